What follows belongs to an exercise in optimizing a design on an open flow for small area, a short achievable clock period and few clock cycles per item; a production flow would make more cautious choices. Function was checked by simulation only, so behaviour that the tests miss may differ from the original. Order is by start time. A run may have started before the one above it ended, and the first run may already hold edits. Some runs may be left out. An edit can pass the tests and still lose a function that they never use.

## constraint.sdc

```tcl
create_clock -name core_clock -period 15.0 [get_ports {clk}]
set_input_delay 3.0000 -clock core_clock [delete_from_list [all_inputs] [get_ports {clk}]]
set_output_delay 3.0000 -clock core_clock [all_outputs]
set_load 0.01 [all_outputs]
```

## design.v

```verilog
module qad_peak_note (
    input  wire        clk,
    input  wire        rst,           
    input  wire        in_valid,
    output wire        in_ready,
    input  wire [44:0] in_re,         
    input  wire [44:0] in_im,         
    input  wire [3:0]  log2n,         
    input  wire [19:0] sr,            
    output wire        out_valid,
    input  wire        out_ready,
    output reg  [3:0]  code,          
    output reg  [10:0] peak_bin,
    output reg  [43:0] peak_mag,
    output reg  [30:0] freq,          
    output reg  [8:0]  note_key,      
    output reg  [3:0]  note_pc,
    output reg  [5:0]  note_oct,      
    output reg  [15:0] note_name,     
    output reg  [31:0] note_freq,     
    output reg  [31:0] note_dev       
);
    localparam [2:0] S_IN   = 3'd0,
                     S_SQRT = 3'd1,
                     S_KEY  = 3'd2,
                     S_MAP  = 3'd3,
                     S_OUT  = 3'd4;
    reg [2:0]  state;
    reg [10:0] cnt;         
    reg [3:0]  l2n_q;
    reg [19:0] sr_q;
    reg [87:0] best_p;      
    reg [10:0] best_k;
    wire signed [44:0] re_s = in_re;
    wire signed [44:0] im_s = in_im;
    wire signed [89:0] re2 = re_s * re_s;
    wire signed [89:0] im2 = im_s * im_s;
    wire [87:0] p_k = re2[87:0] + im2[87:0];
    wire [3:0]  cur_l2n  = (cnt == 11'd0) ? log2n : l2n_q;
    wire [11:0] half     = 12'd1 << (cur_l2n - 4'd1);
    wire        last_bin = ({1'b0, cnt} == half - 12'd1);
    assign in_ready = (state == S_IN);
    wire   in_fire  = in_valid && in_ready;
    reg [87:0] sq_x;        
    reg [45:0] sq_rem;
    reg [43:0] sq_root;
    reg [5:0]  sq_cnt;
    wire [47:0] sq_rem_sh = {sq_rem, sq_x[87:86]};
    wire [47:0] sq_trial  = {2'b00, sq_root, 2'b01};
    wire        sq_ge     = sq_rem_sh >= sq_trial;
    wire [30:0] k_sr   = best_k * sr_q;
    wire [30:0] v_calc = k_sr << (4'd12 - l2n_q);
    reg  [30:0] v;          
    reg [4:0] p;
    integer i;
    always @(*) begin
        p = 5'd0;
        for (i = 0; i < 31; i = i + 1)
            if (v[i]) p = i[4:0];
    end
    wire [30:0] v_norm = v << (5'd30 - p);
    wire [32:0] mant   = {v_norm, 2'b00};
    wire [32:0] TH0  = 33'd4517966353;
    wire [32:0] TH1  = 33'd4786618612;
    wire [32:0] TH2  = 33'd5071245766;
    wire [32:0] TH3  = 33'd5372797732;
    wire [32:0] TH4  = 33'd5692280910;
    wire [32:0] TH5  = 33'd6030761547;
    wire [32:0] TH6  = 33'd6389369290;
    wire [32:0] TH7  = 33'd6769300959;
    wire [32:0] TH8  = 33'd7171824541;
    wire [32:0] TH9  = 33'd7598283420;
    wire [32:0] TH10 = 33'd8050100864;
    wire [32:0] TH11 = 33'd8528784771;
    wire [3:0] r = (mant >= TH0)  + (mant >= TH1)  + (mant >= TH2)  +
                   (mant >= TH3)  + (mant >= TH4)  + (mant >= TH5)  +
                   (mant >= TH6)  + (mant >= TH7)  + (mant >= TH8)  +
                   (mant >= TH9)  + (mant >= TH10) + (mant >= TH11);
    wire [4:0] q_calc  = (r == 4'd12) ? p + 5'd1 : p;
    wire [3:0] rr_calc = (r == 4'd12) ? 4'd0 : r;
    reg  [4:0] q;           
    reg  [3:0] rr;
    wire signed [9:0] key = $signed({1'b0, q, 3'b000}) + $signed({2'b00, q, 2'b00})
                            + $signed({6'b0, rr}) - 10'sd200;
    wire [4:0] rr4 = {1'b0, rr} + 5'd4;
    wire       wrap = (rr4 >= 5'd12);
    wire [3:0] pc  = wrap ? rr4 - 5'd12 : rr4[3:0];
    wire signed [5:0] oct = $signed({1'b0, q}) - 6'sd17 + $signed({5'b0, wrap});
    reg [30:0] cf;
    always @(*) begin
        case (rr)
            4'd0:  cf = 31'd1097337155;
            4'd1:  cf = 31'd1162588218;
            4'd2:  cf = 31'd1231719311;
            4'd3:  cf = 31'd1304961152;
            4'd4:  cf = 31'd1382558180;
            4'd5:  cf = 31'd1464769368;
            4'd6:  cf = 31'd1551869087;
            4'd7:  cf = 31'd1644148025;
            4'd8:  cf = 31'd1741914154;
            4'd9:  cf = 31'd1845493760;
            4'd10: cf = 31'd1955232530;
            default: cf = 31'd2071496706;
        endcase
    end
    reg [15:0] name;
    always @(*) begin
        case (pc)
            4'd0:  name = 16'h0043;
            4'd1:  name = 16'h2343;
            4'd2:  name = 16'h0044;
            4'd3:  name = 16'h2344;
            4'd4:  name = 16'h0045;
            4'd5:  name = 16'h0046;
            4'd6:  name = 16'h2346;
            4'd7:  name = 16'h0047;
            4'd8:  name = 16'h2347;
            4'd9:  name = 16'h0041;
            4'd10: name = 16'h2341;
            default: name = 16'h0042;
        endcase
    end
    wire [4:0]  nf_sh    = 5'd30 - q;
    wire [31:0] nf_round = ({1'b0, cf} + (32'd1 << (nf_sh - 5'd1))) >> nf_sh;
    wire [31:0] nf       = (q >= 5'd30) ? ({1'b0, cf} << (q - 5'd30)) : nf_round;
    wire [31:0] dev      = {1'b0, v} - nf;
    assign out_valid = (state == S_OUT);
    always @(posedge clk) begin
        if (rst) begin
            state <= S_IN;
            cnt   <= 11'd0;
        end else begin
            case (state)
                S_IN: if (in_fire) begin
                    if (cnt == 11'd0) begin
                        l2n_q  <= log2n;
                        sr_q   <= sr;
                        best_p <= p_k;
                        best_k <= 11'd0;
                    end else if (p_k > best_p) begin
                        best_p <= p_k;
                        best_k <= cnt;
                    end
                    if (last_bin) begin
                        cnt   <= 11'd0;
                        state <= S_SQRT;
                        sq_cnt  <= 6'd0;
                        sq_rem  <= 46'd0;
                        sq_root <= 44'd0;
                    end else begin
                        cnt <= cnt + 11'd1;
                    end
                end
                S_SQRT: begin
                    if (sq_cnt == 6'd0)
                        sq_x <= best_p;
                    else begin
                        sq_x <= {sq_x[85:0], 2'b00};
                        if (sq_ge) begin
                            sq_rem  <= sq_rem_sh[45:0] - sq_trial[45:0];
                            sq_root <= {sq_root[42:0], 1'b1};
                        end else begin
                            sq_rem  <= sq_rem_sh[45:0];
                            sq_root <= {sq_root[42:0], 1'b0};
                        end
                    end
                    if (sq_cnt == 6'd44)
                        state <= S_KEY;
                    sq_cnt <= sq_cnt + 6'd1;
                    v <= v_calc;
                end
                S_KEY: begin
                    q     <= q_calc;
                    rr    <= rr_calc;
                    state <= S_MAP;
                end
                S_MAP: begin
                    peak_bin <= best_k;
                    peak_mag <= sq_root;
                    if (best_k == 11'd0) begin
                        code      <= 4'd3;
                        freq      <= 31'd0;
                        note_key  <= 9'd0;
                        note_pc   <= 4'd0;
                        note_oct  <= 6'd0;
                        note_name <= 16'd0;
                        note_freq <= 32'd0;
                        note_dev  <= 32'd0;
                    end else begin
                        code      <= 4'd1;
                        freq      <= v;
                        note_key  <= key[8:0];
                        note_pc   <= pc;
                        note_oct  <= oct;
                        note_name <= name;
                        note_freq <= nf;
                        note_dev  <= dev;
                    end
                    state <= S_OUT;
                end
                S_OUT: if (out_ready)
                    state <= S_IN;
                default: state <= S_IN;
            endcase
        end
    end
endmodule
```

## config.mk

```make
export PLATFORM = sky130hd
export DESIGN_NAME = qad_peak_note
export DESIGN_NICKNAME = qad_peak_note
export VERILOG_FILES = /design/flow/design.v
export SDC_FILE = /design/flow/constraint.sdc
export NUM_CORES = 4
export LEC_CHECK = 0
export CAP_MARGIN = 20
export CORE_MARGIN = 2
export CORE_UTILIZATION = 40
export SLEW_MARGIN = 20
```

## run.sh

```bash
#!/bin/bash
# synth_recipe.tcl (not shown) runs the flow's synth.tcl, then flattens the netlist and writes it again
# the make line also repeats each setting of config.mk as NAME=value (left out here)
make -C /OpenROAD-flow-scripts/flow DESIGN_CONFIG=/design/flow/config.mk WORK_HOME=/design/flow/orfs CLKGATE_MAP_FILE= SYNTH_SCRIPT=/design/flow/synth_recipe.tcl finish
```

==> results of run 1 <==
## cell families (layout without fill, tap and decap cells)
family | Yosys count | after routing | synth area share
flops | 564 | 564 | 0.0988
other cells | 2 | 29 | 0.0000450
mux | 237 | 237 | 0.0184
buf+inv | 5405 | 5480 | 0.122
xor+xnor | 306 | 306 | 0.0161
fa+ha+maj | 5185 | 5185 | 0.581
simple gates | 3915 | 3915 | 0.109
compound gates | 1363 | 1363 | 0.0539
## per-layer routing
layer  global-route usage  wire length, um  vias to the layer above
li1                     -                -                    50400
met1                0.358           226000                    58700
met2                0.335           199000                     4063
met3               0.0440            40400                      398
met4               0.0396             8960                       32
met5                    0              194                        -
## worst max-delay path by stage
stage	from	to	slack [ns]
after global routing	in_re[6]	best_p[80]	0.17
after floorplan	in_im[0]	best_k[0]	0.004
after CTS	in_re[6]	best_p[76]	0.67
final	in_re[6]	best_p[77]	0.66
after detailed placement	in_re[6]	best_p[87]	-0.09
after global placement	in_re[32]	best_p[78]	-0.003
## cell usage after synthesis, types with 19 or more instances
master | count | area (um2)
sky130_fd_sc_hd__a211oi_1 | 63 | 473
sky130_fd_sc_hd__a21o_1 | 169 | 1270
sky130_fd_sc_hd__a21oi_1 | 332 | 1660
sky130_fd_sc_hd__a31oi_1 | 55 | 344
sky130_fd_sc_hd__and2_1 | 738 | 4620
sky130_fd_sc_hd__and3_1 | 38 | 238
sky130_fd_sc_hd__buf_1 | 31 | 116
sky130_fd_sc_hd__buf_4 | 19 | 143
sky130_fd_sc_hd__clkbuf_1 | 653 | 2450
sky130_fd_sc_hd__clkinv_1 | 20 | 75.1
sky130_fd_sc_hd__dfxtp_1 | 44 | 881
sky130_fd_sc_hd__edfxtp_1 | 520 | 15600
sky130_fd_sc_hd__fa_1 | 4291 | 85900
sky130_fd_sc_hd__ha_1 | 893 | 11200
sky130_fd_sc_hd__inv_1 | 4659 | 17500
sky130_fd_sc_hd__mux2_2 | 39 | 439
sky130_fd_sc_hd__mux2i_1 | 144 | 1440
sky130_fd_sc_hd__mux4_2 | 51 | 1150
sky130_fd_sc_hd__nand2_1 | 1864 | 7000
sky130_fd_sc_hd__nand2b_1 | 96 | 601
sky130_fd_sc_hd__nand3_1 | 106 | 531
sky130_fd_sc_hd__nand4_1 | 56 | 350
sky130_fd_sc_hd__nor2_1 | 611 | 2290
sky130_fd_sc_hd__nor2b_1 | 114 | 713
sky130_fd_sc_hd__nor3_1 | 123 | 616
sky130_fd_sc_hd__nor4_1 | 30 | 188
sky130_fd_sc_hd__o211ai_1 | 41 | 308
sky130_fd_sc_hd__o21a_1 | 47 | 353
sky130_fd_sc_hd__o21ai_0 | 305 | 1530
sky130_fd_sc_hd__o21bai_1 | 34 | 255
sky130_fd_sc_hd__o22ai_1 | 20 | 125
sky130_fd_sc_hd__o31ai_1 | 24 | 180
sky130_fd_sc_hd__or2_2 | 24 | 150
sky130_fd_sc_hd__or3_1 | 40 | 250
sky130_fd_sc_hd__xnor2_1 | 214 | 1870
sky130_fd_sc_hd__xor2_1 | 90 | 788
## through the flow
step | TNS [ns] | worst slack [ns]
global route | 0 | 0.172
detailed placement | -3.48 | -0.0947
global placement | -0.0436 | -0.00302
CTS | 0 | 0.672
floorplan | 0 | 0.00370
finish | 0 | 0.657
## final cells by class
class                      count  area (um2)  share of cell area
antenna                       17        42.5            0.000237
clock buffer                  76        1600             0.00893
clock inverter                40         460             0.00257
inverter                    4685       17600              0.0981
multi-input combinational  11000      130000               0.726
sequential                   564       16500              0.0920
tap                         5497        6880              0.0383
timing repair buffer         679        6040              0.0337
## flip-flops by register name, summed over array words and instances, names as in the netlist, 11 cells and up
name	cells
note_freq	32
cf	30
peak_bin	11
cnt	11
sq_root	44
best_k	11
sr_q	20
freq	31
peak_mag	44
best_p	88
note_dev	32
sq_rem	46
v	31
sq_x	88
==> impl_summary.log, run 1 <==
[metrics] most frequent cell on the critical path: sky130_fd_sc_hd__fa_1
[metrics] worst max-slew margin expressed relative to the limit: 0.229
[metrics] floorplan row count: approximately 240
[metrics] fraction of final layout cells with drive strength greater than 1: 0.0445
[metrics] wire length per cell: ~21 um
[metrics] final worst hold slack: 0.448 ns
[metrics] Worst path depth: 44
[metrics] number of cells on the worst reg-to-reg path: 37
[metrics] Die Ht: about 650 um
[metrics] Slew Viols, Final: 0
[metrics] Core Footprint: ~0.42 mm2
[metrics] Tot GR Track Use: 0.230
[metrics] highest fanout seen on the critical path: 20
[metrics] CTS H-Tree Depth: 2
[metrics] R2R Path End: note_dev[30]
[metrics] async set-or-reset flop fraction in the synthesized netlist: 0
[metrics] family with the most delay on the worst path: adder cells
[metrics] Port-buffer cells: ~300
[metrics] first-pass detailed-route iteration total: 7
[metrics] GR Overflow Total: 0
[metrics] number of warnings issued by yosys: 1
[metrics] CTS max path bufs: 3
[metrics] maximum number of pins on one net before global-route repair: slightly below 90
[metrics] clock tree from TritonCTS: built
[metrics] CTS sink count: around 560
[metrics] Max Clock Skew: 0.0880 ns
[metrics] leading cell types in the layout, fill and taps excluded: sky130_fd_sc_hd__inv_1 (4,656), sky130_fd_sc_hd__fa_1 (4,288), sky130_fd_sc_hd__nand2_1 (1,864)
[metrics] register bit count reported by yosys: between 500 and 600
[metrics] signal arrival time at the worst endpoint: between 10 and 15 ns
[metrics] post_cts resized: 0
[metrics] area of all placed cells without fillers: around 0.18 mm2
[metrics] classification of the worst-slack hold path: reg -> reg
[metrics] required time of the critical path: between 15 and 20 ns
[metrics] post-synthesis cell count: about 17,000
[metrics] hold-critical path depth: 0
[metrics] hold-fix buffers at CTS: 0
[metrics] mean instance size in the synthesized netlist: ~9.8 um2
[metrics] Routed Antenna Nets: 0
[metrics] count of routing violations after the opening detailed-route iteration: approximately 9,000
[metrics] count of filler cells inserted in the layout: between 40,000 and 50,000
[metrics] Primary FF master, synth: sky130_fd_sc_hd__edfxtp_1
[metrics] run status: timing/DRC/antenna clean
[metrics] placed wire-length estimate: roughly 420,000 um
[metrics] hold path startpoint: sq_root[41]
[metrics] global-route wire length before repair: 749,000 um
[metrics] global placement routability congestion: around 0.94
[metrics] via count of the first global-routing pass: 122,000
[metrics] number of hold violations in the final report: 0
[metrics] Cell Area, Synth: 0.167 mm2
[metrics] flop-to-flop setup slack: between 3 and 4 ns
[metrics] routed vias: between 100k and 150k
[metrics] proportion of synthesized chip area in sequential cells: 0.0988
[metrics] cell at the root of the clock tree: sky130_fd_sc_hd__clkbuf_16
[metrics] layout net count: ~22,000
[metrics] Post-Route Utilization: 0.431
[metrics] launching point of the worst reg2reg path: q[1]
[metrics] endpoints failing setup: 0
[metrics] antenna violations before repair: 42
[metrics] stage delay of the slowest cell on the critical path: about 0.66 ns
[metrics] RSZ-0062 raised after global routing: no
[metrics] number of cells in the finished layout apart from fillers: about 23,000
[metrics] Post-CTS Setup Repair Bufs: 0
[metrics] number of instances in the placed design: roughly 22,000
[metrics] Via density: roughly 5
[metrics] unique cell type count in the Yosys netlist: ~110
[metrics] nature of the critical path startpoint: primary input
[metrics] Critical-path top delay cell: sky130_fd_sc_hd__clkdlybuf4s50_1
[metrics] initial core utilization: 0.401
[metrics] wirelength, routed: between 400,000 and 500,000 um
[metrics] number of enable-type register cells in the synthesized netlist: 520
[metrics] max-cap viol count: 0
[metrics] total buffers and inverters traversed by the critical path: 13
[metrics] clk latency of the worst-skew pair: between 0.7 and 0.8 ns
[metrics] Highest Clock Rate: ~70 MHz
[metrics] hold worst-path end: peak_mag[41]
[metrics] area of the die: roughly 0.42 mm2
[metrics] leading cell type in the layout, fill and taps excluded: sky130_fd_sc_hd__inv_1
[metrics] slew at the pin closest to its max-slew limit: about 1.1 ns
[metrics] Placed Area: approximately 0.18 mm2
[metrics] Worst setup EP type: register
[metrics] shortest clock period the worst path allows after layout: about 14 ns
[metrics] ports placed on the boundary: roughly 300
[metrics] post-route fraction of the period consumed by the critical path: 0.956
[metrics] area delta synth->final: 7.45%
[metrics] Worst Path Class, Setup: in -> reg
[metrics] clock transition at the register clock pins on the worst setup and hold paths after CTS: about 0.07 ns
[metrics] Inserted Clock Buffers: between 60 and 70
[metrics] detailed-route DRC error count: 0
[metrics] Die X-Extent: ~650 um
Testbench counts, summed over its fixed seeds: cycles 117,760, bins 108,544.
Power of run 1 is not shown: default switching activity piles up to over one toggle a cycle in this logic, so the estimate is an artifact.
==> inputs of run 2 (changes only) <==
==> design.v (replaced) <==
module qad_peak_note (
    input  wire        clk,
    input  wire        rst,           
    input  wire        in_valid,
    output wire        in_ready,
    input  wire [44:0] in_re,         
    input  wire [44:0] in_im,         
    input  wire [3:0]  log2n,         
    input  wire [19:0] sr,            
    output wire        out_valid,
    input  wire        out_ready,
    output wire [3:0]  code,          
    output wire [10:0] peak_bin,
    output wire [43:0] peak_mag,
    output wire [30:0] freq,          
    output wire [8:0]  note_key,      
    output wire [3:0]  note_pc,
    output wire [5:0]  note_oct,      
    output wire [15:0] note_name,     
    output wire [31:0] note_freq,     
    output wire [31:0] note_dev       
);
    localparam M  = 14;               
    localparam WB = M + 1;
    localparam QW = 2 * WB + 1;       
    reg         in_ready_r;
    reg         expect_first;         
    reg  [10:0] cnt;                  
    reg  [3:0]  l2n_q;
    reg  [19:0] sr_q;
    reg         acc_done;             
    reg         s1_v, s1_first, s1_last;
    reg  [43:0] s1_a, s1_b;           
    assign in_ready = in_ready_r;
    wire   in_fire  = in_valid && in_ready_r;
    wire [3:0]  cur_l2n  = expect_first ? log2n : l2n_q;
    wire [10:0] nxt_idx  = expect_first ? 11'd0 : cnt + 11'd1;
    wire [11:0] half     = 12'd1 << (cur_l2n - 4'd1);
    wire        nxt_last = ({1'b0, nxt_idx} == half - 12'd1);
    wire [44:0] re_neg = 45'd0 - in_re;
    wire [44:0] im_neg = 45'd0 - in_im;
    wire [43:0] re_abs = in_re[44] ? re_neg[43:0] : in_re[43:0];
    wire [43:0] im_abs = in_im[44] ? im_neg[43:0] : in_im[43:0];
    localparam [2:0] S_RUN    = 3'd0,    
                     S_RENORM = 3'd1,    
                     S_LOD    = 3'd2,    
                     S_FBWAIT = 3'd3,    
                     S_FBCALC = 3'd4,    
                     S_FBCMP  = 3'd5;    
    reg  [2:0]  st;
    reg  [43:0] c_a, c_b;             
    reg  [43:0] cand_a, cand_b;       
    reg  [10:0] cand_k;
    reg  [10:0] best_k;
    reg  [QW-1:0] q_b;                
    reg  [4:0]  s_b;                  
    reg         fe_pend;              
    wire        src_cd = (st != S_RUN);
    wire [43:0] src_a  = src_cd ? c_a : s1_a;
    wire [43:0] src_b  = src_cd ? c_b : s1_b;
    wire [43:0] src_or = src_a | src_b;
    reg  [5:0] e_len;
    integer i;
    always @(*) begin
        e_len = 6'd0;
        for (i = 0; i < 44; i = i + 1)
            if (src_or[i]) e_len = i[5:0] + 6'd1;
    end
    wire [5:0] e_sub = e_len - M;
    wire [4:0] s_new = (e_len > M) ? e_sub[4:0] : 5'd0;
    wire [43:0] sh_a = src_a >> s_b;
    wire [43:0] sh_b = src_b >> s_b;
    wire [WB-1:0] w_a = sh_a[WB-1:0];
    wire [WB-1:0] w_b = sh_b[WB-1:0];
    wire [44:0] above_mask = {45{1'b1}} << ({1'b0, s_b} + WB);
    wire        above = |(src_or & above_mask[43:0]);
    wire [QW-1:0] sq_r0, sq_r1;
    qad_sq2 u_sq (.a(w_a), .b(w_b), .r0(sq_r0), .r1(sq_r1));
    wire [QW-1:0] q_k = sq_r0 + sq_r1;
    wire [QW:0]   dq  = {1'b0, sq_r0} + {1'b0, sq_r1} - {1'b0, q_b};
    wire d_neg  = dq[QW];
    wire gt_far = !d_neg && (|dq[QW-1:M+3]);
    wire lt_far = d_neg && !(&dq[QW-1:M+3]);
    wire exact  = (s_b == 5'd0);
    wire gt_ex  = !d_neg && (|dq[QW-1:0]);
    wire ev      = (st == S_RUN) && s1_v;
    wire ev_jump = ev && (s1_first || above);
    wire ev_gt   = ev && !ev_jump && (exact ? gt_ex : gt_far);
    wire ev_unc  = ev && !ev_jump && !exact && !gt_far && !lt_far;
    wire ev_top  = w_a[WB-1] | w_b[WB-1];
    reg         ex_busy, ex_fb, acc_full, pb_valid;
    reg  [5:0]  ex_cnt;
    reg  [45:0] ex_hi;
    reg  [43:0] ex_lo;
    reg  [87:0] p_best;               
    wire        xa_bit = c_a[ex_cnt];
    wire        xb_bit = c_b[ex_cnt];
    wire [46:0] ex_sum = {1'b0, ex_hi} + (xa_bit ? {3'b0, c_a} : 47'd0)
                                       + (xb_bit ? {3'b0, c_b} : 47'd0);
    wire [87:0] ex_p   = {ex_hi[43:0], ex_lo};
    wire        ex_gt  = (ex_p > p_best);
    reg         isq_busy;
    reg  [5:0]  isq_cnt;
    reg  [45:0] sq_rem;
    reg  [43:0] sq_root;
    wire [47:0] sq_rem_sh = {sq_rem, p_best[87:86]};
    wire [47:0] sq_trial  = {2'b00, sq_root, 2'b01};
    wire        sq_ge     = sq_rem_sh >= sq_trial;
    localparam [2:0] P_IDLE = 3'd0, P_HORN = 3'd1, P_NORM = 3'd2,
                     P_THR  = 3'd3, P_NF   = 3'd4, P_DEV  = 3'd5;
    reg  [2:0]  pst;
    reg  [3:0]  pcnt;
    reg  [10:0] pk;
    reg  [19:0] sr_p;
    reg  [3:0]  l2n_p;
    reg  [30:0] v;
    reg  [31:0] nf;
    reg  [31:0] dev;
    reg  [4:0]  p;
    reg  [4:0]  q;
    reg  [3:0]  rr;
    reg  [4:0]  sc;
    reg         out_v;
    reg         map_done;
    wire post_free = !isq_busy && (pst == P_IDLE) && !map_done && !out_v;
    wire handoff   = fe_pend && (st == S_RUN) && !ex_busy && pb_valid && post_free;
    wire [4:0]  hb_idx = {1'b0, l2n_p} - 5'd2 - {1'b0, pcnt};
    wire        h_bit  = !hb_idx[4] && pk[hb_idx[3:0]];
    wire [30:0] v_next = {v[29:0], 1'b0} + (h_bit ? {11'd0, sr_p} : 31'd0);
    reg [30:0] tq;
    always @(*) begin
        case (pcnt)
            4'd0:  tq = 31'd1129491589;
            4'd1:  tq = 31'd1196654653;
            4'd2:  tq = 31'd1267811442;
            4'd3:  tq = 31'd1343199433;
            4'd4:  tq = 31'd1423070228;
            4'd5:  tq = 31'd1507690387;
            4'd6:  tq = 31'd1597342323;
            4'd7:  tq = 31'd1692325240;
            4'd8:  tq = 31'd1792956136;
            4'd9:  tq = 31'd1899570855;
            4'd10: tq = 31'd2012525216;
            default: tq = 31'd2132196193;
        endcase
    end
    wire m_ge = (nf[30:0] >= tq);
    wire [3:0] rr_sel = (pcnt == 4'd12) ? 4'd0 : pcnt;
    reg [30:0] cf;
    always @(*) begin
        case (rr_sel)
            4'd0:  cf = 31'd1097337155;
            4'd1:  cf = 31'd1162588218;
            4'd2:  cf = 31'd1231719311;
            4'd3:  cf = 31'd1304961152;
            4'd4:  cf = 31'd1382558180;
            4'd5:  cf = 31'd1464769368;
            4'd6:  cf = 31'd1551869087;
            4'd7:  cf = 31'd1644148025;
            4'd8:  cf = 31'd1741914154;
            4'd9:  cf = 31'd1845493760;
            4'd10: cf = 31'd1955232530;
            default: cf = 31'd2071496706;
        endcase
    end
    wire [4:0] q_sel = (pcnt == 4'd12) ? p + 5'd1 : p;
    wire dc = (pk == 11'd0);
    assign out_valid = out_v;
    assign code      = {2'b00, dc, 1'b1};
    assign peak_bin  = pk;
    assign peak_mag  = sq_root;
    assign freq      = v;
    assign note_freq = nf;
    assign note_dev  = dev;
    wire signed [9:0] key = $signed({1'b0, q, 3'b000}) + $signed({2'b00, q, 2'b00})
                            + $signed({6'b0, rr}) - 10'sd200;
    wire [4:0] rr4  = {1'b0, rr} + 5'd4;
    wire       wrap = (rr4 >= 5'd12);
    wire [3:0] pc   = wrap ? rr4[3:0] - 4'd12 : rr4[3:0];
    wire signed [5:0] oct = $signed({1'b0, q}) - 6'sd17 + $signed({5'b0, wrap});
    reg [15:0] name;
    always @(*) begin
        case (pc)
            4'd0:  name = 16'h0043;
            4'd1:  name = 16'h2343;
            4'd2:  name = 16'h0044;
            4'd3:  name = 16'h2344;
            4'd4:  name = 16'h0045;
            4'd5:  name = 16'h0046;
            4'd6:  name = 16'h2346;
            4'd7:  name = 16'h0047;
            4'd8:  name = 16'h2347;
            4'd9:  name = 16'h0041;
            4'd10: name = 16'h2341;
            default: name = 16'h0042;
        endcase
    end
    assign note_key  = dc ? 9'd0  : key[8:0];
    assign note_pc   = dc ? 4'd0  : pc;
    assign note_oct  = dc ? 6'd0  : oct;
    assign note_name = dc ? 16'd0 : name;
    reg [2:0] st_nx;
    always @(*) begin
        st_nx = st;
        case (st)
            S_RUN:    if (ev_jump) st_nx = S_RENORM;
                      else if (ev_unc) st_nx = S_FBWAIT;
            S_RENORM: st_nx = S_RUN;
            S_LOD:    st_nx = S_RENORM;
            S_FBWAIT: if (!ex_busy && pb_valid && !isq_busy) st_nx = S_FBCALC;
            S_FBCALC: if (ex_cnt == 6'd43) st_nx = S_FBCMP;
            S_FBCMP:  st_nx = ex_gt ? S_LOD : S_RUN;
            default:  st_nx = S_RUN;
        endcase
    end
    wire s1_v_nx     = in_fire || (s1_v && !ev);
    wire acc_done_nx = (acc_done && !handoff) || (in_fire && nxt_last);
    wire ex_start    = ev_jump || ev_gt;                   
    wire fb_start    = (st == S_FBWAIT) && (st_nx == S_FBCALC);
    always @(posedge clk) begin
        if (rst) begin
            in_ready_r   <= 1'b0;
            expect_first <= 1'b1;
            acc_done     <= 1'b0;
            s1_v         <= 1'b0;
            st           <= S_RUN;
            fe_pend      <= 1'b0;
            ex_busy      <= 1'b0;
            ex_fb        <= 1'b0;
            acc_full     <= 1'b0;
            pb_valid     <= 1'b0;
            isq_busy     <= 1'b0;
            pst          <= P_IDLE;
            out_v        <= 1'b0;
            map_done     <= 1'b0;
        end else begin
            st         <= st_nx;
            s1_v       <= s1_v_nx;
            acc_done   <= acc_done_nx;
            in_ready_r <= !acc_done_nx && (!s1_v_nx || st_nx == S_RUN);
            if (in_fire) begin
                s1_a     <= re_abs;
                s1_b     <= im_abs;
                s1_first <= expect_first;
                s1_last  <= nxt_last;
                cnt      <= nxt_idx;
                expect_first <= nxt_last;
                if (expect_first) begin
                    l2n_q <= log2n;
                    sr_q  <= sr;
                end
            end
            if (ev && s1_last)
                fe_pend <= 1'b1;
            if (ev_jump) begin
                c_a    <= s1_a;
                c_b    <= s1_b;
                best_k <= cnt;
                s_b    <= s_new;
            end else if (ev_gt) begin
                c_a    <= s1_a;
                c_b    <= s1_b;
                best_k <= cnt;
                if (ev_top) begin
                    q_b <= q_k >> 2;
                    s_b <= s_b + 5'd1;
                end else
                    q_b <= q_k;
            end else if (ev_unc) begin
                cand_a <= s1_a;
                cand_b <= s1_b;
                cand_k <= cnt;
            end
            if (st == S_RENORM)
                q_b <= q_k;
            if (st == S_LOD)
                s_b <= s_new;
            if (fb_start) begin
                c_a <= cand_a;
                c_b <= cand_b;
            end
            if (ex_start || fb_start) begin
                ex_busy  <= 1'b1;
                ex_fb    <= fb_start;
                ex_cnt   <= 6'd0;
                ex_hi    <= 46'd0;
                acc_full <= 1'b0;
                if (ex_start)
                    pb_valid <= 1'b0;
            end else if (ex_busy) begin
                ex_hi  <= ex_sum[46:1];
                ex_lo  <= {ex_sum[0], ex_lo[43:1]};
                ex_cnt <= ex_cnt + 6'd1;
                if (ex_cnt == 6'd43) begin
                    ex_busy  <= 1'b0;
                    acc_full <= !ex_fb;
                end
            end else if (acc_full && !isq_busy) begin
                p_best   <= ex_p;
                pb_valid <= 1'b1;
                acc_full <= 1'b0;
            end
            if (st == S_FBCMP && ex_gt) begin
                p_best <= ex_p;
                best_k <= cand_k;
            end
            if (handoff) begin
                fe_pend  <= 1'b0;
                pb_valid <= 1'b0;
                isq_busy <= 1'b1;
                isq_cnt  <= 6'd0;
                sq_rem   <= 46'd0;
                sq_root  <= 44'd0;
                pk       <= best_k;
                sr_p     <= sr_q;
                l2n_p    <= l2n_q;
                v        <= 31'd0;
                pcnt     <= 4'd0;
                pst      <= P_HORN;
            end
            if (isq_busy) begin
                p_best <= {p_best[85:0], 2'b00};
                if (sq_ge) begin
                    sq_rem  <= sq_rem_sh[45:0] - sq_trial[45:0];
                    sq_root <= {sq_root[42:0], 1'b1};
                end else begin
                    sq_rem  <= sq_rem_sh[45:0];
                    sq_root <= {sq_root[42:0], 1'b0};
                end
                isq_cnt <= isq_cnt + 6'd1;
                if (isq_cnt == 6'd43)
                    isq_busy <= 1'b0;
            end
            case (pst)
                P_HORN: begin
                    v    <= v_next;
                    pcnt <= pcnt + 4'd1;
                    if (pcnt == 4'd10) begin
                        nf   <= {1'b0, v_next};
                        p    <= 5'd30;
                        pst  <= dc ? P_DEV : P_NORM;
                    end
                end
                P_NORM: begin
                    if (nf[30:23] == 8'd0) begin
                        nf <= {1'b0, nf[22:0], 8'd0};
                        p  <= p - 5'd8;
                    end else if (!nf[30]) begin
                        nf <= {1'b0, nf[29:0], 1'b0};
                        p  <= p - 5'd1;
                    end else begin
                        pcnt <= 4'd0;
                        pst  <= P_THR;
                    end
                end
                P_THR: begin
                    if (pcnt != 4'd12 && m_ge)
                        pcnt <= pcnt + 4'd1;
                    else begin
                        q  <= q_sel;
                        rr <= rr_sel;
                        if (q_sel >= 5'd30) begin
                            nf  <= (q_sel == 5'd31) ? {cf, 1'b0} : {1'b0, cf};
                            pst <= P_DEV;
                        end else begin
                            nf  <= {1'b0, cf};
                            sc  <= 5'd29 - q_sel;
                            pst <= P_NF;
                        end
                    end
                end
                P_NF: begin
                    if (sc >= 5'd8) begin
                        nf <= nf >> 8;
                        sc <= sc - 5'd8;
                    end else if (sc != 5'd0) begin
                        nf <= nf >> 1;
                        sc <= sc - 5'd1;
                    end else begin
                        nf  <= (nf >> 1) + {31'd0, nf[0]};
                        pst <= P_DEV;
                    end
                end
                P_DEV: begin
                    if (dc) begin
                        nf  <= 32'd0;
                        dev <= 32'd0;
                    end else
                        dev <= {1'b0, v} - nf;
                    pst <= P_IDLE;
                end
                default: ;
            endcase
            if (pst == P_DEV)
                map_done <= 1'b1;
            if (map_done && !isq_busy) begin
                map_done <= 1'b0;
                out_v    <= 1'b1;
            end
            if (out_v && out_ready)
                out_v <= 1'b0;
        end
    end
endmodule
module qad_sq2 (
    input  wire [14:0] a,
    input  wire [14:0] b,
    output wire [30:0] r0,
    output wire [30:0] r1
);
    wire t1, t2;
    assign t1 = (a[0] & a[11]) ^ (a[1] & a[10]);
    assign t2 = (a[0] & a[11]) & (a[1] & a[10]);
    wire t3, t4;
    assign t3 = (a[0] & a[13]) ^ (a[1] & a[12]) ^ (a[2] & a[11]);
    assign t4 = ((a[0] & a[13]) & (a[1] & a[12])) | ((a[0] & a[13]) & (a[2] & a[11])) | ((a[1] & a[12]) & (a[2] & a[11]));
    wire t5, t6;
    assign t5 = (a[3] & a[10]) ^ (a[4] & a[9]);
    assign t6 = (a[3] & a[10]) & (a[4] & a[9]);
    wire t7, t8;
    assign t7 = (a[0] & a[14]) ^ (a[1] & a[13]) ^ (a[2] & a[12]);
    assign t8 = ((a[0] & a[14]) & (a[1] & a[13])) | ((a[0] & a[14]) & (a[2] & a[12])) | ((a[1] & a[13]) & (a[2] & a[12]));
    wire t9, t10;
    assign t9 = (a[3] & a[11]) ^ (a[4] & a[10]);
    assign t10 = (a[3] & a[11]) & (a[4] & a[10]);
    wire t11, t12;
    assign t11 = (a[1] & a[14]) ^ (a[2] & a[13]) ^ (a[3] & a[12]);
    assign t12 = ((a[1] & a[14]) & (a[2] & a[13])) | ((a[1] & a[14]) & (a[3] & a[12])) | ((a[2] & a[13]) & (a[3] & a[12]));
    wire t13, t14;
    assign t13 = (a[4] & a[11]) ^ (a[5] & a[10]) ^ (a[6] & a[9]);
    assign t14 = ((a[4] & a[11]) & (a[5] & a[10])) | ((a[4] & a[11]) & (a[6] & a[9])) | ((a[5] & a[10]) & (a[6] & a[9]));
    wire t15, t16;
    assign t15 = (a[7] & a[8]) ^ a[8];
    assign t16 = (a[7] & a[8]) & a[8];
    wire t17, t18;
    assign t17 = (a[2] & a[14]) ^ (a[3] & a[13]) ^ (a[4] & a[12]);
    assign t18 = ((a[2] & a[14]) & (a[3] & a[13])) | ((a[2] & a[14]) & (a[4] & a[12])) | ((a[3] & a[13]) & (a[4] & a[12]));
    wire t19, t20;
    assign t19 = (a[3] & a[14]) ^ (a[4] & a[13]) ^ (a[5] & a[12]);
    assign t20 = ((a[3] & a[14]) & (a[4] & a[13])) | ((a[3] & a[14]) & (a[5] & a[12])) | ((a[4] & a[13]) & (a[5] & a[12]));
    wire t21, t22;
    assign t21 = (a[0] & a[7]) ^ (a[1] & a[6]);
    assign t22 = (a[0] & a[7]) & (a[1] & a[6]);
    wire t23, t24;
    assign t23 = (a[0] & a[9]) ^ (a[1] & a[8]) ^ (a[2] & a[7]);
    assign t24 = ((a[0] & a[9]) & (a[1] & a[8])) | ((a[0] & a[9]) & (a[2] & a[7])) | ((a[1] & a[8]) & (a[2] & a[7]));
    wire t25, t26;
    assign t25 = (a[3] & a[6]) ^ (a[4] & a[5]);
    assign t26 = (a[3] & a[6]) & (a[4] & a[5]);
    wire t27, t28;
    assign t27 = (a[0] & a[10]) ^ (a[1] & a[9]) ^ (a[2] & a[8]);
    assign t28 = ((a[0] & a[10]) & (a[1] & a[9])) | ((a[0] & a[10]) & (a[2] & a[8])) | ((a[1] & a[9]) & (a[2] & a[8]));
    wire t29, t30;
    assign t29 = (a[3] & a[7]) ^ (a[4] & a[6]);
    assign t30 = (a[3] & a[7]) & (a[4] & a[6]);
    wire t31, t32;
    assign t31 = t1 ^ (a[2] & a[9]) ^ (a[3] & a[8]);
    assign t32 = (t1 & (a[2] & a[9])) | (t1 & (a[3] & a[8])) | ((a[2] & a[9]) & (a[3] & a[8]));
    wire t33, t34;
    assign t33 = (a[4] & a[7]) ^ (a[5] & a[6]) ^ a[6];
    assign t34 = ((a[4] & a[7]) & (a[5] & a[6])) | ((a[4] & a[7]) & a[6]) | ((a[5] & a[6]) & a[6]);
    wire t35, t36;
    assign t35 = (b[0] & b[11]) ^ (b[1] & b[10]) ^ (b[2] & b[9]);
    assign t36 = ((b[0] & b[11]) & (b[1] & b[10])) | ((b[0] & b[11]) & (b[2] & b[9])) | ((b[1] & b[10]) & (b[2] & b[9]));
    wire t37, t38;
    assign t37 = t2 ^ (a[0] & a[12]) ^ (a[1] & a[11]);
    assign t38 = (t2 & (a[0] & a[12])) | (t2 & (a[1] & a[11])) | ((a[0] & a[12]) & (a[1] & a[11]));
    wire t39, t40;
    assign t39 = (a[2] & a[10]) ^ (a[3] & a[9]) ^ (a[4] & a[8]);
    assign t40 = ((a[2] & a[10]) & (a[3] & a[9])) | ((a[2] & a[10]) & (a[4] & a[8])) | ((a[3] & a[9]) & (a[4] & a[8]));
    wire t41, t42;
    assign t41 = (a[5] & a[7]) ^ (b[0] & b[12]) ^ (b[1] & b[11]);
    assign t42 = ((a[5] & a[7]) & (b[0] & b[12])) | ((a[5] & a[7]) & (b[1] & b[11])) | ((b[0] & b[12]) & (b[1] & b[11]));
    wire t43, t44;
    assign t43 = (b[2] & b[10]) ^ (b[3] & b[9]);
    assign t44 = (b[2] & b[10]) & (b[3] & b[9]);
    wire t45, t46;
    assign t45 = t3 ^ t5 ^ (a[5] & a[8]);
    assign t46 = (t3 & t5) | (t3 & (a[5] & a[8])) | (t5 & (a[5] & a[8]));
    wire t47, t48;
    assign t47 = (a[6] & a[7]) ^ a[7] ^ (b[0] & b[13]);
    assign t48 = ((a[6] & a[7]) & a[7]) | ((a[6] & a[7]) & (b[0] & b[13])) | (a[7] & (b[0] & b[13]));
    wire t49, t50;
    assign t49 = (b[1] & b[12]) ^ (b[2] & b[11]) ^ (b[3] & b[10]);
    assign t50 = ((b[1] & b[12]) & (b[2] & b[11])) | ((b[1] & b[12]) & (b[3] & b[10])) | ((b[2] & b[11]) & (b[3] & b[10]));
    wire t51, t52;
    assign t51 = (b[4] & b[9]) ^ (b[5] & b[8]) ^ (b[6] & b[7]);
    assign t52 = ((b[4] & b[9]) & (b[5] & b[8])) | ((b[4] & b[9]) & (b[6] & b[7])) | ((b[5] & b[8]) & (b[6] & b[7]));
    wire t53, t54;
    assign t53 = t4 ^ t6 ^ t7;
    assign t54 = (t4 & t6) | (t4 & t7) | (t6 & t7);
    wire t55, t56;
    assign t55 = t9 ^ (a[5] & a[9]) ^ (a[6] & a[8]);
    assign t56 = (t9 & (a[5] & a[9])) | (t9 & (a[6] & a[8])) | ((a[5] & a[9]) & (a[6] & a[8]));
    wire t57, t58;
    assign t57 = (b[0] & b[14]) ^ (b[1] & b[13]) ^ (b[2] & b[12]);
    assign t58 = ((b[0] & b[14]) & (b[1] & b[13])) | ((b[0] & b[14]) & (b[2] & b[12])) | ((b[1] & b[13]) & (b[2] & b[12]));
    wire t59, t60;
    assign t59 = (b[3] & b[11]) ^ (b[4] & b[10]) ^ (b[5] & b[9]);
    assign t60 = ((b[3] & b[11]) & (b[4] & b[10])) | ((b[3] & b[11]) & (b[5] & b[9])) | ((b[4] & b[10]) & (b[5] & b[9]));
    wire t61, t62;
    assign t61 = t8 ^ t10 ^ t11;
    assign t62 = (t8 & t10) | (t8 & t11) | (t10 & t11);
    wire t63, t64;
    assign t63 = t13 ^ t15 ^ (b[1] & b[14]);
    assign t64 = (t13 & t15) | (t13 & (b[1] & b[14])) | (t15 & (b[1] & b[14]));
    wire t65, t66;
    assign t65 = (b[2] & b[13]) ^ (b[3] & b[12]) ^ (b[4] & b[11]);
    assign t66 = ((b[2] & b[13]) & (b[3] & b[12])) | ((b[2] & b[13]) & (b[4] & b[11])) | ((b[3] & b[12]) & (b[4] & b[11]));
    wire t67, t68;
    assign t67 = (b[5] & b[10]) ^ (b[6] & b[9]) ^ (b[7] & b[8]);
    assign t68 = ((b[5] & b[10]) & (b[6] & b[9])) | ((b[5] & b[10]) & (b[7] & b[8])) | ((b[6] & b[9]) & (b[7] & b[8]));
    wire t69, t70;
    assign t69 = t12 ^ t14 ^ t16;
    assign t70 = (t12 & t14) | (t12 & t16) | (t14 & t16);
    wire t71, t72;
    assign t71 = t17 ^ (a[5] & a[11]) ^ (a[6] & a[10]);
    assign t72 = (t17 & (a[5] & a[11])) | (t17 & (a[6] & a[10])) | ((a[5] & a[11]) & (a[6] & a[10]));
    wire t73, t74;
    assign t73 = (a[7] & a[9]) ^ (b[2] & b[14]) ^ (b[3] & b[13]);
    assign t74 = ((a[7] & a[9]) & (b[2] & b[14])) | ((a[7] & a[9]) & (b[3] & b[13])) | ((b[2] & b[14]) & (b[3] & b[13]));
    wire t75, t76;
    assign t75 = (b[4] & b[12]) ^ (b[5] & b[11]) ^ (b[6] & b[10]);
    assign t76 = ((b[4] & b[12]) & (b[5] & b[11])) | ((b[4] & b[12]) & (b[6] & b[10])) | ((b[5] & b[11]) & (b[6] & b[10]));
    wire t77, t78;
    assign t77 = t18 ^ t19 ^ (a[6] & a[11]);
    assign t78 = (t18 & t19) | (t18 & (a[6] & a[11])) | (t19 & (a[6] & a[11]));
    wire t79, t80;
    assign t79 = (a[7] & a[10]) ^ (a[8] & a[9]) ^ a[9];
    assign t80 = ((a[7] & a[10]) & (a[8] & a[9])) | ((a[7] & a[10]) & a[9]) | ((a[8] & a[9]) & a[9]);
    wire t81, t82;
    assign t81 = (b[3] & b[14]) ^ (b[4] & b[13]) ^ (b[5] & b[12]);
    assign t82 = ((b[3] & b[14]) & (b[4] & b[13])) | ((b[3] & b[14]) & (b[5] & b[12])) | ((b[4] & b[13]) & (b[5] & b[12]));
    wire t83, t84;
    assign t83 = (b[6] & b[11]) ^ (b[7] & b[10]) ^ (b[8] & b[9]);
    assign t84 = ((b[6] & b[11]) & (b[7] & b[10])) | ((b[6] & b[11]) & (b[8] & b[9])) | ((b[7] & b[10]) & (b[8] & b[9]));
    wire t85, t86;
    assign t85 = t20 ^ (a[4] & a[14]) ^ (a[5] & a[13]);
    assign t86 = (t20 & (a[4] & a[14])) | (t20 & (a[5] & a[13])) | ((a[4] & a[14]) & (a[5] & a[13]));
    wire t87, t88;
    assign t87 = (a[6] & a[12]) ^ (a[7] & a[11]) ^ (a[8] & a[10]);
    assign t88 = ((a[6] & a[12]) & (a[7] & a[11])) | ((a[6] & a[12]) & (a[8] & a[10])) | ((a[7] & a[11]) & (a[8] & a[10]));
    wire t89, t90;
    assign t89 = (b[4] & b[14]) ^ (b[5] & b[13]) ^ (b[6] & b[12]);
    assign t90 = ((b[4] & b[14]) & (b[5] & b[13])) | ((b[4] & b[14]) & (b[6] & b[12])) | ((b[5] & b[13]) & (b[6] & b[12]));
    wire t91, t92;
    assign t91 = (a[5] & a[14]) ^ (a[6] & a[13]) ^ (a[7] & a[12]);
    assign t92 = ((a[5] & a[14]) & (a[6] & a[13])) | ((a[5] & a[14]) & (a[7] & a[12])) | ((a[6] & a[13]) & (a[7] & a[12]));
    wire t93, t94;
    assign t93 = (a[8] & a[11]) ^ (a[9] & a[10]) ^ a[10];
    assign t94 = ((a[8] & a[11]) & (a[9] & a[10])) | ((a[8] & a[11]) & a[10]) | ((a[9] & a[10]) & a[10]);
    wire t95, t96;
    assign t95 = (b[5] & b[14]) ^ (b[6] & b[13]) ^ (b[7] & b[12]);
    assign t96 = ((b[5] & b[14]) & (b[6] & b[13])) | ((b[5] & b[14]) & (b[7] & b[12])) | ((b[6] & b[13]) & (b[7] & b[12]));
    wire t97, t98;
    assign t97 = (a[6] & a[14]) ^ (a[7] & a[13]) ^ (a[8] & a[12]);
    assign t98 = ((a[6] & a[14]) & (a[7] & a[13])) | ((a[6] & a[14]) & (a[8] & a[12])) | ((a[7] & a[13]) & (a[8] & a[12]));
    wire t99, t100;
    assign t99 = (a[7] & a[14]) ^ (a[8] & a[13]) ^ (a[9] & a[12]);
    assign t100 = ((a[7] & a[14]) & (a[8] & a[13])) | ((a[7] & a[14]) & (a[9] & a[12])) | ((a[8] & a[13]) & (a[9] & a[12]));
    wire t101, t102;
    assign t101 = (a[0] & a[5]) ^ (a[1] & a[4]) ^ (a[2] & a[3]);
    assign t102 = ((a[0] & a[5]) & (a[1] & a[4])) | ((a[0] & a[5]) & (a[2] & a[3])) | ((a[1] & a[4]) & (a[2] & a[3]));
    wire t103, t104;
    assign t103 = (a[0] & a[6]) ^ (a[1] & a[5]);
    assign t104 = (a[0] & a[6]) & (a[1] & a[5]);
    wire t105, t106;
    assign t105 = t21 ^ (a[2] & a[5]) ^ (a[3] & a[4]);
    assign t106 = (t21 & (a[2] & a[5])) | (t21 & (a[3] & a[4])) | ((a[2] & a[5]) & (a[3] & a[4]));
    wire t107, t108;
    assign t107 = a[4] ^ (b[0] & b[7]) ^ (b[1] & b[6]);
    assign t108 = (a[4] & (b[0] & b[7])) | (a[4] & (b[1] & b[6])) | ((b[0] & b[7]) & (b[1] & b[6]));
    wire t109, t110;
    assign t109 = t22 ^ (a[0] & a[8]) ^ (a[1] & a[7]);
    assign t110 = (t22 & (a[0] & a[8])) | (t22 & (a[1] & a[7])) | ((a[0] & a[8]) & (a[1] & a[7]));
    wire t111, t112;
    assign t111 = (a[2] & a[6]) ^ (a[3] & a[5]) ^ (b[0] & b[8]);
    assign t112 = ((a[2] & a[6]) & (a[3] & a[5])) | ((a[2] & a[6]) & (b[0] & b[8])) | ((a[3] & a[5]) & (b[0] & b[8]));
    wire t113, t114;
    assign t113 = (b[1] & b[7]) ^ (b[2] & b[6]);
    assign t114 = (b[1] & b[7]) & (b[2] & b[6]);
    wire t115, t116;
    assign t115 = t23 ^ t25 ^ a[5];
    assign t116 = (t23 & t25) | (t23 & a[5]) | (t25 & a[5]);
    wire t117, t118;
    assign t117 = (b[0] & b[9]) ^ (b[1] & b[8]) ^ (b[2] & b[7]);
    assign t118 = ((b[0] & b[9]) & (b[1] & b[8])) | ((b[0] & b[9]) & (b[2] & b[7])) | ((b[1] & b[8]) & (b[2] & b[7]));
    wire t119, t120;
    assign t119 = (b[3] & b[6]) ^ (b[4] & b[5]) ^ b[5];
    assign t120 = ((b[3] & b[6]) & (b[4] & b[5])) | ((b[3] & b[6]) & b[5]) | ((b[4] & b[5]) & b[5]);
    wire t121, t122;
    assign t121 = t24 ^ t26 ^ t27;
    assign t122 = (t24 & t26) | (t24 & t27) | (t26 & t27);
    wire t123, t124;
    assign t123 = t29 ^ (b[0] & b[10]) ^ (b[1] & b[9]);
    assign t124 = (t29 & (b[0] & b[10])) | (t29 & (b[1] & b[9])) | ((b[0] & b[10]) & (b[1] & b[9]));
    wire t125, t126;
    assign t125 = (b[2] & b[8]) ^ (b[3] & b[7]) ^ (b[4] & b[6]);
    assign t126 = ((b[2] & b[8]) & (b[3] & b[7])) | ((b[2] & b[8]) & (b[4] & b[6])) | ((b[3] & b[7]) & (b[4] & b[6]));
    wire t127, t128;
    assign t127 = t28 ^ t30 ^ t31;
    assign t128 = (t28 & t30) | (t28 & t31) | (t30 & t31);
    wire t129, t130;
    assign t129 = t33 ^ t35 ^ (b[3] & b[8]);
    assign t130 = (t33 & t35) | (t33 & (b[3] & b[8])) | (t35 & (b[3] & b[8]));
    wire t131, t132;
    assign t131 = (b[4] & b[7]) ^ (b[5] & b[6]) ^ b[6];
    assign t132 = ((b[4] & b[7]) & (b[5] & b[6])) | ((b[4] & b[7]) & b[6]) | ((b[5] & b[6]) & b[6]);
    wire t133, t134;
    assign t133 = t32 ^ t34 ^ t36;
    assign t134 = (t32 & t34) | (t32 & t36) | (t34 & t36);
    wire t135, t136;
    assign t135 = t37 ^ t39 ^ t41;
    assign t136 = (t37 & t39) | (t37 & t41) | (t39 & t41);
    wire t137, t138;
    assign t137 = t43 ^ (b[4] & b[8]) ^ (b[5] & b[7]);
    assign t138 = (t43 & (b[4] & b[8])) | (t43 & (b[5] & b[7])) | ((b[4] & b[8]) & (b[5] & b[7]));
    wire t139, t140;
    assign t139 = t38 ^ t40 ^ t42;
    assign t140 = (t38 & t40) | (t38 & t42) | (t40 & t42);
    wire t141, t142;
    assign t141 = t44 ^ t45 ^ t47;
    assign t142 = (t44 & t45) | (t44 & t47) | (t45 & t47);
    wire t143, t144;
    assign t143 = t49 ^ t51 ^ b[7];
    assign t144 = (t49 & t51) | (t49 & b[7]) | (t51 & b[7]);
    wire t145, t146;
    assign t145 = t46 ^ t48 ^ t50;
    assign t146 = (t46 & t48) | (t46 & t50) | (t48 & t50);
    wire t147, t148;
    assign t147 = t52 ^ t53 ^ t55;
    assign t148 = (t52 & t53) | (t52 & t55) | (t53 & t55);
    wire t149, t150;
    assign t149 = t57 ^ t59 ^ (b[6] & b[8]);
    assign t150 = (t57 & t59) | (t57 & (b[6] & b[8])) | (t59 & (b[6] & b[8]));
    wire t151, t152;
    assign t151 = t54 ^ t56 ^ t58;
    assign t152 = (t54 & t56) | (t54 & t58) | (t56 & t58);
    wire t153, t154;
    assign t153 = t60 ^ t61 ^ t63;
    assign t154 = (t60 & t61) | (t60 & t63) | (t61 & t63);
    wire t155, t156;
    assign t155 = t65 ^ t67 ^ b[8];
    assign t156 = (t65 & t67) | (t65 & b[8]) | (t67 & b[8]);
    wire t157, t158;
    assign t157 = t62 ^ t64 ^ t66;
    assign t158 = (t62 & t64) | (t62 & t66) | (t64 & t66);
    wire t159, t160;
    assign t159 = t68 ^ t69 ^ t71;
    assign t160 = (t68 & t69) | (t68 & t71) | (t69 & t71);
    wire t161, t162;
    assign t161 = t73 ^ t75 ^ (b[7] & b[9]);
    assign t162 = (t73 & t75) | (t73 & (b[7] & b[9])) | (t75 & (b[7] & b[9]));
    wire t163, t164;
    assign t163 = t70 ^ t72 ^ t74;
    assign t164 = (t70 & t72) | (t70 & t74) | (t72 & t74);
    wire t165, t166;
    assign t165 = t76 ^ t77 ^ t79;
    assign t166 = (t76 & t77) | (t76 & t79) | (t77 & t79);
    wire t167, t168;
    assign t167 = t81 ^ t83 ^ b[9];
    assign t168 = (t81 & t83) | (t81 & b[9]) | (t83 & b[9]);
    wire t169, t170;
    assign t169 = t78 ^ t80 ^ t82;
    assign t170 = (t78 & t80) | (t78 & t82) | (t80 & t82);
    wire t171, t172;
    assign t171 = t84 ^ t85 ^ t87;
    assign t172 = (t84 & t85) | (t84 & t87) | (t85 & t87);
    wire t173, t174;
    assign t173 = t89 ^ (b[7] & b[11]) ^ (b[8] & b[10]);
    assign t174 = (t89 & (b[7] & b[11])) | (t89 & (b[8] & b[10])) | ((b[7] & b[11]) & (b[8] & b[10]));
    wire t175, t176;
    assign t175 = t86 ^ t88 ^ t90;
    assign t176 = (t86 & t88) | (t86 & t90) | (t88 & t90);
    wire t177, t178;
    assign t177 = t91 ^ t93 ^ t95;
    assign t178 = (t91 & t93) | (t91 & t95) | (t93 & t95);
    wire t179, t180;
    assign t179 = (b[8] & b[11]) ^ (b[9] & b[10]) ^ b[10];
    assign t180 = ((b[8] & b[11]) & (b[9] & b[10])) | ((b[8] & b[11]) & b[10]) | ((b[9] & b[10]) & b[10]);
    wire t181, t182;
    assign t181 = t92 ^ t94 ^ t96;
    assign t182 = (t92 & t94) | (t92 & t96) | (t94 & t96);
    wire t183, t184;
    assign t183 = t97 ^ (a[9] & a[11]) ^ (b[6] & b[14]);
    assign t184 = (t97 & (a[9] & a[11])) | (t97 & (b[6] & b[14])) | ((a[9] & a[11]) & (b[6] & b[14]));
    wire t185, t186;
    assign t185 = (b[7] & b[13]) ^ (b[8] & b[12]) ^ (b[9] & b[11]);
    assign t186 = ((b[7] & b[13]) & (b[8] & b[12])) | ((b[7] & b[13]) & (b[9] & b[11])) | ((b[8] & b[12]) & (b[9] & b[11]));
    wire t187, t188;
    assign t187 = t98 ^ t99 ^ (a[10] & a[11]);
    assign t188 = (t98 & t99) | (t98 & (a[10] & a[11])) | (t99 & (a[10] & a[11]));
    wire t189, t190;
    assign t189 = a[11] ^ (b[7] & b[14]) ^ (b[8] & b[13]);
    assign t190 = (a[11] & (b[7] & b[14])) | (a[11] & (b[8] & b[13])) | ((b[7] & b[14]) & (b[8] & b[13]));
    wire t191, t192;
    assign t191 = (b[9] & b[12]) ^ (b[10] & b[11]) ^ b[11];
    assign t192 = ((b[9] & b[12]) & (b[10] & b[11])) | ((b[9] & b[12]) & b[11]) | ((b[10] & b[11]) & b[11]);
    wire t193, t194;
    assign t193 = t100 ^ (a[8] & a[14]) ^ (a[9] & a[13]);
    assign t194 = (t100 & (a[8] & a[14])) | (t100 & (a[9] & a[13])) | ((a[8] & a[14]) & (a[9] & a[13]));
    wire t195, t196;
    assign t195 = (a[10] & a[12]) ^ (b[8] & b[14]) ^ (b[9] & b[13]);
    assign t196 = ((a[10] & a[12]) & (b[8] & b[14])) | ((a[10] & a[12]) & (b[9] & b[13])) | ((b[8] & b[14]) & (b[9] & b[13]));
    wire t197, t198;
    assign t197 = (a[9] & a[14]) ^ (a[10] & a[13]) ^ (a[11] & a[12]);
    assign t198 = ((a[9] & a[14]) & (a[10] & a[13])) | ((a[9] & a[14]) & (a[11] & a[12])) | ((a[10] & a[13]) & (a[11] & a[12]));
    wire t199, t200;
    assign t199 = a[12] ^ (b[9] & b[14]) ^ (b[10] & b[13]);
    assign t200 = (a[12] & (b[9] & b[14])) | (a[12] & (b[10] & b[13])) | ((b[9] & b[14]) & (b[10] & b[13]));
    wire t201, t202;
    assign t201 = (a[0] & a[3]) ^ (a[1] & a[2]) ^ a[2];
    assign t202 = ((a[0] & a[3]) & (a[1] & a[2])) | ((a[0] & a[3]) & a[2]) | ((a[1] & a[2]) & a[2]);
    wire t203, t204;
    assign t203 = (a[0] & a[4]) ^ (a[1] & a[3]);
    assign t204 = (a[0] & a[4]) & (a[1] & a[3]);
    wire t205, t206;
    assign t205 = t101 ^ a[3] ^ (b[0] & b[5]);
    assign t206 = (t101 & a[3]) | (t101 & (b[0] & b[5])) | (a[3] & (b[0] & b[5]));
    wire t207, t208;
    assign t207 = (b[1] & b[4]) ^ (b[2] & b[3]);
    assign t208 = (b[1] & b[4]) & (b[2] & b[3]);
    wire t209, t210;
    assign t209 = t102 ^ t103 ^ (a[2] & a[4]);
    assign t210 = (t102 & t103) | (t102 & (a[2] & a[4])) | (t103 & (a[2] & a[4]));
    wire t211, t212;
    assign t211 = (b[0] & b[6]) ^ (b[1] & b[5]) ^ (b[2] & b[4]);
    assign t212 = ((b[0] & b[6]) & (b[1] & b[5])) | ((b[0] & b[6]) & (b[2] & b[4])) | ((b[1] & b[5]) & (b[2] & b[4]));
    wire t213, t214;
    assign t213 = t104 ^ t105 ^ t107;
    assign t214 = (t104 & t105) | (t104 & t107) | (t105 & t107);
    wire t215, t216;
    assign t215 = (b[2] & b[5]) ^ (b[3] & b[4]) ^ b[4];
    assign t216 = ((b[2] & b[5]) & (b[3] & b[4])) | ((b[2] & b[5]) & b[4]) | ((b[3] & b[4]) & b[4]);
    wire t217, t218;
    assign t217 = t106 ^ t108 ^ t109;
    assign t218 = (t106 & t108) | (t106 & t109) | (t108 & t109);
    wire t219, t220;
    assign t219 = t111 ^ t113 ^ (b[3] & b[5]);
    assign t220 = (t111 & t113) | (t111 & (b[3] & b[5])) | (t113 & (b[3] & b[5]));
    wire t221, t222;
    assign t221 = t110 ^ t112 ^ t114;
    assign t222 = (t110 & t112) | (t110 & t114) | (t112 & t114);
    wire t223, t224;
    assign t223 = t115 ^ t117 ^ t119;
    assign t224 = (t115 & t117) | (t115 & t119) | (t117 & t119);
    wire t225, t226;
    assign t225 = t116 ^ t118 ^ t120;
    assign t226 = (t116 & t118) | (t116 & t120) | (t118 & t120);
    wire t227, t228;
    assign t227 = t121 ^ t123 ^ t125;
    assign t228 = (t121 & t123) | (t121 & t125) | (t123 & t125);
    wire t229, t230;
    assign t229 = t122 ^ t124 ^ t126;
    assign t230 = (t122 & t124) | (t122 & t126) | (t124 & t126);
    wire t231, t232;
    assign t231 = t127 ^ t129 ^ t131;
    assign t232 = (t127 & t129) | (t127 & t131) | (t129 & t131);
    wire t233, t234;
    assign t233 = t128 ^ t130 ^ t132;
    assign t234 = (t128 & t130) | (t128 & t132) | (t130 & t132);
    wire t235, t236;
    assign t235 = t133 ^ t135 ^ t137;
    assign t236 = (t133 & t135) | (t133 & t137) | (t135 & t137);
    wire t237, t238;
    assign t237 = t134 ^ t136 ^ t138;
    assign t238 = (t134 & t136) | (t134 & t138) | (t136 & t138);
    wire t239, t240;
    assign t239 = t139 ^ t141 ^ t143;
    assign t240 = (t139 & t141) | (t139 & t143) | (t141 & t143);
    wire t241, t242;
    assign t241 = t140 ^ t142 ^ t144;
    assign t242 = (t140 & t142) | (t140 & t144) | (t142 & t144);
    wire t243, t244;
    assign t243 = t145 ^ t147 ^ t149;
    assign t244 = (t145 & t147) | (t145 & t149) | (t147 & t149);
    wire t245, t246;
    assign t245 = t146 ^ t148 ^ t150;
    assign t246 = (t146 & t148) | (t146 & t150) | (t148 & t150);
    wire t247, t248;
    assign t247 = t151 ^ t153 ^ t155;
    assign t248 = (t151 & t153) | (t151 & t155) | (t153 & t155);
    wire t249, t250;
    assign t249 = t152 ^ t154 ^ t156;
    assign t250 = (t152 & t154) | (t152 & t156) | (t154 & t156);
    wire t251, t252;
    assign t251 = t157 ^ t159 ^ t161;
    assign t252 = (t157 & t159) | (t157 & t161) | (t159 & t161);
    wire t253, t254;
    assign t253 = t158 ^ t160 ^ t162;
    assign t254 = (t158 & t160) | (t158 & t162) | (t160 & t162);
    wire t255, t256;
    assign t255 = t163 ^ t165 ^ t167;
    assign t256 = (t163 & t165) | (t163 & t167) | (t165 & t167);
    wire t257, t258;
    assign t257 = t164 ^ t166 ^ t168;
    assign t258 = (t164 & t166) | (t164 & t168) | (t166 & t168);
    wire t259, t260;
    assign t259 = t169 ^ t171 ^ t173;
    assign t260 = (t169 & t171) | (t169 & t173) | (t171 & t173);
    wire t261, t262;
    assign t261 = t170 ^ t172 ^ t174;
    assign t262 = (t170 & t172) | (t170 & t174) | (t172 & t174);
    wire t263, t264;
    assign t263 = t175 ^ t177 ^ t179;
    assign t264 = (t175 & t177) | (t175 & t179) | (t177 & t179);
    wire t265, t266;
    assign t265 = t176 ^ t178 ^ t180;
    assign t266 = (t176 & t178) | (t176 & t180) | (t178 & t180);
    wire t267, t268;
    assign t267 = t181 ^ t183 ^ t185;
    assign t268 = (t181 & t183) | (t181 & t185) | (t183 & t185);
    wire t269, t270;
    assign t269 = t182 ^ t184 ^ t186;
    assign t270 = (t182 & t184) | (t182 & t186) | (t184 & t186);
    wire t271, t272;
    assign t271 = t187 ^ t189 ^ t191;
    assign t272 = (t187 & t189) | (t187 & t191) | (t189 & t191);
    wire t273, t274;
    assign t273 = t188 ^ t190 ^ t192;
    assign t274 = (t188 & t190) | (t188 & t192) | (t190 & t192);
    wire t275, t276;
    assign t275 = t193 ^ t195 ^ (b[10] & b[12]);
    assign t276 = (t193 & t195) | (t193 & (b[10] & b[12])) | (t195 & (b[10] & b[12]));
    wire t277, t278;
    assign t277 = t194 ^ t196 ^ t197;
    assign t278 = (t194 & t196) | (t194 & t197) | (t196 & t197);
    wire t279, t280;
    assign t279 = t199 ^ (b[11] & b[12]) ^ b[12];
    assign t280 = (t199 & (b[11] & b[12])) | (t199 & b[12]) | ((b[11] & b[12]) & b[12]);
    wire t281, t282;
    assign t281 = t198 ^ t200 ^ (a[10] & a[14]);
    assign t282 = (t198 & t200) | (t198 & (a[10] & a[14])) | (t200 & (a[10] & a[14]));
    wire t283, t284;
    assign t283 = (a[11] & a[13]) ^ (b[10] & b[14]) ^ (b[11] & b[13]);
    assign t284 = ((a[11] & a[13]) & (b[10] & b[14])) | ((a[11] & a[13]) & (b[11] & b[13])) | ((b[10] & b[14]) & (b[11] & b[13]));
    wire t285, t286;
    assign t285 = (a[11] & a[14]) ^ (a[12] & a[13]) ^ a[13];
    assign t286 = ((a[11] & a[14]) & (a[12] & a[13])) | ((a[11] & a[14]) & a[13]) | ((a[12] & a[13]) & a[13]);
    wire t287, t288;
    assign t287 = (b[11] & b[14]) ^ (b[12] & b[13]) ^ b[13];
    assign t288 = ((b[11] & b[14]) & (b[12] & b[13])) | ((b[11] & b[14]) & b[13]) | ((b[12] & b[13]) & b[13]);
    wire t289, t290;
    assign t289 = (a[0] & a[1]) ^ a[1];
    assign t290 = (a[0] & a[1]) & a[1];
    wire t291, t292;
    assign t291 = t201 ^ (b[0] & b[3]);
    assign t292 = t201 & (b[0] & b[3]);
    wire t293, t294;
    assign t293 = t202 ^ t203 ^ (b[0] & b[4]);
    assign t294 = (t202 & t203) | (t202 & (b[0] & b[4])) | (t203 & (b[0] & b[4]));
    wire t295, t296;
    assign t295 = t204 ^ t205 ^ t207;
    assign t296 = (t204 & t205) | (t204 & t207) | (t205 & t207);
    wire t297, t298;
    assign t297 = t206 ^ t208 ^ t209;
    assign t298 = (t206 & t208) | (t206 & t209) | (t208 & t209);
    wire t299, t300;
    assign t299 = t210 ^ t212 ^ t213;
    assign t300 = (t210 & t212) | (t210 & t213) | (t212 & t213);
    wire t301, t302;
    assign t301 = t214 ^ t216 ^ t217;
    assign t302 = (t214 & t216) | (t214 & t217) | (t216 & t217);
    wire t303, t304;
    assign t303 = t218 ^ t220 ^ t221;
    assign t304 = (t218 & t220) | (t218 & t221) | (t220 & t221);
    wire t305, t306;
    assign t305 = t222 ^ t224 ^ t225;
    assign t306 = (t222 & t224) | (t222 & t225) | (t224 & t225);
    wire t307, t308;
    assign t307 = t226 ^ t228 ^ t229;
    assign t308 = (t226 & t228) | (t226 & t229) | (t228 & t229);
    wire t309, t310;
    assign t309 = t230 ^ t232 ^ t233;
    assign t310 = (t230 & t232) | (t230 & t233) | (t232 & t233);
    wire t311, t312;
    assign t311 = t234 ^ t236 ^ t237;
    assign t312 = (t234 & t236) | (t234 & t237) | (t236 & t237);
    wire t313, t314;
    assign t313 = t238 ^ t240 ^ t241;
    assign t314 = (t238 & t240) | (t238 & t241) | (t240 & t241);
    wire t315, t316;
    assign t315 = t242 ^ t244 ^ t245;
    assign t316 = (t242 & t244) | (t242 & t245) | (t244 & t245);
    wire t317, t318;
    assign t317 = t246 ^ t248 ^ t249;
    assign t318 = (t246 & t248) | (t246 & t249) | (t248 & t249);
    wire t319, t320;
    assign t319 = t250 ^ t252 ^ t253;
    assign t320 = (t250 & t252) | (t250 & t253) | (t252 & t253);
    wire t321, t322;
    assign t321 = t254 ^ t256 ^ t257;
    assign t322 = (t254 & t256) | (t254 & t257) | (t256 & t257);
    wire t323, t324;
    assign t323 = t258 ^ t260 ^ t261;
    assign t324 = (t258 & t260) | (t258 & t261) | (t260 & t261);
    wire t325, t326;
    assign t325 = t262 ^ t264 ^ t265;
    assign t326 = (t262 & t264) | (t262 & t265) | (t264 & t265);
    wire t327, t328;
    assign t327 = t266 ^ t268 ^ t269;
    assign t328 = (t266 & t268) | (t266 & t269) | (t268 & t269);
    wire t329, t330;
    assign t329 = t270 ^ t272 ^ t273;
    assign t330 = (t270 & t272) | (t270 & t273) | (t272 & t273);
    wire t331, t332;
    assign t331 = t274 ^ t276 ^ t277;
    assign t332 = (t274 & t276) | (t274 & t277) | (t276 & t277);
    wire t333, t334;
    assign t333 = t278 ^ t280 ^ t281;
    assign t334 = (t278 & t280) | (t278 & t281) | (t280 & t281);
    wire t335, t336;
    assign t335 = t282 ^ t284 ^ t285;
    assign t336 = (t282 & t284) | (t282 & t285) | (t284 & t285);
    wire t337, t338;
    assign t337 = t286 ^ t288 ^ (a[12] & a[14]);
    assign t338 = (t286 & t288) | (t286 & (a[12] & a[14])) | (t288 & (a[12] & a[14]));
    wire t339, t340;
    assign t339 = (a[13] & a[14]) ^ a[14] ^ (b[13] & b[14]);
    assign t340 = ((a[13] & a[14]) & a[14]) | ((a[13] & a[14]) & (b[13] & b[14])) | (a[14] & (b[13] & b[14]));
    wire t341, t342;
    assign t341 = t289 ^ (b[0] & b[1]);
    assign t342 = t289 & (b[0] & b[1]);
    wire t343, t344;
    assign t343 = t290 ^ (a[0] & a[2]) ^ (b[0] & b[2]);
    assign t344 = (t290 & (a[0] & a[2])) | (t290 & (b[0] & b[2])) | ((a[0] & a[2]) & (b[0] & b[2]));
    wire t345, t346;
    assign t345 = t291 ^ (b[1] & b[2]) ^ b[2];
    assign t346 = (t291 & (b[1] & b[2])) | (t291 & b[2]) | ((b[1] & b[2]) & b[2]);
    wire t347, t348;
    assign t347 = t292 ^ t293 ^ (b[1] & b[3]);
    assign t348 = (t292 & t293) | (t292 & (b[1] & b[3])) | (t293 & (b[1] & b[3]));
    wire t349, t350;
    assign t349 = t294 ^ t295 ^ b[3];
    assign t350 = (t294 & t295) | (t294 & b[3]) | (t295 & b[3]);
    wire t351, t352;
    assign t351 = t296 ^ t297 ^ t211;
    assign t352 = (t296 & t297) | (t296 & t211) | (t297 & t211);
    wire t353, t354;
    assign t353 = t298 ^ t299 ^ t215;
    assign t354 = (t298 & t299) | (t298 & t215) | (t299 & t215);
    wire t355, t356;
    assign t355 = t300 ^ t301 ^ t219;
    assign t356 = (t300 & t301) | (t300 & t219) | (t301 & t219);
    wire t357, t358;
    assign t357 = t302 ^ t303 ^ t223;
    assign t358 = (t302 & t303) | (t302 & t223) | (t303 & t223);
    wire t359, t360;
    assign t359 = t304 ^ t305 ^ t227;
    assign t360 = (t304 & t305) | (t304 & t227) | (t305 & t227);
    wire t361, t362;
    assign t361 = t306 ^ t307 ^ t231;
    assign t362 = (t306 & t307) | (t306 & t231) | (t307 & t231);
    wire t363, t364;
    assign t363 = t308 ^ t309 ^ t235;
    assign t364 = (t308 & t309) | (t308 & t235) | (t309 & t235);
    wire t365, t366;
    assign t365 = t310 ^ t311 ^ t239;
    assign t366 = (t310 & t311) | (t310 & t239) | (t311 & t239);
    wire t367, t368;
    assign t367 = t312 ^ t313 ^ t243;
    assign t368 = (t312 & t313) | (t312 & t243) | (t313 & t243);
    wire t369, t370;
    assign t369 = t314 ^ t315 ^ t247;
    assign t370 = (t314 & t315) | (t314 & t247) | (t315 & t247);
    wire t371, t372;
    assign t371 = t316 ^ t317 ^ t251;
    assign t372 = (t316 & t317) | (t316 & t251) | (t317 & t251);
    wire t373, t374;
    assign t373 = t318 ^ t319 ^ t255;
    assign t374 = (t318 & t319) | (t318 & t255) | (t319 & t255);
    wire t375, t376;
    assign t375 = t320 ^ t321 ^ t259;
    assign t376 = (t320 & t321) | (t320 & t259) | (t321 & t259);
    wire t377, t378;
    assign t377 = t322 ^ t323 ^ t263;
    assign t378 = (t322 & t323) | (t322 & t263) | (t323 & t263);
    wire t379, t380;
    assign t379 = t324 ^ t325 ^ t267;
    assign t380 = (t324 & t325) | (t324 & t267) | (t325 & t267);
    wire t381, t382;
    assign t381 = t326 ^ t327 ^ t271;
    assign t382 = (t326 & t327) | (t326 & t271) | (t327 & t271);
    wire t383, t384;
    assign t383 = t328 ^ t329 ^ t275;
    assign t384 = (t328 & t329) | (t328 & t275) | (t329 & t275);
    wire t385, t386;
    assign t385 = t330 ^ t331 ^ t279;
    assign t386 = (t330 & t331) | (t330 & t279) | (t331 & t279);
    wire t387, t388;
    assign t387 = t332 ^ t333 ^ t283;
    assign t388 = (t332 & t333) | (t332 & t283) | (t333 & t283);
    wire t389, t390;
    assign t389 = t334 ^ t335 ^ t287;
    assign t390 = (t334 & t335) | (t334 & t287) | (t335 & t287);
    wire t391, t392;
    assign t391 = t336 ^ t337 ^ (b[12] & b[14]);
    assign t392 = (t336 & t337) | (t336 & (b[12] & b[14])) | (t337 & (b[12] & b[14]));
    wire t393, t394;
    assign t393 = t338 ^ t339 ^ b[14];
    assign t394 = (t338 & t339) | (t338 & b[14]) | (t339 & b[14]);
    assign r0 = {1'b0, t394, t392, t390, t388, t386, t384, t382, t380, t378, t376, t374, t372, t370, t368, t366, t364, t362, t360, t358, t356, t354, t352, t350, t348, t346, t344, t342, t341, 1'b0, a[0]};
    assign r1 = {1'b0, t340, t393, t391, t389, t387, t385, t383, t381, t379, t377, t375, t373, t371, t369, t367, t365, t363, t361, t359, t357, t355, t353, t351, t349, t347, t345, t343, b[1], 1'b0, b[0]};
endmodule
==> run 2 against run 1 <==
Final cell count down 59%. Routed wire length down 59%. Die area down 60%. Register-to-register slack worse by 0.16 ns. Sequential share of layout area up 24 points. Maximum frequency up 21%. Area after synthesis down 61%. Synthesized cell count down 60%. Count of clock-buffer cells in the layout up 39. Largest cell class unchanged. Highest routed layer unchanged.
==> impl_summary.log, run 2 <==
[metrics] Critical-path top delay cell: sky130_fd_sc_hd__nor2_4
[metrics] GR Overflow Total: 0
[metrics] Port-buffer cells: 296
[metrics] clock transition at the register clock pins on the worst setup and hold paths after CTS: 0.06 ns
[metrics] share of the synthesized area in the top cell type: 0.363
[metrics] launching point of the worst reg2reg path: st[0]
[metrics] leading cell type by number of instances after synthesis: sky130_fd_sc_hd__nand2_1
[metrics] largest registers ranked by flip-flop count: p_best (88), ex_hi (46), sq_rem (46)
[metrics] fraction of final layout cells with drive strength greater than 1: 0.0662
[metrics] count of routing violations after the opening detailed-route iteration: roughly 4,700
[metrics] top cell type by total area after synthesis: sky130_fd_sc_hd__edfxtp_1
[metrics] number of hold violations in the final report: 0
[metrics] count of filler cells inserted in the layout: ~15,000
[metrics] setup total negative slack: 0 ns
[metrics] Slew Viols, Final: 0
[metrics] Max Clock Skew: approximately 0.047 ns
[metrics] most frequent cells after synthesis: sky130_fd_sc_hd__nand2_1 (812), sky130_fd_sc_hd__edfxtp_1 (792), sky130_fd_sc_hd__inv_1 (711)
[metrics] Die X-Extent: 409 um
[metrics] cell at the root of the clock tree: sky130_fd_sc_hd__clkbuf_16
[metrics] largest register by flop count: p_best
[metrics] proportion of synthesized chip area in sequential cells: 0.377
[metrics] Routed Antenna Nets: 0
[metrics] post-synthesis simple-gate area fraction: 0.156
[metrics] mean instance size in the synthesized netlist: between 9 and 10 um2
[metrics] nature of the critical path startpoint: register
[metrics] post_cts resized: 0
[metrics] unique cell type count in the Yosys netlist: 85
[metrics] ports placed on the boundary: between 300 and 400
[metrics] wirelength, routed: between 150,000 and 200,000 um
[metrics] Cell Area, Synth: about 0.066 mm2
[metrics] hold-fix buffers at CTS: 0
[metrics] number of warnings issued by yosys: 1
[metrics] shortest clock period the worst path allows after layout: 11.83 ns
[metrics] post-route fraction of the period consumed by the critical path: 0.789
[metrics] leading cell types by total area after synthesis: sky130_fd_sc_hd__edfxtp_1 (36%), sky130_fd_sc_hd__ha_1 (7.8%), sky130_fd_sc_hd__fa_1 (7.5%), sky130_fd_sc_hd__mux2i_1 (5.0%), sky130_fd_sc_hd__nand2_1 (4.6%)
[metrics] area of combinational cells with multiple inputs: approximately 0.037 mm2
[metrics] slew at the pin closest to its max-slew limit: 1.17 ns
[metrics] family with the most delay on the worst path: adder cells
[metrics] Worst Path Class, Setup: reg -> reg
[metrics] worst max-slew margin expressed relative to the limit: 0.221
[metrics] CTS max path bufs: 3
[metrics] area delta synth->final: 13.4%
[metrics] area of the die: about 0.17 mm2
[metrics] endpoints failing setup: 0
[metrics] stage delay of the slowest cell on the critical path: 0.67 ns
[metrics] leading cell type in the layout, fill and taps excluded: sky130_fd_sc_hd__nand2_1
[metrics] layout net count: 7,800
[metrics] initial core utilization: 0.403
[metrics] total buffers and inverters traversed by the critical path: 8
[metrics] area taken by flip-flops and latches: between 0.02 and 0.025 mm2
[metrics] clk latency of the worst-skew pair: ~0.74 ns
[metrics] crit path launch: st[0]
[metrics] leading cell types in the layout, fill and taps excluded: sky130_fd_sc_hd__nand2_1 (811), sky130_fd_sc_hd__edfxtp_1 (792), sky130_fd_sc_hd__inv_1 (710)
[metrics] Die Ht: 409 um
[metrics] Post-CTS Setup Repair Bufs: 0
[metrics] Primary FF master, synth: sky130_fd_sc_hd__edfxtp_1
[metrics] classification of the worst-slack hold path: reg -> reg
[metrics] clock tree from TritonCTS: built
[metrics] Adder-Cell Fraction of Synth Area: 0.154
[metrics] most frequent cell on the critical path: sky130_fd_sc_hd__fa_1
[metrics] global-route wire length before repair: approximately 300,000 um
[metrics] Via density: 5.57
[metrics] xor/xnor share of the synthesized area: 0.0449
[metrics] run status: timing/DRC/antenna clean
[metrics] highest fanout seen on the critical path: between 100 and 150
[metrics] floorplan row count: 148
[metrics] Highest Clock Rate: 84.5 MHz
[metrics] max reg flops: about 90
[metrics] async set-or-reset flop fraction in the synthesized netlist: 0
[metrics] detailed-route DRC error count: 0
[metrics] antenna violations before repair: 5
[metrics] placed wire-length estimate: 149,000 um
[metrics] number of enable-type register cells in the synthesized netlist: about 790
[metrics] max-cap viol count: 0
[metrics] required time of the critical path: 15.35 ns
[metrics] wire length per cell: approximately 21 um
[metrics] post-synthesis mux area share: 0.0804
[metrics] global placement routability congestion: approximately 0.96
[metrics] CTS sink count: 840
[metrics] first-pass detailed-route iteration total: 6
[metrics] hold path startpoint: sr_q[4]
[metrics] register bit count reported by yosys: 840
[metrics] maximum number of pins on one net before global-route repair: between 100 and 150
[metrics] Tot GR Track Use: 0.229
[metrics] Worst setup EP type: register
[metrics] complex-gate fraction of the synthesized area: 0.129
[metrics] largest family of logic cells by synthesized area: simple AND/OR/NAND/NOR gates
[metrics] signal arrival time at the worst endpoint: between 10 and 15 ns
[metrics] flop-to-flop setup slack: around 3.2 ns
[metrics] via count of the first global-routing pass: roughly 50,000
[metrics] Inserted Clock Buffers: 96
[metrics] Core Footprint: between 0.15 and 0.2 mm2
[metrics] CTS H-Tree Depth: 3
[metrics] routed vias: approximately 52,000
[metrics] RSZ-0062 raised after global routing: no
[metrics] post-synthesis cell count: 6,820
run 2: cells by family after synthesis:
family	after synthesis
XOR/XNOR	336
adder cells (fa/ha/maj)	658
AO/OA/AOI/OAI	1336
AND/OR/NAND/NOR	2184
flip-flops	840
multiplexers	454
buffers and inverters	1010
other	2
run 2: worst paths after layout:
check | to | cells after the start
setup / recovery | cand_a[40] | 34
hold / removal | sr_p[4] | 0
setup reg to reg | cand_a[40] | 34
hold reg to reg | sr_p[4] | 0
run 2: through the flow:
stage,instances,instance area [um2],hold WS [ns],setup WS (ns),util
2_1_floorplan,6830,65600,0.400,0.787,-
3_3_place_gp,9099,71100,0.403,3.28,0.437
3_5_place_dp,9099,71100,0.405,3.25,0.437
4_1_cts,9276,74300,0.420,3.21,0.457
5_1_grt,9278,74400,0.426,2.45,0.457
6_report,9279,74400,0.420,3.17,0.457
run 2: routing by layer:
| layer | vias up | track usage | wire length [um] |
|---|---|---|---|
| met4 | 4 | 0.0826 | 7200 |
| met3 | 355 | 0.0344 | 13200 |
| li1 | 24500 | - | - |
| met1 | 25100 | 0.322 | 88100 |
| met5 | - | 0 | 29 |
| met2 | 1780 | 0.357 | 86300 |
run 2: area by class of cell:
cell class	count	area share
Tap cell	2175	0.0366
Clock buffer	115	0.0344
Sequential cell	840	0.333
Antenna cell	1	0.0000336
Clock inverter	62	0.00871
Timing Repair Buffer	389	0.0502
Multi-Input combinational cell	4980	0.501
Inverter	717	0.0362
Testbench counts for the RTL of run 2, summed over its fixed seeds: cycles 112,668, bins 108,544.
Power of run 2 is not shown: the default activity estimate is doubtful for this run.
==> inputs of run 3 (changes only) <==
==> design.v (replaced) <==
module qad_peak_note (
    input  wire        clk,
    input  wire        rst,           
    input  wire        in_valid,
    output wire        in_ready,
    input  wire [44:0] in_re,         
    input  wire [44:0] in_im,         
    input  wire [3:0]  log2n,         
    input  wire [19:0] sr,            
    output wire        out_valid,
    input  wire        out_ready,
    output wire [3:0]  code,          
    output wire [10:0] peak_bin,
    output wire [43:0] peak_mag,
    output wire [30:0] freq,          
    output wire [8:0]  note_key,      
    output wire [3:0]  note_pc,
    output wire [5:0]  note_oct,      
    output wire [15:0] note_name,     
    output wire [31:0] note_freq,     
    output wire [31:0] note_dev       
);
    localparam M  = 14;               
    localparam QW = 2 * M + 2;        
    localparam DW = 2 * M + 5;        
    localparam LB = M + 2;            
    reg         in_ready_r;
    reg         expect_first;         
    reg  [10:0] cnt;                  
    reg  [3:0]  l2n_q;
    reg  [19:0] sr_q;
    reg         acc_done;             
    reg         s1_v, s1_first, s1_last;
    reg  [43:0] s1_a, s1_b;           
    reg  [M-1:0] s1_wa, s1_wb;        
    reg         s1_ga, s1_gb;         
    reg  [4:0]  s1_s;                 
    assign in_ready = in_ready_r;
    wire   in_fire  = in_valid && in_ready_r;
    wire [3:0]  cur_l2n  = expect_first ? log2n : l2n_q;
    wire [10:0] nxt_idx  = expect_first ? 11'd0 : cnt + 11'd1;
    wire [11:0] half     = 12'd1 << (cur_l2n - 4'd1);
    wire        nxt_last = ({1'b0, nxt_idx} == half - 12'd1);
    wire [44:0] re_neg = 45'd0 - in_re;
    wire [44:0] im_neg = 45'd0 - in_im;
    wire [43:0] re_abs = in_re[44] ? re_neg[43:0] : in_re[43:0];
    wire [43:0] im_abs = in_im[44] ? im_neg[43:0] : in_im[43:0];
    wire [43:0] y_re = in_re[43:0] ^ {44{in_re[44]}};
    wire [43:0] y_im = in_im[43:0] ^ {44{in_im[44]}};
    wire [43:0] y_or = y_re | y_im;
    reg  [5:0]  e_len;
    integer i;
    always @(*) begin
        e_len = 6'd0;
        for (i = 0; i < 44; i = i + 1)
            if (y_or[i]) e_len = i[5:0] + 6'd1;
    end
    wire [5:0]  e_sub = e_len - M;
    wire [4:0]  s_in  = (e_len > M) ? e_sub[4:0] : 5'd0;
    wire [43:0] ysh_re = y_re >> s_in;
    wire [43:0] ysh_im = y_im >> s_in;
    localparam [1:0] S_RUN    = 2'd0,    
                     S_FBWAIT = 2'd1,    
                     S_FBCALC = 2'd2,    
                     S_FBCMP  = 2'd3;    
    reg  [1:0]  st;
    reg  [43:0] c_a, c_b;             
    reg  [43:0] cand_a, cand_b;       
    reg  [10:0] cand_k;
    reg  [QW-1:0] cand_q;
    reg  [4:0]  cand_s;
    reg  [10:0] best_k;
    reg  [QW-1:0] q_b;                
    reg  [4:0]  s_b;                  
    reg         fe_pend;              
    wire [QW-1:0] sq_r0, sq_r1;
    qad_sq2 u_sq (.a(s1_wa), .b(s1_wb), .ga(s1_ga), .gb(s1_gb), .r0(sq_r0), .r1(sq_r1));
    wire [QW-1:0] q_k = sq_r0 + sq_r1;
    wire [5:0] s_k1 = {1'b0, s1_s} + 6'd1;
    wire [5:0] s_b1 = {1'b0, s_b} + 6'd1;
    wire d_eq  = (s1_s == s_b);
    wire d_p1  = ({1'b0, s1_s} == s_b1);
    wire d_m1  = (s_k1 == {1'b0, s_b});
    wire d_big = ({1'b0, s1_s} > s_b1);
    wire [DW-1:0] qb_al = d_m1 ? {1'b0, q_b, 2'b00} :
                          d_p1 ? {5'b0, q_b[QW-1:2]} : {3'b0, q_b};
    wire [DW-1:0] csa_x = {3'b0, sq_r0};
    wire [DW-1:0] csa_y = {3'b0, sq_r1};
    wire [DW-1:0] csa_z = ~qb_al;
    wire [DW-1:0] csa_s = csa_x ^ csa_y ^ csa_z;
    wire [DW-1:0] csa_c = (csa_x & csa_y) | (csa_x & csa_z) | (csa_y & csa_z);
    wire [DW-1:0] dq    = csa_s + {csa_c[DW-2:0], 1'b1};
    wire d_neg  = dq[DW-1];
    wire ge_b   = !d_neg && (|dq[DW-2:LB]);        
    wire ge_b2  = !d_neg && (|dq[DW-2:LB-1]);      
    wire ge_4b  = !d_neg && (|dq[DW-2:LB+2]);      
    wire ge_1   = !d_neg && (|dq[DW-2:0]);         
    wire le_mb  = d_neg && !(&dq[DW-2:LB]);        
    wire le_0   = d_neg || !(|dq[DW-2:0]);         
    wire gt_sure = d_big || (d_eq && ((s_b == 5'd0) ? ge_1 : ge_b))
                         || (d_p1 && ge_b2) || (d_m1 && ge_4b);
    wire near    = d_eq || d_p1 || d_m1;
    wire lt_sure = !d_big && (!near || ((s1_s == 5'd0) ? le_0 : le_mb));
    wire ev      = (st == S_RUN) && s1_v;
    wire ev_gt   = ev && (s1_first || gt_sure);
    wire ev_unc  = ev && !s1_first && !gt_sure && !lt_sure;
    reg         ex_busy, ex_fb, acc_full, pb_valid;
    reg  [5:0]  ex_cnt;
    reg  [45:0] ex_hi;
    reg  [43:0] ex_lo;
    reg  [87:0] p_best;               
    wire        xa_bit = c_a[ex_cnt];
    wire        xb_bit = c_b[ex_cnt];
    wire [46:0] ex_sum = {1'b0, ex_hi} + (xa_bit ? {3'b0, c_a} : 47'd0)
                                       + (xb_bit ? {3'b0, c_b} : 47'd0);
    wire [87:0] ex_p   = {ex_hi[43:0], ex_lo};
    wire        ex_gt  = (ex_p > p_best);
    reg         isq_busy;
    reg  [5:0]  isq_cnt;
    reg  [45:0] sq_rem;
    reg  [43:0] sq_root;
    wire [47:0] sq_rem_sh = {sq_rem, p_best[87:86]};
    wire [47:0] sq_trial  = {2'b00, sq_root, 2'b01};
    wire        sq_ge     = sq_rem_sh >= sq_trial;
    localparam [2:0] P_IDLE = 3'd0, P_HORN = 3'd1, P_NORM = 3'd2,
                     P_THR  = 3'd3, P_NF   = 3'd4, P_DEV  = 3'd5;
    reg  [2:0]  pst;
    reg  [3:0]  pcnt;
    reg  [10:0] pk;
    reg  [19:0] sr_p;
    reg  [3:0]  l2n_p;
    reg  [30:0] v;
    reg  [31:0] nf;
    reg  [31:0] dev;
    reg  [4:0]  p;
    reg  [4:0]  q;
    reg  [3:0]  rr;
    reg  [4:0]  sc;
    reg         out_v;
    reg         map_done;
    wire post_free = !isq_busy && (pst == P_IDLE) && !map_done && !out_v;
    wire handoff   = fe_pend && (st == S_RUN) && !ex_busy && pb_valid && post_free;
    wire [4:0]  hb_idx = {1'b0, l2n_p} - 5'd2 - {1'b0, pcnt};
    wire        h_bit  = !hb_idx[4] && pk[hb_idx[3:0]];
    wire [30:0] v_next = {v[29:0], 1'b0} + (h_bit ? {11'd0, sr_p} : 31'd0);
    reg [30:0] tq;
    always @(*) begin
        case (pcnt)
            4'd0:  tq = 31'd1129491589;
            4'd1:  tq = 31'd1196654653;
            4'd2:  tq = 31'd1267811442;
            4'd3:  tq = 31'd1343199433;
            4'd4:  tq = 31'd1423070228;
            4'd5:  tq = 31'd1507690387;
            4'd6:  tq = 31'd1597342323;
            4'd7:  tq = 31'd1692325240;
            4'd8:  tq = 31'd1792956136;
            4'd9:  tq = 31'd1899570855;
            4'd10: tq = 31'd2012525216;
            default: tq = 31'd2132196193;
        endcase
    end
    wire m_ge = (nf[30:0] >= tq);
    wire [3:0] rr_sel = (pcnt == 4'd12) ? 4'd0 : pcnt;
    reg [30:0] cf;
    always @(*) begin
        case (rr_sel)
            4'd0:  cf = 31'd1097337155;
            4'd1:  cf = 31'd1162588218;
            4'd2:  cf = 31'd1231719311;
            4'd3:  cf = 31'd1304961152;
            4'd4:  cf = 31'd1382558180;
            4'd5:  cf = 31'd1464769368;
            4'd6:  cf = 31'd1551869087;
            4'd7:  cf = 31'd1644148025;
            4'd8:  cf = 31'd1741914154;
            4'd9:  cf = 31'd1845493760;
            4'd10: cf = 31'd1955232530;
            default: cf = 31'd2071496706;
        endcase
    end
    wire [4:0] q_sel = (pcnt == 4'd12) ? p + 5'd1 : p;
    wire dc = (pk == 11'd0);
    assign out_valid = out_v;
    assign code      = {2'b00, dc, 1'b1};
    assign peak_bin  = pk;
    assign peak_mag  = sq_root;
    assign freq      = v;
    assign note_freq = nf;
    assign note_dev  = dev;
    wire signed [9:0] key = $signed({1'b0, q, 3'b000}) + $signed({2'b00, q, 2'b00})
                            + $signed({6'b0, rr}) - 10'sd200;
    wire [4:0] rr4  = {1'b0, rr} + 5'd4;
    wire       wrap = (rr4 >= 5'd12);
    wire [3:0] pc   = wrap ? rr4[3:0] - 4'd12 : rr4[3:0];
    wire signed [5:0] oct = $signed({1'b0, q}) - 6'sd17 + $signed({5'b0, wrap});
    reg [15:0] name;
    always @(*) begin
        case (pc)
            4'd0:  name = 16'h0043;
            4'd1:  name = 16'h2343;
            4'd2:  name = 16'h0044;
            4'd3:  name = 16'h2344;
            4'd4:  name = 16'h0045;
            4'd5:  name = 16'h0046;
            4'd6:  name = 16'h2346;
            4'd7:  name = 16'h0047;
            4'd8:  name = 16'h2347;
            4'd9:  name = 16'h0041;
            4'd10: name = 16'h2341;
            default: name = 16'h0042;
        endcase
    end
    assign note_key  = dc ? 9'd0  : key[8:0];
    assign note_pc   = dc ? 4'd0  : pc;
    assign note_oct  = dc ? 6'd0  : oct;
    assign note_name = dc ? 16'd0 : name;
    reg [1:0] st_nx;
    always @(*) begin
        st_nx = st;
        case (st)
            S_RUN:    if (ev_unc) st_nx = S_FBWAIT;
            S_FBWAIT: if (!ex_busy && pb_valid && !isq_busy) st_nx = S_FBCALC;
            S_FBCALC: if (ex_cnt == 6'd43) st_nx = S_FBCMP;
            default:  st_nx = S_RUN;
        endcase
    end
    wire s1_v_nx     = in_fire || (s1_v && !ev);
    wire acc_done_nx = (acc_done && !handoff) || (in_fire && nxt_last);
    wire ex_start    = ev_gt;                              
    wire fb_start    = (st == S_FBWAIT) && (st_nx == S_FBCALC);
    always @(posedge clk) begin
        if (rst) begin
            in_ready_r   <= 1'b0;
            expect_first <= 1'b1;
            acc_done     <= 1'b0;
            s1_v         <= 1'b0;
            st           <= S_RUN;
            fe_pend      <= 1'b0;
            ex_busy      <= 1'b0;
            ex_fb        <= 1'b0;
            acc_full     <= 1'b0;
            pb_valid     <= 1'b0;
            isq_busy     <= 1'b0;
            pst          <= P_IDLE;
            out_v        <= 1'b0;
            map_done     <= 1'b0;
        end else begin
            st         <= st_nx;
            s1_v       <= s1_v_nx;
            acc_done   <= acc_done_nx;
            in_ready_r <= !acc_done_nx && (!s1_v_nx || st_nx == S_RUN);
            if (in_fire) begin
                s1_a     <= re_abs;
                s1_b     <= im_abs;
                s1_wa    <= ysh_re[M-1:0];
                s1_wb    <= ysh_im[M-1:0];
                s1_ga    <= in_re[44] && (s_in == 5'd0);
                s1_gb    <= in_im[44] && (s_in == 5'd0);
                s1_s     <= s_in;
                s1_first <= expect_first;
                s1_last  <= nxt_last;
                cnt      <= nxt_idx;
                expect_first <= nxt_last;
                if (expect_first) begin
                    l2n_q <= log2n;
                    sr_q  <= sr;
                end
            end
            if (ev && s1_last)
                fe_pend <= 1'b1;
            if (ev_gt) begin
                c_a    <= s1_a;
                c_b    <= s1_b;
                best_k <= cnt;
                q_b    <= q_k;
                s_b    <= s1_s;
            end
            if (ev) begin
                cand_a <= s1_a;
                cand_b <= s1_b;
                cand_k <= cnt;
                cand_q <= q_k;
                cand_s <= s1_s;
            end
            if (fb_start) begin
                c_a <= cand_a;
                c_b <= cand_b;
            end
            if (ex_start || fb_start) begin
                ex_busy  <= 1'b1;
                ex_fb    <= fb_start;
                ex_cnt   <= 6'd0;
                ex_hi    <= 46'd0;
                acc_full <= 1'b0;
                if (ex_start)
                    pb_valid <= 1'b0;
            end else if (ex_busy) begin
                ex_hi  <= ex_sum[46:1];
                ex_lo  <= {ex_sum[0], ex_lo[43:1]};
                ex_cnt <= ex_cnt + 6'd1;
                if (ex_cnt == 6'd43) begin
                    ex_busy  <= 1'b0;
                    acc_full <= !ex_fb;
                end
            end else if (acc_full && !isq_busy) begin
                p_best   <= ex_p;
                pb_valid <= 1'b1;
                acc_full <= 1'b0;
            end
            if (st == S_FBCMP && ex_gt) begin
                p_best <= ex_p;
                best_k <= cand_k;
                q_b    <= cand_q;
                s_b    <= cand_s;
            end
            if (handoff) begin
                fe_pend  <= 1'b0;
                pb_valid <= 1'b0;
                isq_busy <= 1'b1;
                isq_cnt  <= 6'd0;
                sq_rem   <= 46'd0;
                sq_root  <= 44'd0;
                pk       <= best_k;
                sr_p     <= sr_q;
                l2n_p    <= l2n_q;
                v        <= 31'd0;
                pcnt     <= 4'd0;
                pst      <= P_HORN;
            end
            if (isq_busy) begin
                p_best <= {p_best[85:0], 2'b00};
                if (sq_ge) begin
                    sq_rem  <= sq_rem_sh[45:0] - sq_trial[45:0];
                    sq_root <= {sq_root[42:0], 1'b1};
                end else begin
                    sq_rem  <= sq_rem_sh[45:0];
                    sq_root <= {sq_root[42:0], 1'b0};
                end
                isq_cnt <= isq_cnt + 6'd1;
                if (isq_cnt == 6'd43)
                    isq_busy <= 1'b0;
            end
            case (pst)
                P_HORN: begin
                    v    <= v_next;
                    pcnt <= pcnt + 4'd1;
                    if (pcnt == 4'd10) begin
                        nf   <= {1'b0, v_next};
                        p    <= 5'd30;
                        pst  <= dc ? P_DEV : P_NORM;
                    end
                end
                P_NORM: begin
                    if (nf[30:23] == 8'd0) begin
                        nf <= {1'b0, nf[22:0], 8'd0};
                        p  <= p - 5'd8;
                    end else if (!nf[30]) begin
                        nf <= {1'b0, nf[29:0], 1'b0};
                        p  <= p - 5'd1;
                    end else begin
                        pcnt <= 4'd0;
                        pst  <= P_THR;
                    end
                end
                P_THR: begin
                    if (pcnt != 4'd12 && m_ge)
                        pcnt <= pcnt + 4'd1;
                    else begin
                        q  <= q_sel;
                        rr <= rr_sel;
                        if (q_sel >= 5'd30) begin
                            nf  <= (q_sel == 5'd31) ? {cf, 1'b0} : {1'b0, cf};
                            pst <= P_DEV;
                        end else begin
                            nf  <= {1'b0, cf};
                            sc  <= 5'd29 - q_sel;
                            pst <= P_NF;
                        end
                    end
                end
                P_NF: begin
                    if (sc >= 5'd8) begin
                        nf <= nf >> 8;
                        sc <= sc - 5'd8;
                    end else if (sc != 5'd0) begin
                        nf <= nf >> 1;
                        sc <= sc - 5'd1;
                    end else begin
                        nf  <= (nf >> 1) + {31'd0, nf[0]};
                        pst <= P_DEV;
                    end
                end
                P_DEV: begin
                    if (dc) begin
                        nf  <= 32'd0;
                        dev <= 32'd0;
                    end else
                        dev <= {1'b0, v} - nf;
                    pst <= P_IDLE;
                end
                default: ;
            endcase
            if (pst == P_DEV)
                map_done <= 1'b1;
            if (map_done && !isq_busy) begin
                map_done <= 1'b0;
                out_v    <= 1'b1;
            end
            if (out_v && out_ready)
                out_v <= 1'b0;
        end
    end
endmodule
module qad_sq2 (
    input  wire [13:0] a,
    input  wire [13:0] b,
    input  wire        ga,
    input  wire        gb,
    output wire [29:0] r0,
    output wire [29:0] r1
);
    wire t1, t2;
    assign t1 = (a[0] & a[9]) ^ (a[1] & a[8]);
    assign t2 = (a[0] & a[9]) & (a[1] & a[8]);
    wire t3, t4;
    assign t3 = (a[0] & a[11]) ^ (a[1] & a[10]) ^ (a[2] & a[9]);
    assign t4 = ((a[0] & a[11]) & (a[1] & a[10])) | ((a[0] & a[11]) & (a[2] & a[9])) | ((a[1] & a[10]) & (a[2] & a[9]));
    wire t5, t6;
    assign t5 = (a[3] & a[8]) ^ (a[4] & a[7]);
    assign t6 = (a[3] & a[8]) & (a[4] & a[7]);
    wire t7, t8;
    assign t7 = (a[0] & a[12]) ^ (a[1] & a[11]) ^ (a[2] & a[10]);
    assign t8 = ((a[0] & a[12]) & (a[1] & a[11])) | ((a[0] & a[12]) & (a[2] & a[10])) | ((a[1] & a[11]) & (a[2] & a[10]));
    wire t9, t10;
    assign t9 = (a[3] & a[9]) ^ (a[4] & a[8]);
    assign t10 = (a[3] & a[9]) & (a[4] & a[8]);
    wire t11, t12;
    assign t11 = (a[0] & a[13]) ^ (a[1] & a[12]) ^ (a[2] & a[11]);
    assign t12 = ((a[0] & a[13]) & (a[1] & a[12])) | ((a[0] & a[13]) & (a[2] & a[11])) | ((a[1] & a[12]) & (a[2] & a[11]));
    wire t13, t14;
    assign t13 = (a[3] & a[10]) ^ (a[4] & a[9]) ^ (a[5] & a[8]);
    assign t14 = ((a[3] & a[10]) & (a[4] & a[9])) | ((a[3] & a[10]) & (a[5] & a[8])) | ((a[4] & a[9]) & (a[5] & a[8]));
    wire t15, t16;
    assign t15 = (a[6] & a[7]) ^ a[7] ^ (ga & a[13]);
    assign t16 = ((a[6] & a[7]) & a[7]) | ((a[6] & a[7]) & (ga & a[13])) | (a[7] & (ga & a[13]));
    wire t17, t18;
    assign t17 = (b[0] & b[13]) ^ (b[1] & b[12]);
    assign t18 = (b[0] & b[13]) & (b[1] & b[12]);
    wire t19, t20;
    assign t19 = (a[1] & a[13]) ^ (a[2] & a[12]) ^ (a[3] & a[11]);
    assign t20 = ((a[1] & a[13]) & (a[2] & a[12])) | ((a[1] & a[13]) & (a[3] & a[11])) | ((a[2] & a[12]) & (a[3] & a[11]));
    wire t21, t22;
    assign t21 = (a[4] & a[10]) ^ (a[5] & a[9]);
    assign t22 = (a[4] & a[10]) & (a[5] & a[9]);
    wire t23, t24;
    assign t23 = (a[2] & a[13]) ^ (a[3] & a[12]) ^ (a[4] & a[11]);
    assign t24 = ((a[2] & a[13]) & (a[3] & a[12])) | ((a[2] & a[13]) & (a[4] & a[11])) | ((a[3] & a[12]) & (a[4] & a[11]));
    wire t25, t26;
    assign t25 = (a[5] & a[10]) ^ (a[6] & a[9]);
    assign t26 = (a[5] & a[10]) & (a[6] & a[9]);
    wire t27, t28;
    assign t27 = (a[0] & a[5]) ^ (a[1] & a[4]);
    assign t28 = (a[0] & a[5]) & (a[1] & a[4]);
    wire t29, t30;
    assign t29 = (a[0] & a[7]) ^ (a[1] & a[6]) ^ (a[2] & a[5]);
    assign t30 = ((a[0] & a[7]) & (a[1] & a[6])) | ((a[0] & a[7]) & (a[2] & a[5])) | ((a[1] & a[6]) & (a[2] & a[5]));
    wire t31, t32;
    assign t31 = (a[3] & a[4]) ^ a[4];
    assign t32 = (a[3] & a[4]) & a[4];
    wire t33, t34;
    assign t33 = (a[0] & a[8]) ^ (a[1] & a[7]) ^ (a[2] & a[6]);
    assign t34 = ((a[0] & a[8]) & (a[1] & a[7])) | ((a[0] & a[8]) & (a[2] & a[6])) | ((a[1] & a[7]) & (a[2] & a[6]));
    wire t35, t36;
    assign t35 = (a[3] & a[5]) ^ (ga & a[8]);
    assign t36 = (a[3] & a[5]) & (ga & a[8]);
    wire t37, t38;
    assign t37 = t1 ^ (a[2] & a[7]) ^ (a[3] & a[6]);
    assign t38 = (t1 & (a[2] & a[7])) | (t1 & (a[3] & a[6])) | ((a[2] & a[7]) & (a[3] & a[6]));
    wire t39, t40;
    assign t39 = (a[4] & a[5]) ^ a[5] ^ (ga & a[9]);
    assign t40 = ((a[4] & a[5]) & a[5]) | ((a[4] & a[5]) & (ga & a[9])) | (a[5] & (ga & a[9]));
    wire t41, t42;
    assign t41 = (b[0] & b[9]) ^ (b[1] & b[8]) ^ (b[2] & b[7]);
    assign t42 = ((b[0] & b[9]) & (b[1] & b[8])) | ((b[0] & b[9]) & (b[2] & b[7])) | ((b[1] & b[8]) & (b[2] & b[7]));
    wire t43, t44;
    assign t43 = t2 ^ (a[0] & a[10]) ^ (a[1] & a[9]);
    assign t44 = (t2 & (a[0] & a[10])) | (t2 & (a[1] & a[9])) | ((a[0] & a[10]) & (a[1] & a[9]));
    wire t45, t46;
    assign t45 = (a[2] & a[8]) ^ (a[3] & a[7]) ^ (a[4] & a[6]);
    assign t46 = ((a[2] & a[8]) & (a[3] & a[7])) | ((a[2] & a[8]) & (a[4] & a[6])) | ((a[3] & a[7]) & (a[4] & a[6]));
    wire t47, t48;
    assign t47 = (ga & a[10]) ^ (b[0] & b[10]) ^ (b[1] & b[9]);
    assign t48 = ((ga & a[10]) & (b[0] & b[10])) | ((ga & a[10]) & (b[1] & b[9])) | ((b[0] & b[10]) & (b[1] & b[9]));
    wire t49, t50;
    assign t49 = (b[2] & b[8]) ^ (b[3] & b[7]);
    assign t50 = (b[2] & b[8]) & (b[3] & b[7]);
    wire t51, t52;
    assign t51 = t3 ^ t5 ^ (a[5] & a[6]);
    assign t52 = (t3 & t5) | (t3 & (a[5] & a[6])) | (t5 & (a[5] & a[6]));
    wire t53, t54;
    assign t53 = a[6] ^ (ga & a[11]) ^ (b[0] & b[11]);
    assign t54 = (a[6] & (ga & a[11])) | (a[6] & (b[0] & b[11])) | ((ga & a[11]) & (b[0] & b[11]));
    wire t55, t56;
    assign t55 = (b[1] & b[10]) ^ (b[2] & b[9]) ^ (b[3] & b[8]);
    assign t56 = ((b[1] & b[10]) & (b[2] & b[9])) | ((b[1] & b[10]) & (b[3] & b[8])) | ((b[2] & b[9]) & (b[3] & b[8]));
    wire t57, t58;
    assign t57 = (b[4] & b[7]) ^ (b[5] & b[6]) ^ b[6];
    assign t58 = ((b[4] & b[7]) & (b[5] & b[6])) | ((b[4] & b[7]) & b[6]) | ((b[5] & b[6]) & b[6]);
    wire t59, t60;
    assign t59 = t4 ^ t6 ^ t7;
    assign t60 = (t4 & t6) | (t4 & t7) | (t6 & t7);
    wire t61, t62;
    assign t61 = t9 ^ (a[5] & a[7]) ^ (ga & a[12]);
    assign t62 = (t9 & (a[5] & a[7])) | (t9 & (ga & a[12])) | ((a[5] & a[7]) & (ga & a[12]));
    wire t63, t64;
    assign t63 = (b[0] & b[12]) ^ (b[1] & b[11]) ^ (b[2] & b[10]);
    assign t64 = ((b[0] & b[12]) & (b[1] & b[11])) | ((b[0] & b[12]) & (b[2] & b[10])) | ((b[1] & b[11]) & (b[2] & b[10]));
    wire t65, t66;
    assign t65 = (b[3] & b[9]) ^ (b[4] & b[8]) ^ (b[5] & b[7]);
    assign t66 = ((b[3] & b[9]) & (b[4] & b[8])) | ((b[3] & b[9]) & (b[5] & b[7])) | ((b[4] & b[8]) & (b[5] & b[7]));
    wire t67, t68;
    assign t67 = t8 ^ t10 ^ t11;
    assign t68 = (t8 & t10) | (t8 & t11) | (t10 & t11);
    wire t69, t70;
    assign t69 = t13 ^ t15 ^ t17;
    assign t70 = (t13 & t15) | (t13 & t17) | (t15 & t17);
    wire t71, t72;
    assign t71 = (b[2] & b[11]) ^ (b[3] & b[10]) ^ (b[4] & b[9]);
    assign t72 = ((b[2] & b[11]) & (b[3] & b[10])) | ((b[2] & b[11]) & (b[4] & b[9])) | ((b[3] & b[10]) & (b[4] & b[9]));
    wire t73, t74;
    assign t73 = (b[5] & b[8]) ^ (b[6] & b[7]) ^ b[7];
    assign t74 = ((b[5] & b[8]) & (b[6] & b[7])) | ((b[5] & b[8]) & b[7]) | ((b[6] & b[7]) & b[7]);
    wire t75, t76;
    assign t75 = t12 ^ t14 ^ t16;
    assign t76 = (t12 & t14) | (t12 & t16) | (t14 & t16);
    wire t77, t78;
    assign t77 = t18 ^ t19 ^ t21;
    assign t78 = (t18 & t19) | (t18 & t21) | (t19 & t21);
    wire t79, t80;
    assign t79 = (a[6] & a[8]) ^ (b[1] & b[13]) ^ (b[2] & b[12]);
    assign t80 = ((a[6] & a[8]) & (b[1] & b[13])) | ((a[6] & a[8]) & (b[2] & b[12])) | ((b[1] & b[13]) & (b[2] & b[12]));
    wire t81, t82;
    assign t81 = (b[3] & b[11]) ^ (b[4] & b[10]) ^ (b[5] & b[9]);
    assign t82 = ((b[3] & b[11]) & (b[4] & b[10])) | ((b[3] & b[11]) & (b[5] & b[9])) | ((b[4] & b[10]) & (b[5] & b[9]));
    wire t83, t84;
    assign t83 = t20 ^ t22 ^ t23;
    assign t84 = (t20 & t22) | (t20 & t23) | (t22 & t23);
    wire t85, t86;
    assign t85 = t25 ^ (a[7] & a[8]) ^ a[8];
    assign t86 = (t25 & (a[7] & a[8])) | (t25 & a[8]) | ((a[7] & a[8]) & a[8]);
    wire t87, t88;
    assign t87 = (b[2] & b[13]) ^ (b[3] & b[12]) ^ (b[4] & b[11]);
    assign t88 = ((b[2] & b[13]) & (b[3] & b[12])) | ((b[2] & b[13]) & (b[4] & b[11])) | ((b[3] & b[12]) & (b[4] & b[11]));
    wire t89, t90;
    assign t89 = (b[5] & b[10]) ^ (b[6] & b[9]) ^ (b[7] & b[8]);
    assign t90 = ((b[5] & b[10]) & (b[6] & b[9])) | ((b[5] & b[10]) & (b[7] & b[8])) | ((b[6] & b[9]) & (b[7] & b[8]));
    wire t91, t92;
    assign t91 = t24 ^ t26 ^ (a[3] & a[13]);
    assign t92 = (t24 & t26) | (t24 & (a[3] & a[13])) | (t26 & (a[3] & a[13]));
    wire t93, t94;
    assign t93 = (a[4] & a[12]) ^ (a[5] & a[11]) ^ (a[6] & a[10]);
    assign t94 = ((a[4] & a[12]) & (a[5] & a[11])) | ((a[4] & a[12]) & (a[6] & a[10])) | ((a[5] & a[11]) & (a[6] & a[10]));
    wire t95, t96;
    assign t95 = (a[7] & a[9]) ^ (b[3] & b[13]) ^ (b[4] & b[12]);
    assign t96 = ((a[7] & a[9]) & (b[3] & b[13])) | ((a[7] & a[9]) & (b[4] & b[12])) | ((b[3] & b[13]) & (b[4] & b[12]));
    wire t97, t98;
    assign t97 = (b[5] & b[11]) ^ (b[6] & b[10]);
    assign t98 = (b[5] & b[11]) & (b[6] & b[10]);
    wire t99, t100;
    assign t99 = (a[4] & a[13]) ^ (a[5] & a[12]) ^ (a[6] & a[11]);
    assign t100 = ((a[4] & a[13]) & (a[5] & a[12])) | ((a[4] & a[13]) & (a[6] & a[11])) | ((a[5] & a[12]) & (a[6] & a[11]));
    wire t101, t102;
    assign t101 = (a[7] & a[10]) ^ (a[8] & a[9]) ^ a[9];
    assign t102 = ((a[7] & a[10]) & (a[8] & a[9])) | ((a[7] & a[10]) & a[9]) | ((a[8] & a[9]) & a[9]);
    wire t103, t104;
    assign t103 = (b[4] & b[13]) ^ (b[5] & b[12]) ^ (b[6] & b[11]);
    assign t104 = ((b[4] & b[13]) & (b[5] & b[12])) | ((b[4] & b[13]) & (b[6] & b[11])) | ((b[5] & b[12]) & (b[6] & b[11]));
    wire t105, t106;
    assign t105 = (b[7] & b[10]) ^ (b[8] & b[9]);
    assign t106 = (b[7] & b[10]) & (b[8] & b[9]);
    wire t107, t108;
    assign t107 = (a[5] & a[13]) ^ (a[6] & a[12]) ^ (a[7] & a[11]);
    assign t108 = ((a[5] & a[13]) & (a[6] & a[12])) | ((a[5] & a[13]) & (a[7] & a[11])) | ((a[6] & a[12]) & (a[7] & a[11]));
    wire t109, t110;
    assign t109 = (a[8] & a[10]) ^ (b[5] & b[13]);
    assign t110 = (a[8] & a[10]) & (b[5] & b[13]);
    wire t111, t112;
    assign t111 = (a[6] & a[13]) ^ (a[7] & a[12]) ^ (a[8] & a[11]);
    assign t112 = ((a[6] & a[13]) & (a[7] & a[12])) | ((a[6] & a[13]) & (a[8] & a[11])) | ((a[7] & a[12]) & (a[8] & a[11]));
    wire t113, t114;
    assign t113 = (a[9] & a[10]) ^ a[10];
    assign t114 = (a[9] & a[10]) & a[10];
    wire t115, t116;
    assign t115 = (a[0] & a[3]) ^ (a[1] & a[2]) ^ a[2];
    assign t116 = ((a[0] & a[3]) & (a[1] & a[2])) | ((a[0] & a[3]) & a[2]) | ((a[1] & a[2]) & a[2]);
    wire t117, t118;
    assign t117 = (a[0] & a[4]) ^ (a[1] & a[3]);
    assign t118 = (a[0] & a[4]) & (a[1] & a[3]);
    wire t119, t120;
    assign t119 = t27 ^ (a[2] & a[3]) ^ a[3];
    assign t120 = (t27 & (a[2] & a[3])) | (t27 & a[3]) | ((a[2] & a[3]) & a[3]);
    wire t121, t122;
    assign t121 = (ga & a[5]) ^ (b[0] & b[5]) ^ (b[1] & b[4]);
    assign t122 = ((ga & a[5]) & (b[0] & b[5])) | ((ga & a[5]) & (b[1] & b[4])) | ((b[0] & b[5]) & (b[1] & b[4]));
    wire t123, t124;
    assign t123 = t28 ^ (a[0] & a[6]) ^ (a[1] & a[5]);
    assign t124 = (t28 & (a[0] & a[6])) | (t28 & (a[1] & a[5])) | ((a[0] & a[6]) & (a[1] & a[5]));
    wire t125, t126;
    assign t125 = (a[2] & a[4]) ^ (ga & a[6]) ^ (b[0] & b[6]);
    assign t126 = ((a[2] & a[4]) & (ga & a[6])) | ((a[2] & a[4]) & (b[0] & b[6])) | ((ga & a[6]) & (b[0] & b[6]));
    wire t127, t128;
    assign t127 = (b[1] & b[5]) ^ (b[2] & b[4]);
    assign t128 = (b[1] & b[5]) & (b[2] & b[4]);
    wire t129, t130;
    assign t129 = t29 ^ t31 ^ (ga & a[7]);
    assign t130 = (t29 & t31) | (t29 & (ga & a[7])) | (t31 & (ga & a[7]));
    wire t131, t132;
    assign t131 = (b[0] & b[7]) ^ (b[1] & b[6]) ^ (b[2] & b[5]);
    assign t132 = ((b[0] & b[7]) & (b[1] & b[6])) | ((b[0] & b[7]) & (b[2] & b[5])) | ((b[1] & b[6]) & (b[2] & b[5]));
    wire t133, t134;
    assign t133 = (b[3] & b[4]) ^ b[4] ^ (gb & b[7]);
    assign t134 = ((b[3] & b[4]) & b[4]) | ((b[3] & b[4]) & (gb & b[7])) | (b[4] & (gb & b[7]));
    wire t135, t136;
    assign t135 = t30 ^ t32 ^ t33;
    assign t136 = (t30 & t32) | (t30 & t33) | (t32 & t33);
    wire t137, t138;
    assign t137 = t35 ^ (b[0] & b[8]) ^ (b[1] & b[7]);
    assign t138 = (t35 & (b[0] & b[8])) | (t35 & (b[1] & b[7])) | ((b[0] & b[8]) & (b[1] & b[7]));
    wire t139, t140;
    assign t139 = (b[2] & b[6]) ^ (b[3] & b[5]) ^ (gb & b[8]);
    assign t140 = ((b[2] & b[6]) & (b[3] & b[5])) | ((b[2] & b[6]) & (gb & b[8])) | ((b[3] & b[5]) & (gb & b[8]));
    wire t141, t142;
    assign t141 = t34 ^ t36 ^ t37;
    assign t142 = (t34 & t36) | (t34 & t37) | (t36 & t37);
    wire t143, t144;
    assign t143 = t39 ^ t41 ^ (b[3] & b[6]);
    assign t144 = (t39 & t41) | (t39 & (b[3] & b[6])) | (t41 & (b[3] & b[6]));
    wire t145, t146;
    assign t145 = (b[4] & b[5]) ^ b[5] ^ (gb & b[9]);
    assign t146 = ((b[4] & b[5]) & b[5]) | ((b[4] & b[5]) & (gb & b[9])) | (b[5] & (gb & b[9]));
    wire t147, t148;
    assign t147 = t38 ^ t40 ^ t42;
    assign t148 = (t38 & t40) | (t38 & t42) | (t40 & t42);
    wire t149, t150;
    assign t149 = t43 ^ t45 ^ t47;
    assign t150 = (t43 & t45) | (t43 & t47) | (t45 & t47);
    wire t151, t152;
    assign t151 = t49 ^ (b[4] & b[6]) ^ (gb & b[10]);
    assign t152 = (t49 & (b[4] & b[6])) | (t49 & (gb & b[10])) | ((b[4] & b[6]) & (gb & b[10]));
    wire t153, t154;
    assign t153 = t44 ^ t46 ^ t48;
    assign t154 = (t44 & t46) | (t44 & t48) | (t46 & t48);
    wire t155, t156;
    assign t155 = t50 ^ t51 ^ t53;
    assign t156 = (t50 & t51) | (t50 & t53) | (t51 & t53);
    wire t157, t158;
    assign t157 = t55 ^ t57 ^ (gb & b[11]);
    assign t158 = (t55 & t57) | (t55 & (gb & b[11])) | (t57 & (gb & b[11]));
    wire t159, t160;
    assign t159 = t52 ^ t54 ^ t56;
    assign t160 = (t52 & t54) | (t52 & t56) | (t54 & t56);
    wire t161, t162;
    assign t161 = t58 ^ t59 ^ t61;
    assign t162 = (t58 & t59) | (t58 & t61) | (t59 & t61);
    wire t163, t164;
    assign t163 = t63 ^ t65 ^ (gb & b[12]);
    assign t164 = (t63 & t65) | (t63 & (gb & b[12])) | (t65 & (gb & b[12]));
    wire t165, t166;
    assign t165 = t60 ^ t62 ^ t64;
    assign t166 = (t60 & t62) | (t60 & t64) | (t62 & t64);
    wire t167, t168;
    assign t167 = t66 ^ t67 ^ t69;
    assign t168 = (t66 & t67) | (t66 & t69) | (t67 & t69);
    wire t169, t170;
    assign t169 = t71 ^ t73 ^ (gb & b[13]);
    assign t170 = (t71 & t73) | (t71 & (gb & b[13])) | (t73 & (gb & b[13]));
    wire t171, t172;
    assign t171 = t68 ^ t70 ^ t72;
    assign t172 = (t68 & t70) | (t68 & t72) | (t70 & t72);
    wire t173, t174;
    assign t173 = t74 ^ t75 ^ t77;
    assign t174 = (t74 & t75) | (t74 & t77) | (t75 & t77);
    wire t175, t176;
    assign t175 = t79 ^ t81 ^ (b[6] & b[8]);
    assign t176 = (t79 & t81) | (t79 & (b[6] & b[8])) | (t81 & (b[6] & b[8]));
    wire t177, t178;
    assign t177 = t76 ^ t78 ^ t80;
    assign t178 = (t76 & t78) | (t76 & t80) | (t78 & t80);
    wire t179, t180;
    assign t179 = t82 ^ t83 ^ t85;
    assign t180 = (t82 & t83) | (t82 & t85) | (t83 & t85);
    wire t181, t182;
    assign t181 = t87 ^ t89 ^ b[8];
    assign t182 = (t87 & t89) | (t87 & b[8]) | (t89 & b[8]);
    wire t183, t184;
    assign t183 = t84 ^ t86 ^ t88;
    assign t184 = (t84 & t86) | (t84 & t88) | (t86 & t88);
    wire t185, t186;
    assign t185 = t90 ^ t91 ^ t93;
    assign t186 = (t90 & t91) | (t90 & t93) | (t91 & t93);
    wire t187, t188;
    assign t187 = t95 ^ t97 ^ (b[7] & b[9]);
    assign t188 = (t95 & t97) | (t95 & (b[7] & b[9])) | (t97 & (b[7] & b[9]));
    wire t189, t190;
    assign t189 = t92 ^ t94 ^ t96;
    assign t190 = (t92 & t94) | (t92 & t96) | (t94 & t96);
    wire t191, t192;
    assign t191 = t98 ^ t99 ^ t101;
    assign t192 = (t98 & t99) | (t98 & t101) | (t99 & t101);
    wire t193, t194;
    assign t193 = t103 ^ t105 ^ b[9];
    assign t194 = (t103 & t105) | (t103 & b[9]) | (t105 & b[9]);
    wire t195, t196;
    assign t195 = t100 ^ t102 ^ t104;
    assign t196 = (t100 & t102) | (t100 & t104) | (t102 & t104);
    wire t197, t198;
    assign t197 = t106 ^ t107 ^ t109;
    assign t198 = (t106 & t107) | (t106 & t109) | (t107 & t109);
    wire t199, t200;
    assign t199 = (b[6] & b[12]) ^ (b[7] & b[11]) ^ (b[8] & b[10]);
    assign t200 = ((b[6] & b[12]) & (b[7] & b[11])) | ((b[6] & b[12]) & (b[8] & b[10])) | ((b[7] & b[11]) & (b[8] & b[10]));
    wire t201, t202;
    assign t201 = t108 ^ t110 ^ t111;
    assign t202 = (t108 & t110) | (t108 & t111) | (t110 & t111);
    wire t203, t204;
    assign t203 = t113 ^ (b[6] & b[13]) ^ (b[7] & b[12]);
    assign t204 = (t113 & (b[6] & b[13])) | (t113 & (b[7] & b[12])) | ((b[6] & b[13]) & (b[7] & b[12]));
    wire t205, t206;
    assign t205 = (b[8] & b[11]) ^ (b[9] & b[10]) ^ b[10];
    assign t206 = ((b[8] & b[11]) & (b[9] & b[10])) | ((b[8] & b[11]) & b[10]) | ((b[9] & b[10]) & b[10]);
    wire t207, t208;
    assign t207 = t112 ^ t114 ^ (a[7] & a[13]);
    assign t208 = (t112 & t114) | (t112 & (a[7] & a[13])) | (t114 & (a[7] & a[13]));
    wire t209, t210;
    assign t209 = (a[8] & a[12]) ^ (a[9] & a[11]) ^ (b[7] & b[13]);
    assign t210 = ((a[8] & a[12]) & (a[9] & a[11])) | ((a[8] & a[12]) & (b[7] & b[13])) | ((a[9] & a[11]) & (b[7] & b[13]));
    wire t211, t212;
    assign t211 = (b[8] & b[12]) ^ (b[9] & b[11]);
    assign t212 = (b[8] & b[12]) & (b[9] & b[11]);
    wire t213, t214;
    assign t213 = (a[8] & a[13]) ^ (a[9] & a[12]) ^ (a[10] & a[11]);
    assign t214 = ((a[8] & a[13]) & (a[9] & a[12])) | ((a[8] & a[13]) & (a[10] & a[11])) | ((a[9] & a[12]) & (a[10] & a[11]));
    wire t215, t216;
    assign t215 = a[11] ^ (b[8] & b[13]) ^ (b[9] & b[12]);
    assign t216 = (a[11] & (b[8] & b[13])) | (a[11] & (b[9] & b[12])) | ((b[8] & b[13]) & (b[9] & b[12]));
    wire t217, t218;
    assign t217 = (b[10] & b[11]) ^ b[11];
    assign t218 = (b[10] & b[11]) & b[11];
    wire t219, t220;
    assign t219 = (a[9] & a[13]) ^ (a[10] & a[12]);
    assign t220 = (a[9] & a[13]) & (a[10] & a[12]);
    wire t221, t222;
    assign t221 = (a[10] & a[13]) ^ (a[11] & a[12]);
    assign t222 = (a[10] & a[13]) & (a[11] & a[12]);
    wire t223, t224;
    assign t223 = (a[0] & a[1]) ^ a[1] ^ (ga & a[1]);
    assign t224 = ((a[0] & a[1]) & a[1]) | ((a[0] & a[1]) & (ga & a[1])) | (a[1] & (ga & a[1]));
    wire t225, t226;
    assign t225 = (a[0] & a[2]) ^ (ga & a[2]);
    assign t226 = (a[0] & a[2]) & (ga & a[2]);
    wire t227, t228;
    assign t227 = t115 ^ (ga & a[3]) ^ (b[0] & b[3]);
    assign t228 = (t115 & (ga & a[3])) | (t115 & (b[0] & b[3])) | ((ga & a[3]) & (b[0] & b[3]));
    wire t229, t230;
    assign t229 = (b[1] & b[2]) ^ b[2];
    assign t230 = (b[1] & b[2]) & b[2];
    wire t231, t232;
    assign t231 = t116 ^ t117 ^ (ga & a[4]);
    assign t232 = (t116 & t117) | (t116 & (ga & a[4])) | (t117 & (ga & a[4]));
    wire t233, t234;
    assign t233 = (b[0] & b[4]) ^ (b[1] & b[3]) ^ (gb & b[4]);
    assign t234 = ((b[0] & b[4]) & (b[1] & b[3])) | ((b[0] & b[4]) & (gb & b[4])) | ((b[1] & b[3]) & (gb & b[4]));
    wire t235, t236;
    assign t235 = t118 ^ t119 ^ t121;
    assign t236 = (t118 & t119) | (t118 & t121) | (t119 & t121);
    wire t237, t238;
    assign t237 = (b[2] & b[3]) ^ b[3] ^ (gb & b[5]);
    assign t238 = ((b[2] & b[3]) & b[3]) | ((b[2] & b[3]) & (gb & b[5])) | (b[3] & (gb & b[5]));
    wire t239, t240;
    assign t239 = t120 ^ t122 ^ t123;
    assign t240 = (t120 & t122) | (t120 & t123) | (t122 & t123);
    wire t241, t242;
    assign t241 = t125 ^ t127 ^ (gb & b[6]);
    assign t242 = (t125 & t127) | (t125 & (gb & b[6])) | (t127 & (gb & b[6]));
    wire t243, t244;
    assign t243 = t124 ^ t126 ^ t128;
    assign t244 = (t124 & t126) | (t124 & t128) | (t126 & t128);
    wire t245, t246;
    assign t245 = t129 ^ t131 ^ t133;
    assign t246 = (t129 & t131) | (t129 & t133) | (t131 & t133);
    wire t247, t248;
    assign t247 = t130 ^ t132 ^ t134;
    assign t248 = (t130 & t132) | (t130 & t134) | (t132 & t134);
    wire t249, t250;
    assign t249 = t135 ^ t137 ^ t139;
    assign t250 = (t135 & t137) | (t135 & t139) | (t137 & t139);
    wire t251, t252;
    assign t251 = t136 ^ t138 ^ t140;
    assign t252 = (t136 & t138) | (t136 & t140) | (t138 & t140);
    wire t253, t254;
    assign t253 = t141 ^ t143 ^ t145;
    assign t254 = (t141 & t143) | (t141 & t145) | (t143 & t145);
    wire t255, t256;
    assign t255 = t142 ^ t144 ^ t146;
    assign t256 = (t142 & t144) | (t142 & t146) | (t144 & t146);
    wire t257, t258;
    assign t257 = t147 ^ t149 ^ t151;
    assign t258 = (t147 & t149) | (t147 & t151) | (t149 & t151);
    wire t259, t260;
    assign t259 = t148 ^ t150 ^ t152;
    assign t260 = (t148 & t150) | (t148 & t152) | (t150 & t152);
    wire t261, t262;
    assign t261 = t153 ^ t155 ^ t157;
    assign t262 = (t153 & t155) | (t153 & t157) | (t155 & t157);
    wire t263, t264;
    assign t263 = t154 ^ t156 ^ t158;
    assign t264 = (t154 & t156) | (t154 & t158) | (t156 & t158);
    wire t265, t266;
    assign t265 = t159 ^ t161 ^ t163;
    assign t266 = (t159 & t161) | (t159 & t163) | (t161 & t163);
    wire t267, t268;
    assign t267 = t160 ^ t162 ^ t164;
    assign t268 = (t160 & t162) | (t160 & t164) | (t162 & t164);
    wire t269, t270;
    assign t269 = t165 ^ t167 ^ t169;
    assign t270 = (t165 & t167) | (t165 & t169) | (t167 & t169);
    wire t271, t272;
    assign t271 = t166 ^ t168 ^ t170;
    assign t272 = (t166 & t168) | (t166 & t170) | (t168 & t170);
    wire t273, t274;
    assign t273 = t171 ^ t173 ^ t175;
    assign t274 = (t171 & t173) | (t171 & t175) | (t173 & t175);
    wire t275, t276;
    assign t275 = t172 ^ t174 ^ t176;
    assign t276 = (t172 & t174) | (t172 & t176) | (t174 & t176);
    wire t277, t278;
    assign t277 = t177 ^ t179 ^ t181;
    assign t278 = (t177 & t179) | (t177 & t181) | (t179 & t181);
    wire t279, t280;
    assign t279 = t178 ^ t180 ^ t182;
    assign t280 = (t178 & t180) | (t178 & t182) | (t180 & t182);
    wire t281, t282;
    assign t281 = t183 ^ t185 ^ t187;
    assign t282 = (t183 & t185) | (t183 & t187) | (t185 & t187);
    wire t283, t284;
    assign t283 = t184 ^ t186 ^ t188;
    assign t284 = (t184 & t186) | (t184 & t188) | (t186 & t188);
    wire t285, t286;
    assign t285 = t189 ^ t191 ^ t193;
    assign t286 = (t189 & t191) | (t189 & t193) | (t191 & t193);
    wire t287, t288;
    assign t287 = t190 ^ t192 ^ t194;
    assign t288 = (t190 & t192) | (t190 & t194) | (t192 & t194);
    wire t289, t290;
    assign t289 = t195 ^ t197 ^ t199;
    assign t290 = (t195 & t197) | (t195 & t199) | (t197 & t199);
    wire t291, t292;
    assign t291 = t196 ^ t198 ^ t200;
    assign t292 = (t196 & t198) | (t196 & t200) | (t198 & t200);
    wire t293, t294;
    assign t293 = t201 ^ t203 ^ t205;
    assign t294 = (t201 & t203) | (t201 & t205) | (t203 & t205);
    wire t295, t296;
    assign t295 = t202 ^ t204 ^ t206;
    assign t296 = (t202 & t204) | (t202 & t206) | (t204 & t206);
    wire t297, t298;
    assign t297 = t207 ^ t209 ^ t211;
    assign t298 = (t207 & t209) | (t207 & t211) | (t209 & t211);
    wire t299, t300;
    assign t299 = t208 ^ t210 ^ t212;
    assign t300 = (t208 & t210) | (t208 & t212) | (t210 & t212);
    wire t301, t302;
    assign t301 = t213 ^ t215 ^ t217;
    assign t302 = (t213 & t215) | (t213 & t217) | (t215 & t217);
    wire t303, t304;
    assign t303 = t214 ^ t216 ^ t218;
    assign t304 = (t214 & t216) | (t214 & t218) | (t216 & t218);
    wire t305, t306;
    assign t305 = t219 ^ (b[9] & b[13]) ^ (b[10] & b[12]);
    assign t306 = (t219 & (b[9] & b[13])) | (t219 & (b[10] & b[12])) | ((b[9] & b[13]) & (b[10] & b[12]));
    wire t307, t308;
    assign t307 = t220 ^ t221 ^ a[12];
    assign t308 = (t220 & t221) | (t220 & a[12]) | (t221 & a[12]);
    wire t309, t310;
    assign t309 = (b[10] & b[13]) ^ (b[11] & b[12]) ^ b[12];
    assign t310 = ((b[10] & b[13]) & (b[11] & b[12])) | ((b[10] & b[13]) & b[12]) | ((b[11] & b[12]) & b[12]);
    wire t311, t312;
    assign t311 = t222 ^ (a[11] & a[13]);
    assign t312 = t222 & (a[11] & a[13]);
    wire t313, t314;
    assign t313 = (a[12] & a[13]) ^ a[13];
    assign t314 = (a[12] & a[13]) & a[13];
    wire t315, t316;
    assign t315 = a[0] ^ ga;
    assign t316 = a[0] & ga;
    wire t317, t318;
    assign t317 = t223 ^ (b[0] & b[1]);
    assign t318 = t223 & (b[0] & b[1]);
    wire t319, t320;
    assign t319 = t224 ^ t225 ^ (b[0] & b[2]);
    assign t320 = (t224 & t225) | (t224 & (b[0] & b[2])) | (t225 & (b[0] & b[2]));
    wire t321, t322;
    assign t321 = t226 ^ t227 ^ t229;
    assign t322 = (t226 & t227) | (t226 & t229) | (t227 & t229);
    wire t323, t324;
    assign t323 = t228 ^ t230 ^ t231;
    assign t324 = (t228 & t230) | (t228 & t231) | (t230 & t231);
    wire t325, t326;
    assign t325 = t232 ^ t234 ^ t235;
    assign t326 = (t232 & t234) | (t232 & t235) | (t234 & t235);
    wire t327, t328;
    assign t327 = t236 ^ t238 ^ t239;
    assign t328 = (t236 & t238) | (t236 & t239) | (t238 & t239);
    wire t329, t330;
    assign t329 = t240 ^ t242 ^ t243;
    assign t330 = (t240 & t242) | (t240 & t243) | (t242 & t243);
    wire t331, t332;
    assign t331 = t244 ^ t246 ^ t247;
    assign t332 = (t244 & t246) | (t244 & t247) | (t246 & t247);
    wire t333, t334;
    assign t333 = t248 ^ t250 ^ t251;
    assign t334 = (t248 & t250) | (t248 & t251) | (t250 & t251);
    wire t335, t336;
    assign t335 = t252 ^ t254 ^ t255;
    assign t336 = (t252 & t254) | (t252 & t255) | (t254 & t255);
    wire t337, t338;
    assign t337 = t256 ^ t258 ^ t259;
    assign t338 = (t256 & t258) | (t256 & t259) | (t258 & t259);
    wire t339, t340;
    assign t339 = t260 ^ t262 ^ t263;
    assign t340 = (t260 & t262) | (t260 & t263) | (t262 & t263);
    wire t341, t342;
    assign t341 = t264 ^ t266 ^ t267;
    assign t342 = (t264 & t266) | (t264 & t267) | (t266 & t267);
    wire t343, t344;
    assign t343 = t268 ^ t270 ^ t271;
    assign t344 = (t268 & t270) | (t268 & t271) | (t270 & t271);
    wire t345, t346;
    assign t345 = t272 ^ t274 ^ t275;
    assign t346 = (t272 & t274) | (t272 & t275) | (t274 & t275);
    wire t347, t348;
    assign t347 = t276 ^ t278 ^ t279;
    assign t348 = (t276 & t278) | (t276 & t279) | (t278 & t279);
    wire t349, t350;
    assign t349 = t280 ^ t282 ^ t283;
    assign t350 = (t280 & t282) | (t280 & t283) | (t282 & t283);
    wire t351, t352;
    assign t351 = t284 ^ t286 ^ t287;
    assign t352 = (t284 & t286) | (t284 & t287) | (t286 & t287);
    wire t353, t354;
    assign t353 = t288 ^ t290 ^ t291;
    assign t354 = (t288 & t290) | (t288 & t291) | (t290 & t291);
    wire t355, t356;
    assign t355 = t292 ^ t294 ^ t295;
    assign t356 = (t292 & t294) | (t292 & t295) | (t294 & t295);
    wire t357, t358;
    assign t357 = t296 ^ t298 ^ t299;
    assign t358 = (t296 & t298) | (t296 & t299) | (t298 & t299);
    wire t359, t360;
    assign t359 = t300 ^ t302 ^ t303;
    assign t360 = (t300 & t302) | (t300 & t303) | (t302 & t303);
    wire t361, t362;
    assign t361 = t304 ^ t306 ^ t307;
    assign t362 = (t304 & t306) | (t304 & t307) | (t306 & t307);
    wire t363, t364;
    assign t363 = t308 ^ t310 ^ t311;
    assign t364 = (t308 & t310) | (t308 & t311) | (t310 & t311);
    wire t365, t366;
    assign t365 = t312 ^ t313 ^ (b[12] & b[13]);
    assign t366 = (t312 & t313) | (t312 & (b[12] & b[13])) | (t313 & (b[12] & b[13]));
    wire t367, t368;
    assign t367 = t315 ^ b[0];
    assign t368 = t315 & b[0];
    wire t369, t370;
    assign t369 = t316 ^ (ga & a[0]) ^ (gb & b[0]);
    assign t370 = (t316 & (ga & a[0])) | (t316 & (gb & b[0])) | ((ga & a[0]) & (gb & b[0]));
    wire t371, t372;
    assign t371 = t317 ^ b[1] ^ (gb & b[1]);
    assign t372 = (t317 & b[1]) | (t317 & (gb & b[1])) | (b[1] & (gb & b[1]));
    wire t373, t374;
    assign t373 = t318 ^ t319 ^ (gb & b[2]);
    assign t374 = (t318 & t319) | (t318 & (gb & b[2])) | (t319 & (gb & b[2]));
    wire t375, t376;
    assign t375 = t320 ^ t321 ^ (gb & b[3]);
    assign t376 = (t320 & t321) | (t320 & (gb & b[3])) | (t321 & (gb & b[3]));
    wire t377, t378;
    assign t377 = t322 ^ t323 ^ t233;
    assign t378 = (t322 & t323) | (t322 & t233) | (t323 & t233);
    wire t379, t380;
    assign t379 = t324 ^ t325 ^ t237;
    assign t380 = (t324 & t325) | (t324 & t237) | (t325 & t237);
    wire t381, t382;
    assign t381 = t326 ^ t327 ^ t241;
    assign t382 = (t326 & t327) | (t326 & t241) | (t327 & t241);
    wire t383, t384;
    assign t383 = t328 ^ t329 ^ t245;
    assign t384 = (t328 & t329) | (t328 & t245) | (t329 & t245);
    wire t385, t386;
    assign t385 = t330 ^ t331 ^ t249;
    assign t386 = (t330 & t331) | (t330 & t249) | (t331 & t249);
    wire t387, t388;
    assign t387 = t332 ^ t333 ^ t253;
    assign t388 = (t332 & t333) | (t332 & t253) | (t333 & t253);
    wire t389, t390;
    assign t389 = t334 ^ t335 ^ t257;
    assign t390 = (t334 & t335) | (t334 & t257) | (t335 & t257);
    wire t391, t392;
    assign t391 = t336 ^ t337 ^ t261;
    assign t392 = (t336 & t337) | (t336 & t261) | (t337 & t261);
    wire t393, t394;
    assign t393 = t338 ^ t339 ^ t265;
    assign t394 = (t338 & t339) | (t338 & t265) | (t339 & t265);
    wire t395, t396;
    assign t395 = t340 ^ t341 ^ t269;
    assign t396 = (t340 & t341) | (t340 & t269) | (t341 & t269);
    wire t397, t398;
    assign t397 = t342 ^ t343 ^ t273;
    assign t398 = (t342 & t343) | (t342 & t273) | (t343 & t273);
    wire t399, t400;
    assign t399 = t344 ^ t345 ^ t277;
    assign t400 = (t344 & t345) | (t344 & t277) | (t345 & t277);
    wire t401, t402;
    assign t401 = t346 ^ t347 ^ t281;
    assign t402 = (t346 & t347) | (t346 & t281) | (t347 & t281);
    wire t403, t404;
    assign t403 = t348 ^ t349 ^ t285;
    assign t404 = (t348 & t349) | (t348 & t285) | (t349 & t285);
    wire t405, t406;
    assign t405 = t350 ^ t351 ^ t289;
    assign t406 = (t350 & t351) | (t350 & t289) | (t351 & t289);
    wire t407, t408;
    assign t407 = t352 ^ t353 ^ t293;
    assign t408 = (t352 & t353) | (t352 & t293) | (t353 & t293);
    wire t409, t410;
    assign t409 = t354 ^ t355 ^ t297;
    assign t410 = (t354 & t355) | (t354 & t297) | (t355 & t297);
    wire t411, t412;
    assign t411 = t356 ^ t357 ^ t301;
    assign t412 = (t356 & t357) | (t356 & t301) | (t357 & t301);
    wire t413, t414;
    assign t413 = t358 ^ t359 ^ t305;
    assign t414 = (t358 & t359) | (t358 & t305) | (t359 & t305);
    wire t415, t416;
    assign t415 = t360 ^ t361 ^ t309;
    assign t416 = (t360 & t361) | (t360 & t309) | (t361 & t309);
    wire t417, t418;
    assign t417 = t362 ^ t363 ^ (b[11] & b[13]);
    assign t418 = (t362 & t363) | (t362 & (b[11] & b[13])) | (t363 & (b[11] & b[13]));
    wire t419, t420;
    assign t419 = t364 ^ t365 ^ b[13];
    assign t420 = (t364 & t365) | (t364 & b[13]) | (t365 & b[13]);
    wire t421, t422;
    assign t421 = t366 ^ t314;
    assign t422 = t366 & t314;
    assign r0 = {1'b0, t422, t420, t418, t416, t414, t412, t410, t408, t406, t404, t402, t400, t398, t396, t394, t392, t390, t388, t386, t384, t382, t380, t378, t376, t374, t372, t370, t368, t367};
    assign r1 = {1'b0, 1'b0, t421, t419, t417, t415, t413, t411, t409, t407, t405, t403, t401, t399, t397, t395, t393, t391, t389, t387, t385, t383, t381, t379, t377, t375, t373, t371, t369, gb};
endmodule
==> run 3 against run 2 <==
Largest cell class unchanged. First-iteration DRC count shrank 2.2%. Final area grew 3.3%. Register-to-register slack gained 2.4 ns.
==> impl_summary.log, run 3 <==
[metrics] global-route wire length before repair: between 200,000 and 300,000 um
[metrics] max-cap viol count: 0
[metrics] initial core utilization: 0.403
[metrics] launching point of the worst reg2reg path: s1_wa[9]
[metrics] Primary FF master, synth: sky130_fd_sc_hd__edfxtp_1
[metrics] proportion of synthesized chip area in sequential cells: 0.393
[metrics] via count of the first global-routing pass: between 50,000 and 60,000
[metrics] nature of the critical path startpoint: register
[metrics] Max Clock Skew: around 0.055 ns
[metrics] Port-buffer cells: 296
[metrics] detailed-route DRC error count: 0
[metrics] cell at the root of the clock tree: sky130_fd_sc_hd__clkbuf_16
[metrics] worst max-slew margin expressed relative to the limit: 0.269
[metrics] Via density: about 5.6
[metrics] largest register by flop count: p_best
[metrics] clock tree from TritonCTS: built
[metrics] leading cell types in the layout, fill and taps excluded: sky130_fd_sc_hd__edfxtp_1 (861), sky130_fd_sc_hd__inv_1 (664), sky130_fd_sc_hd__nand2_1 (537)
[metrics] unique cell type count in the Yosys netlist: between 90 and 100
[metrics] Worst Path Class, Setup: reg -> reg
[metrics] largest registers ranked by flip-flop count: p_best (88), ex_hi (46), sq_rem (46)
[metrics] final worst hold slack: 0.417 ns
[metrics] Tot GR Track Use: 0.215
[metrics] post_cts resized: 0
[metrics] area delta synth->final: 12.5%
[metrics] CTS max path bufs: 3
[metrics] leading cell type in the layout, fill and taps excluded: sky130_fd_sc_hd__edfxtp_1
[metrics] slew at the pin closest to its max-slew limit: around 1.1 ns
[metrics] Cell Area, Synth: ~0.068 mm2
[metrics] global placement routability congestion: about 0.9
[metrics] share of the synthesized area in the top cell type: 0.379
[metrics] top cell type by total area after synthesis: sky130_fd_sc_hd__edfxtp_1
[metrics] number of hold violations in the final report: 0
[metrics] mean instance size in the synthesized netlist: a little over 10 um2
[metrics] post-route fraction of the period consumed by the critical path: 0.627
[metrics] ports placed on the boundary: a little over 300
[metrics] fraction of final layout cells with drive strength greater than 1: 0.0774
[metrics] Critical-path top delay cell: sky130_fd_sc_hd__buf_4
[metrics] leading cell types by total area after synthesis: sky130_fd_sc_hd__edfxtp_1 (38%), sky130_fd_sc_hd__ha_1 (7.7%), sky130_fd_sc_hd__fa_1 (7.2%), sky130_fd_sc_hd__mux2i_1 (4.3%), sky130_fd_sc_hd__xnor2_1 (4.3%)
[metrics] Placed Area: around 0.073 mm2
[metrics] first-pass detailed-route iteration total: 6
[metrics] Die X-Extent: 417 um
[metrics] Inserted Clock Buffers: just over 100
[metrics] hold path startpoint: best_k[10]
[metrics] signal arrival time at the worst endpoint: 9.75 ns
[metrics] Slew Viols, Final: 0
[metrics] leading cell type by number of instances after synthesis: sky130_fd_sc_hd__edfxtp_1
[metrics] number of enable-type register cells in the synthesized netlist: between 800 and 900
[metrics] maximum number of pins on one net before global-route repair: 117
[metrics] shortest clock period the worst path allows after layout: 9.41 ns
[metrics] wirelength, routed: approximately 190,000 um
[metrics] complex-gate fraction of the synthesized area: 0.122
[metrics] largest family of logic cells by synthesized area: adder cells
[metrics] max reg flops: 88
[metrics] Post-Route Utilization: 0.453
[metrics] layout net count: ~7,700
[metrics] register bit count reported by yosys: approximately 910
[metrics] endpoints failing setup: 0
[metrics] RSZ-0062 raised after global routing: no
[metrics] Post-CTS Setup Repair Bufs: 0
[metrics] crit path launch: s1_wa[9]
[metrics] classification of the worst-slack hold path: reg -> reg
[metrics] GR Overflow Total: 0
[metrics] flop-to-flop setup slack: between 5 and 6 ns
[metrics] area of combinational cells with multiple inputs: roughly 0.038 mm2
[metrics] async set-or-reset flop fraction in the synthesized netlist: 0
[metrics] setup total negative slack: 0 ns
[metrics] area of all placed cells without fillers: between 0.07 and 0.08 mm2
[metrics] CTS H-Tree Depth: 3
[metrics] area taken by flip-flops and latches: 0.0268 mm2
[metrics] number of warnings issued by yosys: 1
[metrics] hold-fix buffers at CTS: 0
[metrics] count of routing violations after the opening detailed-route iteration: about 4,600
[metrics] Routed Antenna Nets: 0
[metrics] highest fanout seen on the critical path: 68
[metrics] run status: timing/DRC/antenna clean
[metrics] floorplan row count: 151
[metrics] stage delay of the slowest cell on the critical path: around 0.7 ns
[metrics] xor/xnor share of the synthesized area: 0.0593
[metrics] Core Footprint: 0.169 mm2
[metrics] post-synthesis cell count: between 6,000 and 7,000
[metrics] clock transition at the register clock pins on the worst setup and hold paths after CTS: 0.06 ns
[metrics] post-synthesis simple-gate area fraction: 0.133
[metrics] antenna violations before repair: 3
[metrics] required time of the critical path: between 15 and 20 ns
[metrics] wire length per cell: 20.6 um
[metrics] clk latency of the worst-skew pair: about 0.75 ns
[metrics] most frequent cells after synthesis: sky130_fd_sc_hd__edfxtp_1 (861), sky130_fd_sc_hd__inv_1 (665), sky130_fd_sc_hd__nand2_1 (537)
[metrics] Worst setup EP type: register
[metrics] post-synthesis mux area share: 0.0833
[metrics] area of the die: about 0.17 mm2
[metrics] Adder-Cell Fraction of Synth Area: 0.149
[metrics] count of filler cells inserted in the layout: 15,900
[metrics] routed vias: just over 50,000
[metrics] Die Ht: 417 um
[metrics] Highest Clock Rate: around 110 MHz
[metrics] CTS sink count: between 900 and 1,000
[metrics] placed wire-length estimate: ~140,000 um
-- run 3: kinds of logic after synthesis --
| family | count (synthesis) |
|---|---|
| multiplexers | 508 |
| AO/OA/AOI/OAI | 1278 |
| flip-flops | 908 |
| XOR/XNOR | 462 |
| AND/OR/NAND/NOR | 1890 |
| buffers and inverters | 1061 |
| other | 2 |
| adder cells (fa/ha/maj) | 667 |
-- run 3: path summary, 6_finish.rpt --
kind / endpoint / depth (start not counted)
setup / recovery: c_b[26] / 28
hold / removal: pk[10] / 0
setup reg to reg: c_b[26] / 28
hold reg to reg: pk[10] / 0
-- run 3: layer usage --
metal | part of all wire | vias to the layer above | GRT usage
li1 | - | 24200 | -
met1 | 0.45 | 24800 | 0.299
met2 | 0.45 | 1633 | 0.342
met3 | 0.055 | 388 | 0.0264
met4 | 0.039 | 2 | 0.0817
met5 | 0.000069 | - | 0
-- run 3: final cells by class --
type / instances / share of cell area
clock buffer: 118 / 0.0343
antenna: 1 / 0.0000326
tap: 2218 / 0.0361
clock inverter: 74 / 0.0123
multi-input combinational: 4817 / 0.489
sequential: 908 / 0.349
timing repair buffer: 372 / 0.0467
inverter: 673 / 0.0329
-- run 3: worst max-delay path: cells and delay by family (launching register included) --
family                     cells  cell delay, ns
and+or+nand+nor                3            0.83
adders and majority gates      8            3.57
AOI/OAI and AO/OA              9            2.16
DFF                            1            0.62
buffers and inverters          8            1.80
-- run 3: per-stage QoR --
step	instances	setup WS (ns)
floorplan	6786	3.02
global placement	8985	5.60
detailed placement	8985	5.54
CTS	9177	5.54
global route	9181	4.91
finish	9181	5.59
Testbench counts for the RTL of run 3, summed over its fixed seeds: cycles 112,309, bins 108,544.
Power of run 3 is not shown: the default activity estimate is doubtful for this run.
==> inputs of run 4 (changes only) <==
--- a/design.v
+++ b/design.v
@@ -31,9 +31,7 @@
     reg  [19:0] sr_q;
     reg         acc_done;             
     reg         s1_v, s1_first, s1_last;
-    reg  [43:0] s1_a, s1_b;           
-    reg  [M-1:0] s1_wa, s1_wb;        
-    reg         s1_ga, s1_gb;         
+    reg  [44:0] s1_a, s1_b;           
     reg  [4:0]  s1_s;                 
     assign in_ready = in_ready_r;
     wire   in_fire  = in_valid && in_ready_r;
@@ -41,10 +39,6 @@
     wire [10:0] nxt_idx  = expect_first ? 11'd0 : cnt + 11'd1;
     wire [11:0] half     = 12'd1 << (cur_l2n - 4'd1);
     wire        nxt_last = ({1'b0, nxt_idx} == half - 12'd1);
-    wire [44:0] re_neg = 45'd0 - in_re;
-    wire [44:0] im_neg = 45'd0 - in_im;
-    wire [43:0] re_abs = in_re[44] ? re_neg[43:0] : in_re[43:0];
-    wire [43:0] im_abs = in_im[44] ? im_neg[43:0] : in_im[43:0];
     wire [43:0] y_re = in_re[43:0] ^ {44{in_re[44]}};
     wire [43:0] y_im = in_im[43:0] ^ {44{in_im[44]}};
     wire [43:0] y_or = y_re | y_im;
@@ -57,35 +51,44 @@
     end
     wire [5:0]  e_sub = e_len - M;
     wire [4:0]  s_in  = (e_len > M) ? e_sub[4:0] : 5'd0;
-    wire [43:0] ysh_re = y_re >> s_in;
-    wire [43:0] ysh_im = y_im >> s_in;
+    reg         r_v, r_first, r_last;
+    reg  [QW-1:0] r_r0, r_r1;
+    reg  [4:0]  r_s;
+    reg  [10:0] r_idx;
+    reg  [44:0] x2_a, x2_b;
+    wire [43:0] ysh_a = s1_a[43:0] >> s1_s;
+    wire [43:0] ysh_b = s1_b[43:0] >> s1_s;
+    wire        g_a   = s1_a[44] && (s1_s == 5'd0);
+    wire        g_b   = s1_b[44] && (s1_s == 5'd0);
+    wire [QW-1:0] sq_r0, sq_r1;
+    qad_sq2 u_sq (.a(ysh_a[M-1:0]), .b(ysh_b[M-1:0]), .ga(g_a), .gb(g_b),
+                  .r0(sq_r0), .r1(sq_r1));
     localparam [1:0] S_RUN    = 2'd0,    
                      S_FBWAIT = 2'd1,    
                      S_FBCALC = 2'd2,    
                      S_FBCMP  = 2'd3;    
     reg  [1:0]  st;
     reg  [43:0] c_a, c_b;             
-    reg  [43:0] cand_a, cand_b;       
+    reg  [44:0] cand_a, cand_b;       
     reg  [10:0] cand_k;
     reg  [QW-1:0] cand_q;
     reg  [4:0]  cand_s;
+    reg         ev_gt_q;              
     reg  [10:0] best_k;
     reg  [QW-1:0] q_b;                
     reg  [4:0]  s_b;                  
     reg         fe_pend;              
-    wire [QW-1:0] sq_r0, sq_r1;
-    qad_sq2 u_sq (.a(s1_wa), .b(s1_wb), .ga(s1_ga), .gb(s1_gb), .r0(sq_r0), .r1(sq_r1));
-    wire [QW-1:0] q_k = sq_r0 + sq_r1;
-    wire [5:0] s_k1 = {1'b0, s1_s} + 6'd1;
+    wire [QW-1:0] q_k = r_r0 + r_r1;
+    wire [5:0] s_k1 = {1'b0, r_s} + 6'd1;
     wire [5:0] s_b1 = {1'b0, s_b} + 6'd1;
-    wire d_eq  = (s1_s == s_b);
-    wire d_p1  = ({1'b0, s1_s} == s_b1);
+    wire d_eq  = (r_s == s_b);
+    wire d_p1  = ({1'b0, r_s} == s_b1);
     wire d_m1  = (s_k1 == {1'b0, s_b});
-    wire d_big = ({1'b0, s1_s} > s_b1);
+    wire d_big = ({1'b0, r_s} > s_b1);
     wire [DW-1:0] qb_al = d_m1 ? {1'b0, q_b, 2'b00} :
                           d_p1 ? {5'b0, q_b[QW-1:2]} : {3'b0, q_b};
-    wire [DW-1:0] csa_x = {3'b0, sq_r0};
-    wire [DW-1:0] csa_y = {3'b0, sq_r1};
+    wire [DW-1:0] csa_x = {3'b0, r_r0};
+    wire [DW-1:0] csa_y = {3'b0, r_r1};
     wire [DW-1:0] csa_z = ~qb_al;
     wire [DW-1:0] csa_s = csa_x ^ csa_y ^ csa_z;
     wire [DW-1:0] csa_c = (csa_x & csa_y) | (csa_x & csa_z) | (csa_y & csa_z);
@@ -100,10 +103,12 @@
     wire gt_sure = d_big || (d_eq && ((s_b == 5'd0) ? ge_1 : ge_b))
                          || (d_p1 && ge_b2) || (d_m1 && ge_4b);
     wire near    = d_eq || d_p1 || d_m1;
-    wire lt_sure = !d_big && (!near || ((s1_s == 5'd0) ? le_0 : le_mb));
-    wire ev      = (st == S_RUN) && s1_v;
-    wire ev_gt   = ev && (s1_first || gt_sure);
-    wire ev_unc  = ev && !s1_first && !gt_sure && !lt_sure;
+    wire lt_sure = !d_big && (!near || ((r_s == 5'd0) ? le_0 : le_mb));
+    wire ev      = (st == S_RUN) && r_v;
+    wire ev_gt   = ev && (r_first || gt_sure);
+    wire ev_unc  = ev && !r_first && !gt_sure && !lt_sure;
+    wire [43:0] cand_abs_a = cand_a[43:0] + {43'd0, cand_a[44]};
+    wire [43:0] cand_abs_b = cand_b[43:0] + {43'd0, cand_b[44]};
     reg         ex_busy, ex_fb, acc_full, pb_valid;
     reg  [5:0]  ex_cnt;
     reg  [45:0] ex_hi;
@@ -139,7 +144,7 @@
     reg         out_v;
     reg         map_done;
     wire post_free = !isq_busy && (pst == P_IDLE) && !map_done && !out_v;
-    wire handoff   = fe_pend && (st == S_RUN) && !ex_busy && pb_valid && post_free;
+    wire handoff   = fe_pend && (st == S_RUN) && !ev_gt_q && !ex_busy && pb_valid && post_free;
     wire [4:0]  hb_idx = {1'b0, l2n_p} - 5'd2 - {1'b0, pcnt};
     wire        h_bit  = !hb_idx[4] && pk[hb_idx[3:0]];
     wire [30:0] v_next = {v[29:0], 1'b0} + (h_bit ? {11'd0, sr_p} : 31'd0);
@@ -220,14 +225,16 @@
         st_nx = st;
         case (st)
             S_RUN:    if (ev_unc) st_nx = S_FBWAIT;
-            S_FBWAIT: if (!ex_busy && pb_valid && !isq_busy) st_nx = S_FBCALC;
+            S_FBWAIT: if (!ex_busy && pb_valid && !isq_busy && !ev_gt_q) st_nx = S_FBCALC;
             S_FBCALC: if (ex_cnt == 6'd43) st_nx = S_FBCMP;
             default:  st_nx = S_RUN;
         endcase
     end
-    wire s1_v_nx     = in_fire || (s1_v && !ev);
+    wire r_adv       = s1_v && (!r_v || ev);               
+    wire s1_v_nx     = in_fire || (s1_v && !r_adv);
+    wire r_v_nx      = r_adv || (r_v && !ev);
     wire acc_done_nx = (acc_done && !handoff) || (in_fire && nxt_last);
-    wire ex_start    = ev_gt;                              
+    wire ex_start    = ev_gt_q;                            
     wire fb_start    = (st == S_FBWAIT) && (st_nx == S_FBCALC);
     always @(posedge clk) begin
         if (rst) begin
@@ -235,7 +242,9 @@
             expect_first <= 1'b1;
             acc_done     <= 1'b0;
             s1_v         <= 1'b0;
+            r_v          <= 1'b0;
             st           <= S_RUN;
+            ev_gt_q      <= 1'b0;
             fe_pend      <= 1'b0;
             ex_busy      <= 1'b0;
             ex_fb        <= 1'b0;
@@ -248,15 +257,13 @@
         end else begin
             st         <= st_nx;
             s1_v       <= s1_v_nx;
+            r_v        <= r_v_nx;
             acc_done   <= acc_done_nx;
-            in_ready_r <= !acc_done_nx && (!s1_v_nx || st_nx == S_RUN);
+            in_ready_r <= !acc_done_nx && (!s1_v_nx || !r_v_nx || st_nx == S_RUN);
+            ev_gt_q    <= ev_gt;
             if (in_fire) begin
-                s1_a     <= re_abs;
-                s1_b     <= im_abs;
-                s1_wa    <= ysh_re[M-1:0];
-                s1_wb    <= ysh_im[M-1:0];
-                s1_ga    <= in_re[44] && (s_in == 5'd0);
-                s1_gb    <= in_im[44] && (s_in == 5'd0);
+                s1_a     <= {in_re[44], y_re};
+                s1_b     <= {in_im[44], y_im};
                 s1_s     <= s_in;
                 s1_first <= expect_first;
                 s1_last  <= nxt_last;
@@ -267,26 +274,35 @@
                     sr_q  <= sr;
                 end
             end
-            if (ev && s1_last)
+            if (r_adv) begin
+                r_r0    <= sq_r0;
+                r_r1    <= sq_r1;
+                r_s     <= s1_s;
+                r_first <= s1_first;
+                r_last  <= s1_last;
+                r_idx   <= cnt;
+                x2_a    <= s1_a;
+                x2_b    <= s1_b;
+            end
+            if (ev && r_last)
                 fe_pend <= 1'b1;
             if (ev_gt) begin
-                c_a    <= s1_a;
-                c_b    <= s1_b;
-                best_k <= cnt;
-                q_b    <= q_k;
-                s_b    <= s1_s;
+                q_b <= q_k;
+                s_b <= r_s;
             end
             if (ev) begin
-                cand_a <= s1_a;
-                cand_b <= s1_b;
-                cand_k <= cnt;
+                cand_a <= x2_a;
+                cand_b <= x2_b;
+                cand_k <= r_idx;
                 cand_q <= q_k;
-                cand_s <= s1_s;
+                cand_s <= r_s;
             end
-            if (fb_start) begin
-                c_a <= cand_a;
-                c_b <= cand_b;
+            if (ev_gt_q || fb_start) begin
+                c_a <= cand_abs_a;
+                c_b <= cand_abs_b;
             end
+            if (ev_gt_q)
+                best_k <= cand_k;
             if (ex_start || fb_start) begin
                 ex_busy  <= 1'b1;
                 ex_fb    <= fb_start;
==> run 4 against run 3 <==
Count of clock-buffer cells in the layout rose by 26. First-iteration DRC count fell by 25%. Critical endpoint is now q_b[28]. Final area rose by 3.9%. Critical path type unchanged. Sequential share of layout area rose by 4.0 points.
==> impl_summary.log, run 4 <==
[metrics] classification of the worst-slack hold path: reg -> reg
[metrics] routed vias: ~50,000
[metrics] number of hold violations in the final report: 0
[metrics] Max Clock Skew: 0.0794 ns
[metrics] required time of the critical path: ~15 ns
[metrics] cell at the root of the clock tree: sky130_fd_sc_hd__clkbuf_16
[metrics] run status: timing/DRC/antenna clean
[metrics] Worst Path Class, Setup: reg -> reg
[metrics] Worst setup EP type: register
[metrics] largest register by flop count: p_best
[metrics] Tot GR Track Use: 0.199
[metrics] Slew Viols, Final: 0
[metrics] share of the synthesized area in the top cell type: 0.428
[metrics] post-synthesis simple-gate area fraction: 0.134
[metrics] Highest Clock Rate: around 130 MHz
[metrics] signal arrival time at the worst endpoint: about 8 ns
[metrics] max-cap viol count: 0
[metrics] async set-or-reset flop fraction in the synthesized netlist: 0
[metrics] Port-buffer cells: roughly 300
[metrics] shortest clock period the worst path allows after layout: 7.68 ns
[metrics] count of filler cells inserted in the layout: between 15,000 and 20,000
[metrics] antenna violations before repair: 3
[metrics] maximum number of pins on one net before global-route repair: roughly 150
[metrics] CTS sink count: approximately 1,000
[metrics] number of enable-type register cells in the synthesized netlist: around 1,000
[metrics] RSZ-0062 raised after global routing: no
[metrics] area delta synth->final: 13.7%
[metrics] Adder-Cell Fraction of Synth Area: 0.146
[metrics] area of combinational cells with multiple inputs: roughly 0.035 mm2
[metrics] complex-gate fraction of the synthesized area: 0.119
[metrics] leading cell types by total area after synthesis: sky130_fd_sc_hd__edfxtp_1 (43%), sky130_fd_sc_hd__ha_1 (7.5%), sky130_fd_sc_hd__fa_1 (7.0%), sky130_fd_sc_hd__inv_1 (3.8%), sky130_fd_sc_hd__nor2_1 (3.3%)
[metrics] clock tree from TritonCTS: built
[metrics] count of routing violations after the opening detailed-route iteration: 3,455
[metrics] area of the die: roughly 0.18 mm2
[metrics] highest fanout seen on the critical path: 33
[metrics] unique cell type count in the Yosys netlist: 91
[metrics] Inserted Clock Buffers: 119
[metrics] mean instance size in the synthesized netlist: slightly above 10 um2
[metrics] hold-critical path depth: 0
[metrics] Die X-Extent: about 420 um
[metrics] xor/xnor share of the synthesized area: 0.0534
[metrics] nature of the critical path startpoint: register
[metrics] Via density: about 5.3
[metrics] max reg flops: between 80 and 90
[metrics] flop-to-flop setup slack: about 7.3 ns
[metrics] Routed Antenna Nets: 0
[metrics] wirelength, routed: ~180,000 um
[metrics] wire length per cell: between 15 and 20 um
[metrics] proportion of synthesized chip area in sequential cells: 0.442
[metrics] number of warnings issued by yosys: 1
[metrics] leading cell type in the layout, fill and taps excluded: sky130_fd_sc_hd__edfxtp_1
[metrics] post-route fraction of the period consumed by the critical path: 0.512
[metrics] Core Footprint: 0.174 mm2
[metrics] largest registers ranked by flip-flop count: p_best (88), ex_hi (46), sq_rem (46)
[metrics] register bit count reported by yosys: about 1,000
[metrics] Die Ht: ~420 um
[metrics] hold-fix buffers at CTS: 0
[metrics] area taken by flip-flops and latches: around 0.031 mm2
[metrics] endpoints failing setup: 0
[metrics] initial core utilization: 0.403
[metrics] Post-CTS Setup Repair Bufs: 0
[metrics] most frequent cells after synthesis: sky130_fd_sc_hd__edfxtp_1 (1,000), sky130_fd_sc_hd__inv_1 (716), sky130_fd_sc_hd__nor2_1 (618)
[metrics] global placement routability congestion: a little over 0.9
[metrics] Primary FF master, synth: sky130_fd_sc_hd__edfxtp_1
[metrics] post-synthesis cell count: ~6,800
[metrics] setup total negative slack: 0 ns
[metrics] fraction of final layout cells with drive strength greater than 1: 0.0723
[metrics] detailed-route DRC error count: 0
[metrics] top cell type by total area after synthesis: sky130_fd_sc_hd__edfxtp_1
[metrics] GR Overflow Total: 0
[metrics] clk latency of the worst-skew pair: about 0.8 ns
[metrics] first-pass detailed-route iteration total: 8
[metrics] leading cell types in the layout, fill and taps excluded: sky130_fd_sc_hd__edfxtp_1 (1,000), sky130_fd_sc_hd__inv_1 (715), sky130_fd_sc_hd__nor2_1 (610)
[metrics] clock transition at the register clock pins on the worst setup and hold paths after CTS: approximately 0.06 ns
[metrics] Cell Area, Synth: approximately 0.07 mm2
[metrics] ports placed on the boundary: 309
[metrics] number of antenna repair diodes: 0
[metrics] worst max-slew margin expressed relative to the limit: 0.245
[metrics] via count of the first global-routing pass: around 50,000
[metrics] CTS H-Tree Depth: 3
[metrics] layout net count: just under 8,000
[metrics] CTS max path bufs: 3
[metrics] leading cell type by number of instances after synthesis: sky130_fd_sc_hd__edfxtp_1
[metrics] largest family of logic cells by synthesized area: adder cells
[metrics] slew at the pin closest to its max-slew limit: 1.13 ns
[metrics] post-synthesis mux area share: 0.0502
[metrics] post_cts resized: 0
[metrics] number of cells on the worst reg-to-reg path: 27
[metrics] floorplan row count: 153
[metrics] placed wire-length estimate: between 100,000 and 150,000 um
[metrics] global-route wire length before repair: between 200,000 and 300,000 um
run 4: changes by cell type in the layout (fill, tap and decap cells not counted), sizes merged, moves of 35 or more:
cell | previous run | this run
edfxtp | 861 | 1000
nand3 | 130 | 166
mux2 | 188 | 112
nor3 | 142 | 97
xor2 | 130 | 204
and2 | 164 | 115
o22ai | 62 | 27
nor2 | 498 | 619
o21ai | 257 | 296
xnor2 | 332 | 224
a21oi | 328 | 382
inv | 675 | 734
mux2i | 291 | 107
run 4: per-stage QoR:
stage | util | area, um2 | hold slack, ns | instances | setup WS, ns
after floorplan | - | 70200 | 0.400 | 6763 | 4.77
after global routing | 0.458 | 79800 | 0.385 | 9395 | 6.71
after CTS | 0.458 | 79700 | 0.381 | 9392 | 7.18
after global placement | 0.434 | 75600 | 0.401 | 9168 | 7.35
final | 0.458 | 79800 | 0.369 | 9395 | 7.32
after detailed placement | 0.434 | 75600 | 0.405 | 9168 | 7.21
run 4: path summary, 6_finish.rpt:
path / startpoint / endpoint
min: best_k[2] / pk[2]
min reg2reg: best_k[2] / pk[2]
max reg2reg: s_b[1] / q_b[28]
max: s_b[1] / q_b[28]
run 4: kinds of logic (layout without fill, tap and decap cells):
logic type,after synthesis,after routing
multiplexers,272,272
adder cells (fa/ha/maj),669,669
AND/OR/NAND/NOR,2012,2012
flip-flops,1049,1049
other,2,12
AO/OA/AOI/OAI,1312,1312
buffers and inverters,1009,1316
XOR/XNOR,428,428
run 4: per-layer routing:
| metal | share of wire | global-route usage | up-vias | wire (um) |
|---|---|---|---|---|
| li1 | - | - | 24200 | - |
| met1 | 0.47 | 0.281 | 24300 | 84200 |
| met2 | 0.46 | 0.320 | 1270 | 82500 |
| met3 | 0.045 | 0.0221 | 261 | 8110 |
| met4 | 0.027 | 0.0610 | 0 | 4860 |
| met5 | 0 | 0 | - | 0 |
run 4: cell type report:
class / count / share of cell area
clock buffers: 144 / 0.0404
repair buffers: 367 / 0.0444
flip-flops and latches: 1049 / 0.389
multi-input cells: 4705 / 0.445
well taps: 2325 / 0.0365
inverters: 725 / 0.0341
clock inverters: 80 / 0.0112
run 4: critical path, cell delays in order, from the launching register on:
cell and delay [ns]:
sky130_fd_sc_hd__edfxtp_1 0.46, sky130_fd_sc_hd__ha_1 0.26, sky130_fd_sc_hd__nand3_1 0.11, sky130_fd_sc_hd__xor2_1 0.20, sky130_fd_sc_hd__ha_1 0.28, sky130_fd_sc_hd__and3_1 0.20
sky130_fd_sc_hd__and3_1 0.19, sky130_fd_sc_hd__nand2b_1 0.08, sky130_fd_sc_hd__buf_4 0.39, sky130_fd_sc_hd__clkinv_1 0.56, sky130_fd_sc_hd__nand2_1 0.21, sky130_fd_sc_hd__a21oi_1 0.08
sky130_fd_sc_hd__a21oi_1 0.18, sky130_fd_sc_hd__fa_1 0.44, sky130_fd_sc_hd__ha_1 0.45, sky130_fd_sc_hd__a211oi_1 0.36, sky130_fd_sc_hd__o21ai_1 0.15, sky130_fd_sc_hd__a221oi_2 0.38
sky130_fd_sc_hd__o22ai_1 0.17, sky130_fd_sc_hd__a311o_1 0.37, sky130_fd_sc_hd__a21oi_1 0.19, sky130_fd_sc_hd__xnor2_1 0.12, sky130_fd_sc_hd__nor4b_2 0.47, sky130_fd_sc_hd__nand4_2 0.16
sky130_fd_sc_hd__a211oi_2 0.28, sky130_fd_sc_hd__nor3_1 0.09, sky130_fd_sc_hd__o21bai_4 0.31, sky130_fd_sc_hd__buf_12 0.25
Testbench counts for the RTL of run 4, summed over its fixed seeds: cycles 112,590, bins 108,544.
Power of run 4 is not shown: the default activity estimate is doubtful for this run.
==> inputs of run 5 (changes only) <==
==> design.v (replaced) <==
module qad_peak_note (
    input  wire        clk,
    input  wire        rst,           
    input  wire        in_valid,
    output wire        in_ready,
    input  wire [44:0] in_re,         
    input  wire [44:0] in_im,         
    input  wire [3:0]  log2n,         
    input  wire [19:0] sr,            
    output wire        out_valid,
    input  wire        out_ready,
    output wire [3:0]  code,          
    output wire [10:0] peak_bin,
    output wire [43:0] peak_mag,
    output wire [30:0] freq,          
    output wire [8:0]  note_key,      
    output wire [3:0]  note_pc,
    output wire [5:0]  note_oct,      
    output wire [15:0] note_name,     
    output wire [31:0] note_freq,     
    output wire [31:0] note_dev       
);
    localparam M  = 12;               
    localparam QW = 2 * M + 2;        
    localparam DW = 2 * M + 5;        
    localparam LB = M + 2;            
    reg         in_ready_r;
    reg         expect_first;         
    reg  [10:0] cnt;                  
    reg  [3:0]  l2n_q;
    reg  [19:0] sr_q;
    reg         acc_done;             
    reg         s1_v, s1_first, s1_last;
    reg  [44:0] s1_a, s1_b;           
    reg  [5:0]  s1_s;                 
    assign in_ready = in_ready_r;
    wire   in_fire  = in_valid && in_ready_r;
    wire [3:0]  cur_l2n  = expect_first ? log2n : l2n_q;
    wire [10:0] nxt_idx  = expect_first ? 11'd0 : cnt + 11'd1;
    wire [11:0] half     = 12'd1 << (cur_l2n - 4'd1);
    wire        nxt_last = ({1'b0, nxt_idx} == half - 12'd1);
    wire [43:0] y_re = in_re[43:0] ^ {44{in_re[44]}};
    wire [43:0] y_im = in_im[43:0] ^ {44{in_im[44]}};
    wire [43:0] y_or = y_re | y_im;
    reg  [5:0]  e_len;
    integer i;
    always @(*) begin
        e_len = 6'd0;
        for (i = 0; i < 44; i = i + 1)
            if (y_or[i]) e_len = i[5:0] + 6'd1;
    end
    wire [5:0]  e_sub = e_len - M;
    wire [5:0]  s_in  = (e_len > M) ? e_sub : 6'd0;
    reg         r_v, r_first, r_last;
    reg  [QW-1:0] r_r0, r_r1;
    reg  [5:0]  r_s;
    reg  [10:0] r_idx;
    reg  [44:0] x2_a, x2_b;
    wire [43:0] ysh_a = s1_a[43:0] >> s1_s;
    wire [43:0] ysh_b = s1_b[43:0] >> s1_s;
    wire        g_a   = s1_a[44] && (s1_s == 6'd0);
    wire        g_b   = s1_b[44] && (s1_s == 6'd0);
    wire [QW-1:0] sq_r0, sq_r1;
    qad_sq2 u_sq (.a(ysh_a[M-1:0]), .b(ysh_b[M-1:0]), .ga(g_a), .gb(g_b),
                  .r0(sq_r0), .r1(sq_r1));
    localparam [1:0] S_RUN    = 2'd0,    
                     S_FBWAIT = 2'd1,    
                     S_FBCALC = 2'd2,    
                     S_FBCMP  = 2'd3;    
    reg  [1:0]  st;
    reg  [43:0] c_a, c_b;             
    reg  [44:0] cand_a, cand_b;       
    reg  [10:0] cand_k;
    reg  [QW-1:0] cand_q;
    reg  [5:0]  cand_s;
    reg         ev_gt_q;              
    reg  [10:0] best_k;
    reg  [QW-1:0] q_b;                
    reg  [5:0]  s_b;                  
    reg         fe_pend;              
    wire [QW-1:0] q_k = r_r0 + r_r1;
    reg  d_eq, d_p1, d_m1, d_big;
    wire [DW-1:0] qb_al = d_m1 ? {1'b0, q_b, 2'b00} :
                          d_p1 ? {5'b0, q_b[QW-1:2]} : {3'b0, q_b};
    wire [DW-1:0] csa_x = {3'b0, r_r0};
    wire [DW-1:0] csa_y = {3'b0, r_r1};
    wire [DW-1:0] csa_z = ~qb_al;
    wire [DW-1:0] csa_s = csa_x ^ csa_y ^ csa_z;
    wire [DW-1:0] csa_c = (csa_x & csa_y) | (csa_x & csa_z) | (csa_y & csa_z);
    wire [DW-1:0] dq    = csa_s + {csa_c[DW-2:0], 1'b1};
    wire d_neg  = dq[DW-1];
    wire ge_b   = !d_neg && (|dq[DW-2:LB]);        
    wire ge_b2  = !d_neg && (|dq[DW-2:LB-1]);      
    wire ge_4b  = !d_neg && (|dq[DW-2:LB+2]);      
    wire ge_1   = !d_neg && (|dq[DW-2:0]);         
    wire le_mb  = d_neg && !(&dq[DW-2:LB]);        
    wire le_0   = d_neg || !(|dq[DW-2:0]);         
    wire gt_sure = d_big || (d_eq && ((s_b == 6'd0) ? ge_1 : ge_b))
                         || (d_p1 && ge_b2) || (d_m1 && ge_4b);
    wire near    = d_eq || d_p1 || d_m1;
    wire lt_sure = !d_big && (!near || ((r_s == 6'd0) ? le_0 : le_mb));
    wire ev      = (st == S_RUN) && r_v;
    wire ev_gt   = ev && (r_first || gt_sure);
    wire ev_unc  = ev && !r_first && !gt_sure && !lt_sure;
    wire [43:0] cand_abs_a = cand_a[43:0] + {43'd0, cand_a[44]};
    wire [43:0] cand_abs_b = cand_b[43:0] + {43'd0, cand_b[44]};
    reg         ex_busy, ex_fb, acc_full, pb_valid;
    reg  [5:0]  ex_cnt;
    reg  [45:0] ex_hi;
    reg  [43:0] ex_lo;
    reg  [87:0] p_best;               
    wire        xa_bit = c_a[ex_cnt];
    wire        xb_bit = c_b[ex_cnt];
    wire [46:0] ex_sum = {1'b0, ex_hi} + (xa_bit ? {3'b0, c_a} : 47'd0)
                                       + (xb_bit ? {3'b0, c_b} : 47'd0);
    wire [87:0] ex_p   = {ex_hi[43:0], ex_lo};
    wire        ex_gt  = (ex_p > p_best);
    reg         isq_busy;
    reg  [5:0]  isq_cnt;
    reg  [45:0] sq_rem;
    reg  [43:0] sq_root;
    wire [47:0] sq_rem_sh = {sq_rem, p_best[87:86]};
    wire [47:0] sq_trial  = {2'b00, sq_root, 2'b01};
    wire        sq_ge     = sq_rem_sh >= sq_trial;
    localparam [2:0] P_IDLE = 3'd0, P_HORN = 3'd1, P_NORM = 3'd2,
                     P_THR  = 3'd3, P_NF   = 3'd4, P_DEV  = 3'd5;
    reg  [2:0]  pst;
    reg  [3:0]  pcnt;
    reg  [10:0] pk;
    reg  [19:0] sr_p;
    reg  [3:0]  l2n_p;
    reg  [30:0] v;
    reg  [31:0] nf;
    reg  [31:0] dev;
    reg  [4:0]  p;
    reg  [4:0]  q;
    reg  [3:0]  rr;
    reg  [4:0]  sc;
    reg         out_v;
    reg         map_done;
    wire post_free = !isq_busy && (pst == P_IDLE) && !map_done && !out_v;
    wire handoff   = fe_pend && (st == S_RUN) && !ev_gt_q && !ex_busy && pb_valid && post_free;
    wire [4:0]  hb_idx = {1'b0, l2n_p} - 5'd2 - {1'b0, pcnt};
    wire        h_bit  = !hb_idx[4] && pk[hb_idx[3:0]];
    wire [30:0] v_next = {v[29:0], 1'b0} + (h_bit ? {11'd0, sr_p} : 31'd0);
    reg [30:0] tq;
    always @(*) begin
        case (pcnt)
            4'd0:  tq = 31'd1129491589;
            4'd1:  tq = 31'd1196654653;
            4'd2:  tq = 31'd1267811442;
            4'd3:  tq = 31'd1343199433;
            4'd4:  tq = 31'd1423070228;
            4'd5:  tq = 31'd1507690387;
            4'd6:  tq = 31'd1597342323;
            4'd7:  tq = 31'd1692325240;
            4'd8:  tq = 31'd1792956136;
            4'd9:  tq = 31'd1899570855;
            4'd10: tq = 31'd2012525216;
            default: tq = 31'd2132196193;
        endcase
    end
    wire m_ge = (nf[30:0] >= tq);
    wire [3:0] rr_sel = (pcnt == 4'd12) ? 4'd0 : pcnt;
    reg [30:0] cf;
    always @(*) begin
        case (rr_sel)
            4'd0:  cf = 31'd1097337155;
            4'd1:  cf = 31'd1162588218;
            4'd2:  cf = 31'd1231719311;
            4'd3:  cf = 31'd1304961152;
            4'd4:  cf = 31'd1382558180;
            4'd5:  cf = 31'd1464769368;
            4'd6:  cf = 31'd1551869087;
            4'd7:  cf = 31'd1644148025;
            4'd8:  cf = 31'd1741914154;
            4'd9:  cf = 31'd1845493760;
            4'd10: cf = 31'd1955232530;
            default: cf = 31'd2071496706;
        endcase
    end
    wire [4:0] q_sel = (pcnt == 4'd12) ? p + 5'd1 : p;
    wire dc = (pk == 11'd0);
    assign out_valid = out_v;
    assign code      = {2'b00, dc, 1'b1};
    assign peak_bin  = pk;
    assign peak_mag  = sq_root;
    assign freq      = v;
    assign note_freq = nf;
    assign note_dev  = dev;
    wire signed [9:0] key = $signed({1'b0, q, 3'b000}) + $signed({2'b00, q, 2'b00})
                            + $signed({6'b0, rr}) - 10'sd200;
    wire [4:0] rr4  = {1'b0, rr} + 5'd4;
    wire       wrap = (rr4 >= 5'd12);
    wire [3:0] pc   = wrap ? rr4[3:0] - 4'd12 : rr4[3:0];
    wire signed [5:0] oct = $signed({1'b0, q}) - 6'sd17 + $signed({5'b0, wrap});
    reg [15:0] name;
    always @(*) begin
        case (pc)
            4'd0:  name = 16'h0043;
            4'd1:  name = 16'h2343;
            4'd2:  name = 16'h0044;
            4'd3:  name = 16'h2344;
            4'd4:  name = 16'h0045;
            4'd5:  name = 16'h0046;
            4'd6:  name = 16'h2346;
            4'd7:  name = 16'h0047;
            4'd8:  name = 16'h2347;
            4'd9:  name = 16'h0041;
            4'd10: name = 16'h2341;
            default: name = 16'h0042;
        endcase
    end
    assign note_key  = dc ? 9'd0  : key[8:0];
    assign note_pc   = dc ? 4'd0  : pc;
    assign note_oct  = dc ? 6'd0  : oct;
    assign note_name = dc ? 16'd0 : name;
    reg [1:0] st_nx;
    always @(*) begin
        st_nx = st;
        case (st)
            S_RUN:    if (ev_unc) st_nx = S_FBWAIT;
            S_FBWAIT: if (!ex_busy && pb_valid && !isq_busy && !ev_gt_q) st_nx = S_FBCALC;
            S_FBCALC: if (ex_cnt == 6'd43) st_nx = S_FBCMP;
            default:  st_nx = S_RUN;
        endcase
    end
    wire r_adv       = s1_v && (!r_v || ev);               
    wire [5:0] r_s_nx = r_adv ? s1_s : r_s;
    wire [6:0] rn1    = {1'b0, r_s_nx} + 7'd1;
    wire [6:0] sb1    = {1'b0, s_b} + 7'd1;
    wire [6:0] rs1    = {1'b0, r_s} + 7'd1;
    wire [6:0] cs1    = {1'b0, cand_s} + 7'd1;
    wire [3:0] cmp_keep = {({1'b0, r_s_nx} > sb1), (rn1 == {1'b0, s_b}),
                           ({1'b0, r_s_nx} == sb1), (r_s_nx == s_b)};
    wire [3:0] cmp_bin  = {({1'b0, r_s_nx} > rs1), (rn1 == {1'b0, r_s}),
                           ({1'b0, r_s_nx} == rs1), (r_s_nx == r_s)};
    wire [3:0] cmp_cand = {({1'b0, r_s_nx} > cs1), (rn1 == {1'b0, cand_s}),
                           ({1'b0, r_s_nx} == cs1), (r_s_nx == cand_s)};
    wire       fb_win   = (st == S_FBCMP) && ex_gt;
    wire [3:0] cmp_nx   = fb_win ? cmp_cand : ev_gt ? cmp_bin : cmp_keep;
    wire s1_v_nx     = in_fire || (s1_v && !r_adv);
    wire r_v_nx      = r_adv || (r_v && !ev);
    wire acc_done_nx = (acc_done && !handoff) || (in_fire && nxt_last);
    wire ex_start    = ev_gt_q;                            
    wire fb_start    = (st == S_FBWAIT) && (st_nx == S_FBCALC);
    always @(posedge clk) begin
        if (rst) begin
            in_ready_r   <= 1'b0;
            expect_first <= 1'b1;
            acc_done     <= 1'b0;
            s1_v         <= 1'b0;
            r_v          <= 1'b0;
            st           <= S_RUN;
            ev_gt_q      <= 1'b0;
            fe_pend      <= 1'b0;
            ex_busy      <= 1'b0;
            ex_fb        <= 1'b0;
            acc_full     <= 1'b0;
            pb_valid     <= 1'b0;
            isq_busy     <= 1'b0;
            pst          <= P_IDLE;
            out_v        <= 1'b0;
            map_done     <= 1'b0;
        end else begin
            st         <= st_nx;
            s1_v       <= s1_v_nx;
            r_v        <= r_v_nx;
            acc_done   <= acc_done_nx;
            in_ready_r <= !acc_done_nx && (!s1_v_nx || !r_v_nx || st_nx == S_RUN);
            ev_gt_q    <= ev_gt;
            {d_big, d_m1, d_p1, d_eq} <= cmp_nx;
            if (in_fire) begin
                s1_a     <= {in_re[44], y_re};
                s1_b     <= {in_im[44], y_im};
                s1_s     <= s_in;
                s1_first <= expect_first;
                s1_last  <= nxt_last;
                cnt      <= nxt_idx;
                expect_first <= nxt_last;
                if (expect_first) begin
                    l2n_q <= log2n;
                    sr_q  <= sr;
                end
            end
            if (r_adv) begin
                r_r0    <= sq_r0;
                r_r1    <= sq_r1;
                r_s     <= s1_s;
                r_first <= s1_first;
                r_last  <= s1_last;
                r_idx   <= cnt;
                x2_a    <= s1_a;
                x2_b    <= s1_b;
            end
            if (ev && r_last)
                fe_pend <= 1'b1;
            if (ev_gt) begin
                q_b <= q_k;
                s_b <= r_s;
            end
            if (ev) begin
                cand_a <= x2_a;
                cand_b <= x2_b;
                cand_k <= r_idx;
                cand_q <= q_k;
                cand_s <= r_s;
            end
            if (ev_gt_q || fb_start) begin
                c_a <= cand_abs_a;
                c_b <= cand_abs_b;
            end
            if (ev_gt_q)
                best_k <= cand_k;
            if (ex_start || fb_start) begin
                ex_busy  <= 1'b1;
                ex_fb    <= fb_start;
                ex_cnt   <= 6'd0;
                ex_hi    <= 46'd0;
                acc_full <= 1'b0;
                if (ex_start)
                    pb_valid <= 1'b0;
            end else if (ex_busy) begin
                ex_hi  <= ex_sum[46:1];
                ex_lo  <= {ex_sum[0], ex_lo[43:1]};
                ex_cnt <= ex_cnt + 6'd1;
                if (ex_cnt == 6'd43) begin
                    ex_busy  <= 1'b0;
                    acc_full <= !ex_fb;
                end
            end else if (acc_full && !isq_busy) begin
                p_best   <= ex_p;
                pb_valid <= 1'b1;
                acc_full <= 1'b0;
            end
            if (fb_win) begin
                p_best <= ex_p;
                best_k <= cand_k;
                q_b    <= cand_q;
                s_b    <= cand_s;
            end
            if (handoff) begin
                fe_pend  <= 1'b0;
                pb_valid <= 1'b0;
                isq_busy <= 1'b1;
                isq_cnt  <= 6'd0;
                sq_rem   <= 46'd0;
                sq_root  <= 44'd0;
                pk       <= best_k;
                sr_p     <= sr_q;
                l2n_p    <= l2n_q;
                v        <= 31'd0;
                pcnt     <= 4'd0;
                pst      <= P_HORN;
            end
            if (isq_busy) begin
                p_best <= {p_best[85:0], 2'b00};
                if (sq_ge) begin
                    sq_rem  <= sq_rem_sh[45:0] - sq_trial[45:0];
                    sq_root <= {sq_root[42:0], 1'b1};
                end else begin
                    sq_rem  <= sq_rem_sh[45:0];
                    sq_root <= {sq_root[42:0], 1'b0};
                end
                isq_cnt <= isq_cnt + 6'd1;
                if (isq_cnt == 6'd43)
                    isq_busy <= 1'b0;
            end
            case (pst)
                P_HORN: begin
                    v    <= v_next;
                    pcnt <= pcnt + 4'd1;
                    if (pcnt == 4'd10) begin
                        nf   <= {1'b0, v_next};
                        p    <= 5'd30;
                        pst  <= dc ? P_DEV : P_NORM;
                    end
                end
                P_NORM: begin
                    if (nf[30:23] == 8'd0) begin
                        nf <= {1'b0, nf[22:0], 8'd0};
                        p  <= p - 5'd8;
                    end else if (!nf[30]) begin
                        nf <= {1'b0, nf[29:0], 1'b0};
                        p  <= p - 5'd1;
                    end else begin
                        pcnt <= 4'd0;
                        pst  <= P_THR;
                    end
                end
                P_THR: begin
                    if (pcnt != 4'd12 && m_ge)
                        pcnt <= pcnt + 4'd1;
                    else begin
                        q  <= q_sel;
                        rr <= rr_sel;
                        if (q_sel >= 5'd30) begin
                            nf  <= (q_sel == 5'd31) ? {cf, 1'b0} : {1'b0, cf};
                            pst <= P_DEV;
                        end else begin
                            nf  <= {1'b0, cf};
                            sc  <= 5'd29 - q_sel;
                            pst <= P_NF;
                        end
                    end
                end
                P_NF: begin
                    if (sc >= 5'd8) begin
                        nf <= nf >> 8;
                        sc <= sc - 5'd8;
                    end else if (sc != 5'd0) begin
                        nf <= nf >> 1;
                        sc <= sc - 5'd1;
                    end else begin
                        nf  <= (nf >> 1) + {31'd0, nf[0]};
                        pst <= P_DEV;
                    end
                end
                P_DEV: begin
                    if (dc) begin
                        nf  <= 32'd0;
                        dev <= 32'd0;
                    end else
                        dev <= {1'b0, v} - nf;
                    pst <= P_IDLE;
                end
                default: ;
            endcase
            if (pst == P_DEV)
                map_done <= 1'b1;
            if (map_done && !isq_busy) begin
                map_done <= 1'b0;
                out_v    <= 1'b1;
            end
            if (out_v && out_ready)
                out_v <= 1'b0;
        end
    end
endmodule
module qad_sq2 (
    input  wire [11:0] a,
    input  wire [11:0] b,
    input  wire        ga,
    input  wire        gb,
    output wire [25:0] r0,
    output wire [25:0] r1
);
    wire t1, t2;
    assign t1 = (a[0] & a[9]) ^ (a[1] & a[8]);
    assign t2 = (a[0] & a[9]) & (a[1] & a[8]);
    wire t3, t4;
    assign t3 = (a[0] & a[11]) ^ (a[1] & a[10]) ^ (a[2] & a[9]);
    assign t4 = ((a[0] & a[11]) & (a[1] & a[10])) | ((a[0] & a[11]) & (a[2] & a[9])) | ((a[1] & a[10]) & (a[2] & a[9]));
    wire t5, t6;
    assign t5 = (a[3] & a[8]) ^ (a[4] & a[7]);
    assign t6 = (a[3] & a[8]) & (a[4] & a[7]);
    wire t7, t8;
    assign t7 = (a[0] & a[5]) ^ (a[1] & a[4]);
    assign t8 = (a[0] & a[5]) & (a[1] & a[4]);
    wire t9, t10;
    assign t9 = (a[0] & a[7]) ^ (a[1] & a[6]) ^ (a[2] & a[5]);
    assign t10 = ((a[0] & a[7]) & (a[1] & a[6])) | ((a[0] & a[7]) & (a[2] & a[5])) | ((a[1] & a[6]) & (a[2] & a[5]));
    wire t11, t12;
    assign t11 = (a[3] & a[4]) ^ a[4];
    assign t12 = (a[3] & a[4]) & a[4];
    wire t13, t14;
    assign t13 = (a[0] & a[8]) ^ (a[1] & a[7]) ^ (a[2] & a[6]);
    assign t14 = ((a[0] & a[8]) & (a[1] & a[7])) | ((a[0] & a[8]) & (a[2] & a[6])) | ((a[1] & a[7]) & (a[2] & a[6]));
    wire t15, t16;
    assign t15 = (a[3] & a[5]) ^ (ga & a[8]);
    assign t16 = (a[3] & a[5]) & (ga & a[8]);
    wire t17, t18;
    assign t17 = t1 ^ (a[2] & a[7]) ^ (a[3] & a[6]);
    assign t18 = (t1 & (a[2] & a[7])) | (t1 & (a[3] & a[6])) | ((a[2] & a[7]) & (a[3] & a[6]));
    wire t19, t20;
    assign t19 = (a[4] & a[5]) ^ a[5] ^ (ga & a[9]);
    assign t20 = ((a[4] & a[5]) & a[5]) | ((a[4] & a[5]) & (ga & a[9])) | (a[5] & (ga & a[9]));
    wire t21, t22;
    assign t21 = (b[0] & b[9]) ^ (b[1] & b[8]) ^ (b[2] & b[7]);
    assign t22 = ((b[0] & b[9]) & (b[1] & b[8])) | ((b[0] & b[9]) & (b[2] & b[7])) | ((b[1] & b[8]) & (b[2] & b[7]));
    wire t23, t24;
    assign t23 = t2 ^ (a[0] & a[10]) ^ (a[1] & a[9]);
    assign t24 = (t2 & (a[0] & a[10])) | (t2 & (a[1] & a[9])) | ((a[0] & a[10]) & (a[1] & a[9]));
    wire t25, t26;
    assign t25 = (a[2] & a[8]) ^ (a[3] & a[7]) ^ (a[4] & a[6]);
    assign t26 = ((a[2] & a[8]) & (a[3] & a[7])) | ((a[2] & a[8]) & (a[4] & a[6])) | ((a[3] & a[7]) & (a[4] & a[6]));
    wire t27, t28;
    assign t27 = (ga & a[10]) ^ (b[0] & b[10]) ^ (b[1] & b[9]);
    assign t28 = ((ga & a[10]) & (b[0] & b[10])) | ((ga & a[10]) & (b[1] & b[9])) | ((b[0] & b[10]) & (b[1] & b[9]));
    wire t29, t30;
    assign t29 = (b[2] & b[8]) ^ (b[3] & b[7]);
    assign t30 = (b[2] & b[8]) & (b[3] & b[7]);
    wire t31, t32;
    assign t31 = t3 ^ t5 ^ (a[5] & a[6]);
    assign t32 = (t3 & t5) | (t3 & (a[5] & a[6])) | (t5 & (a[5] & a[6]));
    wire t33, t34;
    assign t33 = a[6] ^ (ga & a[11]) ^ (b[0] & b[11]);
    assign t34 = (a[6] & (ga & a[11])) | (a[6] & (b[0] & b[11])) | ((ga & a[11]) & (b[0] & b[11]));
    wire t35, t36;
    assign t35 = (b[1] & b[10]) ^ (b[2] & b[9]) ^ (b[3] & b[8]);
    assign t36 = ((b[1] & b[10]) & (b[2] & b[9])) | ((b[1] & b[10]) & (b[3] & b[8])) | ((b[2] & b[9]) & (b[3] & b[8]));
    wire t37, t38;
    assign t37 = (b[4] & b[7]) ^ (b[5] & b[6]) ^ b[6];
    assign t38 = ((b[4] & b[7]) & (b[5] & b[6])) | ((b[4] & b[7]) & b[6]) | ((b[5] & b[6]) & b[6]);
    wire t39, t40;
    assign t39 = t4 ^ t6 ^ (a[1] & a[11]);
    assign t40 = (t4 & t6) | (t4 & (a[1] & a[11])) | (t6 & (a[1] & a[11]));
    wire t41, t42;
    assign t41 = (a[2] & a[10]) ^ (a[3] & a[9]) ^ (a[4] & a[8]);
    assign t42 = ((a[2] & a[10]) & (a[3] & a[9])) | ((a[2] & a[10]) & (a[4] & a[8])) | ((a[3] & a[9]) & (a[4] & a[8]));
    wire t43, t44;
    assign t43 = (a[5] & a[7]) ^ (b[1] & b[11]) ^ (b[2] & b[10]);
    assign t44 = ((a[5] & a[7]) & (b[1] & b[11])) | ((a[5] & a[7]) & (b[2] & b[10])) | ((b[1] & b[11]) & (b[2] & b[10]));
    wire t45, t46;
    assign t45 = (b[3] & b[9]) ^ (b[4] & b[8]);
    assign t46 = (b[3] & b[9]) & (b[4] & b[8]);
    wire t47, t48;
    assign t47 = (a[2] & a[11]) ^ (a[3] & a[10]) ^ (a[4] & a[9]);
    assign t48 = ((a[2] & a[11]) & (a[3] & a[10])) | ((a[2] & a[11]) & (a[4] & a[9])) | ((a[3] & a[10]) & (a[4] & a[9]));
    wire t49, t50;
    assign t49 = (a[5] & a[8]) ^ (a[6] & a[7]) ^ a[7];
    assign t50 = ((a[5] & a[8]) & (a[6] & a[7])) | ((a[5] & a[8]) & a[7]) | ((a[6] & a[7]) & a[7]);
    wire t51, t52;
    assign t51 = (b[2] & b[11]) ^ (b[3] & b[10]) ^ (b[4] & b[9]);
    assign t52 = ((b[2] & b[11]) & (b[3] & b[10])) | ((b[2] & b[11]) & (b[4] & b[9])) | ((b[3] & b[10]) & (b[4] & b[9]));
    wire t53, t54;
    assign t53 = (b[5] & b[8]) ^ (b[6] & b[7]);
    assign t54 = (b[5] & b[8]) & (b[6] & b[7]);
    wire t55, t56;
    assign t55 = (a[3] & a[11]) ^ (a[4] & a[10]) ^ (a[5] & a[9]);
    assign t56 = ((a[3] & a[11]) & (a[4] & a[10])) | ((a[3] & a[11]) & (a[5] & a[9])) | ((a[4] & a[10]) & (a[5] & a[9]));
    wire t57, t58;
    assign t57 = (a[6] & a[8]) ^ (b[3] & b[11]);
    assign t58 = (a[6] & a[8]) & (b[3] & b[11]);
    wire t59, t60;
    assign t59 = (a[4] & a[11]) ^ (a[5] & a[10]) ^ (a[6] & a[9]);
    assign t60 = ((a[4] & a[11]) & (a[5] & a[10])) | ((a[4] & a[11]) & (a[6] & a[9])) | ((a[5] & a[10]) & (a[6] & a[9]));
    wire t61, t62;
    assign t61 = (a[7] & a[8]) ^ a[8];
    assign t62 = (a[7] & a[8]) & a[8];
    wire t63, t64;
    assign t63 = (a[0] & a[3]) ^ (a[1] & a[2]) ^ a[2];
    assign t64 = ((a[0] & a[3]) & (a[1] & a[2])) | ((a[0] & a[3]) & a[2]) | ((a[1] & a[2]) & a[2]);
    wire t65, t66;
    assign t65 = (a[0] & a[4]) ^ (a[1] & a[3]);
    assign t66 = (a[0] & a[4]) & (a[1] & a[3]);
    wire t67, t68;
    assign t67 = t7 ^ (a[2] & a[3]) ^ a[3];
    assign t68 = (t7 & (a[2] & a[3])) | (t7 & a[3]) | ((a[2] & a[3]) & a[3]);
    wire t69, t70;
    assign t69 = (ga & a[5]) ^ (b[0] & b[5]) ^ (b[1] & b[4]);
    assign t70 = ((ga & a[5]) & (b[0] & b[5])) | ((ga & a[5]) & (b[1] & b[4])) | ((b[0] & b[5]) & (b[1] & b[4]));
    wire t71, t72;
    assign t71 = t8 ^ (a[0] & a[6]) ^ (a[1] & a[5]);
    assign t72 = (t8 & (a[0] & a[6])) | (t8 & (a[1] & a[5])) | ((a[0] & a[6]) & (a[1] & a[5]));
    wire t73, t74;
    assign t73 = (a[2] & a[4]) ^ (ga & a[6]) ^ (b[0] & b[6]);
    assign t74 = ((a[2] & a[4]) & (ga & a[6])) | ((a[2] & a[4]) & (b[0] & b[6])) | ((ga & a[6]) & (b[0] & b[6]));
    wire t75, t76;
    assign t75 = (b[1] & b[5]) ^ (b[2] & b[4]);
    assign t76 = (b[1] & b[5]) & (b[2] & b[4]);
    wire t77, t78;
    assign t77 = t9 ^ t11 ^ (ga & a[7]);
    assign t78 = (t9 & t11) | (t9 & (ga & a[7])) | (t11 & (ga & a[7]));
    wire t79, t80;
    assign t79 = (b[0] & b[7]) ^ (b[1] & b[6]) ^ (b[2] & b[5]);
    assign t80 = ((b[0] & b[7]) & (b[1] & b[6])) | ((b[0] & b[7]) & (b[2] & b[5])) | ((b[1] & b[6]) & (b[2] & b[5]));
    wire t81, t82;
    assign t81 = (b[3] & b[4]) ^ b[4] ^ (gb & b[7]);
    assign t82 = ((b[3] & b[4]) & b[4]) | ((b[3] & b[4]) & (gb & b[7])) | (b[4] & (gb & b[7]));
    wire t83, t84;
    assign t83 = t10 ^ t12 ^ t13;
    assign t84 = (t10 & t12) | (t10 & t13) | (t12 & t13);
    wire t85, t86;
    assign t85 = t15 ^ (b[0] & b[8]) ^ (b[1] & b[7]);
    assign t86 = (t15 & (b[0] & b[8])) | (t15 & (b[1] & b[7])) | ((b[0] & b[8]) & (b[1] & b[7]));
    wire t87, t88;
    assign t87 = (b[2] & b[6]) ^ (b[3] & b[5]) ^ (gb & b[8]);
    assign t88 = ((b[2] & b[6]) & (b[3] & b[5])) | ((b[2] & b[6]) & (gb & b[8])) | ((b[3] & b[5]) & (gb & b[8]));
    wire t89, t90;
    assign t89 = t14 ^ t16 ^ t17;
    assign t90 = (t14 & t16) | (t14 & t17) | (t16 & t17);
    wire t91, t92;
    assign t91 = t19 ^ t21 ^ (b[3] & b[6]);
    assign t92 = (t19 & t21) | (t19 & (b[3] & b[6])) | (t21 & (b[3] & b[6]));
    wire t93, t94;
    assign t93 = (b[4] & b[5]) ^ b[5] ^ (gb & b[9]);
    assign t94 = ((b[4] & b[5]) & b[5]) | ((b[4] & b[5]) & (gb & b[9])) | (b[5] & (gb & b[9]));
    wire t95, t96;
    assign t95 = t18 ^ t20 ^ t22;
    assign t96 = (t18 & t20) | (t18 & t22) | (t20 & t22);
    wire t97, t98;
    assign t97 = t23 ^ t25 ^ t27;
    assign t98 = (t23 & t25) | (t23 & t27) | (t25 & t27);
    wire t99, t100;
    assign t99 = t29 ^ (b[4] & b[6]) ^ (gb & b[10]);
    assign t100 = (t29 & (b[4] & b[6])) | (t29 & (gb & b[10])) | ((b[4] & b[6]) & (gb & b[10]));
    wire t101, t102;
    assign t101 = t24 ^ t26 ^ t28;
    assign t102 = (t24 & t26) | (t24 & t28) | (t26 & t28);
    wire t103, t104;
    assign t103 = t30 ^ t31 ^ t33;
    assign t104 = (t30 & t31) | (t30 & t33) | (t31 & t33);
    wire t105, t106;
    assign t105 = t35 ^ t37 ^ (gb & b[11]);
    assign t106 = (t35 & t37) | (t35 & (gb & b[11])) | (t37 & (gb & b[11]));
    wire t107, t108;
    assign t107 = t32 ^ t34 ^ t36;
    assign t108 = (t32 & t34) | (t32 & t36) | (t34 & t36);
    wire t109, t110;
    assign t109 = t38 ^ t39 ^ t41;
    assign t110 = (t38 & t39) | (t38 & t41) | (t39 & t41);
    wire t111, t112;
    assign t111 = t43 ^ t45 ^ (b[5] & b[7]);
    assign t112 = (t43 & t45) | (t43 & (b[5] & b[7])) | (t45 & (b[5] & b[7]));
    wire t113, t114;
    assign t113 = t40 ^ t42 ^ t44;
    assign t114 = (t40 & t42) | (t40 & t44) | (t42 & t44);
    wire t115, t116;
    assign t115 = t46 ^ t47 ^ t49;
    assign t116 = (t46 & t47) | (t46 & t49) | (t47 & t49);
    wire t117, t118;
    assign t117 = t51 ^ t53 ^ b[7];
    assign t118 = (t51 & t53) | (t51 & b[7]) | (t53 & b[7]);
    wire t119, t120;
    assign t119 = t48 ^ t50 ^ t52;
    assign t120 = (t48 & t50) | (t48 & t52) | (t50 & t52);
    wire t121, t122;
    assign t121 = t54 ^ t55 ^ t57;
    assign t122 = (t54 & t55) | (t54 & t57) | (t55 & t57);
    wire t123, t124;
    assign t123 = (b[4] & b[10]) ^ (b[5] & b[9]) ^ (b[6] & b[8]);
    assign t124 = ((b[4] & b[10]) & (b[5] & b[9])) | ((b[4] & b[10]) & (b[6] & b[8])) | ((b[5] & b[9]) & (b[6] & b[8]));
    wire t125, t126;
    assign t125 = t56 ^ t58 ^ t59;
    assign t126 = (t56 & t58) | (t56 & t59) | (t58 & t59);
    wire t127, t128;
    assign t127 = t61 ^ (b[4] & b[11]) ^ (b[5] & b[10]);
    assign t128 = (t61 & (b[4] & b[11])) | (t61 & (b[5] & b[10])) | ((b[4] & b[11]) & (b[5] & b[10]));
    wire t129, t130;
    assign t129 = (b[6] & b[9]) ^ (b[7] & b[8]) ^ b[8];
    assign t130 = ((b[6] & b[9]) & (b[7] & b[8])) | ((b[6] & b[9]) & b[8]) | ((b[7] & b[8]) & b[8]);
    wire t131, t132;
    assign t131 = t60 ^ t62 ^ (a[5] & a[11]);
    assign t132 = (t60 & t62) | (t60 & (a[5] & a[11])) | (t62 & (a[5] & a[11]));
    wire t133, t134;
    assign t133 = (a[6] & a[10]) ^ (a[7] & a[9]) ^ (b[5] & b[11]);
    assign t134 = ((a[6] & a[10]) & (a[7] & a[9])) | ((a[6] & a[10]) & (b[5] & b[11])) | ((a[7] & a[9]) & (b[5] & b[11]));
    wire t135, t136;
    assign t135 = (b[6] & b[10]) ^ (b[7] & b[9]);
    assign t136 = (b[6] & b[10]) & (b[7] & b[9]);
    wire t137, t138;
    assign t137 = (a[6] & a[11]) ^ (a[7] & a[10]) ^ (a[8] & a[9]);
    assign t138 = ((a[6] & a[11]) & (a[7] & a[10])) | ((a[6] & a[11]) & (a[8] & a[9])) | ((a[7] & a[10]) & (a[8] & a[9]));
    wire t139, t140;
    assign t139 = a[9] ^ (b[6] & b[11]) ^ (b[7] & b[10]);
    assign t140 = (a[9] & (b[6] & b[11])) | (a[9] & (b[7] & b[10])) | ((b[6] & b[11]) & (b[7] & b[10]));
    wire t141, t142;
    assign t141 = (b[8] & b[9]) ^ b[9];
    assign t142 = (b[8] & b[9]) & b[9];
    wire t143, t144;
    assign t143 = (a[7] & a[11]) ^ (a[8] & a[10]);
    assign t144 = (a[7] & a[11]) & (a[8] & a[10]);
    wire t145, t146;
    assign t145 = (a[8] & a[11]) ^ (a[9] & a[10]);
    assign t146 = (a[8] & a[11]) & (a[9] & a[10]);
    wire t147, t148;
    assign t147 = (a[0] & a[1]) ^ a[1] ^ (ga & a[1]);
    assign t148 = ((a[0] & a[1]) & a[1]) | ((a[0] & a[1]) & (ga & a[1])) | (a[1] & (ga & a[1]));
    wire t149, t150;
    assign t149 = (a[0] & a[2]) ^ (ga & a[2]);
    assign t150 = (a[0] & a[2]) & (ga & a[2]);
    wire t151, t152;
    assign t151 = t63 ^ (ga & a[3]) ^ (b[0] & b[3]);
    assign t152 = (t63 & (ga & a[3])) | (t63 & (b[0] & b[3])) | ((ga & a[3]) & (b[0] & b[3]));
    wire t153, t154;
    assign t153 = (b[1] & b[2]) ^ b[2];
    assign t154 = (b[1] & b[2]) & b[2];
    wire t155, t156;
    assign t155 = t64 ^ t65 ^ (ga & a[4]);
    assign t156 = (t64 & t65) | (t64 & (ga & a[4])) | (t65 & (ga & a[4]));
    wire t157, t158;
    assign t157 = (b[0] & b[4]) ^ (b[1] & b[3]) ^ (gb & b[4]);
    assign t158 = ((b[0] & b[4]) & (b[1] & b[3])) | ((b[0] & b[4]) & (gb & b[4])) | ((b[1] & b[3]) & (gb & b[4]));
    wire t159, t160;
    assign t159 = t66 ^ t67 ^ t69;
    assign t160 = (t66 & t67) | (t66 & t69) | (t67 & t69);
    wire t161, t162;
    assign t161 = (b[2] & b[3]) ^ b[3] ^ (gb & b[5]);
    assign t162 = ((b[2] & b[3]) & b[3]) | ((b[2] & b[3]) & (gb & b[5])) | (b[3] & (gb & b[5]));
    wire t163, t164;
    assign t163 = t68 ^ t70 ^ t71;
    assign t164 = (t68 & t70) | (t68 & t71) | (t70 & t71);
    wire t165, t166;
    assign t165 = t73 ^ t75 ^ (gb & b[6]);
    assign t166 = (t73 & t75) | (t73 & (gb & b[6])) | (t75 & (gb & b[6]));
    wire t167, t168;
    assign t167 = t72 ^ t74 ^ t76;
    assign t168 = (t72 & t74) | (t72 & t76) | (t74 & t76);
    wire t169, t170;
    assign t169 = t77 ^ t79 ^ t81;
    assign t170 = (t77 & t79) | (t77 & t81) | (t79 & t81);
    wire t171, t172;
    assign t171 = t78 ^ t80 ^ t82;
    assign t172 = (t78 & t80) | (t78 & t82) | (t80 & t82);
    wire t173, t174;
    assign t173 = t83 ^ t85 ^ t87;
    assign t174 = (t83 & t85) | (t83 & t87) | (t85 & t87);
    wire t175, t176;
    assign t175 = t84 ^ t86 ^ t88;
    assign t176 = (t84 & t86) | (t84 & t88) | (t86 & t88);
    wire t177, t178;
    assign t177 = t89 ^ t91 ^ t93;
    assign t178 = (t89 & t91) | (t89 & t93) | (t91 & t93);
    wire t179, t180;
    assign t179 = t90 ^ t92 ^ t94;
    assign t180 = (t90 & t92) | (t90 & t94) | (t92 & t94);
    wire t181, t182;
    assign t181 = t95 ^ t97 ^ t99;
    assign t182 = (t95 & t97) | (t95 & t99) | (t97 & t99);
    wire t183, t184;
    assign t183 = t96 ^ t98 ^ t100;
    assign t184 = (t96 & t98) | (t96 & t100) | (t98 & t100);
    wire t185, t186;
    assign t185 = t101 ^ t103 ^ t105;
    assign t186 = (t101 & t103) | (t101 & t105) | (t103 & t105);
    wire t187, t188;
    assign t187 = t102 ^ t104 ^ t106;
    assign t188 = (t102 & t104) | (t102 & t106) | (t104 & t106);
    wire t189, t190;
    assign t189 = t107 ^ t109 ^ t111;
    assign t190 = (t107 & t109) | (t107 & t111) | (t109 & t111);
    wire t191, t192;
    assign t191 = t108 ^ t110 ^ t112;
    assign t192 = (t108 & t110) | (t108 & t112) | (t110 & t112);
    wire t193, t194;
    assign t193 = t113 ^ t115 ^ t117;
    assign t194 = (t113 & t115) | (t113 & t117) | (t115 & t117);
    wire t195, t196;
    assign t195 = t114 ^ t116 ^ t118;
    assign t196 = (t114 & t116) | (t114 & t118) | (t116 & t118);
    wire t197, t198;
    assign t197 = t119 ^ t121 ^ t123;
    assign t198 = (t119 & t121) | (t119 & t123) | (t121 & t123);
    wire t199, t200;
    assign t199 = t120 ^ t122 ^ t124;
    assign t200 = (t120 & t122) | (t120 & t124) | (t122 & t124);
    wire t201, t202;
    assign t201 = t125 ^ t127 ^ t129;
    assign t202 = (t125 & t127) | (t125 & t129) | (t127 & t129);
    wire t203, t204;
    assign t203 = t126 ^ t128 ^ t130;
    assign t204 = (t126 & t128) | (t126 & t130) | (t128 & t130);
    wire t205, t206;
    assign t205 = t131 ^ t133 ^ t135;
    assign t206 = (t131 & t133) | (t131 & t135) | (t133 & t135);
    wire t207, t208;
    assign t207 = t132 ^ t134 ^ t136;
    assign t208 = (t132 & t134) | (t132 & t136) | (t134 & t136);
    wire t209, t210;
    assign t209 = t137 ^ t139 ^ t141;
    assign t210 = (t137 & t139) | (t137 & t141) | (t139 & t141);
    wire t211, t212;
    assign t211 = t138 ^ t140 ^ t142;
    assign t212 = (t138 & t140) | (t138 & t142) | (t140 & t142);
    wire t213, t214;
    assign t213 = t143 ^ (b[7] & b[11]) ^ (b[8] & b[10]);
    assign t214 = (t143 & (b[7] & b[11])) | (t143 & (b[8] & b[10])) | ((b[7] & b[11]) & (b[8] & b[10]));
    wire t215, t216;
    assign t215 = t144 ^ t145 ^ a[10];
    assign t216 = (t144 & t145) | (t144 & a[10]) | (t145 & a[10]);
    wire t217, t218;
    assign t217 = (b[8] & b[11]) ^ (b[9] & b[10]) ^ b[10];
    assign t218 = ((b[8] & b[11]) & (b[9] & b[10])) | ((b[8] & b[11]) & b[10]) | ((b[9] & b[10]) & b[10]);
    wire t219, t220;
    assign t219 = t146 ^ (a[9] & a[11]);
    assign t220 = t146 & (a[9] & a[11]);
    wire t221, t222;
    assign t221 = (a[10] & a[11]) ^ a[11];
    assign t222 = (a[10] & a[11]) & a[11];
    wire t223, t224;
    assign t223 = a[0] ^ ga;
    assign t224 = a[0] & ga;
    wire t225, t226;
    assign t225 = t147 ^ (b[0] & b[1]);
    assign t226 = t147 & (b[0] & b[1]);
    wire t227, t228;
    assign t227 = t148 ^ t149 ^ (b[0] & b[2]);
    assign t228 = (t148 & t149) | (t148 & (b[0] & b[2])) | (t149 & (b[0] & b[2]));
    wire t229, t230;
    assign t229 = t150 ^ t151 ^ t153;
    assign t230 = (t150 & t151) | (t150 & t153) | (t151 & t153);
    wire t231, t232;
    assign t231 = t152 ^ t154 ^ t155;
    assign t232 = (t152 & t154) | (t152 & t155) | (t154 & t155);
    wire t233, t234;
    assign t233 = t156 ^ t158 ^ t159;
    assign t234 = (t156 & t158) | (t156 & t159) | (t158 & t159);
    wire t235, t236;
    assign t235 = t160 ^ t162 ^ t163;
    assign t236 = (t160 & t162) | (t160 & t163) | (t162 & t163);
    wire t237, t238;
    assign t237 = t164 ^ t166 ^ t167;
    assign t238 = (t164 & t166) | (t164 & t167) | (t166 & t167);
    wire t239, t240;
    assign t239 = t168 ^ t170 ^ t171;
    assign t240 = (t168 & t170) | (t168 & t171) | (t170 & t171);
    wire t241, t242;
    assign t241 = t172 ^ t174 ^ t175;
    assign t242 = (t172 & t174) | (t172 & t175) | (t174 & t175);
    wire t243, t244;
    assign t243 = t176 ^ t178 ^ t179;
    assign t244 = (t176 & t178) | (t176 & t179) | (t178 & t179);
    wire t245, t246;
    assign t245 = t180 ^ t182 ^ t183;
    assign t246 = (t180 & t182) | (t180 & t183) | (t182 & t183);
    wire t247, t248;
    assign t247 = t184 ^ t186 ^ t187;
    assign t248 = (t184 & t186) | (t184 & t187) | (t186 & t187);
    wire t249, t250;
    assign t249 = t188 ^ t190 ^ t191;
    assign t250 = (t188 & t190) | (t188 & t191) | (t190 & t191);
    wire t251, t252;
    assign t251 = t192 ^ t194 ^ t195;
    assign t252 = (t192 & t194) | (t192 & t195) | (t194 & t195);
    wire t253, t254;
    assign t253 = t196 ^ t198 ^ t199;
    assign t254 = (t196 & t198) | (t196 & t199) | (t198 & t199);
    wire t255, t256;
    assign t255 = t200 ^ t202 ^ t203;
    assign t256 = (t200 & t202) | (t200 & t203) | (t202 & t203);
    wire t257, t258;
    assign t257 = t204 ^ t206 ^ t207;
    assign t258 = (t204 & t206) | (t204 & t207) | (t206 & t207);
    wire t259, t260;
    assign t259 = t208 ^ t210 ^ t211;
    assign t260 = (t208 & t210) | (t208 & t211) | (t210 & t211);
    wire t261, t262;
    assign t261 = t212 ^ t214 ^ t215;
    assign t262 = (t212 & t214) | (t212 & t215) | (t214 & t215);
    wire t263, t264;
    assign t263 = t216 ^ t218 ^ t219;
    assign t264 = (t216 & t218) | (t216 & t219) | (t218 & t219);
    wire t265, t266;
    assign t265 = t220 ^ t221 ^ (b[10] & b[11]);
    assign t266 = (t220 & t221) | (t220 & (b[10] & b[11])) | (t221 & (b[10] & b[11]));
    wire t267, t268;
    assign t267 = t223 ^ b[0];
    assign t268 = t223 & b[0];
    wire t269, t270;
    assign t269 = t224 ^ (ga & a[0]) ^ (gb & b[0]);
    assign t270 = (t224 & (ga & a[0])) | (t224 & (gb & b[0])) | ((ga & a[0]) & (gb & b[0]));
    wire t271, t272;
    assign t271 = t225 ^ b[1] ^ (gb & b[1]);
    assign t272 = (t225 & b[1]) | (t225 & (gb & b[1])) | (b[1] & (gb & b[1]));
    wire t273, t274;
    assign t273 = t226 ^ t227 ^ (gb & b[2]);
    assign t274 = (t226 & t227) | (t226 & (gb & b[2])) | (t227 & (gb & b[2]));
    wire t275, t276;
    assign t275 = t228 ^ t229 ^ (gb & b[3]);
    assign t276 = (t228 & t229) | (t228 & (gb & b[3])) | (t229 & (gb & b[3]));
    wire t277, t278;
    assign t277 = t230 ^ t231 ^ t157;
    assign t278 = (t230 & t231) | (t230 & t157) | (t231 & t157);
    wire t279, t280;
    assign t279 = t232 ^ t233 ^ t161;
    assign t280 = (t232 & t233) | (t232 & t161) | (t233 & t161);
    wire t281, t282;
    assign t281 = t234 ^ t235 ^ t165;
    assign t282 = (t234 & t235) | (t234 & t165) | (t235 & t165);
    wire t283, t284;
    assign t283 = t236 ^ t237 ^ t169;
    assign t284 = (t236 & t237) | (t236 & t169) | (t237 & t169);
    wire t285, t286;
    assign t285 = t238 ^ t239 ^ t173;
    assign t286 = (t238 & t239) | (t238 & t173) | (t239 & t173);
    wire t287, t288;
    assign t287 = t240 ^ t241 ^ t177;
    assign t288 = (t240 & t241) | (t240 & t177) | (t241 & t177);
    wire t289, t290;
    assign t289 = t242 ^ t243 ^ t181;
    assign t290 = (t242 & t243) | (t242 & t181) | (t243 & t181);
    wire t291, t292;
    assign t291 = t244 ^ t245 ^ t185;
    assign t292 = (t244 & t245) | (t244 & t185) | (t245 & t185);
    wire t293, t294;
    assign t293 = t246 ^ t247 ^ t189;
    assign t294 = (t246 & t247) | (t246 & t189) | (t247 & t189);
    wire t295, t296;
    assign t295 = t248 ^ t249 ^ t193;
    assign t296 = (t248 & t249) | (t248 & t193) | (t249 & t193);
    wire t297, t298;
    assign t297 = t250 ^ t251 ^ t197;
    assign t298 = (t250 & t251) | (t250 & t197) | (t251 & t197);
    wire t299, t300;
    assign t299 = t252 ^ t253 ^ t201;
    assign t300 = (t252 & t253) | (t252 & t201) | (t253 & t201);
    wire t301, t302;
    assign t301 = t254 ^ t255 ^ t205;
    assign t302 = (t254 & t255) | (t254 & t205) | (t255 & t205);
    wire t303, t304;
    assign t303 = t256 ^ t257 ^ t209;
    assign t304 = (t256 & t257) | (t256 & t209) | (t257 & t209);
    wire t305, t306;
    assign t305 = t258 ^ t259 ^ t213;
    assign t306 = (t258 & t259) | (t258 & t213) | (t259 & t213);
    wire t307, t308;
    assign t307 = t260 ^ t261 ^ t217;
    assign t308 = (t260 & t261) | (t260 & t217) | (t261 & t217);
    wire t309, t310;
    assign t309 = t262 ^ t263 ^ (b[9] & b[11]);
    assign t310 = (t262 & t263) | (t262 & (b[9] & b[11])) | (t263 & (b[9] & b[11]));
    wire t311, t312;
    assign t311 = t264 ^ t265 ^ b[11];
    assign t312 = (t264 & t265) | (t264 & b[11]) | (t265 & b[11]);
    wire t313, t314;
    assign t313 = t266 ^ t222;
    assign t314 = t266 & t222;
    assign r0 = {1'b0, t314, t312, t310, t308, t306, t304, t302, t300, t298, t296, t294, t292, t290, t288, t286, t284, t282, t280, t278, t276, t274, t272, t270, t268, t267};
    assign r1 = {1'b0, 1'b0, t313, t311, t309, t307, t305, t303, t301, t299, t297, t295, t293, t291, t289, t287, t285, t283, t281, t279, t277, t275, t273, t271, t269, gb};
endmodule
==> run 5 against run 4 <==
First-iteration DRC count rose by 15%. Synthesized cell count fell by 5.9%. Hold slack improved by 0.045 ns. Clock skew fell by 0.011 ns. Still clean. Via count fell by 4.2%. Non-clock buffer count did not move. Core utilization barely moved. Count of clock-buffer cells in the layout rose by 4. Largest cell class unchanged. Final area fell by 2.9%. Die area fell by 3.2%. Critical path type unchanged.
==> impl_summary.log, run 5 <==
[metrics] run status: timing/DRC/antenna clean
[metrics] layout net count: about 7,300
[metrics] leading cell type in the layout, fill and taps excluded: sky130_fd_sc_hd__edfxtp_1
[metrics] global placement routability congestion: ~0.9
[metrics] Core Footprint: between 0.15 and 0.2 mm2
[metrics] area of combinational cells with multiple inputs: between 0.03 and 0.04 mm2
[metrics] crit path launch: s1_s[1]
[metrics] Post-CTS Setup Repair Bufs: 0
[metrics] flop-to-flop setup slack: between 7 and 8 ns
[metrics] Worst path depth: 17
[metrics] hold-fix buffers at CTS: 0
[metrics] number of enable-type register cells in the synthesized netlist: around 990
[metrics] Worst Path Class, Setup: reg -> reg
[metrics] async set-or-reset flop fraction in the synthesized netlist: 0
[metrics] Post-Route Utilization: 0.458
[metrics] Primary FF master, synth: sky130_fd_sc_hd__edfxtp_1
[metrics] Die X-Extent: roughly 420 um
[metrics] count of filler cells inserted in the layout: between 15,000 and 20,000
[metrics] via count of the first global-routing pass: 47,900
[metrics] first-pass detailed-route iteration total: 7
[metrics] GR Overflow Total: 0
[metrics] wire length per cell: between 15 and 20 um
[metrics] shortest clock period the worst path allows after layout: approximately 7.4 ns
[metrics] global-route wire length before repair: ~270,000 um
[metrics] clk latency of the worst-skew pair: ~0.78 ns
[metrics] total buffers and inverters traversed by the critical path: 5
[metrics] endpoints failing setup: 0
[metrics] area taken by flip-flops and latches: just over 0.03 mm2
[metrics] Slew Viols, Final: 0
[metrics] wirelength, routed: approximately 170,000 um
[metrics] ports placed on the boundary: ~310
[metrics] CTS max path bufs: 3
[metrics] nature of the critical path startpoint: register
[metrics] most frequent cell on the critical path: sky130_fd_sc_hd__fa_1
[metrics] number of cells on the worst reg-to-reg path: 17
[metrics] launching point of the worst reg2reg path: s1_s[1]
[metrics] post-synthesis cell count: approximately 6,400
[metrics] signal arrival time at the worst endpoint: a little under 8 ns
[metrics] area delta synth->final: 14.0%
[metrics] most frequent cells after synthesis: sky130_fd_sc_hd__edfxtp_1 (992), sky130_fd_sc_hd__inv_1 (740), sky130_fd_sc_hd__nor2_1 (567)
[metrics] placed wire-length estimate: about 130,000 um
[metrics] detailed-route DRC error count: 0
[metrics] Port-buffer cells: 296
[metrics] initial core utilization: 0.402
[metrics] Tot GR Track Use: 0.196
[metrics] Worst setup EP type: register
[metrics] end point of the critical path: csa_y[13]
[metrics] number of cells in the finished layout apart from fillers: about 9,000
[metrics] Die Ht: approximately 420 um
[metrics] area of the die: 0.173 mm2
[metrics] Max Clock Skew: roughly 0.069 ns
[metrics] largest register by flop count: p_best
[metrics] Inserted Clock Buffers: approximately 120
[metrics] required time of the critical path: 15.49 ns
[metrics] number of hold violations in the final report: 0
[metrics] post-route fraction of the period consumed by the critical path: 0.494
[metrics] CTS H-Tree Depth: 3
[metrics] Critical-path top delay cell: sky130_fd_sc_hd__edfxtp_1
[metrics] max reg flops: 88
[metrics] leading cell type by number of instances after synthesis: sky130_fd_sc_hd__edfxtp_1
[metrics] cell at the root of the clock tree: sky130_fd_sc_hd__clkbuf_16
[metrics] top cell type by total area after synthesis: sky130_fd_sc_hd__edfxtp_1
[metrics] Cell Area, Synth: ~0.068 mm2
[metrics] count of routing violations after the opening detailed-route iteration: around 4,000
[metrics] largest registers ranked by flip-flop count: p_best (88), ex_hi (46), sq_rem (46)
[metrics] slew at the pin closest to its max-slew limit: 1.04 ns
[metrics] CTS sink count: approximately 1,000
[metrics] maximum number of pins on one net before global-route repair: between 80 and 90
[metrics] post_cts resized: 0
[metrics] mean instance size in the synthesized netlist: roughly 11 um2
[metrics] Routed Antenna Nets: 0
[metrics] routed vias: 48,000
[metrics] clock tree from TritonCTS: built
[metrics] Via density: around 5.4
[metrics] highest fanout seen on the critical path: between 70 and 80
[metrics] number of instances in the placed design: around 8,700
[metrics] antenna violations before repair: 2
[metrics] number of warnings issued by yosys: 1
[metrics] leading cell types in the layout, fill and taps excluded: sky130_fd_sc_hd__edfxtp_1 (992), sky130_fd_sc_hd__inv_1 (739), sky130_fd_sc_hd__nor2_1 (560)
[metrics] number of antenna repair diodes: 0
[metrics] leading cell types by total area after synthesis: sky130_fd_sc_hd__edfxtp_1 (44%), sky130_fd_sc_hd__ha_1 (7.8%), sky130_fd_sc_hd__fa_1 (5.7%), sky130_fd_sc_hd__inv_1 (4.1%), sky130_fd_sc_hd__mux4_2 (3.7%)
[metrics] setup total negative slack: 0 ns
[metrics] max-cap viol count: 0
[metrics] proportion of synthesized chip area in sequential cells: 0.453
[metrics] share of the synthesized area in the top cell type: 0.438
[metrics] Highest Clock Rate: roughly 130 MHz
[metrics] family with the most delay on the worst path: adder cells
[metrics] worst max-slew margin expressed relative to the limit: 0.306
[metrics] clock transition at the register clock pins on the worst setup and hold paths after CTS: around 0.06 ns
[metrics] unique cell type count in the Yosys netlist: between 90 and 100
[metrics] classification of the worst-slack hold path: reg -> reg
[metrics] floorplan row count: 151
[metrics] chain of cells forming the critical path: buf_4 -> mux4_2 -> mux4_2 -> a21oi_1 -> nor2_1 -> a21oi_1 -> inv_1 -> nand2_1 -> fa_1 -> fa_1 -> inv_1 -> fa_1 -> inv_1 -> fa_1 -> fa_1 -> inv_1 -> fa_1
[metrics] RSZ-0062 raised after global routing: no
[metrics] fraction of final layout cells with drive strength greater than 1: 0.0788
[metrics] R2R Path End: csa_y[13]
[metrics] register bit count reported by yosys: roughly 1,000
[metrics] stage delay of the slowest cell on the critical path: approximately 0.9 ns
run 5: changes by cell type in the layout (fill, tap and decap cells not counted), moves of 19 or more:
cell / delta
sky130_fd_sc_hd__a21boi_0: -23
sky130_fd_sc_hd__a21oi_1: -94
sky130_fd_sc_hd__a21o_1: -19
sky130_fd_sc_hd__nor2_1: -50
sky130_fd_sc_hd__and2_1: -52
sky130_fd_sc_hd__mux4_2: +60
sky130_fd_sc_hd__mux2_2: -36
sky130_fd_sc_hd__o31ai_1: +49
sky130_fd_sc_hd__inv_1: +24
sky130_fd_sc_hd__nand3_1: +25
sky130_fd_sc_hd__fa_1: -51
sky130_fd_sc_hd__nand2_1: -109
sky130_fd_sc_hd__mux2i_1: +19
run 5: worst min path at each step:
stage	startpoint	end	slack [ns]	cells past startpoint
4_1_cts	x2_a[33]	cand_a[33]	0.41	0
5_1_grt	x2_b[37]	cand_b[37]	0.42	0
2_1_floorplan	cand_k[0]	best_k[0]	0.40	0
3_5_place_dp	cand_k[3]	best_k[3]	0.40	0
3_3_place_gp	r_idx[2]	cand_k[2]	0.40	0
6_report	cand_k[3]	best_k[3]	0.41	0
run 5: area by class of cell:
cell class / count / share of cell area
Sequential cell: 1041 / 0.397
Inverter: 747 / 0.0362
Multi-Input combinational cell: 4310 / 0.433
Timing Repair Buffer: 367 / 0.0453
Clock buffer: 148 / 0.0405
Clock inverter: 79 / 0.0118
Tap cell: 2218 / 0.0358
run 5: worst reg2reg max path, stage by stage, from the launching register on:
cell and delay (ns):
sky130_fd_sc_hd__edfxtp_1 0.90, sky130_fd_sc_hd__buf_4 0.78, sky130_fd_sc_hd__mux4_2 0.47, sky130_fd_sc_hd__mux4_2 0.48
sky130_fd_sc_hd__a21oi_1 0.20, sky130_fd_sc_hd__nor2_1 0.06, sky130_fd_sc_hd__a21oi_1 0.76, sky130_fd_sc_hd__inv_1 0.27
sky130_fd_sc_hd__nand2_1 0.16, sky130_fd_sc_hd__fa_1 0.45, sky130_fd_sc_hd__fa_1 0.55, sky130_fd_sc_hd__inv_1 0.05
sky130_fd_sc_hd__fa_1 0.50, sky130_fd_sc_hd__inv_1 0.06, sky130_fd_sc_hd__fa_1 0.41, sky130_fd_sc_hd__fa_1 0.51
sky130_fd_sc_hd__inv_1 0.05, sky130_fd_sc_hd__fa_1 0.45
run 5: per-stage QoR:
step | hold slack (ns) | area, um2 | worst slack [ns]
detailed placement | 0.405 | 73400 | 7.51
CTS | 0.414 | 77400 | 7.46
global placement | 0.401 | 73300 | 7.65
global route | 0.421 | 77500 | 7.11
floorplan | 0.400 | 68000 | 4.61
finish | 0.414 | 77500 | 7.59
run 5: layer usage:
metal / GRT usage / vias to the layer above / part of all wire
met5: 0 / - / 0
met4: 0.0656 / 0 / 0.030
met3: 0.0250 / 274 / 0.054
met2: 0.317 / 1495 / 0.46
met1: 0.272 / 23200 / 0.46
li1: - / 23000 / -
run 5: cells by family (layout without fill, tap and decap cells):
| logic type | Yosys count | in the layout | share of synthesized area |
|---|---|---|---|
| simple gates | 1800 | 1800 | 0.124 |
| compound gates | 1154 | 1154 | 0.109 |
| flops | 1041 | 1041 | 0.453 |
| buf+inv | 1011 | 1341 | 0.0568 |
| fa+ha+maj | 617 | 617 | 0.135 |
| xor+xnor | 412 | 412 | 0.0534 |
| mux | 315 | 315 | 0.0686 |
| other cells | 2 | 12 | 0.000111 |
Testbench counts for the RTL of run 5, summed over its fixed seeds: cycles 112,865, bins 108,544.
Power of run 5 is not shown: the default activity estimate is doubtful for this run.
==> inputs of run 6 (changes only) <==
--- a/design.v
+++ b/design.v
@@ -33,6 +33,7 @@
     reg         s1_v, s1_first, s1_last;
     reg  [44:0] s1_a, s1_b;           
     reg  [5:0]  s1_s;                 
+    reg  [5:0]  s1_sn;                
     assign in_ready = in_ready_r;
     wire   in_fire  = in_valid && in_ready_r;
     wire [3:0]  cur_l2n  = expect_first ? log2n : l2n_q;
@@ -57,7 +58,7 @@
     reg  [10:0] r_idx;
     reg  [44:0] x2_a, x2_b;
     wire [43:0] ysh_a = s1_a[43:0] >> s1_s;
-    wire [43:0] ysh_b = s1_b[43:0] >> s1_s;
+    wire [43:0] ysh_b = s1_b[43:0] >> ~s1_sn;
     wire        g_a   = s1_a[44] && (s1_s == 6'd0);
     wire        g_b   = s1_b[44] && (s1_s == 6'd0);
     wire [QW-1:0] sq_r0, sq_r1;
@@ -109,8 +110,10 @@
     reg  [45:0] ex_hi;
     reg  [43:0] ex_lo;
     reg  [87:0] p_best;               
-    wire        xa_bit = c_a[ex_cnt];
-    wire        xb_bit = c_b[ex_cnt];
+    reg         xa_bit, xb_bit;       
+    wire [5:0]  ex_cnt1 = ex_cnt + 6'd1;
+    wire [63:0] ca_ext  = {20'd0, c_a};
+    wire [63:0] cb_ext  = {20'd0, c_b};
     wire [46:0] ex_sum = {1'b0, ex_hi} + (xa_bit ? {3'b0, c_a} : 47'd0)
                                        + (xb_bit ? {3'b0, c_b} : 47'd0);
     wire [87:0] ex_p   = {ex_hi[43:0], ex_lo};
@@ -121,7 +124,8 @@
     reg  [43:0] sq_root;
     wire [47:0] sq_rem_sh = {sq_rem, p_best[87:86]};
     wire [47:0] sq_trial  = {2'b00, sq_root, 2'b01};
-    wire        sq_ge     = sq_rem_sh >= sq_trial;
+    wire [48:0] sq_diff   = {1'b0, sq_rem_sh} - {1'b0, sq_trial};
+    wire        sq_ge     = !sq_diff[48];
     localparam [2:0] P_IDLE = 3'd0, P_HORN = 3'd1, P_NORM = 3'd2,
                      P_THR  = 3'd3, P_NF   = 3'd4, P_DEV  = 3'd5;
     reg  [2:0]  pst;
@@ -140,8 +144,11 @@
     reg         map_done;
     wire post_free = !isq_busy && (pst == P_IDLE) && !map_done && !out_v;
     wire handoff   = fe_pend && (st == S_RUN) && !ev_gt_q && !ex_busy && pb_valid && post_free;
-    wire [4:0]  hb_idx = {1'b0, l2n_p} - 5'd2 - {1'b0, pcnt};
-    wire        h_bit  = !hb_idx[4] && pk[hb_idx[3:0]];
+    reg         h_bit;                
+    wire [4:0]  hb_idx = {1'b0, l2n_p} - 5'd3 - {1'b0, pcnt};
+    wire        h_bit_nx = !hb_idx[4] && pk[hb_idx[3:0]];
+    wire [4:0]  hb_idx0 = {1'b0, l2n_q} - 5'd2;
+    wire        h_bit0  = !hb_idx0[4] && best_k[hb_idx0[3:0]];
     wire [30:0] v_next = {v[29:0], 1'b0} + (h_bit ? {11'd0, sr_p} : 31'd0);
     reg [30:0] tq;
     always @(*) begin
@@ -274,6 +281,7 @@
                 s1_a     <= {in_re[44], y_re};
                 s1_b     <= {in_im[44], y_im};
                 s1_s     <= s_in;
+                s1_sn    <= ~s_in;
                 s1_first <= expect_first;
                 s1_last  <= nxt_last;
                 cnt      <= nxt_idx;
@@ -313,6 +321,8 @@
             if (ev_gt_q)
                 best_k <= cand_k;
             if (ex_start || fb_start) begin
+                xa_bit   <= cand_abs_a[0];
+                xb_bit   <= cand_abs_b[0];
                 ex_busy  <= 1'b1;
                 ex_fb    <= fb_start;
                 ex_cnt   <= 6'd0;
@@ -321,6 +331,8 @@
                 if (ex_start)
                     pb_valid <= 1'b0;
             end else if (ex_busy) begin
+                xa_bit <= ca_ext[ex_cnt1];
+                xb_bit <= cb_ext[ex_cnt1];
                 ex_hi  <= ex_sum[46:1];
                 ex_lo  <= {ex_sum[0], ex_lo[43:1]};
                 ex_cnt <= ex_cnt + 6'd1;
@@ -351,12 +363,13 @@
                 l2n_p    <= l2n_q;
                 v        <= 31'd0;
                 pcnt     <= 4'd0;
+                h_bit    <= h_bit0;
                 pst      <= P_HORN;
             end
             if (isq_busy) begin
                 p_best <= {p_best[85:0], 2'b00};
                 if (sq_ge) begin
-                    sq_rem  <= sq_rem_sh[45:0] - sq_trial[45:0];
+                    sq_rem  <= sq_diff[45:0];
                     sq_root <= {sq_root[42:0], 1'b1};
                 end else begin
                     sq_rem  <= sq_rem_sh[45:0];
@@ -369,6 +382,7 @@
             case (pst)
                 P_HORN: begin
                     v    <= v_next;
+                    h_bit <= h_bit_nx;
                     pcnt <= pcnt + 4'd1;
                     if (pcnt == 4'd10) begin
                         nf   <= {1'b0, v_next};
==> run 6 against run 5 <==
Still clean on timing, DRC and antenna. Synthesized cell count increased by 1.7%. Critical path type is now reg -> out. Hold slack got worse by 0.037 ns. Sequential share of layout area increased by 0.21 points. Setup slack improved by 0.83 ns. Final cell count increased by 1.4%. Sequential cell count increased by 9. Highest routed layer unchanged.
==> impl_summary.log, run 6 <==
[metrics] hold-fix buffers at CTS: 0
[metrics] Core Footprint: 0.169 mm2
[metrics] leading cell types by total area after synthesis: sky130_fd_sc_hd__edfxtp_1 (44%), sky130_fd_sc_hd__ha_1 (7.7%), sky130_fd_sc_hd__fa_1 (5.7%), sky130_fd_sc_hd__inv_1 (4.0%), sky130_fd_sc_hd__nor2_1 (3.4%)
[metrics] proportion of synthesized chip area in sequential cells: 0.455
[metrics] Port-buffer cells: just under 300
[metrics] run status: timing/DRC/antenna clean
[metrics] area of the die: roughly 0.17 mm2
[metrics] classification of the worst-slack hold path: reg -> reg
[metrics] global-route wire length before repair: approximately 280,000 um
[metrics] max reg flops: just under 90
[metrics] CTS H-Tree Depth: 3
[metrics] share of the synthesized area in the top cell type: 0.440
[metrics] Placed Area: between 0.07 and 0.08 mm2
[metrics] leading cell type in the layout, fill and taps excluded: sky130_fd_sc_hd__edfxtp_1
[metrics] Worst path depth: 13
[metrics] total buffers and inverters traversed by the critical path: 5
[metrics] worst setup margin: 8.42 ns
[metrics] count of routing violations after the opening detailed-route iteration: 3,829
[metrics] area taken by flip-flops and latches: 0.0310 mm2
[metrics] first-pass detailed-route iteration total: 7
[metrics] most frequent cells after synthesis: sky130_fd_sc_hd__edfxtp_1 (1,001), sky130_fd_sc_hd__inv_1 (727), sky130_fd_sc_hd__nor2_1 (619)
[metrics] number of cells on the worst reg-to-reg path: 22
[metrics] largest register by flop count: p_best
[metrics] floorplan row count: 151
[metrics] count of filler cells inserted in the layout: approximately 16,000
[metrics] area of combinational cells with multiple inputs: roughly 0.034 mm2
[metrics] Inserted Clock Buffers: 117
[metrics] GR Overflow Total: 0
[metrics] endpoints failing setup: 0
[metrics] initial core utilization: 0.403
[metrics] most frequent cell on the critical path: sky130_fd_sc_hd__inv_1
[metrics] worst max-slew margin expressed relative to the limit: 0.243
[metrics] Post-CTS Setup Repair Bufs: 0
[metrics] maximum number of pins on one net before global-route repair: 95
[metrics] Highest Clock Rate: approximately 150 MHz
[metrics] register bit count reported by yosys: between 1,000 and 1,500
[metrics] mean instance size in the synthesized netlist: between 10 and 15 um2
[metrics] clock tree from TritonCTS: built
[metrics] hold-critical path depth: 0
[metrics] max-cap viol count: 0
[metrics] Die X-Extent: between 400 and 500 um
[metrics] stage delay of the slowest cell on the critical path: 0.56 ns
[metrics] Primary FF master, synth: sky130_fd_sc_hd__edfxtp_1
[metrics] top cell type by total area after synthesis: sky130_fd_sc_hd__edfxtp_1
[metrics] Cell Area, Synth: 0.0683 mm2
[metrics] layout net count: 7,452
[metrics] RSZ-0062 raised after global routing: no
[metrics] post-route fraction of the period consumed by the critical path: 0.439
[metrics] fraction of final layout cells with drive strength greater than 1: 0.0772
[metrics] Critical-path top delay cell: sky130_fd_sc_hd__clkdlybuf4s50_1
[metrics] required time of the critical path: ~12 ns
[metrics] CTS max path bufs: 3
[metrics] wire length per cell: about 19 um
[metrics] post-synthesis cell count: 6,462
[metrics] leading cell type by number of instances after synthesis: sky130_fd_sc_hd__edfxtp_1
[metrics] clk latency of the worst-skew pair: about 0.78 ns
[metrics] detailed-route DRC error count: 0
[metrics] Worst Path Class, Setup: reg -> out
[metrics] Worst setup EP type: primary output
[metrics] ports placed on the boundary: ~310
[metrics] largest registers ranked by flip-flop count: p_best (88), ex_hi (46), sq_rem (46)
[metrics] CTS sink count: 1,050
[metrics] async set-or-reset flop fraction in the synthesized netlist: 0
[metrics] routed vias: between 40,000 and 50,000
[metrics] flop-to-flop setup slack: between 8 and 9 ns
[metrics] area delta synth->final: 13.9%
[metrics] leading cell types in the layout, fill and taps excluded: sky130_fd_sc_hd__edfxtp_1 (1,001), sky130_fd_sc_hd__inv_1 (725), sky130_fd_sc_hd__nor2_1 (613)
[metrics] via count of the first global-routing pass: approximately 48,000
[metrics] shortest clock period the worst path allows after layout: 6.58 ns
[metrics] slew at the pin closest to its max-slew limit: 1.14 ns
[metrics] number of enable-type register cells in the synthesized netlist: about 1,000
[metrics] Slew Viols, Final: 0
[metrics] global placement routability congestion: approximately 0.9
[metrics] number of warnings issued by yosys: 1
[metrics] signal arrival time at the worst endpoint: 3.58 ns
[metrics] chain of cells forming the critical path: inv_1 -> ha_1 -> inv_1 -> fa_1 -> ha_1 -> inv_1 -> fa_1 -> inv_1 -> a21o_1 -> a21oi_1 -> xnor2_1 -> nor2_1 -> clkdlybuf4s50_1
[metrics] wirelength, routed: around 180,000 um
[metrics] number of antenna repair diodes: 0
[metrics] placed wire-length estimate: approximately 130,000 um
[metrics] cell at the root of the clock tree: sky130_fd_sc_hd__clkbuf_16
[metrics] post_cts resized: 0
[metrics] unique cell type count in the Yosys netlist: 94
[metrics] setup total negative slack: 0 ns
[metrics] family with the most delay on the worst path: adder cells
[metrics] post-placement setup slack: 7.99 ns
[metrics] Die Ht: between 400 and 500 um
[metrics] number of hold violations in the final report: 0
[metrics] highest fanout seen on the critical path: 2
[metrics] Tot GR Track Use: 0.200
[metrics] area of all placed cells without fillers: 0.0777 mm2
[metrics] antenna violations before repair: 0
[metrics] Via density: roughly 5.3
[metrics] clock transition at the register clock pins on the worst setup and hold paths after CTS: about 0.060 ns
[metrics] Routed Antenna Nets: 0
[metrics] nature of the critical path startpoint: register
[metrics] Max Clock Skew: between 0.05 and 0.06 ns
run 6: logic make-up after synthesis:
kind of cell | after synthesis | synth area share
XOR/XNOR | 422 | 0.0541
flip-flops | 1050 | 0.455
other | 2 | 0.000110
AND/OR/NAND/NOR | 1869 | 0.127
buffers and inverters | 993 | 0.0557
multiplexers | 334 | 0.0665
adder cells (fa/ha/maj) | 618 | 0.135
AO/OA/AOI/OAI | 1174 | 0.108
run 6: worst paths after layout:
check | from | endpoint
max | q[0] | note_key[8]
min | r_idx[1] | cand_k[1]
min reg2reg | r_idx[1] | cand_k[1]
max reg2reg | d_p1 | d_m1
run 6: routing by layer:
layer | global-route usage | wire (um) | up-vias
li1 | - | - | 23200
met5 | 0 | 0 | -
met4 | 0.0660 | 5690 | 0
met3 | 0.0278 | 9100 | 287
met2 | 0.321 | 80500 | 1302
met1 | 0.280 | 80600 | 23300
run 6: metrics by stage:
step,utilization,cells,hold slack (ns)
2_1_floorplan,-,6472,0.400
3_3_place_gp,0.435,8813,0.401
3_5_place_dp,0.436,8814,0.405
4_1_cts,0.458,9033,0.375
5_1_grt,0.459,9035,0.378
6_report,0.459,9035,0.377
run 6: area by class of cell:
class / instances / share of cell area
multi-input combinational: 4429 / 0.432
tap: 2218 / 0.0357
timing repair buffer: 389 / 0.0476
inverter: 730 / 0.0353
clock buffer: 141 / 0.0388
clock inverter: 78 / 0.0108
sequential: 1050 / 0.399
Testbench counts for the RTL of run 6, summed over its fixed seeds: cycles 112,865, bins 108,544.
Power of run 6 is not shown: the default activity estimate is doubtful for this run.
==> inputs of run 7 (changes only) <==
--- a/design.v
+++ b/design.v
@@ -127,7 +127,7 @@
     wire [48:0] sq_diff   = {1'b0, sq_rem_sh} - {1'b0, sq_trial};
     wire        sq_ge     = !sq_diff[48];
     localparam [2:0] P_IDLE = 3'd0, P_HORN = 3'd1, P_NORM = 3'd2,
-                     P_THR  = 3'd3, P_NF   = 3'd4, P_DEV  = 3'd5;
+                     P_THR  = 3'd3, P_FIN  = 3'd4, P_NF   = 3'd5, P_DEV = 3'd6;
     reg  [2:0]  pst;
     reg  [3:0]  pcnt;
     reg  [10:0] pk;
@@ -137,8 +137,6 @@
     reg  [31:0] nf;
     reg  [31:0] dev;
     reg  [4:0]  p;
-    reg  [4:0]  q;
-    reg  [3:0]  rr;
     reg  [4:0]  sc;
     reg         out_v;
     reg         map_done;
@@ -195,6 +193,8 @@
     assign freq      = v;
     assign note_freq = nf;
     assign note_dev  = dev;
+    wire [4:0] q  = q_sel;
+    wire [3:0] rr = rr_sel;
     wire signed [9:0] key = $signed({1'b0, q, 3'b000}) + $signed({2'b00, q, 2'b00})
                             + $signed({6'b0, rr}) - 10'sd200;
     wire [4:0] rr4  = {1'b0, rr} + 5'd4;
@@ -202,8 +202,11 @@
     wire [3:0] pc   = wrap ? rr4[3:0] - 4'd12 : rr4[3:0];
     wire signed [5:0] oct = $signed({1'b0, q}) - 6'sd17 + $signed({5'b0, wrap});
     reg [15:0] name;
+    reg  [8:0] key_r;
+    reg  [3:0] pc_r;
+    reg  [5:0] oct_r;
     always @(*) begin
-        case (pc)
+        case (pc_r)
             4'd0:  name = 16'h0043;
             4'd1:  name = 16'h2343;
             4'd2:  name = 16'h0044;
@@ -218,9 +221,9 @@
             default: name = 16'h0042;
         endcase
     end
-    assign note_key  = dc ? 9'd0  : key[8:0];
-    assign note_pc   = dc ? 4'd0  : pc;
-    assign note_oct  = dc ? 6'd0  : oct;
+    assign note_key  = dc ? 9'd0  : key_r;
+    assign note_pc   = dc ? 4'd0  : pc_r;
+    assign note_oct  = dc ? 6'd0  : oct_r;
     assign note_name = dc ? 16'd0 : name;
     reg [1:0] st_nx;
     always @(*) begin
@@ -405,17 +408,20 @@
                 P_THR: begin
                     if (pcnt != 4'd12 && m_ge)
                         pcnt <= pcnt + 4'd1;
-                    else begin
-                        q  <= q_sel;
-                        rr <= rr_sel;
-                        if (q_sel >= 5'd30) begin
-                            nf  <= (q_sel == 5'd31) ? {cf, 1'b0} : {1'b0, cf};
-                            pst <= P_DEV;
-                        end else begin
-                            nf  <= {1'b0, cf};
-                            sc  <= 5'd29 - q_sel;
-                            pst <= P_NF;
-                        end
+                    else
+                        pst <= P_FIN;
+                end
+                P_FIN: begin
+                    key_r <= key[8:0];
+                    pc_r  <= pc;
+                    oct_r <= oct;
+                    if (q_sel >= 5'd30) begin
+                        nf  <= (q_sel == 5'd31) ? {cf, 1'b0} : {1'b0, cf};
+                        pst <= P_DEV;
+                    end else begin
+                        nf  <= {1'b0, cf};
+                        sc  <= 5'd29 - q_sel;
+                        pst <= P_NF;
                     end
                 end
                 P_NF: begin
==> run 7 against run 6 <==
Still clean. Area after synthesis grew 0.40%. Register-to-register slack lost 0.18 ns. Maximum frequency shrank 2.0%. First-iteration DRC count shrank 3.2%. Clock skew grew 0.018 ns. Critical path type is now reg -> reg. Critical endpoint is now d_m1. Highest routed layer unchanged.
==> impl_summary.log, run 7 <==
[metrics] Highest Clock Rate: approximately 150 MHz
[metrics] endpoints failing setup: 0
[metrics] routed vias: 48,400
[metrics] floorplan row count: ~150
[metrics] CTS sink count: roughly 1,100
[metrics] post-synthesis mux area share: 0.0666
[metrics] largest register by flop count: p_best
[metrics] layout net count: 7,444
[metrics] Cell Area, Synth: approximately 0.069 mm2
[metrics] largest family of logic cells by synthesized area: adder cells
[metrics] area of all placed cells without fillers: approximately 0.078 mm2
[metrics] mean instance size in the synthesized netlist: around 11 um2
[metrics] global-route wire length before repair: between 200,000 and 300,000 um
[metrics] Routed Antenna Nets: 0
[metrics] complex-gate fraction of the synthesized area: 0.107
[metrics] post-synthesis cell count: 6,449
[metrics] top cell type by total area after synthesis: sky130_fd_sc_hd__edfxtp_1
[metrics] initial core utilization: 0.404
[metrics] placed wire-length estimate: between 100,000 and 150,000 um
[metrics] clock transition at the register clock pins on the worst setup and hold paths after CTS: around 0.060 ns
[metrics] Critical-path top delay cell: sky130_fd_sc_hd__nand2_1
[metrics] total buffers and inverters traversed by the critical path: 2
[metrics] CTS max path bufs: 3
[metrics] most frequent cells after synthesis: sky130_fd_sc_hd__edfxtp_1 (1,009), sky130_fd_sc_hd__inv_1 (694), sky130_fd_sc_hd__nor2_1 (620)
[metrics] number of enable-type register cells in the synthesized netlist: 1,009
[metrics] worst setup margin: 8.29 ns
[metrics] stage delay of the slowest cell on the critical path: between 0.5 and 0.6 ns
[metrics] post-route fraction of the period consumed by the critical path: 0.448
[metrics] area delta synth->final: 14.3%
[metrics] Worst setup EP type: register
[metrics] Primary FF master, synth: sky130_fd_sc_hd__edfxtp_1
[metrics] number of warnings issued by yosys: 1
[metrics] fraction of final layout cells with drive strength greater than 1: 0.0803
[metrics] Tot GR Track Use: 0.199
[metrics] DR WL met3: 8740 um
[metrics] leading cell type by number of instances after synthesis: sky130_fd_sc_hd__edfxtp_1
[metrics] Max Clock Skew: about 0.075 ns
[metrics] Placed Area: about 0.074 mm2
[metrics] number of hold violations in the final report: 0
[metrics] chain of cells forming the critical path: buf_4 -> mux2i_1 -> o21ai_0 -> fa_1 -> inv_1 -> ha_1 -> and3_1 -> a221oi_2 -> o31a_4 -> o21ai_4 -> a22o_4 -> a311o_1 -> o2111a_1 -> or3_4 -> a221oi_2 -> nand4b_1 -> nand2_1 -> mux2_2 -> a211o_1 -> a211oi_2 -> o211ai_1 -> a211oi_2
[metrics] clk latency of the worst-skew pair: between 0.7 and 0.8 ns
[metrics] share of the synthesized area in the top cell type: 0.442
[metrics] via count of the first global-routing pass: around 48,000
[metrics] number of antenna repair diodes: 0
[metrics] Via density: between 5 and 6
[metrics] slew at the pin closest to its max-slew limit: between 1 and 1.5 ns
[metrics] Inserted Clock Buffers: around 120
[metrics] proportion of synthesized chip area in sequential cells: 0.457
[metrics] area of the die: 0.175 mm2
[metrics] maximum number of pins on one net before global-route repair: 97
[metrics] required time of the critical path: 15.61 ns
[metrics] run status: timing/DRC/antenna clean
[metrics] CTS H-Tree Depth: 3
[metrics] GR Overflow Total: 0
[metrics] max reg flops: 88
[metrics] wirelength, routed: 175,000 um
[metrics] async set-or-reset flop fraction in the synthesized netlist: 0
[metrics] met1 layer wirelength in the final routing: about 79,000 um
[metrics] leading cell types by total area after synthesis: sky130_fd_sc_hd__edfxtp_1 (44%), sky130_fd_sc_hd__ha_1 (7.8%), sky130_fd_sc_hd__fa_1 (5.7%), sky130_fd_sc_hd__inv_1 (3.8%), sky130_fd_sc_hd__nor2_1 (3.4%)
[metrics] hold-fix buffers at CTS: 0
[metrics] highest fanout seen on the critical path: 29
[metrics] Core Footprint: ~0.17 mm2
[metrics] setup total negative slack: 0 ns
[metrics] RSZ-0062 raised after global routing: no
[metrics] ports placed on the boundary: around 300
[metrics] leading cell types in the layout, fill and taps excluded: sky130_fd_sc_hd__edfxtp_1 (1,009), sky130_fd_sc_hd__inv_1 (694), sky130_fd_sc_hd__nor2_1 (613)
[metrics] max-cap viol count: 0
[metrics] worst max-slew margin expressed relative to the limit: 0.275
[metrics] global placement routability congestion: between 0.9 and 1
[metrics] Worst Path Class, Setup: reg -> reg
[metrics] shortest clock period the worst path allows after layout: around 6.7 ns
[metrics] Die X-Extent: approximately 420 um
[metrics] largest registers ranked by flip-flop count: p_best (88), ex_hi (46), sq_rem (46)
[metrics] classification of the worst-slack hold path: reg -> reg
[metrics] xor/xnor share of the synthesized area: 0.0538
[metrics] Die Ht: 418 um
[metrics] Top Layer Used: met4
[metrics] Port-buffer cells: 296
[metrics] count of filler cells inserted in the layout: ~16,000
[metrics] clock tree from TritonCTS: built
[metrics] leading cell type in the layout, fill and taps excluded: sky130_fd_sc_hd__edfxtp_1
[metrics] register bit count reported by yosys: 1,062
[metrics] detailed-route DRC error count: 0
[metrics] flop-to-flop setup slack: ~8.3 ns
[metrics] post-placement setup slack: 8.03 ns
[metrics] post-synthesis simple-gate area fraction: 0.127
[metrics] antenna violations before repair: 0
[metrics] wire length per cell: 19.4 um
[metrics] post_cts resized: 0
[metrics] Slew Viols, Final: 0
[metrics] cell at the root of the clock tree: sky130_fd_sc_hd__clkbuf_16
[metrics] Post-CTS Setup Repair Bufs: 0
[metrics] nature of the critical path startpoint: register
[metrics] Adder-Cell Fraction of Synth Area: 0.135
[metrics] signal arrival time at the worst endpoint: 7.32 ns
[metrics] unique cell type count in the Yosys netlist: 90
[metrics] met2 wire len: ~81,000 um
[metrics] family with the most delay on the worst path: compound AO/OA/AOI/OAI gates
[metrics] count of routing violations after the opening detailed-route iteration: about 3,700
[metrics] first-pass detailed-route iteration total: 6
-- run 7: per-layer routing --
metal  up-vias  track usage
li1      23300            -
met1     23400        0.273
met2      1381        0.324
met3       256       0.0228
met4         0       0.0718
met5         -            0
-- run 7: layout make-up --
type | instances | area, um2 | share of cell area
Clock inverter | 77 | 1050 | 0.0134
Inverter | 701 | 2630 | 0.0336
Clock buffer | 144 | 3140 | 0.0401
Tap cell | 2218 | 2780 | 0.0354
Multi-Input combinational cell | 4444 | 33700 | 0.431
Sequential cell | 1062 | 31400 | 0.400
Timing Repair Buffer | 380 | 3640 | 0.0465
-- run 7: path summary, 6_finish.rpt --
path | startpoint | end | depth (start not counted)
worst max-delay path | d_p1 | d_m1 | 22
worst min-delay path | sr_q[3] | sr_p[3] | 0
worst max register to register | d_p1 | d_m1 | 22
worst min register to register | sr_q[3] | sr_p[3] | 0
-- run 7: kinds of logic (layout without fill, tap and decap cells) --
kind of cell             Yosys count  after routing
buffers and inverters            953           1302
adder cells (fa/ha/maj)          620            620
XOR/XNOR                         421            421
AO/OA/AOI/OAI                   1170           1170
flip-flops                      1062           1062
other                              2             12
multiplexers                     340            340
AND/OR/NAND/NOR                 1881           1881
-- run 7: per-stage QoR --
stage / util / std cells / hold slack [ns]
after floorplan: - / 6459 / 0.400
after global placement: 0.436 / 8801 / 0.402
after detailed placement: 0.436 / 8801 / 0.405
after CTS: 0.461 / 9022 / 0.374
after global routing: 0.461 / 9026 / 0.380
final: 0.461 / 9026 / 0.378
Testbench counts for the RTL of run 7, summed over its fixed seeds: cycles 112,865, bins 108,544.
Power of run 7 is not shown: the default activity estimate is doubtful for this run.
==> inputs of run 8 (changes only) <==
--- a/config.mk
+++ b/config.mk
@@ -7,5 +7,5 @@
 export LEC_CHECK = 0
 export CAP_MARGIN = 20
 export CORE_MARGIN = 2
-export CORE_UTILIZATION = 40
+export CORE_UTILIZATION = 60
 export SLEW_MARGIN = 20
==> run 8 against run 7 <==
Register-to-register slack worse by 0.16 ns. Non-clock buffer count is 8 lower. Highest routed layer unchanged. Count of clock-buffer cells in the layout shrank 7. Routed wire length is 4.9% lower.
==> impl_summary.log, run 8 <==
[metrics] signal arrival time at the worst endpoint: 7.42 ns
[metrics] maximum number of pins on one net before global-route repair: between 90 and 100
[metrics] number of enable-type register cells in the synthesized netlist: between 1,000 and 1,500
[metrics] Max Clock Skew: 0.0445 ns
[metrics] classification of the worst-slack hold path: reg -> reg
[metrics] area taken by flip-flops and latches: between 0.03 and 0.04 mm2
[metrics] Worst setup EP type: register
[metrics] global placement routability congestion: 0.948
[metrics] post-synthesis cell count: between 6,000 and 7,000
[metrics] number of warnings issued by yosys: 1
[metrics] share of the synthesized area in the top cell type: 0.442
[metrics] total buffers and inverters traversed by the critical path: 2
[metrics] Port-buffer cells: 296
[metrics] Die Ht: about 340 um
[metrics] Post-Route Utilization: 0.673
[metrics] CTS max path bufs: 3
[metrics] global-route wire length before repair: 264,000 um
[metrics] Worst Path Class, Setup: reg -> reg
[metrics] Routed Antenna Nets: 0
[metrics] leading cell types in the layout, fill and taps excluded: sky130_fd_sc_hd__edfxtp_1 (1,009), sky130_fd_sc_hd__inv_1 (694), sky130_fd_sc_hd__nor2_1 (613)
[metrics] unique cell type count in the Yosys netlist: 90
[metrics] cell at the root of the clock tree: sky130_fd_sc_hd__clkbuf_16
[metrics] floorplan row count: ~120
[metrics] RSZ-0062 raised after global routing: no
[metrics] clk latency of the worst-skew pair: roughly 0.73 ns
[metrics] Slew Viols, Final: 0
[metrics] fraction of final layout cells with drive strength greater than 1: 0.0760
[metrics] shortest clock period the worst path allows after layout: between 6 and 7 ns
[metrics] wirelength, routed: between 150,000 and 200,000 um
[metrics] leading cell type by number of instances after synthesis: sky130_fd_sc_hd__edfxtp_1
[metrics] max reg flops: 88
[metrics] endpoints failing setup: 0
[metrics] layout net count: ~7,400
[metrics] count of routing violations after the opening detailed-route iteration: roughly 4,000
[metrics] highest fanout seen on the critical path: 29
[metrics] Die X-Extent: ~340 um
[metrics] count of filler cells inserted in the layout: between 8,000 and 9,000
[metrics] largest registers ranked by flip-flop count: p_best (88), ex_hi (46), sq_rem (46)
[metrics] leading cell type in the layout, fill and taps excluded: sky130_fd_sc_hd__edfxtp_1
[metrics] number of hold violations in the final report: 0
[metrics] async set-or-reset flop fraction in the synthesized netlist: 0
[metrics] CTS H-Tree Depth: 3
[metrics] max-cap viol count: 0
[metrics] Inserted Clock Buffers: ~110
[metrics] post_cts resized: 0
[metrics] most frequent cells after synthesis: sky130_fd_sc_hd__edfxtp_1 (1,009), sky130_fd_sc_hd__inv_1 (694), sky130_fd_sc_hd__nor2_1 (620)
[metrics] initial core utilization: 0.602
[metrics] via count of the first global-routing pass: approximately 48,000
[metrics] nature of the critical path startpoint: register
[metrics] area delta synth->final: 11.9%
[metrics] stage delay of the slowest cell on the critical path: between 0.5 and 0.6 ns
[metrics] chain of cells forming the critical path: buf_4 -> mux2i_1 -> o21ai_0 -> fa_1 -> inv_1 -> ha_1 -> a21o_1 -> a221oi_2 -> o31a_4 -> o21ai_4 -> a22o_4 -> a311o_1 -> o2111a_1 -> or3_4 -> a221oi_2 -> nand4b_1 -> nand2_1 -> mux2_2 -> a21o_1 -> and4bb_1 -> o211ai_1 -> a211oi_2
[metrics] run status: timing/DRC/antenna clean
[metrics] hold-fix buffers at CTS: 0
[metrics] setup total negative slack: 0 ns
[metrics] detailed-route DRC error count: 0
[metrics] area of the die: 0.117 mm2
[metrics] leading cell types by total area after synthesis: sky130_fd_sc_hd__edfxtp_1 (44%), sky130_fd_sc_hd__ha_1 (7.8%), sky130_fd_sc_hd__fa_1 (5.7%), sky130_fd_sc_hd__inv_1 (3.8%), sky130_fd_sc_hd__nor2_1 (3.4%)
[metrics] register bit count reported by yosys: between 1,000 and 1,500
[metrics] CTS sink count: approximately 1,100
[metrics] top cell type by total area after synthesis: sky130_fd_sc_hd__edfxtp_1
[metrics] Cell Area, Synth: around 0.069 mm2
[metrics] antenna violations before repair: 0
[metrics] Tot GR Track Use: 0.285
[metrics] Primary FF master, synth: sky130_fd_sc_hd__edfxtp_1
[metrics] placed wire-length estimate: 126,000 um
[metrics] family with the most delay on the worst path: compound AO/OA/AOI/OAI gates
[metrics] clock tree from TritonCTS: built
[metrics] number of antenna repair diodes: 0
[metrics] Highest Clock Rate: between 100 and 150 MHz
[metrics] mean instance size in the synthesized netlist: 10.6 um2
[metrics] area of combinational cells with multiple inputs: 0.0337 mm2
[metrics] Core Footprint: roughly 0.11 mm2
[metrics] clock transition at the register clock pins on the worst setup and hold paths after CTS: ~0.060 ns
[metrics] wire length per cell: 20.1 um
[metrics] ports placed on the boundary: ~310
[metrics] GR Overflow Total: 0
[metrics] required time of the critical path: ~16 ns
[metrics] Post-CTS Setup Repair Bufs: 0
[metrics] Via density: around 5.8
[metrics] worst max-slew margin expressed relative to the limit: 0.216
[metrics] routed vias: just under 50,000
[metrics] slew at the pin closest to its max-slew limit: about 1.2 ns
[metrics] proportion of synthesized chip area in sequential cells: 0.457
[metrics] post-route fraction of the period consumed by the critical path: 0.458
[metrics] Critical-path top delay cell: sky130_fd_sc_hd__nand2_1
[metrics] largest register by flop count: p_best
[metrics] first-pass detailed-route iteration total: 7
run 8: cell counts after synthesis:
No cell type changed its count.
run 8: worst register-to-register path, stage by stage (launching register included):
cell and delay, ns:
sky130_fd_sc_hd__edfxtp_1 0.33, sky130_fd_sc_hd__buf_4 0.42, sky130_fd_sc_hd__mux2i_1 0.28, sky130_fd_sc_hd__o21ai_0 0.12, sky130_fd_sc_hd__fa_1 0.52, sky130_fd_sc_hd__inv_1 0.05, sky130_fd_sc_hd__ha_1 0.29, sky130_fd_sc_hd__a21o_1 0.20
sky130_fd_sc_hd__a221oi_2 0.30, sky130_fd_sc_hd__o31a_4 0.23, sky130_fd_sc_hd__o21ai_4 0.09, sky130_fd_sc_hd__a22o_4 0.26, sky130_fd_sc_hd__a311o_1 0.47, sky130_fd_sc_hd__o2111a_1 0.30, sky130_fd_sc_hd__or3_4 0.38, sky130_fd_sc_hd__a221oi_2 0.33
sky130_fd_sc_hd__nand4b_1 0.33, sky130_fd_sc_hd__nand2_1 0.55, sky130_fd_sc_hd__mux2_2 0.43, sky130_fd_sc_hd__a21o_1 0.24, sky130_fd_sc_hd__and4bb_1 0.28, sky130_fd_sc_hd__o211ai_1 0.10, sky130_fd_sc_hd__a211oi_2 0.20
run 8: cell type report:
class / instances / share of cell area
Inverter: 701 / 0.0343
Clock buffer: 137 / 0.0380
Multi-Input combinational cell: 4444 / 0.440
Sequential cell: 1062 / 0.409
Tap cell: 1512 / 0.0247
Clock inverter: 71 / 0.00814
Timing Repair Buffer: 372 / 0.0461
run 8: cells by family after synthesis:
| family | count (synthesis) | share of synthesized area |
|---|---|---|
| and+or+nand+nor | 1881 | 0.127 |
| AOI/OAI and AO/OA | 1170 | 0.107 |
| DFF | 1062 | 0.457 |
| buffers and inverters | 953 | 0.0534 |
| adders and majority gates | 620 | 0.135 |
| xor gates and xnor gates | 421 | 0.0538 |
| muxes | 340 | 0.0666 |
| other | 2 | 0.000110 |
run 8: layer usage:
metal | track usage | vias to the layer above | part of all wire
met5 | 0 | - | 0
met4 | 0.109 | 0 | 0.042
met3 | 0.0330 | 361 | 0.054
met2 | 0.474 | 1578 | 0.48
met1 | 0.384 | 23300 | 0.43
li1 | - | 23300 | -
run 8: metrics by stage:
stage               hold slack, ns  setup WS (ns)  instances  cell area, um2
finish                       0.414           8.13       8299           76700
global route                 0.421           7.73       8299           76700
CTS                          0.414           8.02       8299           76700
detailed placement           0.405           8.03       8091           73100
global placement             0.400           8.11       8090           73100
floorplan                    0.400           4.59       6459           68600
run 8: path summary, 6_finish.rpt:
path	startpoint	endpoint	slack, ns	depth (start not counted)
max	d_p1	d_m1	8.13	22
min	x2_a[39]	cand_a[39]	0.41	0
max reg2reg	d_p1	d_m1	8.13	22
min reg2reg	x2_a[39]	cand_a[39]	0.41	0
Power of run 8 is not shown: the default activity estimate is doubtful for this run.
==> inputs of run 9 (changes only) <==
--- a/design.v
+++ b/design.v
@@ -69,7 +69,7 @@
                      S_FBCALC = 2'd2,    
                      S_FBCMP  = 2'd3;    
     reg  [1:0]  st;
-    reg  [43:0] c_a, c_b;             
+    reg  [44:0] c_a, c_b;             
     reg  [44:0] cand_a, cand_b;       
     reg  [10:0] cand_k;
     reg  [QW-1:0] cand_q;
@@ -103,8 +103,6 @@
     wire ev      = (st == S_RUN) && r_v;
     wire ev_gt   = ev && (r_first || gt_sure);
     wire ev_unc  = ev && !r_first && !gt_sure && !lt_sure;
-    wire [43:0] cand_abs_a = cand_a[43:0] + {43'd0, cand_a[44]};
-    wire [43:0] cand_abs_b = cand_b[43:0] + {43'd0, cand_b[44]};
     reg         ex_busy, ex_fb, acc_full, pb_valid;
     reg  [5:0]  ex_cnt;
     reg  [45:0] ex_hi;
@@ -112,10 +110,14 @@
     reg  [87:0] p_best;               
     reg         xa_bit, xb_bit;       
     wire [5:0]  ex_cnt1 = ex_cnt + 6'd1;
-    wire [63:0] ca_ext  = {20'd0, c_a};
-    wire [63:0] cb_ext  = {20'd0, c_b};
-    wire [46:0] ex_sum = {1'b0, ex_hi} + (xa_bit ? {3'b0, c_a} : 47'd0)
-                                       + (xb_bit ? {3'b0, c_b} : 47'd0);
+    reg         ex_pre;
+    wire [63:0] ca_ext  = {20'd0, c_a[43:0]};
+    wire [63:0] cb_ext  = {20'd0, c_b[43:0]};
+    wire [46:0] row_a  = ex_pre ? ((c_a[44]) ? {2'b0, c_a[43:0], 1'b1} : 47'd0)
+                                : (xa_bit ? {3'b0, c_a[43:0]} : 47'd0);
+    wire [46:0] row_b  = ex_pre ? ((c_b[44]) ? {2'b0, c_b[43:0], 1'b1} : 47'd0)
+                                : (xb_bit ? {3'b0, c_b[43:0]} : 47'd0);
+    wire [46:0] ex_sum = {1'b0, ex_hi} + row_a + row_b;
     wire [87:0] ex_p   = {ex_hi[43:0], ex_lo};
     wire        ex_gt  = (ex_p > p_best);
     reg         isq_busy;
@@ -185,7 +187,7 @@
         endcase
     end
     wire [4:0] q_sel = (pcnt == 4'd12) ? p + 5'd1 : p;
-    wire dc = (pk == 11'd0);
+    reg  dc;                          
     assign out_valid = out_v;
     assign code      = {2'b00, dc, 1'b1};
     assign peak_bin  = pk;
@@ -231,7 +233,7 @@
         case (st)
             S_RUN:    if (ev_unc) st_nx = S_FBWAIT;
             S_FBWAIT: if (!ex_busy && pb_valid && !isq_busy && !ev_gt_q) st_nx = S_FBCALC;
-            S_FBCALC: if (ex_cnt == 6'd43) st_nx = S_FBCMP;
+            S_FBCALC: if (ex_cnt == 6'd43 && !ex_pre) st_nx = S_FBCMP;
             default:  st_nx = S_RUN;
         endcase
     end
@@ -318,14 +320,13 @@
                 cand_s <= r_s;
             end
             if (ev_gt_q || fb_start) begin
-                c_a <= cand_abs_a;
-                c_b <= cand_abs_b;
+                c_a <= cand_a;
+                c_b <= cand_b;
             end
             if (ev_gt_q)
                 best_k <= cand_k;
             if (ex_start || fb_start) begin
-                xa_bit   <= cand_abs_a[0];
-                xb_bit   <= cand_abs_b[0];
+                ex_pre   <= 1'b1;
                 ex_busy  <= 1'b1;
                 ex_fb    <= fb_start;
                 ex_cnt   <= 6'd0;
@@ -333,6 +334,11 @@
                 acc_full <= 1'b0;
                 if (ex_start)
                     pb_valid <= 1'b0;
+            end else if (ex_busy && ex_pre) begin
+                ex_pre <= 1'b0;
+                xa_bit <= c_a[0];
+                xb_bit <= c_b[0];
+                ex_hi  <= ex_sum[45:0];
             end else if (ex_busy) begin
                 xa_bit <= ca_ext[ex_cnt1];
                 xb_bit <= cb_ext[ex_cnt1];
@@ -362,6 +368,7 @@
                 sq_rem   <= 46'd0;
                 sq_root  <= 44'd0;
                 pk       <= best_k;
+                dc       <= (best_k == 11'd0);
                 sr_p     <= sr_q;
                 l2n_p    <= l2n_q;
                 v        <= 31'd0;
--- a/config.mk
+++ b/config.mk
@@ -7,5 +7,6 @@
 export LEC_CHECK = 0
 export CAP_MARGIN = 20
 export CORE_MARGIN = 2
-export CORE_UTILIZATION = 60
+export CORE_UTILIZATION = 40
+export CTS_BUF_LIST = sky130_fd_sc_hd__clkbuf_4
 export SLEW_MARGIN = 20
==> run 9 against run 8 <==
Final area increased by 1.0%. First-iteration DRC count decreased by 3.4%. Die area increased by 49%. Core utilization decreased by 22 points. Register-to-register slack improved by 0.15 ns. Via count increased by 0.79%. Final cell count increased by 11%. Count of clock-buffer cells in the layout increased by 288. Global-route usage decreased by 8.5 points.
==> impl_summary.log, run 9 <==
[metrics] run status: timing/DRC/antenna clean
[metrics] Tot GR Track Use: 0.199
[metrics] mean instance size in the synthesized netlist: approximately 11 um2
[metrics] family with the most delay on the worst path: adder cells
[metrics] detailed-route DRC error count: 0
[metrics] top cell type by total area after synthesis: sky130_fd_sc_hd__edfxtp_1
[metrics] CTS sink count: between 1,000 and 1,500
[metrics] share of the synthesized area in the top cell type: 0.446
[metrics] required time of the critical path: around 16 ns
[metrics] fraction of final layout cells with drive strength greater than 1: 0.120
[metrics] Critical-path top delay cell: sky130_fd_sc_hd__clkinv_1
[metrics] post-synthesis cell count: between 6,000 and 7,000
[metrics] Worst setup EP type: register
[metrics] RSZ-0062 raised after global routing: no
[metrics] chain of cells forming the critical path: buf_4 -> clkinv_1 -> mux2i_1 -> mux4_2 -> nand2_1 -> o21ai_0 -> a21oi_2 -> nor2_1 -> ha_1 -> or3_1 -> fa_1 -> inv_1 -> fa_1 -> fa_1 -> inv_1 -> fa_1
[metrics] area delta synth->final: 13.5%
[metrics] leading cell type by number of instances after synthesis: sky130_fd_sc_hd__edfxtp_1
[metrics] largest registers ranked by flip-flop count: p_best (88), ex_hi (46), sq_rem (46)
[metrics] CTS max path bufs: 4
[metrics] launching point of the worst reg2reg path: s1_sn[1]
[metrics] wire length per cell: around 19 um
[metrics] global-route wire length before repair: roughly 280,000 um
[metrics] clock transition at the register clock pins on the worst setup and hold paths after CTS: roughly 0.070 ns
[metrics] signal arrival time at the worst endpoint: roughly 7.8 ns
[metrics] post_cts resized: 0
[metrics] unique cell type count in the Yosys netlist: 110
[metrics] shortest clock period the worst path allows after layout: around 6.7 ns
[metrics] clock tree from TritonCTS: built
[metrics] area of the die: 0.174 mm2
[metrics] floorplan row count: 151
[metrics] count of filler cells inserted in the layout: approximately 16,000
[metrics] Primary FF master, synth: sky130_fd_sc_hd__edfxtp_1
[metrics] Via density: 5.31
[metrics] Port-buffer cells: slightly below 300
[metrics] Post-CTS Setup Repair Bufs: 0
[metrics] Highest Clock Rate: between 100 and 150 MHz
[metrics] highest fanout seen on the critical path: 44
[metrics] number of hold violations in the final report: 0
[metrics] initial core utilization: 0.403
[metrics] leading cell types in the layout, fill and taps excluded: sky130_fd_sc_hd__edfxtp_1 (1,013), sky130_fd_sc_hd__inv_1 (690), sky130_fd_sc_hd__nor2_1 (604)
[metrics] global placement routability congestion: just under 0.9
[metrics] total buffers and inverters traversed by the critical path: 4
[metrics] wirelength, routed: between 150,000 and 200,000 um
[metrics] proportion of synthesized chip area in sequential cells: 0.461
[metrics] most frequent cell on the critical path: sky130_fd_sc_hd__fa_1
[metrics] Core Footprint: between 0.15 and 0.2 mm2
[metrics] nature of the critical path startpoint: register
[metrics] leading cell types by total area after synthesis: sky130_fd_sc_hd__edfxtp_1 (45%), sky130_fd_sc_hd__ha_1 (7.7%), sky130_fd_sc_hd__fa_1 (5.7%), sky130_fd_sc_hd__inv_1 (3.8%), sky130_fd_sc_hd__nor2_1 (3.4%)
[metrics] number of instances in the placed design: 8,670
[metrics] Worst Path Class, Setup: reg -> reg
[metrics] largest register by flop count: p_best
[metrics] GR Overflow Total: 0
[metrics] CTS H-Tree Depth: 5
[metrics] Die Ht: between 400 and 500 um
[metrics] number of enable-type register cells in the synthesized netlist: 1,013
[metrics] routed vias: around 49,000
[metrics] async set-or-reset flop fraction in the synthesized netlist: 0
[metrics] classification of the worst-slack hold path: reg -> reg
[metrics] stage delay of the slowest cell on the critical path: between 0.9 and 1 ns
[metrics] endpoints failing setup: 0
[metrics] register bit count reported by yosys: 1,066
[metrics] clk latency of the worst-skew pair: ~1.3 ns
[metrics] layout net count: around 7,500
[metrics] number of warnings issued by yosys: 1
[metrics] cell at the root of the clock tree: sky130_fd_sc_hd__clkbuf_4
[metrics] Inserted Clock Buffers: about 310
[metrics] worst max-slew margin expressed relative to the limit: 0.247
[metrics] ports placed on the boundary: a little over 300
[metrics] max reg flops: 88
[metrics] count of routing violations after the opening detailed-route iteration: about 3,800
[metrics] slew at the pin closest to its max-slew limit: about 1.1 ns
[metrics] post-route fraction of the period consumed by the critical path: 0.448
[metrics] first-pass detailed-route iteration total: 9
[metrics] Max Clock Skew: roughly 0.11 ns
[metrics] Placed Area: 0.0736 mm2
[metrics] setup total negative slack: 0 ns
[metrics] crit path launch: s1_sn[1]
[metrics] placed wire-length estimate: 128,000 um
[metrics] number of cells in the finished layout apart from fillers: 9,207
[metrics] max-cap viol count: 0
[metrics] maximum number of pins on one net before global-route repair: 91
[metrics] via count of the first global-routing pass: just under 50,000
[metrics] leading cell type in the layout, fill and taps excluded: sky130_fd_sc_hd__edfxtp_1
[metrics] hold-fix buffers at CTS: 0
[metrics] hold path startpoint: x2_b[14]
[metrics] most frequent cells after synthesis: sky130_fd_sc_hd__edfxtp_1 (1,013), sky130_fd_sc_hd__inv_1 (692), sky130_fd_sc_hd__nor2_1 (614)
[metrics] Die X-Extent: 417 um
[metrics] Routed Antenna Nets: 0
[metrics] Slew Viols, Final: 0
[metrics] Cell Area, Synth: between 0.06 and 0.07 mm2
[metrics] antenna violations before repair: 4
[metrics] area of all placed cells without fillers: just under 0.08 mm2
[metrics] Post-Route Utilization: 0.457
==> run 9: cell types whose count changed in the layout (fill, tap and decap cells not counted), sizes merged, moves of 18 or more <==
cell | previous run | this run
nand3 | 126 | 96
and3 | 67 | 40
a21oi | 313 | 382
o21ai | 333 | 315
clkinv | 53 | 88
nand2 | 523 | 447
clkbuf | 137 | 425
a22oi | 28 | 112
xnor2 | 231 | 163
and2 | 88 | 56
==> run 9: logic make-up (layout without fill, tap and decap cells) <==
group,after synthesis,after routing,share of synthesized area
AND/OR/NAND/NOR,1697,1697,0.115
AO/OA/AOI/OAI,1293,1293,0.120
XOR/XNOR,341,341,0.0438
other,2,26,0.000110
flip-flops,1066,1066,0.461
multiplexers,352,352,0.0707
adder cells (fa/ha/maj),619,619,0.135
buffers and inverters,968,1595,0.0546
==> run 9: through the flow <==
step	hold WS (ns)	setup WS (ns)
after floorplan	0.400	4.44
after global placement	0.401	7.63
after detailed placement	0.405	7.60
after CTS	0.383	8.34
after global routing	0.394	7.94
final	0.376	8.28
==> run 9: layer usage <==
metal,routed length (um),part of all wire,global-route usage,vias to the layer above
met3,9930,0.057,0.0346,301
met1,78800,0.46,0.274,23500
met5,30,0.00017,0,-
met4,4530,0.026,0.0665,4
li1,-,-,-,23600
met2,79900,0.46,0.319,1522
==> run 9: final timing paths <==
path                endpoint  slack (ns)  depth (start not counted)
hold / removal    cand_b[14]        0.38                          0
setup / recovery   csa_y[14]        8.28                         16
setup reg to reg   csa_y[14]        8.28                         16
hold reg to reg   cand_b[14]        0.38                          0
==> run 9: layout make-up <==
cell class / count / area (um2) / share of cell area
antenna: 14 / 35.0 / 0.000452
clock buffer: 425 / 3190 / 0.0412
clock inverter: 95 / 484 / 0.00625
inverter: 699 / 2630 / 0.0339
multi-input combinational: 4314 / 33200 / 0.429
sequential: 1066 / 31500 / 0.407
tap: 2218 / 2780 / 0.0358
timing repair buffer: 376 / 3610 / 0.0466
==> run 9: worst reg2reg max path, delay by kind of cell, from the launching register on <==
family	cells	cell delay, ns
muxes	2	0.84
adders and majority gates	5	2.16
AOI/OAI and AO/OA	2	0.98
and+or+nand+nor	3	0.66
buffers and inverters	4	1.46
DFF	1	0.33
Testbench counts for the RTL of run 9, summed over its fixed seeds: cycles 112,963, bins 108,544.
Power of run 9 is not shown: the default activity estimate is doubtful for this run.
==> inputs of run 10 (changes only) <==
--- a/design.v
+++ b/design.v
@@ -149,7 +149,10 @@
     wire        h_bit_nx = !hb_idx[4] && pk[hb_idx[3:0]];
     wire [4:0]  hb_idx0 = {1'b0, l2n_q} - 5'd2;
     wire        h_bit0  = !hb_idx0[4] && best_k[hb_idx0[3:0]];
-    wire [30:0] v_next = {v[29:0], 1'b0} + (h_bit ? {11'd0, sr_p} : 31'd0);
+    reg  [31:0] pa_a, pa_b;
+    reg         pa_ci;
+    wire [32:0] pa_sum = {1'b0, pa_a} + {1'b0, pa_b} + {32'd0, pa_ci};
+    wire [30:0] v_next = pa_sum[30:0];
     reg [30:0] tq;
     always @(*) begin
         case (pcnt)
@@ -167,7 +170,31 @@
             default: tq = 31'd2132196193;
         endcase
     end
-    wire m_ge = (nf[30:0] >= tq);
+    wire m_ge = pa_sum[32];
+    always @(*) begin
+        case (pst)
+            P_HORN: begin                
+                pa_a  = {1'b0, v[29:0], 1'b0};
+                pa_b  = h_bit ? {12'd0, sr_p} : 32'd0;
+                pa_ci = 1'b0;
+            end
+            P_THR: begin                 
+                pa_a  = {1'b0, nf[30:0]};
+                pa_b  = {1'b1, ~tq};
+                pa_ci = 1'b1;
+            end
+            P_NF: begin                  
+                pa_a  = {1'b0, nf[31:1]};
+                pa_b  = 32'd0;
+                pa_ci = nf[0];
+            end
+            default: begin               
+                pa_a  = {1'b0, v};
+                pa_b  = ~nf;
+                pa_ci = 1'b1;
+            end
+        endcase
+    end
     wire [3:0] rr_sel = (pcnt == 4'd12) ? 4'd0 : pcnt;
     reg [30:0] cf;
     always @(*) begin
@@ -439,7 +466,7 @@
                         nf <= nf >> 1;
                         sc <= sc - 5'd1;
                     end else begin
-                        nf  <= (nf >> 1) + {31'd0, nf[0]};
+                        nf  <= pa_sum[31:0];
                         pst <= P_DEV;
                     end
                 end
@@ -448,7 +475,7 @@
                         nf  <= 32'd0;
                         dev <= 32'd0;
                     end else
-                        dev <= {1'b0, v} - nf;
+                        dev <= pa_sum[31:0];
                     pst <= P_IDLE;
                 end
                 default: ;
==> flow/run.sh (new file) <==
#!/bin/bash
# The standard layout (standard.sh, all steps), except that the buffers
# placed on the input and output ports are sky130_fd_sc_hd__buf_1 cells.
set -e
export BUFFER_PORTS_ARGS="-buffer_cell sky130_fd_sc_hd__buf_1"
bash standard.sh > standard.log 2>&1
==> standard.sh (new file) <==
#!/bin/bash
# synth_recipe.tcl (not shown) runs the flow's synth.tcl, then flattens the netlist and writes it again
# the make line also repeats each setting of config.mk as NAME=value (left out here)
make -C /OpenROAD-flow-scripts/flow DESIGN_CONFIG=/design/flow/config.mk WORK_HOME=/design/flow/orfs CLKGATE_MAP_FILE= SYNTH_SCRIPT=/design/flow/synth_recipe.tcl "${@:-finish}"
--- a/config.mk
+++ b/config.mk
@@ -7,6 +7,5 @@
 export LEC_CHECK = 0
 export CAP_MARGIN = 20
 export CORE_MARGIN = 2
-export CORE_UTILIZATION = 40
-export CTS_BUF_LIST = sky130_fd_sc_hd__clkbuf_4
+export CORE_UTILIZATION = 60
 export SLEW_MARGIN = 20
removed: run.sh
==> run 10 against run 9 <==
Largest cell class unchanged. Final cell count down 12%. Via count down 0.48%. Routed wire length down 2.3%. Critical path depth up 10. Setup slack worse by 1.4 ns. Core utilization up 20 points. Sequential cell count unchanged. Area after synthesis down 0.57%.
==> impl_summary.log, run 10 <==
[metrics] xor/xnor share of the synthesized area: 0.0382
[metrics] clk latency of the worst-skew pair: ~0.74 ns
[metrics] post-route fraction of the period consumed by the critical path: 0.539
[metrics] wirelength, routed: 169,000 um
[metrics] CTS max path bufs: 3
[metrics] leading cell type in the layout, fill and taps excluded: sky130_fd_sc_hd__edfxtp_1
[metrics] clock transition at the register clock pins on the worst setup and hold paths after CTS: about 0.060 ns
[metrics] ports placed on the boundary: around 310
[metrics] signal arrival time at the worst endpoint: between 8 and 9 ns
[metrics] RSZ-0062 raised after global routing: no
[metrics] count of routing violations after the opening detailed-route iteration: approximately 4,400
[metrics] GR Overflow Total: 0
[metrics] area of the die: ~0.12 mm2
[metrics] placed wire-length estimate: 125,000 um
[metrics] maximum number of pins on one net before global-route repair: 94
[metrics] Max Clock Skew: 0.0483 ns
[metrics] Die Ht: 340 um
[metrics] R2R Path End: tq[18]
[metrics] share of the synthesized area in the top cell type: 0.448
[metrics] layer with the highest usage: met2
[metrics] floorplan row count: approximately 120
[metrics] complex-gate fraction of the synthesized area: 0.134
[metrics] post-synthesis simple-gate area fraction: 0.112
[metrics] classification of the worst-slack hold path: reg -> reg
[metrics] leading cell types in the layout, fill and taps excluded: sky130_fd_sc_hd__edfxtp_1 (1,013), sky130_fd_sc_hd__inv_1 (643), sky130_fd_sc_hd__nor2_1 (615)
[metrics] number of warnings issued by yosys: 1
[metrics] largest register by flop count: p_best
[metrics] clock tree from TritonCTS: built
[metrics] CTS sink count: ~1,100
[metrics] hold worst-path end: cand_a[36]
[metrics] Via density: about 6.0
[metrics] endpoints failing setup: 0
[metrics] first-pass detailed-route iteration total: 6
[metrics] number of hold violations in the final report: 0
[metrics] detailed-route DRC error count: 0
[metrics] hold-fix buffers at CTS: 0
[metrics] number of enable-type register cells in the synthesized netlist: between 1,000 and 1,500
[metrics] wire length per cell: around 21 um
[metrics] Worst setup EP type: register
[metrics] Die X-Extent: 340 um
[metrics] largest family of logic cells by synthesized area: compound AO/OA/AOI/OAI gates
[metrics] Core Footprint: between 0.1 and 0.15 mm2
[metrics] family with the most delay on the worst path: compound AO/OA/AOI/OAI gates
[metrics] unique cell type count in the Yosys netlist: 96
[metrics] fraction of final layout cells with drive strength greater than 1: 0.0782
[metrics] Inserted Clock Buffers: roughly 110
[metrics] Slew Viols, Final: 0
[metrics] global-route met1 utilization: 0.408
[metrics] top cell type by total area after synthesis: sky130_fd_sc_hd__edfxtp_1
[metrics] run status: timing/DRC/antenna clean
[metrics] Routed Antenna Nets: 0
[metrics] Adder-Cell Fraction of Synth Area: 0.126
[metrics] slew at the pin closest to its max-slew limit: ~1.1 ns
[metrics] global placement routability congestion: between 0.9 and 1
[metrics] register bit count reported by yosys: approximately 1,100
[metrics] async set-or-reset flop fraction in the synthesized netlist: 0
[metrics] routed vias: approximately 50,000
[metrics] stage delay of the slowest cell on the critical path: approximately 0.65 ns
[metrics] CTS H-Tree Depth: 3
[metrics] Critical-path top delay cell: sky130_fd_sc_hd__dfxtp_2
[metrics] antenna violations before repair: 0
[metrics] setup total negative slack: 0 ns
[metrics] largest registers ranked by flip-flop count: p_best (88), ex_hi (46), sq_rem (46)
[metrics] hold path startpoint: x2_a[36]
[metrics] mean instance size in the synthesized netlist: about 11 um2
[metrics] Global Route met3 Usage: 0.0349
[metrics] leading cell type by number of instances after synthesis: sky130_fd_sc_hd__edfxtp_1
[metrics] GRT met2 Usage: 0.465
[metrics] Worst Path Class, Setup: reg -> reg
[metrics] most frequent cells after synthesis: sky130_fd_sc_hd__edfxtp_1 (1,013), sky130_fd_sc_hd__inv_1 (644), sky130_fd_sc_hd__nor2_1 (624)
[metrics] Tot GR Track Use: 0.291
[metrics] leading cell types by total area after synthesis: sky130_fd_sc_hd__edfxtp_1 (45%), sky130_fd_sc_hd__ha_1 (6.8%), sky130_fd_sc_hd__fa_1 (5.8%), sky130_fd_sc_hd__inv_1 (3.6%), sky130_fd_sc_hd__nor2_1 (3.5%)
[metrics] post_cts resized: 0
[metrics] shortest clock period the worst path allows after layout: 8.09 ns
[metrics] initial core utilization: 0.604
[metrics] Primary FF master, synth: sky130_fd_sc_hd__edfxtp_1
[metrics] number of antenna repair diodes: 0
[metrics] Post-CTS Setup Repair Bufs: 0
[metrics] number of cells on the worst reg-to-reg path: 26
[metrics] layout net count: 7,219
[metrics] cell at the root of the clock tree: sky130_fd_sc_hd__clkbuf_16
[metrics] post-synthesis cell count: between 6,000 and 7,000
[metrics] launching point of the worst reg2reg path: pst[2]
[metrics] nature of the critical path startpoint: register
[metrics] Highest Clock Rate: roughly 120 MHz
[metrics] Port-buffer cells: around 300
[metrics] crit path launch: pst[2]
[metrics] worst max-slew margin expressed relative to the limit: 0.240
[metrics] flop-to-flop setup slack: between 6 and 7 ns
[metrics] hold-critical path depth: 0
[metrics] global-route wire length before repair: around 270,000 um
[metrics] most frequent cell on the critical path: sky130_fd_sc_hd__a21oi_1
[metrics] area delta synth->final: 9.54%
[metrics] highest fanout seen on the critical path: 54
[metrics] max-cap viol count: 0
[metrics] via count of the first global-routing pass: 47,300
[metrics] total buffers and inverters traversed by the critical path: 5
[metrics] Cell Area, Synth: 0.0679 mm2
[metrics] proportion of synthesized chip area in sequential cells: 0.464
[metrics] post-synthesis mux area share: 0.0719
[metrics] required time of the critical path: about 16 ns
[metrics] max reg flops: 88
[run 10: final cells by class]
type                    instances  area [um2]
multi-input cells            4330       32900
flip-flops and latches       1066       31500
clock buffers                 133        2890
fillers                      8849       38000
repair buffers                379        1790
inverters                     649        2440
clock inverters                76         906
well taps                    1500        1880
[run 10: through the flow]
stage / hold slack (ns) / setup WS, ns / area [um2] / utilization / cells
finish: 0.410 / 6.91 / 74300 / 0.662 / 8133
floorplan: 0.400 / 4.59 / 67900 / - / 6346
global route: 0.405 / 6.31 / 74300 / 0.662 / 8133
CTS: 0.410 / 7.11 / 74300 / 0.661 / 8131
detailed placement: 0.405 / 7.19 / 70500 / 0.627 / 7922
global placement: 0.401 / 7.44 / 70400 / 0.627 / 7921
[run 10: cells by family after synthesis]
family                   after synthesis
other                                  2
AND/OR/NAND/NOR                     1664
XOR/XNOR                             296
buffers and inverters                950
AO/OA/AOI/OAI                       1422
adder cells (fa/ha/maj)              565
flip-flops                          1066
multiplexers                         371
[run 10: worst max path at each step]
stage,to,depth (start not counted)
after floorplan,csa_x[0],3
after global placement,tq[18],26
after detailed placement,tq[18],26
after CTS,tq[18],26
after global routing,tq[18],26
final,tq[18],26
[run 10: worst reg2reg max path, cell delays in order, from the launching register on]
cell	delay, ns
sky130_fd_sc_hd__dfxtp_2	0.65
sky130_fd_sc_hd__buf_4	0.51
sky130_fd_sc_hd__nand2_1	0.15
sky130_fd_sc_hd__nand2_2	0.32
sky130_fd_sc_hd__buf_4	0.55
sky130_fd_sc_hd__a211oi_1	0.12
sky130_fd_sc_hd__a21oi_1	0.21
sky130_fd_sc_hd__inv_1	0.09
sky130_fd_sc_hd__fa_1	0.43
sky130_fd_sc_hd__nor2b_1	0.12
sky130_fd_sc_hd__o21ai_0	0.12
sky130_fd_sc_hd__a21boi_0	0.38
sky130_fd_sc_hd__o41ai_1	0.16
sky130_fd_sc_hd__a31oi_1	0.22
sky130_fd_sc_hd__a21boi_0	0.22
sky130_fd_sc_hd__a211oi_1	0.47
sky130_fd_sc_hd__o2111ai_1	0.25
sky130_fd_sc_hd__a21oi_1	0.30
sky130_fd_sc_hd__o31a_1	0.58
sky130_fd_sc_hd__o21ai_0	0.33
sky130_fd_sc_hd__a22oi_1	0.60
sky130_fd_sc_hd__inv_1	0.29
sky130_fd_sc_hd__ha_1	0.32
sky130_fd_sc_hd__inv_1	0.14
sky130_fd_sc_hd__nand2_1	0.09
sky130_fd_sc_hd__a21oi_1	0.23
sky130_fd_sc_hd__a21oi_1	0.08
[run 10: metal layers]
| metal | vias up | share of wire |
|---|---|---|
| met3 | 353 | 0.061 |
| met5 | - | 0 |
| met2 | 1825 | 0.46 |
| met4 | 0 | 0.040 |
| met1 | 23400 | 0.44 |
| li1 | 23100 | - |
Testbench counts for the RTL of run 10, summed over its fixed seeds: cycles 112,963, bins 108,544.
Power of run 10 is not shown: the default activity estimate is doubtful for this run.
==> inputs of run 11 (changes only) <==
==> design.v (replaced) <==
module qad_peak_note (
    input  wire        clk,
    input  wire        rst,           
    input  wire        in_valid,
    output wire        in_ready,
    input  wire [44:0] in_re,         
    input  wire [44:0] in_im,         
    input  wire [3:0]  log2n,         
    input  wire [19:0] sr,            
    output wire        out_valid,
    input  wire        out_ready,
    output wire [3:0]  code,          
    output wire [10:0] peak_bin,
    output wire [43:0] peak_mag,
    output wire [30:0] freq,          
    output wire [8:0]  note_key,      
    output wire [3:0]  note_pc,
    output wire [5:0]  note_oct,      
    output wire [15:0] note_name,     
    output wire [31:0] note_freq,     
    output wire [31:0] note_dev       
);
    localparam M  = 10;               
    localparam QW = 2 * M + 2;        
    localparam DW = 2 * M + 5;        
    localparam LB = M + 2;            
    reg         in_ready_r;
    reg         expect_first;         
    reg  [10:0] cnt;                  
    reg  [3:0]  l2n_q;
    reg  [19:0] sr_q;
    reg         acc_done;             
    reg         s1_v, s1_first, s1_last;
    reg  [44:0] s1_a, s1_b;           
    reg  [5:0]  s1_s;                 
    reg  [5:0]  s1_sn;                
    assign in_ready = in_ready_r;
    wire   in_fire  = in_valid && in_ready_r;
    wire [3:0]  cur_l2n  = expect_first ? log2n : l2n_q;
    wire [10:0] nxt_idx  = expect_first ? 11'd0 : cnt + 11'd1;
    wire [11:0] half     = 12'd1 << (cur_l2n - 4'd1);
    wire        nxt_last = ({1'b0, nxt_idx} == half - 12'd1);
    wire [43:0] y_re = in_re[43:0] ^ {44{in_re[44]}};
    wire [43:0] y_im = in_im[43:0] ^ {44{in_im[44]}};
    wire [43:0] y_or = y_re | y_im;
    wire [44:M] sfx;                  
    wire [43:M] top;
    assign sfx[44] = 1'b0;
    genvar gi;
    generate
        for (gi = M; gi < 44; gi = gi + 1) begin : g_lod
            assign sfx[gi] = sfx[gi + 1] | y_or[gi];
            assign top[gi] = y_or[gi] & !sfx[gi + 1];
        end
    endgenerate
    reg  [5:0]  s_in;
    integer i;
    always @(*) begin
        s_in = 6'd0;
        for (i = M; i < 44; i = i + 1)
            s_in = s_in | ({6{top[i]}} & (i[5:0] - M + 6'd1));
    end
    reg         r_v, r_first, r_last;
    reg  [QW-1:0] r_r0, r_r1;
    reg  [5:0]  r_s;
    reg  [10:0] r_idx;
    reg  [44:0] x2_a, x2_b;
    wire [43:0] ysh_a = s1_a[43:0] >> s1_s;
    wire [43:0] ysh_b = s1_b[43:0] >> ~s1_sn;
    wire        g_a   = s1_a[44] && (s1_s == 6'd0);
    wire        g_b   = s1_b[44] && (s1_s == 6'd0);
    wire [QW-1:0] sq_r0, sq_r1;
    qad_sq2 u_sq (.a(ysh_a[M-1:0]), .b(ysh_b[M-1:0]), .ga(g_a), .gb(g_b),
                  .r0(sq_r0), .r1(sq_r1));
    localparam [1:0] S_RUN    = 2'd0,    
                     S_FBWAIT = 2'd1,    
                     S_FBCALC = 2'd2,    
                     S_FBCMP  = 2'd3;    
    reg  [1:0]  st;
    reg  [44:0] c_a, c_b;             
    reg  [44:0] cand_a, cand_b;       
    reg  [10:0] cand_k;
    reg  [QW-1:0] cand_q;
    reg  [5:0]  cand_s;
    reg         ev_gt_q;              
    reg  [10:0] best_k;
    reg  [QW-1:0] q_b;                
    reg  [5:0]  s_b;                  
    reg         fe_pend;              
    wire [QW-1:0] q_k = r_r0 + r_r1;
    reg  d_eq, d_p1, d_m1, d_big;
    reg  [DW-1:0] qb_al;              
    wire [DW-1:0] csa_x = {3'b0, r_r0};
    wire [DW-1:0] csa_y = {3'b0, r_r1};
    wire [DW-1:0] csa_z = ~qb_al;
    wire [DW-1:0] csa_s = csa_x ^ csa_y ^ csa_z;
    wire [DW-1:0] csa_c = (csa_x & csa_y) | (csa_x & csa_z) | (csa_y & csa_z);
    wire [DW-1:0] dq    = csa_s + {csa_c[DW-2:0], 1'b1};
    wire d_neg  = dq[DW-1];
    wire ge_b   = !d_neg && (|dq[DW-2:LB]);        
    wire ge_b2  = !d_neg && (|dq[DW-2:LB-1]);      
    wire ge_4b  = !d_neg && (|dq[DW-2:LB+2]);      
    wire ge_1   = !d_neg && (|dq[DW-2:0]);         
    wire le_mb  = d_neg && !(&dq[DW-2:LB]);        
    wire le_0   = d_neg || !(|dq[DW-2:0]);         
    wire gt_sure = d_big || (d_eq && ((s_b == 6'd0) ? ge_1 : ge_b))
                         || (d_p1 && ge_b2) || (d_m1 && ge_4b);
    wire near    = d_eq || d_p1 || d_m1;
    wire lt_sure = !d_big && (!near || ((r_s == 6'd0) ? le_0 : le_mb));
    wire ev      = (st == S_RUN) && r_v;
    wire ev_gt   = ev && (r_first || gt_sure);
    wire ev_unc  = ev && !r_first && !gt_sure && !lt_sure;
    reg         ex_busy, ex_fb, acc_full, pb_valid;
    reg  [5:0]  ex_cnt;
    reg  [45:0] ex_hi;
    reg  [43:0] ex_lo;
    reg  [87:0] p_best;               
    reg         xa_bit, xb_bit;       
    wire [5:0]  ex_cnt1 = ex_cnt + 6'd1;
    reg         ex_pre;
    wire [63:0] ca_ext  = {20'd0, c_a[43:0]};
    wire [63:0] cb_ext  = {20'd0, c_b[43:0]};
    wire [46:0] row_a  = ex_pre ? ((c_a[44]) ? {2'b0, c_a[43:0], 1'b1} : 47'd0)
                                : (xa_bit ? {3'b0, c_a[43:0]} : 47'd0);
    wire [46:0] row_b  = ex_pre ? ((c_b[44]) ? {2'b0, c_b[43:0], 1'b1} : 47'd0)
                                : (xb_bit ? {3'b0, c_b[43:0]} : 47'd0);
    wire [46:0] ex_sum = {1'b0, ex_hi} + row_a + row_b;
    wire [87:0] ex_p   = {ex_hi[43:0], ex_lo};
    wire        ex_gt  = (ex_p > p_best);
    reg         isq_busy;
    reg  [5:0]  isq_cnt;
    reg  [45:0] sq_rem;
    reg  [43:0] sq_root;
    wire [47:0] sq_rem_sh = {sq_rem, p_best[87:86]};
    wire [47:0] sq_trial  = {2'b00, sq_root, 2'b01};
    wire [48:0] sq_diff   = {1'b0, sq_rem_sh} - {1'b0, sq_trial};
    wire        sq_ge     = !sq_diff[48];
    localparam [2:0] P_IDLE = 3'd0, P_HORN = 3'd1, P_NORM = 3'd2,
                     P_THR  = 3'd3, P_FIN  = 3'd4, P_NF   = 3'd5, P_DEV = 3'd6;
    reg  [2:0]  pst;
    reg  [3:0]  pcnt;
    reg  [10:0] pk;
    reg  [19:0] sr_p;
    reg  [3:0]  l2n_p;
    reg  [30:0] v;
    reg  [31:0] nf;
    reg  [31:0] dev;
    reg  [4:0]  p;
    reg  [4:0]  sc;
    reg         out_v;
    reg         map_done;
    wire post_free = !isq_busy && (pst == P_IDLE) && !map_done && !out_v;
    wire handoff   = fe_pend && (st == S_RUN) && !ev_gt_q && !ex_busy && pb_valid && post_free;
    reg         h_bit;                
    wire [4:0]  hb_idx = {1'b0, l2n_p} - 5'd3 - {1'b0, pcnt};
    wire        h_bit_nx = !hb_idx[4] && pk[hb_idx[3:0]];
    wire [4:0]  hb_idx0 = {1'b0, l2n_q} - 5'd2;
    wire        h_bit0  = !hb_idx0[4] && best_k[hb_idx0[3:0]];
    reg  [31:0] pa_a, pa_b;
    reg         pa_ci;
    wire [32:0] pa_sum = {1'b0, pa_a} + {1'b0, pa_b} + {32'd0, pa_ci};
    wire [30:0] v_next = pa_sum[30:0];
    reg [30:0] tq;
    always @(*) begin
        case (pcnt)
            4'd0:  tq = 31'd1129491589;
            4'd1:  tq = 31'd1196654653;
            4'd2:  tq = 31'd1267811442;
            4'd3:  tq = 31'd1343199433;
            4'd4:  tq = 31'd1423070228;
            4'd5:  tq = 31'd1507690387;
            4'd6:  tq = 31'd1597342323;
            4'd7:  tq = 31'd1692325240;
            4'd8:  tq = 31'd1792956136;
            4'd9:  tq = 31'd1899570855;
            4'd10: tq = 31'd2012525216;
            default: tq = 31'd2132196193;
        endcase
    end
    wire m_ge = pa_sum[32];
    always @(*) begin
        case (pst)
            P_HORN: begin                
                pa_a  = {1'b0, v[29:0], 1'b0};
                pa_b  = h_bit ? {12'd0, sr_p} : 32'd0;
                pa_ci = 1'b0;
            end
            P_THR: begin                 
                pa_a  = {1'b0, nf[30:0]};
                pa_b  = {1'b1, ~tq};
                pa_ci = 1'b1;
            end
            P_NF: begin                  
                pa_a  = {1'b0, nf[31:1]};
                pa_b  = 32'd0;
                pa_ci = nf[0];
            end
            default: begin               
                pa_a  = {1'b0, v};
                pa_b  = ~nf;
                pa_ci = 1'b1;
            end
        endcase
    end
    wire [3:0] rr_sel = (pcnt == 4'd12) ? 4'd0 : pcnt;
    reg [30:0] cf;
    always @(*) begin
        case (rr_sel)
            4'd0:  cf = 31'd1097337155;
            4'd1:  cf = 31'd1162588218;
            4'd2:  cf = 31'd1231719311;
            4'd3:  cf = 31'd1304961152;
            4'd4:  cf = 31'd1382558180;
            4'd5:  cf = 31'd1464769368;
            4'd6:  cf = 31'd1551869087;
            4'd7:  cf = 31'd1644148025;
            4'd8:  cf = 31'd1741914154;
            4'd9:  cf = 31'd1845493760;
            4'd10: cf = 31'd1955232530;
            default: cf = 31'd2071496706;
        endcase
    end
    wire [4:0] q_sel = (pcnt == 4'd12) ? p + 5'd1 : p;
    reg  dc;                          
    assign out_valid = out_v;
    assign code      = {2'b00, dc, 1'b1};
    assign peak_bin  = pk;
    assign peak_mag  = sq_root;
    assign freq      = v;
    assign note_freq = nf;
    assign note_dev  = dev;
    wire [4:0] q  = q_sel;
    wire [3:0] rr = rr_sel;
    wire signed [9:0] key = $signed({1'b0, q, 3'b000}) + $signed({2'b00, q, 2'b00})
                            + $signed({6'b0, rr}) - 10'sd200;
    wire [4:0] rr4  = {1'b0, rr} + 5'd4;
    wire       wrap = (rr4 >= 5'd12);
    wire [3:0] pc   = wrap ? rr4[3:0] - 4'd12 : rr4[3:0];
    wire signed [5:0] oct = $signed({1'b0, q}) - 6'sd17 + $signed({5'b0, wrap});
    reg [15:0] name;
    reg  [8:0] key_r;
    reg  [3:0] pc_r;
    reg  [5:0] oct_r;
    always @(*) begin
        case (pc_r)
            4'd0:  name = 16'h0043;
            4'd1:  name = 16'h2343;
            4'd2:  name = 16'h0044;
            4'd3:  name = 16'h2344;
            4'd4:  name = 16'h0045;
            4'd5:  name = 16'h0046;
            4'd6:  name = 16'h2346;
            4'd7:  name = 16'h0047;
            4'd8:  name = 16'h2347;
            4'd9:  name = 16'h0041;
            4'd10: name = 16'h2341;
            default: name = 16'h0042;
        endcase
    end
    assign note_key  = dc ? 9'd0  : key_r;
    assign note_pc   = dc ? 4'd0  : pc_r;
    assign note_oct  = dc ? 6'd0  : oct_r;
    assign note_name = dc ? 16'd0 : name;
    reg [1:0] st_nx;
    always @(*) begin
        st_nx = st;
        case (st)
            S_RUN:    if (ev_unc) st_nx = S_FBWAIT;
            S_FBWAIT: if (!ex_busy && pb_valid && !isq_busy && !ev_gt_q) st_nx = S_FBCALC;
            S_FBCALC: if (ex_cnt == 6'd43 && !ex_pre) st_nx = S_FBCMP;
            default:  st_nx = S_RUN;
        endcase
    end
    wire r_adv       = s1_v && (!r_v || ev);               
    wire [5:0] r_s_nx = r_adv ? s1_s : r_s;
    wire [6:0] rn1    = {1'b0, r_s_nx} + 7'd1;
    wire [6:0] sb1    = {1'b0, s_b} + 7'd1;
    wire [6:0] rs1    = {1'b0, r_s} + 7'd1;
    wire [6:0] cs1    = {1'b0, cand_s} + 7'd1;
    wire [3:0] cmp_keep = {({1'b0, r_s_nx} > sb1), (rn1 == {1'b0, s_b}),
                           ({1'b0, r_s_nx} == sb1), (r_s_nx == s_b)};
    wire [3:0] cmp_bin  = {({1'b0, r_s_nx} > rs1), (rn1 == {1'b0, r_s}),
                           ({1'b0, r_s_nx} == rs1), (r_s_nx == r_s)};
    wire [3:0] cmp_cand = {({1'b0, r_s_nx} > cs1), (rn1 == {1'b0, cand_s}),
                           ({1'b0, r_s_nx} == cs1), (r_s_nx == cand_s)};
    wire       fb_win   = (st == S_FBCMP) && ex_gt;
    wire [3:0] cmp_nx   = fb_win ? cmp_cand : ev_gt ? cmp_bin : cmp_keep;
    wire [DW-1:0] al_keep = cmp_keep[2] ? {1'b0, q_b, 2'b00} :
                            cmp_keep[1] ? {5'b0, q_b[QW-1:2]} : {3'b0, q_b};
    wire [DW-1:0] al_bin  = cmp_bin[2] ? {1'b0, q_k, 2'b00} :
                            cmp_bin[1] ? {5'b0, q_k[QW-1:2]} : {3'b0, q_k};
    wire [DW-1:0] al_cand = cmp_cand[2] ? {1'b0, cand_q, 2'b00} :
                            cmp_cand[1] ? {5'b0, cand_q[QW-1:2]} : {3'b0, cand_q};
    wire [DW-1:0] al_nx   = fb_win ? al_cand : ev_gt ? al_bin : al_keep;
    wire s1_v_nx     = in_fire || (s1_v && !r_adv);
    wire r_v_nx      = r_adv || (r_v && !ev);
    wire acc_done_nx = (acc_done && !handoff) || (in_fire && nxt_last);
    wire ex_start    = ev_gt_q;                            
    wire fb_start    = (st == S_FBWAIT) && (st_nx == S_FBCALC);
    always @(posedge clk) begin
        if (rst) begin
            in_ready_r   <= 1'b0;
            expect_first <= 1'b1;
            acc_done     <= 1'b0;
            s1_v         <= 1'b0;
            r_v          <= 1'b0;
            st           <= S_RUN;
            ev_gt_q      <= 1'b0;
            fe_pend      <= 1'b0;
            ex_busy      <= 1'b0;
            ex_fb        <= 1'b0;
            acc_full     <= 1'b0;
            pb_valid     <= 1'b0;
            isq_busy     <= 1'b0;
            pst          <= P_IDLE;
            out_v        <= 1'b0;
            map_done     <= 1'b0;
        end else begin
            st         <= st_nx;
            s1_v       <= s1_v_nx;
            r_v        <= r_v_nx;
            acc_done   <= acc_done_nx;
            in_ready_r <= !acc_done_nx && (!s1_v_nx || !r_v_nx || st_nx == S_RUN);
            ev_gt_q    <= ev_gt;
            {d_big, d_m1, d_p1, d_eq} <= cmp_nx;
            qb_al      <= al_nx;
            if (in_fire) begin
                s1_a     <= {in_re[44], y_re};
                s1_b     <= {in_im[44], y_im};
                s1_s     <= s_in;
                s1_sn    <= ~s_in;
                s1_first <= expect_first;
                s1_last  <= nxt_last;
                cnt      <= nxt_idx;
                expect_first <= nxt_last;
                if (expect_first) begin
                    l2n_q <= log2n;
                    sr_q  <= sr;
                end
            end
            if (r_adv) begin
                r_r0    <= sq_r0;
                r_r1    <= sq_r1;
                r_s     <= s1_s;
                r_first <= s1_first;
                r_last  <= s1_last;
                r_idx   <= cnt;
                x2_a    <= s1_a;
                x2_b    <= s1_b;
            end
            if (ev && r_last)
                fe_pend <= 1'b1;
            if (ev_gt) begin
                q_b <= q_k;
                s_b <= r_s;
            end
            if (ev) begin
                cand_a <= x2_a;
                cand_b <= x2_b;
                cand_k <= r_idx;
                cand_q <= q_k;
                cand_s <= r_s;
            end
            if (ev_gt_q || fb_start) begin
                c_a <= cand_a;
                c_b <= cand_b;
            end
            if (ev_gt_q)
                best_k <= cand_k;
            if (ex_start || fb_start) begin
                ex_pre   <= 1'b1;
                ex_busy  <= 1'b1;
                ex_fb    <= fb_start;
                ex_cnt   <= 6'd0;
                ex_hi    <= 46'd0;
                acc_full <= 1'b0;
                if (ex_start)
                    pb_valid <= 1'b0;
            end else if (ex_busy && ex_pre) begin
                ex_pre <= 1'b0;
                xa_bit <= c_a[0];
                xb_bit <= c_b[0];
                ex_hi  <= ex_sum[45:0];
            end else if (ex_busy) begin
                xa_bit <= ca_ext[ex_cnt1];
                xb_bit <= cb_ext[ex_cnt1];
                ex_hi  <= ex_sum[46:1];
                ex_lo  <= {ex_sum[0], ex_lo[43:1]};
                ex_cnt <= ex_cnt + 6'd1;
                if (ex_cnt == 6'd43) begin
                    ex_busy  <= 1'b0;
                    acc_full <= !ex_fb;
                end
            end else if (acc_full && !isq_busy) begin
                p_best   <= ex_p;
                pb_valid <= 1'b1;
                acc_full <= 1'b0;
            end
            if (fb_win) begin
                p_best <= ex_p;
                best_k <= cand_k;
                q_b    <= cand_q;
                s_b    <= cand_s;
            end
            if (handoff) begin
                fe_pend  <= 1'b0;
                pb_valid <= 1'b0;
                isq_busy <= 1'b1;
                isq_cnt  <= 6'd0;
                sq_rem   <= 46'd0;
                sq_root  <= 44'd0;
                pk       <= best_k;
                dc       <= (best_k == 11'd0);
                sr_p     <= sr_q;
                l2n_p    <= l2n_q;
                v        <= 31'd0;
                pcnt     <= 4'd0;
                h_bit    <= h_bit0;
                pst      <= P_HORN;
            end
            if (isq_busy) begin
                p_best <= {p_best[85:0], 2'b00};
                if (sq_ge) begin
                    sq_rem  <= sq_diff[45:0];
                    sq_root <= {sq_root[42:0], 1'b1};
                end else begin
                    sq_rem  <= sq_rem_sh[45:0];
                    sq_root <= {sq_root[42:0], 1'b0};
                end
                isq_cnt <= isq_cnt + 6'd1;
                if (isq_cnt == 6'd43)
                    isq_busy <= 1'b0;
            end
            case (pst)
                P_HORN: begin
                    v    <= v_next;
                    h_bit <= h_bit_nx;
                    pcnt <= pcnt + 4'd1;
                    if (pcnt == 4'd10) begin
                        nf   <= {1'b0, v_next};
                        p    <= 5'd30;
                        pst  <= dc ? P_DEV : P_NORM;
                    end
                end
                P_NORM: begin
                    if (nf[30:23] == 8'd0) begin
                        nf <= {1'b0, nf[22:0], 8'd0};
                        p  <= p - 5'd8;
                    end else if (!nf[30]) begin
                        nf <= {1'b0, nf[29:0], 1'b0};
                        p  <= p - 5'd1;
                    end else begin
                        pcnt <= 4'd0;
                        pst  <= P_THR;
                    end
                end
                P_THR: begin
                    if (pcnt != 4'd12 && m_ge)
                        pcnt <= pcnt + 4'd1;
                    else
                        pst <= P_FIN;
                end
                P_FIN: begin
                    key_r <= key[8:0];
                    pc_r  <= pc;
                    oct_r <= oct;
                    if (q_sel >= 5'd30) begin
                        nf  <= (q_sel == 5'd31) ? {cf, 1'b0} : {1'b0, cf};
                        pst <= P_DEV;
                    end else begin
                        nf  <= {1'b0, cf};
                        sc  <= 5'd29 - q_sel;
                        pst <= P_NF;
                    end
                end
                P_NF: begin
                    if (sc >= 5'd8) begin
                        nf <= nf >> 8;
                        sc <= sc - 5'd8;
                    end else if (sc != 5'd0) begin
                        nf <= nf >> 1;
                        sc <= sc - 5'd1;
                    end else begin
                        nf  <= pa_sum[31:0];
                        pst <= P_DEV;
                    end
                end
                P_DEV: begin
                    if (dc) begin
                        nf  <= 32'd0;
                        dev <= 32'd0;
                    end else
                        dev <= pa_sum[31:0];
                    pst <= P_IDLE;
                end
                default: ;
            endcase
            if (pst == P_DEV)
                map_done <= 1'b1;
            if (map_done && !isq_busy) begin
                map_done <= 1'b0;
                out_v    <= 1'b1;
            end
            if (out_v && out_ready)
                out_v <= 1'b0;
        end
    end
endmodule
module qad_sq2 (
    input  wire [9:0] a,
    input  wire [9:0] b,
    input  wire        ga,
    input  wire        gb,
    output wire [21:0] r0,
    output wire [21:0] r1
);
    wire t1, t2;
    assign t1 = (a[0] & a[9]) ^ (a[1] & a[8]);
    assign t2 = (a[0] & a[9]) & (a[1] & a[8]);
    wire t3, t4;
    assign t3 = (a[0] & a[5]) ^ (a[1] & a[4]);
    assign t4 = (a[0] & a[5]) & (a[1] & a[4]);
    wire t5, t6;
    assign t5 = (a[0] & a[7]) ^ (a[1] & a[6]) ^ (a[2] & a[5]);
    assign t6 = ((a[0] & a[7]) & (a[1] & a[6])) | ((a[0] & a[7]) & (a[2] & a[5])) | ((a[1] & a[6]) & (a[2] & a[5]));
    wire t7, t8;
    assign t7 = (a[3] & a[4]) ^ a[4];
    assign t8 = (a[3] & a[4]) & a[4];
    wire t9, t10;
    assign t9 = (a[0] & a[8]) ^ (a[1] & a[7]) ^ (a[2] & a[6]);
    assign t10 = ((a[0] & a[8]) & (a[1] & a[7])) | ((a[0] & a[8]) & (a[2] & a[6])) | ((a[1] & a[7]) & (a[2] & a[6]));
    wire t11, t12;
    assign t11 = (a[3] & a[5]) ^ (ga & a[8]);
    assign t12 = (a[3] & a[5]) & (ga & a[8]);
    wire t13, t14;
    assign t13 = t1 ^ (a[2] & a[7]) ^ (a[3] & a[6]);
    assign t14 = (t1 & (a[2] & a[7])) | (t1 & (a[3] & a[6])) | ((a[2] & a[7]) & (a[3] & a[6]));
    wire t15, t16;
    assign t15 = (a[4] & a[5]) ^ a[5] ^ (ga & a[9]);
    assign t16 = ((a[4] & a[5]) & a[5]) | ((a[4] & a[5]) & (ga & a[9])) | (a[5] & (ga & a[9]));
    wire t17, t18;
    assign t17 = (b[0] & b[9]) ^ (b[1] & b[8]) ^ (b[2] & b[7]);
    assign t18 = ((b[0] & b[9]) & (b[1] & b[8])) | ((b[0] & b[9]) & (b[2] & b[7])) | ((b[1] & b[8]) & (b[2] & b[7]));
    wire t19, t20;
    assign t19 = t2 ^ (a[1] & a[9]) ^ (a[2] & a[8]);
    assign t20 = (t2 & (a[1] & a[9])) | (t2 & (a[2] & a[8])) | ((a[1] & a[9]) & (a[2] & a[8]));
    wire t21, t22;
    assign t21 = (a[3] & a[7]) ^ (a[4] & a[6]);
    assign t22 = (a[3] & a[7]) & (a[4] & a[6]);
    wire t23, t24;
    assign t23 = (a[2] & a[9]) ^ (a[3] & a[8]) ^ (a[4] & a[7]);
    assign t24 = ((a[2] & a[9]) & (a[3] & a[8])) | ((a[2] & a[9]) & (a[4] & a[7])) | ((a[3] & a[8]) & (a[4] & a[7]));
    wire t25, t26;
    assign t25 = (a[5] & a[6]) ^ a[6];
    assign t26 = (a[5] & a[6]) & a[6];
    wire t27, t28;
    assign t27 = (a[0] & a[3]) ^ (a[1] & a[2]) ^ a[2];
    assign t28 = ((a[0] & a[3]) & (a[1] & a[2])) | ((a[0] & a[3]) & a[2]) | ((a[1] & a[2]) & a[2]);
    wire t29, t30;
    assign t29 = (a[0] & a[4]) ^ (a[1] & a[3]);
    assign t30 = (a[0] & a[4]) & (a[1] & a[3]);
    wire t31, t32;
    assign t31 = t3 ^ (a[2] & a[3]) ^ a[3];
    assign t32 = (t3 & (a[2] & a[3])) | (t3 & a[3]) | ((a[2] & a[3]) & a[3]);
    wire t33, t34;
    assign t33 = (ga & a[5]) ^ (b[0] & b[5]) ^ (b[1] & b[4]);
    assign t34 = ((ga & a[5]) & (b[0] & b[5])) | ((ga & a[5]) & (b[1] & b[4])) | ((b[0] & b[5]) & (b[1] & b[4]));
    wire t35, t36;
    assign t35 = t4 ^ (a[0] & a[6]) ^ (a[1] & a[5]);
    assign t36 = (t4 & (a[0] & a[6])) | (t4 & (a[1] & a[5])) | ((a[0] & a[6]) & (a[1] & a[5]));
    wire t37, t38;
    assign t37 = (a[2] & a[4]) ^ (ga & a[6]) ^ (b[0] & b[6]);
    assign t38 = ((a[2] & a[4]) & (ga & a[6])) | ((a[2] & a[4]) & (b[0] & b[6])) | ((ga & a[6]) & (b[0] & b[6]));
    wire t39, t40;
    assign t39 = (b[1] & b[5]) ^ (b[2] & b[4]);
    assign t40 = (b[1] & b[5]) & (b[2] & b[4]);
    wire t41, t42;
    assign t41 = t5 ^ t7 ^ (ga & a[7]);
    assign t42 = (t5 & t7) | (t5 & (ga & a[7])) | (t7 & (ga & a[7]));
    wire t43, t44;
    assign t43 = (b[0] & b[7]) ^ (b[1] & b[6]) ^ (b[2] & b[5]);
    assign t44 = ((b[0] & b[7]) & (b[1] & b[6])) | ((b[0] & b[7]) & (b[2] & b[5])) | ((b[1] & b[6]) & (b[2] & b[5]));
    wire t45, t46;
    assign t45 = (b[3] & b[4]) ^ b[4] ^ (gb & b[7]);
    assign t46 = ((b[3] & b[4]) & b[4]) | ((b[3] & b[4]) & (gb & b[7])) | (b[4] & (gb & b[7]));
    wire t47, t48;
    assign t47 = t6 ^ t8 ^ t9;
    assign t48 = (t6 & t8) | (t6 & t9) | (t8 & t9);
    wire t49, t50;
    assign t49 = t11 ^ (b[0] & b[8]) ^ (b[1] & b[7]);
    assign t50 = (t11 & (b[0] & b[8])) | (t11 & (b[1] & b[7])) | ((b[0] & b[8]) & (b[1] & b[7]));
    wire t51, t52;
    assign t51 = (b[2] & b[6]) ^ (b[3] & b[5]) ^ (gb & b[8]);
    assign t52 = ((b[2] & b[6]) & (b[3] & b[5])) | ((b[2] & b[6]) & (gb & b[8])) | ((b[3] & b[5]) & (gb & b[8]));
    wire t53, t54;
    assign t53 = t10 ^ t12 ^ t13;
    assign t54 = (t10 & t12) | (t10 & t13) | (t12 & t13);
    wire t55, t56;
    assign t55 = t15 ^ t17 ^ (b[3] & b[6]);
    assign t56 = (t15 & t17) | (t15 & (b[3] & b[6])) | (t17 & (b[3] & b[6]));
    wire t57, t58;
    assign t57 = (b[4] & b[5]) ^ b[5] ^ (gb & b[9]);
    assign t58 = ((b[4] & b[5]) & b[5]) | ((b[4] & b[5]) & (gb & b[9])) | (b[5] & (gb & b[9]));
    wire t59, t60;
    assign t59 = t14 ^ t16 ^ t18;
    assign t60 = (t14 & t16) | (t14 & t18) | (t16 & t18);
    wire t61, t62;
    assign t61 = t19 ^ t21 ^ (b[1] & b[9]);
    assign t62 = (t19 & t21) | (t19 & (b[1] & b[9])) | (t21 & (b[1] & b[9]));
    wire t63, t64;
    assign t63 = (b[2] & b[8]) ^ (b[3] & b[7]) ^ (b[4] & b[6]);
    assign t64 = ((b[2] & b[8]) & (b[3] & b[7])) | ((b[2] & b[8]) & (b[4] & b[6])) | ((b[3] & b[7]) & (b[4] & b[6]));
    wire t65, t66;
    assign t65 = t20 ^ t22 ^ t23;
    assign t66 = (t20 & t22) | (t20 & t23) | (t22 & t23);
    wire t67, t68;
    assign t67 = t25 ^ (b[2] & b[9]) ^ (b[3] & b[8]);
    assign t68 = (t25 & (b[2] & b[9])) | (t25 & (b[3] & b[8])) | ((b[2] & b[9]) & (b[3] & b[8]));
    wire t69, t70;
    assign t69 = (b[4] & b[7]) ^ (b[5] & b[6]) ^ b[6];
    assign t70 = ((b[4] & b[7]) & (b[5] & b[6])) | ((b[4] & b[7]) & b[6]) | ((b[5] & b[6]) & b[6]);
    wire t71, t72;
    assign t71 = t24 ^ t26 ^ (a[3] & a[9]);
    assign t72 = (t24 & t26) | (t24 & (a[3] & a[9])) | (t26 & (a[3] & a[9]));
    wire t73, t74;
    assign t73 = (a[4] & a[8]) ^ (a[5] & a[7]) ^ (b[3] & b[9]);
    assign t74 = ((a[4] & a[8]) & (a[5] & a[7])) | ((a[4] & a[8]) & (b[3] & b[9])) | ((a[5] & a[7]) & (b[3] & b[9]));
    wire t75, t76;
    assign t75 = (b[4] & b[8]) ^ (b[5] & b[7]);
    assign t76 = (b[4] & b[8]) & (b[5] & b[7]);
    wire t77, t78;
    assign t77 = (a[4] & a[9]) ^ (a[5] & a[8]) ^ (a[6] & a[7]);
    assign t78 = ((a[4] & a[9]) & (a[5] & a[8])) | ((a[4] & a[9]) & (a[6] & a[7])) | ((a[5] & a[8]) & (a[6] & a[7]));
    wire t79, t80;
    assign t79 = a[7] ^ (b[4] & b[9]) ^ (b[5] & b[8]);
    assign t80 = (a[7] & (b[4] & b[9])) | (a[7] & (b[5] & b[8])) | ((b[4] & b[9]) & (b[5] & b[8]));
    wire t81, t82;
    assign t81 = (b[6] & b[7]) ^ b[7];
    assign t82 = (b[6] & b[7]) & b[7];
    wire t83, t84;
    assign t83 = (a[5] & a[9]) ^ (a[6] & a[8]);
    assign t84 = (a[5] & a[9]) & (a[6] & a[8]);
    wire t85, t86;
    assign t85 = (a[6] & a[9]) ^ (a[7] & a[8]);
    assign t86 = (a[6] & a[9]) & (a[7] & a[8]);
    wire t87, t88;
    assign t87 = (a[0] & a[1]) ^ a[1] ^ (ga & a[1]);
    assign t88 = ((a[0] & a[1]) & a[1]) | ((a[0] & a[1]) & (ga & a[1])) | (a[1] & (ga & a[1]));
    wire t89, t90;
    assign t89 = (a[0] & a[2]) ^ (ga & a[2]);
    assign t90 = (a[0] & a[2]) & (ga & a[2]);
    wire t91, t92;
    assign t91 = t27 ^ (ga & a[3]) ^ (b[0] & b[3]);
    assign t92 = (t27 & (ga & a[3])) | (t27 & (b[0] & b[3])) | ((ga & a[3]) & (b[0] & b[3]));
    wire t93, t94;
    assign t93 = (b[1] & b[2]) ^ b[2];
    assign t94 = (b[1] & b[2]) & b[2];
    wire t95, t96;
    assign t95 = t28 ^ t29 ^ (ga & a[4]);
    assign t96 = (t28 & t29) | (t28 & (ga & a[4])) | (t29 & (ga & a[4]));
    wire t97, t98;
    assign t97 = (b[0] & b[4]) ^ (b[1] & b[3]) ^ (gb & b[4]);
    assign t98 = ((b[0] & b[4]) & (b[1] & b[3])) | ((b[0] & b[4]) & (gb & b[4])) | ((b[1] & b[3]) & (gb & b[4]));
    wire t99, t100;
    assign t99 = t30 ^ t31 ^ t33;
    assign t100 = (t30 & t31) | (t30 & t33) | (t31 & t33);
    wire t101, t102;
    assign t101 = (b[2] & b[3]) ^ b[3] ^ (gb & b[5]);
    assign t102 = ((b[2] & b[3]) & b[3]) | ((b[2] & b[3]) & (gb & b[5])) | (b[3] & (gb & b[5]));
    wire t103, t104;
    assign t103 = t32 ^ t34 ^ t35;
    assign t104 = (t32 & t34) | (t32 & t35) | (t34 & t35);
    wire t105, t106;
    assign t105 = t37 ^ t39 ^ (gb & b[6]);
    assign t106 = (t37 & t39) | (t37 & (gb & b[6])) | (t39 & (gb & b[6]));
    wire t107, t108;
    assign t107 = t36 ^ t38 ^ t40;
    assign t108 = (t36 & t38) | (t36 & t40) | (t38 & t40);
    wire t109, t110;
    assign t109 = t41 ^ t43 ^ t45;
    assign t110 = (t41 & t43) | (t41 & t45) | (t43 & t45);
    wire t111, t112;
    assign t111 = t42 ^ t44 ^ t46;
    assign t112 = (t42 & t44) | (t42 & t46) | (t44 & t46);
    wire t113, t114;
    assign t113 = t47 ^ t49 ^ t51;
    assign t114 = (t47 & t49) | (t47 & t51) | (t49 & t51);
    wire t115, t116;
    assign t115 = t48 ^ t50 ^ t52;
    assign t116 = (t48 & t50) | (t48 & t52) | (t50 & t52);
    wire t117, t118;
    assign t117 = t53 ^ t55 ^ t57;
    assign t118 = (t53 & t55) | (t53 & t57) | (t55 & t57);
    wire t119, t120;
    assign t119 = t54 ^ t56 ^ t58;
    assign t120 = (t54 & t56) | (t54 & t58) | (t56 & t58);
    wire t121, t122;
    assign t121 = t59 ^ t61 ^ t63;
    assign t122 = (t59 & t61) | (t59 & t63) | (t61 & t63);
    wire t123, t124;
    assign t123 = t60 ^ t62 ^ t64;
    assign t124 = (t60 & t62) | (t60 & t64) | (t62 & t64);
    wire t125, t126;
    assign t125 = t65 ^ t67 ^ t69;
    assign t126 = (t65 & t67) | (t65 & t69) | (t67 & t69);
    wire t127, t128;
    assign t127 = t66 ^ t68 ^ t70;
    assign t128 = (t66 & t68) | (t66 & t70) | (t68 & t70);
    wire t129, t130;
    assign t129 = t71 ^ t73 ^ t75;
    assign t130 = (t71 & t73) | (t71 & t75) | (t73 & t75);
    wire t131, t132;
    assign t131 = t72 ^ t74 ^ t76;
    assign t132 = (t72 & t74) | (t72 & t76) | (t74 & t76);
    wire t133, t134;
    assign t133 = t77 ^ t79 ^ t81;
    assign t134 = (t77 & t79) | (t77 & t81) | (t79 & t81);
    wire t135, t136;
    assign t135 = t78 ^ t80 ^ t82;
    assign t136 = (t78 & t80) | (t78 & t82) | (t80 & t82);
    wire t137, t138;
    assign t137 = t83 ^ (b[5] & b[9]) ^ (b[6] & b[8]);
    assign t138 = (t83 & (b[5] & b[9])) | (t83 & (b[6] & b[8])) | ((b[5] & b[9]) & (b[6] & b[8]));
    wire t139, t140;
    assign t139 = t84 ^ t85 ^ a[8];
    assign t140 = (t84 & t85) | (t84 & a[8]) | (t85 & a[8]);
    wire t141, t142;
    assign t141 = (b[6] & b[9]) ^ (b[7] & b[8]) ^ b[8];
    assign t142 = ((b[6] & b[9]) & (b[7] & b[8])) | ((b[6] & b[9]) & b[8]) | ((b[7] & b[8]) & b[8]);
    wire t143, t144;
    assign t143 = t86 ^ (a[7] & a[9]);
    assign t144 = t86 & (a[7] & a[9]);
    wire t145, t146;
    assign t145 = (a[8] & a[9]) ^ a[9];
    assign t146 = (a[8] & a[9]) & a[9];
    wire t147, t148;
    assign t147 = a[0] ^ ga;
    assign t148 = a[0] & ga;
    wire t149, t150;
    assign t149 = t87 ^ (b[0] & b[1]);
    assign t150 = t87 & (b[0] & b[1]);
    wire t151, t152;
    assign t151 = t88 ^ t89 ^ (b[0] & b[2]);
    assign t152 = (t88 & t89) | (t88 & (b[0] & b[2])) | (t89 & (b[0] & b[2]));
    wire t153, t154;
    assign t153 = t90 ^ t91 ^ t93;
    assign t154 = (t90 & t91) | (t90 & t93) | (t91 & t93);
    wire t155, t156;
    assign t155 = t92 ^ t94 ^ t95;
    assign t156 = (t92 & t94) | (t92 & t95) | (t94 & t95);
    wire t157, t158;
    assign t157 = t96 ^ t98 ^ t99;
    assign t158 = (t96 & t98) | (t96 & t99) | (t98 & t99);
    wire t159, t160;
    assign t159 = t100 ^ t102 ^ t103;
    assign t160 = (t100 & t102) | (t100 & t103) | (t102 & t103);
    wire t161, t162;
    assign t161 = t104 ^ t106 ^ t107;
    assign t162 = (t104 & t106) | (t104 & t107) | (t106 & t107);
    wire t163, t164;
    assign t163 = t108 ^ t110 ^ t111;
    assign t164 = (t108 & t110) | (t108 & t111) | (t110 & t111);
    wire t165, t166;
    assign t165 = t112 ^ t114 ^ t115;
    assign t166 = (t112 & t114) | (t112 & t115) | (t114 & t115);
    wire t167, t168;
    assign t167 = t116 ^ t118 ^ t119;
    assign t168 = (t116 & t118) | (t116 & t119) | (t118 & t119);
    wire t169, t170;
    assign t169 = t120 ^ t122 ^ t123;
    assign t170 = (t120 & t122) | (t120 & t123) | (t122 & t123);
    wire t171, t172;
    assign t171 = t124 ^ t126 ^ t127;
    assign t172 = (t124 & t126) | (t124 & t127) | (t126 & t127);
    wire t173, t174;
    assign t173 = t128 ^ t130 ^ t131;
    assign t174 = (t128 & t130) | (t128 & t131) | (t130 & t131);
    wire t175, t176;
    assign t175 = t132 ^ t134 ^ t135;
    assign t176 = (t132 & t134) | (t132 & t135) | (t134 & t135);
    wire t177, t178;
    assign t177 = t136 ^ t138 ^ t139;
    assign t178 = (t136 & t138) | (t136 & t139) | (t138 & t139);
    wire t179, t180;
    assign t179 = t140 ^ t142 ^ t143;
    assign t180 = (t140 & t142) | (t140 & t143) | (t142 & t143);
    wire t181, t182;
    assign t181 = t144 ^ t145 ^ (b[8] & b[9]);
    assign t182 = (t144 & t145) | (t144 & (b[8] & b[9])) | (t145 & (b[8] & b[9]));
    wire t183, t184;
    assign t183 = t147 ^ b[0];
    assign t184 = t147 & b[0];
    wire t185, t186;
    assign t185 = t148 ^ (ga & a[0]) ^ (gb & b[0]);
    assign t186 = (t148 & (ga & a[0])) | (t148 & (gb & b[0])) | ((ga & a[0]) & (gb & b[0]));
    wire t187, t188;
    assign t187 = t149 ^ b[1] ^ (gb & b[1]);
    assign t188 = (t149 & b[1]) | (t149 & (gb & b[1])) | (b[1] & (gb & b[1]));
    wire t189, t190;
    assign t189 = t150 ^ t151 ^ (gb & b[2]);
    assign t190 = (t150 & t151) | (t150 & (gb & b[2])) | (t151 & (gb & b[2]));
    wire t191, t192;
    assign t191 = t152 ^ t153 ^ (gb & b[3]);
    assign t192 = (t152 & t153) | (t152 & (gb & b[3])) | (t153 & (gb & b[3]));
    wire t193, t194;
    assign t193 = t154 ^ t155 ^ t97;
    assign t194 = (t154 & t155) | (t154 & t97) | (t155 & t97);
    wire t195, t196;
    assign t195 = t156 ^ t157 ^ t101;
    assign t196 = (t156 & t157) | (t156 & t101) | (t157 & t101);
    wire t197, t198;
    assign t197 = t158 ^ t159 ^ t105;
    assign t198 = (t158 & t159) | (t158 & t105) | (t159 & t105);
    wire t199, t200;
    assign t199 = t160 ^ t161 ^ t109;
    assign t200 = (t160 & t161) | (t160 & t109) | (t161 & t109);
    wire t201, t202;
    assign t201 = t162 ^ t163 ^ t113;
    assign t202 = (t162 & t163) | (t162 & t113) | (t163 & t113);
    wire t203, t204;
    assign t203 = t164 ^ t165 ^ t117;
    assign t204 = (t164 & t165) | (t164 & t117) | (t165 & t117);
    wire t205, t206;
    assign t205 = t166 ^ t167 ^ t121;
    assign t206 = (t166 & t167) | (t166 & t121) | (t167 & t121);
    wire t207, t208;
    assign t207 = t168 ^ t169 ^ t125;
    assign t208 = (t168 & t169) | (t168 & t125) | (t169 & t125);
    wire t209, t210;
    assign t209 = t170 ^ t171 ^ t129;
    assign t210 = (t170 & t171) | (t170 & t129) | (t171 & t129);
    wire t211, t212;
    assign t211 = t172 ^ t173 ^ t133;
    assign t212 = (t172 & t173) | (t172 & t133) | (t173 & t133);
    wire t213, t214;
    assign t213 = t174 ^ t175 ^ t137;
    assign t214 = (t174 & t175) | (t174 & t137) | (t175 & t137);
    wire t215, t216;
    assign t215 = t176 ^ t177 ^ t141;
    assign t216 = (t176 & t177) | (t176 & t141) | (t177 & t141);
    wire t217, t218;
    assign t217 = t178 ^ t179 ^ (b[7] & b[9]);
    assign t218 = (t178 & t179) | (t178 & (b[7] & b[9])) | (t179 & (b[7] & b[9]));
    wire t219, t220;
    assign t219 = t180 ^ t181 ^ b[9];
    assign t220 = (t180 & t181) | (t180 & b[9]) | (t181 & b[9]);
    wire t221, t222;
    assign t221 = t182 ^ t146;
    assign t222 = t182 & t146;
    assign r0 = {1'b0, t222, t220, t218, t216, t214, t212, t210, t208, t206, t204, t202, t200, t198, t196, t194, t192, t190, t188, t186, t184, t183};
    assign r1 = {1'b0, 1'b0, t221, t219, t217, t215, t213, t211, t209, t207, t205, t203, t201, t199, t197, t195, t193, t191, t189, t187, t185, gb};
endmodule
==> run.sh (new file) <==
#!/bin/bash
# synth_recipe.tcl (not shown) runs the flow's synth.tcl, then flattens the netlist and writes it again
# the make line also repeats each setting of config.mk as NAME=value (left out here)
make -C /OpenROAD-flow-scripts/flow DESIGN_CONFIG=/design/flow/config.mk WORK_HOME=/design/flow/orfs CLKGATE_MAP_FILE= SYNTH_SCRIPT=/design/flow/synth_recipe.tcl finish
removed: flow/run.sh
removed: standard.sh
==> run 11 against run 10 <==
Maximum frequency increased by 15%. Hold slack improved by 0.0032 ns. Count of clock-buffer cells in the layout rose by 7. Still clean on timing, DRC and antenna. Critical path depth is 2 lower. Synthesized cell count is 1.0% lower. Final cell count is 1.3% lower. Critical path type unchanged. First-iteration DRC count grew 2.6%. Area after synthesis is 0.46% lower.
==> impl_summary.log, run 11 <==
[metrics] number of cells on the worst reg-to-reg path: 24
[metrics] leading cell types in the layout, fill and taps excluded: sky130_fd_sc_hd__edfxtp_1 (1,021), sky130_fd_sc_hd__inv_1 (573), sky130_fd_sc_hd__nor2_1 (560)
[metrics] max reg flops: 88
[metrics] placed wire-length estimate: roughly 120,000 um
[metrics] area delta synth->final: 11.8%
[metrics] post-synthesis simple-gate area fraction: 0.106
[metrics] hold worst-path end: c_b[29]
[metrics] Worst Path Class, Setup: reg -> reg
[metrics] post-route fraction of the period consumed by the critical path: 0.470
[metrics] highest fanout seen on the critical path: between 70 and 80
[metrics] via count of the first global-routing pass: about 47,000
[metrics] most frequent cells after synthesis: sky130_fd_sc_hd__edfxtp_1 (1,021), sky130_fd_sc_hd__inv_1 (575), sky130_fd_sc_hd__nor2_1 (569)
[metrics] number of antenna repair diodes: 0
[metrics] RSZ-0062 raised after global routing: no
[metrics] Routed Antenna Nets: 0
[metrics] routed vias: just under 50,000
[metrics] wire length per cell: between 20 and 25 um
[metrics] shortest clock period the worst path allows after layout: 7.05 ns
[metrics] leading cell type by number of instances after synthesis: sky130_fd_sc_hd__edfxtp_1
[metrics] hold-critical path depth: 0
[metrics] number of hold violations in the final report: 0
[metrics] CTS H-Tree Depth: 3
[metrics] run status: timing/DRC/antenna clean
[metrics] maximum number of pins on one net before global-route repair: 93
[metrics] Adder-Cell Fraction of Synth Area: 0.111
[metrics] wirelength, routed: around 170,000 um
[metrics] mean instance size in the synthesized netlist: about 11 um2
[metrics] worst max-slew margin expressed relative to the limit: 0.205
[metrics] Inserted Clock Buffers: 110
[metrics] stage delay of the slowest cell on the critical path: 0.62 ns
[metrics] Post-CTS Setup Repair Bufs: 0
[metrics] launching point of the worst reg2reg path: pst[2]
[metrics] largest register by flop count: p_best
[metrics] flop-to-flop setup slack: 7.95 ns
[metrics] count of filler cells inserted in the layout: just under 9,000
[metrics] Primary FF master, synth: sky130_fd_sc_hd__edfxtp_1
[metrics] Port-buffer cells: 296
[metrics] required time of the critical path: between 15 and 20 ns
[metrics] post-synthesis cell count: ~6,300
[metrics] layout net count: between 7,000 and 8,000
[metrics] Cell Area, Synth: 0.0675 mm2
[metrics] Via density: about 6.0
[metrics] Max Clock Skew: between 0.03 and 0.04 ns
[metrics] fraction of final layout cells with drive strength greater than 1: 0.0806
[metrics] clock tree from TritonCTS: built
[metrics] classification of the worst-slack hold path: reg -> reg
[metrics] largest registers ranked by flip-flop count: p_best (88), ex_hi (46), sq_rem (46)
[metrics] Worst setup EP type: register
[metrics] register bit count reported by yosys: 1,074
[metrics] global placement routability congestion: about 0.94
[metrics] xor/xnor share of the synthesized area: 0.0416
[metrics] count of routing violations after the opening detailed-route iteration: between 4,000 and 5,000
[metrics] number of enable-type register cells in the synthesized netlist: 1,021
[metrics] max-cap viol count: 0
[metrics] floorplan row count: approximately 120
[metrics] clk latency of the worst-skew pair: roughly 0.73 ns
[metrics] leading cell types by total area after synthesis: sky130_fd_sc_hd__edfxtp_1 (45%), sky130_fd_sc_hd__ha_1 (6.6%), sky130_fd_sc_hd__fa_1 (4.5%), sky130_fd_sc_hd__a21oi_1 (3.4%), sky130_fd_sc_hd__inv_1 (3.2%)
[metrics] detailed-route DRC error count: 0
[metrics] Tot GR Track Use: 0.293
[metrics] signal arrival time at the worst endpoint: 7.63 ns
[metrics] clock transition at the register clock pins on the worst setup and hold paths after CTS: ~0.06 ns
[metrics] share of the synthesized area in the top cell type: 0.454
[metrics] final worst hold slack: about 0.41 ns
[metrics] post_cts resized: 0
[metrics] Die X-Extent: 340 um
[metrics] CTS sink count: 1,074
[metrics] Die Ht: between 300 and 400 um
[metrics] Highest Clock Rate: 142 MHz
[metrics] hold path startpoint: cand_b[29]
[metrics] post-synthesis mux area share: 0.0750
[metrics] GR Overflow Total: 0
[metrics] leading cell type in the layout, fill and taps excluded: sky130_fd_sc_hd__edfxtp_1
[metrics] slew at the pin closest to its max-slew limit: 1.18 ns
[metrics] area of the die: about 0.12 mm2
[metrics] CTS max path bufs: 3
[metrics] hold-fix buffers at CTS: 0
[metrics] largest family of logic cells by synthesized area: compound AO/OA/AOI/OAI gates
[metrics] top cell type by total area after synthesis: sky130_fd_sc_hd__edfxtp_1
[metrics] ports placed on the boundary: about 310
[metrics] antenna violations before repair: 1
[metrics] first-pass detailed-route iteration total: 6
[metrics] global-route wire length before repair: 268,000 um
[metrics] initial core utilization: 0.603
[metrics] Critical-path top delay cell: sky130_fd_sc_hd__nor2b_1
[metrics] cell at the root of the clock tree: sky130_fd_sc_hd__clkbuf_16
[metrics] nature of the critical path startpoint: register
[metrics] setup total negative slack: 0 ns
[metrics] chain of cells forming the critical path: buf_4 -> nand2_1 -> nand2_2 -> buf_4 -> o21ai_0 -> fa_1 -> fa_1 -> nor2b_1 -> o21ai_0 -> a21boi_0 -> o21ai_0 -> a21boi_0 -> o21ai_1 -> a211o_1 -> a21oi_1 -> o22ai_1 -> nand3_1 -> nor2b_1 -> inv_1 -> ha_1 -> inv_1 -> nand2_1 -> a21oi_1 -> a21oi_1
[metrics] R2R Path End: tq[18]
[metrics] proportion of synthesized chip area in sequential cells: 0.470
[metrics] unique cell type count in the Yosys netlist: 100
[metrics] endpoints failing setup: 0
[metrics] number of warnings issued by yosys: 1
[metrics] Slew Viols, Final: 0
[metrics] async set-or-reset flop fraction in the synthesized netlist: 0
[metrics] complex-gate fraction of the synthesized area: 0.144
[metrics] Core Footprint: between 0.1 and 0.15 mm2
## run 11: routing by layer
layer	part of all wire	wire (um)	GRT usage	up-vias
met2	0.48	81300	0.486	1662
met5	0.000071	12	0	-
li1	-	-	-	23000
met4	0.028	4830	0.0917	2
met1	0.44	74200	0.409	23400
met3	0.056	9560	0.0311	315
## run 11: worst max path at each step
stage,startpoint,endpoint,slack (ns),depth (start not counted)
finish,pst[2],tq[18],7.95,24
global route,pst[2],tq[12],7.41,24
CTS,pst[2],tq[12],8.11,24
detailed placement,pst[2],tq[12],8.14,24
global placement,pst[2],tq[12],8.27,24
floorplan,rst,csa_x[0],4.73,4
## run 11: critical path, delay by kind of cell (launching register included)
family,cells,cell delay (ns)
buf+inv,4,1.56
flops,1,0.32
fa+ha+maj,3,1.16
simple gates,6,1.24
compound gates,11,2.54
## run 11: metrics by stage
step	worst slack [ns]	std cells	util	cell area, um2
after floorplan	4.73	6282	-	67600
after global placement	8.27	7814	0.640	71700
final	7.95	8024	0.674	75500
after global routing	7.41	8024	0.674	75500
after detailed placement	8.14	7815	0.640	71700
after CTS	8.11	8019	0.673	75400
## run 11: layout make-up
type                    instances  area, um2  area share
well taps                    1500       1880      0.0249
inverters                     581       2180      0.0289
clock inverters                64        738     0.00978
repair buffers                373       3550      0.0470
clock buffers                 140       2960      0.0393
multi-input cells            4292      32500       0.430
flip-flops and latches       1074      31700       0.420
## run 11: logic make-up after synthesis
| kind of cell | count (synthesis) |
|---|---|
| buf+inv | 916 |
| compound gates | 1537 |
| fa+ha+maj | 507 |
| other cells | 2 |
| mux | 375 |
| flops | 1074 |
| simple gates | 1541 |
| xor+xnor | 320 |
Testbench counts for the RTL of run 11, summed over its fixed seeds: cycles 114,331, bins 108,544.
Power of run 11 is not shown: the default activity estimate is doubtful for this run.
==> inputs of run 12 (changes only) <==
--- a/design.v
+++ b/design.v
@@ -89,7 +89,8 @@
     reg         fe_pend;              
     wire [QW-1:0] q_k = r_r0 + r_r1;
     reg  d_eq, d_p1, d_m1, d_big;
-    reg  [DW-1:0] qb_al;              
+    wire [DW-1:0] qb_al = d_m1 ? {1'b0, q_b, 2'b00} :
+                          d_p1 ? {5'b0, q_b[QW-1:2]} : {3'b0, q_b};
     wire [DW-1:0] csa_x = {3'b0, r_r0};
     wire [DW-1:0] csa_y = {3'b0, r_r1};
     wire [DW-1:0] csa_z = ~qb_al;
@@ -156,70 +157,35 @@
     wire        h_bit_nx = !hb_idx[4] && pk[hb_idx[3:0]];
     wire [4:0]  hb_idx0 = {1'b0, l2n_q} - 5'd2;
     wire        h_bit0  = !hb_idx0[4] && best_k[hb_idx0[3:0]];
-    reg  [31:0] pa_a, pa_b;
-    reg         pa_ci;
-    wire [32:0] pa_sum = {1'b0, pa_a} + {1'b0, pa_b} + {32'd0, pa_ci};
-    wire [30:0] v_next = pa_sum[30:0];
-    reg [30:0] tq;
-    always @(*) begin
-        case (pcnt)
-            4'd0:  tq = 31'd1129491589;
-            4'd1:  tq = 31'd1196654653;
-            4'd2:  tq = 31'd1267811442;
-            4'd3:  tq = 31'd1343199433;
-            4'd4:  tq = 31'd1423070228;
-            4'd5:  tq = 31'd1507690387;
-            4'd6:  tq = 31'd1597342323;
-            4'd7:  tq = 31'd1692325240;
-            4'd8:  tq = 31'd1792956136;
-            4'd9:  tq = 31'd1899570855;
-            4'd10: tq = 31'd2012525216;
-            default: tq = 31'd2132196193;
-        endcase
-    end
-    wire m_ge = pa_sum[32];
-    always @(*) begin
-        case (pst)
-            P_HORN: begin                
-                pa_a  = {1'b0, v[29:0], 1'b0};
-                pa_b  = h_bit ? {12'd0, sr_p} : 32'd0;
-                pa_ci = 1'b0;
-            end
-            P_THR: begin                 
-                pa_a  = {1'b0, nf[30:0]};
-                pa_b  = {1'b1, ~tq};
-                pa_ci = 1'b1;
-            end
-            P_NF: begin                  
-                pa_a  = {1'b0, nf[31:1]};
-                pa_b  = 32'd0;
-                pa_ci = nf[0];
-            end
-            default: begin               
-                pa_a  = {1'b0, v};
-                pa_b  = ~nf;
-                pa_ci = 1'b1;
-            end
-        endcase
-    end
+    wire [30:0] v_next = {v[29:0], 1'b0} + (h_bit ? {11'd0, sr_p} : 31'd0);
+    wire [30:0] tq =
+        (pcnt == 4'd0) ? 31'd1129491589 :
+        (pcnt == 4'd1) ? 31'd1196654653 :
+        (pcnt == 4'd2) ? 31'd1267811442 :
+        (pcnt == 4'd3) ? 31'd1343199433 :
+        (pcnt == 4'd4) ? 31'd1423070228 :
+        (pcnt == 4'd5) ? 31'd1507690387 :
+        (pcnt == 4'd6) ? 31'd1597342323 :
+        (pcnt == 4'd7) ? 31'd1692325240 :
+        (pcnt == 4'd8) ? 31'd1792956136 :
+        (pcnt == 4'd9) ? 31'd1899570855 :
+        (pcnt == 4'd10) ? 31'd2012525216 :
+        31'd2132196193;
+    wire m_ge = (nf[30:0] >= tq);
     wire [3:0] rr_sel = (pcnt == 4'd12) ? 4'd0 : pcnt;
-    reg [30:0] cf;
-    always @(*) begin
-        case (rr_sel)
-            4'd0:  cf = 31'd1097337155;
-            4'd1:  cf = 31'd1162588218;
-            4'd2:  cf = 31'd1231719311;
-            4'd3:  cf = 31'd1304961152;
-            4'd4:  cf = 31'd1382558180;
-            4'd5:  cf = 31'd1464769368;
-            4'd6:  cf = 31'd1551869087;
-            4'd7:  cf = 31'd1644148025;
-            4'd8:  cf = 31'd1741914154;
-            4'd9:  cf = 31'd1845493760;
-            4'd10: cf = 31'd1955232530;
-            default: cf = 31'd2071496706;
-        endcase
-    end
+    wire [30:0] cf =
+        (rr_sel == 4'd0) ? 31'd1097337155 :
+        (rr_sel == 4'd1) ? 31'd1162588218 :
+        (rr_sel == 4'd2) ? 31'd1231719311 :
+        (rr_sel == 4'd3) ? 31'd1304961152 :
+        (rr_sel == 4'd4) ? 31'd1382558180 :
+        (rr_sel == 4'd5) ? 31'd1464769368 :
+        (rr_sel == 4'd6) ? 31'd1551869087 :
+        (rr_sel == 4'd7) ? 31'd1644148025 :
+        (rr_sel == 4'd8) ? 31'd1741914154 :
+        (rr_sel == 4'd9) ? 31'd1845493760 :
+        (rr_sel == 4'd10) ? 31'd1955232530 :
+        31'd2071496706;
     wire [4:0] q_sel = (pcnt == 4'd12) ? p + 5'd1 : p;
     reg  dc;                          
     assign out_valid = out_v;
@@ -237,26 +203,22 @@
     wire       wrap = (rr4 >= 5'd12);
     wire [3:0] pc   = wrap ? rr4[3:0] - 4'd12 : rr4[3:0];
     wire signed [5:0] oct = $signed({1'b0, q}) - 6'sd17 + $signed({5'b0, wrap});
-    reg [15:0] name;
     reg  [8:0] key_r;
     reg  [3:0] pc_r;
     reg  [5:0] oct_r;
-    always @(*) begin
-        case (pc_r)
-            4'd0:  name = 16'h0043;
-            4'd1:  name = 16'h2343;
-            4'd2:  name = 16'h0044;
-            4'd3:  name = 16'h2344;
-            4'd4:  name = 16'h0045;
-            4'd5:  name = 16'h0046;
-            4'd6:  name = 16'h2346;
-            4'd7:  name = 16'h0047;
-            4'd8:  name = 16'h2347;
-            4'd9:  name = 16'h0041;
-            4'd10: name = 16'h2341;
-            default: name = 16'h0042;
-        endcase
-    end
+    wire [15:0] name =
+        (pc_r == 4'd0) ? 16'h0043 :
+        (pc_r == 4'd1) ? 16'h2343 :
+        (pc_r == 4'd2) ? 16'h0044 :
+        (pc_r == 4'd3) ? 16'h2344 :
+        (pc_r == 4'd4) ? 16'h0045 :
+        (pc_r == 4'd5) ? 16'h0046 :
+        (pc_r == 4'd6) ? 16'h2346 :
+        (pc_r == 4'd7) ? 16'h0047 :
+        (pc_r == 4'd8) ? 16'h2347 :
+        (pc_r == 4'd9) ? 16'h0041 :
+        (pc_r == 4'd10) ? 16'h2341 :
+        16'h0042;
     assign note_key  = dc ? 9'd0  : key_r;
     assign note_pc   = dc ? 4'd0  : pc_r;
     assign note_oct  = dc ? 6'd0  : oct_r;
@@ -285,13 +247,6 @@
                            ({1'b0, r_s_nx} == cs1), (r_s_nx == cand_s)};
     wire       fb_win   = (st == S_FBCMP) && ex_gt;
     wire [3:0] cmp_nx   = fb_win ? cmp_cand : ev_gt ? cmp_bin : cmp_keep;
-    wire [DW-1:0] al_keep = cmp_keep[2] ? {1'b0, q_b, 2'b00} :
-                            cmp_keep[1] ? {5'b0, q_b[QW-1:2]} : {3'b0, q_b};
-    wire [DW-1:0] al_bin  = cmp_bin[2] ? {1'b0, q_k, 2'b00} :
-                            cmp_bin[1] ? {5'b0, q_k[QW-1:2]} : {3'b0, q_k};
-    wire [DW-1:0] al_cand = cmp_cand[2] ? {1'b0, cand_q, 2'b00} :
-                            cmp_cand[1] ? {5'b0, cand_q[QW-1:2]} : {3'b0, cand_q};
-    wire [DW-1:0] al_nx   = fb_win ? al_cand : ev_gt ? al_bin : al_keep;
     wire s1_v_nx     = in_fire || (s1_v && !r_adv);
     wire r_v_nx      = r_adv || (r_v && !ev);
     wire acc_done_nx = (acc_done && !handoff) || (in_fire && nxt_last);
@@ -323,7 +278,6 @@
             in_ready_r <= !acc_done_nx && (!s1_v_nx || !r_v_nx || st_nx == S_RUN);
             ev_gt_q    <= ev_gt;
             {d_big, d_m1, d_p1, d_eq} <= cmp_nx;
-            qb_al      <= al_nx;
             if (in_fire) begin
                 s1_a     <= {in_re[44], y_re};
                 s1_b     <= {in_im[44], y_im};
@@ -481,7 +435,7 @@
                         nf <= nf >> 1;
                         sc <= sc - 5'd1;
                     end else begin
-                        nf  <= pa_sum[31:0];
+                        nf  <= (nf >> 1) + {31'd0, nf[0]};
                         pst <= P_DEV;
                     end
                 end
@@ -490,7 +444,7 @@
                         nf  <= 32'd0;
                         dev <= 32'd0;
                     end else
-                        dev <= pa_sum[31:0];
+                        dev <= {1'b0, v} - nf;
                     pst <= P_IDLE;
                 end
                 default: ;
==> run 12 against run 11 <==
Hold slack got worse by 0.022 ns. Non-clock buffer count increased by 7. Register-to-register slack improved by 0.68 ns. Via count decreased by 2.6%. Maximum frequency increased by 11%. Largest cell class unchanged. Count of clock-buffer cells in the layout decreased by 27. Critical path depth decreased by 2. Global-route usage decreased by 0.20 points.
==> impl_summary.log, run 12 <==
[metrics] run status: timing/DRC/antenna clean
[metrics] maximum number of pins on one net before global-route repair: between 90 and 100
[metrics] unique cell type count in the Yosys netlist: about 90
[metrics] Cell Area, Synth: ~0.065 mm2
[metrics] antenna violations before repair: 1
[metrics] number of hold violations in the final report: 0
[metrics] post-route fraction of the period consumed by the critical path: 0.425
[metrics] clock transition at the register clock pins on the worst setup and hold paths after CTS: 0.06 ns
[metrics] RSZ-0062 raised after global routing: no
[metrics] count of filler cells inserted in the layout: slightly above 8,000
[metrics] placed wire-length estimate: between 100,000 and 150,000 um
[metrics] CTS H-Tree Depth: 3
[metrics] slew at the pin closest to its max-slew limit: around 1.1 ns
[metrics] area delta synth->final: 12.2%
[metrics] routed vias: 47,200
[metrics] mean instance size in the synthesized netlist: 10.6 um2
[metrics] Highest Clock Rate: approximately 160 MHz
[metrics] required time of the critical path: 15.45 ns
[metrics] Die X-Extent: around 330 um
[metrics] post_cts resized: 0
[metrics] endpoints failing setup: 0
[metrics] wirelength, routed: roughly 160,000 um
[metrics] shortest clock period the worst path allows after layout: between 6 and 7 ns
[metrics] post-synthesis cell count: ~6,100
[metrics] Die Ht: between 300 and 400 um
[metrics] cell at the root of the clock tree: sky130_fd_sc_hd__clkbuf_16
[metrics] async set-or-reset flop fraction in the synthesized netlist: 0
[metrics] max reg flops: a little under 90
[metrics] Via density: 6.02
[metrics] floorplan row count: 120
[metrics] setup total negative slack: 0 ns
[metrics] clk latency of the worst-skew pair: approximately 0.7 ns
[metrics] CTS sink count: around 1,000
[metrics] number of enable-type register cells in the synthesized netlist: around 1,000
[metrics] number of antenna repair diodes: 0
[metrics] share of the synthesized area in the top cell type: 0.461
[metrics] Routed Antenna Nets: 0
[metrics] area of the die: roughly 0.11 mm2
[metrics] Worst Path Class, Setup: reg -> reg
[metrics] Max Clock Skew: ~0.034 ns
[metrics] leading cell types in the layout, fill and taps excluded: sky130_fd_sc_hd__edfxtp_1 (997), sky130_fd_sc_hd__inv_1 (607), sky130_fd_sc_hd__nor2_1 (587)
[metrics] via count of the first global-routing pass: ~46,000
[metrics] nature of the critical path startpoint: register
[metrics] leading cell type by number of instances after synthesis: sky130_fd_sc_hd__edfxtp_1
[metrics] max-cap viol count: 0
[metrics] Inserted Clock Buffers: roughly 100
[metrics] wire length per cell: around 21 um
[metrics] Port-buffer cells: 296
[metrics] highest fanout seen on the critical path: 44
[metrics] ports placed on the boundary: a little over 300
[metrics] Post-CTS Setup Repair Bufs: 0
[metrics] GR Overflow Total: 0
[metrics] worst max-slew margin expressed relative to the limit: 0.280
[metrics] detailed-route DRC error count: 0
[metrics] Worst setup EP type: register
[metrics] register bit count reported by yosys: about 1,000
[metrics] initial core utilization: 0.606
[metrics] largest registers ranked by flip-flop count: p_best (88), ex_hi (46), sq_rem (46)
[metrics] count of routing violations after the opening detailed-route iteration: 4,112
[metrics] most frequent cells after synthesis: sky130_fd_sc_hd__edfxtp_1 (997), sky130_fd_sc_hd__inv_1 (608), sky130_fd_sc_hd__nor2_1 (593)
[metrics] top cell type by total area after synthesis: sky130_fd_sc_hd__edfxtp_1
[metrics] Slew Viols, Final: 0
[metrics] fraction of final layout cells with drive strength greater than 1: 0.0759
[metrics] proportion of synthesized chip area in sequential cells: 0.467
[metrics] signal arrival time at the worst endpoint: between 6 and 7 ns
[metrics] clock tree from TritonCTS: built
[metrics] hold-fix buffers at CTS: 0
[metrics] leading cell type in the layout, fill and taps excluded: sky130_fd_sc_hd__edfxtp_1
[metrics] number of warnings issued by yosys: 1
[metrics] CTS max path bufs: 3
[metrics] largest register by flop count: p_best
[metrics] global placement routability congestion: 0.943
[metrics] classification of the worst-slack hold path: reg -> reg
[metrics] layout net count: around 7,000
[metrics] first-pass detailed-route iteration total: 5
[metrics] global-route wire length before repair: roughly 260,000 um
[metrics] Primary FF master, synth: sky130_fd_sc_hd__edfxtp_1
[metrics] Core Footprint: 0.107 mm2
[metrics] leading cell types by total area after synthesis: sky130_fd_sc_hd__edfxtp_1 (46%), sky130_fd_sc_hd__ha_1 (7.6%), sky130_fd_sc_hd__fa_1 (4.7%), sky130_fd_sc_hd__inv_1 (3.5%), sky130_fd_sc_hd__nor2_1 (3.4%)
[metrics] Tot GR Track Use: 0.291
## run 12: changes by cell type after synthesis, moves of 23 or more
cell / delta
sky130_fd_sc_hd__a211oi_1: -45
sky130_fd_sc_hd__a21oi_1: -55
sky130_fd_sc_hd__a22o_1: -31
sky130_fd_sc_hd__dfxtp_1: -34
sky130_fd_sc_hd__edfxtp_1: -24
sky130_fd_sc_hd__ha_1: +42
sky130_fd_sc_hd__inv_1: +33
sky130_fd_sc_hd__mux2i_1: -43
sky130_fd_sc_hd__mux4_2: -28
sky130_fd_sc_hd__nand2_1: +33
sky130_fd_sc_hd__nand3_1: +23
sky130_fd_sc_hd__nor2_1: +24
## run 12: final timing paths
path                                 from   endpoint  slack (ns)  depth (start not counted)
worst max-delay path               ex_pre  ex_hi[44]        8.63                         22
worst min-delay path            cand_k[5]  best_k[5]        0.39                          0
worst max register to register     ex_pre  ex_hi[44]        8.63                         22
worst min register to register  cand_k[5]  best_k[5]        0.39                          0
## run 12: logic make-up after synthesis
logic type,after synthesis,synth area share
flops,1016,0.467
simple gates,1647,0.117
mux,303,0.0615
other cells,2,0.000116
xor+xnor,347,0.0468
buf+inv,904,0.0534
fa+ha+maj,549,0.123
compound gates,1366,0.131
## run 12: stage by stage
step / instances / hold WS (ns) / setup slack (ns) / area, um2 / util
2_1_floorplan: 6144 / 0.400 / 4.95 / 65000 / -
3_3_place_gp: 7637 / 0.401 / 8.37 / 69300 / 0.647
3_5_place_dp: 7637 / 0.405 / 8.30 / 69300 / 0.647
4_1_cts: 7830 / 0.390 / 8.73 / 72800 / 0.679
5_1_grt: 7833 / 0.399 / 8.12 / 72900 / 0.680
6_report: 7833 / 0.391 / 8.63 / 72900 / 0.680
## run 12: cell type report
type	count	area, um2	share of cell area
clock buffer	113	2670	0.0366
clock inverter	80	850	0.0117
timing repair buffer	380	3610	0.0495
tap	1403	1760	0.0241
sequential	1016	30300	0.416
inverter	617	2320	0.0318
multi-input combinational	4224	31400	0.430
## run 12: layer usage
layer / GRT usage / routed length, um / vias to the layer above
met2: 0.485 / 77800 / 1760
li1: - / - / 22400
met3: 0.0291 / 9660 / 306
met4: 0.108 / 5900 / 0
met1: 0.398 / 68900 / 22700
met5: 0 / 0 / -
## run 12: critical path: stages, from the launching register on
cell                        delay, ns
sky130_fd_sc_hd__edfxtp_1        0.60
sky130_fd_sc_hd__and2_1          0.19
sky130_fd_sc_hd__buf_4           0.37
sky130_fd_sc_hd__a22oi_1         0.19
sky130_fd_sc_hd__fa_1            0.48
sky130_fd_sc_hd__inv_1           0.07
sky130_fd_sc_hd__ha_1            0.16
sky130_fd_sc_hd__inv_1           0.06
sky130_fd_sc_hd__fa_1            0.40
sky130_fd_sc_hd__nor2b_1         0.12
sky130_fd_sc_hd__o21ai_0         0.10
sky130_fd_sc_hd__a21boi_0        0.34
sky130_fd_sc_hd__o211ai_1        0.15
sky130_fd_sc_hd__a21oi_1         0.16
sky130_fd_sc_hd__o221ai_1        0.19
sky130_fd_sc_hd__a2111oi_0       0.62
sky130_fd_sc_hd__o2111ai_1       0.28
sky130_fd_sc_hd__a2111oi_0       0.69
sky130_fd_sc_hd__o21ai_0         0.21
sky130_fd_sc_hd__a21bo_2         0.26
sky130_fd_sc_hd__o21bai_1        0.17
sky130_fd_sc_hd__mux2i_1         0.19
sky130_fd_sc_hd__o21ai_0         0.09
Testbench counts for the RTL of run 12, summed over its fixed seeds: cycles 114,331, bins 108,544.
Power of run 12 is not shown: the default activity estimate is doubtful for this run.
==> inputs of run 13 (changes only) <==
--- a/design.v
+++ b/design.v
@@ -139,40 +139,40 @@
     localparam [2:0] P_IDLE = 3'd0, P_HORN = 3'd1, P_NORM = 3'd2,
                      P_THR  = 3'd3, P_FIN  = 3'd4, P_NF   = 3'd5, P_DEV = 3'd6;
     reg  [2:0]  pst;
-    reg  [3:0]  pcnt;
+    reg  [4:0]  pcnt;                 
     reg  [10:0] pk;
     reg  [19:0] sr_p;
     reg  [3:0]  l2n_p;
     reg  [30:0] v;
     reg  [31:0] nf;
-    reg  [31:0] dev;
     reg  [4:0]  p;
-    reg  [4:0]  sc;
+    reg  [4:0]  q_r;
+    reg  [3:0]  rr_r;
     reg         out_v;
     reg         map_done;
     wire post_free = !isq_busy && (pst == P_IDLE) && !map_done && !out_v;
     wire handoff   = fe_pend && (st == S_RUN) && !ev_gt_q && !ex_busy && pb_valid && post_free;
     reg         h_bit;                
-    wire [4:0]  hb_idx = {1'b0, l2n_p} - 5'd3 - {1'b0, pcnt};
+    wire [4:0]  hb_idx = {1'b0, l2n_p} - 5'd3 - pcnt;
     wire        h_bit_nx = !hb_idx[4] && pk[hb_idx[3:0]];
     wire [4:0]  hb_idx0 = {1'b0, l2n_q} - 5'd2;
     wire        h_bit0  = !hb_idx0[4] && best_k[hb_idx0[3:0]];
     wire [30:0] v_next = {v[29:0], 1'b0} + (h_bit ? {11'd0, sr_p} : 31'd0);
     wire [30:0] tq =
-        (pcnt == 4'd0) ? 31'd1129491589 :
-        (pcnt == 4'd1) ? 31'd1196654653 :
-        (pcnt == 4'd2) ? 31'd1267811442 :
-        (pcnt == 4'd3) ? 31'd1343199433 :
-        (pcnt == 4'd4) ? 31'd1423070228 :
-        (pcnt == 4'd5) ? 31'd1507690387 :
-        (pcnt == 4'd6) ? 31'd1597342323 :
-        (pcnt == 4'd7) ? 31'd1692325240 :
-        (pcnt == 4'd8) ? 31'd1792956136 :
-        (pcnt == 4'd9) ? 31'd1899570855 :
-        (pcnt == 4'd10) ? 31'd2012525216 :
+        (pcnt == 5'd0) ? 31'd1129491589 :
+        (pcnt == 5'd1) ? 31'd1196654653 :
+        (pcnt == 5'd2) ? 31'd1267811442 :
+        (pcnt == 5'd3) ? 31'd1343199433 :
+        (pcnt == 5'd4) ? 31'd1423070228 :
+        (pcnt == 5'd5) ? 31'd1507690387 :
+        (pcnt == 5'd6) ? 31'd1597342323 :
+        (pcnt == 5'd7) ? 31'd1692325240 :
+        (pcnt == 5'd8) ? 31'd1792956136 :
+        (pcnt == 5'd9) ? 31'd1899570855 :
+        (pcnt == 5'd10) ? 31'd2012525216 :
         31'd2132196193;
     wire m_ge = (nf[30:0] >= tq);
-    wire [3:0] rr_sel = (pcnt == 4'd12) ? 4'd0 : pcnt;
+    wire [3:0] rr_sel = (pcnt == 5'd12) ? 4'd0 : pcnt[3:0];
     wire [30:0] cf =
         (rr_sel == 4'd0) ? 31'd1097337155 :
         (rr_sel == 4'd1) ? 31'd1162588218 :
@@ -186,7 +186,7 @@
         (rr_sel == 4'd9) ? 31'd1845493760 :
         (rr_sel == 4'd10) ? 31'd1955232530 :
         31'd2071496706;
-    wire [4:0] q_sel = (pcnt == 4'd12) ? p + 5'd1 : p;
+    wire [4:0] q_sel = (pcnt == 5'd12) ? p + 5'd1 : p;
     reg  dc;                          
     assign out_valid = out_v;
     assign code      = {2'b00, dc, 1'b1};
@@ -194,34 +194,31 @@
     assign peak_mag  = sq_root;
     assign freq      = v;
     assign note_freq = nf;
-    assign note_dev  = dev;
-    wire [4:0] q  = q_sel;
-    wire [3:0] rr = rr_sel;
+    assign note_dev  = {1'b0, v} - nf;   
+    wire [4:0] q  = q_r;
+    wire [3:0] rr = rr_r;
     wire signed [9:0] key = $signed({1'b0, q, 3'b000}) + $signed({2'b00, q, 2'b00})
                             + $signed({6'b0, rr}) - 10'sd200;
     wire [4:0] rr4  = {1'b0, rr} + 5'd4;
     wire       wrap = (rr4 >= 5'd12);
     wire [3:0] pc   = wrap ? rr4[3:0] - 4'd12 : rr4[3:0];
     wire signed [5:0] oct = $signed({1'b0, q}) - 6'sd17 + $signed({5'b0, wrap});
-    reg  [8:0] key_r;
-    reg  [3:0] pc_r;
-    reg  [5:0] oct_r;
     wire [15:0] name =
-        (pc_r == 4'd0) ? 16'h0043 :
-        (pc_r == 4'd1) ? 16'h2343 :
-        (pc_r == 4'd2) ? 16'h0044 :
-        (pc_r == 4'd3) ? 16'h2344 :
-        (pc_r == 4'd4) ? 16'h0045 :
-        (pc_r == 4'd5) ? 16'h0046 :
-        (pc_r == 4'd6) ? 16'h2346 :
-        (pc_r == 4'd7) ? 16'h0047 :
-        (pc_r == 4'd8) ? 16'h2347 :
-        (pc_r == 4'd9) ? 16'h0041 :
-        (pc_r == 4'd10) ? 16'h2341 :
+        (pc == 4'd0) ? 16'h0043 :
+        (pc == 4'd1) ? 16'h2343 :
+        (pc == 4'd2) ? 16'h0044 :
+        (pc == 4'd3) ? 16'h2344 :
+        (pc == 4'd4) ? 16'h0045 :
+        (pc == 4'd5) ? 16'h0046 :
+        (pc == 4'd6) ? 16'h2346 :
+        (pc == 4'd7) ? 16'h0047 :
+        (pc == 4'd8) ? 16'h2347 :
+        (pc == 4'd9) ? 16'h0041 :
+        (pc == 4'd10) ? 16'h2341 :
         16'h0042;
-    assign note_key  = dc ? 9'd0  : key_r;
-    assign note_pc   = dc ? 4'd0  : pc_r;
-    assign note_oct  = dc ? 6'd0  : oct_r;
+    assign note_key  = dc ? 9'd0  : key[8:0];
+    assign note_pc   = dc ? 4'd0  : pc;
+    assign note_oct  = dc ? 6'd0  : oct;
     assign note_name = dc ? 16'd0 : name;
     reg [1:0] st_nx;
     always @(*) begin
@@ -368,7 +365,7 @@
                 sr_p     <= sr_q;
                 l2n_p    <= l2n_q;
                 v        <= 31'd0;
-                pcnt     <= 4'd0;
+                pcnt     <= 5'd0;
                 h_bit    <= h_bit0;
                 pst      <= P_HORN;
             end
@@ -389,8 +386,8 @@
                 P_HORN: begin
                     v    <= v_next;
                     h_bit <= h_bit_nx;
-                    pcnt <= pcnt + 4'd1;
-                    if (pcnt == 4'd10) begin
+                    pcnt <= pcnt + 5'd1;
+                    if (pcnt == 5'd10) begin
                         nf   <= {1'b0, v_next};
                         p    <= 5'd30;
                         pst  <= dc ? P_DEV : P_NORM;
@@ -404,47 +401,43 @@
                         nf <= {1'b0, nf[29:0], 1'b0};
                         p  <= p - 5'd1;
                     end else begin
-                        pcnt <= 4'd0;
+                        pcnt <= 5'd0;
                         pst  <= P_THR;
                     end
                 end
                 P_THR: begin
-                    if (pcnt != 4'd12 && m_ge)
-                        pcnt <= pcnt + 4'd1;
+                    if (pcnt != 5'd12 && m_ge)
+                        pcnt <= pcnt + 5'd1;
                     else
                         pst <= P_FIN;
                 end
                 P_FIN: begin
-                    key_r <= key[8:0];
-                    pc_r  <= pc;
-                    oct_r <= oct;
+                    q_r  <= q_sel;
+                    rr_r <= rr_sel;
                     if (q_sel >= 5'd30) begin
                         nf  <= (q_sel == 5'd31) ? {cf, 1'b0} : {1'b0, cf};
                         pst <= P_DEV;
                     end else begin
                         nf  <= {1'b0, cf};
-                        sc  <= 5'd29 - q_sel;
+                        pcnt <= 5'd29 - q_sel;
                         pst <= P_NF;
                     end
                 end
                 P_NF: begin
-                    if (sc >= 5'd8) begin
-                        nf <= nf >> 8;
-                        sc <= sc - 5'd8;
-                    end else if (sc != 5'd0) begin
-                        nf <= nf >> 1;
-                        sc <= sc - 5'd1;
+                    if (pcnt >= 5'd8) begin
+                        nf   <= nf >> 8;
+                        pcnt <= pcnt - 5'd8;
+                    end else if (pcnt != 5'd0) begin
+                        nf   <= nf >> 1;
+                        pcnt <= pcnt - 5'd1;
                     end else begin
                         nf  <= (nf >> 1) + {31'd0, nf[0]};
                         pst <= P_DEV;
                     end
                 end
                 P_DEV: begin
-                    if (dc) begin
-                        nf  <= 32'd0;
-                        dev <= 32'd0;
-                    end else
-                        dev <= {1'b0, v} - nf;
+                    if (dc)
+                        nf <= 32'd0;
                     pst <= P_IDLE;
                 end
                 default: ;
==> flow/run.sh (new file) <==
#!/bin/bash
# The standard layout (standard.sh, all steps), except that the buffers
# placed on the input and output ports are sky130_fd_sc_hd__buf_1 cells.
set -e
export BUFFER_PORTS_ARGS="-buffer_cell sky130_fd_sc_hd__buf_1"
bash standard.sh > standard.log 2>&1
==> standard.sh (new file) <==
#!/bin/bash
# synth_recipe.tcl (not shown) runs the flow's synth.tcl, then flattens the netlist and writes it again
# the make line also repeats each setting of config.mk as NAME=value (left out here)
make -C /OpenROAD-flow-scripts/flow DESIGN_CONFIG=/design/flow/config.mk WORK_HOME=/design/flow/orfs CLKGATE_MAP_FILE= SYNTH_SCRIPT=/design/flow/synth_recipe.tcl "${@:-finish}"
removed: run.sh
==> run 13 against run 12 <==
Maximum frequency fell by 24%. Largest cell class unchanged. Final area fell by 5.0%. Sequential cell count fell by 44. Critical endpoint is now note_dev[30]. Still clean on timing, DRC and antenna. Count of clock-buffer cells in the layout rose by 12. Global-route usage rose by 0.37 points.
==> impl_summary.log, run 13 <==
[metrics] stage delay of the slowest cell on the critical path: 0.74 ns
[metrics] Via density: approximately 6
[metrics] max reg flops: 88
[metrics] launching point of the worst reg2reg path: d_p1
[metrics] leading cell type by number of instances after synthesis: sky130_fd_sc_hd__edfxtp_1
[metrics] top cell type by total area after synthesis: sky130_fd_sc_hd__edfxtp_1
[metrics] shortest clock period the worst path allows after layout: about 8.4 ns
[metrics] nature of the critical path startpoint: register
[metrics] Critical-path top delay cell: sky130_fd_sc_hd__o41ai_1
[metrics] most frequent cells after synthesis: sky130_fd_sc_hd__edfxtp_1 (953), sky130_fd_sc_hd__inv_1 (622), sky130_fd_sc_hd__nor2_1 (551)
[metrics] post-route fraction of the period consumed by the critical path: 0.560
[metrics] hold-fix buffers at CTS: 0
[metrics] RSZ-0062 raised after global routing: no
[metrics] required time of the critical path: between 10 and 15 ns
[metrics] highest fanout seen on the critical path: 7
[metrics] Worst Path Class, Setup: reg -> out
[metrics] CTS H-Tree Depth: 3
[metrics] setup total negative slack: 0 ns
[metrics] flop-to-flop setup slack: roughly 8.3 ns
[metrics] largest registers ranked by flip-flop count: p_best (88), ex_hi (46), sq_rem (46)
[metrics] CTS sink count: between 900 and 1,000
[metrics] Die Ht: 329 um
[metrics] share of the synthesized area in the top cell type: 0.451
[metrics] Inserted Clock Buffers: 102
[metrics] end point of the critical path: note_dev[30]
[metrics] number of hold violations in the final report: 0
[metrics] Core Footprint: 0.105 mm2
[metrics] ports placed on the boundary: 309
[metrics] hold-critical path depth: 0
[metrics] global placement routability congestion: about 1.0
[metrics] clock transition at the register clock pins on the worst setup and hold paths after CTS: about 0.07 ns
[metrics] Cell Area, Synth: around 0.063 mm2
[metrics] slew at the pin closest to its max-slew limit: 1.15 ns
[metrics] post-synthesis cell count: about 6,000
[metrics] mean instance size in the synthesized netlist: ~11 um2
[metrics] Die X-Extent: ~330 um
[metrics] area taken by flip-flops and latches: a little under 0.03 mm2
[metrics] detailed-route DRC error count: 0
[metrics] CTS max path bufs: 3
[metrics] Slew Viols, Final: 0
[metrics] maximum number of pins on one net before global-route repair: 92
[metrics] area of the die: about 0.11 mm2
[metrics] placed wire-length estimate: 120,000 um
[metrics] classification of the worst-slack hold path: reg -> reg
[metrics] most frequent cell on the critical path: sky130_fd_sc_hd__o21ai_0
[metrics] Post-CTS Setup Repair Bufs: 0
[metrics] clk latency of the worst-skew pair: around 0.72 ns
[metrics] Worst path depth: 17
[metrics] proportion of synthesized chip area in sequential cells: 0.457
[metrics] max-cap viol count: 0
[metrics] unique cell type count in the Yosys netlist: 98
[metrics] via count of the first global-routing pass: between 40,000 and 50,000
[metrics] endpoints failing setup: 0
[metrics] Highest Clock Rate: roughly 120 MHz
[metrics] post_cts resized: 0
[metrics] number of enable-type register cells in the synthesized netlist: 953
[metrics] worst max-slew margin expressed relative to the limit: 0.232
[metrics] layout net count: ~6,900
[metrics] area delta synth->final: 9.19%
[metrics] leading cell types by total area after synthesis: sky130_fd_sc_hd__edfxtp_1 (45%), sky130_fd_sc_hd__ha_1 (7.7%), sky130_fd_sc_hd__fa_1 (4.8%), sky130_fd_sc_hd__inv_1 (3.7%), sky130_fd_sc_hd__a21oi_1 (3.4%)
[metrics] register bit count reported by yosys: between 900 and 1,000
[metrics] clock tree from TritonCTS: built
[metrics] global-route wire length before repair: between 200,000 and 300,000 um
[metrics] first-pass detailed-route iteration total: 6
[metrics] GR Overflow Total: 0
[metrics] Tot GR Track Use: 0.295
[metrics] total buffers and inverters traversed by the critical path: 2
[metrics] Routed Antenna Nets: 0
[metrics] wirelength, routed: ~160,000 um
[metrics] run status: timing/DRC/antenna clean
[metrics] cell at the root of the clock tree: sky130_fd_sc_hd__clkbuf_16
[metrics] largest register by flop count: p_best
[metrics] leading cell types in the layout, fill and taps excluded: sky130_fd_sc_hd__edfxtp_1 (953), sky130_fd_sc_hd__inv_1 (621), sky130_fd_sc_hd__nor2_1 (542)
[metrics] leading cell type in the layout, fill and taps excluded: sky130_fd_sc_hd__edfxtp_1
[metrics] floorplan row count: 119
[metrics] crit path launch: nf[2]
[metrics] number of cells on the worst reg-to-reg path: 20
[metrics] initial core utilization: 0.603
[metrics] number of warnings issued by yosys: 1
[metrics] signal arrival time at the worst endpoint: ~5.4 ns
[metrics] fraction of final layout cells with drive strength greater than 1: 0.0786
[metrics] Port-buffer cells: roughly 300
[metrics] R2R Path End: d_m1
[metrics] family with the most delay on the worst path: compound AO/OA/AOI/OAI gates
[metrics] async set-or-reset flop fraction in the synthesized netlist: 0
[metrics] chain of cells forming the critical path: inv_1 -> ha_1 -> nor2b_1 -> o21ai_0 -> a21boi_0 -> o21ai_0 -> nand2b_1 -> a21oi_1 -> o211ai_1 -> a31oi_1 -> o2111ai_1 -> a21o_1 -> a41o_1 -> o41ai_1 -> o21ai_0 -> xor2_1 -> buf_1
[metrics] Worst setup EP type: primary output
[metrics] antenna violations before repair: 1
[metrics] count of filler cells inserted in the layout: 8,395
[metrics] area of combinational cells with multiple inputs: 0.0311 mm2
[metrics] wire length per cell: approximately 21 um
[metrics] Primary FF master, synth: sky130_fd_sc_hd__edfxtp_1
[metrics] routed vias: 46,200
[metrics] count of routing violations after the opening detailed-route iteration: around 4,100
[metrics] Max Clock Skew: about 0.035 ns
==> run 13: cell count changes in the layout (fill, tap and decap cells not counted), sizes merged, moves of 21 or more <==
cell / previous run / this run
a21oi: 410 / 437
buf: 86 / 375
clkdlybuf4s50: 293 / 0
edfxtp: 997 / 953
mux2i: 139 / 108
mux4: 67 / 88
nor2: 594 / 552
o21ai: 321 / 295
==> run 13: how the worst min path moves through the flow <==
| stage | startpoint | end |
|---|---|---|
| 2_1_floorplan | cand_k[0] | best_k[0] |
| 3_3_place_gp | x2_a[10] | cand_a[10] |
| 3_5_place_dp | cand_a[14] | c_a[14] |
| 4_1_cts | cand_a[36] | c_a[36] |
| 5_1_grt | cand_a[36] | c_a[36] |
| 6_report | cand_a[36] | c_a[36] |
==> run 13: layout make-up <==
cell class                 count  area share
antenna                        1   0.0000361
clock inverter                64     0.00907
tap                         1391      0.0251
sequential                   972       0.419
multi-input combinational   4117       0.449
timing repair buffer         378      0.0253
inverter                     629      0.0341
clock buffer                 125      0.0384
==> run 13: logic make-up after synthesis <==
group,count (synthesis),synth area share
and+or+nand+nor,1578,0.114
AOI/OAI and AO/OA,1349,0.135
DFF,972,0.457
buffers and inverters,902,0.0553
adders and majority gates,544,0.125
xor gates and xnor gates,345,0.0479
muxes,289,0.0648
other,2,0.000118
==> run 13: stage by stage <==
step,std cells,hold slack [ns],setup slack [ns],util,area [um2]
3_3_place_gp,7485,0.400,7.64,0.627,65900
6_report,7677,0.409,6.61,0.659,69200
3_5_place_dp,7486,0.405,7.55,0.627,65900
4_1_cts,7675,0.411,6.73,0.658,69200
5_1_grt,7676,0.418,6.38,0.659,69200
2_1_floorplan,5991,0.400,4.93,-,63400
==> run 13: routing by layer <==
layer,routed length [um],vias to the layer above,part of all wire,track usage
met5,13,-,0.000081,0
met4,6240,2,0.039,0.113
met3,10300,322,0.064,0.0400
met2,74200,1699,0.46,0.476
met1,69400,22200,0.43,0.408
li1,-,21900,-,-
Testbench counts for the RTL of run 13, summed over its fixed seeds: cycles 114,331, bins 108,544.
Power of run 13 is not shown: the default activity estimate is doubtful for this run.
==> inputs of run 14 (changes only) <==
--- a/config.mk
+++ b/config.mk
@@ -8,4 +8,6 @@
 export CAP_MARGIN = 20
 export CORE_MARGIN = 2
 export CORE_UTILIZATION = 60
+export CTS_CLUSTER_DIAMETER = 100
+export CTS_CLUSTER_SIZE = 30
 export SLEW_MARGIN = 20
==> run 14 against run 13 <==
Area after synthesis stayed put. Global-route usage is 0.48 points lower. Hold slack better by 0.012 ns. Die area stayed put. Maximum frequency is 1.0% higher. First-iteration DRC count is 5.1% lower. Count of clock-buffer cells in the layout is 68 lower. Final cell count is 1.5% lower. Critical path type unchanged. Critical endpoint unchanged.
==> impl_summary.log, run 14 <==
[metrics] run status: timing/DRC/antenna clean
[metrics] Highest Clock Rate: ~120 MHz
[metrics] fraction of final layout cells with drive strength greater than 1: 0.0668
[metrics] share of the synthesized area in the top cell type: 0.451
[metrics] Die Ht: 329 um
[metrics] count of routing violations after the opening detailed-route iteration: 3,922
[metrics] Max Clock Skew: 0.0345 ns
[metrics] Worst setup EP type: primary output
[metrics] Slew Viols, Final: 0
[metrics] number of warnings issued by yosys: 1
[metrics] detailed-route DRC error count: 0
[metrics] floorplan row count: approximately 120
[metrics] shortest clock period the worst path allows after layout: 8.31 ns
[metrics] highest fanout seen on the critical path: 7
[metrics] nature of the critical path startpoint: register
[metrics] number of cells in the finished layout apart from fillers: around 7,600
[metrics] GR Overflow Total: 0
[metrics] Port-buffer cells: 296
[metrics] Worst Path Class, Setup: reg -> out
[metrics] largest register by flop count: p_best
[metrics] layout net count: 6,802
[metrics] required time of the critical path: around 12 ns
[metrics] max reg flops: approximately 90
[metrics] wirelength, routed: 158,000 um
[metrics] area of the die: ~0.11 mm2
[metrics] leading cell types by total area after synthesis: sky130_fd_sc_hd__edfxtp_1 (45%), sky130_fd_sc_hd__ha_1 (7.7%), sky130_fd_sc_hd__fa_1 (4.8%), sky130_fd_sc_hd__inv_1 (3.7%), sky130_fd_sc_hd__a21oi_1 (3.4%)
[metrics] clock tree from TritonCTS: built
[metrics] area delta synth->final: 6.17%
[metrics] Post-CTS Setup Repair Bufs: 0
[metrics] Via density: 6.04
[metrics] post-synthesis cell count: about 6,000
[metrics] unique cell type count in the Yosys netlist: a little under 100
[metrics] number of hold violations in the final report: 0
[metrics] initial core utilization: 0.603
[metrics] post-placement setup slack: roughly 7.5 ns
[metrics] leading cell type by number of instances after synthesis: sky130_fd_sc_hd__edfxtp_1
[metrics] final worst hold slack: 0.421 ns
[metrics] Routed Antenna Nets: 0
[metrics] antenna violations before repair: 1
[metrics] ports placed on the boundary: between 300 and 400
[metrics] largest registers ranked by flip-flop count: p_best (88), ex_hi (46), sq_rem (46)
[metrics] post-route fraction of the period consumed by the critical path: 0.554
[metrics] Tot GR Track Use: 0.290
[metrics] global placement routability congestion: roughly 1.0
[metrics] placed wire-length estimate: 120,000 um
[metrics] via count of the first global-routing pass: 44,100
[metrics] clock transition at the register clock pins on the worst setup and hold paths after CTS: between 0.1 and 0.15 ns
[metrics] max-cap viol count: 0
[metrics] Cell Area, Synth: between 0.06 and 0.07 mm2
[metrics] mean instance size in the synthesized netlist: 10.6 um2
[metrics] Inserted Clock Buffers: 43
[metrics] top cell type by total area after synthesis: sky130_fd_sc_hd__edfxtp_1
[metrics] register bit count reported by yosys: 972
[metrics] leading cell types in the layout, fill and taps excluded: sky130_fd_sc_hd__edfxtp_1 (953), sky130_fd_sc_hd__inv_1 (621), sky130_fd_sc_hd__nor2_1 (542)
[metrics] wire length per cell: approximately 21 um
[metrics] post_cts resized: 0
[metrics] leading cell type in the layout, fill and taps excluded: sky130_fd_sc_hd__edfxtp_1
[metrics] most frequent cells after synthesis: sky130_fd_sc_hd__edfxtp_1 (953), sky130_fd_sc_hd__inv_1 (622), sky130_fd_sc_hd__nor2_1 (551)
[metrics] first-pass detailed-route iteration total: 6
[metrics] count of filler cells inserted in the layout: approximately 8,600
[metrics] proportion of synthesized chip area in sequential cells: 0.457
[metrics] endpoints failing setup: 0
[metrics] CTS max path bufs: 3
[metrics] worst max-slew margin expressed relative to the limit: 0.219
[metrics] worst setup margin: 6.69 ns
[metrics] maximum number of pins on one net before global-route repair: a little over 90
[metrics] signal arrival time at the worst endpoint: 5.31 ns
[metrics] routed vias: 45,700
[metrics] Primary FF master, synth: sky130_fd_sc_hd__edfxtp_1
[metrics] CTS sink count: 972
[metrics] slew at the pin closest to its max-slew limit: roughly 1.2 ns
[metrics] Die X-Extent: around 330 um
[metrics] CTS H-Tree Depth: 2
[metrics] Core Footprint: roughly 0.11 mm2
[metrics] clk latency of the worst-skew pair: 0.69 ns
[metrics] setup total negative slack: 0 ns
[metrics] number of enable-type register cells in the synthesized netlist: between 900 and 1,000
[metrics] async set-or-reset flop fraction in the synthesized netlist: 0
[metrics] RSZ-0062 raised after global routing: no
[metrics] classification of the worst-slack hold path: reg -> reg
[metrics] cell at the root of the clock tree: sky130_fd_sc_hd__clkbuf_16
[metrics] global-route wire length before repair: approximately 250,000 um
[metrics] number of instances in the placed design: approximately 7,500
[metrics] hold-fix buffers at CTS: 0
## run 14: cell count changes in the layout (fill, tap and decap cells not counted), moves of 2 or more
cell / change
sky130_fd_sc_hd__clkbuf_16: -60
sky130_fd_sc_hd__clkinv_16: -2
sky130_fd_sc_hd__clkbuf_1: -9
sky130_fd_sc_hd__inv_12: +5
sky130_fd_sc_hd__clkinvlp_4: -3
sky130_fd_sc_hd__inv_6: -3
sky130_fd_sc_hd__bufinv_16: -8
sky130_fd_sc_hd__clkinv_1: -25
sky130_fd_sc_hd__clkinv_2: -15
sky130_fd_sc_hd__clkinv_8: +2
## run 14: per-stage QoR
| step | area, um2 | utilization |
|---|---|---|
| floorplan | 63400 | - |
| global placement | 65900 | 0.627 |
| detailed placement | 65900 | 0.627 |
| CTS | 67300 | 0.640 |
| global route | 67300 | 0.640 |
| finish | 67300 | 0.640 |
## run 14: worst paths after layout
kind	start	end	slack, ns	cells past startpoint
worst max-delay path	nf[2]	note_dev[30]	6.69	17
worst min-delay path	x2_a[43]	cand_a[43]	0.42	0
worst max register to register	d_p1	d_m1	8.29	20
worst min register to register	x2_a[43]	cand_a[43]	0.42	0
## run 14: logic make-up after synthesis
family / Yosys count / share of synthesized area
AND/OR/NAND/NOR: 1578 / 0.114
flip-flops: 972 / 0.457
other: 2 / 0.000118
adder cells (fa/ha/maj): 544 / 0.125
XOR/XNOR: 345 / 0.0479
AO/OA/AOI/OAI: 1349 / 0.135
buffers and inverters: 902 / 0.0553
multiplexers: 289 / 0.0648
## run 14: cell type report
cell class                      instances  area (um2)  share of cell area
Clock inverter                         16         235             0.00349
Inverter                              629        2360              0.0351
Multi-Input combinational cell       4117       31100               0.462
Tap cell                             1391        1740              0.0259
Antenna cell                            1        2.50           0.0000372
Clock buffer                           57        1140              0.0169
Timing Repair Buffer                  378        1750              0.0260
Sequential cell                       972       29000               0.431
## run 14: worst max-delay path, stage by stage, from the launching register on
cell and delay, ns:
sky130_fd_sc_hd__edfxtp_1 0.50, sky130_fd_sc_hd__inv_1 0.11, sky130_fd_sc_hd__ha_1 0.32, sky130_fd_sc_hd__nor2b_1 0.14
sky130_fd_sc_hd__o21ai_0 0.23, sky130_fd_sc_hd__a21boi_0 0.16, sky130_fd_sc_hd__o21ai_0 0.18, sky130_fd_sc_hd__nand2b_1 0.11
sky130_fd_sc_hd__a21oi_1 0.33, sky130_fd_sc_hd__o211ai_1 0.22, sky130_fd_sc_hd__a31oi_1 0.28, sky130_fd_sc_hd__o2111ai_1 0.26
sky130_fd_sc_hd__a21o_1 0.25, sky130_fd_sc_hd__a41o_1 0.25, sky130_fd_sc_hd__o41ai_1 0.74, sky130_fd_sc_hd__o21ai_0 0.23
sky130_fd_sc_hd__xor2_1 0.17, sky130_fd_sc_hd__buf_1 0.16
## run 14: layer usage
metal | global-route usage | vias to the layer above | part of all wire
met2 | 0.472 | 1598 | 0.46
met3 | 0.0346 | 288 | 0.061
met5 | 0 | - | 0.000044
met1 | 0.407 | 22000 | 0.44
met4 | 0.0979 | 2 | 0.039
li1 | - | 21700 | -
Power of run 14 is not shown: the default activity estimate is doubtful for this run.
==> inputs of run 15 (changes only) <==
--- a/design.v
+++ b/design.v
@@ -33,7 +33,8 @@
     reg         s1_v, s1_first, s1_last;
     reg  [44:0] s1_a, s1_b;           
     reg  [5:0]  s1_s;                 
-    reg  [5:0]  s1_sn;                
+    reg  [4:0]  s1_oh8;               
+    reg  [7:0]  s1_oh1;               
     assign in_ready = in_ready_r;
     wire   in_fire  = in_valid && in_ready_r;
     wire [3:0]  cur_l2n  = expect_first ? log2n : l2n_q;
@@ -65,8 +66,23 @@
     reg  [5:0]  r_s;
     reg  [10:0] r_idx;
     reg  [44:0] x2_a, x2_b;
-    wire [43:0] ysh_a = s1_a[43:0] >> s1_s;
-    wire [43:0] ysh_b = s1_b[43:0] >> ~s1_sn;
+    wire [M+6:0] t8_a, t8_b;
+    wire [M-1:0] ysh_a, ysh_b;
+    wire [87:0]  ya_ext = {44'd0, s1_a[43:0]};
+    wire [87:0]  yb_ext = {44'd0, s1_b[43:0]};
+    genvar gj;
+    generate
+        for (gj = 0; gj < M + 7; gj = gj + 1) begin : g_sh8
+            assign t8_a[gj] = |(s1_oh8 & {ya_ext[gj + 32], ya_ext[gj + 24], ya_ext[gj + 16],
+                                         ya_ext[gj + 8], ya_ext[gj]});
+            assign t8_b[gj] = |(s1_oh8 & {yb_ext[gj + 32], yb_ext[gj + 24], yb_ext[gj + 16],
+                                         yb_ext[gj + 8], yb_ext[gj]});
+        end
+        for (gj = 0; gj < M; gj = gj + 1) begin : g_sh1
+            assign ysh_a[gj] = |(s1_oh1 & t8_a[gj + 7:gj]);
+            assign ysh_b[gj] = |(s1_oh1 & t8_b[gj + 7:gj]);
+        end
+    endgenerate
     wire        g_a   = s1_a[44] && (s1_s == 6'd0);
     wire        g_b   = s1_b[44] && (s1_s == 6'd0);
     wire [QW-1:0] sq_r0, sq_r1;
@@ -121,11 +137,10 @@
     reg         ex_pre;
     wire [63:0] ca_ext  = {20'd0, c_a[43:0]};
     wire [63:0] cb_ext  = {20'd0, c_b[43:0]};
-    wire [46:0] row_a  = ex_pre ? ((c_a[44]) ? {2'b0, c_a[43:0], 1'b1} : 47'd0)
-                                : (xa_bit ? {3'b0, c_a[43:0]} : 47'd0);
-    wire [46:0] row_b  = ex_pre ? ((c_b[44]) ? {2'b0, c_b[43:0], 1'b1} : 47'd0)
-                                : (xb_bit ? {3'b0, c_b[43:0]} : 47'd0);
-    wire [46:0] ex_sum = {1'b0, ex_hi} + row_a + row_b;
+    wire [46:0] row_a  = xa_bit ? {3'b0, c_a[43:0]} : 47'd0;
+    wire [46:0] row_b  = xb_bit ? {3'b0, c_b[43:0]} : 47'd0;
+    wire        ex_cin = ex_pre && xa_bit && xb_bit;
+    wire [46:0] ex_sum = {1'b0, ex_hi} + row_a + row_b + {46'd0, ex_cin};
     wire [87:0] ex_p   = {ex_hi[43:0], ex_lo};
     wire        ex_gt  = (ex_p > p_best);
     reg         isq_busy;
@@ -146,6 +161,7 @@
     reg  [30:0] v;
     reg  [31:0] nf;
     reg  [4:0]  p;
+    reg  [31:0] dev;
     reg  [4:0]  q_r;
     reg  [3:0]  rr_r;
     reg         out_v;
@@ -194,7 +210,7 @@
     assign peak_mag  = sq_root;
     assign freq      = v;
     assign note_freq = nf;
-    assign note_dev  = {1'b0, v} - nf;   
+    assign note_dev  = dev;
     wire [4:0] q  = q_r;
     wire [3:0] rr = rr_r;
     wire signed [9:0] key = $signed({1'b0, q, 3'b000}) + $signed({2'b00, q, 2'b00})
@@ -279,7 +295,8 @@
                 s1_a     <= {in_re[44], y_re};
                 s1_b     <= {in_im[44], y_im};
                 s1_s     <= s_in;
-                s1_sn    <= ~s_in;
+                s1_oh8   <= 5'd1 << s_in[5:3];
+                s1_oh1   <= 8'd1 << s_in[2:0];
                 s1_first <= expect_first;
                 s1_last  <= nxt_last;
                 cnt      <= nxt_idx;
@@ -319,6 +336,8 @@
             if (ev_gt_q)
                 best_k <= cand_k;
             if (ex_start || fb_start) begin
+                xa_bit   <= cand_a[44];
+                xb_bit   <= cand_b[44];
                 ex_pre   <= 1'b1;
                 ex_busy  <= 1'b1;
                 ex_fb    <= fb_start;
@@ -331,7 +350,7 @@
                 ex_pre <= 1'b0;
                 xa_bit <= c_a[0];
                 xb_bit <= c_b[0];
-                ex_hi  <= ex_sum[45:0];
+                ex_hi  <= {ex_sum[44:0], xa_bit ^ xb_bit};
             end else if (ex_busy) begin
                 xa_bit <= ca_ext[ex_cnt1];
                 xb_bit <= cb_ext[ex_cnt1];
@@ -436,8 +455,11 @@
                     end
                 end
                 P_DEV: begin
-                    if (dc)
-                        nf <= 32'd0;
+                    if (dc) begin
+                        nf  <= 32'd0;
+                        dev <= 32'd0;
+                    end else
+                        dev <= {1'b0, v} - nf;
                     pst <= P_IDLE;
                 end
                 default: ;
==> run.sh (new file) <==
#!/bin/bash
# synth_recipe.tcl (not shown) runs the flow's synth.tcl, then flattens the netlist and writes it again
# the make line also repeats each setting of config.mk as NAME=value (left out here)
make -C /OpenROAD-flow-scripts/flow DESIGN_CONFIG=/design/flow/config.mk WORK_HOME=/design/flow/orfs CLKGATE_MAP_FILE= SYNTH_SCRIPT=/design/flow/synth_recipe.tcl finish
--- a/config.mk
+++ b/config.mk
@@ -8,6 +8,4 @@
 export CAP_MARGIN = 20
 export CORE_MARGIN = 2
 export CORE_UTILIZATION = 60
-export CTS_CLUSTER_DIAMETER = 100
-export CTS_CLUSTER_SIZE = 30
 export SLEW_MARGIN = 20
removed: flow/run.sh
removed: standard.sh
==> run 15 against run 14 <==
Maximum frequency up 28%. Clock skew up 0.037 ns. Global-route usage up 0.45 points. Die area down 2.0%. Critical path depth down 4. Still clean on timing, DRC and antenna. Area after synthesis down 2.1%. Via count down 3.5%. Largest cell class is now registers.
==> impl_summary.log, run 15 <==
[metrics] fraction of final layout cells with drive strength greater than 1: 0.0735
[metrics] Routed Antenna Nets: 0
[metrics] unique cell type count in the Yosys netlist: slightly below 100
[metrics] Post-CTS Setup Repair Bufs: 0
[metrics] run status: timing/DRC/antenna clean
[metrics] leading cell types by total area after synthesis: sky130_fd_sc_hd__edfxtp_1 (48%), sky130_fd_sc_hd__ha_1 (7.8%), sky130_fd_sc_hd__fa_1 (4.9%), sky130_fd_sc_hd__inv_1 (2.8%), sky130_fd_sc_hd__nor2_1 (2.7%)
[metrics] nature of the critical path startpoint: register
[metrics] register bit count reported by yosys: approximately 1,000
[metrics] placed wire-length estimate: ~120,000 um
[metrics] number of antenna repair diodes: 0
[metrics] number of warnings issued by yosys: 1
[metrics] largest registers ranked by flip-flop count: p_best (88), ex_hi (46), sq_rem (46)
[metrics] leading cell types in the layout, fill and taps excluded: sky130_fd_sc_hd__edfxtp_1 (990), sky130_fd_sc_hd__inv_1 (470), sky130_fd_sc_hd__nor2_1 (442)
[metrics] detailed-route DRC error count: 0
[metrics] Core Footprint: slightly above 0.1 mm2
[metrics] classification of the worst-slack hold path: reg -> reg
[metrics] via count of the first global-routing pass: 43,800
[metrics] max-cap viol count: 0
[metrics] worst max-slew margin expressed relative to the limit: 0.239
[metrics] largest register by flop count: p_best
[metrics] Primary FF master, synth: sky130_fd_sc_hd__edfxtp_1
[metrics] routed vias: 44,100
[metrics] setup total negative slack: 0 ns
[metrics] RSZ-0062 raised after global routing: no
[metrics] mean instance size in the synthesized netlist: about 11 um2
[metrics] highest fanout seen on the critical path: 2
[metrics] post-route fraction of the period consumed by the critical path: 0.433
[metrics] clk latency of the worst-skew pair: 0.73 ns
[metrics] area delta synth->final: 12.7%
[metrics] slew at the pin closest to its max-slew limit: between 1 and 1.5 ns
[metrics] Cell Area, Synth: between 0.06 and 0.07 mm2
[metrics] clock tree from TritonCTS: built
[metrics] initial core utilization: 0.603
[metrics] wirelength, routed: 157,000 um
[metrics] hold-critical path depth: 0
[metrics] area taken by flip-flops and latches: 0.0301 mm2
[metrics] hold-fix buffers at CTS: 0
[metrics] number of enable-type register cells in the synthesized netlist: between 900 and 1,000
[metrics] async set-or-reset flop fraction in the synthesized netlist: 0
[metrics] Port-buffer cells: roughly 300
[metrics] maximum number of pins on one net before global-route repair: between 80 and 90
[metrics] count of filler cells inserted in the layout: 7,869
[metrics] global placement routability congestion: a little under 1
[metrics] signal arrival time at the worst endpoint: roughly 3.5 ns
[metrics] CTS sink count: roughly 1,000
[metrics] Max Clock Skew: roughly 0.072 ns
[metrics] Slew Viols, Final: 0
[metrics] Via density: around 6.0
[metrics] most frequent cells after synthesis: sky130_fd_sc_hd__edfxtp_1 (990), sky130_fd_sc_hd__inv_1 (470), sky130_fd_sc_hd__nor2_1 (450)
[metrics] area of combinational cells with multiple inputs: slightly below 0.03 mm2
[metrics] endpoints failing setup: 0
[metrics] first-pass detailed-route iteration total: 7
[metrics] Tot GR Track Use: 0.295
[metrics] leading cell type in the layout, fill and taps excluded: sky130_fd_sc_hd__edfxtp_1
[metrics] Inserted Clock Buffers: between 100 and 150
[metrics] layout net count: ~6,500
[metrics] GR Overflow Total: 0
[metrics] share of the synthesized area in the top cell type: 0.479
[metrics] post-synthesis cell count: between 5,000 and 6,000
[metrics] required time of the critical path: 12.00 ns
[metrics] number of cells on the worst reg-to-reg path: 21
[metrics] number of hold violations in the final report: 0
[metrics] antenna violations before repair: 0
[metrics] CTS H-Tree Depth: 3
[metrics] wire length per cell: 21.5 um
[metrics] count of routing violations after the opening detailed-route iteration: around 4,400
[metrics] Worst Path Class, Setup: reg -> out
[metrics] top cell type by total area after synthesis: sky130_fd_sc_hd__edfxtp_1
[metrics] Die Ht: around 330 um
[metrics] CTS max path bufs: 3
[metrics] max reg flops: roughly 90
[metrics] leading cell type by number of instances after synthesis: sky130_fd_sc_hd__edfxtp_1
[metrics] clock transition at the register clock pins on the worst setup and hold paths after CTS: about 0.06 ns
[metrics] proportion of synthesized chip area in sequential cells: 0.485
[metrics] Placed Area: between 0.06 and 0.07 mm2
[metrics] cell at the root of the clock tree: sky130_fd_sc_hd__clkbuf_16
[metrics] post_cts resized: 0
[metrics] Highest Clock Rate: 154 MHz
[metrics] area of all placed cells without fillers: about 0.07 mm2
[metrics] shortest clock period the worst path allows after layout: ~6.5 ns
[metrics] Die X-Extent: between 300 and 400 um
[metrics] Worst setup EP type: primary output
[metrics] floorplan row count: between 100 and 150
[metrics] global-route wire length before repair: between 200,000 and 250,000 um
[metrics] ports placed on the boundary: between 300 and 400
[metrics] area of the die: around 0.11 mm2
==> run 15: cell count changes after synthesis, sizes merged, moves of 21 or more <==
cell,previous run,this run
nor2b,63,100
nor2,552,450
and2,47,189
mux2i,108,86
edfxtp,953,990
mux2,93,116
a21oi,437,312
nand2,451,362
clkbuf,222,195
inv,625,471
a211oi,50,29
a222oi,0,36
mux4,88,30
o21ai,295,210
==> run 15: stage by stage <==
stage / util / cells / hold slack [ns] / setup slack (ns)
after floorplan: - / 5598 / 0.400 / 4.94
after global placement: 0.644 / 7087 / 0.401 / 8.41
after detailed placement: 0.644 / 7088 / 0.405 / 8.37
after CTS: 0.679 / 7286 / 0.398 / 8.45
after global routing: 0.679 / 7286 / 0.421 / 8.26
final: 0.679 / 7286 / 0.399 / 8.50
==> run 15: critical path: stages, from the launching register on <==
cell	delay (ns)
sky130_fd_sc_hd__edfxtp_1	0.38
sky130_fd_sc_hd__inv_1	0.10
sky130_fd_sc_hd__ha_1	0.25
sky130_fd_sc_hd__fa_1	0.40
sky130_fd_sc_hd__inv_1	0.06
sky130_fd_sc_hd__ha_1	0.15
sky130_fd_sc_hd__inv_1	0.06
sky130_fd_sc_hd__fa_1	0.39
sky130_fd_sc_hd__inv_1	0.07
sky130_fd_sc_hd__a21o_1	0.11
sky130_fd_sc_hd__a21oi_1	0.07
sky130_fd_sc_hd__xnor2_1	0.13
sky130_fd_sc_hd__nor2_1	0.09
sky130_fd_sc_hd__clkdlybuf4s50_1	0.54
==> run 15: cells by family after synthesis <==
kind of cell	count (synthesis)	share of synthesized area
buffers and inverters	719	0.0447
muxes	232	0.0459
DFF	1009	0.485
xor gates and xnor gates	348	0.0493
adders and majority gates	540	0.127
other	2	0.000121
and+or+nand+nor	1581	0.125
AOI/OAI and AO/OA	1157	0.124
==> run 15: final timing paths <==
check,start,end,slack (ns)
worst max-delay path,q_r[0],note_key[8],8.50
worst min register to register,r_idx[6],cand_k[6],0.40
worst max register to register,d_p1,d_m1,9.01
worst min-delay path,r_idx[6],cand_k[6],0.40
==> run 15: per-layer routing <==
metal	wire length [um]	GRT usage	vias up
met4	6440	0.121	0
li1	-	-	20700
met2	75300	0.491	1748
met5	0	0	-
met3	10100	0.0371	344
met1	65000	0.393	21200
==> run 15: area by class of cell <==
| class | count | area share |
|---|---|---|
| clock inverters | 76 | 0.0118 |
| well taps | 1380 | 0.0247 |
| clock buffers | 122 | 0.0386 |
| flip-flops and latches | 1009 | 0.430 |
| inverters | 474 | 0.0254 |
| repair buffers | 355 | 0.0488 |
| multi-input cells | 3870 | 0.420 |
Testbench counts for the RTL of run 15, summed over its fixed seeds: cycles 114,331, bins 108,544.
Power of run 15 is not shown: the default activity estimate is doubtful for this run.
==> inputs of run 16 (changes only) <==
==> flow/run.sh (new file) <==
#!/bin/bash
# The standard layout (standard.sh, all steps), except that the buffers
# placed on the input and output ports are sky130_fd_sc_hd__buf_1 cells.
set -e
export BUFFER_PORTS_ARGS="-buffer_cell sky130_fd_sc_hd__buf_1"
bash standard.sh > standard.log 2>&1
==> standard.sh (new file) <==
#!/bin/bash
# synth_recipe.tcl (not shown) runs the flow's synth.tcl, then flattens the netlist and writes it again
# the make line also repeats each setting of config.mk as NAME=value (left out here)
make -C /OpenROAD-flow-scripts/flow DESIGN_CONFIG=/design/flow/config.mk WORK_HOME=/design/flow/orfs CLKGATE_MAP_FILE= SYNTH_SCRIPT=/design/flow/synth_recipe.tcl "${@:-finish}"
--- a/config.mk
+++ b/config.mk
@@ -8,4 +8,6 @@
 export CAP_MARGIN = 20
 export CORE_MARGIN = 2
 export CORE_UTILIZATION = 60
+export CTS_CLUSTER_DIAMETER = 100
+export CTS_CLUSTER_SIZE = 20
 export SLEW_MARGIN = 20
removed: run.sh
==> run 16 against run 15 <==
Via count shrank 2.0%. First-iteration DRC count shrank 0.59%. Die area is the same. Area after synthesis is the same. Hold slack gained 0.0017 ns. Still clean. Count of clock-buffer cells in the layout shrank 45.
==> impl_summary.log, run 16 <==
[metrics] global placement routability congestion: 0.979
[metrics] count of filler cells inserted in the layout: ~8,300
[metrics] Inserted Clock Buffers: 57
[metrics] layout net count: roughly 6,400
[metrics] detailed-route DRC error count: 0
[metrics] top cell type by total area after synthesis: sky130_fd_sc_hd__edfxtp_1
[metrics] first-pass detailed-route iteration total: 8
[metrics] Tot GR Track Use: 0.284
[metrics] mean instance size in the synthesized netlist: 11.1 um2
[metrics] run status: timing/DRC/antenna clean
[metrics] Primary FF master, synth: sky130_fd_sc_hd__edfxtp_1
[metrics] post-synthesis mux area share: 0.0459
[metrics] wirelength, routed: between 150,000 and 200,000 um
[metrics] leading cell type by number of instances after synthesis: sky130_fd_sc_hd__edfxtp_1
[metrics] global-route met1 utilization: 0.387
[metrics] GRT met2 Usage: 0.468
[metrics] share of the synthesized area in the top cell type: 0.479
[metrics] post-route fraction of the period consumed by the critical path: 0.410
[metrics] xor/xnor share of the synthesized area: 0.0493
[metrics] global-route wire length before repair: 238,000 um
[metrics] Worst Path Class, Setup: reg -> out
[metrics] CTS sink count: roughly 1,000
[metrics] hold path startpoint: cand_a[38]
[metrics] Post-CTS Setup Repair Bufs: 0
[metrics] hold-critical path depth: 0
[metrics] async set-or-reset flop fraction in the synthesized netlist: 0
[metrics] hold worst-path end: c_a[38]
[metrics] area of combinational cells with multiple inputs: a little under 0.03 mm2
[metrics] Port-buffer cells: a little under 300
[metrics] CTS max path bufs: 3
[metrics] Via density: ~6.0
[metrics] clock transition at the register clock pins on the worst setup and hold paths after CTS: about 0.09 ns
[metrics] area delta synth->final: 6.74%
[metrics] GR Overflow Total: 0
[metrics] endpoints failing setup: 0
[metrics] count of routing violations after the opening detailed-route iteration: 4,406
[metrics] classification of the worst-slack hold path: reg -> reg
[metrics] initial core utilization: 0.603
[metrics] area of the die: around 0.11 mm2
[metrics] unique cell type count in the Yosys netlist: 99
[metrics] Highest Clock Rate: between 150 and 200 MHz
[metrics] leading cell type in the layout, fill and taps excluded: sky130_fd_sc_hd__edfxtp_1
[metrics] wire length per cell: 21.1 um
[metrics] Die X-Extent: 326 um
[metrics] slew at the pin closest to its max-slew limit: about 1.1 ns
[metrics] layer with the highest usage: met2
[metrics] post_cts resized: 0
[metrics] leading cell types by total area after synthesis: sky130_fd_sc_hd__edfxtp_1 (48%), sky130_fd_sc_hd__ha_1 (7.8%), sky130_fd_sc_hd__fa_1 (4.9%), sky130_fd_sc_hd__inv_1 (2.8%), sky130_fd_sc_hd__nor2_1 (2.7%)
[metrics] Global Route met3 Usage: 0.0312
[metrics] Cell Area, Synth: 0.0621 mm2
[metrics] Routed Antenna Nets: 0
[metrics] number of hold violations in the final report: 0
[metrics] Worst setup EP type: primary output
[metrics] max-cap viol count: 0
[metrics] fraction of final layout cells with drive strength greater than 1: 0.0583
[metrics] CTS H-Tree Depth: 2
[metrics] register bit count reported by yosys: 1,009
[metrics] proportion of synthesized chip area in sequential cells: 0.485
[metrics] maximum number of pins on one net before global-route repair: 84
[metrics] ports placed on the boundary: between 300 and 400
[metrics] clk latency of the worst-skew pair: between 0.7 and 0.8 ns
[metrics] R2R Path End: d_m1
[metrics] number of enable-type register cells in the synthesized netlist: between 900 and 1,000
[metrics] signal arrival time at the worst endpoint: 3.15 ns
[metrics] Max Clock Skew: ~0.033 ns
[metrics] via count of the first global-routing pass: 42,100
[metrics] floorplan row count: between 100 and 150
[metrics] routed vias: 43,200
[metrics] post-synthesis cell count: 5,588
[metrics] complex-gate fraction of the synthesized area: 0.124
[metrics] Core Footprint: 0.103 mm2
[metrics] post-synthesis simple-gate area fraction: 0.125
[metrics] hold-fix buffers at CTS: 0
[metrics] most frequent cells after synthesis: sky130_fd_sc_hd__edfxtp_1 (990), sky130_fd_sc_hd__inv_1 (470), sky130_fd_sc_hd__nor2_1 (450)
[metrics] RSZ-0062 raised after global routing: no
[metrics] Slew Viols, Final: 0
[metrics] Adder-Cell Fraction of Synth Area: 0.127
[metrics] leading cell types in the layout, fill and taps excluded: sky130_fd_sc_hd__edfxtp_1 (990), sky130_fd_sc_hd__inv_1 (470), sky130_fd_sc_hd__nor2_1 (442)
[metrics] Die Ht: approximately 330 um
[metrics] number of cells on the worst reg-to-reg path: 21
[metrics] shortest clock period the worst path allows after layout: between 6 and 7 ns
[metrics] largest family of logic cells by synthesized area: adder cells
[metrics] placed wire-length estimate: roughly 110,000 um
[metrics] flop-to-flop setup slack: 9.13 ns
[metrics] largest registers ranked by flip-flop count: p_best (88), ex_hi (46), sq_rem (46)
[metrics] nature of the critical path startpoint: register
[metrics] area taken by flip-flops and latches: between 0.03 and 0.04 mm2
[metrics] clock tree from TritonCTS: built
[metrics] setup total negative slack: 0 ns
[metrics] cell at the root of the clock tree: sky130_fd_sc_hd__clkbuf_16
[metrics] highest fanout seen on the critical path: 4
[metrics] launching point of the worst reg2reg path: d_p1
[metrics] required time of the critical path: between 10 and 15 ns
[metrics] number of warnings issued by yosys: 1
[metrics] antenna violations before repair: 2
[metrics] largest register by flop count: p_best
[metrics] worst max-slew margin expressed relative to the limit: 0.246
[metrics] max reg flops: between 80 and 90
[run 16: cell count changes in the layout (fill, tap and decap cells not counted), sizes merged, moves of 4 or more]
cell           previous run  this run
clkinv                   52         9
buf                      62       357
clkbuf                  122        77
bufinv                   13         1
clkinvlp                  7         0
inv                     478       474
clkdlybuf4s50           293         0
[run 16: metrics by stage]
step / instance area [um2] / instances / worst slack, ns / hold slack [ns] / utilization
4_1_cts: 66200 / 7174 / 8.79 / 0.395 / 0.642
3_3_place_gp: 64500 / 7087 / 8.69 / 0.400 / 0.626
2_1_floorplan: 62100 / 5598 / 4.94 / 0.400 / -
3_5_place_dp: 64500 / 7087 / 8.61 / 0.405 / 0.626
5_1_grt: 66300 / 7178 / 8.62 / 0.409 / 0.643
6_report: 66300 / 7178 / 8.85 / 0.400 / 0.643
[run 16: kinds of logic (layout without fill, tap and decap cells)]
group           count (synthesis)  count (layout)
xor+xnor                      348             348
buf+inv                       719             918
fa+ha+maj                     540             540
compound gates               1157            1157
other cells                     2              13
simple gates                 1581            1581
mux                           232             232
flops                        1009            1009
[run 16: layout make-up]
type,count,area share
antenna,1,0.0000378
clock buffer,77,0.0227
clock inverter,10,0.00221
inverter,474,0.0268
multi-input combinational,3870,0.443
sequential,1009,0.454
tap,1380,0.0261
timing repair buffer,357,0.0244
[run 16: worst max path at each step]
stage / startpoint / endpoint / depth (start not counted)
global placement: in_re[44] / s1_oh1[0] / 14
global route: q_r[1] / note_key[8] / 13
detailed placement: in_re[44] / s1_oh1[4] / 14
CTS: q_r[1] / note_key[8] / 13
floorplan: rst / csa_x[0] / 3
finish: q_r[1] / note_key[8] / 13
[run 16: worst max-delay path: stages, from the launching register on]
cell and delay [ns]:
sky130_fd_sc_hd__edfxtp_1 0.36, sky130_fd_sc_hd__inv_1 0.13, sky130_fd_sc_hd__ha_1 0.26, sky130_fd_sc_hd__fa_1 0.39, sky130_fd_sc_hd__inv_1 0.06, sky130_fd_sc_hd__ha_1 0.15
sky130_fd_sc_hd__inv_1 0.06, sky130_fd_sc_hd__fa_1 0.39, sky130_fd_sc_hd__inv_1 0.07, sky130_fd_sc_hd__a21o_1 0.11, sky130_fd_sc_hd__a21oi_1 0.07, sky130_fd_sc_hd__xnor2_1 0.12
sky130_fd_sc_hd__nor2_1 0.08, sky130_fd_sc_hd__buf_1 0.17
[run 16: layer usage]
layer  part of all wire  vias up  wire, um
li1                   -    20600         -
met1               0.42    20700     64200
met4              0.042        2      6340
met5            0.00013        -        20
met2               0.47     1593     71800
met3              0.059      315      8930
Power of run 16 is not shown: the default activity estimate is doubtful for this run.
==> inputs of run 17 (changes only) <==
--- a/design.v
+++ b/design.v
@@ -64,7 +64,7 @@
     reg         r_v, r_first, r_last;
     reg  [QW-1:0] r_r0, r_r1;
     reg  [5:0]  r_s;
-    reg  [10:0] r_idx;
+    wire [10:0] r_idx = cnt - {10'd0, s1_v};    
     reg  [44:0] x2_a, x2_b;
     wire [M+6:0] t8_a, t8_b;
     wire [M-1:0] ysh_a, ysh_b;
@@ -160,10 +160,11 @@
     reg  [3:0]  l2n_p;
     reg  [30:0] v;
     reg  [31:0] nf;
-    reg  [4:0]  p;
     reg  [31:0] dev;
-    reg  [4:0]  q_r;
-    reg  [3:0]  rr_r;
+    reg  [4:0]  q_r;                  
+    reg  [8:0]  key_r;
+    reg  [3:0]  pc_r;
+    reg  [5:0]  oct_r;
     reg         out_v;
     reg         map_done;
     wire post_free = !isq_busy && (pst == P_IDLE) && !map_done && !out_v;
@@ -202,7 +203,7 @@
         (rr_sel == 4'd9) ? 31'd1845493760 :
         (rr_sel == 4'd10) ? 31'd1955232530 :
         31'd2071496706;
-    wire [4:0] q_sel = (pcnt == 5'd12) ? p + 5'd1 : p;
+    wire [4:0] q_sel = (pcnt == 5'd12) ? q_r + 5'd1 : q_r;    
     reg  dc;                          
     assign out_valid = out_v;
     assign code      = {2'b00, dc, 1'b1};
@@ -211,8 +212,8 @@
     assign freq      = v;
     assign note_freq = nf;
     assign note_dev  = dev;
-    wire [4:0] q  = q_r;
-    wire [3:0] rr = rr_r;
+    wire [4:0] q  = q_sel;
+    wire [3:0] rr = rr_sel;
     wire signed [9:0] key = $signed({1'b0, q, 3'b000}) + $signed({2'b00, q, 2'b00})
                             + $signed({6'b0, rr}) - 10'sd200;
     wire [4:0] rr4  = {1'b0, rr} + 5'd4;
@@ -220,21 +221,21 @@
     wire [3:0] pc   = wrap ? rr4[3:0] - 4'd12 : rr4[3:0];
     wire signed [5:0] oct = $signed({1'b0, q}) - 6'sd17 + $signed({5'b0, wrap});
     wire [15:0] name =
-        (pc == 4'd0) ? 16'h0043 :
-        (pc == 4'd1) ? 16'h2343 :
-        (pc == 4'd2) ? 16'h0044 :
-        (pc == 4'd3) ? 16'h2344 :
-        (pc == 4'd4) ? 16'h0045 :
-        (pc == 4'd5) ? 16'h0046 :
-        (pc == 4'd6) ? 16'h2346 :
-        (pc == 4'd7) ? 16'h0047 :
-        (pc == 4'd8) ? 16'h2347 :
-        (pc == 4'd9) ? 16'h0041 :
-        (pc == 4'd10) ? 16'h2341 :
+        (pc_r == 4'd0) ? 16'h0043 :
+        (pc_r == 4'd1) ? 16'h2343 :
+        (pc_r == 4'd2) ? 16'h0044 :
+        (pc_r == 4'd3) ? 16'h2344 :
+        (pc_r == 4'd4) ? 16'h0045 :
+        (pc_r == 4'd5) ? 16'h0046 :
+        (pc_r == 4'd6) ? 16'h2346 :
+        (pc_r == 4'd7) ? 16'h0047 :
+        (pc_r == 4'd8) ? 16'h2347 :
+        (pc_r == 4'd9) ? 16'h0041 :
+        (pc_r == 4'd10) ? 16'h2341 :
         16'h0042;
-    assign note_key  = dc ? 9'd0  : key[8:0];
-    assign note_pc   = dc ? 4'd0  : pc;
-    assign note_oct  = dc ? 6'd0  : oct;
+    assign note_key  = dc ? 9'd0  : key_r;
+    assign note_pc   = dc ? 4'd0  : pc_r;
+    assign note_oct  = dc ? 6'd0  : oct_r;
     assign note_name = dc ? 16'd0 : name;
     reg [1:0] st_nx;
     always @(*) begin
@@ -312,7 +313,6 @@
                 r_s     <= s1_s;
                 r_first <= s1_first;
                 r_last  <= s1_last;
-                r_idx   <= cnt;
                 x2_a    <= s1_a;
                 x2_b    <= s1_b;
             end
@@ -408,17 +408,17 @@
                     pcnt <= pcnt + 5'd1;
                     if (pcnt == 5'd10) begin
                         nf   <= {1'b0, v_next};
-                        p    <= 5'd30;
+                        q_r  <= 5'd30;
                         pst  <= dc ? P_DEV : P_NORM;
                     end
                 end
                 P_NORM: begin
                     if (nf[30:23] == 8'd0) begin
                         nf <= {1'b0, nf[22:0], 8'd0};
-                        p  <= p - 5'd8;
+                        q_r <= q_r - 5'd8;
                     end else if (!nf[30]) begin
                         nf <= {1'b0, nf[29:0], 1'b0};
-                        p  <= p - 5'd1;
+                        q_r <= q_r - 5'd1;
                     end else begin
                         pcnt <= 5'd0;
                         pst  <= P_THR;
@@ -431,8 +431,9 @@
                         pst <= P_FIN;
                 end
                 P_FIN: begin
-                    q_r  <= q_sel;
-                    rr_r <= rr_sel;
+                    key_r <= key[8:0];
+                    pc_r  <= pc;
+                    oct_r <= oct;
                     if (q_sel >= 5'd30) begin
                         nf  <= (q_sel == 5'd31) ? {cf, 1'b0} : {1'b0, cf};
                         pst <= P_DEV;
==> run 17 against run 16 <==
Die area up 0.58%. Register-to-register slack got worse by 0.28 ns. Via count grew 1.1%. Area after synthesis is 0.58% higher. Maximum frequency barely moved. Global-route usage rose by 0.51 points. Core utilization grew 0.17 points. Routed wire length increased by 2.6%. Largest cell class unchanged.
==> impl_summary.log, run 17 <==
[metrics] run status: timing/DRC/antenna clean
[metrics] leading cell types in the layout, fill and taps excluded: sky130_fd_sc_hd__edfxtp_1 (987), sky130_fd_sc_hd__inv_1 (470), sky130_fd_sc_hd__nor2_1 (464)
[metrics] Primary FF master, synth: sky130_fd_sc_hd__edfxtp_1
[metrics] hold worst-path end: c_b[36]
[metrics] post_cts resized: 0
[metrics] first-pass detailed-route iteration total: 9
[metrics] highest fanout seen on the critical path: 34
[metrics] crit path launch: pcnt[1]
[metrics] floorplan row count: 118
[metrics] Die X-Extent: between 300 and 400 um
[metrics] Via density: about 6
[metrics] endpoints failing setup: 0
[metrics] Routed Antenna Nets: 0
[metrics] number of hold violations in the final report: 0
[metrics] Highest Clock Rate: ~160 MHz
[metrics] fraction of final layout cells with drive strength greater than 1: 0.0589
[metrics] global placement routability congestion: 0.962
[metrics] async set-or-reset flop fraction in the synthesized netlist: 0
[metrics] antenna violations before repair: 4
[metrics] largest register by flop count: p_best
[metrics] count of routing violations after the opening detailed-route iteration: 4,266
[metrics] CTS H-Tree Depth: 2
[metrics] flop-to-flop setup slack: 8.85 ns
[metrics] leading cell types by total area after synthesis: sky130_fd_sc_hd__edfxtp_1 (47%), sky130_fd_sc_hd__ha_1 (7.9%), sky130_fd_sc_hd__fa_1 (4.8%), sky130_fd_sc_hd__nor2_1 (2.8%), sky130_fd_sc_hd__inv_1 (2.8%)
[metrics] largest registers ranked by flip-flop count: p_best (88), ex_hi (46), sq_rem (46)
[metrics] share of the synthesized area in the top cell type: 0.475
[metrics] nature of the critical path startpoint: register
[metrics] Port-buffer cells: about 300
[metrics] Worst setup EP type: register
[metrics] register bit count reported by yosys: 1,006
[metrics] Tot GR Track Use: 0.289
[metrics] area of combinational cells with multiple inputs: 0.0298 mm2
[metrics] detailed-route DRC error count: 0
[metrics] Max Clock Skew: ~0.057 ns
[metrics] number of enable-type register cells in the synthesized netlist: about 1,000
[metrics] number of cells on the worst reg-to-reg path: 25
[metrics] area of all placed cells without fillers: ~0.067 mm2
[metrics] clock tree from TritonCTS: built
[metrics] post-route fraction of the period consumed by the critical path: 0.410
[metrics] Post-CTS Setup Repair Bufs: 0
[metrics] hold path startpoint: cand_b[36]
[metrics] hold-fix buffers at CTS: 0
[metrics] hold-critical path depth: 0
[metrics] initial core utilization: 0.604
[metrics] clk latency of the worst-skew pair: approximately 0.71 ns
[metrics] routed vias: around 44,000
[metrics] RSZ-0062 raised after global routing: no
[metrics] clock transition at the register clock pins on the worst setup and hold paths after CTS: 0.09 ns
[metrics] layout net count: 6,518
[metrics] classification of the worst-slack hold path: reg -> reg
[metrics] area taken by flip-flops and latches: approximately 0.030 mm2
[metrics] Die Ht: roughly 330 um
[metrics] Core Footprint: between 0.1 and 0.15 mm2
[metrics] max-cap viol count: 0
[metrics] count of filler cells inserted in the layout: 8,187
[metrics] required time of the critical path: about 15 ns
[metrics] global-route wire length before repair: between 200,000 and 250,000 um
[metrics] placed wire-length estimate: about 120,000 um
[metrics] top cell type by total area after synthesis: sky130_fd_sc_hd__edfxtp_1
[metrics] R2R Path End: pcnt[0]
[metrics] slew at the pin closest to its max-slew limit: between 1 and 1.5 ns
[metrics] GR Overflow Total: 0
[metrics] mean instance size in the synthesized netlist: ~11 um2
[metrics] setup total negative slack: 0 ns
[metrics] Post-Route Utilization: 0.645
[metrics] via count of the first global-routing pass: ~42,000
[metrics] worst max-slew margin expressed relative to the limit: 0.246
[metrics] most frequent cells after synthesis: sky130_fd_sc_hd__edfxtp_1 (987), sky130_fd_sc_hd__nor2_1 (472), sky130_fd_sc_hd__inv_1 (470)
[metrics] shortest clock period the worst path allows after layout: approximately 6 ns
[metrics] ports placed on the boundary: between 300 and 400
[metrics] unique cell type count in the Yosys netlist: ~110
[metrics] leading cell type by number of instances after synthesis: sky130_fd_sc_hd__edfxtp_1
[metrics] Slew Viols, Final: 0
[metrics] maximum number of pins on one net before global-route repair: 82
[metrics] number of warnings issued by yosys: 1
[metrics] wire length per cell: between 20 and 25 um
[metrics] area of the die: between 0.1 and 0.15 mm2
[metrics] cell at the root of the clock tree: sky130_fd_sc_hd__clkbuf_16
[metrics] leading cell type in the layout, fill and taps excluded: sky130_fd_sc_hd__edfxtp_1
[metrics] Cell Area, Synth: about 0.062 mm2
[metrics] max reg flops: just under 90
[metrics] Inserted Clock Buffers: 58
[metrics] CTS sink count: slightly above 1,000
[metrics] wirelength, routed: about 160,000 um
[metrics] launching point of the worst reg2reg path: pcnt[1]
[metrics] signal arrival time at the worst endpoint: between 6 and 7 ns
[metrics] proportion of synthesized chip area in sequential cells: 0.481
[metrics] CTS max path bufs: 3
[metrics] Worst Path Class, Setup: reg -> reg
[metrics] area delta synth->final: 6.71%
[metrics] post-synthesis cell count: about 5,700
[metrics] Placed Area: ~0.065 mm2
-- run 17: cell types whose count changed after synthesis, sizes merged, moves of 8 or more --
cell    change
and2        -8
o21ai      +13
nor2       +23
a21o       +14
mux2       -10
a211oi     +13
nor3       -13
o21a       -18
nor2b      +14
nand2      +61
-- run 17: area by class of cell --
class	instances	area share
sequential	1006	0.450
multi-input combinational	3961	0.447
inverter	475	0.0268
tap	1380	0.0259
timing repair buffer	355	0.0243
clock buffer	86	0.0234
clock inverter	10	0.00246
antenna	3	0.000113
-- run 17: logic make-up after synthesis --
family / Yosys count / synth area share
AOI/OAI and AO/OA: 1176 / 0.125
xor gates and xnor gates: 353 / 0.0496
adders and majority gates: 544 / 0.127
buffers and inverters: 725 / 0.0453
DFF: 1006 / 0.481
muxes: 221 / 0.0438
other: 2 / 0.000120
and+or+nand+nor: 1655 / 0.128
-- run 17: how the worst max path moves through the flow --
stage,endpoint,cells after the start
2_1_floorplan,sr_q[0],3
3_3_place_gp,in_ready_r,13
3_5_place_dp,in_ready_r,13
4_1_cts,pcnt[0],26
5_1_grt,pcnt[0],26
6_report,pcnt[0],25
-- run 17: critical path: stages, from the launching register on --
cell,delay [ns]
sky130_fd_sc_hd__edfxtp_1,0.38
sky130_fd_sc_hd__buf_4,0.25
sky130_fd_sc_hd__inv_1,0.46
sky130_fd_sc_hd__ha_1,0.57
sky130_fd_sc_hd__nor2b_1,0.49
sky130_fd_sc_hd__nand2_1,0.40
sky130_fd_sc_hd__nand2_1,0.32
sky130_fd_sc_hd__nor2_1,0.11
sky130_fd_sc_hd__o21ai_0,0.09
sky130_fd_sc_hd__ha_1,0.17
sky130_fd_sc_hd__nor2b_1,0.04
sky130_fd_sc_hd__o21a_1,0.16
sky130_fd_sc_hd__o21a_1,0.16
sky130_fd_sc_hd__o21a_1,0.16
sky130_fd_sc_hd__o21ai_0,0.12
sky130_fd_sc_hd__a21boi_0,0.11
sky130_fd_sc_hd__o21a_1,0.17
sky130_fd_sc_hd__o21ai_0,0.14
sky130_fd_sc_hd__nand2b_1,0.07
sky130_fd_sc_hd__a21oi_1,0.14
sky130_fd_sc_hd__o21ai_0,0.11
sky130_fd_sc_hd__o41ai_1,0.32
sky130_fd_sc_hd__o21bai_1,0.13
sky130_fd_sc_hd__buf_4,0.21
sky130_fd_sc_hd__a2111oi_0,0.48
sky130_fd_sc_hd__a221oi_1,0.10
-- run 17: layer usage --
layer | routed length, um | global-route usage
met4 | 6970 | 0.119
met2 | 72400 | 0.465
met5 | 8 | 0
met1 | 66500 | 0.401
met3 | 9380 | 0.0325
-- run 17: per-stage QoR --
stage                     hold WS [ns]  std cells  setup slack (ns)
after floorplan                  0.400       5692              5.20
after global placement           0.402       7173              8.34
after detailed placement         0.405       7173              8.32
after CTS                        0.400       7269              8.95
after global routing             0.390       7273              8.27
final                            0.398       7276              8.85
Testbench counts for the RTL of run 17, summed over its fixed seeds: cycles 114,331, bins 108,544.
Power of run 17 is not shown: the default activity estimate is doubtful for this run.
==> inputs of run 18 (changes only) <==
--- a/config.mk
+++ b/config.mk
@@ -7,7 +7,7 @@
 export LEC_CHECK = 0
 export CAP_MARGIN = 20
 export CORE_MARGIN = 2
-export CORE_UTILIZATION = 60
+export CORE_UTILIZATION = 66
 export CTS_CLUSTER_DIAMETER = 100
-export CTS_CLUSTER_SIZE = 20
+export CTS_CLUSTER_SIZE = 24
 export SLEW_MARGIN = 20
==> run 18 against run 17 <==
Sequential cell count did not move. Clock skew fell by 0.0084 ns. Sequential share of layout area rose by 0.19 points. Largest cell class unchanged.
==> impl_summary.log, run 18 <==
[metrics] GR Overflow Total: 0
[metrics] register bit count reported by yosys: around 1,000
[metrics] global placement routability congestion: just under 1
[metrics] launching point of the worst reg2reg path: pcnt[1]
[metrics] max reg flops: between 80 and 90
[metrics] xor/xnor share of the synthesized area: 0.0496
[metrics] Port-buffer cells: a little under 300
[metrics] leading cell type by number of instances after synthesis: sky130_fd_sc_hd__edfxtp_1
[metrics] nature of the critical path startpoint: register
[metrics] classification of the worst-slack hold path: reg -> reg
[metrics] signal arrival time at the worst endpoint: between 6 and 7 ns
[metrics] proportion of synthesized chip area in sequential cells: 0.481
[metrics] Via density: approximately 6.2
[metrics] share of the synthesized area in the top cell type: 0.475
[metrics] Adder-Cell Fraction of Synth Area: 0.127
[metrics] wire length per cell: about 21 um
[metrics] post_cts resized: 0
[metrics] area of the die: 0.0971 mm2
[metrics] largest family of logic cells by synthesized area: simple AND/OR/NAND/NOR gates
[metrics] post-synthesis simple-gate area fraction: 0.128
[metrics] Die Ht: just over 300 um
[metrics] leading cell types in the layout, fill and taps excluded: sky130_fd_sc_hd__edfxtp_1 (987), sky130_fd_sc_hd__inv_1 (470), sky130_fd_sc_hd__nor2_1 (464)
[metrics] complex-gate fraction of the synthesized area: 0.125
[metrics] Core Footprint: around 0.094 mm2
[metrics] maximum number of pins on one net before global-route repair: 166
[metrics] worst max-slew margin expressed relative to the limit: 0.215
[metrics] max-cap viol count: 0
[metrics] hold-fix buffers at CTS: 0
[metrics] number of instances in the placed design: 7,046
[metrics] ports placed on the boundary: about 310
[metrics] setup total negative slack: 0 ns
[metrics] async set-or-reset flop fraction in the synthesized netlist: 0
[metrics] first-pass detailed-route iteration total: 7
[metrics] leading cell types by total area after synthesis: sky130_fd_sc_hd__edfxtp_1 (47%), sky130_fd_sc_hd__ha_1 (7.9%), sky130_fd_sc_hd__fa_1 (4.8%), sky130_fd_sc_hd__nor2_1 (2.8%), sky130_fd_sc_hd__inv_1 (2.8%)
[metrics] routed vias: between 40,000 and 50,000
[metrics] number of hold violations in the final report: 0
[metrics] CTS H-Tree Depth: 2
[metrics] family with the most delay on the worst path: simple AND/OR/NAND/NOR gates
[metrics] Highest Clock Rate: roughly 160 MHz
[metrics] Routed Antenna Nets: 0
[metrics] shortest clock period the worst path allows after layout: approximately 6.2 ns
[metrics] Die X-Extent: just over 300 um
[metrics] Worst setup EP type: register
[metrics] CTS max path bufs: 3
[metrics] number of cells in the finished layout apart from fillers: 7,141
[metrics] detailed-route DRC error count: 0
[metrics] Post-CTS Setup Repair Bufs: 0
[metrics] fraction of final layout cells with drive strength greater than 1: 0.0576
[metrics] clock tree from TritonCTS: built
[metrics] layout net count: 6,512
[metrics] CTS sink count: 1,006
[metrics] top cell type by total area after synthesis: sky130_fd_sc_hd__edfxtp_1
[metrics] chain of cells forming the critical path: buf_4 -> inv_1 -> ha_1 -> nor2b_1 -> nand2_1 -> nor2_2 -> nand4_1 -> xnor2_1 -> nand3_1 -> nor2_1 -> a221oi_1 -> a2111oi_0 -> a211oi_1 -> a21oi_1
[metrics] floorplan row count: approximately 110
[metrics] endpoints failing setup: 0
[metrics] placed wire-length estimate: 115,000 um
[metrics] cell at the root of the clock tree: sky130_fd_sc_hd__clkbuf_16
[metrics] required time of the critical path: between 15 and 20 ns
[metrics] Cell Area, Synth: around 0.062 mm2
[metrics] post-route fraction of the period consumed by the critical path: 0.416
[metrics] RSZ-0062 raised after global routing: no
[metrics] clock transition at the register clock pins on the worst setup and hold paths after CTS: 0.10 ns
[metrics] final worst hold slack: approximately 0.41 ns
[metrics] stage delay of the slowest cell on the critical path: between 0.8 and 0.9 ns
[metrics] largest registers ranked by flip-flop count: p_best (88), ex_hi (46), sq_rem (46)
[metrics] slew at the pin closest to its max-slew limit: approximately 1.2 ns
[metrics] Slew Viols, Final: 0
[metrics] post-synthesis cell count: roughly 5,700
[metrics] count of routing violations after the opening detailed-route iteration: between 4,000 and 5,000
[metrics] run status: timing/DRC/antenna clean
[metrics] area delta synth->final: 6.25%
[metrics] total buffers and inverters traversed by the critical path: 2
[metrics] Critical-path top delay cell: sky130_fd_sc_hd__a2111oi_0
[metrics] initial core utilization: 0.667
[metrics] crit path launch: pcnt[1]
[metrics] unique cell type count in the Yosys netlist: 105
[metrics] post-synthesis mux area share: 0.0438
[metrics] largest register by flop count: p_best
[metrics] mean instance size in the synthesized netlist: approximately 11 um2
[metrics] highest fanout seen on the critical path: 34
[metrics] global-route wire length before repair: 240,000 um
[metrics] most frequent cells after synthesis: sky130_fd_sc_hd__edfxtp_1 (987), sky130_fd_sc_hd__nor2_1 (472), sky130_fd_sc_hd__inv_1 (470)
[metrics] number of enable-type register cells in the synthesized netlist: between 900 and 1,000
[metrics] Tot GR Track Use: 0.313
[metrics] wirelength, routed: roughly 150,000 um
[metrics] number of warnings issued by yosys: 1
[metrics] Worst Path Class, Setup: reg -> reg
[metrics] clk latency of the worst-skew pair: ~0.72 ns
[metrics] Max Clock Skew: 0.0485 ns
[metrics] Primary FF master, synth: sky130_fd_sc_hd__edfxtp_1
[metrics] via count of the first global-routing pass: about 43,000
[metrics] antenna violations before repair: 3
[metrics] leading cell type in the layout, fill and taps excluded: sky130_fd_sc_hd__edfxtp_1
[metrics] hold path startpoint: x2_b[1]
[metrics] Inserted Clock Buffers: 50
==> run 18: cell type report <==
cell class,instances,area [um2]
Timing Repair Buffer,357,1710
Clock inverter,10,171
Sequential cell,1006,30000
Clock buffer,72,1330
Antenna cell,6,15.0
Fill cell,6826,27300
Tap cell,1254,1570
Inverter,475,1780
Multi-Input combinational cell,3961,29800
==> run 18: per-layer routing <==
layer,global-route usage,share of wire
met1,0.428,0.42
met2,0.511,0.47
met3,0.0323,0.063
met4,0.136,0.047
met5,0,0.00022
==> run 18: final timing paths <==
path | endpoint | slack, ns | cells past startpoint
setup / recovery | nf[27] | 8.76 | 14
hold / removal | cand_b[1] | 0.41 | 0
setup reg to reg | nf[27] | 8.76 | 14
hold reg to reg | cand_b[1] | 0.41 | 0
==> run 18: metrics by stage <==
stage	setup WS [ns]	instance area, um2	util
final	8.76	66400	0.709
after floorplan	5.20	62500	-
after global placement	8.39	64700	0.691
after detailed placement	8.38	64700	0.691
after global routing	8.40	66300	0.709
after CTS	8.96	66200	0.707
==> run 18: cell families (layout without fill, tap and decap cells) <==
| family | after synthesis | count (layout) |
|---|---|---|
| AOI/OAI and AO/OA | 1176 | 1176 |
| DFF | 1006 | 1006 |
| adders and majority gates | 544 | 544 |
| other | 2 | 18 |
| xor gates and xnor gates | 353 | 353 |
| buffers and inverters | 725 | 914 |
| muxes | 221 | 221 |
| and+or+nand+nor | 1655 | 1655 |
==> run 18: worst register-to-register path, delay by kind of cell, from the launching register on <==
family                     cells  cell delay, ns
and+or+nand+nor                6            2.50
AOI/OAI and AO/OA              4            1.34
buffers and inverters          2            0.72
xor gates and xnor gates       1            0.59
adders and majority gates      1            0.57
DFF                            1            0.37
Power of run 18 is not shown: the default activity estimate is doubtful for this run.
==> inputs of run 19 (changes only) <==
--- a/design.v
+++ b/design.v
@@ -162,9 +162,7 @@
     reg  [31:0] nf;
     reg  [31:0] dev;
     reg  [4:0]  q_r;                  
-    reg  [8:0]  key_r;
-    reg  [3:0]  pc_r;
-    reg  [5:0]  oct_r;
+    reg  [3:0]  rr_r;
     reg         out_v;
     reg         map_done;
     wire post_free = !isq_busy && (pst == P_IDLE) && !map_done && !out_v;
@@ -212,8 +210,8 @@
     assign freq      = v;
     assign note_freq = nf;
     assign note_dev  = dev;
-    wire [4:0] q  = q_sel;
-    wire [3:0] rr = rr_sel;
+    wire [4:0] q  = q_r;
+    wire [3:0] rr = rr_r;
     wire signed [9:0] key = $signed({1'b0, q, 3'b000}) + $signed({2'b00, q, 2'b00})
                             + $signed({6'b0, rr}) - 10'sd200;
     wire [4:0] rr4  = {1'b0, rr} + 5'd4;
@@ -221,21 +219,21 @@
     wire [3:0] pc   = wrap ? rr4[3:0] - 4'd12 : rr4[3:0];
     wire signed [5:0] oct = $signed({1'b0, q}) - 6'sd17 + $signed({5'b0, wrap});
     wire [15:0] name =
-        (pc_r == 4'd0) ? 16'h0043 :
-        (pc_r == 4'd1) ? 16'h2343 :
-        (pc_r == 4'd2) ? 16'h0044 :
-        (pc_r == 4'd3) ? 16'h2344 :
-        (pc_r == 4'd4) ? 16'h0045 :
-        (pc_r == 4'd5) ? 16'h0046 :
-        (pc_r == 4'd6) ? 16'h2346 :
-        (pc_r == 4'd7) ? 16'h0047 :
-        (pc_r == 4'd8) ? 16'h2347 :
-        (pc_r == 4'd9) ? 16'h0041 :
-        (pc_r == 4'd10) ? 16'h2341 :
+        (pc == 4'd0) ? 16'h0043 :
+        (pc == 4'd1) ? 16'h2343 :
+        (pc == 4'd2) ? 16'h0044 :
+        (pc == 4'd3) ? 16'h2344 :
+        (pc == 4'd4) ? 16'h0045 :
+        (pc == 4'd5) ? 16'h0046 :
+        (pc == 4'd6) ? 16'h2346 :
+        (pc == 4'd7) ? 16'h0047 :
+        (pc == 4'd8) ? 16'h2347 :
+        (pc == 4'd9) ? 16'h0041 :
+        (pc == 4'd10) ? 16'h2341 :
         16'h0042;
-    assign note_key  = dc ? 9'd0  : key_r;
-    assign note_pc   = dc ? 4'd0  : pc_r;
-    assign note_oct  = dc ? 6'd0  : oct_r;
+    assign note_key  = dc ? 9'd0  : key[8:0];
+    assign note_pc   = dc ? 4'd0  : pc;
+    assign note_oct  = dc ? 6'd0  : oct;
     assign note_name = dc ? 16'd0 : name;
     reg [1:0] st_nx;
     always @(*) begin
@@ -412,11 +410,11 @@
                         pst  <= dc ? P_DEV : P_NORM;
                     end
                 end
-                P_NORM: begin
-                    if (nf[30:23] == 8'd0) begin
+                P_NORM: begin                     
+                    if (nf[30:23] == 8'd0 && q_r >= 5'd8) begin
                         nf <= {1'b0, nf[22:0], 8'd0};
                         q_r <= q_r - 5'd8;
-                    end else if (!nf[30]) begin
+                    end else if (!nf[30] && q_r != 5'd0) begin
                         nf <= {1'b0, nf[29:0], 1'b0};
                         q_r <= q_r - 5'd1;
                     end else begin
@@ -431,9 +429,8 @@
                         pst <= P_FIN;
                 end
                 P_FIN: begin
-                    key_r <= key[8:0];
-                    pc_r  <= pc;
-                    oct_r <= oct;
+                    q_r  <= q_sel;
+                    rr_r <= rr_sel;
                     if (q_sel >= 5'd30) begin
                         nf  <= (q_sel == 5'd31) ? {cf, 1'b0} : {1'b0, cf};
                         pst <= P_DEV;
--- a/config.mk
+++ b/config.mk
@@ -7,7 +7,7 @@
 export LEC_CHECK = 0
 export CAP_MARGIN = 20
 export CORE_MARGIN = 2
-export CORE_UTILIZATION = 66
+export CORE_UTILIZATION = 60
 export CTS_CLUSTER_DIAMETER = 100
-export CTS_CLUSTER_SIZE = 24
+export CTS_CLUSTER_SIZE = 20
 export SLEW_MARGIN = 20
==> run 19 against run 18 <==
Still clean on timing, DRC and antenna. Maximum frequency is 5.1% lower. Core utilization decreased by 6.4 points. Clock skew down 0.0066 ns. Setup slack got worse by 0.34 ns. Final cell count is 0.60% higher. Critical path depth is 1 lower. Global-route usage down 2.3 points. Sequential cell count decreased by 13. Critical path type is now reg -> out. Critical endpoint is now note_key[8].
==> impl_summary.log, run 19 <==
[metrics] Routed Antenna Nets: 0
[metrics] count of routing violations after the opening detailed-route iteration: ~4,600
[metrics] clock tree from TritonCTS: built
[metrics] CTS H-Tree Depth: 2
[metrics] run status: timing/DRC/antenna clean
[metrics] hold-critical path depth: 0
[metrics] max-cap viol count: 0
[metrics] proportion of synthesized chip area in sequential cells: 0.482
[metrics] worst max-slew margin expressed relative to the limit: 0.225
[metrics] hold worst-path end: c_a[35]
[metrics] largest family of logic cells by synthesized area: compound AO/OA/AOI/OAI gates
[metrics] first-pass detailed-route iteration total: 9
[metrics] Highest Clock Rate: approximately 150 MHz
[metrics] post-synthesis mux area share: 0.0393
[metrics] flop-to-flop setup slack: 8.85 ns
[metrics] clk latency of the worst-skew pair: about 0.70 ns
[metrics] global placement routability congestion: just under 1
[metrics] R2R Path End: nf[25]
[metrics] xor/xnor share of the synthesized area: 0.0508
[metrics] clock transition at the register clock pins on the worst setup and hold paths after CTS: about 0.09 ns
[metrics] ports placed on the boundary: ~310
[metrics] number of warnings issued by yosys: 1
[metrics] met1 layer wirelength in the final routing: between 60,000 and 70,000 um
[metrics] layout net count: between 6,000 and 7,000
[metrics] slew at the pin closest to its max-slew limit: 1.16 ns
[metrics] post-synthesis cell count: between 5,000 and 6,000
[metrics] hold path startpoint: cand_a[35]
[metrics] Max Clock Skew: 0.0419 ns
[metrics] largest register by flop count: p_best
[metrics] Tot GR Track Use: 0.290
[metrics] Post-Route Utilization: 0.645
[metrics] post-synthesis simple-gate area fraction: 0.120
[metrics] floorplan row count: roughly 120
[metrics] area of the die: about 0.11 mm2
[metrics] number of cells in the finished layout apart from fillers: a little over 7,000
[metrics] Slew Viols, Final: 0
[metrics] area delta synth->final: 6.58%
[metrics] shortest clock period the worst path allows after layout: 6.58 ns
[metrics] family with the most delay on the worst path: adder cells
[metrics] wirelength, routed: 152,000 um
[metrics] wire length per cell: around 21 um
[metrics] Inserted Clock Buffers: 57
[metrics] number of antenna repair diodes: 0
[metrics] CTS max path bufs: 3
[metrics] signal arrival time at the worst endpoint: between 3 and 4 ns
[metrics] RSZ-0062 raised after global routing: no
[metrics] Core Footprint: a little over 0.1 mm2
[metrics] share of the synthesized area in the top cell type: 0.475
[metrics] Primary FF master, synth: sky130_fd_sc_hd__edfxtp_1
[metrics] highest fanout seen on the critical path: 7
[metrics] leading cell type in the layout, fill and taps excluded: sky130_fd_sc_hd__edfxtp_1
[metrics] endpoints failing setup: 0
[metrics] max reg flops: just under 90
[metrics] hold-fix buffers at CTS: 0
[metrics] chain of cells forming the critical path: inv_1 -> ha_1 -> fa_1 -> inv_1 -> ha_1 -> inv_1 -> fa_1 -> inv_1 -> a21o_1 -> a21oi_1 -> xnor2_1 -> nor2_1 -> buf_1
[metrics] setup total negative slack: 0 ns
[metrics] GR Overflow Total: 0
[metrics] number of enable-type register cells in the synthesized netlist: between 900 and 1,000
[metrics] top cell type by total area after synthesis: sky130_fd_sc_hd__edfxtp_1
[metrics] Die Ht: approximately 320 um
[metrics] final worst hold slack: ~0.4 ns
[metrics] routed vias: 43,300
[metrics] placed wire-length estimate: 114,000 um
[metrics] number of instances in the placed design: around 7,000
[metrics] Adder-Cell Fraction of Synth Area: 0.129
[metrics] leading cell types in the layout, fill and taps excluded: sky130_fd_sc_hd__edfxtp_1 (974), sky130_fd_sc_hd__nor2_1 (512), sky130_fd_sc_hd__inv_1 (460)
[metrics] largest registers ranked by flip-flop count: p_best (88), ex_hi (46), sq_rem (46)
[metrics] via count of the first global-routing pass: about 42,000
[metrics] CTS sink count: roughly 990
[metrics] mean instance size in the synthesized netlist: 11.0 um2
[metrics] met2 wire len: roughly 72,000 um
[metrics] required time of the critical path: about 12 ns
[metrics] Port-buffer cells: roughly 300
[metrics] stage delay of the slowest cell on the critical path: roughly 0.53 ns
[metrics] Cell Area, Synth: 0.0615 mm2
[metrics] classification of the worst-slack hold path: reg -> reg
[metrics] Worst Path Class, Setup: reg -> out
[metrics] complex-gate fraction of the synthesized area: 0.133
[metrics] post-route fraction of the period consumed by the critical path: 0.439
[metrics] nature of the critical path startpoint: register
[metrics] DR WL met3: roughly 9400 um
[metrics] number of hold violations in the final report: 0
[metrics] Via density: roughly 6
[metrics] antenna violations before repair: 0
[metrics] number of cells on the worst reg-to-reg path: 14
[metrics] initial core utilization: 0.605
[metrics] launching point of the worst reg2reg path: pcnt[0]
[metrics] async set-or-reset flop fraction in the synthesized netlist: 0
[metrics] leading cell type by number of instances after synthesis: sky130_fd_sc_hd__edfxtp_1
[metrics] post_cts resized: 0
[metrics] Die X-Extent: about 320 um
[metrics] Top Layer Used: met4
[metrics] fraction of final layout cells with drive strength greater than 1: 0.0622
[metrics] most frequent cells after synthesis: sky130_fd_sc_hd__edfxtp_1 (974), sky130_fd_sc_hd__nor2_1 (523), sky130_fd_sc_hd__inv_1 (460)
[metrics] total buffers and inverters traversed by the critical path: 5
[metrics] leading cell types by total area after synthesis: sky130_fd_sc_hd__edfxtp_1 (48%), sky130_fd_sc_hd__ha_1 (8.0%), sky130_fd_sc_hd__fa_1 (4.9%), sky130_fd_sc_hd__nor2_1 (3.2%), sky130_fd_sc_hd__a21oi_1 (2.9%)
[metrics] global-route wire length before repair: roughly 240,000 um
[metrics] register bit count reported by yosys: about 990
[metrics] Worst setup EP type: primary output
[metrics] cell at the root of the clock tree: sky130_fd_sc_hd__clkbuf_16
[metrics] Critical-path top delay cell: sky130_fd_sc_hd__edfxtp_1
[metrics] maximum number of pins on one net before global-route repair: 90
[metrics] unique cell type count in the Yosys netlist: 110
[metrics] detailed-route DRC error count: 0
[metrics] Post-CTS Setup Repair Bufs: 0
[metrics] most frequent cell on the critical path: sky130_fd_sc_hd__inv_1
==> run 19: cell count changes in the layout (fill, tap and decap cells not counted), sizes merged, moves of 13 or more <==
cell / change
o21ai: +15
nor2: +54
a31oi: -14
nand2: -33
o22ai: +20
and2: -57
edfxtp: -13
nor2b: -44
a21oi: +41
clkbuf: +15
a22o: +18
mux2i: -42
==> run 19: area by class of cell <==
class | count | area (um2)
fill | 8133 | 36200
sequential | 993 | 29600
multi-input combinational | 3911 | 29300
inverter | 464 | 1740
tap | 1368 | 1710
clock buffer | 87 | 1570
timing repair buffer | 354 | 1550
clock inverter | 7 | 113
==> run 19: worst max path at each step <==
stage                   start  depth (start not counted)           to
global route           q_r[0]                         13  note_key[8]
global placement    in_im[44]                         14    s1_oh1[0]
CTS                    q_r[0]                         13  note_key[8]
floorplan                 rst                          3      sr_q[0]
finish                 q_r[0]                         13  note_key[8]
detailed placement  in_im[44]                         14    s1_oh1[0]
==> run 19: through the flow <==
stage | setup WS [ns] | area (um2)
floorplan | 5.19 | 61600
global placement | 8.35 | 63900
detailed placement | 8.25 | 63900
CTS | 8.36 | 65600
global route | 8.20 | 65600
finish | 8.42 | 65600
==> run 19: kinds of logic after synthesis <==
| logic type | after synthesis |
|---|---|
| flops | 993 |
| mux | 188 |
| xor+xnor | 356 |
| simple gates | 1565 |
| buf+inv | 709 |
| compound gates | 1245 |
| fa+ha+maj | 545 |
| other cells | 2 |
==> run 19: layer usage <==
layer / global-route usage / vias to the layer above
li1: - / 20600
met1: 0.395 / 20800
met2: 0.476 / 1608
met3: 0.0305 / 326
met4: 0.121 / 0
met5: 0 / -
Testbench counts for the RTL of run 19, summed over its fixed seeds: cycles 114,331, bins 108,544.
Power of run 19 is not shown: the default activity estimate is doubtful for this run.
==> inputs of run 20 (changes only) <==
--- a/config.mk
+++ b/config.mk
@@ -10,4 +10,5 @@
 export CORE_UTILIZATION = 60
 export CTS_CLUSTER_DIAMETER = 100
 export CTS_CLUSTER_SIZE = 20
+export PLACE_DENSITY = 0.7
 export SLEW_MARGIN = 20
==> run 20 against run 19 <==
Still clean. Hold slack lost 0.0094 ns. Sequential cell count is the same. Global-route usage shrank 0.45 points. Area after synthesis is the same. Register-to-register slack gained 0.04 ns. Critical path type unchanged. Critical endpoint unchanged.
==> impl_summary.log, run 20 <==
[metrics] run status: timing/DRC/antenna clean
[metrics] Die X-Extent: about 320 um
[metrics] worst max-slew margin expressed relative to the limit: 0.245
[metrics] endpoints failing setup: 0
[metrics] post_cts resized: 0
[metrics] area of the die: ~0.11 mm2
[metrics] post-synthesis cell count: 5,603
[metrics] routed vias: approximately 43,000
[metrics] initial core utilization: 0.605
[metrics] layout net count: ~6,400
[metrics] CTS H-Tree Depth: 2
[metrics] number of cells on the worst reg-to-reg path: 14
[metrics] fraction of final layout cells with drive strength greater than 1: 0.0623
[metrics] R2R Path End: nf[5]
[metrics] wire length per cell: 20.9 um
[metrics] Highest Clock Rate: around 150 MHz
[metrics] antenna violations before repair: 0
[metrics] count of filler cells inserted in the layout: between 8,000 and 9,000
[metrics] GR Overflow Total: 0
[metrics] leading cell type in the layout, fill and taps excluded: sky130_fd_sc_hd__edfxtp_1
[metrics] met1 layer wirelength in the final routing: roughly 64,000 um
[metrics] shortest clock period the worst path allows after layout: 6.54 ns
[metrics] setup total negative slack: 0 ns
[metrics] Inserted Clock Buffers: 57
[metrics] global-route wire length before repair: approximately 240,000 um
[metrics] worst setup margin: about 8.5 ns
[metrics] Placed Area: approximately 0.064 mm2
[metrics] global placement routability congestion: between 0.9 and 1
[metrics] proportion of synthesized chip area in sequential cells: 0.482
[metrics] required time of the critical path: roughly 12 ns
[metrics] clock transition at the register clock pins on the worst setup and hold paths after CTS: ~0.090 ns
[metrics] Worst Path Class, Setup: reg -> out
[metrics] CTS sink count: just under 1,000
[metrics] placed wire-length estimate: roughly 110,000 um
[metrics] Max Clock Skew: ~0.055 ns
[metrics] number of enable-type register cells in the synthesized netlist: around 970
[metrics] maximum number of pins on one net before global-route repair: between 90 and 100
[metrics] largest register by flop count: p_best
[metrics] Port-buffer cells: approximately 300
[metrics] via count of the first global-routing pass: around 42,000
[metrics] Die Ht: between 300 and 400 um
[metrics] largest registers ranked by flip-flop count: p_best (88), ex_hi (46), sq_rem (46)
[metrics] async set-or-reset flop fraction in the synthesized netlist: 0
[metrics] share of the synthesized area in the top cell type: 0.475
[metrics] leading cell types in the layout, fill and taps excluded: sky130_fd_sc_hd__edfxtp_1 (974), sky130_fd_sc_hd__nor2_1 (512), sky130_fd_sc_hd__inv_1 (460)
[metrics] hold-critical path depth: 0
[metrics] Cell Area, Synth: ~0.062 mm2
[metrics] launching point of the worst reg2reg path: pcnt[0]
[metrics] area delta synth->final: 6.63%
[metrics] met2 wire len: about 70,000 um
[metrics] leading cell types by total area after synthesis: sky130_fd_sc_hd__edfxtp_1 (48%), sky130_fd_sc_hd__ha_1 (8.0%), sky130_fd_sc_hd__fa_1 (4.9%), sky130_fd_sc_hd__nor2_1 (3.2%), sky130_fd_sc_hd__a21oi_1 (2.9%)
[metrics] DR WL met3: about 9400 um
[metrics] wirelength, routed: between 150,000 and 200,000 um
[metrics] classification of the worst-slack hold path: reg -> reg
[metrics] hold worst-path end: best_k[6]
[metrics] count of routing violations after the opening detailed-route iteration: 4,538
[metrics] leading cell type by number of instances after synthesis: sky130_fd_sc_hd__edfxtp_1
[metrics] area of all placed cells without fillers: 0.0656 mm2
[metrics] number of instances in the placed design: around 7,100
[metrics] mean instance size in the synthesized netlist: between 10 and 15 um2
[metrics] Post-CTS Setup Repair Bufs: 0
[metrics] Routed Antenna Nets: 0
[metrics] RSZ-0062 raised after global routing: no
[metrics] first-pass detailed-route iteration total: 9
[metrics] number of hold violations in the final report: 0
[metrics] number of warnings issued by yosys: 1
[metrics] unique cell type count in the Yosys netlist: 110
[metrics] Tot GR Track Use: 0.285
[metrics] Top Layer Used: met4
[metrics] ports placed on the boundary: 309
[metrics] highest fanout seen on the critical path: 7
[metrics] clock tree from TritonCTS: built
[metrics] clk latency of the worst-skew pair: approximately 0.72 ns
[metrics] detailed-route DRC error count: 0
[metrics] Worst setup EP type: primary output
[metrics] number of cells in the finished layout apart from fillers: about 7,200
[metrics] Via density: between 6 and 7
[metrics] nature of the critical path startpoint: register
[metrics] Slew Viols, Final: 0
[metrics] Primary FF master, synth: sky130_fd_sc_hd__edfxtp_1
[metrics] register bit count reported by yosys: 993
[metrics] signal arrival time at the worst endpoint: 3.54 ns
[metrics] hold-fix buffers at CTS: 0
[metrics] most frequent cells after synthesis: sky130_fd_sc_hd__edfxtp_1 (974), sky130_fd_sc_hd__nor2_1 (523), sky130_fd_sc_hd__inv_1 (460)
[metrics] max-cap viol count: 0
[metrics] flop-to-flop setup slack: 8.89 ns
[metrics] max reg flops: 88
[metrics] top cell type by total area after synthesis: sky130_fd_sc_hd__edfxtp_1
[metrics] post-placement setup slack: 8.33 ns
[metrics] floorplan row count: 117
[metrics] hold path startpoint: cand_k[6]
[metrics] slew at the pin closest to its max-slew limit: between 1 and 1.5 ns
[metrics] cell at the root of the clock tree: sky130_fd_sc_hd__clkbuf_16
[metrics] CTS max path bufs: 3
[metrics] Core Footprint: a little over 0.1 mm2
[metrics] post-route fraction of the period consumed by the critical path: 0.436
==> run 20: cell count changes in the layout (fill, tap and decap cells not counted), moves of 2 or more <==
cell                       delta
sky130_fd_sc_hd__clkinv_2     +2
sky130_fd_sc_hd__clkinv_4     +2
sky130_fd_sc_hd__buf_4        -6
sky130_fd_sc_hd__clkbuf_1     -4
sky130_fd_sc_hd__buf_8        +2
==> run 20: per-layer routing <==
layer,vias up,track usage
met1,20600,0.391
met3,338,0.0354
met4,0,0.114
met2,1645,0.464
li1,20600,-
met5,-,0
==> run 20: worst max-delay path, stage by stage, from the launching register on <==
cell and delay, ns:
sky130_fd_sc_hd__edfxtp_1 0.51, sky130_fd_sc_hd__inv_1 0.19, sky130_fd_sc_hd__ha_1 0.39, sky130_fd_sc_hd__fa_1 0.42
sky130_fd_sc_hd__inv_1 0.07, sky130_fd_sc_hd__ha_1 0.15, sky130_fd_sc_hd__inv_1 0.05, sky130_fd_sc_hd__fa_1 0.39
sky130_fd_sc_hd__inv_1 0.07, sky130_fd_sc_hd__a21o_1 0.10, sky130_fd_sc_hd__a21oi_1 0.07, sky130_fd_sc_hd__xnor2_1 0.14
sky130_fd_sc_hd__nor2_1 0.11, sky130_fd_sc_hd__buf_1 0.17
==> run 20: layout make-up <==
cell class / count / area [um2] / area share
Sequential cell: 993 / 29600 / 0.452
Multi-Input combinational cell: 3911 / 29300 / 0.446
Inverter: 464 / 1740 / 0.0266
Tap cell: 1368 / 1710 / 0.0261
Timing Repair Buffer: 350 / 1560 / 0.0237
Clock buffer: 82 / 1530 / 0.0233
Clock inverter: 11 / 161 / 0.00246
Antenna cell: 1 / 2.50 / 0.0000381
==> run 20: kinds of logic (layout without fill, tap and decap cells) <==
kind of cell,count (synthesis),after routing,share of synthesized area
mux,188,188,0.0393
other cells,2,13,0.000122
xor+xnor,356,356,0.0508
flops,993,993,0.482
simple gates,1565,1565,0.120
fa+ha+maj,545,545,0.129
compound gates,1245,1245,0.133
buf+inv,709,907,0.0453
==> run 20: how the worst max path moves through the flow <==
stage	start	endpoint	slack (ns)	depth (start not counted)
floorplan	rst	sr_q[0]	5.19	3
global placement	in_im[44]	s1_oh1[0]	8.38	14
detailed placement	in_im[44]	s1_oh1[4]	8.33	14
CTS	q_r[0]	note_key[8]	8.38	13
global route	q_r[0]	note_key[8]	8.18	13
finish	q_r[0]	note_key[8]	8.46	13
==> run 20: metrics by stage <==
| step | hold WS [ns] | utilization |
|---|---|---|
| after floorplan | 0.400 | - |
| after global placement | 0.401 | 0.627 |
| after detailed placement | 0.405 | 0.627 |
| after CTS | 0.391 | 0.644 |
| after global routing | 0.396 | 0.645 |
| final | 0.388 | 0.645 |
Power of run 20 is not shown: the default activity estimate is doubtful for this run.
==> inputs of run 21 (changes only) <==
--- a/design.v
+++ b/design.v
@@ -152,7 +152,8 @@
     wire [48:0] sq_diff   = {1'b0, sq_rem_sh} - {1'b0, sq_trial};
     wire        sq_ge     = !sq_diff[48];
     localparam [2:0] P_IDLE = 3'd0, P_HORN = 3'd1, P_NORM = 3'd2,
-                     P_THR  = 3'd3, P_FIN  = 3'd4, P_NF   = 3'd5, P_DEV = 3'd6;
+                     P_THR  = 3'd3, P_FIN  = 3'd4, P_NF   = 3'd5, P_DEV = 3'd6,
+                     P_FIN2 = 3'd7;
     reg  [2:0]  pst;
     reg  [4:0]  pcnt;                 
     reg  [10:0] pk;
@@ -163,6 +164,9 @@
     reg  [31:0] dev;
     reg  [4:0]  q_r;                  
     reg  [3:0]  rr_r;
+    reg  [8:0]  key_r;
+    reg  [3:0]  pc_r;
+    reg  [5:0]  oct_r;
     reg         out_v;
     reg         map_done;
     wire post_free = !isq_busy && (pst == P_IDLE) && !map_done && !out_v;
@@ -189,17 +193,17 @@
     wire m_ge = (nf[30:0] >= tq);
     wire [3:0] rr_sel = (pcnt == 5'd12) ? 4'd0 : pcnt[3:0];
     wire [30:0] cf =
-        (rr_sel == 4'd0) ? 31'd1097337155 :
-        (rr_sel == 4'd1) ? 31'd1162588218 :
-        (rr_sel == 4'd2) ? 31'd1231719311 :
-        (rr_sel == 4'd3) ? 31'd1304961152 :
-        (rr_sel == 4'd4) ? 31'd1382558180 :
-        (rr_sel == 4'd5) ? 31'd1464769368 :
-        (rr_sel == 4'd6) ? 31'd1551869087 :
-        (rr_sel == 4'd7) ? 31'd1644148025 :
-        (rr_sel == 4'd8) ? 31'd1741914154 :
-        (rr_sel == 4'd9) ? 31'd1845493760 :
-        (rr_sel == 4'd10) ? 31'd1955232530 :
+        (rr_r == 4'd0) ? 31'd1097337155 :
+        (rr_r == 4'd1) ? 31'd1162588218 :
+        (rr_r == 4'd2) ? 31'd1231719311 :
+        (rr_r == 4'd3) ? 31'd1304961152 :
+        (rr_r == 4'd4) ? 31'd1382558180 :
+        (rr_r == 4'd5) ? 31'd1464769368 :
+        (rr_r == 4'd6) ? 31'd1551869087 :
+        (rr_r == 4'd7) ? 31'd1644148025 :
+        (rr_r == 4'd8) ? 31'd1741914154 :
+        (rr_r == 4'd9) ? 31'd1845493760 :
+        (rr_r == 4'd10) ? 31'd1955232530 :
         31'd2071496706;
     wire [4:0] q_sel = (pcnt == 5'd12) ? q_r + 5'd1 : q_r;    
     reg  dc;                          
@@ -219,21 +223,21 @@
     wire [3:0] pc   = wrap ? rr4[3:0] - 4'd12 : rr4[3:0];
     wire signed [5:0] oct = $signed({1'b0, q}) - 6'sd17 + $signed({5'b0, wrap});
     wire [15:0] name =
-        (pc == 4'd0) ? 16'h0043 :
-        (pc == 4'd1) ? 16'h2343 :
-        (pc == 4'd2) ? 16'h0044 :
-        (pc == 4'd3) ? 16'h2344 :
-        (pc == 4'd4) ? 16'h0045 :
-        (pc == 4'd5) ? 16'h0046 :
-        (pc == 4'd6) ? 16'h2346 :
-        (pc == 4'd7) ? 16'h0047 :
-        (pc == 4'd8) ? 16'h2347 :
-        (pc == 4'd9) ? 16'h0041 :
-        (pc == 4'd10) ? 16'h2341 :
+        (pc_r == 4'd0) ? 16'h0043 :
+        (pc_r == 4'd1) ? 16'h2343 :
+        (pc_r == 4'd2) ? 16'h0044 :
+        (pc_r == 4'd3) ? 16'h2344 :
+        (pc_r == 4'd4) ? 16'h0045 :
+        (pc_r == 4'd5) ? 16'h0046 :
+        (pc_r == 4'd6) ? 16'h2346 :
+        (pc_r == 4'd7) ? 16'h0047 :
+        (pc_r == 4'd8) ? 16'h2347 :
+        (pc_r == 4'd9) ? 16'h0041 :
+        (pc_r == 4'd10) ? 16'h2341 :
         16'h0042;
-    assign note_key  = dc ? 9'd0  : key[8:0];
-    assign note_pc   = dc ? 4'd0  : pc;
-    assign note_oct  = dc ? 6'd0  : oct;
+    assign note_key  = dc ? 9'd0  : key_r;
+    assign note_pc   = dc ? 4'd0  : pc_r;
+    assign note_oct  = dc ? 6'd0  : oct_r;
     assign note_name = dc ? 16'd0 : name;
     reg [1:0] st_nx;
     always @(*) begin
@@ -431,12 +435,18 @@
                 P_FIN: begin
                     q_r  <= q_sel;
                     rr_r <= rr_sel;
-                    if (q_sel >= 5'd30) begin
-                        nf  <= (q_sel == 5'd31) ? {cf, 1'b0} : {1'b0, cf};
+                    pst  <= P_FIN2;
+                end
+                P_FIN2: begin
+                    key_r <= key[8:0];
+                    pc_r  <= pc;
+                    oct_r <= oct;
+                    if (q_r >= 5'd30) begin
+                        nf  <= (q_r == 5'd31) ? {cf, 1'b0} : {1'b0, cf};
                         pst <= P_DEV;
                     end else begin
                         nf  <= {1'b0, cf};
-                        pcnt <= 5'd29 - q_sel;
+                        pcnt <= 5'd29 - q_r;
                         pst <= P_NF;
                     end
                 end
--- a/config.mk
+++ b/config.mk
@@ -10,5 +10,4 @@
 export CORE_UTILIZATION = 60
 export CTS_CLUSTER_DIAMETER = 100
 export CTS_CLUSTER_SIZE = 20
-export PLACE_DENSITY = 0.7
 export SLEW_MARGIN = 20
==> run 21 against run 20 <==
Core utilization rose by 0.054 points. Routed wire length up 3.5%. Sequential cell count is 17 higher. Critical path depth is 1 higher. Clock skew shrank 0.031 ns. Largest cell class unchanged. Highest routed layer unchanged.
==> impl_summary.log, run 21 <==
[metrics] number of hold violations in the final report: 0
[metrics] cell at the root of the clock tree: sky130_fd_sc_hd__clkbuf_16
[metrics] Primary FF master, synth: sky130_fd_sc_hd__edfxtp_1
[metrics] worst max-slew margin expressed relative to the limit: 0.217
[metrics] placed wire-length estimate: between 100,000 and 150,000 um
[metrics] signal arrival time at the worst endpoint: 6.79 ns
[metrics] total buffers and inverters traversed by the critical path: 4
[metrics] classification of the worst-slack hold path: reg -> reg
[metrics] GR Overflow Total: 0
[metrics] Post-CTS Setup Repair Bufs: 0
[metrics] Worst Path Class, Setup: in -> reg
[metrics] area of the die: between 0.1 and 0.15 mm2
[metrics] count of filler cells inserted in the layout: 8,310
[metrics] share of the synthesized area in the top cell type: 0.476
[metrics] clk latency of the worst-skew pair: between 0.7 and 0.8 ns
[metrics] wirelength, routed: 155,000 um
[metrics] Slew Viols, Final: 0
[metrics] Tot GR Track Use: 0.288
[metrics] Cell Area, Synth: ~0.062 mm2
[metrics] setup total negative slack: 0 ns
[metrics] area delta synth->final: 6.74%
[metrics] async set-or-reset flop fraction in the synthesized netlist: 0
[metrics] unique cell type count in the Yosys netlist: between 80 and 90
[metrics] Port-buffer cells: ~300
[metrics] worst setup margin: slightly below 9 ns
[metrics] Routed Antenna Nets: 0
[metrics] max reg flops: around 90
[metrics] CTS sink count: ~1,000
[metrics] clock transition at the register clock pins on the worst setup and hold paths after CTS: about 0.08 ns
[metrics] Max Clock Skew: 0.0236 ns
[metrics] ports placed on the boundary: between 300 and 400
[metrics] Die Ht: 327 um
[metrics] stage delay of the slowest cell on the critical path: around 0.6 ns
[metrics] CTS max path bufs: 3
[metrics] max-cap viol count: 0
[metrics] number of enable-type register cells in the synthesized netlist: 991
[metrics] post-placement setup slack: 8.08 ns
[metrics] Critical-path top delay cell: sky130_fd_sc_hd__o221ai_1
[metrics] global placement routability congestion: around 0.96
[metrics] count of routing violations after the opening detailed-route iteration: between 4,000 and 5,000
[metrics] post-synthesis cell count: 5,698
[metrics] endpoints failing setup: 0
[metrics] slew at the pin closest to its max-slew limit: 1.17 ns
[metrics] family with the most delay on the worst path: simple AND/OR/NAND/NOR gates
[metrics] shortest clock period the worst path allows after layout: ~6.2 ns
[metrics] largest register by flop count: p_best
[metrics] maximum number of pins on one net before global-route repair: 85
[metrics] global-route wire length before repair: 242,000 um
[metrics] leading cell types in the layout, fill and taps excluded: sky130_fd_sc_hd__edfxtp_1 (991), sky130_fd_sc_hd__inv_1 (480), sky130_fd_sc_hd__nor2_1 (472)
[metrics] initial core utilization: 0.605
[metrics] Highest Clock Rate: between 150 and 200 MHz
[metrics] post-route fraction of the period consumed by the critical path: 0.416
[metrics] Core Footprint: a little over 0.1 mm2
[metrics] largest registers ranked by flip-flop count: p_best (88), ex_hi (46), sq_rem (46)
[metrics] most frequent cells after synthesis: sky130_fd_sc_hd__edfxtp_1 (991), sky130_fd_sc_hd__inv_1 (481), sky130_fd_sc_hd__nor2_1 (479)
[metrics] wire length per cell: between 20 and 25 um
[metrics] first-pass detailed-route iteration total: 7
[metrics] register bit count reported by yosys: 1,010
[metrics] layout net count: roughly 6,500
[metrics] post_cts resized: 0
[metrics] proportion of synthesized chip area in sequential cells: 0.482
[metrics] Inserted Clock Buffers: 59
[metrics] fraction of final layout cells with drive strength greater than 1: 0.0575
[metrics] hold-fix buffers at CTS: 0
[metrics] Worst setup EP type: register
[metrics] Post-Route Utilization: 0.645
[metrics] clock tree from TritonCTS: built
[metrics] Via density: ~6
[metrics] CTS H-Tree Depth: 2
[metrics] highest fanout seen on the critical path: 51
[metrics] RSZ-0062 raised after global routing: no
[metrics] detailed-route DRC error count: 0
[metrics] antenna violations before repair: 0
[metrics] via count of the first global-routing pass: between 40,000 and 50,000
[metrics] floorplan row count: between 100 and 150
[metrics] mean instance size in the synthesized netlist: 11.0 um2
[metrics] run status: timing/DRC/antenna clean
[metrics] leading cell types by total area after synthesis: sky130_fd_sc_hd__edfxtp_1 (48%), sky130_fd_sc_hd__ha_1 (7.9%), sky130_fd_sc_hd__fa_1 (4.8%), sky130_fd_sc_hd__inv_1 (2.9%), sky130_fd_sc_hd__nor2_1 (2.9%)
[metrics] number of warnings issued by yosys: 1
[metrics] nature of the critical path startpoint: primary input
[metrics] leading cell type by number of instances after synthesis: sky130_fd_sc_hd__edfxtp_1
[metrics] top cell type by total area after synthesis: sky130_fd_sc_hd__edfxtp_1
[metrics] required time of the critical path: 15.54 ns
[metrics] leading cell type in the layout, fill and taps excluded: sky130_fd_sc_hd__edfxtp_1
[metrics] chain of cells forming the critical path: clkbuf_2 -> buf_4 -> xor2_1 -> or2_2 -> or3_1 -> nor3_1 -> inv_1 -> nor3_1 -> and3_1 -> nand3_1 -> nor2_1 -> inv_1 -> o221ai_1 -> nor3b_1
[metrics] Die X-Extent: approximately 330 um
[metrics] routed vias: about 44,000
==> run 21: kinds of logic (layout without fill, tap and decap cells) <==
| kind of cell | after synthesis | after routing | share of synthesized area |
|---|---|---|---|
| mux | 200 | 200 | 0.0403 |
| simple gates | 1565 | 1565 | 0.119 |
| fa+ha+maj | 547 | 547 | 0.128 |
| flops | 1010 | 1010 | 0.482 |
| compound gates | 1275 | 1275 | 0.134 |
| buf+inv | 737 | 926 | 0.0454 |
| other cells | 2 | 14 | 0.000120 |
| xor+xnor | 362 | 362 | 0.0507 |
==> run 21: final timing paths <==
check             depth (start not counted)  slack, ns  startpoint        end
setup / recovery                         14       8.75   in_re[44]  s1_oh1[1]
setup reg to reg                         15       9.10   s1_oh8[0]  csa_y[11]
hold reg to reg                           0       0.41  cand_b[18]    c_b[18]
hold / removal                            0       0.41  cand_b[18]    c_b[18]
==> run 21: per-layer routing <==
layer | GRT usage | routed length (um)
met1 | 0.391 | 65800
met2 | 0.486 | 75100
met3 | 0.0299 | 8600
met4 | 0.100 | 5650
met5 | 0 | 0
==> run 21: area by class of cell <==
class | count | area (um2) | area share
Sequential cell | 1010 | 30100 | 0.452
Multi-Input combinational cell | 3961 | 29700 | 0.445
Inverter | 484 | 1820 | 0.0273
Tap cell | 1380 | 1730 | 0.0259
Clock buffer | 80 | 1570 | 0.0235
Timing Repair Buffer | 350 | 1540 | 0.0231
Clock inverter | 12 | 206 | 0.00310
Antenna cell | 2 | 5.00 | 0.0000750
==> run 21: per-stage QoR <==
step,area [um2],hold slack (ns),cells
5_1_grt,66700,0.422,7277
4_1_cts,66700,0.414,7276
3_3_place_gp,64900,0.401,7184
3_5_place_dp,64900,0.405,7184
6_report,66700,0.411,7279
2_1_floorplan,62500,0.400,5708
Testbench counts for the RTL of run 21, summed over its fixed seeds: cycles 114,331, bins 108,544.
Power of run 21 is not shown: the default activity estimate is doubtful for this run.
==> inputs of run 22 (changes only) <==
--- a/config.mk
+++ b/config.mk
@@ -7,7 +7,7 @@
 export LEC_CHECK = 0
 export CAP_MARGIN = 20
 export CORE_MARGIN = 2
-export CORE_UTILIZATION = 60
+export CORE_UTILIZATION = 55
 export CTS_CLUSTER_DIAMETER = 100
 export CTS_CLUSTER_SIZE = 20
 export SLEW_MARGIN = 20
==> run 22 against run 21 <==
Final area is 0.27% higher. Hold slack worse by 0.0059 ns. Final cell count increased by 1.7%. Via count decreased by 0.74%. Critical path type unchanged. Still clean. Register-to-register slack got worse by 0.04 ns. Core utilization fell by 5.2 points. Highest routed layer unchanged. Global-route usage down 1.5 points.
==> impl_summary.log, run 22 <==
[metrics] Worst Path Class, Setup: in -> reg
[metrics] required time of the critical path: about 16 ns
[metrics] cell at the root of the clock tree: sky130_fd_sc_hd__clkbuf_16
[metrics] antenna violations before repair: 2
[metrics] clock transition at the register clock pins on the worst setup and hold paths after CTS: approximately 0.09 ns
[metrics] hold-fix buffers at CTS: 0
[metrics] shortest clock period the worst path allows after layout: between 6 and 7 ns
[metrics] area delta synth->final: 7.03%
[metrics] floorplan row count: roughly 120
[metrics] met1 layer wirelength in the final routing: 70,100 um
[metrics] leading cell type by number of instances after synthesis: sky130_fd_sc_hd__edfxtp_1
[metrics] wire length per cell: between 20 and 25 um
[metrics] detailed-route DRC error count: 0
[metrics] number of enable-type register cells in the synthesized netlist: 991
[metrics] wirelength, routed: between 150,000 and 200,000 um
[metrics] nature of the critical path startpoint: primary input
[metrics] largest registers ranked by flip-flop count: p_best (88), ex_hi (46), sq_rem (46)
[metrics] Max Clock Skew: approximately 0.048 ns
[metrics] classification of the worst-slack hold path: reg -> reg
[metrics] fraction of final layout cells with drive strength greater than 1: 0.0584
[metrics] placed wire-length estimate: around 120,000 um
[metrics] slew at the pin closest to its max-slew limit: 1.11 ns
[metrics] ports placed on the boundary: between 300 and 400
[metrics] endpoints failing setup: 0
[metrics] Inserted Clock Buffers: a little under 60
[metrics] Placed Area: 0.0650 mm2
[metrics] worst max-slew margin expressed relative to the limit: 0.263
[metrics] via count of the first global-routing pass: around 43,000
[metrics] count of filler cells inserted in the layout: roughly 9,700
[metrics] CTS H-Tree Depth: 2
[metrics] Via density: between 5 and 6
[metrics] Post-CTS Setup Repair Bufs: 0
[metrics] Highest Clock Rate: between 150 and 200 MHz
[metrics] top cell type by total area after synthesis: sky130_fd_sc_hd__edfxtp_1
[metrics] global-route wire length before repair: between 200,000 and 250,000 um
[metrics] DR WL met3: between 8000 and 9000 um
[metrics] area taken by flip-flops and latches: 0.0301 mm2
[metrics] Slew Viols, Final: 0
[metrics] Primary FF master, synth: sky130_fd_sc_hd__edfxtp_1
[metrics] leading cell types by total area after synthesis: sky130_fd_sc_hd__edfxtp_1 (48%), sky130_fd_sc_hd__ha_1 (7.9%), sky130_fd_sc_hd__fa_1 (4.8%), sky130_fd_sc_hd__inv_1 (2.9%), sky130_fd_sc_hd__nor2_1 (2.9%)
[metrics] Tot GR Track Use: 0.273
[metrics] Routed Antenna Nets: 0
[metrics] clk latency of the worst-skew pair: roughly 0.72 ns
[metrics] routed vias: around 44,000
[metrics] register bit count reported by yosys: around 1,000
[metrics] maximum number of pins on one net before global-route repair: 84
[metrics] area of the die: approximately 0.12 mm2
[metrics] leading cell types in the layout, fill and taps excluded: sky130_fd_sc_hd__edfxtp_1 (991), sky130_fd_sc_hd__inv_1 (480), sky130_fd_sc_hd__nor2_1 (472)
[metrics] RSZ-0062 raised after global routing: no
[metrics] mean instance size in the synthesized netlist: ~11 um2
[metrics] GR Overflow Total: 0
[metrics] clock tree from TritonCTS: built
[metrics] Worst setup EP type: register
[metrics] proportion of synthesized chip area in sequential cells: 0.482
[metrics] layout net count: ~6,500
[metrics] run status: timing/DRC/antenna clean
[metrics] global placement routability congestion: about 0.94
[metrics] Core Footprint: around 0.11 mm2
[metrics] initial core utilization: 0.555
[metrics] post_cts resized: 0
[metrics] async set-or-reset flop fraction in the synthesized netlist: 0
[metrics] CTS sink count: a little over 1,000
[metrics] first-pass detailed-route iteration total: 10
[metrics] unique cell type count in the Yosys netlist: 89
[metrics] area of all placed cells without fillers: about 0.067 mm2
[metrics] largest register by flop count: p_best
[metrics] setup total negative slack: 0 ns
[metrics] max-cap viol count: 0
[metrics] number of warnings issued by yosys: 1
[metrics] post-synthesis cell count: 5,698
[metrics] Die X-Extent: between 300 and 400 um
[metrics] met2 wire len: a little under 80,000 um
[metrics] area of combinational cells with multiple inputs: about 0.030 mm2
[metrics] share of the synthesized area in the top cell type: 0.476
[metrics] most frequent cells after synthesis: sky130_fd_sc_hd__edfxtp_1 (991), sky130_fd_sc_hd__inv_1 (481), sky130_fd_sc_hd__nor2_1 (479)
[metrics] Die Ht: between 300 and 400 um
[metrics] post-route fraction of the period consumed by the critical path: 0.412
[metrics] count of routing violations after the opening detailed-route iteration: ~4,000
[metrics] signal arrival time at the worst endpoint: ~6.7 ns
[metrics] leading cell type in the layout, fill and taps excluded: sky130_fd_sc_hd__edfxtp_1
[metrics] Port-buffer cells: 296
[metrics] highest fanout seen on the critical path: roughly 50
[metrics] Top Layer Used: met4
[metrics] number of hold violations in the final report: 0
[metrics] Cell Area, Synth: 0.0625 mm2
[metrics] CTS max path bufs: 3
[metrics] max reg flops: between 80 and 90
[run 22: worst max-delay path, stage by stage]
cell and delay, ns:
sky130_fd_sc_hd__clkbuf_2 0.08, sky130_fd_sc_hd__buf_4 0.56, sky130_fd_sc_hd__xor2_1 0.18, sky130_fd_sc_hd__or2_2 0.34, sky130_fd_sc_hd__or3_1 0.36, sky130_fd_sc_hd__nor3_1 0.32, sky130_fd_sc_hd__inv_1 0.15, sky130_fd_sc_hd__nor3_1 0.25
sky130_fd_sc_hd__and3_1 0.26, sky130_fd_sc_hd__nand3_1 0.13, sky130_fd_sc_hd__nor2_1 0.20, sky130_fd_sc_hd__inv_1 0.06, sky130_fd_sc_hd__o221ai_1 0.57, sky130_fd_sc_hd__nor3b_1 0.24
[run 22: cell type report]
| cell class | instances | share of cell area |
|---|---|---|
| clock buffer | 83 | 0.0236 |
| inverter | 484 | 0.0272 |
| multi-input combinational | 3961 | 0.444 |
| tap | 1500 | 0.0281 |
| timing repair buffer | 351 | 0.0231 |
| clock inverter | 16 | 0.00331 |
| antenna | 1 | 0.0000374 |
| sequential | 1010 | 0.451 |
[run 22: metal layers]
layer | vias to the layer above | track usage
met1 | 21300 | 0.374
li1 | 21000 | -
met5 | - | 0
met3 | 234 | 0.0289
met4 | 0 | 0.0826
met2 | 1382 | 0.459
[run 22: worst paths after layout]
check | from | endpoint | slack (ns) | depth (start not counted)
max | in_im[44] | s1_oh1[1] | 8.81 | 14
min | cand_a[37] | c_a[37] | 0.41 | 0
max reg2reg | s1_oh8[3] | csa_y[11] | 9.06 | 16
min reg2reg | cand_a[37] | c_a[37] | 0.41 | 0
[run 22: kinds of logic after synthesis]
family	count (synthesis)	synth area share
xor gates and xnor gates	362	0.0507
AOI/OAI and AO/OA	1275	0.134
adders and majority gates	547	0.128
muxes	200	0.0403
buffers and inverters	737	0.0454
other	2	0.000120
DFF	1010	0.482
and+or+nand+nor	1565	0.119
[run 22: metrics by stage]
| stage | worst slack (ns) | hold WS, ns | std cells | utilization |
|---|---|---|---|---|
| floorplan | 5.17 | 0.400 | 5708 | - |
| global placement | 8.20 | 0.401 | 7304 | 0.577 |
| detailed placement | 8.06 | 0.405 | 7304 | 0.577 |
| CTS | 8.84 | 0.410 | 7403 | 0.593 |
| global route | 8.37 | 0.425 | 7405 | 0.594 |
| finish | 8.81 | 0.405 | 7406 | 0.594 |
Power of run 22 is not shown: the default activity estimate is doubtful for this run.
==> inputs of run 23 (changes only) <==
--- a/design.v
+++ b/design.v
@@ -55,11 +55,18 @@
         end
     endgenerate
     reg  [5:0]  s_in;
+    reg  [4:0]  oh8_in;               
+    reg  [7:0]  oh1_in;               
     integer i;
     always @(*) begin
-        s_in = 6'd0;
-        for (i = M; i < 44; i = i + 1)
+        s_in   = 6'd0;
+        oh8_in = {4'd0, !sfx[M]};
+        oh1_in = {7'd0, !sfx[M]};
+        for (i = M; i < 44; i = i + 1) begin
             s_in = s_in | ({6{top[i]}} & (i[5:0] - M + 6'd1));
+            oh8_in[(i - M + 1) / 8] = oh8_in[(i - M + 1) / 8] | top[i];
+            oh1_in[(i - M + 1) % 8] = oh1_in[(i - M + 1) % 8] | top[i];
+        end
     end
     reg         r_v, r_first, r_last;
     reg  [QW-1:0] r_r0, r_r1;
@@ -298,8 +305,8 @@
                 s1_a     <= {in_re[44], y_re};
                 s1_b     <= {in_im[44], y_im};
                 s1_s     <= s_in;
-                s1_oh8   <= 5'd1 << s_in[5:3];
-                s1_oh1   <= 8'd1 << s_in[2:0];
+                s1_oh8   <= oh8_in;
+                s1_oh1   <= oh1_in;
                 s1_first <= expect_first;
                 s1_last  <= nxt_last;
                 cnt      <= nxt_idx;
==> run 23 against run 22 <==
Hold slack better by 0.0064 ns. Routed wire length shrank 1.8%. Non-clock buffer count up 6. Maximum frequency down 2.1%. Via count fell by 0.85%. Core utilization shrank 0.12 points. Critical path depth is 1 higher.
==> impl_summary.log, run 23 <==
[metrics] global-route wire length before repair: around 240,000 um
[metrics] largest registers ranked by flip-flop count: p_best (88), ex_hi (46), sq_rem (46)
[metrics] detailed-route DRC error count: 0
[metrics] clock transition at the register clock pins on the worst setup and hold paths after CTS: 0.09 ns
[metrics] via count of the first global-routing pass: around 42,000
[metrics] Port-buffer cells: approximately 300
[metrics] top cell type by total area after synthesis: sky130_fd_sc_hd__edfxtp_1
[metrics] wire length per cell: between 20 and 25 um
[metrics] area of the die: 0.116 mm2
[metrics] Worst setup EP type: register
[metrics] stage delay of the slowest cell on the critical path: between 0.4 and 0.5 ns
[metrics] nature of the critical path startpoint: primary input
[metrics] area delta synth->final: 6.89%
[metrics] hold-fix buffers at CTS: 0
[metrics] RSZ-0062 raised after global routing: no
[metrics] run status: timing/DRC/antenna clean
[metrics] shortest clock period the worst path allows after layout: 6.32 ns
[metrics] area of all placed cells without fillers: about 0.067 mm2
[metrics] CTS max path bufs: 3
[metrics] final worst hold slack: 0.412 ns
[metrics] wirelength, routed: roughly 160,000 um
[metrics] Max Clock Skew: 0.0318 ns
[metrics] classification of the worst-slack hold path: reg -> reg
[metrics] GR Overflow Total: 0
[metrics] first-pass detailed-route iteration total: 6
[metrics] maximum number of pins on one net before global-route repair: around 80
[metrics] Die Ht: around 340 um
[metrics] unique cell type count in the Yosys netlist: roughly 110
[metrics] setup total negative slack: 0 ns
[metrics] Post-CTS Setup Repair Bufs: 0
[metrics] global placement routability congestion: 0.949
[metrics] mean instance size in the synthesized netlist: about 11 um2
[metrics] max-cap viol count: 0
[metrics] Tot GR Track Use: 0.268
[metrics] number of enable-type register cells in the synthesized netlist: 990
[metrics] post-route fraction of the period consumed by the critical path: 0.421
[metrics] post_cts resized: 0
[metrics] total buffers and inverters traversed by the critical path: 2
[metrics] Via density: 5.92
[metrics] signal arrival time at the worst endpoint: between 6 and 7 ns
[metrics] Placed Area: ~0.065 mm2
[metrics] placed wire-length estimate: between 100,000 and 150,000 um
[metrics] number of warnings issued by yosys: 1
[metrics] initial core utilization: 0.554
[metrics] max reg flops: 88
[metrics] worst max-slew margin expressed relative to the limit: 0.261
[metrics] cell at the root of the clock tree: sky130_fd_sc_hd__clkbuf_16
[metrics] clk latency of the worst-skew pair: 0.71 ns
[metrics] Critical-path top delay cell: sky130_fd_sc_hd__nor4_1
[metrics] routed vias: between 40,000 and 50,000
[metrics] async set-or-reset flop fraction in the synthesized netlist: 0
[metrics] layout net count: about 6,500
[metrics] leading cell type in the layout, fill and taps excluded: sky130_fd_sc_hd__edfxtp_1
[metrics] share of the synthesized area in the top cell type: 0.477
[metrics] register bit count reported by yosys: ~1,000
[metrics] Worst Path Class, Setup: in -> reg
[metrics] hold-critical path depth: 0
[metrics] R2R Path End: d_m1
[metrics] most frequent cells after synthesis: sky130_fd_sc_hd__edfxtp_1 (990), sky130_fd_sc_hd__inv_1 (482), sky130_fd_sc_hd__nor2_1 (475)
[metrics] Cell Area, Synth: 0.0623 mm2
[metrics] antenna violations before repair: 1
[metrics] slew at the pin closest to its max-slew limit: around 1.1 ns
[metrics] endpoints failing setup: 0
[metrics] hold path startpoint: cand_b[19]
[metrics] Inserted Clock Buffers: 57
[metrics] number of antenna repair diodes: 0
[metrics] number of cells on the worst reg-to-reg path: 21
[metrics] Core Footprint: ~0.11 mm2
[metrics] leading cell types by total area after synthesis: sky130_fd_sc_hd__edfxtp_1 (48%), sky130_fd_sc_hd__ha_1 (7.9%), sky130_fd_sc_hd__fa_1 (4.9%), sky130_fd_sc_hd__inv_1 (2.9%), sky130_fd_sc_hd__nor2_1 (2.9%)
[metrics] highest fanout seen on the critical path: 57
[metrics] Die X-Extent: 340 um
[metrics] count of routing violations after the opening detailed-route iteration: 3,960
[metrics] flop-to-flop setup slack: 8.95 ns
[metrics] proportion of synthesized chip area in sequential cells: 0.484
[metrics] floorplan row count: approximately 120
[metrics] leading cell type by number of instances after synthesis: sky130_fd_sc_hd__edfxtp_1
[metrics] CTS sink count: ~1,000
[metrics] Slew Viols, Final: 0
[metrics] fraction of final layout cells with drive strength greater than 1: 0.0628
[metrics] leading cell types in the layout, fill and taps excluded: sky130_fd_sc_hd__edfxtp_1 (990), sky130_fd_sc_hd__inv_1 (481), sky130_fd_sc_hd__nor2_1 (467)
[metrics] family with the most delay on the worst path: simple AND/OR/NAND/NOR gates
[metrics] ports placed on the boundary: just over 300
[metrics] largest register by flop count: p_best
[metrics] required time of the critical path: 15.58 ns
[metrics] number of hold violations in the final report: 0
[metrics] clock tree from TritonCTS: built
[metrics] post-synthesis cell count: 5,634
[metrics] chain of cells forming the critical path: buf_2 -> buf_4 -> or3_1 -> a22oi_1 -> o221ai_1 -> nor3_1 -> nand2_1 -> nor4_1 -> nor2b_1 -> and3_1 -> nand2_1 -> or3_1 -> nand3b_1 -> o211ai_1 -> or4_1
[metrics] Routed Antenna Nets: 0
[metrics] CTS H-Tree Depth: 2
[metrics] Primary FF master, synth: sky130_fd_sc_hd__edfxtp_1
[metrics] hold worst-path end: c_b[19]
[metrics] launching point of the worst reg2reg path: d_p1
[metrics] Highest Clock Rate: 158 MHz
[run 23: cell types whose count changed in the layout (fill, tap and decap cells not counted), moves of 14 or more]
cell	delta
sky130_fd_sc_hd__xnor2_1	-19
sky130_fd_sc_hd__nand2_1	-20
sky130_fd_sc_hd__nand2b_1	-24
sky130_fd_sc_hd__nand3_1	+14
sky130_fd_sc_hd__o21a_1	+18
sky130_fd_sc_hd__a21oi_1	-45
sky130_fd_sc_hd__nor2b_1	+19
[run 23: kinds of logic after synthesis]
kind of cell / synth area share
simple gates: 0.121
buf+inv: 0.0459
fa+ha+maj: 0.128
flops: 0.484
compound gates: 0.134
other cells: 0.000121
mux: 0.0395
xor+xnor: 0.0480
[run 23: final cells by class]
| type | instances | area (um2) |
|---|---|---|
| clock inverters | 7 | 106 |
| flip-flops and latches | 1009 | 30100 |
| multi-input cells | 3900 | 29500 |
| inverters | 486 | 1830 |
| clock buffers | 86 | 1580 |
| repair buffers | 357 | 1570 |
| well taps | 1500 | 1880 |
| fillers | 9488 | 45800 |
[run 23: routing by layer]
metal,vias up,track usage,share of wire
li1,20800,-,-
met1,21100,0.366,0.44
met2,1303,0.449,0.48
met3,261,0.0273,0.048
met4,0,0.0921,0.037
met5,-,0,0
[run 23: stage by stage]
stage | cells | worst slack [ns] | utilization
6_report | 7345 | 8.68 | 0.592
5_1_grt | 7345 | 8.41 | 0.592
4_1_cts | 7345 | 8.74 | 0.592
3_5_place_dp | 7252 | 7.98 | 0.577
3_3_place_gp | 7252 | 8.11 | 0.577
2_1_floorplan | 5644 | 5.23 | -
[run 23: worst max path at each step]
| stage | cells after the start | from | to |
|---|---|---|---|
| 4_1_cts | 15 | in_re[44] | s1_s[0] |
| 3_5_place_dp | 15 | in_re[44] | s1_s[0] |
| 6_report | 15 | in_re[44] | s1_s[0] |
| 2_1_floorplan | 3 | rst | sr_q[0] |
| 5_1_grt | 15 | in_re[44] | s1_s[0] |
| 3_3_place_gp | 15 | in_re[44] | s1_s[0] |
Testbench counts for the RTL of run 23, summed over its fixed seeds: cycles 114,331, bins 108,544.
Power of run 23 is not shown: the default activity estimate is doubtful for this run.
==> inputs of run 24 (changes only) <==
--- a/config.mk
+++ b/config.mk
@@ -7,7 +7,7 @@
 export LEC_CHECK = 0
 export CAP_MARGIN = 20
 export CORE_MARGIN = 2
-export CORE_UTILIZATION = 55
+export CORE_UTILIZATION = 60
 export CTS_CLUSTER_DIAMETER = 100
 export CTS_CLUSTER_SIZE = 20
 export SLEW_MARGIN = 20
==> run 24 against run 23 <==
Hold slack lost 0.013 ns. Sequential cell count unchanged. Area after synthesis unchanged. Setup slack better by 0.087 ns. Die area fell by 8.2%. Sequential share of layout area grew 0.082 points. Register-to-register slack hardly changed. Count of clock-buffer cells in the layout shrank 6. First-iteration DRC count barely moved.
==> impl_summary.log, run 24 <==
[metrics] Placed Area: approximately 0.065 mm2
[metrics] fraction of final layout cells with drive strength greater than 1: 0.0625
[metrics] max reg flops: 88
[metrics] R2R Path End: d_m1
[metrics] area delta synth->final: 6.70%
[metrics] endpoints failing setup: 0
[metrics] chain of cells forming the critical path: buf_2 -> buf_4 -> or3_1 -> a22oi_1 -> o221ai_1 -> nor3_1 -> nand2_1 -> nor4_1 -> nor2b_1 -> and3_1 -> nand2_1 -> or3_1 -> nand3b_1 -> o211ai_1 -> or4_1
[metrics] Via density: between 6 and 7
[metrics] Worst setup EP type: register
[metrics] floorplan row count: between 100 and 150
[metrics] flop-to-flop setup slack: between 8 and 9 ns
[metrics] leading cell type by number of instances after synthesis: sky130_fd_sc_hd__edfxtp_1
[metrics] unique cell type count in the Yosys netlist: between 100 and 150
[metrics] total buffers and inverters traversed by the critical path: 2
[metrics] leading cell type in the layout, fill and taps excluded: sky130_fd_sc_hd__edfxtp_1
[metrics] leading cell types in the layout, fill and taps excluded: sky130_fd_sc_hd__edfxtp_1 (990), sky130_fd_sc_hd__inv_1 (481), sky130_fd_sc_hd__nor2_1 (467)
[metrics] top cell type by total area after synthesis: sky130_fd_sc_hd__edfxtp_1
[metrics] initial core utilization: 0.603
[metrics] count of routing violations after the opening detailed-route iteration: a little under 4,000
[metrics] max-cap viol count: 0
[metrics] largest register by flop count: p_best
[metrics] shortest clock period the worst path allows after layout: ~6.2 ns
[metrics] Slew Viols, Final: 0
[metrics] slew at the pin closest to its max-slew limit: 1.19 ns
[metrics] launching point of the worst reg2reg path: d_p1
[metrics] Tot GR Track Use: 0.287
[metrics] area taken by flip-flops and latches: approximately 0.030 mm2
[metrics] number of warnings issued by yosys: 1
[metrics] Inserted Clock Buffers: 58
[metrics] hold-fix buffers at CTS: 0
[metrics] antenna violations before repair: 1
[metrics] post-synthesis cell count: about 5,600
[metrics] leading cell types by total area after synthesis: sky130_fd_sc_hd__edfxtp_1 (48%), sky130_fd_sc_hd__ha_1 (7.9%), sky130_fd_sc_hd__fa_1 (4.9%), sky130_fd_sc_hd__inv_1 (2.9%), sky130_fd_sc_hd__nor2_1 (2.9%)
[metrics] hold-critical path depth: 0
[metrics] first-pass detailed-route iteration total: 9
[metrics] nature of the critical path startpoint: primary input
[metrics] most frequent cells after synthesis: sky130_fd_sc_hd__edfxtp_1 (990), sky130_fd_sc_hd__inv_1 (482), sky130_fd_sc_hd__nor2_1 (475)
[metrics] layout net count: around 6,500
[metrics] hold path startpoint: x2_b[38]
[metrics] run status: timing/DRC/antenna clean
[metrics] GR Overflow Total: 0
[metrics] number of hold violations in the final report: 0
[metrics] Routed Antenna Nets: 0
[metrics] clock tree from TritonCTS: built
[metrics] CTS H-Tree Depth: 2
[metrics] post-route fraction of the period consumed by the critical path: 0.415
[metrics] Primary FF master, synth: sky130_fd_sc_hd__edfxtp_1
[metrics] post_cts resized: 0
[metrics] highest fanout seen on the critical path: 57
[metrics] Die Ht: roughly 330 um
[metrics] clk latency of the worst-skew pair: between 0.7 and 0.8 ns
[metrics] placed wire-length estimate: roughly 110,000 um
[metrics] setup total negative slack: 0 ns
[metrics] worst max-slew margin expressed relative to the limit: 0.205
[metrics] RSZ-0062 raised after global routing: no
[metrics] signal arrival time at the worst endpoint: 6.82 ns
[metrics] global-route wire length before repair: 241,000 um
[metrics] clock transition at the register clock pins on the worst setup and hold paths after CTS: ~0.09 ns
[metrics] Port-buffer cells: approximately 300
[metrics] Core Footprint: between 0.1 and 0.15 mm2
[metrics] cell at the root of the clock tree: sky130_fd_sc_hd__clkbuf_16
[metrics] family with the most delay on the worst path: simple AND/OR/NAND/NOR gates
[metrics] proportion of synthesized chip area in sequential cells: 0.484
[metrics] wire length per cell: 21.3 um
[metrics] CTS max path bufs: 3
[metrics] CTS sink count: 1,009
[metrics] Die X-Extent: around 330 um
[metrics] mean instance size in the synthesized netlist: 11.1 um2
[metrics] number of cells on the worst reg-to-reg path: 20
[metrics] area of combinational cells with multiple inputs: 0.0295 mm2
[metrics] classification of the worst-slack hold path: reg -> reg
[metrics] detailed-route DRC error count: 0
[metrics] Post-CTS Setup Repair Bufs: 0
[metrics] number of enable-type register cells in the synthesized netlist: between 900 and 1,000
[metrics] wirelength, routed: about 150,000 um
[metrics] count of filler cells inserted in the layout: ~8,000
[metrics] largest registers ranked by flip-flop count: p_best (88), ex_hi (46), sq_rem (46)
[metrics] routed vias: approximately 44,000
[metrics] via count of the first global-routing pass: 42,900
[metrics] Critical-path top delay cell: sky130_fd_sc_hd__or3_1
[metrics] register bit count reported by yosys: approximately 1,000
[metrics] ports placed on the boundary: slightly above 300
[metrics] Highest Clock Rate: 161 MHz
[metrics] hold worst-path end: cand_b[38]
[metrics] async set-or-reset flop fraction in the synthesized netlist: 0
[metrics] required time of the critical path: 15.59 ns
[metrics] global placement routability congestion: a little under 1
[metrics] maximum number of pins on one net before global-route repair: 84
[metrics] stage delay of the slowest cell on the critical path: between 0.4 and 0.5 ns
[metrics] area of all placed cells without fillers: between 0.06 and 0.07 mm2
[metrics] area of the die: 0.106 mm2
[metrics] Cell Area, Synth: between 0.06 and 0.07 mm2
[metrics] Max Clock Skew: 0.0628 ns
[metrics] share of the synthesized area in the top cell type: 0.477
[metrics] Worst Path Class, Setup: in -> reg
## run 24: cell counts after synthesis
No cell type changed its count.
## run 24: worst register-to-register path, cell delays in order (launching register included)
cell and delay, ns:
sky130_fd_sc_hd__edfxtp_1 0.34, sky130_fd_sc_hd__buf_4 0.36, sky130_fd_sc_hd__mux2i_1 0.26, sky130_fd_sc_hd__o21ai_0 0.13, sky130_fd_sc_hd__fa_1 0.52, sky130_fd_sc_hd__inv_1 0.05
sky130_fd_sc_hd__ha_1 0.40, sky130_fd_sc_hd__nand3_1 0.17, sky130_fd_sc_hd__nor4b_1 0.59, sky130_fd_sc_hd__o41ai_2 0.16, sky130_fd_sc_hd__a31oi_1 0.18, sky130_fd_sc_hd__xnor2_1 0.18
sky130_fd_sc_hd__o211ai_2 0.17, sky130_fd_sc_hd__nor4b_2 0.37, sky130_fd_sc_hd__o211ai_2 0.14, sky130_fd_sc_hd__o21ai_2 0.60, sky130_fd_sc_hd__mux2_4 0.36, sky130_fd_sc_hd__mux2i_2 0.34
sky130_fd_sc_hd__nand3_1 0.12, sky130_fd_sc_hd__a221o_1 0.35, sky130_fd_sc_hd__a21oi_2 0.12
## run 24: cells by family (layout without fill, tap and decap cells)
group           Yosys count  in the layout  synth area share
simple gates           1564           1564             0.121
compound gates         1246           1246             0.134
buf+inv                 735            931            0.0459
other cells               2             13          0.000121
mux                     194            194            0.0395
xor+xnor                339            339            0.0480
fa+ha+maj               545            545             0.128
flops                  1009           1009             0.484
## run 24: layout make-up
type / count / share of cell area
antenna: 1 / 0.0000377
clock buffer: 80 / 0.0231
clock inverter: 10 / 0.00247
inverter: 486 / 0.0275
multi-input combinational: 3900 / 0.444
sequential: 1009 / 0.453
tap: 1380 / 0.0260
timing repair buffer: 355 / 0.0239
## run 24: metrics by stage
step	util	cells	worst slack, ns	hold slack [ns]
floorplan	-	5644	5.23	0.400
global placement	0.627	7128	8.16	0.401
detailed placement	0.627	7129	8.07	0.405
CTS	0.644	7219	8.85	0.396
global route	0.644	7220	8.33	0.408
finish	0.644	7221	8.77	0.399
## run 24: per-layer routing
metal  global-route usage  wire length (um)  up-vias
met3               0.0313              8720      283
met1                0.391             65900    21000
met2                0.483             73700     1527
met5                    0                 0        -
met4               0.0940              5160        0
li1                     -                 -    20800
## run 24: worst max-delay path by stage
stage | startpoint | to | slack [ns] | cells after the start
5_1_grt | in_re[44] | s1_s[0] | 8.33 | 15
4_1_cts | in_re[44] | s1_s[0] | 8.85 | 15
3_5_place_dp | in_re[44] | s1_s[0] | 8.07 | 15
3_3_place_gp | in_re[44] | s1_s[0] | 8.16 | 15
6_report | in_re[44] | s1_s[0] | 8.77 | 15
2_1_floorplan | rst | sr_q[0] | 5.23 | 3
Power of run 24 is not shown: the default activity estimate is doubtful for this run.

[static timing again, ports no longer ideal]
The flow's constraints put no driver on any port. The routed layouts listed below were extracted and timed again, unchanged, in two steps. Step 1 sets driving cells, clkbuf_16 on the clock port and buf_2 on the other inputs (assumed; they add their load-dependent delay and slew). Step 2 moves the port delays by t, midway between the first and last clock arrival at a register: inputs arrive t later, outputs are due t later. That takes back most of the time a late clock gives input paths. a / b / c = ideal ports / drivers / drivers and shift; a / b = the first two.
run	shift t [ns]	slack for setup (ns)	worst register clock-pin slew, ns	worst data-port slew with drivers (ns)
run 1	0.799	0.657 / 0.710 / -0.089	0.08 / 0.08	0.17
run 2	0.796	3.170 / 3.170 / 3.170	0.07 / 0.07	0.12
run 3	0.808	5.591 / 5.591 / 5.591	0.07 / 0.07	0.16
run 4	0.823	7.321 / 7.321 / 7.321	0.07 / 0.07	0.05
run 5	0.829	7.589 / 7.589 / 7.539	0.07 / 0.07	0.06
run 6	0.831	8.418 / 8.335 / 7.993	0.07 / 0.07	0.06
run 7	0.820	8.287 / 8.287 / 7.940	0.07 / 0.07	0.07
run 8	0.778	8.131 / 8.131 / 7.907	0.07 / 0.07	0.07
run 9	1.360	8.281 / 8.281 / 7.705	0.08 / 0.08	0.07
run 10	0.792	6.909 / 6.909 / 6.909	0.07 / 0.07	0.06
run 11	0.785	7.949 / 7.949 / 7.949	0.07 / 0.07	0.11
run 12	0.760	8.626 / 8.626 / 8.319	0.07 / 0.07	0.09
run 13	0.782	6.607 / 6.528 / 7.310	0.07 / 0.07	0.11
run 14	0.746	6.694 / 6.619 / 7.364	0.12 / 0.12	0.11
run 15	0.764	8.499 / 8.427 / 8.311	0.08 / 0.08	0.07
run 16	0.780	8.846 / 8.769 / 8.583	0.10 / 0.10	0.08
run 17	0.759	8.850 / 8.850 / 8.384	0.10 / 0.10	0.14
run 18	0.770	8.759 / 8.759 / 8.384	0.11 / 0.11	0.15
run 19	0.758	8.422 / 8.346 / 8.224	0.10 / 0.10	0.04
run 20	0.764	8.458 / 8.385 / 8.268	0.10 / 0.10	0.04
run 21	0.776	8.755 / 8.805 / 8.029	0.09 / 0.09	0.05
run 22	0.777	8.815 / 8.865 / 8.088	0.10 / 0.10	0.08
run 23	0.776	8.684 / 8.744 / 7.968	0.09 / 0.09	0.06
run 24	0.770	8.770 / 8.827 / 8.057	0.09 / 0.09	0.07
With both steps, setup timing fails in run 1, where it was met with ideal ports. The setup slack of run 1, which loses most, moves by +0.053 ns with the drivers and by -0.746 ns with both steps.
